This is an optimization exercise on Yosys and OpenROAD, whose aim is small area and few clock cycles per item, not a production implementation. RTL that was checked went through simulation tests only; none was proved equivalent to the original. The runs stand in the order in which they began. Some may have run side by side, so a run need not build on the results above it, and the first need not be the original design. Not every run is shown, and edits may drop behaviour that the tests do not exercise. Function not checked in runs 1, 2, 4 to 7, 10 to 12, 15 to 18, 22 and 24: the RTL went through the layout flow alone.

==> design.v <==
module ax5031_qunit (
    input  wire        clk,
    input  wire        rst,
    input  wire        in_valid,
    output wire        in_ready,
    input  wire [31:0] in_v,
    output reg         out_valid,
    input  wire        out_ready,
    output wire [32:0] out_q
);
    localparam [47:0] BIAS    = 48'd46874;
    localparam [16:0] DIVISOR = 17'd31250;
    reg [47:0] nq;     
    reg [14:0] rem;    
    reg [5:0]  cnt;
    reg        busy;
    wire [16:0] trial = {1'b0, rem, nq[47]} - DIVISOR;
    assign in_ready = !busy && !out_valid;
    assign out_q    = nq[32:0];
    always @(posedge clk) begin
        if (rst) begin
            busy      <= 1'b0;
            out_valid <= 1'b0;
        end else begin
            if (out_valid && out_ready)
                out_valid <= 1'b0;
            if (in_valid && in_ready) begin
                nq   <= {in_v, 15'd0} + BIAS;
                rem  <= 15'd0;
                cnt  <= 6'd0;
                busy <= 1'b1;
            end else if (busy) begin
                if (!trial[16]) begin
                    rem <= trial[14:0];
                    nq  <= {nq[46:0], 1'b1};
                end else begin
                    rem <= {rem[13:0], nq[47]};
                    nq  <= {nq[46:0], 1'b0};
                end
                cnt <= cnt + 6'd1;
                if (cnt == 6'd47) begin
                    busy      <= 1'b0;
                    out_valid <= 1'b1;
                end
            end
        end
    end
endmodule
==> run.sh <==
#!/bin/bash
# synth_recipe.tcl (not shown) runs the flow's synth.tcl, then flattens the netlist and writes it again
# the make line also repeats each setting of config.mk as NAME=value (left out here)
make -C /OpenROAD-flow-scripts/flow DESIGN_CONFIG=/design/flow/config.mk WORK_HOME=/design/flow/orfs CLKGATE_MAP_FILE= SYNTH_SCRIPT=/design/flow/synth_recipe.tcl finish
==> config.mk <==
export PLATFORM = sky130hd
export DESIGN_NAME = ax5031_qunit
export DESIGN_NICKNAME = ax5031_qunit
export VERILOG_FILES = /design/flow/design.v
export SDC_FILE = /design/flow/constraint.sdc
export NUM_CORES = 4
export LEC_CHECK = 0
export CAP_MARGIN = 20
export CORE_MARGIN = 2
export CORE_UTILIZATION = 40
export PLACE_DENSITY = 0.6
export SLEW_MARGIN = 20
==> constraint.sdc <==
create_clock -name core_clock -period 10.0 [get_ports {clk}]
set_input_delay 2.0000 -clock core_clock [delete_from_list [all_inputs] [get_ports {clk}]]
set_output_delay 2.0000 -clock core_clock [all_outputs]
set_load 0.01 [all_outputs]
==> reports/metrics.cfg, run 1 <==
[outcome]
status=complete, no violations

[timing]
rsz0062_at_grt=no
slew_viol_final=0
setup-tns-final_ps=0
tightest_slew_ps=917
clock_skew_ps=7.28
fmax_mhz=248
slew_headroom_pct=38.8
setup_violations=0
hold_violations=0
layout_min_cycle_time_ps=4030
fin_crit_sh_pct=40.3

[finish]
n_antenna_cell=0
fin_nets=465
fill_cells=935
syn_to_final_growth_pct=20.8
layout_common_cells=clkdlybuf4s50_1, edfxtp_1, nand2_1
drive_gt1_share_pct=5.80
final_common_cell=clkdlybuf4s50_1

[global_route]
track_usage_pct=15.3
grt_pass1_wl_mm=13.4
grt_antenna_before_repair=0
grt_pass1_vias=2760
grt_overflow=0
grt_max_degree=90

[clocking]
clock_latency_ps=350
cts.sinks=71
ctsHoldBuffers=0
path_clk_slew_ps=80
postCtsResizedCells=0
post_cts_buffers=0
numCtsBuffers=9
clockRootBuffer=clkbuf_8
ctsHtreeMaxLevel=3
cts_buffer_depth=2
cts_tree=built

[setup_path]
critPathKind=primary input to flop
crit_required_ps=10070
cpPeakStageDelay_ps=560
critPathMaxFanout=13
cpMaxStageDelayCell=clkdlybuf4s50_1
end_kind=flop
start_kind=primary input
crit_chain=clkdlybuf4s50_1 > and4_1 > nand4_1 > nor4_1 > xnor2_1 > o21ai_0
critPathArrivalTime_ps=4100

[synth]
synth-edff-count=69
synth_cell_types=39
syn_inst=391
synth_top_area_share_pct=51.8
ys_async_sr_fraction_pct=0
syn_area_um2=4000
synth-seq-cells=71
syn_avg_cell_area_um2=10.2
synth_ff_type=edfxtp_1
yosys.area.top_type=edfxtp_1
ys_seq_area_share_pct=52.8
synth_area_leaders=edfxtp_1, xnor2_1, buf_4
yosys_warnings=1

[drt]
ant_nets=0
detail_route.first_pass.iterations=4
drc=0
vias=2848
wire_per_inst_um=14.0
drtIter0Drc=142
viasPerCell=5.05
drt_wl_total_mm=7.92

[min_path]
hp-class=flop to flop

[floorplanning]
row_count=36
initial_core_util_pct=41.1
boundaryPins=71
die_area_um2=10800
die_h_um=104
die_w_um=104
core-area_um2=9730

[placement]
portBuffers=70
place_congestion=0.789
dp_hpwl_mm=5.31

[flow_run]
maxCapViolCount=0

==> cell usage after synthesis, types with 5 or more instances <==
library cell	instances
inv_1	7
nand2b_1	12
nor3_1	11
and3_1	5
and2_1	10
xnor2_1	30
nor4_1	9
a21oi_1	13
nand2_1	53
clkbuf_1	12
nand3_1	16
o21ai_0	37
xor2_1	8
buf_4	33
nor2_1	23
edfxtp_1	69
==> layout make-up <==
cell class,count,area (um2),share of cell area (%)
multi-input cells,265,1570,32.4
repair buffers,72,716,14.8
clock inverters,7,120,2.49
inverters,7,26.3,0.544
well taps,133,166,3.44
flip-flops and latches,71,2110,43.7
clock buffers,9,124,2.56
==> critical path: cells and delay by family <==
kind | cells | cell delay, ps
buffers and inverters | 1 | 560
AND/OR/NAND/NOR | 3 | 1310
XOR/XNOR | 1 | 150
AO/OA/AOI/OAI | 1 | 70
==> sequential cells by signal, summed over array words and instances (netlist names) <==
| name | cells |
|---|---|
| cnt | 6 |
| rem | 15 |
| busy | 1 |
| nq | 48 |
| out_valid | 1 |
==> kinds of logic after synthesis <==
family                     Yosys count  synth area share, %
and+or+nand+nor                    157                 19.9
AOI/OAI and AO/OA                   67                 9.67
DFF                                 71                 52.8
xor gates and xnor gates            38                 8.32
buffers and inverters               55                 8.35
adders and majority gates            3                0.938
==> stage by stage <==
step | instances | worst slack (ps) | hold slack [ps] | area, um2 | utilization [%]
CTS | 564 | 5940 | 493 | 4830 | 49.7
global route | 564 | 5760 | 537 | 4830 | 49.7
finish | 564 | 5970 | 490 | 4830 | 49.7
global placement | 548 | 5640 | 475 | 4590 | 47.2
detailed placement | 548 | 5590 | 481 | 4590 | 47.2
floorplan | 391 | 3540 | 460 | 4000 | -
==> layer usage <==
| layer | global-route usage (%) | wire [um] | up-vias |
|---|---|---|---|
| met4 | 5.89 | 114 | 0 |
| li1 | - | - | 1434 |
| met1 | 20.4 | 3830 | 1337 |
| met2 | 23.7 | 3560 | 64 |
| met3 | 4.20 | 413 | 13 |
| met5 | 0 | 0 | - |
==> path summary, 6_finish.rpt <==
path | slack, ps | cells past startpoint | end | from
worst max register to register | 7710 | 5 | nq[0] | out_valid
worst min register to register | 490 | 2 | out_valid | out_valid
worst max-delay path | 5970 | 6 | nq[43] | in_v[4]
worst min-delay path | 490 | 2 | out_valid | out_valid
Power of run 1 is not shown: the default activity estimate is doubtful for this run.
==> inputs of run 2 (changes only) <==
==> design.v (replaced) <==
module ax5031_qunit (
    input  wire        clk,
    input  wire        rst,
    input  wire        in_valid,
    output wire        in_ready,
    input  wire [31:0] in_v,
    output reg         out_valid,
    input  wire        out_ready,
    output wire [32:0] out_q
);
    reg  [31:0] v_r;
    wire [31:0] nv = ~v_r;
    assign in_ready = !out_valid || out_ready;
    always @(posedge clk) begin
        if (rst)
            out_valid <= 1'b0;
        else if (in_ready)
            out_valid <= in_valid;
        if (in_ready)
            v_r <= in_v;
    end
    wire w1, w2;
    qfa f1 (.a(nv[27]), .b(nv[25]), .c(nv[22]), .s(w1), .co(w2));
    wire w3, w4;
    qfa f2 (.a(nv[17]), .b(nv[15]), .c(nv[12]), .s(w3), .co(w4));
    wire w5, w6;
    qfa f3 (.a(v_r[10]), .b(v_r[5]), .c(nv[3]), .s(w5), .co(w6));
    wire w7, w8;
    qfa f4 (.a(w1), .b(w3), .c(w5), .s(w7), .co(w8));
    wire w9, w10;
    qfa f5 (.a(nv[28]), .b(nv[26]), .c(nv[23]), .s(w9), .co(w10));
    wire w11, w12;
    qfa f6 (.a(nv[18]), .b(nv[16]), .c(nv[13]), .s(w11), .co(w12));
    wire w13, w14;
    qfa f7 (.a(v_r[11]), .b(v_r[6]), .c(nv[4]), .s(w13), .co(w14));
    wire w15, w16;
    qfa f8 (.a(nv[0]), .b(w2), .c(w4), .s(w15), .co(w16));
    wire w17, w18;
    qfa f9 (.a(w6), .b(w9), .c(w11), .s(w17), .co(w18));
    wire w19, w20;
    qfa f10 (.a(w13), .b(w8), .c(w15), .s(w19), .co(w20));
    wire w21, w22;
    qfa f11 (.a(nv[29]), .b(nv[27]), .c(nv[24]), .s(w21), .co(w22));
    wire w23, w24;
    qfa f12 (.a(nv[19]), .b(nv[17]), .c(nv[14]), .s(w23), .co(w24));
    wire w25, w26;
    qfa f13 (.a(v_r[12]), .b(v_r[7]), .c(nv[5]), .s(w25), .co(w26));
    wire w27, w28;
    qfa f14 (.a(nv[1]), .b(1'b1), .c(w10), .s(w27), .co(w28));
    wire w29, w30;
    qfa f15 (.a(w12), .b(w14), .c(w21), .s(w29), .co(w30));
    wire w31, w32;
    qfa f16 (.a(w23), .b(w25), .c(w16), .s(w31), .co(w32));
    wire w33, w34;
    qfa f17 (.a(w18), .b(w27), .c(w29), .s(w33), .co(w34));
    wire w35, w36;
    qfa f18 (.a(w20), .b(w31), .c(w33), .s(w35), .co(w36));
    wire w37, w38;
    qfa f19 (.a(nv[30]), .b(nv[28]), .c(nv[25]), .s(w37), .co(w38));
    wire w39, w40;
    qfa f20 (.a(nv[20]), .b(nv[18]), .c(nv[15]), .s(w39), .co(w40));
    wire w41, w42;
    qfa f21 (.a(v_r[13]), .b(v_r[8]), .c(nv[6]), .s(w41), .co(w42));
    wire w43, w44;
    qfa f22 (.a(nv[2]), .b(w22), .c(w24), .s(w43), .co(w44));
    wire w45, w46;
    qfa f23 (.a(w26), .b(w37), .c(w39), .s(w45), .co(w46));
    wire w47, w48;
    qfa f24 (.a(w41), .b(w28), .c(w30), .s(w47), .co(w48));
    wire w49, w50;
    qfa f25 (.a(w43), .b(w45), .c(w32), .s(w49), .co(w50));
    wire w51, w52;
    qfa f26 (.a(w34), .b(w47), .c(w49), .s(w51), .co(w52));
    wire w53, w54;
    qfa f27 (.a(nv[31]), .b(nv[29]), .c(nv[26]), .s(w53), .co(w54));
    wire w55, w56;
    qfa f28 (.a(nv[21]), .b(nv[19]), .c(nv[16]), .s(w55), .co(w56));
    wire w57, w58;
    qfa f29 (.a(v_r[14]), .b(v_r[9]), .c(nv[7]), .s(w57), .co(w58));
    wire w59, w60;
    qfa f30 (.a(nv[3]), .b(w38), .c(w40), .s(w59), .co(w60));
    wire w61, w62;
    qfa f31 (.a(w42), .b(w53), .c(w55), .s(w61), .co(w62));
    wire w63, w64;
    qfa f32 (.a(w57), .b(w44), .c(w46), .s(w63), .co(w64));
    wire w65, w66;
    qfa f33 (.a(w59), .b(w61), .c(w48), .s(w65), .co(w66));
    wire w67, w68;
    qfa f34 (.a(w63), .b(w50), .c(w65), .s(w67), .co(w68));
    wire w69, w70;
    qfa f35 (.a(nv[30]), .b(nv[27]), .c(nv[22]), .s(w69), .co(w70));
    wire w71, w72;
    qfa f36 (.a(nv[20]), .b(nv[17]), .c(v_r[15]), .s(w71), .co(w72));
    wire w73, w74;
    qfa f37 (.a(v_r[10]), .b(nv[8]), .c(nv[4]), .s(w73), .co(w74));
    wire w75, w76;
    qfa f38 (.a(1'b1), .b(w54), .c(w56), .s(w75), .co(w76));
    wire w77, w78;
    qfa f39 (.a(w58), .b(w69), .c(w71), .s(w77), .co(w78));
    wire w79, w80;
    qfa f40 (.a(w73), .b(w60), .c(w62), .s(w79), .co(w80));
    wire w81, w82;
    qfa f41 (.a(w75), .b(w77), .c(w64), .s(w81), .co(w82));
    wire w83, w84;
    qfa f42 (.a(w79), .b(w66), .c(w81), .s(w83), .co(w84));
    wire w85, w86;
    qfa f43 (.a(nv[31]), .b(nv[28]), .c(nv[23]), .s(w85), .co(w86));
    wire w87, w88;
    qfa f44 (.a(nv[21]), .b(nv[18]), .c(v_r[16]), .s(w87), .co(w88));
    wire w89, w90;
    qfa f45 (.a(v_r[11]), .b(nv[9]), .c(nv[5]), .s(w89), .co(w90));
    wire w91, w92;
    qfa f46 (.a(nv[0]), .b(w70), .c(w72), .s(w91), .co(w92));
    wire w93, w94;
    qfa f47 (.a(w74), .b(w85), .c(w87), .s(w93), .co(w94));
    wire w95, w96;
    qfa f48 (.a(w89), .b(w76), .c(w78), .s(w95), .co(w96));
    wire w97, w98;
    qfa f49 (.a(w91), .b(w93), .c(w80), .s(w97), .co(w98));
    wire w99, w100;
    qfa f50 (.a(w95), .b(w82), .c(w97), .s(w99), .co(w100));
    wire w101, w102;
    qfa f51 (.a(nv[29]), .b(nv[24]), .c(nv[22]), .s(w101), .co(w102));
    wire w103, w104;
    qfa f52 (.a(nv[19]), .b(v_r[17]), .c(v_r[12]), .s(w103), .co(w104));
    wire w105, w106;
    qfa f53 (.a(nv[10]), .b(nv[6]), .c(nv[1]), .s(w105), .co(w106));
    wire w107, w108;
    qfa f54 (.a(1'b1), .b(w86), .c(w88), .s(w107), .co(w108));
    wire w109, w110;
    qfa f55 (.a(w90), .b(w101), .c(w103), .s(w109), .co(w110));
    wire w111, w112;
    qfa f56 (.a(w105), .b(w92), .c(w94), .s(w111), .co(w112));
    wire w113, w114;
    qfa f57 (.a(w107), .b(w109), .c(w96), .s(w113), .co(w114));
    wire w115, w116;
    qfa f58 (.a(w111), .b(w98), .c(w113), .s(w115), .co(w116));
    wire w117, w118;
    qfa f59 (.a(nv[30]), .b(nv[25]), .c(nv[23]), .s(w117), .co(w118));
    wire w119, w120;
    qfa f60 (.a(nv[20]), .b(v_r[18]), .c(v_r[13]), .s(w119), .co(w120));
    wire w121, w122;
    qfa f61 (.a(nv[11]), .b(nv[7]), .c(nv[2]), .s(w121), .co(w122));
    wire w123, w124;
    qfa f62 (.a(1'b1), .b(w102), .c(w104), .s(w123), .co(w124));
    wire w125, w126;
    qfa f63 (.a(w106), .b(w117), .c(w119), .s(w125), .co(w126));
    wire w127, w128;
    qfa f64 (.a(w121), .b(w108), .c(w110), .s(w127), .co(w128));
    wire w129, w130;
    qfa f65 (.a(w123), .b(w125), .c(w112), .s(w129), .co(w130));
    wire w131, w132;
    qfa f66 (.a(w127), .b(w114), .c(w129), .s(w131), .co(w132));
    wire w133, w134;
    qfa f67 (.a(nv[31]), .b(nv[26]), .c(nv[24]), .s(w133), .co(w134));
    wire w135, w136;
    qfa f68 (.a(nv[21]), .b(v_r[19]), .c(v_r[14]), .s(w135), .co(w136));
    wire w137, w138;
    qfa f69 (.a(nv[12]), .b(nv[8]), .c(nv[3]), .s(w137), .co(w138));
    wire w139, w140;
    qfa f70 (.a(v_r[0]), .b(1'b1), .c(w118), .s(w139), .co(w140));
    wire w141, w142;
    qfa f71 (.a(w120), .b(w122), .c(w133), .s(w141), .co(w142));
    wire w143, w144;
    qfa f72 (.a(w135), .b(w137), .c(w124), .s(w143), .co(w144));
    wire w145, w146;
    qfa f73 (.a(w126), .b(w139), .c(w141), .s(w145), .co(w146));
    wire w147, w148;
    qfa f74 (.a(w128), .b(w143), .c(w145), .s(w147), .co(w148));
    wire w149, w150;
    qfa f75 (.a(w130), .b(w147), .c(w132), .s(w149), .co(w150));
    wire w151, w152;
    qfa f76 (.a(nv[27]), .b(nv[25]), .c(nv[22]), .s(w151), .co(w152));
    wire w153, w154;
    qfa f77 (.a(v_r[20]), .b(v_r[15]), .c(nv[13]), .s(w153), .co(w154));
    wire w155, w156;
    qfa f78 (.a(nv[9]), .b(nv[4]), .c(v_r[1]), .s(w155), .co(w156));
    wire w157, w158;
    qfa f79 (.a(w134), .b(w136), .c(w138), .s(w157), .co(w158));
    wire w159, w160;
    qfa f80 (.a(w151), .b(w153), .c(w155), .s(w159), .co(w160));
    wire w161, w162;
    qfa f81 (.a(w140), .b(w142), .c(w157), .s(w161), .co(w162));
    wire w163, w164;
    qfa f82 (.a(w159), .b(w144), .c(w146), .s(w163), .co(w164));
    wire w165, w166;
    qfa f83 (.a(w161), .b(w148), .c(w163), .s(w165), .co(w166));
    wire w167, w168;
    qfa f84 (.a(nv[28]), .b(nv[26]), .c(nv[23]), .s(w167), .co(w168));
    wire w169, w170;
    qfa f85 (.a(v_r[21]), .b(v_r[16]), .c(nv[14]), .s(w169), .co(w170));
    wire w171, w172;
    qfa f86 (.a(nv[10]), .b(nv[5]), .c(v_r[2]), .s(w171), .co(w172));
    wire w173, w174;
    qfa f87 (.a(1'b1), .b(w152), .c(w154), .s(w173), .co(w174));
    wire w175, w176;
    qfa f88 (.a(w156), .b(w167), .c(w169), .s(w175), .co(w176));
    wire w177, w178;
    qfa f89 (.a(w171), .b(w158), .c(w160), .s(w177), .co(w178));
    wire w179, w180;
    qfa f90 (.a(w173), .b(w175), .c(w162), .s(w179), .co(w180));
    wire w181, w182;
    qfa f91 (.a(w177), .b(w179), .c(w164), .s(w181), .co(w182));
    wire w183, w184;
    qfa f92 (.a(nv[29]), .b(nv[27]), .c(nv[24]), .s(w183), .co(w184));
    wire w185, w186;
    qfa f93 (.a(v_r[22]), .b(v_r[17]), .c(nv[15]), .s(w185), .co(w186));
    wire w187, w188;
    qfa f94 (.a(nv[11]), .b(nv[6]), .c(v_r[3]), .s(w187), .co(w188));
    wire w189, w190;
    qfa f95 (.a(nv[0]), .b(w168), .c(w170), .s(w189), .co(w190));
    wire w191, w192;
    qfa f96 (.a(w172), .b(w183), .c(w185), .s(w191), .co(w192));
    wire w193, w194;
    qfa f97 (.a(w187), .b(w174), .c(w176), .s(w193), .co(w194));
    wire w195, w196;
    qfa f98 (.a(w189), .b(w191), .c(w178), .s(w195), .co(w196));
    wire w197, w198;
    qfa f99 (.a(w193), .b(w180), .c(w195), .s(w197), .co(w198));
    wire w199, w200;
    qfa f100 (.a(nv[30]), .b(nv[28]), .c(nv[25]), .s(w199), .co(w200));
    wire w201, w202;
    qfa f101 (.a(v_r[23]), .b(v_r[18]), .c(nv[16]), .s(w201), .co(w202));
    wire w203, w204;
    qfa f102 (.a(nv[12]), .b(nv[7]), .c(v_r[4]), .s(w203), .co(w204));
    wire w205, w206;
    qfa f103 (.a(nv[1]), .b(w184), .c(w186), .s(w205), .co(w206));
    wire w207, w208;
    qfa f104 (.a(w188), .b(w199), .c(w201), .s(w207), .co(w208));
    wire w209, w210;
    qfa f105 (.a(w203), .b(w190), .c(w192), .s(w209), .co(w210));
    wire w211, w212;
    qfa f106 (.a(w205), .b(w207), .c(w194), .s(w211), .co(w212));
    wire w213, w214;
    qfa f107 (.a(w209), .b(w196), .c(w211), .s(w213), .co(w214));
    wire w215, w216;
    qfa f108 (.a(nv[31]), .b(nv[29]), .c(nv[26]), .s(w215), .co(w216));
    wire w217, w218;
    qfa f109 (.a(v_r[24]), .b(v_r[19]), .c(nv[17]), .s(w217), .co(w218));
    wire w219, w220;
    qfa f110 (.a(nv[13]), .b(nv[8]), .c(v_r[5]), .s(w219), .co(w220));
    wire w221, w222;
    qfa f111 (.a(nv[2]), .b(v_r[0]), .c(w200), .s(w221), .co(w222));
    wire w223, w224;
    qfa f112 (.a(w202), .b(w204), .c(w215), .s(w223), .co(w224));
    wire w225, w226;
    qfa f113 (.a(w217), .b(w219), .c(w206), .s(w225), .co(w226));
    wire w227, w228;
    qfa f114 (.a(w208), .b(w221), .c(w223), .s(w227), .co(w228));
    wire w229, w230;
    qfa f115 (.a(w210), .b(w225), .c(w227), .s(w229), .co(w230));
    wire w231, w232;
    qfa f116 (.a(w212), .b(w229), .c(w214), .s(w231), .co(w232));
    wire w233, w234;
    qfa f117 (.a(nv[30]), .b(nv[27]), .c(v_r[25]), .s(w233), .co(w234));
    wire w235, w236;
    qfa f118 (.a(v_r[20]), .b(nv[18]), .c(nv[14]), .s(w235), .co(w236));
    wire w237, w238;
    qfa f119 (.a(nv[9]), .b(v_r[6]), .c(nv[3]), .s(w237), .co(w238));
    wire w239, w240;
    qfa f120 (.a(v_r[1]), .b(1'b1), .c(w216), .s(w239), .co(w240));
    wire w241, w242;
    qfa f121 (.a(w218), .b(w220), .c(w233), .s(w241), .co(w242));
    wire w243, w244;
    qfa f122 (.a(w235), .b(w237), .c(w222), .s(w243), .co(w244));
    wire w245, w246;
    qfa f123 (.a(w224), .b(w239), .c(w241), .s(w245), .co(w246));
    wire w247, w248;
    qfa f124 (.a(w226), .b(w243), .c(w228), .s(w247), .co(w248));
    wire w249, w250;
    qfa f125 (.a(w245), .b(w230), .c(w247), .s(w249), .co(w250));
    wire w251, w252;
    qfa f126 (.a(nv[31]), .b(nv[28]), .c(v_r[26]), .s(w251), .co(w252));
    wire w253, w254;
    qfa f127 (.a(v_r[21]), .b(nv[19]), .c(nv[15]), .s(w253), .co(w254));
    wire w255, w256;
    qfa f128 (.a(nv[10]), .b(v_r[7]), .c(nv[4]), .s(w255), .co(w256));
    wire w257, w258;
    qfa f129 (.a(v_r[2]), .b(1'b1), .c(w234), .s(w257), .co(w258));
    wire w259, w260;
    qfa f130 (.a(w236), .b(w238), .c(w251), .s(w259), .co(w260));
    wire w261, w262;
    qfa f131 (.a(w253), .b(w255), .c(w240), .s(w261), .co(w262));
    wire w263, w264;
    qfa f132 (.a(w242), .b(w257), .c(w259), .s(w263), .co(w264));
    wire w265, w266;
    qfa f133 (.a(w244), .b(w261), .c(w246), .s(w265), .co(w266));
    wire w267, w268;
    qfa f134 (.a(w263), .b(w248), .c(w265), .s(w267), .co(w268));
    wire w269, w270;
    qfa f135 (.a(nv[29]), .b(v_r[27]), .c(v_r[22]), .s(w269), .co(w270));
    wire w271, w272;
    qfa f136 (.a(nv[20]), .b(nv[16]), .c(nv[11]), .s(w271), .co(w272));
    wire w273, w274;
    qfa f137 (.a(v_r[8]), .b(nv[5]), .c(v_r[3]), .s(w273), .co(w274));
    wire w275, w276;
    qfa f138 (.a(1'b1), .b(w252), .c(w254), .s(w275), .co(w276));
    wire w277, w278;
    qfa f139 (.a(w256), .b(w269), .c(w271), .s(w277), .co(w278));
    wire w279, w280;
    qfa f140 (.a(w273), .b(w258), .c(w260), .s(w279), .co(w280));
    wire w281, w282;
    qfa f141 (.a(w275), .b(w277), .c(w262), .s(w281), .co(w282));
    wire w283, w284;
    qfa f142 (.a(w264), .b(w279), .c(w281), .s(w283), .co(w284));
    wire w285, w286;
    qfa f143 (.a(w266), .b(w283), .c(w268), .s(w285), .co(w286));
    wire w287, w288;
    qfa f144 (.a(nv[30]), .b(v_r[28]), .c(v_r[23]), .s(w287), .co(w288));
    wire w289, w290;
    qfa f145 (.a(nv[21]), .b(nv[17]), .c(nv[12]), .s(w289), .co(w290));
    wire w291, w292;
    qfa f146 (.a(v_r[9]), .b(nv[6]), .c(v_r[4]), .s(w291), .co(w292));
    wire w293, w294;
    qfa f147 (.a(v_r[0]), .b(w270), .c(w272), .s(w293), .co(w294));
    wire w295, w296;
    qfa f148 (.a(w274), .b(w287), .c(w289), .s(w295), .co(w296));
    wire w297, w298;
    qfa f149 (.a(w291), .b(w276), .c(w278), .s(w297), .co(w298));
    wire w299, w300;
    qfa f150 (.a(w293), .b(w295), .c(w280), .s(w299), .co(w300));
    wire w301, w302;
    qfa f151 (.a(w297), .b(w282), .c(w299), .s(w301), .co(w302));
    wire w303, w304;
    qfa f152 (.a(w284), .b(w301), .c(w286), .s(w303), .co(w304));
    wire w305, w306;
    qfa f153 (.a(nv[31]), .b(v_r[29]), .c(v_r[24]), .s(w305), .co(w306));
    wire w307, w308;
    qfa f154 (.a(nv[22]), .b(nv[18]), .c(nv[13]), .s(w307), .co(w308));
    wire w309, w310;
    qfa f155 (.a(v_r[10]), .b(nv[7]), .c(v_r[5]), .s(w309), .co(w310));
    wire w311, w312;
    qfa f156 (.a(v_r[1]), .b(w288), .c(w290), .s(w311), .co(w312));
    wire w313, w314;
    qfa f157 (.a(w292), .b(w305), .c(w307), .s(w313), .co(w314));
    wire w315, w316;
    qfa f158 (.a(w309), .b(w294), .c(w296), .s(w315), .co(w316));
    wire w317, w318;
    qfa f159 (.a(w311), .b(w313), .c(w298), .s(w317), .co(w318));
    wire w319, w320;
    qfa f160 (.a(w315), .b(w300), .c(w317), .s(w319), .co(w320));
    wire w321, w322;
    qfa f161 (.a(w302), .b(w319), .c(w304), .s(w321), .co(w322));
    wire w323, w324;
    qfa f162 (.a(v_r[30]), .b(v_r[25]), .c(nv[23]), .s(w323), .co(w324));
    wire w325, w326;
    qfa f163 (.a(nv[19]), .b(nv[14]), .c(v_r[11]), .s(w325), .co(w326));
    wire w327, w328;
    qfa f164 (.a(nv[8]), .b(v_r[6]), .c(v_r[2]), .s(w327), .co(w328));
    wire w329, w330;
    qfa f165 (.a(1'b1), .b(w306), .c(w308), .s(w329), .co(w330));
    wire w331, w332;
    qfa f166 (.a(w310), .b(w323), .c(w325), .s(w331), .co(w332));
    wire w333, w334;
    qfa f167 (.a(w327), .b(w312), .c(w314), .s(w333), .co(w334));
    wire w335, w336;
    qfa f168 (.a(w329), .b(w331), .c(w316), .s(w335), .co(w336));
    wire w337, w338;
    qfa f169 (.a(w333), .b(w318), .c(w335), .s(w337), .co(w338));
    wire w339, w340;
    qfa f170 (.a(w320), .b(w337), .c(w322), .s(w339), .co(w340));
    wire w341, w342;
    qfa f171 (.a(v_r[31]), .b(v_r[26]), .c(nv[24]), .s(w341), .co(w342));
    wire w343, w344;
    qfa f172 (.a(nv[20]), .b(nv[15]), .c(v_r[12]), .s(w343), .co(w344));
    wire w345, w346;
    qfa f173 (.a(nv[9]), .b(v_r[7]), .c(v_r[3]), .s(w345), .co(w346));
    wire w347, w348;
    qfa f174 (.a(1'b1), .b(w324), .c(w326), .s(w347), .co(w348));
    wire w349, w350;
    qfa f175 (.a(w328), .b(w341), .c(w343), .s(w349), .co(w350));
    wire w351, w352;
    qfa f176 (.a(w345), .b(w330), .c(w332), .s(w351), .co(w352));
    wire w353, w354;
    qfa f177 (.a(w347), .b(w349), .c(w334), .s(w353), .co(w354));
    wire w355, w356;
    qfa f178 (.a(w351), .b(w336), .c(w353), .s(w355), .co(w356));
    wire w357, w358;
    qfa f179 (.a(w338), .b(w355), .c(w340), .s(w357), .co(w358));
    wire w359, w360;
    qfa f180 (.a(v_r[27]), .b(nv[25]), .c(nv[21]), .s(w359), .co(w360));
    wire w361, w362;
    qfa f181 (.a(nv[16]), .b(v_r[13]), .c(nv[10]), .s(w361), .co(w362));
    wire w363, w364;
    qfa f182 (.a(v_r[8]), .b(v_r[4]), .c(1'b1), .s(w363), .co(w364));
    wire w365, w366;
    qfa f183 (.a(w342), .b(w344), .c(w346), .s(w365), .co(w366));
    wire w367, w368;
    qfa f184 (.a(w359), .b(w361), .c(w363), .s(w367), .co(w368));
    wire w369, w370;
    qfa f185 (.a(w348), .b(w350), .c(w365), .s(w369), .co(w370));
    wire w371, w372;
    qfa f186 (.a(w367), .b(w352), .c(w369), .s(w371), .co(w372));
    wire w373, w374;
    qfa f187 (.a(w354), .b(w371), .c(w356), .s(w373), .co(w374));
    wire w375, w376;
    qfa f188 (.a(v_r[28]), .b(nv[26]), .c(nv[22]), .s(w375), .co(w376));
    wire w377, w378;
    qfa f189 (.a(nv[17]), .b(v_r[14]), .c(nv[11]), .s(w377), .co(w378));
    wire w379, w380;
    qfa f190 (.a(v_r[9]), .b(v_r[5]), .c(1'b1), .s(w379), .co(w380));
    wire w381, w382;
    qfa f191 (.a(w360), .b(w362), .c(w364), .s(w381), .co(w382));
    wire w383, w384;
    qfa f192 (.a(w375), .b(w377), .c(w379), .s(w383), .co(w384));
    wire w385, w386;
    qfa f193 (.a(w366), .b(w368), .c(w381), .s(w385), .co(w386));
    wire w387, w388;
    qfa f194 (.a(w383), .b(w370), .c(w385), .s(w387), .co(w388));
    wire w389, w390;
    qfa f195 (.a(w372), .b(w387), .c(w374), .s(w389), .co(w390));
    wire w391, w392;
    qfa f196 (.a(v_r[29]), .b(nv[27]), .c(nv[23]), .s(w391), .co(w392));
    wire w393, w394;
    qfa f197 (.a(nv[18]), .b(v_r[15]), .c(nv[12]), .s(w393), .co(w394));
    wire w395, w396;
    qfa f198 (.a(v_r[10]), .b(v_r[6]), .c(1'b1), .s(w395), .co(w396));
    wire w397, w398;
    qfa f199 (.a(w376), .b(w378), .c(w380), .s(w397), .co(w398));
    wire w399, w400;
    qfa f200 (.a(w391), .b(w393), .c(w395), .s(w399), .co(w400));
    wire w401, w402;
    qfa f201 (.a(w382), .b(w384), .c(w397), .s(w401), .co(w402));
    wire w403, w404;
    qfa f202 (.a(w399), .b(w386), .c(w401), .s(w403), .co(w404));
    wire w405, w406;
    qfa f203 (.a(w388), .b(w403), .c(w390), .s(w405), .co(w406));
    wire w407, w408;
    qfa f204 (.a(v_r[30]), .b(nv[28]), .c(nv[24]), .s(w407), .co(w408));
    wire w409, w410;
    qfa f205 (.a(nv[19]), .b(v_r[16]), .c(nv[13]), .s(w409), .co(w410));
    wire w411, w412;
    qfa f206 (.a(v_r[11]), .b(v_r[7]), .c(1'b1), .s(w411), .co(w412));
    wire w413, w414;
    qfa f207 (.a(w392), .b(w394), .c(w396), .s(w413), .co(w414));
    wire w415, w416;
    qfa f208 (.a(w407), .b(w409), .c(w411), .s(w415), .co(w416));
    wire w417, w418;
    qfa f209 (.a(w398), .b(w400), .c(w413), .s(w417), .co(w418));
    wire w419, w420;
    qfa f210 (.a(w415), .b(w402), .c(w417), .s(w419), .co(w420));
    wire w421, w422;
    qfa f211 (.a(w404), .b(w419), .c(w406), .s(w421), .co(w422));
    wire w423, w424;
    qfa f212 (.a(v_r[31]), .b(nv[29]), .c(nv[25]), .s(w423), .co(w424));
    wire w425, w426;
    qfa f213 (.a(nv[20]), .b(v_r[17]), .c(nv[14]), .s(w425), .co(w426));
    wire w427, w428;
    qfa f214 (.a(v_r[12]), .b(v_r[8]), .c(1'b1), .s(w427), .co(w428));
    wire w429, w430;
    qfa f215 (.a(w408), .b(w410), .c(w412), .s(w429), .co(w430));
    wire w431, w432;
    qfa f216 (.a(w423), .b(w425), .c(w427), .s(w431), .co(w432));
    wire w433, w434;
    qfa f217 (.a(w414), .b(w416), .c(w429), .s(w433), .co(w434));
    wire w435, w436;
    qfa f218 (.a(w431), .b(w418), .c(w433), .s(w435), .co(w436));
    wire w437, w438;
    qfa f219 (.a(w420), .b(w435), .c(w422), .s(w437), .co(w438));
    wire w439, w440;
    qfa f220 (.a(nv[30]), .b(nv[26]), .c(nv[21]), .s(w439), .co(w440));
    wire w441, w442;
    qfa f221 (.a(v_r[18]), .b(nv[15]), .c(v_r[13]), .s(w441), .co(w442));
    wire w443, w444;
    qfa f222 (.a(v_r[9]), .b(1'b1), .c(w424), .s(w443), .co(w444));
    wire w445, w446;
    qfa f223 (.a(w426), .b(w428), .c(w439), .s(w445), .co(w446));
    wire w447, w448;
    qfa f224 (.a(w441), .b(w430), .c(w432), .s(w447), .co(w448));
    wire w449, w450;
    qfa f225 (.a(w443), .b(w445), .c(w434), .s(w449), .co(w450));
    wire w451, w452;
    qfa f226 (.a(w447), .b(w449), .c(w436), .s(w451), .co(w452));
    wire w453, w454;
    qfa f227 (.a(nv[31]), .b(nv[27]), .c(nv[22]), .s(w453), .co(w454));
    wire w455, w456;
    qfa f228 (.a(v_r[19]), .b(nv[16]), .c(v_r[14]), .s(w455), .co(w456));
    wire w457, w458;
    qfa f229 (.a(v_r[10]), .b(1'b1), .c(w440), .s(w457), .co(w458));
    wire w459, w460;
    qfa f230 (.a(w442), .b(w453), .c(w455), .s(w459), .co(w460));
    wire w461, w462;
    qfa f231 (.a(w444), .b(w446), .c(w457), .s(w461), .co(w462));
    wire w463, w464;
    qfa f232 (.a(w459), .b(w448), .c(w461), .s(w463), .co(w464));
    wire w465, w466;
    qfa f233 (.a(w450), .b(w463), .c(w452), .s(w465), .co(w466));
    wire w467, w468;
    qfa f234 (.a(nv[28]), .b(nv[23]), .c(v_r[20]), .s(w467), .co(w468));
    wire w469, w470;
    qfa f235 (.a(nv[17]), .b(v_r[15]), .c(v_r[11]), .s(w469), .co(w470));
    wire w471, w472;
    qfa f236 (.a(w454), .b(w456), .c(w467), .s(w471), .co(w472));
    wire w473, w474;
    qfa f237 (.a(w469), .b(w458), .c(w460), .s(w473), .co(w474));
    wire w475, w476;
    qfa f238 (.a(w471), .b(w462), .c(w473), .s(w475), .co(w476));
    wire w477, w478;
    qfa f239 (.a(w464), .b(w475), .c(w466), .s(w477), .co(w478));
    wire w479, w480;
    qfa f240 (.a(nv[29]), .b(nv[24]), .c(v_r[21]), .s(w479), .co(w480));
    wire w481, w482;
    qfa f241 (.a(nv[18]), .b(v_r[16]), .c(v_r[12]), .s(w481), .co(w482));
    wire w483, w484;
    qfa f242 (.a(1'b1), .b(w468), .c(w470), .s(w483), .co(w484));
    wire w485, w486;
    qfa f243 (.a(w479), .b(w481), .c(w472), .s(w485), .co(w486));
    wire w487, w488;
    qfa f244 (.a(w483), .b(w474), .c(w485), .s(w487), .co(w488));
    wire w489, w490;
    qfa f245 (.a(w476), .b(w487), .c(w478), .s(w489), .co(w490));
    wire w491, w492;
    qfa f246 (.a(nv[30]), .b(nv[25]), .c(v_r[22]), .s(w491), .co(w492));
    wire w493, w494;
    qfa f247 (.a(nv[19]), .b(v_r[17]), .c(v_r[13]), .s(w493), .co(w494));
    wire w495, w496;
    qfa f248 (.a(1'b1), .b(w480), .c(w482), .s(w495), .co(w496));
    wire w497, w498;
    qfa f249 (.a(w491), .b(w493), .c(w484), .s(w497), .co(w498));
    wire w499, w500;
    qfa f250 (.a(w495), .b(w486), .c(w497), .s(w499), .co(w500));
    wire w501, w502;
    qfa f251 (.a(w499), .b(w488), .c(w490), .s(w501), .co(w502));
    wire w503, w504;
    qfa f252 (.a(nv[31]), .b(nv[26]), .c(v_r[23]), .s(w503), .co(w504));
    wire w505, w506;
    qfa f253 (.a(nv[20]), .b(v_r[18]), .c(v_r[14]), .s(w505), .co(w506));
    wire w507, w508;
    qfa f254 (.a(1'b1), .b(w492), .c(w494), .s(w507), .co(w508));
    wire w509, w510;
    qfa f255 (.a(w503), .b(w505), .c(w496), .s(w509), .co(w510));
    wire w511, w512;
    qfa f256 (.a(w507), .b(w498), .c(w509), .s(w511), .co(w512));
    wire w513, w514;
    qfa f257 (.a(w500), .b(w511), .c(w502), .s(w513), .co(w514));
    wire w515, w516;
    qfa f258 (.a(nv[27]), .b(v_r[24]), .c(nv[21]), .s(w515), .co(w516));
    wire w517, w518;
    qfa f259 (.a(v_r[19]), .b(v_r[15]), .c(w504), .s(w517), .co(w518));
    wire w519, w520;
    qfa f260 (.a(w506), .b(w515), .c(w508), .s(w519), .co(w520));
    wire w521, w522;
    qfa f261 (.a(w517), .b(w510), .c(w519), .s(w521), .co(w522));
    wire w523, w524;
    qfa f262 (.a(w512), .b(w521), .c(w514), .s(w523), .co(w524));
    wire w525, w526;
    qfa f263 (.a(nv[28]), .b(v_r[25]), .c(nv[22]), .s(w525), .co(w526));
    wire w527, w528;
    qfa f264 (.a(v_r[20]), .b(v_r[16]), .c(1'b1), .s(w527), .co(w528));
    wire w529, w530;
    qfa f265 (.a(w516), .b(w525), .c(w527), .s(w529), .co(w530));
    wire w531, w532;
    qfa f266 (.a(w518), .b(w529), .c(w520), .s(w531), .co(w532));
    wire w533, w534;
    qfa f267 (.a(w522), .b(w531), .c(w524), .s(w533), .co(w534));
    wire w535, w536;
    qfa f268 (.a(nv[29]), .b(v_r[26]), .c(nv[23]), .s(w535), .co(w536));
    wire w537, w538;
    qfa f269 (.a(v_r[21]), .b(v_r[17]), .c(1'b1), .s(w537), .co(w538));
    wire w539, w540;
    qfa f270 (.a(w526), .b(w528), .c(w535), .s(w539), .co(w540));
    wire w541, w542;
    qfa f271 (.a(w537), .b(w530), .c(w539), .s(w541), .co(w542));
    wire w543, w544;
    qfa f272 (.a(w541), .b(w532), .c(w534), .s(w543), .co(w544));
    wire w545, w546;
    qfa f273 (.a(nv[30]), .b(v_r[27]), .c(nv[24]), .s(w545), .co(w546));
    wire w547, w548;
    qfa f274 (.a(v_r[22]), .b(v_r[18]), .c(1'b1), .s(w547), .co(w548));
    wire w549, w550;
    qfa f275 (.a(w536), .b(w538), .c(w545), .s(w549), .co(w550));
    wire w551, w552;
    qfa f276 (.a(w547), .b(w540), .c(w549), .s(w551), .co(w552));
    wire w553, w554;
    qfa f277 (.a(w542), .b(w551), .c(w544), .s(w553), .co(w554));
    wire w555, w556;
    qfa f278 (.a(nv[31]), .b(v_r[28]), .c(nv[25]), .s(w555), .co(w556));
    wire w557, w558;
    qfa f279 (.a(v_r[23]), .b(v_r[19]), .c(1'b1), .s(w557), .co(w558));
    wire w559, w560;
    qfa f280 (.a(w546), .b(w548), .c(w555), .s(w559), .co(w560));
    wire w561, w562;
    qfa f281 (.a(w557), .b(w550), .c(w559), .s(w561), .co(w562));
    wire w563, w564;
    qfa f282 (.a(w552), .b(w561), .c(w554), .s(w563), .co(w564));
    wire w565, w566;
    qfa f283 (.a(v_r[29]), .b(nv[26]), .c(v_r[24]), .s(w565), .co(w566));
    wire w567, w568;
    qfa f284 (.a(v_r[20]), .b(w556), .c(w558), .s(w567), .co(w568));
    wire w569, w570;
    qfa f285 (.a(w565), .b(w560), .c(w567), .s(w569), .co(w570));
    wire w571, w572;
    qfa f286 (.a(w562), .b(w569), .c(w564), .s(w571), .co(w572));
    wire w573, w574;
    qfa f287 (.a(v_r[30]), .b(nv[27]), .c(v_r[25]), .s(w573), .co(w574));
    wire w575, w576;
    qfa f288 (.a(v_r[21]), .b(1'b1), .c(w566), .s(w575), .co(w576));
    wire w577, w578;
    qfa f289 (.a(w573), .b(w568), .c(w575), .s(w577), .co(w578));
    wire w579, w580;
    qfa f290 (.a(w570), .b(w577), .c(w572), .s(w579), .co(w580));
    wire w581, w582;
    qfa f291 (.a(v_r[31]), .b(nv[28]), .c(v_r[26]), .s(w581), .co(w582));
    wire w583, w584;
    qfa f292 (.a(v_r[22]), .b(1'b1), .c(w574), .s(w583), .co(w584));
    wire w585, w586;
    qfa f293 (.a(w581), .b(w576), .c(w583), .s(w585), .co(w586));
    wire w587, w588;
    qfa f294 (.a(w578), .b(w585), .c(w580), .s(w587), .co(w588));
    wire w589, w590;
    qfa f295 (.a(nv[29]), .b(v_r[27]), .c(v_r[23]), .s(w589), .co(w590));
    wire w591, w592;
    qfa f296 (.a(1'b1), .b(w582), .c(w589), .s(w591), .co(w592));
    wire w593, w594;
    qfa f297 (.a(w584), .b(w591), .c(w586), .s(w593), .co(w594));
    wire w595, w596;
    qfa f298 (.a(nv[30]), .b(v_r[28]), .c(v_r[24]), .s(w595), .co(w596));
    wire w597, w598;
    qfa f299 (.a(1'b1), .b(w590), .c(w595), .s(w597), .co(w598));
    wire w599, w600;
    qfa f300 (.a(w592), .b(w597), .c(w594), .s(w599), .co(w600));
    wire w601, w602;
    qfa f301 (.a(nv[31]), .b(v_r[29]), .c(v_r[25]), .s(w601), .co(w602));
    wire w603, w604;
    qfa f302 (.a(1'b1), .b(w596), .c(w601), .s(w603), .co(w604));
    wire w605, w606;
    qfa f303 (.a(w598), .b(w603), .c(w600), .s(w605), .co(w606));
    wire w607, w608;
    qfa f304 (.a(v_r[30]), .b(v_r[26]), .c(w602), .s(w607), .co(w608));
    wire w609, w610;
    qfa f305 (.a(w604), .b(w607), .c(w606), .s(w609), .co(w610));
    wire w611, w612;
    qfa f306 (.a(v_r[31]), .b(v_r[27]), .c(1'b1), .s(w611), .co(w612));
    wire w613, w614;
    qfa f307 (.a(w611), .b(w608), .c(w610), .s(w613), .co(w614));
    wire w615, w616;
    qfa f308 (.a(v_r[28]), .b(1'b1), .c(w612), .s(w615), .co(w616));
    wire w617, w618;
    qfa f309 (.a(v_r[29]), .b(1'b1), .c(w616), .s(w617), .co(w618));
    wire w619, w620;
    qfa f310 (.a(v_r[30]), .b(1'b1), .c(w618), .s(w619), .co(w620));
    wire w621, w622;
    qfa f311 (.a(v_r[31]), .b(1'b1), .c(w620), .s(w621), .co(w622));
    wire [50:0] ra = {1'b1, w621, w619, w617, w614, w613, w609, w605, w599, w588, w587, w579, w571, w563, w553, w543, w533, w523, w513, w501, w489, w477, w465, w438, w437, w421, w405, w389, w358, w357, w339, w321, w303, w285, w250, w232, w231, w198, w182, w166, w150, w149, w116, w100, w84, w68, w52, w36, w35, w17, w7};
    wire [50:0] rb = {w622, 1'b0, 1'b0, 1'b0, w615, 1'b0, 1'b0, 1'b0, 1'b0, w593, 1'b0, 1'b0, 1'b0, 1'b0, 1'b0, 1'b0, 1'b0, 1'b0, 1'b0, 1'b0, 1'b0, 1'b0, 1'b0, w451, 1'b0, 1'b0, 1'b0, 1'b0, w373, 1'b0, 1'b0, 1'b0, 1'b0, 1'b0, w267, w249, 1'b0, w213, w197, w181, w165, 1'b0, w131, w115, w99, w83, w67, w51, 1'b0, w19, 1'b0};
    wire [50:0] sum = ra + rb;
    assign out_q = sum[50:18];
endmodule
module qfa (input wire a, input wire b, input wire c, output wire s, output wire co);
    assign s  = a ^ b ^ c;
    assign co = (a & b) | (a & c) | (b & c);
endmodule
--- a/config.mk
+++ b/config.mk
@@ -11,2 +11,4 @@
 export PLACE_DENSITY = 0.6
 export SLEW_MARGIN = 20
+export SYNTH_HIERARCHICAL = 1
+export SYNTH_MINIMUM_KEEP_SIZE = 0
==> run 2 against run 1 <==
Effect of this change: now fails the layout checks on setup timing; critical path depth is 24 higher; synthesized cell count is 33% higher; worst hold slack better by 350 ps; utilization is 1.4 points higher; clock-buffer cell count is 4 lower.
==> reports/metrics.cfg, run 2 <==
[outcome]
status=finished with violations
violatedChecks=setup timing

[placement]
portBuffers=70
pre_cts_ws_ps=-1140
place_congestion=0.937
dp_hpwl_mm=21.0
dp.cells=954

[finish]
fill_cells=1723
n_antenna_cell=0
largest_register_ffs=32
top_regs=v_r (32), out_valid (1)
fin_cells=976
regMostFlops=v_r
fin_nets=1068
drive_gt1_share_pct=19.1
final_common_cell=fa_1
layout_common_cells=fa_1, buf_4, clkdlybuf4s50_1
syn_to_final_growth_pct=24.1

[setup_path]
cp_common_cell=fa_2
r2r.worst_path.cells=2
critPathArrivalTime_ps=8990
end_kind=output port
start_kind=flop
cpPeakStageDelay_ps=470
critPathMaxFanout=3
crit_required_ps=8000
critPathKind=flop to output port
cpMaxStageDelayCell=fa_1

[synth]
synth-xor-area-share_pct=2.82
synth_area_leaders=fa_1, edfxtp_1, ha_1
syn_avg_cell_area_um2=16.1
synth-compound-area-share_pct=3.21
synth-seq-cells=33
synth-edff-count=32
synth_top_area_share_pct=74.3
yosys.area.top_type=fa_1
ys_seq_area_share_pct=11.7
syn_area_um2=8380
synth_ff_type=edfxtp_1
synth.area.mux_share_pct=0
yosys_warnings=7
synth_cell_types=40
ys_top_cells_by_count=fa_1, inv_1, edfxtp_1, xnor2_1, ha_1
syn_inst=519
synth_comb_area_leader=adder cells
ys_async_sr_fraction_pct=0
synth.most_common_cell=fa_1
yosys.area_share.adder_pct=76.7
synthSimpleGateAreaFrac_pct=3.87

[global_route]
grt_antenna_before_repair=0
grt_pass1_vias=6316
grt_max_degree=35
track_usage_pct=23.6
grt_overflow=0
grt_pass1_wl_mm=37.4

[timing]
setup_violations=12
fin_ws_ps=-993
tightest_slew_ps=521
rsz0062_at_grt=yes
slew_viol_final=0
clock_skew_ps=1.87
slew_headroom_pct=65.2
hold_violations=0
fmax_mhz=91.0
layout_min_cycle_time_ps=10990
fin_crit_sh_pct=110

[drt]
drt_wl_total_mm=24.1
wire_per_inst_um=24.7
viasPerCell=5.23
drc=0
ant_nets=0
detail_route.first_pass.iterations=5
drtIter0Drc=393
vias=5107

[clocking]
path_clk_slew_ps=50
numCtsBuffers=5
cts_tree=built
cts.sinks=33
clockRootBuffer=clkbuf_16
cts_buffer_depth=2
ctsHtreeMaxLevel=2
clock_latency_ps=270

[min_path]
worstHoldPathCells=2
hp-class=flop to flop

[floorplanning]
die_h_um=149
core-area_um2=20400
initial_core_util_pct=41.1
die_area_um2=22100
boundaryPins=71
die_w_um=149
row_count=52

[flow_run]
maxCapViolCount=0

-- run 2: cell count changes after synthesis, sizes merged, moves of 11 or more --
| cell | delta |
|---|---|
| ha | +13 |
| fa | +311 |
| buf | -36 |
| clkbuf | -11 |
| nor2 | -12 |
| nand2 | -42 |
| edfxtp | -37 |
| inv | +29 |
| o21ai | -31 |
-- run 2: cell type report --
| class | instances | area [um2] | area share [%] |
|---|---|---|---|
| tap | 270 | 338 | 3.25 |
| multi-input combinational | 483 | 7520 | 72.3 |
| clock buffer | 5 | 125 | 1.20 |
| sequential | 33 | 981 | 9.43 |
| timing repair buffer | 146 | 1250 | 12.1 |
| inverter | 36 | 139 | 1.34 |
| clock inverter | 3 | 41.3 | 0.397 |
-- run 2: path summary, 6_finish.rpt --
check                           slack, ps   endpoint  startpoint
worst min-delay path                  840     v_r[0]   out_valid
worst max-delay path                 -990  out_q[32]     v_r[28]
worst max register to register       8920    v_r[31]   out_valid
worst min register to register        840     v_r[0]   out_valid
-- run 2: repair_timing --
action / CTS / global route
hold endpoints to repair: 0 / 0
setup endpoints to repair: 12 / 17
gates resized for setup: 56 / 11
pin swaps: 14 / 7
hold buffers: 0 / 0
setup buffers: 10 / 5
-- run 2: worst max-delay path, delay by kind of cell (launching register included) --
kind,cells,cell delay (ps)
AO/OA/AOI/OAI,2,260
buffers and inverters,5,680
flip-flops,1,440
XOR/XNOR,1,160
AND/OR/NAND/NOR,3,240
adder cells (fa/ha/maj),19,6950
-- run 2: stage by stage --
stage / utilization [%] / setup TNS (ps) / area [um2] / hold WS [ps]
2_1_floorplan: - / -6240 / 8590 / 1360
3_3_place_gp: 49.5 / -9130 / 10100 / 829
3_5_place_dp: 49.5 / -10290 / 10100 / 847
4_1_cts: 50.7 / -9340 / 10300 / 857
5_1_grt: 51.1 / -11890 / 10400 / 887
6_report: 51.1 / -9050 / 10400 / 843
-- run 2: layer usage --
metal | up-vias | global-route usage [%] | wire (um) | part of all wire (%)
li1 | 2003 | - | - | -
met1 | 2809 | 32.3 | 9680 | 40
met2 | 249 | 38.6 | 11600 | 48
met3 | 46 | 5.32 | 1970 | 8.2
met4 | 0 | 6.10 | 793 | 3.3
met5 | - | 0 | 0 | 0
-- run 2: kinds of logic after synthesis --
logic type	Yosys count
compound gates	35
xor+xnor	27
fa+ha+maj	327
flops	33
buf+inv	37
other cells	1
simple gates	59
-- run 2: Yosys stat by module, one instance, submodules excluded --
| module | times used | cells |
|---|---|---|
| qfa | 311 | 1 |
| ax5031_qunit | 1 | 208 |
Power of run 2 is not shown: the default activity estimate is doubtful for this run.
--- run 3: outline of the changes from run 2 ---
design.v: 652 -> 865 lines; modules unchanged: 1
  ax5031_qunit: edited, 648 -> 857 lines, shown in part
  qha: new, 4 lines
==> module ax5031_qunit, changes in run 3, first 46 of 1227 lines <==
@@ -9,7 +9,9 @@
     output wire [32:0] out_q
 );
-    reg  [31:0] v_r;
-    wire [31:0] nv = ~v_r;
+    wire [31:0] nv = ~in_v;
+    wire [32:0] q;
+    reg  [32:0] q_r;
     assign in_ready = !out_valid || out_ready;
+    assign out_q    = q_r;
     always @(posedge clk) begin
         if (rst)
@@ -17,632 +19,839 @@
         else if (in_ready)
             out_valid <= in_valid;
-        if (in_ready)
-            v_r <= in_v;
+        if (in_ready && in_valid)
+            q_r <= q;
     end
     wire w1, w2;
-    qfa f1 (.a(nv[27]), .b(nv[25]), .c(nv[22]), .s(w1), .co(w2));
+    qha h1 (.a(in_v[28]), .b(in_v[26]), .s(w1), .co(w2));
     wire w3, w4;
-    qfa f2 (.a(nv[17]), .b(nv[15]), .c(nv[12]), .s(w3), .co(w4));
+    qfa f1 (.a(in_v[29]), .b(in_v[27]), .c(in_v[24]), .s(w3), .co(w4));
     wire w5, w6;
-    qfa f3 (.a(v_r[10]), .b(v_r[5]), .c(nv[3]), .s(w5), .co(w6));
+    qfa f2 (.a(in_v[30]), .b(in_v[28]), .c(in_v[25]), .s(w5), .co(w6));
     wire w7, w8;
-    qfa f4 (.a(w1), .b(w3), .c(w5), .s(w7), .co(w8));
+    qfa f3 (.a(in_v[31]), .b(in_v[29]), .c(in_v[26]), .s(w7), .co(w8));
     wire w9, w10;
-    qfa f5 (.a(nv[28]), .b(nv[26]), .c(nv[23]), .s(w9), .co(w10));
+    qha h2 (.a(in_v[30]), .b(in_v[27]), .s(w9), .co(w10));
     wire w11, w12;
-    qfa f6 (.a(nv[18]), .b(nv[16]), .c(nv[13]), .s(w11), .co(w12));
+    qfa f4 (.a(in_v[31]), .b(in_v[28]), .c(in_v[23]), .s(w11), .co(w12));
     wire w13, w14;
-    qfa f7 (.a(v_r[11]), .b(v_r[6]), .c(nv[4]), .s(w13), .co(w14));
+    qha h3 (.a(in_v[29]), .b(in_v[24]), .s(w13), .co(w14));
     wire w15, w16;
-    qfa f8 (.a(nv[0]), .b(w2), .c(w4), .s(w15), .co(w16));
+    qha h4 (.a(in_v[30]), .b(in_v[25]), .s(w15), .co(w16));
     wire w17, w18;
-    qfa f9 (.a(w6), .b(w9), .c(w11), .s(w17), .co(w18));
==> module qha as of run 3 <==
module qha (input wire a, input wire b, output wire s, output wire co);
    assign s  = a ^ b;
    assign co = a & b;
endmodule
==> run 3 against run 2 <==
Effect of this change: clock-buffer cell count rose by 1; synthesized cell count rose by 9.8%; area after synthesis grew 4.0%; wire length shrank 3.6%; now clean on timing, DRC and antenna; sequential share of layout area increased by 0.47 points.
==> reports/metrics.cfg, run 3 <==
[floorplanning]
die_h_um=152
core-area_um2=21600
die_area_um2=23000
row_count=54
boundaryPins=71
initial_core_util_pct=40.3
die_w_um=152

[synth]
synth_top_area_share_pct=68.4
synth_comb_area_leader=adder cells
synth-seq-cells=34
syn_inst=570
synth.area.mux_share_pct=0.129
ys_top_cells_by_count=fa_1, inv_1, ha_1, edfxtp_1, nand2_1
synth.most_common_cell=fa_1
synth-edff-count=33
yosys_warnings=7
synth_ff_type=edfxtp_1
syn_area_um2=8720
ys_async_sr_fraction_pct=0
synth-xor-area-share_pct=2.31
synthSimpleGateAreaFrac_pct=3.29
synth_area_leaders=fa_1, edfxtp_1, ha_1
ys_seq_area_share_pct=11.6
yosys.area_share.adder_pct=76.8
synth_cell_types=41
yosys.area.top_type=fa_1
synth-compound-area-share_pct=2.63
syn_avg_cell_area_um2=15.3

[global_route]
grt_pass1_wl_mm=36.7
grt_pass1_vias=6165
grt_overflow=0
track_usage_pct=22.6
grt_max_degree=34
grt_antenna_before_repair=0

[finish]
layout_common_cells=fa_1, inv_1, clkdlybuf4s50_1
regMostFlops=q_r
largest_register_ffs=33
final_common_cell=fa_1
n_antenna_cell=0
fin_nets=1080
drive_gt1_share_pct=8.13
top_regs=q_r (33), out_valid (1)
syn_to_final_growth_pct=17.2
fill_cells=1920

[drt]
viasPerCell=5.15
drt_wl_total_mm=23.2
ant_nets=0
detail_route.first_pass.iterations=5
drtIter0Drc=257
wire_per_inst_um=23.9
vias=4993
drc=0

[timing]
slew_headroom_pct=52.5
fin_crit_sh_pct=93.4
slew_viol_final=0
layout_min_cycle_time_ps=9340
fmax_mhz=107
clock_skew_ps=8.05
hold_violations=0
setup-tns-final_ps=0
setup_violations=0
rsz0062_at_grt=no
tightest_slew_ps=711

[clocking]
ctsHtreeMaxLevel=2
postCtsResizedCells=0
clockRootBuffer=clkbuf_16
path_clk_slew_ps=50
ctsHoldBuffers=0
cts_tree=built
numCtsBuffers=5
post_cts_buffers=0
clock_latency_ps=280
cts_buffer_depth=2
cts.sinks=34

[setup_path]
critPathArrivalTime_ps=9370
crit_buf_inv=1
critPathMaxFanout=6
crit_chain=clkdlybuf4s50_1 > fa_1 > fa_1 > fa_1 > fa_1 > fa_1 > ha_1 > fa_1 > fa_1 > fa_1 > fa_1 > fa_1 > a31oi_1 > or4_1 > a21oi_1 > a41o_1 > ha_1 > xnor2_1
crit_required_ps=10030
cpPeakStageDelay_ps=770
critPathKind=primary input to flop
cpMaxStageDelayCell=clkdlybuf4s50_1
start_kind=primary input
cp_common_cell=fa_1
path_delay_family=adder cells
end_kind=flop

[placement]
dp_hpwl_mm=20.8
portBuffers=70
place_congestion=0.985

[flow_run]
maxCapViolCount=0

[min_path]
hp-class=flop to flop

[outcome]
status=complete, no violations

==> run 3: through the flow <==
step | utilization [%] | area, um2 | worst slack [ps] | cells | hold WS [ps]
4_1_cts | 47.2 | 10200 | 707 | 969 | 534
3_3_place_gp | 46.6 | 10100 | 598 | 961 | 491
6_report | 47.2 | 10200 | 659 | 969 | 527
3_5_place_dp | 46.6 | 10100 | 442 | 961 | 527
5_1_grt | 47.2 | 10200 | 387 | 969 | 567
2_1_floorplan | - | 8720 | 1830 | 570 | 593
==> run 3: Yosys stat by module, one instance, submodules excluded <==
module | times used | cells inside | flops+latches
qha | 36 | 1 | 0
qfa | 298 | 1 | 0
ax5031_qunit | 1 | 236 | 34
==> run 3: final cells by class <==
| class | count | area, um2 | share of cell area [%] |
|---|---|---|---|
| multi-input cells | 461 | 7420 | 72.7 |
| flip-flops and latches | 34 | 1010 | 9.90 |
| repair buffers | 111 | 1010 | 9.88 |
| well taps | 280 | 350 | 3.43 |
| inverters | 75 | 282 | 2.76 |
| clock buffers | 6 | 129 | 1.26 |
| clock inverters | 2 | 8.76 | 0.0858 |
==> run 3: routing by layer <==
| metal | track usage [%] | wire length (um) | vias to the layer above |
|---|---|---|---|
| met5 | 0 | 0 | - |
| met4 | 7.69 | 872 | 0 |
| met3 | 5.15 | 1590 | 51 |
| met2 | 37.9 | 11500 | 184 |
| met1 | 29.3 | 9270 | 2712 |
| li1 | - | - | 2046 |
==> run 3: cell families (layout without fill, tap and decap cells) <==
kind of cell,Yosys count,after routing
adders and majority gates,356,356
xor gates and xnor gates,23,23
other,1,1
DFF,34,34
buffers and inverters,75,194
muxes,1,1
and+or+nand+nor,54,54
AOI/OAI and AO/OA,26,26
==> run 3: path summary, 6_finish.rpt <==
check | from | endpoint | slack [ps] | cells after the start
max reg2reg | out_valid | q_r[4] | 8710 | 3
min reg2reg | out_valid | out_valid | 530 | 2
min | out_valid | out_valid | 530 | 2
max | in_v[29] | q_r[21] | 660 | 18
==> run 3: worst min-delay path, cell delays in order (launching register included) <==
cell      delay, ps
dfxtp_1         310
nand2b_1        100
a21oi_1          70
Testbench counts for the RTL of run 3, summed over its fixed seeds: cycles 6,006, items 6,000.
Power of run 3 is not shown: the default activity estimate is doubtful for this run.
==> inputs of run 4 (changes only) <==
--- a/design.v
+++ b/design.v
@@ -39,6 +39,6 @@
     qha h4 (.a(in_v[30]), .b(in_v[25]), .s(w15), .co(w16));
     wire w17, w18;
-    assign w17 = ~(in_v[31] ^ in_v[26]);
-    assign w18 = in_v[31] | in_v[26];
+    qxnor cx1 (.a(in_v[31]), .b(in_v[26]), .y(w17));
+    qor co1 (.a(in_v[31]), .b(in_v[26]), .y(w18));
     wire w19, w20;
     qha h5 (.a(in_v[24]), .b(in_v[21]), .s(w19), .co(w20));
@@ -52,6 +52,6 @@
     qfa f7 (.a(in_v[30]), .b(in_v[28]), .c(in_v[25]), .s(w27), .co(w28));
     wire w29, w30;
-    assign w29 = ~(in_v[31] ^ in_v[29]);
-    assign w30 = in_v[31] | in_v[29];
+    qxnor cx2 (.a(in_v[31]), .b(in_v[29]), .y(w29));
+    qor co2 (.a(in_v[31]), .b(in_v[29]), .y(w30));
     wire w31, w32;
     qfa f8 (.a(in_v[26]), .b(nv[24]), .c(nv[19]), .s(w31), .co(w32));
@@ -65,26 +65,26 @@
     qha h8 (.a(nv[21]), .b(in_v[19]), .s(w39), .co(w40));
     wire w41, w42;
-    assign w41 = ~(in_v[29] ^ nv[27]);
-    assign w42 = in_v[29] | nv[27];
+    qxnor cx3 (.a(in_v[29]), .b(nv[27]), .y(w41));
+    qor co3 (.a(in_v[29]), .b(nv[27]), .y(w42));
     wire w43, w44;
     qha h9 (.a(nv[22]), .b(in_v[20]), .s(w43), .co(w44));
     wire w45, w46;
-    assign w45 = ~(in_v[30] ^ nv[28]);
-    assign w46 = in_v[30] | nv[28];
+    qxnor cx4 (.a(in_v[30]), .b(nv[28]), .y(w45));
+    qor co4 (.a(in_v[30]), .b(nv[28]), .y(w46));
     wire w47, w48;
     qfa f11 (.a(nv[23]), .b(in_v[21]), .c(in_v[17]), .s(w47), .co(w48));
     wire w49, w50;
-    assign w49 = ~(in_v[31] ^ nv[29]);
-    assign w50 = in_v[31] | nv[29];
+    qxnor cx5 (.a(in_v[31]), .b(nv[29]), .y(w49));
+    qor co5 (.a(in_v[31]), .b(nv[29]), .y(w50));
     wire w51, w52;
     qfa f12 (.a(nv[24]), .b(in_v[22]), .c(in_v[18]), .s(w51), .co(w52));
     wire w53, w54;
-    assign w53 = ~(nv[30] ^ nv[25]);
-    assign w54 = nv[30] | nv[25];
+    qxnor cx6 (.a(nv[30]), .b(nv[25]), .y(w53));
+    qor co6 (.a(nv[30]), .b(nv[25]), .y(w54));
     wire w55, w56;
     qha h10 (.a(in_v[23]), .b(in_v[19]), .s(w55), .co(w56));
     wire w57, w58;
-    assign w57 = ~(nv[31] ^ nv[26]);
-    assign w58 = nv[31] | nv[26];
+    qxnor cx7 (.a(nv[31]), .b(nv[26]), .y(w57));
+    qor co7 (.a(nv[31]), .b(nv[26]), .y(w58));
     wire w59, w60;
     qha h11 (.a(in_v[24]), .b(in_v[20]), .s(w59), .co(w60));
@@ -262,6 +262,6 @@
     qha h15 (.a(nv[9]), .b(nv[31]), .s(w231), .co(w232));
     wire w233, w234;
-    assign w233 = ~(in_v[31] ^ in_v[27]);
-    assign w234 = in_v[31] | in_v[27];
+    qxnor cx8 (.a(in_v[31]), .b(in_v[27]), .y(w233));
+    qor co8 (.a(in_v[31]), .b(in_v[27]), .y(w234));
     wire w235, w236;
     qfa f93 (.a(in_v[22]), .b(nv[19]), .c(in_v[16]), .s(w235), .co(w236));
@@ -269,26 +269,26 @@
     qha h16 (.a(nv[14]), .b(nv[10]), .s(w237), .co(w238));
     wire w239, w240;
-    assign w239 = ~(in_v[28] ^ in_v[23]);
-    assign w240 = in_v[28] | in_v[23];
+    qxnor cx9 (.a(in_v[28]), .b(in_v[23]), .y(w239));
+    qor co9 (.a(in_v[28]), .b(in_v[23]), .y(w240));
     wire w241, w242;
     qfa f94 (.a(nv[20]), .b(in_v[17]), .c(nv[15]), .s(w241), .co(w242));
     wire w243, w244;
-    assign w243 = ~(in_v[29] ^ in_v[24]);
-    assign w244 = in_v[29] | in_v[24];
+    qxnor cx10 (.a(in_v[29]), .b(in_v[24]), .y(w243));
+    qor co10 (.a(in_v[29]), .b(in_v[24]), .y(w244));
     wire w245, w246;
     qha h17 (.a(nv[21]), .b(in_v[18]), .s(w245), .co(w246));
     wire w247, w248;
-    assign w247 = ~(in_v[30] ^ in_v[25]);
-    assign w248 = in_v[30] | in_v[25];
+    qxnor cx11 (.a(in_v[30]), .b(in_v[25]), .y(w247));
+    qor co11 (.a(in_v[30]), .b(in_v[25]), .y(w248));
     wire w249, w250;
     qha h18 (.a(nv[22]), .b(in_v[19]), .s(w249), .co(w250));
     wire w251, w252;
-    assign w251 = ~(in_v[31] ^ in_v[26]);
-    assign w252 = in_v[31] | in_v[26];
+    qxnor cx12 (.a(in_v[31]), .b(in_v[26]), .y(w251));
+    qor co12 (.a(in_v[31]), .b(in_v[26]), .y(w252));
     wire w253, w254;
     qha h19 (.a(nv[23]), .b(in_v[20]), .s(w253), .co(w254));
     wire w255, w256;
-    assign w255 = ~(in_v[27] ^ nv[24]);
-    assign w256 = in_v[27] | nv[24];
+    qxnor cx13 (.a(in_v[27]), .b(nv[24]), .y(w255));
+    qor co13 (.a(in_v[27]), .b(nv[24]), .y(w256));
     wire w257 = ~in_v[28];
     wire w258 = ~in_v[29];
@@ -446,16 +446,16 @@
     qfa f168 (.a(nv[19]), .b(in_v[30]), .c(w260), .s(w409), .co(w410));
     wire w411, w412;
-    assign w411 = ~(nv[29] ^ in_v[26]);
-    assign w412 = nv[29] | in_v[26];
+    qxnor cx14 (.a(nv[29]), .b(in_v[26]), .y(w411));
+    qor co14 (.a(nv[29]), .b(in_v[26]), .y(w412));
     wire w413, w414;
     qfa f169 (.a(nv[24]), .b(nv[20]), .c(in_v[31]), .s(w413), .co(w414));
     wire w415, w416;
-    assign w415 = ~(nv[30] ^ in_v[27]);
-    assign w416 = nv[30] | in_v[27];
+    qxnor cx15 (.a(nv[30]), .b(in_v[27]), .y(w415));
+    qor co15 (.a(nv[30]), .b(in_v[27]), .y(w416));
     wire w417, w418;
     qha h21 (.a(nv[25]), .b(nv[21]), .s(w417), .co(w418));
     wire w419, w420;
-    assign w419 = ~(nv[31] ^ in_v[28]);
-    assign w420 = nv[31] | in_v[28];
+    qxnor cx16 (.a(nv[31]), .b(in_v[28]), .y(w419));
+    qor co16 (.a(nv[31]), .b(in_v[28]), .y(w420));
     wire w421, w422;
     qha h22 (.a(nv[26]), .b(nv[22]), .s(w421), .co(w422));
@@ -553,6 +553,6 @@
     qfa f212 (.a(nv[29]), .b(nv[25]), .c(in_v[30]), .s(w513), .co(w514));
     wire w515, w516;
-    assign w515 = ~(nv[30] ^ nv[26]);
-    assign w516 = nv[30] | nv[26];
+    qxnor cx17 (.a(nv[30]), .b(nv[26]), .y(w515));
+    qor co17 (.a(nv[30]), .b(nv[26]), .y(w516));
     wire w517 = ~nv[31];
     wire w518, w519;
@@ -656,70 +656,51 @@
     wire [50:0] rb = {1'b0, w614, w613, w612, w610, w608, w606, w604, w602, w600, w598, w596, w594, w592, w590, w588, w586, w584, w582, w580, w578, w576, w574, w572, w570, w568, w566, w564, w562, w560, w558, w556, w554, w552, w550, w548, w546, w544, w542, w540, w538, w536, w534, w532, w530, w528, w526, w524, w522, w520, w427};
     wire [50:0] sum;
-    wire b1s0, b1c0;
-    qha bh1_0 (.a(ra[0]), .b(rb[0]), .s(b1s0), .co(b1c0));
-    wire b1s1, b1c1;
-    qfa bf1_1 (.a(ra[1]), .b(rb[1]), .c(b1c0), .s(b1s1), .co(b1c1));
-    wire b1s2, b1c2;
-    qfa bf1_2 (.a(ra[2]), .b(rb[2]), .c(b1c1), .s(b1s2), .co(b1c2));
-    wire b1s3, b1c3;
-    qfa bf1_3 (.a(ra[3]), .b(rb[3]), .c(b1c2), .s(b1s3), .co(b1c3));
-    wire b1s4, b1c4;
-    qfa bf1_4 (.a(ra[4]), .b(rb[4]), .c(b1c3), .s(b1s4), .co(b1c4));
-    wire b1s5, b1c5;
-    qfa bf1_5 (.a(ra[5]), .b(rb[5]), .c(b1c4), .s(b1s5), .co(b1c5));
-    assign sum[0] = b1s0;
-    assign sum[1] = b1s1;
-    assign sum[2] = b1s2;
-    assign sum[3] = b1s3;
-    assign sum[4] = b1s4;
-    assign sum[5] = b1s5;
-    wire b2s6, b2c6;
-    qha bh2_6 (.a(ra[6]), .b(rb[6]), .s(b2s6), .co(b2c6));
-    wire b2s7, b2c7;
-    qfa bf2_7 (.a(ra[7]), .b(rb[7]), .c(b2c6), .s(b2s7), .co(b2c7));
-    wire b2s8, b2c8;
-    qfa bf2_8 (.a(ra[8]), .b(rb[8]), .c(b2c7), .s(b2s8), .co(b2c8));
-    wire b2s9, b2c9;
-    qfa bf2_9 (.a(ra[9]), .b(rb[9]), .c(b2c8), .s(b2s9), .co(b2c9));
-    wire b2s10, b2c10;
-    qfa bf2_10 (.a(ra[10]), .b(rb[10]), .c(b2c9), .s(b2s10), .co(b2c10));
-    wire b2s11, b2c11;
-    qfa bf2_11 (.a(ra[11]), .b(rb[11]), .c(b2c10), .s(b2s11), .co(b2c11));
-    assign sum[6] = b2s6 ^ (b1c5 & 1'b1);
-    assign sum[7] = b2s7 ^ (b1c5 & b2s6);
-    wire b2p7 = b2s6 & b2s7;
-    assign sum[8] = b2s8 ^ (b1c5 & b2p7);
-    wire b2p8 = b2p7 & b2s8;
-    assign sum[9] = b2s9 ^ (b1c5 & b2p8);
-    wire b2p9 = b2p8 & b2s9;
-    assign sum[10] = b2s10 ^ (b1c5 & b2p9);
-    wire b2p10 = b2p9 & b2s10;
-    assign sum[11] = b2s11 ^ (b1c5 & b2p10);
-    wire b2p11 = b2p10 & b2s11;
-    wire bc2 = b2c11 | (b1c5 & b2p11);
-    wire b3s12, b3c12;
-    qha bh3_12 (.a(ra[12]), .b(rb[12]), .s(b3s12), .co(b3c12));
-    wire b3s13, b3c13;
-    qfa bf3_13 (.a(ra[13]), .b(rb[13]), .c(b3c12), .s(b3s13), .co(b3c13));
-    wire b3s14, b3c14;
-    qfa bf3_14 (.a(ra[14]), .b(rb[14]), .c(b3c13), .s(b3s14), .co(b3c14));
-    wire b3s15, b3c15;
-    qfa bf3_15 (.a(ra[15]), .b(rb[15]), .c(b3c14), .s(b3s15), .co(b3c15));
-    wire b3s16, b3c16;
-    qfa bf3_16 (.a(ra[16]), .b(rb[16]), .c(b3c15), .s(b3s16), .co(b3c16));
-    wire b3s17, b3c17;
-    qfa bf3_17 (.a(ra[17]), .b(rb[17]), .c(b3c16), .s(b3s17), .co(b3c17));
-    assign sum[12] = b3s12 ^ (bc2 & 1'b1);
-    assign sum[13] = b3s13 ^ (bc2 & b3s12);
-    wire b3p13 = b3s12 & b3s13;
-    assign sum[14] = b3s14 ^ (bc2 & b3p13);
-    wire b3p14 = b3p13 & b3s14;
-    assign sum[15] = b3s15 ^ (bc2 & b3p14);
-    wire b3p15 = b3p14 & b3s15;
-    assign sum[16] = b3s16 ^ (bc2 & b3p15);
-    wire b3p16 = b3p15 & b3s16;
-    assign sum[17] = b3s17 ^ (bc2 & b3p16);
-    wire b3p17 = b3p16 & b3s17;
-    wire bc3 = b3c17 | (bc2 & b3p17);
+    wire l1c0 = ra[0] & rb[0];
+    wire l1c1;
+    qmaj lm1_1 (.a(ra[1]), .b(rb[1]), .c(l1c0), .y(l1c1));
+    wire l1c2;
+    qmaj lm1_2 (.a(ra[2]), .b(rb[2]), .c(l1c1), .y(l1c2));
+    wire l1c3;
+    qmaj lm1_3 (.a(ra[3]), .b(rb[3]), .c(l1c2), .y(l1c3));
+    wire l1c4;
+    qmaj lm1_4 (.a(ra[4]), .b(rb[4]), .c(l1c3), .y(l1c4));
+    wire l1c5;
+    qmaj lm1_5 (.a(ra[5]), .b(rb[5]), .c(l1c4), .y(l1c5));
+    wire l2z6 = ra[6] & rb[6];
+    wire l2o6 = ra[6] | rb[6];
+    wire l2z7, l2o7;
+    qmaj lz2_7 (.a(ra[7]), .b(rb[7]), .c(l2z6), .y(l2z7));
+    qmaj lo2_7 (.a(ra[7]), .b(rb[7]), .c(l2o6), .y(l2o7));
+    wire l2z8, l2o8;
+    qmaj lz2_8 (.a(ra[8]), .b(rb[8]), .c(l2z7), .y(l2z8));
+    qmaj lo2_8 (.a(ra[8]), .b(rb[8]), .c(l2o7), .y(l2o8));
+    wire l2z9, l2o9;
+    qmaj lz2_9 (.a(ra[9]), .b(rb[9]), .c(l2z8), .y(l2z9));
+    qmaj lo2_9 (.a(ra[9]), .b(rb[9]), .c(l2o8), .y(l2o9));
+    wire l2z10, l2o10;
+    qmaj lz2_10 (.a(ra[10]), .b(rb[10]), .c(l2z9), .y(l2z10));
+    qmaj lo2_10 (.a(ra[10]), .b(rb[10]), .c(l2o9), .y(l2o10));
+    wire l2z11, l2o11;
+    qmaj lz2_11 (.a(ra[11]), .b(rb[11]), .c(l2z10), .y(l2z11));
+    qmaj lo2_11 (.a(ra[11]), .b(rb[11]), .c(l2o10), .y(l2o11));
+    wire lc2 = l2z11 | (l1c5 & l2o11);
+    wire l3z12 = ra[12] & rb[12];
+    wire l3o12 = ra[12] | rb[12];
+    wire l3z13, l3o13;
+    qmaj lz3_13 (.a(ra[13]), .b(rb[13]), .c(l3z12), .y(l3z13));
+    qmaj lo3_13 (.a(ra[13]), .b(rb[13]), .c(l3o12), .y(l3o13));
+    wire l3z14, l3o14;
+    qmaj lz3_14 (.a(ra[14]), .b(rb[14]), .c(l3z13), .y(l3z14));
+    qmaj lo3_14 (.a(ra[14]), .b(rb[14]), .c(l3o13), .y(l3o14));
+    wire l3z15, l3o15;
+    qmaj lz3_15 (.a(ra[15]), .b(rb[15]), .c(l3z14), .y(l3z15));
+    qmaj lo3_15 (.a(ra[15]), .b(rb[15]), .c(l3o14), .y(l3o15));
+    wire l3z16, l3o16;
+    qmaj lz3_16 (.a(ra[16]), .b(rb[16]), .c(l3z15), .y(l3z16));
+    qmaj lo3_16 (.a(ra[16]), .b(rb[16]), .c(l3o15), .y(l3o16));
+    wire l3z17, l3o17;
+    qmaj lz3_17 (.a(ra[17]), .b(rb[17]), .c(l3z16), .y(l3z17));
+    qmaj lo3_17 (.a(ra[17]), .b(rb[17]), .c(l3o16), .y(l3o17));
+    wire lc3 = l3z17 | (lc2 & l3o17);
     wire b4s18, b4c18;
     qha bh4_18 (.a(ra[18]), .b(rb[18]), .s(b4s18), .co(b4c18));
@@ -732,14 +713,14 @@
     wire b4s22, b4c22;
     qfa bf4_22 (.a(ra[22]), .b(rb[22]), .c(b4c21), .s(b4s22), .co(b4c22));
-    assign sum[18] = b4s18 ^ (bc3 & 1'b1);
-    assign sum[19] = b4s19 ^ (bc3 & b4s18);
+    assign sum[18] = b4s18 ^ lc3;
+    assign sum[19] = b4s19 ^ (lc3 & b4s18);
     wire b4p19 = b4s18 & b4s19;
-    assign sum[20] = b4s20 ^ (bc3 & b4p19);
+    assign sum[20] = b4s20 ^ (lc3 & b4p19);
     wire b4p20 = b4p19 & b4s20;
-    assign sum[21] = b4s21 ^ (bc3 & b4p20);
+    assign sum[21] = b4s21 ^ (lc3 & b4p20);
     wire b4p21 = b4p20 & b4s21;
-    assign sum[22] = b4s22 ^ (bc3 & b4p21);
+    assign sum[22] = b4s22 ^ (lc3 & b4p21);
     wire b4p22 = b4p21 & b4s22;
-    wire bc4 = b4c22 | (bc3 & b4p22);
+    wire bc4 = b4c22 | (lc3 & b4p22);
     wire b5s23, b5c23;
     qha bh5_23 (.a(ra[23]), .b(rb[23]), .s(b5s23), .co(b5c23));
@@ -752,5 +733,5 @@
     wire b5s27, b5c27;
     qfa bf5_27 (.a(ra[27]), .b(rb[27]), .c(b5c26), .s(b5s27), .co(b5c27));
-    assign sum[23] = b5s23 ^ (bc4 & 1'b1);
+    assign sum[23] = b5s23 ^ bc4;
     assign sum[24] = b5s24 ^ (bc4 & b5s23);
     wire b5p24 = b5s23 & b5s24;
@@ -772,5 +753,5 @@
     wire b6s32, b6c32;
     qfa bf6_32 (.a(ra[32]), .b(rb[32]), .c(b6c31), .s(b6s32), .co(b6c32));
-    assign sum[28] = b6s28 ^ (bc5 & 1'b1);
+    assign sum[28] = b6s28 ^ bc5;
     assign sum[29] = b6s29 ^ (bc5 & b6s28);
     wire b6p29 = b6s28 & b6s29;
@@ -792,5 +773,5 @@
     wire b7s37, b7c37;
     qfa bf7_37 (.a(ra[37]), .b(rb[37]), .c(b7c36), .s(b7s37), .co(b7c37));
-    assign sum[33] = b7s33 ^ (bc6 & 1'b1);
+    assign sum[33] = b7s33 ^ bc6;
     assign sum[34] = b7s34 ^ (bc6 & b7s33);
     wire b7p34 = b7s33 & b7s34;
@@ -812,5 +793,5 @@
     wire b8s42, b8c42;
     qfa bf8_42 (.a(ra[42]), .b(rb[42]), .c(b8c41), .s(b8s42), .co(b8c42));
-    assign sum[38] = b8s38 ^ (bc7 & 1'b1);
+    assign sum[38] = b8s38 ^ bc7;
     assign sum[39] = b8s39 ^ (bc7 & b8s38);
     wire b8p39 = b8s38 & b8s39;
@@ -830,5 +811,5 @@
     wire b9s46, b9c46;
     qfa bf9_46 (.a(ra[46]), .b(rb[46]), .c(b9c45), .s(b9s46), .co(b9c46));
-    assign sum[43] = b9s43 ^ (bc8 & 1'b1);
+    assign sum[43] = b9s43 ^ bc8;
     assign sum[44] = b9s44 ^ (bc8 & b9s43);
     wire b9p44 = b9s43 & b9s44;
@@ -846,5 +827,5 @@
     wire b10s50, b10c50;
     qfa bf10_50 (.a(ra[50]), .b(rb[50]), .c(b10c49), .s(b10s50), .co(b10c50));
-    assign sum[47] = b10s47 ^ (bc9 & 1'b1);
+    assign sum[47] = b10s47 ^ bc9;
     assign sum[48] = b10s48 ^ (bc9 & b10s47);
     wire b10p48 = b10s47 & b10s48;
@@ -860,4 +841,13 @@
     assign co = (a & b) | (a & c) | (b & c);
 endmodule
+module qmaj (input wire a, input wire b, input wire c, output wire y);
+    assign y = (a & b) | (a & c) | (b & c);
+endmodule
+module qxnor (input wire a, input wire b, output wire y);
+    assign y = ~(a ^ b);
+endmodule
+module qor (input wire a, input wire b, output wire y);
+    assign y = a | b;
+endmodule
 module qha (input wire a, input wire b, output wire s, output wire co);
     assign s  = a ^ b;
==> run 4 against run 3 <==
Effect of this change: still clean; area after synthesis fell by 2.2%; maximum frequency grew 5.9%; final cell count shrank 4.5%; utilization shrank 0.094 points; worst hold slack gained 4.7 ps; design area down 3.3%; die area down 2.2%; sequential share of layout area grew 0.33 points.
==> reports/metrics.cfg, run 4 <==
[min_path]
worstHoldPathCells=2
hp-class=flop to flop
hold_path_startpoint=out_valid
hold_end=out_valid

[timing]
fin_hold_ws_ps=532
rsz0062_at_grt=no
fmax_mhz=113
setup_violations=0
hold_violations=0
fin_crit_sh_pct=88.2
tightest_slew_ps=784
slew_viol_final=0
clock_skew_ps=2.29
layout_min_cycle_time_ps=8820
setup-tns-final_ps=0
slew_headroom_pct=47.6

[finish]
n_antenna_cell=0
final_common_cell=fa_1
layout_common_cells=fa_1, clkdlybuf4s50_1, inv_1
syn_to_final_growth_pct=15.9
multiInputGateArea_um2=7350
seqCellArea_um2=1010
largest_register_ffs=33
regMostFlops=q_r
top_regs=q_r (33), out_valid (1)
drive_gt1_share_pct=10.0
fill_cells=1890
fin_nets=1007

[drt]
ant_nets=0
vias=4880
drt_wl_total_mm=22.6
detail_route.first_pass.iterations=4
drc=0
wire_per_inst_um=24.5
drtIter0Drc=306
viasPerCell=5.28

[clocking]
cts_buffer_depth=2
clockRootBuffer=clkbuf_16
cts.sinks=34
path_clk_slew_ps=50
ctsHtreeMaxLevel=2
post_cts_buffers=0
postCtsResizedCells=0
ctsHoldBuffers=0
clock_latency_ps=280
cts_tree=built
numCtsBuffers=5

[flow_run]
maxCapViolCount=0

[synth]
ys_seq_area_share_pct=11.9
syn_avg_cell_area_um2=15.5
syn_area_um2=8520
yosys.area.top_type=fa_1
synth_comb_area_leader=adder cells
synth.most_common_cell=fa_1
synth_top_area_share_pct=66.5
synth-edff-count=33
synth-compound-area-share_pct=1.63
ys_async_sr_fraction_pct=0
synthSimpleGateAreaFrac_pct=4.59
synth-xor-area-share_pct=4.52
yosys.area_share.adder_pct=75.5
synth-seq-cells=34
yosys_warnings=7
synth_area_leaders=fa_1, edfxtp_1, ha_1
ys_top_cells_by_count=fa_1, inv_1, ha_1, edfxtp_1, xnor2_1
synth_cell_types=37
synth_ff_type=edfxtp_1
syn_inst=549
synth.area.mux_share_pct=0

[setup_path]
end_kind=flop
cp_common_cell=fa_1
critPathArrivalTime_ps=8850
critPathKind=primary input to flop
r2r-start=out_valid
start_kind=primary input
cpMaxStageDelayCell=clkdlybuf4s50_1
cpPeakStageDelay_ps=910
crit_chain=clkdlybuf4s50_1 > inv_1 > fa_1 > fa_1 > fa_1 > fa_1 > fa_1 > ha_1 > fa_1 > fa_1 > fa_1 > fa_1 > nand3_1 > nor3_2 > a21oi_1 > nor2b_2 > a31oi_1 > inv_1 > ha_1 > xnor2_1
r2r_setup_slack_ps=8700
r2r.worst_path.cells=3
r2r-end=q_r[20]
critPathMaxFanout=8
crit_required_ps=10030

[floorplanning]
die_h_um=150
die_area_um2=22500
row_count=53
die_w_um=150
boundaryPins=71
initial_core_util_pct=40.7
core-area_um2=21000

[outcome]
status=complete, no violations

[global_route]
grt_pass1_wl_mm=36.1
grt_antenna_before_repair=0
grt_overflow=0
track_usage_pct=22.3
grt_pass1_vias=6133
grt_max_degree=34

[placement]
place_congestion=0.902
dp_hpwl_mm=19.2
portBuffers=70

## run 4: cell types whose count changed in the layout (fill, tap and decap cells not counted), moves of 3 or more
cell	delta
xnor2_1	+18
maj3_2	+25
xor2_1	+3
ha_1	-19
or4_1	-3
or2_1	+17
nor3_1	-3
nand2_1	-6
buf_4	-18
fa_1	-15
inv_1	-33
and2_1	+3
## run 4: final cells by class
class                      instances  share of cell area (%)
multi-input combinational        473                    74.5
sequential                        34                    10.2
timing repair buffer              93                    8.84
tap                              275                    3.48
inverter                          42                    1.60
clock buffer                       6                    1.30
clock inverter                     2                  0.0887
## run 4: kinds of logic (layout without fill, tap and decap cells)
group | count (synthesis) | in the layout
compound gates | 15 | 15
xor+xnor | 44 | 44
fa+ha+maj | 347 | 347
buf+inv | 42 | 143
flops | 34 | 34
other cells | 1 | 1
simple gates | 66 | 66
## run 4: how the worst max path moves through the flow
stage                   from  endpoint  slack, ps  cells after the start
global placement    in_v[27]   q_r[32]       1030                     19
CTS                 in_v[27]   q_r[32]       1220                     19
floorplan           in_v[29]   q_r[16]       2350                     19
finish              in_v[26]   q_r[16]       1180                     20
global route        in_v[26]   q_r[16]        920                     20
detailed placement  in_v[27]   q_r[32]        920                     19
## run 4: modules after synthesis, one instance, submodules excluded
module	flip-flops and latches	times used
qmaj	0	25
qxnor	0	17
ax5031_qunit	34	1
qha	0	33
qor	0	17
qfa	0	283
## run 4: routing by layer
| layer | part of all wire [%] | vias up | GRT usage (%) |
|---|---|---|---|
| met5 | 0 | - | 0 |
| met4 | 3.0 | 0 | 7.26 |
| met3 | 8.7 | 49 | 5.95 |
| met2 | 51 | 196 | 37.2 |
| met1 | 38 | 2676 | 28.5 |
| li1 | - | 1959 | - |
## run 4: per-stage QoR
stage | setup slack [ps] | cell area [um2] | utilization (%) | cells
CTS | 1220 | 9880 | 47.1 | 925
detailed placement | 920 | 9740 | 46.5 | 917
global route | 915 | 9880 | 47.1 | 925
global placement | 1030 | 9740 | 46.5 | 917
floorplan | 2350 | 8520 | - | 549
finish | 1180 | 9880 | 47.1 | 925
## run 4: critical path, delay by kind of cell
kind | cells | cell delay [ps]
AOI/OAI and AO/OA | 2 | 340
xor gates and xnor gates | 1 | 60
adders and majority gates | 11 | 4370
buffers and inverters | 3 | 1370
and+or+nand+nor | 3 | 700
Power of run 4 is not shown: the default activity estimate is doubtful for this run.
==> inputs of run 5 (changes only) <==
==> flow/run.sh (new file) <==
#!/bin/bash
# The standard layout (standard.sh), with the ports buffered by the
# smallest buffer cell instead of ORFS's default choice.
set -euo pipefail
export BUFFER_PORTS_ARGS="-buffer_cell sky130_fd_sc_hd__buf_1"
bash standard.sh > standard_flow.log 2>&1
==> standard.sh (new file) <==
#!/bin/bash
# synth_recipe.tcl (not shown) runs the flow's synth.tcl, then flattens the netlist and writes it again
# the make line also repeats each setting of config.mk as NAME=value (left out here)
make -C /OpenROAD-flow-scripts/flow DESIGN_CONFIG=/design/flow/config.mk WORK_HOME=/design/flow/orfs CLKGATE_MAP_FILE= SYNTH_SCRIPT=/design/flow/synth_recipe.tcl "${@:-finish}"
removed: run.sh
==> run 5 against run 4 <==
Effect of this change: flip-flop and latch count unchanged; first-iteration DRC count down 0.98%; final cell count fell by 0.54%.
==> reports/metrics.cfg, run 5 <==
[floorplanning]
die_w_um=150
row_count=53
initial_core_util_pct=40.7
die_area_um2=22500
boundaryPins=71
core-area_um2=21000
die_h_um=150

[min_path]
hold_path_startpoint=out_valid
hold_end=out_valid
hp-class=flop to flop
worstHoldPathCells=2

[timing]
fmax_mhz=120
slew_headroom_pct=43.0
rsz0062_at_grt=no
setup_violations=0
setup-tns-final_ps=0
hold_violations=0
slew_viol_final=0
clock_skew_ps=1.72
layout_min_cycle_time_ps=8360
fin_crit_sh_pct=83.6
tightest_slew_ps=855

[finish]
top_regs=q_r (33), out_valid (1)
drive_gt1_share_pct=9.46
n_antenna_cell=0
fin_nets=1002
syn_to_final_growth_pct=10.3
layout_common_cells=fa_1, buf_1, inv_1
regMostFlops=q_r
largest_register_ffs=33
final_common_cell=fa_1

[setup_path]
cpMaxStageDelayCell=fa_1
critPathKind=primary input to flop
crit_buf_inv=3
crit_chain=buf_1 > inv_1 > fa_1 > fa_1 > fa_1 > fa_1 > fa_1 > ha_1 > fa_1 > fa_1 > fa_1 > fa_1 > nand3_1 > nor3_2 > a21oi_1 > nor2b_2 > a31oi_1 > inv_1 > ha_1 > xnor2_1
crit_required_ps=10030
start_kind=primary input
cp_common_cell=fa_1
r2r.worst_path.cells=3
cpPeakStageDelay_ps=590
r2r_setup_slack_ps=8710
critPathMaxFanout=7
r2r-start=out_valid
path_delay_family=adder cells
end_kind=flop
r2r-end=q_r[14]
critPathArrivalTime_ps=8380

[global_route]
grt_pass1_wl_mm=36.0
grt_overflow=0
grt_pass1_vias=6029
track_usage_pct=22.2
grt_max_degree=34
grt_antenna_before_repair=0

[drt]
drt_wl_total_mm=22.5
detail_route.first_pass.iterations=4
vias=4917
drc=0
drtIter0Drc=303
viasPerCell=5.34
wire_per_inst_um=24.4
ant_nets=0

[synth]
synth-edff-count=33
synth.most_common_cell=fa_1
synth_ff_type=edfxtp_1
syn_inst=549
ys_async_sr_fraction_pct=0
ys_seq_area_share_pct=11.9
syn_area_um2=8520
yosys.area.top_type=fa_1
synth-seq-cells=34
synth_top_area_share_pct=66.5
syn_avg_cell_area_um2=15.5
synth_cell_types=37
ys_top_cells_by_count=fa_1, inv_1, ha_1, edfxtp_1, xnor2_1
synth_area_leaders=fa_1, edfxtp_1, ha_1
yosys_warnings=7

[placement]
portBuffers=70
place_congestion=0.991
dp_hpwl_mm=19.2

[clocking]
cts_buffer_depth=2
path_clk_slew_ps=50
post_cts_buffers=0
clock_latency_ps=280
postCtsResizedCells=0
numCtsBuffers=5
ctsHoldBuffers=0
cts_tree=built
clockRootBuffer=clkbuf_16
ctsHtreeMaxLevel=2
cts.sinks=34

[outcome]
status=complete, no violations

[flow_run]
maxCapViolCount=0

run 5: per-module statistics from Yosys (local to each module, per instance):
module	flip-flops and latches	cells inside
ax5031_qunit	34	174
qfa	0	1
qha	0	1
qmaj	0	1
qor	0	1
qxnor	0	1
run 5: final cells by class:
class	count	area, um2
timing repair buffer	88	398
clock buffer	6	129
tap	275	344
multi-input combinational	473	7350
fill	1936	11600
sequential	34	1010
inverter	42	158
clock inverter	2	10.0
run 5: how the worst max path moves through the flow:
stage | from | end | depth (start not counted)
2_1_floorplan | in_v[29] | q_r[16] | 19
3_3_place_gp | in_v[31] | q_r[32] | 20
3_5_place_dp | in_v[16] | q_r[16] | 20
4_1_cts | in_v[16] | q_r[16] | 20
5_1_grt | in_v[26] | q_r[16] | 20
6_report | in_v[26] | q_r[16] | 20
run 5: tightest hold or removal path, delay by kind of cell (launching register included):
kind | cells | cell delay (ps)
DFF | 1 | 310
and+or+nand+nor | 1 | 100
AOI/OAI and AO/OA | 1 | 70
run 5: metrics by stage:
| step | cells | util, % | area (um2) | setup slack [ps] | hold slack (ps) |
|---|---|---|---|---|---|
| floorplan | 549 | - | 8520 | 2350 | 593 |
| global placement | 912 | 44.2 | 9270 | 1470 | 488 |
| detailed placement | 912 | 44.2 | 9270 | 1290 | 523 |
| CTS | 920 | 44.9 | 9400 | 1620 | 527 |
| global route | 920 | 44.9 | 9400 | 1350 | 554 |
| finish | 920 | 44.9 | 9400 | 1640 | 524 |
run 5: per-layer routing:
layer	wire length (um)	track usage [%]	vias to the layer above
li1	-	-	1947
met1	8690	28.6	2688
met2	11200	36.1	227
met3	1880	6.83	55
met4	663	7.22	0
met5	0	0	-
run 5: cell families (layout without fill, tap and decap cells):
group	after synthesis	count (layout)	synth area share, %
XOR/XNOR	44	44	4.52
AO/OA/AOI/OAI	15	15	1.63
adder cells (fa/ha/maj)	347	347	75.5
AND/OR/NAND/NOR	66	66	4.59
other	1	1	0.0440
flip-flops	34	34	11.9
buffers and inverters	42	138	1.85
Power of run 5 is not shown: the default activity estimate is doubtful for this run.
--- run 6: outline of the changes from run 5 ---
design.v: 855 -> 849 lines; modules unchanged: 5
  ax5031_qunit: edited, 838 -> 832 lines, shown in part
==> module ax5031_qunit, changes in run 6, first 37 of 970 lines <==
@@ -23,272 +23,274 @@
     end
     wire w1, w2;
-    qha h1 (.a(in_v[28]), .b(in_v[26]), .s(w1), .co(w2));
+    qxnor cx1 (.a(in_v[28]), .b(in_v[26]), .y(w1));
+    qor co1 (.a(in_v[28]), .b(in_v[26]), .y(w2));
     wire w3, w4;
-    qfa f1 (.a(in_v[29]), .b(in_v[27]), .c(in_v[24]), .s(w3), .co(w4));
+    qxnor cx2 (.a(in_v[29]), .b(in_v[27]), .y(w3));
+    qor co2 (.a(in_v[29]), .b(in_v[27]), .y(w4));
     wire w5, w6;
-    qfa f2 (.a(in_v[30]), .b(in_v[28]), .c(in_v[25]), .s(w5), .co(w6));
+    qha h1 (.a(in_v[24]), .b(in_v[19]), .s(w5), .co(w6));
     wire w7, w8;
-    qfa f3 (.a(in_v[31]), .b(in_v[29]), .c(in_v[26]), .s(w7), .co(w8));
+    qfa f1 (.a(in_v[30]), .b(in_v[28]), .c(in_v[25]), .s(w7), .co(w8));
     wire w9, w10;
-    qha h2 (.a(in_v[30]), .b(in_v[27]), .s(w9), .co(w10));
+    qha h2 (.a(in_v[20]), .b(in_v[18]), .s(w9), .co(w10));
     wire w11, w12;
-    qfa f4 (.a(in_v[31]), .b(in_v[28]), .c(in_v[23]), .s(w11), .co(w12));
+    qfa f2 (.a(in_v[31]), .b(in_v[29]), .c(in_v[26]), .s(w11), .co(w12));
     wire w13, w14;
-    qha h3 (.a(in_v[29]), .b(in_v[24]), .s(w13), .co(w14));
+    qha h3 (.a(in_v[21]), .b(in_v[19]), .s(w13), .co(w14));
     wire w15, w16;
-    qha h4 (.a(in_v[30]), .b(in_v[25]), .s(w15), .co(w16));
+    qfa f3 (.a(in_v[30]), .b(in_v[27]), .c(in_v[22]), .s(w15), .co(w16));
     wire w17, w18;
-    qxnor cx1 (.a(in_v[31]), .b(in_v[26]), .y(w17));
-    qor co1 (.a(in_v[31]), .b(in_v[26]), .y(w18));
+    qfa f4 (.a(in_v[31]), .b(in_v[28]), .c(in_v[23]), .s(w17), .co(w18));
     wire w19, w20;
-    qha h5 (.a(in_v[24]), .b(in_v[21]), .s(w19), .co(w20));
+    qha h4 (.a(in_v[29]), .b(in_v[24]), .s(w19), .co(w20));
     wire w21, w22;
-    qfa f5 (.a(in_v[27]), .b(in_v[25]), .c(in_v[22]), .s(w21), .co(w22));
==> run 6 against run 5 <==
Effect of this change: non-clock buffer count decreased by 4; via count decreased by 3.5%; global-route usage fell by 1.3 points; die area shrank 1.1%; clock-buffer cell count shrank 1; sequential share of layout area up 0.15 points; critical path depth unchanged; final cell count down 0.54%; synthesized cell count fell by 0.18%; clock skew is 5.3 ps higher; critical endpoint unchanged; highest routed layer unchanged.
==> reports/metrics.cfg, run 6 <==
[outcome]
status=complete, no violations

[synth]
ys_top_cells_by_count=fa_1, inv_1, ha_1, xnor2_1, edfxtp_1
syn_area_um2=8420
synth-edff-count=33
synth_ff_type=edfxtp_1
synth_area_leaders=fa_1, edfxtp_1, ha_1
ys_seq_area_share_pct=12.0
yosys.area.top_type=fa_1
ys_async_sr_fraction_pct=0
synth.most_common_cell=fa_1
synth_top_area_share_pct=65.6
syn_avg_cell_area_um2=15.4
yosys_warnings=7
synth-seq-cells=34
syn_inst=548
synth_cell_types=40

[drt]
drt_wl_total_mm=21.3
detail_route.first_pass.iterations=4
ant_nets=0
wire_per_inst_um=23.3
viasPerCell=5.19
drc=0
vias=4746
drtIter0Drc=297

[setup_path]
crit_required_ps=10030
start_kind=primary input
critPathCapture=q_r[16]
r2r_setup_slack_ps=8750
critPathArrivalTime_ps=8500
crit_start=in_v[31]
r2r-start=out_valid
critPathKind=primary input to flop
r2r.worst_path.cells=3
end_kind=flop
critPathMaxFanout=9
r2r-end=q_r[6]

[clocking]
ctsHtreeMaxLevel=2
postCtsResizedCells=0
path_clk_slew_ps=60
cts.sinks=34
numCtsBuffers=5
clock_latency_ps=280
post_cts_buffers=0
cts_buffer_depth=2
ctsHoldBuffers=0
clockRootBuffer=clkbuf_16
cts_tree=built

[timing]
fin_crit_sh_pct=84.6
clock_skew_ps=6.99
fin_hold_ws_ps=519
setup-tns-final_ps=0
rsz0062_at_grt=no
layout_min_cycle_time_ps=8460
slew_viol_final=0
fmax_mhz=118
slew_headroom_pct=46.3
hold_violations=0
setup_violations=0
tightest_slew_ps=806

[finish]
final_common_cell=fa_1
drive_gt1_share_pct=9.38
top_regs=q_r (33), out_valid (1)
fin_nets=991
n_antenna_cell=0
layout_common_cells=fa_1, buf_1, inv_1
syn_to_final_growth_pct=10.1
regMostFlops=q_r
largest_register_ffs=33

[floorplanning]
die_w_um=149
boundaryPins=71
core-area_um2=20800
die_area_um2=22200
row_count=53
initial_core_util_pct=40.5
die_h_um=149

[global_route]
grt_pass1_vias=5774
grt_max_degree=34
grt_overflow=0
track_usage_pct=20.9
grt_pass1_wl_mm=33.6
grt_antenna_before_repair=0

[min_path]
hp-class=flop to flop

[placement]
dp_hpwl_mm=18.3
place_congestion=1.03
portBuffers=70

[flow_run]
maxCapViolCount=0

-- run 6: worst min path at each step --
stage	startpoint	endpoint	slack (ps)	cells after the start
6_report	out_valid	out_valid	520	2
2_1_floorplan	out_valid	out_valid	590	2
3_3_place_gp	out_valid	out_valid	490	2
3_5_place_dp	out_valid	out_valid	520	2
4_1_cts	out_valid	out_valid	520	2
5_1_grt	out_valid	out_valid	570	2
-- run 6: worst max-delay path, stage by stage --
cell,delay (ps)
buf_1,550
inv_1,460
or2_1,350
fa_1,480
fa_1,420
fa_1,510
fa_1,420
ha_1,200
fa_1,390
fa_1,390
fa_1,390
fa_1,500
nand4_1,150
o21ai_0,170
a21oi_1,270
nor2b_2,110
a31oi_1,310
inv_1,80
ha_1,190
xnor2_1,130
-- run 6: metrics by stage --
step                cells  util (%)  setup WS (ps)  cell area (um2)
floorplan             548         -           2350             8420
global placement      907      43.9           1380             9140
detailed placement    907      43.9           1270             9140
CTS                   915      44.6           1580             9280
global route          915      44.6           1170             9280
finish                915      44.6           1540             9280
-- run 6: area by class of cell --
class | count | area, um2
inverters | 43 | 161
repair buffers | 84 | 368
multi-input cells | 471 | 7250
clock inverters | 3 | 16.3
clock buffers | 5 | 125
well taps | 275 | 344
flip-flops and latches | 34 | 1010
fillers | 1957 | 11500
-- run 6: cells by family (layout without fill, tap and decap cells) --
group,count (synthesis),after routing,synth area share [%]
adders and majority gates,341,341,74.9
and+or+nand+nor,68,68,4.89
DFF,34,34,12.0
xor gates and xnor gates,46,46,4.87
buffers and inverters,43,135,1.92
other,1,1,0.0445
AOI/OAI and AO/OA,15,15,1.41
-- run 6: modules after synthesis (local to each module, per instance) --
| module | area, um2 | times used |
|---|---|---|
| ax5031_qunit | 1910 | 1 |
| qfa | 20.0 | 276 |
| qha | 12.5 | 34 |
| qmaj | 11.3 | 25 |
| qxnor | 8.76 | 19 |
| qor | 6.26 | 19 |
-- run 6: layer usage --
metal	global-route usage [%]	wire length, um	vias up	share of wire [%]
met5	0	0	-	0
met4	5.81	507	0	2.4
met3	5.20	1950	34	9.1
met2	34.7	10600	214	49
met1	27.6	8310	2565	39
li1	-	-	1933	-
Power of run 6 is not shown: the default activity estimate is doubtful for this run.
==> inputs of run 7 (changes only) <==
--- a/config.mk
+++ b/config.mk
@@ -9,4 +9,5 @@
 export CORE_MARGIN = 2
 export CORE_UTILIZATION = 40
+export CTS_BUF_LIST = sky130_fd_sc_hd__clkbuf_4
 export PLACE_DENSITY = 0.6
 export SLEW_MARGIN = 20
==> run 7 against run 6 <==
Effect of this change: still clean on timing, DRC and antenna; die area did not move; flip-flop and latch count did not move; first-iteration DRC count fell by 12%; clock-buffer cell count did not move; final cell count rose by 0.11%; via count rose by 0.46%; maximum frequency rose by 1.1%; synthesized cell count did not move; critical path type unchanged.
==> reports/metrics.cfg, run 7 <==
[synth]
syn_avg_cell_area_um2=15.4
yosys_warnings=7
synth.most_common_cell=fa_1
syn_inst=548
ys_async_sr_fraction_pct=0
syn_area_um2=8420
yosys.area.top_type=fa_1
ys_seq_area_share_pct=12.0
synth-edff-count=33
ys_top_cells_by_count=fa_1, inv_1, ha_1, xnor2_1, edfxtp_1
synth_area_leaders=fa_1, edfxtp_1, ha_1
synth_top_area_share_pct=65.6
synth_cell_types=40
synth-seq-cells=34
synth_ff_type=edfxtp_1

[finish]
top_regs=q_r (33), out_valid (1)
layout_common_cells=fa_1, buf_1, inv_1
fin_nets=991
final_common_cell=fa_1
drive_gt1_share_pct=9.38
largest_register_ffs=33
fill_cells=1965
design_area_um2=9190
syn_to_final_growth_pct=9.12
regMostFlops=q_r

[flow_run]
maxCapViolCount=0

[setup_path]
crit_chain=buf_1 > inv_1 > or2_1 > fa_1 > fa_1 > fa_1 > fa_1 > ha_1 > fa_1 > fa_1 > fa_1 > fa_1 > nand4_1 > o21ai_0 > a21oi_1 > nor2b_2 > a31oi_1 > inv_1 > ha_1 > xnor2_1
crit_buf_inv=3
critPathKind=primary input to flop
cpMaxStageDelayCell=buf_1
critPathArrivalTime_ps=8490
r2r_setup_slack_ps=8730
critPathMaxFanout=9
start_kind=primary input
crit_required_ps=10120
path_delay_family=adder cells
cpPeakStageDelay_ps=550
end_kind=flop
cp_common_cell=fa_1

[floorplanning]
boundaryPins=71
die_w_um=149
row_count=53
initial_core_util_pct=40.5
die_area_um2=22200
die_h_um=149
core-area_um2=20800

[clocking]
ctsHtreeMaxLevel=2
path_clk_slew_ps=120
clockRootBuffer=clkbuf_4
cts_tree=built
post_cts_buffers=0
clock_latency_ps=350
cts_buffer_depth=2
numCtsBuffers=5
postCtsResizedCells=0
cts.sinks=34
ctsHoldBuffers=0

[timing]
slew_headroom_pct=46.2
rsz0062_at_grt=no
fin_crit_sh_pct=83.7
hold_violations=0
clock_skew_ps=17.3
fmax_mhz=119
layout_min_cycle_time_ps=8370
slew_viol_final=0
tightest_slew_ps=807
setup-tns-final_ps=0
setup_violations=0

[placement]
dp_hpwl_mm=18.3
place_congestion=1.03
placed_area_um2=9140
portBuffers=70

[drt]
drt_wl_total_mm=21.3
ant_nets=0
vias=4768
drc=0
viasPerCell=5.21
drtIter0Drc=260
detail_route.first_pass.iterations=4
wire_per_inst_um=23.2

[global_route]
grt_antenna_before_repair=1
grt_overflow=0
grt_max_degree=34
grt_pass1_vias=5747
grt_pass1_wl_mm=33.4
track_usage_pct=20.8

[outcome]
status=complete, no violations

[min_path]
hp-class=flop to flop

run 7: cell counts after synthesis:
No cell type changed its count.
run 7: Yosys stat by module, one instance, submodules excluded:
module        cells  flip-flops and latches
qmaj              1                       0
qha               1                       0
qfa               1                       0
qxnor             1                       0
ax5031_qunit    175                      34
qor               1                       0
run 7: area by class of cell:
type	instances	area, um2	area share, %
inverter	43	161	1.76
antenna	1	2.50	0.0272
clock inverter	3	16.3	0.177
sequential	34	1010	11.0
tap	275	344	3.74
clock buffer	5	37.5	0.408
multi-input combinational	471	7250	78.9
timing repair buffer	84	368	4.00
run 7: logic make-up after synthesis:
group / share of synthesized area (%)
and+or+nand+nor: 4.89
DFF: 12.0
xor gates and xnor gates: 4.87
other: 0.0445
AOI/OAI and AO/OA: 1.41
adders and majority gates: 74.9
buffers and inverters: 1.92
run 7: worst min-delay path: stages, from the launching register on:
cell	delay [ps]
dfxtp_1	320
nand2b_1	100
a21oi_1	70
run 7: stage by stage:
| step | util (%) | hold slack [ps] | instances | worst slack, ps |
|---|---|---|---|---|
| 4_1_cts | 44.1 | 530 | 915 | 1660 |
| 3_5_place_dp | 43.9 | 516 | 907 | 1270 |
| 2_1_floorplan | - | 593 | 548 | 2350 |
| 3_3_place_gp | 43.9 | 487 | 907 | 1380 |
| 6_report | 44.1 | 526 | 916 | 1630 |
| 5_1_grt | 44.1 | 577 | 916 | 1290 |
run 7: worst paths after layout:
path / start / endpoint / cells after the start
worst max-delay path: in_v[31] / q_r[16] / 20
worst min-delay path: out_valid / out_valid / 2
worst max register to register: out_valid / q_r[6] / 3
worst min register to register: out_valid / out_valid / 2
run 7: per-layer routing:
metal	GRT usage (%)	vias to the layer above	share of wire, %
li1	-	1935	-
met1	27.7	2591	41
met2	34.3	205	49
met3	5.11	37	7.9
met4	5.43	0	2.3
met5	0	-	0
Power of run 7 is not shown: the default activity estimate is doubtful for this run.
## Run 8: large edit since run 7, in outline
design.v: 849 -> 853 lines; modules unchanged: 5
  ax5031_qunit: edited, 832 -> 836 lines, shown in part
==> module ax5031_qunit, changes in run 8, first 37 of 1349 lines <==
@@ -23,631 +23,638 @@
     end
     wire w1, w2;
-    qxnor cx1 (.a(in_v[28]), .b(in_v[26]), .y(w1));
-    qor co1 (.a(in_v[28]), .b(in_v[26]), .y(w2));
+    qha p3h1 (.a(in_v[1]), .b(in_v[0]), .s(w1), .co(w2));
     wire w3, w4;
-    qxnor cx2 (.a(in_v[29]), .b(in_v[27]), .y(w3));
-    qor co2 (.a(in_v[29]), .b(in_v[27]), .y(w4));
+    qfa p3f1 (.a(in_v[2]), .b(in_v[1]), .c(w2), .s(w3), .co(w4));
     wire w5, w6;
-    qha h1 (.a(in_v[24]), .b(in_v[19]), .s(w5), .co(w6));
+    qfa p3f2 (.a(in_v[3]), .b(in_v[2]), .c(w4), .s(w5), .co(w6));
     wire w7, w8;
-    qfa f1 (.a(in_v[30]), .b(in_v[28]), .c(in_v[25]), .s(w7), .co(w8));
+    qfa p3f3 (.a(in_v[4]), .b(in_v[3]), .c(w6), .s(w7), .co(w8));
     wire w9, w10;
-    qha h2 (.a(in_v[20]), .b(in_v[18]), .s(w9), .co(w10));
+    qha p3h2 (.a(in_v[5]), .b(in_v[4]), .s(w9), .co(w10));
     wire w11, w12;
-    qfa f2 (.a(in_v[31]), .b(in_v[29]), .c(in_v[26]), .s(w11), .co(w12));
+    qfa p3f4 (.a(in_v[6]), .b(in_v[5]), .c(w10), .s(w11), .co(w12));
     wire w13, w14;
-    qha h3 (.a(in_v[21]), .b(in_v[19]), .s(w13), .co(w14));
+    qfa p3f5 (.a(in_v[7]), .b(in_v[6]), .c(w12), .s(w13), .co(w14));
     wire w15, w16;
-    qfa f3 (.a(in_v[30]), .b(in_v[27]), .c(in_v[22]), .s(w15), .co(w16));
+    qfa p3f6 (.a(in_v[8]), .b(in_v[7]), .c(w14), .s(w15), .co(w16));
     wire w17, w18;
-    qfa f4 (.a(in_v[31]), .b(in_v[28]), .c(in_v[23]), .s(w17), .co(w18));
+    qha p3h3 (.a(in_v[9]), .b(in_v[8]), .s(w17), .co(w18));
     wire w19, w20;
-    qha h4 (.a(in_v[29]), .b(in_v[24]), .s(w19), .co(w20));
+    qfa p3f7 (.a(in_v[10]), .b(in_v[9]), .c(w18), .s(w19), .co(w20));
     wire w21, w22;
-    qha h5 (.a(in_v[30]), .b(in_v[25]), .s(w21), .co(w22));
+    qfa p3f8 (.a(in_v[11]), .b(in_v[10]), .c(w20), .s(w21), .co(w22));
--- a/config.mk
+++ b/config.mk
@@ -9,5 +9,5 @@
 export CORE_MARGIN = 2
 export CORE_UTILIZATION = 40
-export CTS_BUF_LIST = sky130_fd_sc_hd__clkbuf_4
+export CTS_BUF_LIST = sky130_fd_sc_hd__clkbuf_8
 export PLACE_DENSITY = 0.6
 export SLEW_MARGIN = 20
==> run 8 against run 7 <==
Effect of this change: first-iteration DRC count rose by 16%; sequential share of layout area rose by 0.38 points; wire length rose by 3.2%; die area fell by 4.4%; clock-buffer cell count rose by 3; clock skew fell by 6.1 ps; synthesized cell count rose by 5.5%; flip-flop and latch count did not move; area after synthesis fell by 4.5%; utilization rose by 1.2 points; worst setup slack got worse by 450 ps; largest cell class unchanged.
==> reports/metrics.cfg, run 8 <==
[outcome]
status=complete, no violations

[drt]
wire_per_inst_um=23.4
ant_nets=0
viasPerCell=5.15
drc=0
drt_wl_total_mm=22.0
detail_route.first_pass.iterations=5
drtIter0Drc=301
vias=4835

[synth]
synth.most_common_cell=fa_1
syn_area_um2=8050
synth-edff-count=33
ys_top_cells_by_count=fa_1, inv_1, ha_1, xnor2_1, edfxtp_1
synthSimpleGateAreaFrac_pct=5.89
ys_seq_area_share_pct=12.6
syn_inst=578
synth-seq-cells=34
yosys_warnings=7
synth_comb_area_leader=adder cells
ys_async_sr_fraction_pct=0
synth_top_area_share_pct=58.5
synth.area.mux_share_pct=0
synth_cell_types=40
yosys.area.top_type=fa_1
syn_avg_cell_area_um2=13.9
synth_ff_type=edfxtp_1
synth-compound-area-share_pct=1.48
yosys.area_share.adder_pct=70.1
synth-xor-area-share_pct=6.08
synth_area_leaders=fa_1, edfxtp_1, ha_1

[timing]
slew_headroom_pct=47.1
clock_skew_ps=11.2
rsz0062_at_grt=no
setup_violations=0
setup-tns-final_ps=0
layout_min_cycle_time_ps=8820
fin_crit_sh_pct=88.2
slew_viol_final=0
hold_violations=0
tightest_slew_ps=794
fmax_mhz=113

[clocking]
numCtsBuffers=5
ctsHtreeMaxLevel=2
clockRootBuffer=clkbuf_8
ctsHoldBuffers=0
path_clk_slew_ps=60
post_cts_buffers=0
postCtsResizedCells=0
clock_latency_ps=300
cts_tree=built
cts.sinks=34
cts_buffer_depth=2

[global_route]
track_usage_pct=21.9
grt_max_degree=34
grt_antenna_before_repair=0
grt_pass1_wl_mm=34.0
grt_pass1_vias=5788
grt_overflow=0

[finish]
design_area_um2=8890
regMostFlops=q_r
syn_to_final_growth_pct=10.4
fill_cells=1793
n_antenna_cell=0
layout_common_cells=fa_1, inv_1, buf_1
fin_nets=998
final_common_cell=fa_1
drive_gt1_share_pct=9.35
top_regs=q_r (33), out_valid (1)
largest_register_ffs=33

[floorplanning]
core-area_um2=19600
boundaryPins=71
die_w_um=146
initial_core_util_pct=41.1
die_h_um=146
die_area_um2=21300
row_count=51

[flow_run]
maxCapViolCount=0

[placement]
placed_area_um2=8780
place_congestion=0.991
dp_hpwl_mm=19.8
portBuffers=70

[setup_path]
start_kind=primary input
critPathKind=primary input to flop
r2r.worst_path.cells=3
critPathMaxFanout=3
critPathArrivalTime_ps=8860
crit_required_ps=10040
end_kind=flop

[min_path]
worstHoldPathCells=2
hp-class=flop to flop

## run 8: final cells by class
class	count	area, um2	share of cell area, %
multi-input cells	461	6730	75.7
flip-flops and latches	34	1010	11.4
repair buffers	88	398	4.48
well taps	265	332	3.73
inverters	83	312	3.51
clock buffers	8	110	1.24
## run 8: kinds of logic after synthesis
logic type | Yosys count
and+or+nand+nor | 78
buffers and inverters | 83
other | 1
AOI/OAI and AO/OA | 15
adders and majority gates | 312
xor gates and xnor gates | 55
DFF | 34
## run 8: path summary, 6_finish.rpt
path / startpoint / slack, ps / endpoint
hold reg to reg: out_valid / 510 / out_valid
setup reg to reg: out_valid / 8740 / q_r[12]
hold / removal: out_valid / 510 / out_valid
setup / recovery: in_v[13] / 1180 / q_r[16]
## run 8: per-stage QoR
stage | std cells | util, % | hold slack (ps) | setup slack [ps]
3_5_place_dp | 931 | 44.8 | 510 | 840
5_1_grt | 939 | 45.4 | 534 | 948
2_1_floorplan | 578 | - | 593 | 1650
3_3_place_gp | 931 | 44.8 | 492 | 996
4_1_cts | 939 | 45.4 | 518 | 1180
6_report | 939 | 45.4 | 509 | 1180
## run 8: layer usage
metal / vias up / global-route usage [%] / wire (um)
li1: 2016 / - / -
met1: 2590 / 28.8 / 9140
met2: 197 / 36.7 / 10800
met3: 32 / 4.95 / 1540
met4: 0 / 5.88 / 488
met5: - / 0 / 0
## run 8: critical path: stages
cell      delay (ps)
buf_1            120
ha_1             230
fa_1             390
fa_1             400
fa_1             540
inv_1            100
fa_1             470
fa_1             410
fa_1             390
fa_1             380
or2_2            290
maj3_2           320
maj3_2           310
maj3_2           310
maj3_2           310
maj3_2           330
a211oi_2         370
nor3_2           160
a21oi_1          270
nor2b_2          100
a31oi_1          260
inv_1             90
ha_1             200
xnor2_1          120
## run 8: Yosys stat by module, one instance, submodules excluded
module        times used  flops+latches  cells  area (um2)
qha                   48              0      1        12.5
ax5031_qunit           1             34    216        2060
qor                   28              0      1        6.26
qmaj                  23              0      1        11.3
qfa                  235              0      1        20.0
qxnor                 28              0      1        8.76
Testbench counts for the RTL of run 8, summed over its fixed seeds: cycles 6,006, items 6,000.
Power of run 8 is not shown: the default activity estimate is doubtful for this run.
==> inputs of run 9 (changes only) <==
--- a/config.mk
+++ b/config.mk
@@ -6,10 +6,10 @@
 export NUM_CORES = 4
 export LEC_CHECK = 0
-export CAP_MARGIN = 20
+export CAP_MARGIN = 0
 export CORE_MARGIN = 2
 export CORE_UTILIZATION = 40
 export CTS_BUF_LIST = sky130_fd_sc_hd__clkbuf_8
 export PLACE_DENSITY = 0.6
-export SLEW_MARGIN = 20
+export SLEW_MARGIN = 0
 export SYNTH_HIERARCHICAL = 1
 export SYNTH_MINIMUM_KEEP_SIZE = 0
==> run 9 against run 8 <==
Effect of this change: final cell count unchanged; critical endpoint unchanged; non-clock buffer count unchanged; clock-buffer cell count unchanged; synthesized cell count unchanged; flip-flop and latch count unchanged; via count unchanged; design area unchanged; worst hold slack unchanged.
==> reports/metrics.cfg, run 9 <==
[setup_path]
end_kind=flop
critPathArrivalTime_ps=8860
critPathKind=primary input to flop
r2r.worst_path.cells=3
crit_chain=buf_1 > ha_1 > fa_1 > fa_1 > fa_1 > inv_1 > fa_1 > fa_1 > fa_1 > fa_1 > or2_2 > maj3_2 > maj3_2 > maj3_2 > maj3_2 > maj3_2 > a211oi_2 > nor3_2 > a21oi_1 > nor2b_2 > a31oi_1 > inv_1 > ha_1 > xnor2_1
crit_cells=24
r2r-start=out_valid
critPathMaxFanout=3
start_kind=primary input
path_delay_family=adder cells
cpPeakStageDelay_ps=540
critPathCapture=q_r[16]
crit_buf_inv=3
cp_common_cell=fa_1
crit_required_ps=10040
crit_start=in_v[13]
r2r_setup_slack_ps=8740
r2r-end=q_r[12]
cpMaxStageDelayCell=fa_1

[timing]
setup_violations=0
rsz0062_at_grt=no
layout_min_cycle_time_ps=8820
tightest_slew_ps=794
hold_violations=0
fin_hold_ws_ps=509
fmax_mhz=113
slew_viol_final=0
fin_crit_sh_pct=88.2
slew_headroom_pct=47.1
setup-tns-final_ps=0
clock_skew_ps=11.2

[synth]
synthSimpleGateAreaFrac_pct=5.89
yosys.area_share.adder_pct=70.1
yosys.area.top_type=fa_1
synth.most_common_cell=fa_1
synth_top_area_share_pct=58.5
ys_seq_area_share_pct=12.6
synth_comb_area_leader=adder cells
synth-edff-count=33
synth_ff_type=edfxtp_1
synth-xor-area-share_pct=6.08
synth_cell_types=40
ys_async_sr_fraction_pct=0
synth.area.mux_share_pct=0
synth-compound-area-share_pct=1.48
syn_inst=578
synth_area_leaders=fa_1, edfxtp_1, ha_1
syn_area_um2=8050
ys_top_cells_by_count=fa_1, inv_1, ha_1, xnor2_1, edfxtp_1
syn_avg_cell_area_um2=13.9
synth-seq-cells=34
yosys_warnings=7

[clocking]
post_cts_buffers=0
numCtsBuffers=5
path_clk_slew_ps=60
ctsHtreeMaxLevel=2
cts_tree=built
clockRootBuffer=clkbuf_8
cts_buffer_depth=2
clock_latency_ps=300
ctsHoldBuffers=0
cts.sinks=34
postCtsResizedCells=0

[drt]
drt_wl_total_mm=22.0
drc=0
vias=4835
ant_nets=0
drtIter0Drc=301
wire_per_inst_um=23.4
viasPerCell=5.15
detail_route.first_pass.iterations=5

[floorplanning]
initial_core_util_pct=41.1
row_count=51
core-area_um2=19600
die_h_um=146
die_w_um=146
die_area_um2=21300
boundaryPins=71

[min_path]
hp-class=flop to flop
worstHoldPathCells=2

[placement]
place_congestion=0.991
portBuffers=70
dp_hpwl_mm=19.8
dp.cells=931
placed_area_um2=8780

[global_route]
grt_overflow=0
grt_max_degree=34
grt_antenna_before_repair=0
track_usage_pct=21.9
grt_pass1_vias=5788
grt_pass1_wl_mm=34.0

[finish]
drive_gt1_share_pct=9.35
regMostFlops=q_r
fin_cells=939
syn_to_final_growth_pct=10.4
top_regs=q_r (33), out_valid (1)
final_common_cell=fa_1
design_area_um2=8890
largest_register_ffs=33
n_antenna_cell=0
fin_nets=998
layout_common_cells=fa_1, inv_1, buf_1

[outcome]
status=complete, no violations

[flow_run]
maxCapViolCount=0

run 9: cell counts in the layout (fill, tap and decap cells not counted):
Identical to the previous run, type by type.
run 9: kinds of logic (layout without fill, tap and decap cells):
kind of cell,after synthesis,after routing
adder cells (fa/ha/maj),312,312
other,1,1
flip-flops,34,34
AO/OA/AOI/OAI,15,15
AND/OR/NAND/NOR,78,78
XOR/XNOR,55,55
buffers and inverters,83,179
run 9: per-module statistics from Yosys, one instance, submodules excluded:
module        cell area [um2]  flip-flops and latches  times used  cells
qha                      12.5                       0          48      1
qxnor                    8.76                       0          28      1
qfa                      20.0                       0         235      1
ax5031_qunit             2060                      34           1    216
qmaj                     11.3                       0          23      1
qor                      6.26                       0          28      1
run 9: how the worst min path moves through the flow:
stage | startpoint | end | slack, ps
floorplan | out_valid | out_valid | 590
global placement | out_valid | out_valid | 490
detailed placement | out_valid | out_valid | 510
CTS | out_valid | out_valid | 520
global route | out_valid | out_valid | 530
finish | out_valid | out_valid | 510
run 9: routing by layer:
layer	routed length [um]	vias up	GRT usage, %
met4	488	0	5.88
met3	1540	32	4.95
met5	0	-	0
met2	10800	197	36.7
li1	-	2016	-
met1	9140	2590	28.8
run 9: layout make-up:
type                            count  area (um2)
Fill cell                        1793       10700
Multi-Input combinational cell    461        6730
Sequential cell                    34        1010
Timing Repair Buffer               88         398
Tap cell                          265         332
Inverter                           83         312
Clock buffer                        8         110
run 9: worst register-to-register path, stage by stage (launching register included):
cell and delay (ps):
dfxtp_1 310, nand2b_1 90, and2_1 130, buf_4 360
run 9: stage by stage:
step                utilization [%]  setup slack, ps
floorplan                         -             1650
global placement               44.8              996
detailed placement             44.8              840
CTS                            45.4             1180
global route                   45.4              948
finish                         45.4             1180
Power of run 9 is not shown: the default activity estimate is doubtful for this run.
--- run 10: outline of the changes from run 9 ---
design.v: 853 -> 841 lines; modules unchanged: 5
  ax5031_qunit: edited, 836 -> 824 lines, shown in part
==> module ax5031_qunit, changes in run 10, first 35 of 1038 lines <==
@@ -128,540 +128,542 @@
     wire w105 = ~w56;
     wire w106, w107;
-    qha h10 (.a(in_v[0]), .b(in_v[16]), .s(w106), .co(w107));
+    qxnor cx1 (.a(in_v[0]), .b(in_v[16]), .y(w106));
+    qor co1 (.a(in_v[0]), .b(in_v[16]), .y(w107));
     wire w108, w109;
-    qha h11 (.a(nv[0]), .b(in_v[3]), .s(w108), .co(w109));
+    qfa f24 (.a(in_v[18]), .b(in_v[23]), .c(in_v[26]), .s(w108), .co(w109));
     wire w110, w111;
-    qha h12 (.a(nv[4]), .b(in_v[7]), .s(w110), .co(w111));
+    qfa f25 (.a(in_v[28]), .b(w78), .c(w108), .s(w110), .co(w111));
     wire w112, w113;
-    qha h13 (.a(nv[5]), .b(in_v[8]), .s(w112), .co(w113));
+    qfa f26 (.a(w106), .b(w11), .c(w110), .s(w112), .co(w113));
     wire w114, w115;
-    qxnor cx1 (.a(in_v[18]), .b(in_v[23]), .y(w114));
-    qor co1 (.a(in_v[18]), .b(in_v[23]), .y(w115));
+    qfa f27 (.a(in_v[1]), .b(in_v[17]), .c(in_v[19]), .s(w114), .co(w115));
     wire w116, w117;
-    qha h14 (.a(in_v[26]), .b(in_v[28]), .s(w116), .co(w117));
+    qfa f28 (.a(in_v[24]), .b(in_v[27]), .c(in_v[29]), .s(w116), .co(w117));
     wire w118, w119;
-    qfa f24 (.a(in_v[1]), .b(in_v[17]), .c(in_v[19]), .s(w118), .co(w119));
+    qfa f29 (.a(w109), .b(w114), .c(w116), .s(w118), .co(w119));
     wire w120, w121;
-    qfa f25 (.a(in_v[24]), .b(in_v[27]), .c(in_v[29]), .s(w120), .co(w121));
+    qfa f30 (.a(w107), .b(w79), .c(w111), .s(w120), .co(w121));
     wire w122, w123;
-    qha h15 (.a(w107), .b(w79), .s(w122), .co(w123));
+    qfa f31 (.a(w118), .b(w13), .c(w113), .s(w122), .co(w123));
     wire w124, w125;
-    qfa f26 (.a(in_v[2]), .b(in_v[18]), .c(in_v[20]), .s(w124), .co(w125));
+    qfa f32 (.a(in_v[2]), .b(in_v[18]), .c(in_v[20]), .s(w124), .co(w125));
     wire w126, w127;
--- a/config.mk
+++ b/config.mk
@@ -6,10 +6,10 @@
 export NUM_CORES = 4
 export LEC_CHECK = 0
-export CAP_MARGIN = 0
+export CAP_MARGIN = 20
 export CORE_MARGIN = 2
 export CORE_UTILIZATION = 40
 export CTS_BUF_LIST = sky130_fd_sc_hd__clkbuf_8
 export PLACE_DENSITY = 0.6
-export SLEW_MARGIN = 0
+export SLEW_MARGIN = 20
 export SYNTH_HIERARCHICAL = 1
 export SYNTH_MINIMUM_KEEP_SIZE = 0
==> run 10 against run 9 <==
Effect of this change: area after synthesis shrank 2.9%; sequential share of layout area grew 0.31 points; global-route usage grew 0.16 points; critical path depth fell by 1; still clean; utilization is 0.62 points lower; highest routed layer unchanged; wire length decreased by 5.6%; via count shrank 5.7%; die area shrank 2.8%; critical endpoint is now q_r[32]; register-to-register slack got worse by 20 ps.
==> reports/metrics.cfg, run 10 <==
[synth]
ys_top_cells_by_count=fa_1, inv_1, xnor2_1, ha_1, or2_1
synth_area_leaders=fa_1, edfxtp_1, ha_1
yosys.area.top_type=fa_1
ys_seq_area_share_pct=12.9
ys_async_sr_fraction_pct=0
synth.most_common_cell=fa_1
synth-seq-cells=34
yosys_warnings=7
syn_area_um2=7820
synth-edff-count=33
synth_top_area_share_pct=60.7
synth_cell_types=34
syn_inst=559
syn_avg_cell_area_um2=14.0
synth_ff_type=edfxtp_1

[clocking]
clock_latency_ps=290
ctsHtreeMaxLevel=2
path_clk_slew_ps=70
post_cts_buffers=0
cts_tree=built
cts.sinks=34
cts_buffer_depth=2
ctsHoldBuffers=0
numCtsBuffers=5
clockRootBuffer=clkbuf_8
postCtsResizedCells=0

[setup_path]
cp_common_cell=fa_1
critPathArrivalTime_ps=9240
cpMaxStageDelayCell=fa_1
path_delay_family=adder cells
critPathKind=primary input to flop
critPathMaxFanout=6
start_kind=primary input
crit_buf_inv=2
end_kind=flop
crit_required_ps=10040
crit_chain=buf_1 > inv_1 > fa_1 > fa_1 > fa_1 > fa_1 > fa_1 > fa_1 > fa_1 > fa_1 > fa_1 > fa_1 > ha_1 > ha_1 > ha_1 > ha_1 > and3_1 > nand3_1 > or3_4 > o21ai_4 > a31oi_4 > nor4b_2 > xnor2_1
cpPeakStageDelay_ps=540

[floorplanning]
die_h_um=144
core-area_um2=19300
row_count=51
boundaryPins=71
die_w_um=144
die_area_um2=20700
initial_core_util_pct=40.4

[global_route]
grt_overflow=0
track_usage_pct=22.0
grt_max_degree=34
grt_antenna_before_repair=0
grt_pass1_wl_mm=32.2
grt_pass1_vias=5500

[placement]
place_congestion=1.02
dp_hpwl_mm=19.1
portBuffers=70

[finish]
fin_nets=965
drive_gt1_share_pct=7.18
syn_to_final_growth_pct=10.7
largest_register_ffs=33
regMostFlops=q_r
n_antenna_cell=0
layout_common_cells=fa_1, inv_1, buf_1
top_regs=q_r (33), out_valid (1)
final_common_cell=fa_1

[timing]
hold_violations=0
fin_crit_sh_pct=92.1
fmax_mhz=109
setup-tns-final_ps=0
slew_headroom_pct=36.2
tightest_slew_ps=957
clock_skew_ps=5.84
setup_violations=0
slew_viol_final=0
rsz0062_at_grt=no
layout_min_cycle_time_ps=9210

[drt]
wire_per_inst_um=22.5
vias=4557
detail_route.first_pass.iterations=4
viasPerCell=4.95
drc=0
drt_wl_total_mm=20.7
drtIter0Drc=249
ant_nets=0

[flow_run]
maxCapViolCount=0

[outcome]
status=complete, no violations

[min_path]
hp-class=flop to flop

==> run 10: worst paths after layout <==
check	slack, ps	cells past startpoint	from	to
worst max-delay path	790	23	in_v[13]	q_r[32]
worst min-delay path	520	2	out_valid	out_valid
worst max register to register	8720	3	out_valid	q_r[11]
worst min register to register	520	2	out_valid	out_valid
==> run 10: Yosys stat by module (local to each module, per instance) <==
module / copies in the design / flops+latches / cells inside
qmaj: 13 / 0 / 1
ax5031_qunit: 1 / 34 / 208
qfa: 237 / 0 / 1
qxnor: 35 / 0 / 1
qor: 35 / 0 / 1
qha: 31 / 0 / 1
==> run 10: metrics by stage <==
stage                     hold WS [ps]  instances  cell area (um2)  worst slack (ps)  utilization [%]
after floorplan                    593        560             7820              1400                -
after global placement             490        912             8540               651             44.2
after detailed placement           530        912             8540               406             44.2
after CTS                          537        920             8650               724             44.7
after global routing               572        920             8650               461             44.7
final                              524        920             8650               793             44.7
==> run 10: final cells by class <==
cell class / instances / area (um2)
fillers: 1787 / 10700
clock buffers: 5 / 68.8
clock inverters: 3 / 40.0
multi-input cells: 443 / 6500
flip-flops and latches: 34 / 1010
well taps: 265 / 332
repair buffers: 87 / 390
inverters: 83 / 312
==> run 10: kinds of logic after synthesis <==
family	after synthesis	share of synthesized area, %
fa+ha+maj	288	68.7
buf+inv	83	3.99
simple gates	82	6.16
xor+xnor	61	6.84
flops	34	12.9
compound gates	10	1.38
other cells	1	0.0480
==> run 10: metal layers <==
metal	GRT usage (%)	up-vias	wire [um]
li1	-	1917	-
met1	29.0	2434	8260
met2	37.1	181	10300
met3	4.60	25	1690
met4	6.30	0	501
met5	0	-	0
==> run 10: tightest hold or removal path, cell delays in order, from the launching register on <==
cell      delay (ps)
dfxtp_1          310
nand2b_1         100
a21oi_1           70
Power of run 10 is not shown: the default activity estimate is doubtful for this run.
==> inputs of run 11 (changes only) <==
--- a/config.mk
+++ b/config.mk
@@ -10,4 +10,5 @@
 export CORE_UTILIZATION = 40
 export CTS_BUF_LIST = sky130_fd_sc_hd__clkbuf_8
+export GPL_TIMING_DRIVEN = 0
 export PLACE_DENSITY = 0.6
 export SLEW_MARGIN = 20
==> run 11 against run 10 <==
Effect of this change: wire length shrank 5.5%; critical endpoint unchanged; critical path depth is the same; worst hold slack lost 12 ps; via count shrank 2.2%; largest cell class unchanged; die area is the same.
==> reports/metrics.cfg, run 11 <==
[finish]
final_common_cell=fa_1
largest_register_ffs=33
drive_gt1_share_pct=5.02
design_area_um2=8510
multiInputGateArea_um2=6500
n_antenna_cell=0
fill_cells=1782
regMostFlops=q_r
seqCellArea_um2=1010
layout_common_cells=fa_1, inv_1, buf_1
fin_nets=948
top_regs=q_r (33), out_valid (1)
syn_to_final_growth_pct=8.90

[clocking]
numCtsBuffers=5
post_cts_buffers=0
clockRootBuffer=clkbuf_8
clock_latency_ps=290
cts.sinks=34
cts_buffer_depth=2
path_clk_slew_ps=70
ctsHoldBuffers=0
postCtsResizedCells=0
ctsHtreeMaxLevel=2
cts_tree=built

[drt]
drt_wl_total_mm=19.6
viasPerCell=4.94
wire_per_inst_um=21.7
ant_nets=0
drtIter0Drc=233
detail_route.first_pass.iterations=4
vias=4458
drc=0

[timing]
setup-tns-final_ps=0
setup_violations=0
hold_violations=0
slew_viol_final=0
layout_min_cycle_time_ps=9390
rsz0062_at_grt=no
fmax_mhz=106
tightest_slew_ps=1110
fin_crit_sh_pct=93.9
clock_skew_ps=7.12
slew_headroom_pct=25.9

[setup_path]
critPathArrivalTime_ps=9440
r2r-start=out_valid
end_kind=flop
r2r.worst_path.cells=2
crit_required_ps=10040
r2r_setup_slack_ps=8560
critPathMaxFanout=7
r2r-end=q_r[19]
start_kind=primary input
critPathKind=primary input to flop

[outcome]
status=complete, no violations

[synth]
synth_area_leaders=fa_1, edfxtp_1, ha_1
syn_inst=559
yosys.area.top_type=fa_1
yosys_warnings=7
ys_async_sr_fraction_pct=0
syn_area_um2=7820
ys_top_cells_by_count=fa_1, inv_1, xnor2_1, ha_1, or2_1
ys_seq_area_share_pct=12.9
synth.most_common_cell=fa_1
synth_top_area_share_pct=60.7
synth-edff-count=33
synth_ff_type=edfxtp_1
syn_avg_cell_area_um2=14.0
synth-seq-cells=34
synth_cell_types=34

[floorplanning]
boundaryPins=71
row_count=51
initial_core_util_pct=40.4
die_w_um=144
die_area_um2=20700
core-area_um2=19300
die_h_um=144

[placement]
portBuffers=70
dp_hpwl_mm=17.6
placed_area_um2=8420
place_congestion=1.00

[global_route]
grt_max_degree=34
grt_overflow=0
grt_pass1_vias=5391
grt_pass1_wl_mm=30.6
grt_antenna_before_repair=0
track_usage_pct=20.8

[min_path]
hp-class=flop to flop
hold_path_startpoint=out_valid
worstHoldPathCells=2
hold_end=out_valid

[flow_run]
maxCapViolCount=0

==> run 11: cell counts after synthesis <==
No cell type changed its count.
==> run 11: modules after synthesis (local to each module, per instance) <==
| module | flops+latches | area (um2) | cells inside |
|---|---|---|---|
| ax5031_qunit | 34 | 2010 | 208 |
| qfa | 0 | 20.0 | 1 |
| qha | 0 | 12.5 | 1 |
| qmaj | 0 | 11.3 | 1 |
| qxnor | 0 | 8.76 | 1 |
| qor | 0 | 6.26 | 1 |
==> run 11: cell type report <==
class / instances / area share, %
inverter: 83 / 3.66
clock inverter: 2 / 0.147
timing repair buffer: 70 / 3.10
sequential: 34 / 11.9
clock buffer: 6 / 0.970
multi-input combinational: 443 / 76.3
tap: 265 / 3.90
==> run 11: stage by stage <==
stage          instances  worst slack (ps)  hold WS, ps  util, %
2_1_floorplan        560              1400          593        -
3_3_place_gp         895               345          498     43.5
3_5_place_dp         895               258          504     43.5
4_1_cts              903               588          513     44.0
5_1_grt              903               304          572     44.0
6_report             903               605          512     44.0
==> run 11: worst max path at each step <==
stage	startpoint	end	slack, ps	cells after the start
after CTS	in_v[4]	q_r[32]	590	23
after global routing	in_v[4]	q_r[32]	300	23
after detailed placement	in_v[4]	q_r[32]	260	23
final	in_v[4]	q_r[32]	610	23
after global placement	in_v[4]	q_r[32]	350	23
after floorplan	in_v[4]	q_r[32]	1400	22
==> run 11: per-layer routing <==
metal	part of all wire (%)	GRT usage, %	vias to the layer above
met5	0	0	-
met4	3.3	7.48	0
met3	9.1	4.53	37
met2	48	34.4	202
met1	40	27.1	2336
li1	-	-	1883
==> run 11: cell families after synthesis <==
group / synth area share, %
adders and majority gates: 68.7
and+or+nand+nor: 6.16
AOI/OAI and AO/OA: 1.38
DFF: 12.9
other: 0.0480
buffers and inverters: 3.99
xor gates and xnor gates: 6.84
==> run 11: worst max-delay path, stage by stage <==
cell	delay, ps
buf_1	420
inv_1	290
fa_1	600
fa_1	440
fa_1	410
fa_1	510
fa_1	470
fa_1	430
fa_1	390
fa_1	390
fa_1	400
fa_1	380
ha_1	190
ha_1	180
ha_1	190
ha_1	300
and3_1	170
nand3_1	100
or3_4	390
o21ai_4	240
a31oi_4	160
nor4b_2	310
xnor2_1	90
Power of run 11 is not shown: the default activity estimate is doubtful for this run.
==> inputs of run 12 (changes only) <==
--- a/design.v
+++ b/design.v
@@ -701,119 +701,102 @@
     wire b4s17, b4c17;
     qha bh4_17 (.a(ra[17]), .b(rb[17]), .s(b4s17), .co(b4c17));
-    wire b4s18, b4c18;
-    qfa bf4_18 (.a(ra[18]), .b(rb[18]), .c(b4c17), .s(b4s18), .co(b4c18));
-    wire b4s19, b4c19;
-    qha bh4_19 (.a(ra[19]), .b(b4c18), .s(b4s19), .co(b4c19));
-    wire b4s20, b4c20;
-    qha bh4_20 (.a(ra[20]), .b(b4c19), .s(b4s20), .co(b4c20));
-    wire b4s21, b4c21;
-    qha bh4_21 (.a(ra[21]), .b(b4c20), .s(b4s21), .co(b4c21));
     assign sum[17] = b4s17 ^ lc3;
-    assign sum[18] = b4s18 ^ (lc3 & b4s17);
-    wire b4p18 = b4s17 & b4s18;
-    assign sum[19] = b4s19 ^ (lc3 & b4p18);
-    wire b4p19 = b4p18 & b4s19;
-    assign sum[20] = b4s20 ^ (lc3 & b4p19);
-    wire b4p20 = b4p19 & b4s20;
-    assign sum[21] = b4s21 ^ (lc3 & b4p20);
-    wire b4p21 = b4p20 & b4s21;
-    wire bc4 = b4c21 | (lc3 & b4p21);
-    wire b5s22 = ra[22];
-    wire b5s23, b5c23;
-    qha bh5_23 (.a(ra[23]), .b(rb[23]), .s(b5s23), .co(b5c23));
-    wire b5s24, b5c24;
-    qha bh5_24 (.a(ra[24]), .b(b5c23), .s(b5s24), .co(b5c24));
-    wire b5s25, b5c25;
-    qha bh5_25 (.a(ra[25]), .b(b5c24), .s(b5s25), .co(b5c25));
-    wire b5s26, b5c26;
-    qha bh5_26 (.a(ra[26]), .b(b5c25), .s(b5s26), .co(b5c26));
-    assign sum[22] = b5s22 ^ bc4;
-    assign sum[23] = b5s23 ^ (bc4 & b5s22);
-    wire b5p23 = b5s22 & b5s23;
-    assign sum[24] = b5s24 ^ (bc4 & b5p23);
-    wire b5p24 = b5p23 & b5s24;
-    assign sum[25] = b5s25 ^ (bc4 & b5p24);
-    wire b5p25 = b5p24 & b5s25;
-    assign sum[26] = b5s26 ^ (bc4 & b5p25);
-    wire b5p26 = b5p25 & b5s26;
-    wire bc5 = b5c26 | (bc4 & b5p26);
-    wire b6s27 = ra[27];
-    wire b6s28, b6c28;
-    qha bh6_28 (.a(ra[28]), .b(rb[28]), .s(b6s28), .co(b6c28));
-    wire b6s29, b6c29;
-    qha bh6_29 (.a(ra[29]), .b(b6c28), .s(b6s29), .co(b6c29));
-    wire b6s30, b6c30;
-    qha bh6_30 (.a(ra[30]), .b(b6c29), .s(b6s30), .co(b6c30));
-    wire b6s31, b6c31;
-    qha bh6_31 (.a(ra[31]), .b(b6c30), .s(b6s31), .co(b6c31));
-    assign sum[27] = b6s27 ^ bc5;
-    assign sum[28] = b6s28 ^ (bc5 & b6s27);
-    wire b6p28 = b6s27 & b6s28;
-    assign sum[29] = b6s29 ^ (bc5 & b6p28);
-    wire b6p29 = b6p28 & b6s29;
-    assign sum[30] = b6s30 ^ (bc5 & b6p29);
-    wire b6p30 = b6p29 & b6s30;
-    assign sum[31] = b6s31 ^ (bc5 & b6p30);
-    wire b6p31 = b6p30 & b6s31;
-    wire bc6 = b6c31 | (bc5 & b6p31);
-    wire b7s32, b7c32;
-    qha bh7_32 (.a(ra[32]), .b(rb[32]), .s(b7s32), .co(b7c32));
-    wire b7s33, b7c33;
-    qha bh7_33 (.a(ra[33]), .b(b7c32), .s(b7s33), .co(b7c33));
-    wire b7s34, b7c34;
-    qha bh7_34 (.a(ra[34]), .b(b7c33), .s(b7s34), .co(b7c34));
-    wire b7s35, b7c35;
-    qha bh7_35 (.a(ra[35]), .b(b7c34), .s(b7s35), .co(b7c35));
-    wire b7s36, b7c36;
-    qha bh7_36 (.a(ra[36]), .b(b7c35), .s(b7s36), .co(b7c36));
-    assign sum[32] = b7s32 ^ bc6;
-    assign sum[33] = b7s33 ^ (bc6 & b7s32);
-    wire b7p33 = b7s32 & b7s33;
-    assign sum[34] = b7s34 ^ (bc6 & b7p33);
-    wire b7p34 = b7p33 & b7s34;
-    assign sum[35] = b7s35 ^ (bc6 & b7p34);
-    wire b7p35 = b7p34 & b7s35;
-    assign sum[36] = b7s36 ^ (bc6 & b7p35);
-    wire b7p36 = b7p35 & b7s36;
-    wire bc7 = b7c36 | (bc6 & b7p36);
-    wire b8s37, b8c37;
-    qha bh8_37 (.a(ra[37]), .b(rb[37]), .s(b8s37), .co(b8c37));
-    wire b8s38, b8c38;
-    qha bh8_38 (.a(ra[38]), .b(b8c37), .s(b8s38), .co(b8c38));
-    wire b8s39, b8c39;
-    qha bh8_39 (.a(ra[39]), .b(b8c38), .s(b8s39), .co(b8c39));
-    wire b8s40, b8c40;
-    qha bh8_40 (.a(ra[40]), .b(b8c39), .s(b8s40), .co(b8c40));
-    wire b8s41, b8c41;
-    qha bh8_41 (.a(ra[41]), .b(b8c40), .s(b8s41), .co(b8c41));
-    assign sum[37] = b8s37 ^ bc7;
-    assign sum[38] = b8s38 ^ (bc7 & b8s37);
-    wire b8p38 = b8s37 & b8s38;
-    assign sum[39] = b8s39 ^ (bc7 & b8p38);
-    wire b8p39 = b8p38 & b8s39;
-    assign sum[40] = b8s40 ^ (bc7 & b8p39);
-    wire b8p40 = b8p39 & b8s40;
-    assign sum[41] = b8s41 ^ (bc7 & b8p40);
-    wire b8p41 = b8p40 & b8s41;
-    wire bc8 = b8c41 | (bc7 & b8p41);
-    wire b9s42 = ra[42];
-    wire b9s43 = ra[43];
-    wire b9s44 = ra[44];
-    wire b9s45 = ra[45];
-    assign sum[42] = b9s42 ^ bc8;
-    assign sum[43] = b9s43 ^ (bc8 & b9s42);
-    wire b9p43 = b9s42 & b9s43;
-    assign sum[44] = b9s44 ^ (bc8 & b9p43);
-    wire b9p44 = b9p43 & b9s44;
-    assign sum[45] = b9s45 ^ (bc8 & b9p44);
-    wire b9p45 = b9p44 & b9s45;
-    wire bc9 = bc8 & b9p45;
+    wire bc4 = b4c17 | (lc3 & b4s17);
+    wire b5s18, b5c18;
+    qha bh5_18 (.a(ra[18]), .b(rb[18]), .s(b5s18), .co(b5c18));
+    assign sum[18] = b5s18 ^ bc4;
+    wire bc5 = b5c18 | (bc4 & b5s18);
+    wire b6s19 = ra[19];
+    wire b6s20 = ra[20];
+    wire b6s21 = ra[21];
+    wire b6s22 = ra[22];
+    wire b6s23, b6c23;
+    qha bh6_23 (.a(ra[23]), .b(rb[23]), .s(b6s23), .co(b6c23));
+    assign sum[19] = b6s19 ^ bc5;
+    assign sum[20] = b6s20 ^ (bc5 & b6s19);
+    wire b6p20 = b6s19 & b6s20;
+    assign sum[21] = b6s21 ^ (bc5 & b6p20);
+    wire b6p21 = b6p20 & b6s21;
+    assign sum[22] = b6s22 ^ (bc5 & b6p21);
+    wire b6p22 = b6p21 & b6s22;
+    assign sum[23] = b6s23 ^ (bc5 & b6p22);
+    wire b6p23 = b6p22 & b6s23;
+    wire bc6 = b6c23 | (bc5 & b6p23);
+    wire b7s24 = ra[24];
+    wire b7s25 = ra[25];
+    wire b7s26 = ra[26];
+    wire b7s27 = ra[27];
+    wire b7s28, b7c28;
+    qha bh7_28 (.a(ra[28]), .b(rb[28]), .s(b7s28), .co(b7c28));
+    assign sum[24] = b7s24 ^ bc6;
+    assign sum[25] = b7s25 ^ (bc6 & b7s24);
+    wire b7p25 = b7s24 & b7s25;
+    assign sum[26] = b7s26 ^ (bc6 & b7p25);
+    wire b7p26 = b7p25 & b7s26;
+    assign sum[27] = b7s27 ^ (bc6 & b7p26);
+    wire b7p27 = b7p26 & b7s27;
+    assign sum[28] = b7s28 ^ (bc6 & b7p27);
+    wire b7p28 = b7p27 & b7s28;
+    wire bc7 = b7c28 | (bc6 & b7p28);
+    wire b8s29 = ra[29];
+    wire b8s30 = ra[30];
+    wire b8s31 = ra[31];
+    wire b8s32, b8c32;
+    qha bh8_32 (.a(ra[32]), .b(rb[32]), .s(b8s32), .co(b8c32));
+    assign sum[29] = b8s29 ^ bc7;
+    assign sum[30] = b8s30 ^ (bc7 & b8s29);
+    wire b8p30 = b8s29 & b8s30;
+    assign sum[31] = b8s31 ^ (bc7 & b8p30);
+    wire b8p31 = b8p30 & b8s31;
+    assign sum[32] = b8s32 ^ (bc7 & b8p31);
+    wire b8p32 = b8p31 & b8s32;
+    wire bc8 = b8c32 | (bc7 & b8p32);
+    wire b9s33 = ra[33];
+    wire b9s34 = ra[34];
+    wire b9s35 = ra[35];
+    wire b9s36 = ra[36];
+    wire b9s37, b9c37;
+    qha bh9_37 (.a(ra[37]), .b(rb[37]), .s(b9s37), .co(b9c37));
+    assign sum[33] = b9s33 ^ bc8;
+    assign sum[34] = b9s34 ^ (bc8 & b9s33);
+    wire b9p34 = b9s33 & b9s34;
+    assign sum[35] = b9s35 ^ (bc8 & b9p34);
+    wire b9p35 = b9p34 & b9s35;
+    assign sum[36] = b9s36 ^ (bc8 & b9p35);
+    wire b9p36 = b9p35 & b9s36;
+    assign sum[37] = b9s37 ^ (bc8 & b9p36);
+    wire b9p37 = b9p36 & b9s37;
+    wire bc9 = b9c37 | (bc8 & b9p37);
+    wire b10s38 = ra[38];
+    wire b10s39 = ra[39];
+    wire b10s40 = ra[40];
+    wire b10s41 = ra[41];
+    wire b10s42 = ra[42];
+    wire b10s43 = ra[43];
+    wire b10s44 = ra[44];
+    wire b10s45 = ra[45];
     wire b10s46 = ra[46];
     wire b10s47 = ra[47];
     wire b10s48 = ra[48];
     wire b10s49 = ra[49];
-    assign sum[46] = b10s46 ^ bc9;
-    assign sum[47] = b10s47 ^ (bc9 & b10s46);
-    wire b10p47 = b10s46 & b10s47;
+    assign sum[38] = b10s38 ^ bc9;
+    assign sum[39] = b10s39 ^ (bc9 & b10s38);
+    wire b10p39 = b10s38 & b10s39;
+    assign sum[40] = b10s40 ^ (bc9 & b10p39);
+    wire b10p40 = b10p39 & b10s40;
+    assign sum[41] = b10s41 ^ (bc9 & b10p40);
+    wire b10p41 = b10p40 & b10s41;
+    assign sum[42] = b10s42 ^ (bc9 & b10p41);
+    wire b10p42 = b10p41 & b10s42;
+    assign sum[43] = b10s43 ^ (bc9 & b10p42);
+    wire b10p43 = b10p42 & b10s43;
+    assign sum[44] = b10s44 ^ (bc9 & b10p43);
+    wire b10p44 = b10p43 & b10s44;
+    assign sum[45] = b10s45 ^ (bc9 & b10p44);
+    wire b10p45 = b10p44 & b10s45;
+    assign sum[46] = b10s46 ^ (bc9 & b10p45);
+    wire b10p46 = b10p45 & b10s46;
+    assign sum[47] = b10s47 ^ (bc9 & b10p46);
+    wire b10p47 = b10p46 & b10s47;
     assign sum[48] = b10s48 ^ (bc9 & b10p47);
     wire b10p48 = b10p47 & b10s48;
==> run 12 against run 11 <==
Effect of this change: clock skew fell by 0.78 ps; sequential share of layout area rose by 0.33 points; global-route usage rose by 0.21 points; critical endpoint is now q_r[22]; critical path depth rose by 1.
==> reports/metrics.cfg, run 12 <==
[outcome]
status=complete, no violations

[finish]
n_antenna_cell=0
syn_to_final_growth_pct=8.72
final_common_cell=fa_1
drive_gt1_share_pct=5.08
fin_nets=923
top_regs=q_r (33), out_valid (1)
largest_register_ffs=33
fin_cells=864
regMostFlops=q_r
layout_common_cells=fa_1, inv_1, buf_1

[setup_path]
critPathMaxFanout=9
cpMaxStageDelayCell=buf_1
critPathArrivalTime_ps=9430
crit_cells=24
path_delay_family=adder cells
r2r-start=out_valid
critPathKind=primary input to flop
r2r.worst_path.cells=2
crit_buf_inv=1
crit_chain=buf_1 > fa_1 > fa_1 > fa_1 > fa_1 > fa_1 > fa_1 > fa_1 > fa_1 > and2_1 > maj3_2 > maj3_2 > a21oi_1 > nor2b_1 > ha_1 > or2_2 > ha_1 > o211a_1 > and4_1 > o21a_1 > o21ai_0 > nand2_1 > ha_1 > xnor2_1
crit_required_ps=10040
end_kind=flop
start_kind=primary input
r2r-end=q_r[9]
cpPeakStageDelay_ps=690
cp_common_cell=fa_1
r2r_setup_slack_ps=8580

[timing]
setup-tns-final_ps=0
slew_viol_final=0
rsz0062_at_grt=no
clock_skew_ps=6.34
fin_crit_sh_pct=93.9
setup_violations=0
hold_violations=0
layout_min_cycle_time_ps=9390
tightest_slew_ps=1080
slew_headroom_pct=28.1
fmax_mhz=107

[floorplanning]
die_area_um2=20200
row_count=50
boundaryPins=71
die_h_um=142
die_w_um=142
core-area_um2=18700
initial_core_util_pct=40.7

[clocking]
ctsHoldBuffers=0
postCtsResizedCells=0
cts_buffer_depth=2
numCtsBuffers=5
cts_tree=built
cts.sinks=34
path_clk_slew_ps=70
clockRootBuffer=clkbuf_8
ctsHtreeMaxLevel=2
post_cts_buffers=0
clock_latency_ps=280

[min_path]
worstHoldPathCells=2
hp-class=flop to flop
hold_end=out_valid
hold_path_startpoint=out_valid

[synth]
syn_inst=550
synth_top_area_share_pct=62.0
ys_async_sr_fraction_pct=0
synth-seq-cells=34
ys_seq_area_share_pct=13.3
synth_cell_types=33
synth.most_common_cell=fa_1
syn_area_um2=7620
yosys_warnings=7
yosys.area.top_type=fa_1
ys_top_cells_by_count=fa_1, inv_1, xnor2_1, or2_1, edfxtp_1
syn_avg_cell_area_um2=13.9
synth_area_leaders=fa_1, edfxtp_1, xnor2_1
synth_ff_type=edfxtp_1
synth-edff-count=33

[placement]
dp_hpwl_mm=17.3
dp.cells=855
place_congestion=0.952
portBuffers=70

[drt]
viasPerCell=5.06
drt_wl_total_mm=19.3
drc=0
wire_per_inst_um=22.3
drtIter0Drc=217
ant_nets=0
vias=4369
detail_route.first_pass.iterations=4

[global_route]
grt_overflow=0
grt_pass1_wl_mm=30.4
grt_antenna_before_repair=0
grt_pass1_vias=5186
grt_max_degree=34
track_usage_pct=21.0

[flow_run]
maxCapViolCount=0

[run 12: worst max path at each step]
stage,start,endpoint,slack [ps]
6_report,in_v[27],q_r[22],610
5_1_grt,in_v[26],q_r[22],230
4_1_cts,in_v[29],q_r[22],440
3_5_place_dp,in_v[29],q_r[22],130
3_3_place_gp,in_v[28],q_r[22],180
2_1_floorplan,in_v[10],q_r[17],1500
[run 12: Yosys stat by module, one instance, submodules excluded]
module	area [um2]	copies in the design	cells inside
ax5031_qunit	2030	1	216
qfa	20.0	236	1
qha	12.5	15	1
qmaj	11.3	13	1
qor	6.26	35	1
qxnor	8.76	35	1
[run 12: cell families (layout without fill, tap and decap cells)]
group           Yosys count  in the layout  synth area share [%]
other cells               1              2                0.0492
fa+ha+maj               271            271                  67.5
buf+inv                  83            162                  4.09
compound gates           15             15                  1.38
flops                    34             34                  13.3
xor+xnor                 61             61                  7.01
simple gates             85             85                  6.65
[run 12: cell type report]
class / instances / area, um2
multi-input combinational: 434 / 6300
tap: 234 / 293
inverter: 83 / 312
fill: 1719 / 10400
clock inverter: 2 / 8.76
timing repair buffer: 71 / 275
clock buffer: 6 / 82.6
sequential: 34 / 1010
[run 12: metal layers]
layer | track usage [%] | wire [um] | share of wire [%] | vias up
met5 | 0 | 0 | 0 | -
met4 | 8.26 | 688 | 3.6 | 0
met3 | 2.86 | 1070 | 5.6 | 32
met2 | 33.8 | 9310 | 48 | 148
met1 | 29.2 | 8230 | 43 | 2340
li1 | - | - | - | 1849
[run 12: worst min-delay path, delay by kind of cell (launching register included)]
| family | cells | cell delay (ps) |
|---|---|---|
| compound gates | 1 | 70 |
| flops | 1 | 310 |
| simple gates | 1 | 100 |
[run 12: metrics by stage]
step | area, um2 | worst slack [ps] | util, % | hold WS (ps)
6_report | 8280 | 611 | 44.3 | 523
5_1_grt | 8280 | 226 | 44.3 | 564
4_1_cts | 8270 | 437 | 44.2 | 521
3_5_place_dp | 8180 | 135 | 43.7 | 513
3_3_place_gp | 8180 | 183 | 43.7 | 495
2_1_floorplan | 7620 | 1500 | - | 593
Power of run 12 is not shown: the default activity estimate is doubtful for this run.
==> inputs of run 13 (changes only) <==
==> design.v (replaced) <==
module ax5031_qunit (
    input  wire        clk,
    input  wire        rst,
    input  wire        in_valid,
    output wire        in_ready,
    input  wire [31:0] in_v,
    output reg         out_valid,
    input  wire        out_ready,
    output wire [32:0] out_q
);
    wire [31:0] nv = ~in_v;
    wire [32:0] q;
    reg  [32:0] q_r;
    assign in_ready = !out_valid || out_ready;
    assign out_q    = q_r;
    always @(posedge clk) begin
        if (rst)
            out_valid <= 1'b0;
        else if (in_ready)
            out_valid <= in_valid;
        if (in_ready && in_valid)
            q_r <= q;
    end
    wire w1, w2;
    qha p3h1 (.a(in_v[1]), .b(in_v[0]), .s(w1), .co(w2));
    wire w3, w4;
    qfa p3f1 (.a(in_v[2]), .b(in_v[1]), .c(w2), .s(w3), .co(w4));
    wire w5, w6;
    qfa p3f2 (.a(in_v[3]), .b(in_v[2]), .c(w4), .s(w5), .co(w6));
    wire w7, w8;
    qha p3h2 (.a(in_v[4]), .b(in_v[3]), .s(w7), .co(w8));
    wire w9, w10;
    qfa p3f3 (.a(in_v[5]), .b(in_v[4]), .c(w8), .s(w9), .co(w10));
    wire w11, w12;
    qfa p3f4 (.a(in_v[6]), .b(in_v[5]), .c(w10), .s(w11), .co(w12));
    wire w13, w14;
    qfa p3f5 (.a(in_v[7]), .b(in_v[6]), .c(w12), .s(w13), .co(w14));
    wire w15, w16;
    qha p3h3 (.a(in_v[8]), .b(in_v[7]), .s(w15), .co(w16));
    wire w17, w18;
    qfa p3f6 (.a(in_v[9]), .b(in_v[8]), .c(w16), .s(w17), .co(w18));
    wire w19, w20;
    qfa p3f7 (.a(in_v[10]), .b(in_v[9]), .c(w18), .s(w19), .co(w20));
    wire w21, w22;
    qfa p3f8 (.a(in_v[11]), .b(in_v[10]), .c(w20), .s(w21), .co(w22));
    wire w23, w24;
    qha p3h4 (.a(in_v[12]), .b(in_v[11]), .s(w23), .co(w24));
    wire w25, w26;
    qfa p3f9 (.a(in_v[13]), .b(in_v[12]), .c(w24), .s(w25), .co(w26));
    wire w27, w28;
    qfa p3f10 (.a(in_v[14]), .b(in_v[13]), .c(w26), .s(w27), .co(w28));
    wire w29, w30;
    qfa p3f11 (.a(in_v[15]), .b(in_v[14]), .c(w28), .s(w29), .co(w30));
    wire w31, w32;
    qha p3h5 (.a(in_v[16]), .b(in_v[15]), .s(w31), .co(w32));
    wire w33, w34;
    qfa p3f12 (.a(in_v[17]), .b(in_v[16]), .c(w32), .s(w33), .co(w34));
    wire w35, w36;
    qfa p3f13 (.a(in_v[18]), .b(in_v[17]), .c(w34), .s(w35), .co(w36));
    wire w37, w38;
    qfa p3f14 (.a(in_v[19]), .b(in_v[18]), .c(w36), .s(w37), .co(w38));
    wire w39, w40;
    qha p3h6 (.a(in_v[20]), .b(in_v[19]), .s(w39), .co(w40));
    wire w41, w42;
    qfa p3f15 (.a(in_v[21]), .b(in_v[20]), .c(w40), .s(w41), .co(w42));
    wire w43, w44;
    qfa p3f16 (.a(in_v[22]), .b(in_v[21]), .c(w42), .s(w43), .co(w44));
    wire w45, w46;
    qfa p3f17 (.a(in_v[23]), .b(in_v[22]), .c(w44), .s(w45), .co(w46));
    wire w47, w48;
    qha p3h7 (.a(in_v[24]), .b(in_v[23]), .s(w47), .co(w48));
    wire w49, w50;
    qfa p3f18 (.a(in_v[25]), .b(in_v[24]), .c(w48), .s(w49), .co(w50));
    wire w51, w52;
    qfa p3f19 (.a(in_v[26]), .b(in_v[25]), .c(w50), .s(w51), .co(w52));
    wire w53, w54;
    qfa p3f20 (.a(in_v[27]), .b(in_v[26]), .c(w52), .s(w53), .co(w54));
    wire w55, w56;
    qha p3h8 (.a(in_v[28]), .b(in_v[27]), .s(w55), .co(w56));
    wire w57, w58;
    qfa p3f21 (.a(in_v[29]), .b(in_v[28]), .c(w56), .s(w57), .co(w58));
    wire w59, w60;
    qfa p3f22 (.a(in_v[30]), .b(in_v[29]), .c(w58), .s(w59), .co(w60));
    wire w61, w62;
    qfa p3f23 (.a(in_v[31]), .b(in_v[30]), .c(w60), .s(w61), .co(w62));
    wire w63, w64;
    qha p3h9 (.a(in_v[31]), .b(w62), .s(w63), .co(w64));
    wire w65 = ~in_v[0];
    wire w66 = ~w1;
    wire w67 = ~w3;
    wire w68 = ~w5;
    wire w69 = ~w7;
    wire w70 = ~w9;
    wire w71 = ~w11;
    wire w72 = ~w13;
    wire w73 = ~w15;
    wire w74 = ~w17;
    wire w75 = ~w19;
    wire w76 = ~w21;
    wire w77 = ~w23;
    wire w78 = ~w25;
    wire w79 = ~w27;
    wire w80 = ~w29;
    wire w81 = ~w31;
    wire w82 = ~w33;
    wire w83 = ~w35;
    wire w84 = ~w37;
    wire w85 = ~w39;
    wire w86 = ~w41;
    wire w87 = ~w43;
    wire w88 = ~w45;
    wire w89 = ~w47;
    wire w90 = ~w49;
    wire w91 = ~w51;
    wire w92 = ~w53;
    wire w93 = ~w55;
    wire w94 = ~w57;
    wire w95 = ~w59;
    wire w96 = ~w61;
    wire w97 = ~w63;
    wire w98 = ~w64;
    wire w99 = ~w6;
    wire w100 = ~w14;
    wire w101 = ~w22;
    wire w102 = ~w30;
    wire w103 = ~w38;
    wire w104 = ~w46;
    wire w105 = ~w54;
    wire w106, w107;
    qfa f24 (.a(in_v[0]), .b(in_v[16]), .c(in_v[18]), .s(w106), .co(w107));
    wire w108, w109;
    qfa f25 (.a(in_v[23]), .b(in_v[26]), .c(in_v[28]), .s(w108), .co(w109));
    wire w110, w111;
    qfa f26 (.a(w106), .b(w108), .c(w78), .s(w110), .co(w111));
    wire w112, w113;
    qxnor cx1 (.a(in_v[1]), .b(in_v[17]), .y(w112));
    qor co1 (.a(in_v[1]), .b(in_v[17]), .y(w113));
    wire w114, w115;
    qfa f27 (.a(in_v[19]), .b(in_v[24]), .c(in_v[27]), .s(w114), .co(w115));
    wire w116, w117;
    qfa f28 (.a(in_v[29]), .b(w107), .c(w109), .s(w116), .co(w117));
    wire w118, w119;
    qfa f29 (.a(w114), .b(w112), .c(w116), .s(w118), .co(w119));
    wire w120, w121;
    qfa f30 (.a(w111), .b(w79), .c(w118), .s(w120), .co(w121));
    wire w122, w123;
    qfa f31 (.a(in_v[2]), .b(in_v[18]), .c(in_v[20]), .s(w122), .co(w123));
    wire w124, w125;
    qfa f32 (.a(in_v[25]), .b(in_v[28]), .c(in_v[30]), .s(w124), .co(w125));
    wire w126, w127;
    qfa f33 (.a(w15), .b(w115), .c(w122), .s(w126), .co(w127));
    wire w128, w129;
    qfa f34 (.a(w124), .b(w113), .c(w117), .s(w128), .co(w129));
    wire w130, w131;
    qfa f35 (.a(w126), .b(w128), .c(w119), .s(w130), .co(w131));
    wire w132, w133;
    qfa f36 (.a(w14), .b(w80), .c(w121), .s(w132), .co(w133));
    wire w134, w135;
    qxnor cx2 (.a(in_v[3]), .b(in_v[19]), .y(w134));
    qor co2 (.a(in_v[3]), .b(in_v[19]), .y(w135));
    wire w136, w137;
    qfa f37 (.a(in_v[21]), .b(in_v[26]), .c(in_v[29]), .s(w136), .co(w137));
    wire w138, w139;
    qfa f38 (.a(in_v[31]), .b(w123), .c(w125), .s(w138), .co(w139));
    wire w140, w141;
    qfa f39 (.a(w81), .b(w136), .c(w134), .s(w140), .co(w141));
    wire w142, w143;
    qfa f40 (.a(w17), .b(w127), .c(w138), .s(w142), .co(w143));
    wire w144, w145;
    qfa f41 (.a(w140), .b(w129), .c(w142), .s(w144), .co(w145));
    wire w146, w147;
    qfa f42 (.a(w102), .b(w131), .c(w144), .s(w146), .co(w147));
    wire w148, w149;
    qxnor cx3 (.a(in_v[4]), .b(in_v[20]), .y(w148));
    qor co3 (.a(in_v[4]), .b(in_v[20]), .y(w149));
    wire w150, w151;
    qfa f43 (.a(in_v[22]), .b(in_v[27]), .c(in_v[30]), .s(w150), .co(w151));
    wire w152, w153;
    qfa f44 (.a(w137), .b(w150), .c(w135), .s(w152), .co(w153));
    wire w154, w155;
    qfa f45 (.a(w148), .b(w139), .c(w82), .s(w154), .co(w155));
    wire w156, w157;
    qfa f46 (.a(w152), .b(w141), .c(w19), .s(w156), .co(w157));
    wire w158, w159;
    qfa f47 (.a(w143), .b(w154), .c(w156), .s(w158), .co(w159));
    wire w160, w161;
    qfa f48 (.a(w145), .b(w158), .c(w147), .s(w160), .co(w161));
    wire w162, w163;
    qxnor cx4 (.a(in_v[0]), .b(in_v[5]), .y(w162));
    qor co4 (.a(in_v[0]), .b(in_v[5]), .y(w163));
    wire w164, w165;
    qfa f49 (.a(in_v[21]), .b(in_v[23]), .c(in_v[28]), .s(w164), .co(w165));
    wire w166, w167;
    qfa f50 (.a(in_v[31]), .b(w151), .c(w164), .s(w166), .co(w167));
    wire w168, w169;
    qfa f51 (.a(w149), .b(w162), .c(w153), .s(w168), .co(w169));
    wire w170, w171;
    qfa f52 (.a(w166), .b(w155), .c(w83), .s(w170), .co(w171));
    wire w172, w173;
    qfa f53 (.a(w168), .b(w21), .c(w157), .s(w172), .co(w173));
    wire w174, w175;
    qfa f54 (.a(w170), .b(w159), .c(w172), .s(w174), .co(w175));
    wire w176, w177;
    qxnor cx5 (.a(in_v[1]), .b(in_v[6]), .y(w176));
    qor co5 (.a(in_v[1]), .b(in_v[6]), .y(w177));
    wire w178, w179;
    qfa f55 (.a(in_v[22]), .b(in_v[24]), .c(in_v[29]), .s(w178), .co(w179));
    wire w180, w181;
    qfa f56 (.a(w23), .b(w165), .c(w178), .s(w180), .co(w181));
    wire w182, w183;
    qfa f57 (.a(w163), .b(w176), .c(w167), .s(w182), .co(w183));
    wire w184, w185;
    qfa f58 (.a(w180), .b(w169), .c(w182), .s(w184), .co(w185));
    wire w186, w187;
    qfa f59 (.a(w22), .b(w84), .c(w171), .s(w186), .co(w187));
    wire w188, w189;
    qfa f60 (.a(w184), .b(w173), .c(w186), .s(w188), .co(w189));
    wire w190, w191;
    qfa f61 (.a(in_v[2]), .b(in_v[7]), .c(in_v[23]), .s(w190), .co(w191));
    wire w192, w193;
    qfa f62 (.a(in_v[25]), .b(in_v[30]), .c(w179), .s(w192), .co(w193));
    wire w194, w195;
    qfa f63 (.a(w85), .b(w190), .c(w177), .s(w194), .co(w195));
    wire w196, w197;
    qfa f64 (.a(w25), .b(w181), .c(w192), .s(w196), .co(w197));
    wire w198, w199;
    qfa f65 (.a(w194), .b(w183), .c(w196), .s(w198), .co(w199));
    wire w200, w201;
    qfa f66 (.a(w103), .b(w185), .c(w198), .s(w200), .co(w201));
    wire w202, w203;
    qfa f67 (.a(w187), .b(w200), .c(w189), .s(w202), .co(w203));
    wire w204, w205;
    qfa f68 (.a(nv[0]), .b(in_v[3]), .c(in_v[8]), .s(w204), .co(w205));
    wire w206, w207;
    qfa f69 (.a(in_v[24]), .b(in_v[26]), .c(in_v[31]), .s(w206), .co(w207));
    wire w208, w209;
    qfa f70 (.a(w191), .b(w204), .c(w206), .s(w208), .co(w209));
    wire w210, w211;
    qfa f71 (.a(w193), .b(w86), .c(w195), .s(w210), .co(w211));
    wire w212, w213;
    qfa f72 (.a(w208), .b(w27), .c(w197), .s(w212), .co(w213));
    wire w214, w215;
    qfa f73 (.a(w210), .b(w199), .c(w212), .s(w214), .co(w215));
    wire w216, w217;
    qfa f74 (.a(w201), .b(w214), .c(w203), .s(w216), .co(w217));
    wire w218, w219;
    qfa f75 (.a(nv[1]), .b(in_v[4]), .c(in_v[9]), .s(w218), .co(w219));
    wire w220, w221;
    qfa f76 (.a(in_v[25]), .b(in_v[27]), .c(w205), .s(w220), .co(w221));
    wire w222, w223;
    qfa f77 (.a(w207), .b(w218), .c(w209), .s(w222), .co(w223));
    wire w224, w225;
    qfa f78 (.a(w220), .b(w87), .c(w211), .s(w224), .co(w225));
    wire w226, w227;
    qfa f79 (.a(w222), .b(w29), .c(w213), .s(w226), .co(w227));
    wire w228, w229;
    qfa f80 (.a(w224), .b(w215), .c(w226), .s(w228), .co(w229));
    wire w230, w231;
    qfa f81 (.a(nv[2]), .b(in_v[5]), .c(in_v[10]), .s(w230), .co(w231));
    wire w232, w233;
    qfa f82 (.a(in_v[26]), .b(in_v[28]), .c(w31), .s(w232), .co(w233));
    wire w234, w235;
    qfa f83 (.a(w219), .b(w230), .c(w221), .s(w234), .co(w235));
    wire w236, w237;
    qfa f84 (.a(w232), .b(w234), .c(w223), .s(w236), .co(w237));
    wire w238, w239;
    qfa f85 (.a(w30), .b(w88), .c(w225), .s(w238), .co(w239));
    wire w240, w241;
    qfa f86 (.a(w236), .b(w227), .c(w238), .s(w240), .co(w241));
    wire w242, w243;
    qfa f87 (.a(nv[3]), .b(in_v[6]), .c(in_v[11]), .s(w242), .co(w243));
    wire w244, w245;
    qfa f88 (.a(in_v[27]), .b(in_v[29]), .c(w65), .s(w244), .co(w245));
    wire w246, w247;
    qfa f89 (.a(w231), .b(w89), .c(w242), .s(w246), .co(w247));
    wire w248, w249;
    qfa f90 (.a(w244), .b(w33), .c(w233), .s(w248), .co(w249));
    wire w250, w251;
    qfa f91 (.a(w246), .b(w235), .c(w248), .s(w250), .co(w251));
    wire w252, w253;
    qfa f92 (.a(w104), .b(w237), .c(w250), .s(w252), .co(w253));
    wire w254, w255;
    qfa f93 (.a(w239), .b(w252), .c(w241), .s(w254), .co(w255));
    wire w256, w257;
    qfa f94 (.a(nv[4]), .b(in_v[7]), .c(in_v[12]), .s(w256), .co(w257));
    wire w258, w259;
    qfa f95 (.a(in_v[28]), .b(in_v[30]), .c(w243), .s(w258), .co(w259));
    wire w260, w261;
    qfa f96 (.a(w66), .b(w256), .c(w245), .s(w260), .co(w261));
    wire w262, w263;
    qfa f97 (.a(w90), .b(w247), .c(w258), .s(w262), .co(w263));
    wire w264, w265;
    qfa f98 (.a(w260), .b(w249), .c(w35), .s(w264), .co(w265));
    wire w266, w267;
    qfa f99 (.a(w262), .b(w251), .c(w264), .s(w266), .co(w267));
    wire w268, w269;
    qfa f100 (.a(w253), .b(w266), .c(w255), .s(w268), .co(w269));
    wire w270, w271;
    qfa f101 (.a(nv[5]), .b(in_v[8]), .c(in_v[13]), .s(w270), .co(w271));
    wire w272, w273;
    qfa f102 (.a(in_v[29]), .b(in_v[31]), .c(w257), .s(w272), .co(w273));
    wire w274, w275;
    qfa f103 (.a(w270), .b(w259), .c(w67), .s(w274), .co(w275));
    wire w276, w277;
    qfa f104 (.a(w272), .b(w261), .c(w91), .s(w276), .co(w277));
    wire w278, w279;
    qfa f105 (.a(w263), .b(w274), .c(w37), .s(w278), .co(w279));
    wire w280, w281;
    qfa f106 (.a(w265), .b(w276), .c(w267), .s(w280), .co(w281));
    wire w282, w283;
    qfa f107 (.a(w278), .b(w280), .c(w269), .s(w282), .co(w283));
    wire w284, w285;
    qfa f108 (.a(nv[6]), .b(in_v[9]), .c(in_v[14]), .s(w284), .co(w285));
    wire w286, w287;
    qfa f109 (.a(in_v[30]), .b(w39), .c(w271), .s(w286), .co(w287));
    wire w288, w289;
    qfa f110 (.a(w284), .b(w273), .c(w286), .s(w288), .co(w289));
    wire w290, w291;
    qfa f111 (.a(w275), .b(w68), .c(w288), .s(w290), .co(w291));
    wire w292, w293;
    qfa f112 (.a(w38), .b(w92), .c(w277), .s(w292), .co(w293));
    wire w294, w295;
    qfa f113 (.a(w290), .b(w279), .c(w292), .s(w294), .co(w295));
    wire w296, w297;
    qfa f114 (.a(w281), .b(w294), .c(w283), .s(w296), .co(w297));
    wire w298, w299;
    qfa f115 (.a(nv[7]), .b(in_v[10]), .c(in_v[15]), .s(w298), .co(w299));
    wire w300, w301;
    qfa f116 (.a(in_v[31]), .b(w285), .c(w69), .s(w300), .co(w301));
    wire w302, w303;
    qfa f117 (.a(w93), .b(w298), .c(w41), .s(w302), .co(w303));
    wire w304, w305;
    qfa f118 (.a(w287), .b(w300), .c(w99), .s(w304), .co(w305));
    wire w306, w307;
    qfa f119 (.a(w302), .b(w289), .c(w105), .s(w306), .co(w307));
    wire w308, w309;
    qfa f120 (.a(w304), .b(w291), .c(w306), .s(w308), .co(w309));
    wire w310, w311;
    qfa f121 (.a(w293), .b(w308), .c(w295), .s(w310), .co(w311));
    wire w312, w313;
    qfa f122 (.a(nv[8]), .b(in_v[11]), .c(in_v[16]), .s(w312), .co(w313));
    wire w314, w315;
    qfa f123 (.a(w299), .b(w312), .c(w70), .s(w314), .co(w315));
    wire w316, w317;
    qfa f124 (.a(w94), .b(w301), .c(w303), .s(w316), .co(w317));
    wire w318, w319;
    qfa f125 (.a(w43), .b(w314), .c(w305), .s(w318), .co(w319));
    wire w320, w321;
    qfa f126 (.a(w316), .b(w307), .c(w318), .s(w320), .co(w321));
    wire w322, w323;
    qfa f127 (.a(w309), .b(w320), .c(w311), .s(w322), .co(w323));
    wire w324, w325;
    qxnor cx6 (.a(nv[0]), .b(nv[9]), .y(w324));
    qor co6 (.a(nv[0]), .b(nv[9]), .y(w325));
    wire w326, w327;
    qfa f128 (.a(in_v[12]), .b(in_v[17]), .c(w313), .s(w326), .co(w327));
    wire w328, w329;
    qfa f129 (.a(w324), .b(w326), .c(w315), .s(w328), .co(w329));
    wire w330, w331;
    qfa f130 (.a(w71), .b(w95), .c(w317), .s(w330), .co(w331));
    wire w332, w333;
    qfa f131 (.a(w45), .b(w328), .c(w319), .s(w332), .co(w333));
    wire w334, w335;
    qfa f132 (.a(w330), .b(w321), .c(w332), .s(w334), .co(w335));
    wire w336, w337;
    qxnor cx7 (.a(nv[1]), .b(nv[10]), .y(w336));
    qor co7 (.a(nv[1]), .b(nv[10]), .y(w337));
    wire w338, w339;
    qfa f133 (.a(in_v[13]), .b(in_v[18]), .c(w47), .s(w338), .co(w339));
    wire w340, w341;
    qfa f134 (.a(w325), .b(w336), .c(w327), .s(w340), .co(w341));
    wire w342, w343;
    qfa f135 (.a(w338), .b(w340), .c(w46), .s(w342), .co(w343));
    wire w344, w345;
    qfa f136 (.a(w329), .b(w72), .c(w96), .s(w344), .co(w345));
    wire w346, w347;
    qfa f137 (.a(w342), .b(w331), .c(w344), .s(w346), .co(w347));
    wire w348, w349;
    qfa f138 (.a(w333), .b(w346), .c(w335), .s(w348), .co(w349));
    wire w350, w351;
    qfa f139 (.a(nv[2]), .b(nv[11]), .c(in_v[14]), .s(w350), .co(w351));
    wire w352, w353;
    qfa f140 (.a(in_v[19]), .b(w73), .c(w350), .s(w352), .co(w353));
    wire w354, w355;
    qfa f141 (.a(w337), .b(w49), .c(w339), .s(w354), .co(w355));
    wire w356, w357;
    qfa f142 (.a(w352), .b(w341), .c(w354), .s(w356), .co(w357));
    wire w358, w359;
    qfa f143 (.a(w100), .b(w356), .c(w343), .s(w358), .co(w359));
    wire w360, w361;
    qfa f144 (.a(w97), .b(w345), .c(w358), .s(w360), .co(w361));
    wire w362, w363;
    qfa f145 (.a(w347), .b(w360), .c(w349), .s(w362), .co(w363));
    wire w364, w365;
    qxnor cx8 (.a(nv[3]), .b(nv[12]), .y(w364));
    qor co8 (.a(nv[3]), .b(nv[12]), .y(w365));
    wire w366, w367;
    qfa f146 (.a(in_v[15]), .b(in_v[20]), .c(w351), .s(w366), .co(w367));
    wire w368, w369;
    qfa f147 (.a(w364), .b(w74), .c(w353), .s(w368), .co(w369));
    wire w370, w371;
    qfa f148 (.a(w366), .b(w355), .c(w51), .s(w370), .co(w371));
    wire w372, w373;
    qfa f149 (.a(w368), .b(w357), .c(w370), .s(w372), .co(w373));
    wire w374, w375;
    qfa f150 (.a(w98), .b(w372), .c(w359), .s(w374), .co(w375));
    wire w376, w377;
    qfa f151 (.a(w361), .b(w374), .c(w363), .s(w376), .co(w377));
    wire w378, w379;
    qfa f152 (.a(nv[4]), .b(nv[13]), .c(in_v[16]), .s(w378), .co(w379));
    wire w380, w381;
    qfa f153 (.a(in_v[21]), .b(w378), .c(w365), .s(w380), .co(w381));
    wire w382, w383;
    qfa f154 (.a(w367), .b(w380), .c(w75), .s(w382), .co(w383));
    wire w384, w385;
    qfa f155 (.a(w369), .b(w53), .c(w371), .s(w384), .co(w385));
    wire w386, w387;
    qfa f156 (.a(w382), .b(w373), .c(w384), .s(w386), .co(w387));
    wire w388, w389;
    qfa f157 (.a(w386), .b(w375), .c(w377), .s(w388), .co(w389));
    wire w390, w391;
    qxnor cx9 (.a(nv[5]), .b(nv[14]), .y(w390));
    qor co9 (.a(nv[5]), .b(nv[14]), .y(w391));
    wire w392, w393;
    qfa f158 (.a(in_v[17]), .b(in_v[22]), .c(w55), .s(w392), .co(w393));
    wire w394, w395;
    qfa f159 (.a(w379), .b(w390), .c(w392), .s(w394), .co(w395));
    wire w396, w397;
    qfa f160 (.a(w381), .b(w394), .c(w54), .s(w396), .co(w397));
    wire w398, w399;
    qfa f161 (.a(w76), .b(w383), .c(w396), .s(w398), .co(w399));
    wire w400, w401;
    qfa f162 (.a(w385), .b(w398), .c(w387), .s(w400), .co(w401));
    wire w402, w403;
    qfa f163 (.a(nv[6]), .b(nv[15]), .c(in_v[18]), .s(w402), .co(w403));
    wire w404, w405;
    qfa f164 (.a(in_v[23]), .b(w77), .c(w402), .s(w404), .co(w405));
    wire w406, w407;
    qfa f165 (.a(w391), .b(w57), .c(w393), .s(w406), .co(w407));
    wire w408, w409;
    qfa f166 (.a(w404), .b(w395), .c(w406), .s(w408), .co(w409));
    wire w410, w411;
    qfa f167 (.a(w101), .b(w408), .c(w397), .s(w410), .co(w411));
    wire w412, w413;
    qfa f168 (.a(w399), .b(w410), .c(w401), .s(w412), .co(w413));
    wire w414, w415;
    qxnor cx10 (.a(nv[7]), .b(nv[16]), .y(w414));
    qor co10 (.a(nv[7]), .b(nv[16]), .y(w415));
    wire w416, w417;
    qfa f169 (.a(in_v[19]), .b(in_v[24]), .c(w403), .s(w416), .co(w417));
    wire w418, w419;
    qfa f170 (.a(w414), .b(w78), .c(w405), .s(w418), .co(w419));
    wire w420, w421;
    qfa f171 (.a(w416), .b(w407), .c(w59), .s(w420), .co(w421));
    wire w422, w423;
    qfa f172 (.a(w418), .b(w409), .c(w420), .s(w422), .co(w423));
    wire w424, w425;
    qfa f173 (.a(w422), .b(w411), .c(w413), .s(w424), .co(w425));
    wire w426, w427;
    qxnor cx11 (.a(nv[8]), .b(nv[17]), .y(w426));
    qor co11 (.a(nv[8]), .b(nv[17]), .y(w427));
    wire w428, w429;
    qfa f174 (.a(in_v[20]), .b(in_v[25]), .c(w415), .s(w428), .co(w429));
    wire w430, w431;
    qfa f175 (.a(w426), .b(w417), .c(w428), .s(w430), .co(w431));
    wire w432, w433;
    qfa f176 (.a(w79), .b(w419), .c(w430), .s(w432), .co(w433));
    wire w434, w435;
    qfa f177 (.a(w61), .b(w421), .c(w432), .s(w434), .co(w435));
    wire w436, w437;
    qfa f178 (.a(w423), .b(w434), .c(w425), .s(w436), .co(w437));
    wire w438, w439;
    qxnor cx12 (.a(nv[9]), .b(nv[18]), .y(w438));
    qor co12 (.a(nv[9]), .b(nv[18]), .y(w439));
    wire w440, w441;
    qfa f179 (.a(in_v[21]), .b(in_v[26]), .c(w427), .s(w440), .co(w441));
    wire w442, w443;
    qfa f180 (.a(w438), .b(w429), .c(w440), .s(w442), .co(w443));
    wire w444, w445;
    qfa f181 (.a(w431), .b(w442), .c(w80), .s(w444), .co(w445));
    wire w446, w447;
    qfa f182 (.a(w433), .b(w63), .c(w444), .s(w446), .co(w447));
    wire w448, w449;
    qfa f183 (.a(w435), .b(w446), .c(w437), .s(w448), .co(w449));
    wire w450, w451;
    qfa f184 (.a(nv[10]), .b(nv[19]), .c(in_v[22]), .s(w450), .co(w451));
    wire w452, w453;
    qfa f185 (.a(in_v[27]), .b(w81), .c(w450), .s(w452), .co(w453));
    wire w454, w455;
    qfa f186 (.a(w439), .b(w441), .c(w452), .s(w454), .co(w455));
    wire w456, w457;
    qfa f187 (.a(w443), .b(w454), .c(w102), .s(w456), .co(w457));
    wire w458, w459;
    qfa f188 (.a(w64), .b(w456), .c(w445), .s(w458), .co(w459));
    wire w460, w461;
    qfa f189 (.a(w447), .b(w458), .c(w449), .s(w460), .co(w461));
    wire w462, w463;
    qxnor cx13 (.a(nv[11]), .b(nv[20]), .y(w462));
    qor co13 (.a(nv[11]), .b(nv[20]), .y(w463));
    wire w464, w465;
    qfa f190 (.a(in_v[23]), .b(in_v[28]), .c(w451), .s(w464), .co(w465));
    wire w466, w467;
    qfa f191 (.a(w462), .b(w82), .c(w453), .s(w466), .co(w467));
    wire w468, w469;
    qfa f192 (.a(w464), .b(w455), .c(w466), .s(w468), .co(w469));
    wire w470, w471;
    qfa f193 (.a(w468), .b(w457), .c(w459), .s(w470), .co(w471));
    wire w472, w473;
    qxnor cx14 (.a(nv[12]), .b(nv[21]), .y(w472));
    qor co14 (.a(nv[12]), .b(nv[21]), .y(w473));
    wire w474, w475;
    qfa f194 (.a(in_v[24]), .b(in_v[29]), .c(w463), .s(w474), .co(w475));
    wire w476, w477;
    qfa f195 (.a(w472), .b(w465), .c(w474), .s(w476), .co(w477));
    wire w478, w479;
    qfa f196 (.a(w83), .b(w467), .c(w476), .s(w478), .co(w479));
    wire w480, w481;
    qfa f197 (.a(w469), .b(w478), .c(w471), .s(w480), .co(w481));
    wire w482, w483;
    qxnor cx15 (.a(nv[13]), .b(nv[22]), .y(w482));
    qor co15 (.a(nv[13]), .b(nv[22]), .y(w483));
    wire w484, w485;
    qfa f198 (.a(in_v[25]), .b(in_v[30]), .c(w473), .s(w484), .co(w485));
    wire w486, w487;
    qfa f199 (.a(w482), .b(w475), .c(w484), .s(w486), .co(w487));
    wire w488, w489;
    qfa f200 (.a(w477), .b(w486), .c(w84), .s(w488), .co(w489));
    wire w490, w491;
    qfa f201 (.a(w479), .b(w488), .c(w481), .s(w490), .co(w491));
    wire w492, w493;
    qfa f202 (.a(nv[14]), .b(nv[23]), .c(in_v[26]), .s(w492), .co(w493));
    wire w494, w495;
    qfa f203 (.a(in_v[31]), .b(w85), .c(w492), .s(w494), .co(w495));
    wire w496, w497;
    qfa f204 (.a(w483), .b(w485), .c(w494), .s(w496), .co(w497));
    wire w498, w499;
    qfa f205 (.a(w487), .b(w496), .c(w103), .s(w498), .co(w499));
    wire w500, w501;
    qfa f206 (.a(w498), .b(w489), .c(w491), .s(w500), .co(w501));
    wire w502, w503;
    qxnor cx16 (.a(nv[15]), .b(nv[24]), .y(w502));
    qor co16 (.a(nv[15]), .b(nv[24]), .y(w503));
    wire w504, w505;
    qfa f207 (.a(in_v[27]), .b(w493), .c(w502), .s(w504), .co(w505));
    wire w506, w507;
    qfa f208 (.a(w86), .b(w495), .c(w504), .s(w506), .co(w507));
    wire w508, w509;
    qfa f209 (.a(w497), .b(w506), .c(w499), .s(w508), .co(w509));
    wire w510, w511;
    qxnor cx17 (.a(nv[16]), .b(nv[25]), .y(w510));
    qor co17 (.a(nv[16]), .b(nv[25]), .y(w511));
    wire w512, w513;
    qfa f210 (.a(in_v[28]), .b(w503), .c(w510), .s(w512), .co(w513));
    wire w514, w515;
    qfa f211 (.a(w505), .b(w512), .c(w87), .s(w514), .co(w515));
    wire w516, w517;
    qfa f212 (.a(w507), .b(w514), .c(w509), .s(w516), .co(w517));
    wire w518, w519;
    qxnor cx18 (.a(nv[17]), .b(nv[26]), .y(w518));
    qor co18 (.a(nv[17]), .b(nv[26]), .y(w519));
    wire w520, w521;
    qfa f213 (.a(in_v[29]), .b(w511), .c(w518), .s(w520), .co(w521));
    wire w522, w523;
    qfa f214 (.a(w513), .b(w520), .c(w88), .s(w522), .co(w523));
    wire w524, w525;
    qfa f215 (.a(w515), .b(w522), .c(w517), .s(w524), .co(w525));
    wire w526, w527;
    qfa f216 (.a(nv[18]), .b(nv[27]), .c(in_v[30]), .s(w526), .co(w527));
    wire w528, w529;
    qfa f217 (.a(w89), .b(w526), .c(w519), .s(w528), .co(w529));
    wire w530, w531;
    qfa f218 (.a(w528), .b(w521), .c(w104), .s(w530), .co(w531));
    wire w532, w533;
    qfa f219 (.a(w530), .b(w523), .c(w525), .s(w532), .co(w533));
    wire w534, w535;
    qxnor cx19 (.a(nv[19]), .b(nv[28]), .y(w534));
    qor co19 (.a(nv[19]), .b(nv[28]), .y(w535));
    wire w536, w537;
    qfa f220 (.a(in_v[31]), .b(w527), .c(w534), .s(w536), .co(w537));
    wire w538, w539;
    qfa f221 (.a(w90), .b(w529), .c(w536), .s(w538), .co(w539));
    wire w540, w541;
    qfa f222 (.a(w538), .b(w531), .c(w533), .s(w540), .co(w541));
    wire w542, w543;
    qxnor cx20 (.a(nv[20]), .b(nv[29]), .y(w542));
    qor co20 (.a(nv[20]), .b(nv[29]), .y(w543));
    wire w544, w545;
    qfa f223 (.a(w535), .b(w542), .c(w537), .s(w544), .co(w545));
    wire w546, w547;
    qfa f224 (.a(w91), .b(w539), .c(w544), .s(w546), .co(w547));
    wire w548, w549;
    qxnor cx21 (.a(nv[21]), .b(nv[30]), .y(w548));
    qor co21 (.a(nv[21]), .b(nv[30]), .y(w549));
    wire w550, w551;
    qfa f225 (.a(w543), .b(w548), .c(w545), .s(w550), .co(w551));
    wire w552, w553;
    qfa f226 (.a(w92), .b(w550), .c(w547), .s(w552), .co(w553));
    wire w554, w555;
    qfa f227 (.a(nv[22]), .b(nv[31]), .c(w93), .s(w554), .co(w555));
    wire w556, w557;
    qfa f228 (.a(w549), .b(w554), .c(w105), .s(w556), .co(w557));
    wire w558, w559;
    qfa f229 (.a(w551), .b(w556), .c(w553), .s(w558), .co(w559));
    wire w560, w561;
    qfa f230 (.a(nv[23]), .b(w94), .c(w555), .s(w560), .co(w561));
    wire w562, w563;
    qfa f231 (.a(w560), .b(w557), .c(w559), .s(w562), .co(w563));
    wire w564, w565;
    qxnor cx22 (.a(nv[24]), .b(w561), .y(w564));
    qor co22 (.a(nv[24]), .b(w561), .y(w565));
    wire w566, w567;
    qfa f232 (.a(w95), .b(w564), .c(w563), .s(w566), .co(w567));
    wire w568, w569;
    qxnor cx23 (.a(nv[25]), .b(w96), .y(w568));
    qor co23 (.a(nv[25]), .b(w96), .y(w569));
    wire w570, w571;
    qfa f233 (.a(w565), .b(w568), .c(w567), .s(w570), .co(w571));
    wire w572, w573;
    qxnor cx24 (.a(nv[26]), .b(w97), .y(w572));
    qor co24 (.a(nv[26]), .b(w97), .y(w573));
    wire w574, w575;
    qfa f234 (.a(w569), .b(w572), .c(w571), .s(w574), .co(w575));
    wire w576, w577;
    qxnor cx25 (.a(nv[27]), .b(w98), .y(w576));
    qor co25 (.a(nv[27]), .b(w98), .y(w577));
    wire w578, w579;
    qfa f235 (.a(w576), .b(w573), .c(w575), .s(w578), .co(w579));
    wire w580, w581;
    qfa f236 (.a(nv[28]), .b(w577), .c(w579), .s(w580), .co(w581));
    wire w582, w583;
    qxnor cx26 (.a(nv[29]), .b(w581), .y(w582));
    qor co26 (.a(nv[29]), .b(w581), .y(w583));
    wire w584, w585;
    qxnor cx27 (.a(nv[30]), .b(w583), .y(w584));
    qor co27 (.a(nv[30]), .b(w583), .y(w585));
    wire w586, w587;
    qxnor cx28 (.a(nv[31]), .b(w585), .y(w586));
    qor co28 (.a(nv[31]), .b(w585), .y(w587));
    wire [49:0] ra = {w587, w586, w584, w582, w580, w578, w574, w570, w566, w562, w558, w552, w546, w540, w532, w524, w516, w508, w500, w490, w480, w470, w460, w448, w436, w424, w412, w400, w388, w376, w362, w348, w334, w322, w310, w296, w282, w268, w254, w229, w228, w216, w202, w175, w174, w160, w133, w130, w13, w11};
    wire [49:0] rb = {1'b0, 1'b0, 1'b0, 1'b0, 1'b0, 1'b0, 1'b0, 1'b0, 1'b0, 1'b0, 1'b0, 1'b0, w541, 1'b0, 1'b0, 1'b0, 1'b0, w501, 1'b0, 1'b0, 1'b0, w461, 1'b0, 1'b0, 1'b0, 1'b0, 1'b0, w389, 1'b0, 1'b0, 1'b0, 1'b0, w323, 1'b0, w297, 1'b0, 1'b0, 1'b0, 1'b0, w240, w217, 1'b0, 1'b0, w188, w161, 1'b0, w146, w132, w120, w110};
    wire [49:0] sum;
    wire l1c0 = ra[0] & rb[0];
    wire l1c1;
    qmaj lm1_1 (.a(ra[1]), .b(rb[1]), .c(l1c0), .y(l1c1));
    wire l1c2;
    qmaj lm1_2 (.a(ra[2]), .b(rb[2]), .c(l1c1), .y(l1c2));
    wire l1c3;
    qmaj lm1_3 (.a(ra[3]), .b(rb[3]), .c(l1c2), .y(l1c3));
    wire l1c4 = ra[4] & l1c3;
    wire l1c5;
    qmaj lm1_5 (.a(ra[5]), .b(rb[5]), .c(l1c4), .y(l1c5));
    wire l2z6 = ra[6] & rb[6];
    wire l2o6 = ra[6] | rb[6];
    wire l2z7 = ra[7] & l2z6;
    wire l2o7 = ra[7] & l2o6;
    wire l2z8 = ra[8] & l2z7;
    wire l2o8 = ra[8] & l2o7;
    wire l2z9, l2o9;
    qmaj lz2_9 (.a(ra[9]), .b(rb[9]), .c(l2z8), .y(l2z9));
    qmaj lo2_9 (.a(ra[9]), .b(rb[9]), .c(l2o8), .y(l2o9));
    wire l2z10, l2o10;
    qmaj lz2_10 (.a(ra[10]), .b(rb[10]), .c(l2z9), .y(l2z10));
    qmaj lo2_10 (.a(ra[10]), .b(rb[10]), .c(l2o9), .y(l2o10));
    wire l2z11 = ra[11] & l2z10;
    wire l2o11 = ra[11] & l2o10;
    wire lc2 = l2z11 | (l1c5 & l2o11);
    wire l3z12 = ra[12] & rb[12];
    wire l3o12 = ra[12] | rb[12];
    wire l3z13 = ra[13] & l3z12;
    wire l3o13 = ra[13] & l3o12;
    wire l3z14 = ra[14] & l3z13;
    wire l3o14 = ra[14] & l3o13;
    wire l3z15, l3o15;
    qmaj lz3_15 (.a(ra[15]), .b(rb[15]), .c(l3z14), .y(l3z15));
    qmaj lo3_15 (.a(ra[15]), .b(rb[15]), .c(l3o14), .y(l3o15));
    wire l3z16 = ra[16] & l3z15;
    wire l3o16 = ra[16] & l3o15;
    wire lc3 = l3z16 | (lc2 & l3o16);
    wire b4s17, b4c17;
    qha bh4_17 (.a(ra[17]), .b(rb[17]), .s(b4s17), .co(b4c17));
    assign sum[17] = b4s17 ^ lc3;
    wire bc4 = b4c17 | (lc3 & b4s17);
    wire b5s18 = ra[18];
    wire b5s19 = ra[19];
    wire b5s20 = ra[20];
    wire b5s21 = ra[21];
    wire b5s22, b5c22;
    qha bh5_22 (.a(ra[22]), .b(rb[22]), .s(b5s22), .co(b5c22));
    assign sum[18] = b5s18 ^ bc4;
    assign sum[19] = b5s19 ^ (bc4 & b5s18);
    wire b5p19 = b5s18 & b5s19;
    assign sum[20] = b5s20 ^ (bc4 & b5p19);
    wire b5p20 = b5p19 & b5s20;
    assign sum[21] = b5s21 ^ (bc4 & b5p20);
    wire b5p21 = b5p20 & b5s21;
    assign sum[22] = b5s22 ^ (bc4 & b5p21);
    wire b5p22 = b5p21 & b5s22;
    wire bc5 = b5c22 | (bc4 & b5p22);
    wire b6s23 = ra[23];
    wire b6s24 = ra[24];
    wire b6s25 = ra[25];
    wire b6s26 = ra[26];
    wire b6s27 = ra[27];
    wire b6s28, b6c28;
    qha bh6_28 (.a(ra[28]), .b(rb[28]), .s(b6s28), .co(b6c28));
    assign sum[23] = b6s23 ^ bc5;
    assign sum[24] = b6s24 ^ (bc5 & b6s23);
    wire b6p24 = b6s23 & b6s24;
    assign sum[25] = b6s25 ^ (bc5 & b6p24);
    wire b6p25 = b6p24 & b6s25;
    assign sum[26] = b6s26 ^ (bc5 & b6p25);
    wire b6p26 = b6p25 & b6s26;
    assign sum[27] = b6s27 ^ (bc5 & b6p26);
    wire b6p27 = b6p26 & b6s27;
    assign sum[28] = b6s28 ^ (bc5 & b6p27);
    wire b6p28 = b6p27 & b6s28;
    wire bc6 = b6c28 | (bc5 & b6p28);
    wire b7s29 = ra[29];
    wire b7s30 = ra[30];
    wire b7s31 = ra[31];
    wire b7s32, b7c32;
    qha bh7_32 (.a(ra[32]), .b(rb[32]), .s(b7s32), .co(b7c32));
    assign sum[29] = b7s29 ^ bc6;
    assign sum[30] = b7s30 ^ (bc6 & b7s29);
    wire b7p30 = b7s29 & b7s30;
    assign sum[31] = b7s31 ^ (bc6 & b7p30);
    wire b7p31 = b7p30 & b7s31;
    assign sum[32] = b7s32 ^ (bc6 & b7p31);
    wire b7p32 = b7p31 & b7s32;
    wire bc7 = b7c32 | (bc6 & b7p32);
    wire b8s33 = ra[33];
    wire b8s34 = ra[34];
    wire b8s35 = ra[35];
    wire b8s36 = ra[36];
    wire b8s37, b8c37;
    qha bh8_37 (.a(ra[37]), .b(rb[37]), .s(b8s37), .co(b8c37));
    assign sum[33] = b8s33 ^ bc7;
    assign sum[34] = b8s34 ^ (bc7 & b8s33);
    wire b8p34 = b8s33 & b8s34;
    assign sum[35] = b8s35 ^ (bc7 & b8p34);
    wire b8p35 = b8p34 & b8s35;
    assign sum[36] = b8s36 ^ (bc7 & b8p35);
    wire b8p36 = b8p35 & b8s36;
    assign sum[37] = b8s37 ^ (bc7 & b8p36);
    wire b8p37 = b8p36 & b8s37;
    wire bc8 = b8c37 | (bc7 & b8p37);
    wire b9s38 = ra[38];
    wire b9s39 = ra[39];
    wire b9s40 = ra[40];
    wire b9s41 = ra[41];
    wire b9s42 = ra[42];
    wire b9s43 = ra[43];
    wire b9s44 = ra[44];
    wire b9s45 = ra[45];
    wire b9s46 = ra[46];
    wire b9s47 = ra[47];
    wire b9s48 = ra[48];
    wire b9s49 = ra[49];
    assign sum[38] = b9s38 ^ bc8;
    assign sum[39] = b9s39 ^ (bc8 & b9s38);
    wire b9p39 = b9s38 & b9s39;
    assign sum[40] = b9s40 ^ (bc8 & b9p39);
    wire b9p40 = b9p39 & b9s40;
    assign sum[41] = b9s41 ^ (bc8 & b9p40);
    wire b9p41 = b9p40 & b9s41;
    assign sum[42] = b9s42 ^ (bc8 & b9p41);
    wire b9p42 = b9p41 & b9s42;
    assign sum[43] = b9s43 ^ (bc8 & b9p42);
    wire b9p43 = b9p42 & b9s43;
    assign sum[44] = b9s44 ^ (bc8 & b9p43);
    wire b9p44 = b9p43 & b9s44;
    assign sum[45] = b9s45 ^ (bc8 & b9p44);
    wire b9p45 = b9p44 & b9s45;
    assign sum[46] = b9s46 ^ (bc8 & b9p45);
    wire b9p46 = b9p45 & b9s46;
    assign sum[47] = b9s47 ^ (bc8 & b9p46);
    wire b9p47 = b9p46 & b9s47;
    assign sum[48] = b9s48 ^ (bc8 & b9p47);
    wire b9p48 = b9p47 & b9s48;
    assign sum[49] = b9s49 ^ (bc8 & b9p48);
    wire b9p49 = b9p48 & b9s49;
    wire bc9 = bc8 & b9p49;
    assign q = ~sum[49:17];
endmodule
module qfa (input wire a, input wire b, input wire c, output wire s, output wire co);
    assign s  = a ^ b ^ c;
    assign co = (a & b) | (a & c) | (b & c);
endmodule
module qha (input wire a, input wire b, output wire s, output wire co);
    assign s  = a ^ b;
    assign co = a & b;
endmodule
module qmaj (input wire a, input wire b, input wire c, output wire y);
    assign y = (a & b) | (a & c) | (b & c);
endmodule
module qxnor (input wire a, input wire b, output wire y);
    assign y = ~(a ^ b);
endmodule
module qor (input wire a, input wire b, output wire y);
    assign y = a | b;
endmodule
--- a/config.mk
+++ b/config.mk
@@ -10,4 +10,6 @@
 export CORE_UTILIZATION = 40
 export CTS_BUF_LIST = sky130_fd_sc_hd__clkbuf_8
+export CTS_CLUSTER_DIAMETER = 500
+export CTS_CLUSTER_SIZE = 40
 export GPL_TIMING_DRIVEN = 0
 export PLACE_DENSITY = 0.6
==> run 13 against run 12 <==
Effect of this change: register-to-register slack about the same; clock skew down 0.67 ps; global-route usage down 0.92 points.
==> reports/metrics.cfg, run 13 <==
[synth]
synth_top_area_share_pct=63.2
ys_seq_area_share_pct=13.5
syn_area_um2=7480
yosys.area.top_type=fa_1
yosys_warnings=7
ys_async_sr_fraction_pct=0
synth_area_leaders=fa_1, edfxtp_1, xnor2_1
synth-seq-cells=34
ys_top_cells_by_count=fa_1, inv_1, xnor2_1, edfxtp_1, or2_1
synth-edff-count=33
synth.most_common_cell=fa_1
synth_cell_types=36
syn_inst=533
syn_avg_cell_area_um2=14.0
synth_ff_type=edfxtp_1

[finish]
syn_to_final_growth_pct=8.57
n_antenna_cell=0
regMostFlops=q_r
drive_gt1_share_pct=3.93
final_common_cell=fa_1
top_regs=q_r (33), out_valid (1)
largest_register_ffs=33
fin_nets=902
fill_cells=1723
layout_common_cells=fa_1, inv_1, buf_1

[global_route]
grt_pass1_vias=5111
grt_pass1_wl_mm=28.8
grt_antenna_before_repair=0
grt_max_degree=34
track_usage_pct=20.1
grt_overflow=0

[drt]
ant_nets=0
vias=4355
drt_wl_total_mm=18.6
drtIter0Drc=265
viasPerCell=5.15
drc=0
wire_per_inst_um=22.0
detail_route.first_pass.iterations=4

[floorplanning]
initial_core_util_pct=40.4
boundaryPins=71
row_count=50
die_w_um=141
die_h_um=141
core-area_um2=18500
die_area_um2=19800

[timing]
rsz0062_at_grt=no
clock_skew_ps=5.67
setup-tns-final_ps=0
slew_headroom_pct=24.8
slew_viol_final=0
layout_min_cycle_time_ps=9210
setup_violations=0
fin_crit_sh_pct=92.1
tightest_slew_ps=1130
fmax_mhz=109
hold_violations=0

[placement]
dp_hpwl_mm=16.8
portBuffers=70
place_congestion=0.970

[clocking]
post_cts_buffers=0
postCtsResizedCells=0
cts.sinks=34
clockRootBuffer=clkbuf_8
ctsHtreeMaxLevel=2
cts_tree=built
cts_buffer_depth=2
numCtsBuffers=5
path_clk_slew_ps=60
ctsHoldBuffers=0
clock_latency_ps=290

[min_path]
hp-class=flop to flop

[outcome]
status=complete, no violations

[setup_path]
crit_required_ps=10040
critPathKind=primary input to flop
critPathArrivalTime_ps=9250
start_kind=primary input
critPathMaxFanout=8
end_kind=flop

[flow_run]
maxCapViolCount=0

==> run 13: cells by family (layout without fill, tap and decap cells) <==
logic type | count (synthesis) | after routing | share of synthesized area [%]
other | 1 | 1 | 0.0502
AO/OA/AOI/OAI | 22 | 22 | 2.09
AND/OR/NAND/NOR | 74 | 74 | 5.79
XOR/XNOR | 55 | 55 | 6.44
adder cells (fa/ha/maj) | 266 | 266 | 68.0
buffers and inverters | 81 | 159 | 4.07
flip-flops | 34 | 34 | 13.5
==> run 13: critical path, stage by stage <==
cell	delay (ps)
buf_1	600
fa_1	570
fa_1	420
fa_1	410
fa_1	410
fa_1	460
fa_1	410
fa_1	410
fa_1	420
fa_1	400
fa_1	420
and3_1	190
maj3_2	290
nand2_1	60
nor2_1	40
o21a_1	200
ha_1	190
o211a_1	270
a41o_2	370
a21o_1	240
inv_1	70
o21bai_1	70
ha_1	190
xnor2_1	110
==> run 13: worst paths after layout <==
path                            startpoint        end  slack [ps]  cells past startpoint
worst max-delay path              in_v[23]    q_r[17]         790                     24
worst min-delay path             out_valid  out_valid         530                      2
worst max register to register   out_valid    q_r[30]        8570                      2
worst min register to register   out_valid  out_valid         530                      2
==> run 13: final cells by class <==
class	instances	area (um2)	share of cell area (%)
repair buffers	70	265	3.27
inverters	81	304	3.75
multi-input cells	418	6160	75.9
well taps	234	293	3.61
clock inverters	3	12.5	0.154
flip-flops and latches	34	1010	12.5
clock buffers	5	68.8	0.848
==> run 13: Yosys stat by module, one instance, submodules excluded <==
module / times used / cell area [um2] / cells inside
ax5031_qunit: 1 / 2040 / 217
qmaj: 10 / 11.3 / 1
qha: 14 / 12.5 / 1
qxnor: 28 / 8.76 / 1
qor: 28 / 6.26 / 1
qfa: 236 / 20.0 / 1
==> run 13: through the flow <==
stage                     hold slack, ps  utilization (%)  cells  cell area (um2)  setup slack [ps]
after floorplan                      593                -    533             7480              1590
after global placement               502             43.4    837             8030               350
after detailed placement             522             43.4    837             8030               259
after CTS                            533             43.8    845             8120               540
after global routing                 575             43.8    845             8120               538
final                                526             43.8    845             8120               791
==> run 13: per-layer routing <==
layer | global-route usage [%] | wire, um | vias to the layer above
met1 | 26.5 | 7430 | 2324
met2 | 33.0 | 9130 | 195
met5 | 0 | 0 | -
li1 | - | - | 1805
met4 | 6.68 | 535 | 0
met3 | 4.82 | 1460 | 31
Testbench counts for the RTL of run 13, summed over its fixed seeds: cycles 6,006, items 6,000.
Power of run 13 is not shown: the default activity estimate is doubtful for this run.
==> inputs of run 14 (changes only) <==
--- a/config.mk
+++ b/config.mk
@@ -10,6 +10,4 @@
 export CORE_UTILIZATION = 40
 export CTS_BUF_LIST = sky130_fd_sc_hd__clkbuf_8
-export CTS_CLUSTER_DIAMETER = 500
-export CTS_CLUSTER_SIZE = 40
 export GPL_TIMING_DRIVEN = 0
 export PLACE_DENSITY = 0.6
==> run 14 against run 13 <==
Effect of this change: critical path depth unchanged; area after synthesis unchanged; register-to-register slack about the same; largest cell class unchanged.
==> reports/metrics.cfg, run 14 <==
[min_path]
hold_end=out_valid
hp-class=flop to flop
hold_path_startpoint=out_valid
worstHoldPathCells=2

[finish]
final_common_cell=fa_1
drive_gt1_share_pct=3.93
layout_common_cells=fa_1, inv_1, buf_1
largest_register_ffs=33
multiInputGateArea_um2=6160
fin_nets=902
fill_cells=1723
syn_to_final_growth_pct=8.57
n_antenna_cell=0
regMostFlops=q_r
final_util_pct=43.8
top_regs=q_r (33), out_valid (1)
seqCellArea_um2=1010

[timing]
layout_min_cycle_time_ps=9210
setup_violations=0
fin_crit_sh_pct=92.1
setup-tns-final_ps=0
slew_viol_final=0
hold_violations=0
rsz0062_at_grt=no
clock_skew_ps=5.67
tightest_slew_ps=1130
slew_headroom_pct=24.8
fmax_mhz=109
fin_ws_ps=791

[setup_path]
crit_buf_inv=2
cpMaxStageDelayCell=buf_1
cpPeakStageDelay_ps=600
critPathKind=primary input to flop
r2r_setup_slack_ps=8570
r2r-end=q_r[30]
critPathArrivalTime_ps=9250
path_delay_family=adder cells
end_kind=flop
start_kind=primary input
r2r.worst_path.cells=2
critPathMaxFanout=8
crit_required_ps=10040
r2r-start=out_valid
cp_common_cell=fa_1
crit_chain=buf_1 > fa_1 > fa_1 > fa_1 > fa_1 > fa_1 > fa_1 > fa_1 > fa_1 > fa_1 > fa_1 > and3_1 > maj3_2 > nand2_1 > nor2_1 > o21a_1 > ha_1 > o211a_1 > a41o_2 > a21o_1 > inv_1 > o21bai_1 > ha_1 > xnor2_1

[global_route]
grt_max_degree=34
grt_antenna_before_repair=0
grt_overflow=0
grt_pass1_vias=5111
grt_pass1_wl_mm=28.8
track_usage_pct=20.1

[clocking]
postCtsResizedCells=0
numCtsBuffers=5
clock_latency_ps=290
cts.sinks=34
post_cts_buffers=0
clockRootBuffer=clkbuf_8
cts_tree=built
ctsHtreeMaxLevel=2
path_clk_slew_ps=60
cts_buffer_depth=2
ctsHoldBuffers=0

[synth]
synth_cell_types=36
syn_area_um2=7480
synth_top_area_share_pct=63.2
synth.most_common_cell=fa_1
yosys_warnings=7
yosys.area.top_type=fa_1
ys_async_sr_fraction_pct=0
synth_ff_type=edfxtp_1
syn_inst=533
synth_area_leaders=fa_1, edfxtp_1, xnor2_1
synth-seq-cells=34
synth-edff-count=33
ys_top_cells_by_count=fa_1, inv_1, xnor2_1, edfxtp_1, or2_1
ys_seq_area_share_pct=13.5
syn_avg_cell_area_um2=14.0

[placement]
pre_cts_ws_ps=259
place_congestion=0.970
portBuffers=70
dp_hpwl_mm=16.8

[drt]
drtIter0Drc=265
drc=0
vias=4355
detail_route.first_pass.iterations=4
drt_wl_total_mm=18.6
ant_nets=0
wire_per_inst_um=22.0
viasPerCell=5.15

[floorplanning]
die_w_um=141
die_h_um=141
initial_core_util_pct=40.4
die_area_um2=19800
boundaryPins=71
row_count=50
core-area_um2=18500

[outcome]
status=complete, no violations

[flow_run]
maxCapViolCount=0

[run 14: cell counts in the layout (fill, tap and decap cells not counted)]
No cell type changed its count.
[run 14: worst reg2reg max path, stage by stage, from the launching register on]
cell      delay (ps)
dfxtp_1          310
nand2b_1         100
and2_2           640
[run 14: area by class of cell]
class	instances	share of cell area, %
Clock inverter	3	0.154
Timing Repair Buffer	70	3.27
Multi-Input combinational cell	418	75.9
Sequential cell	34	12.5
Inverter	81	3.75
Tap cell	234	3.61
Clock buffer	5	0.848
[run 14: how the worst max path moves through the flow]
stage,from,to,slack [ps],cells past startpoint
floorplan,in_v[2],q_r[17],1590,23
global placement,in_v[29],q_r[17],350,24
detailed placement,in_v[29],q_r[17],260,24
CTS,in_v[29],q_r[17],540,24
global route,in_v[24],q_r[17],540,24
finish,in_v[23],q_r[17],790,24
[run 14: stage by stage]
| stage | instances | hold slack, ps | area [um2] |
|---|---|---|---|
| 5_1_grt | 845 | 575 | 8120 |
| 6_report | 845 | 526 | 8120 |
| 4_1_cts | 845 | 533 | 8120 |
| 2_1_floorplan | 533 | 593 | 7480 |
| 3_3_place_gp | 837 | 502 | 8030 |
| 3_5_place_dp | 837 | 522 | 8030 |
[run 14: cell families after synthesis]
kind of cell / count (synthesis) / share of synthesized area [%]
other cells: 1 / 0.0502
compound gates: 22 / 2.09
flops: 34 / 13.5
buf+inv: 81 / 4.07
simple gates: 74 / 5.79
xor+xnor: 55 / 6.44
fa+ha+maj: 266 / 68.0
[run 14: metal layers]
layer / part of all wire (%) / GRT usage (%) / vias up
met5: 0 / 0 / -
li1: - / - / 1805
met3: 7.9 / 4.82 / 31
met4: 2.9 / 6.68 / 0
met2: 49 / 33.0 / 195
met1: 40 / 26.5 / 2324
[run 14: per-module statistics from Yosys, one instance, submodules excluded]
module	area [um2]	times used	flops+latches
qor	6.26	28	0
qmaj	11.3	10	0
qxnor	8.76	28	0
qfa	20.0	236	0
qha	12.5	14	0
ax5031_qunit	2040	1	34
Power of run 14 is not shown: the default activity estimate is doubtful for this run.
==> inputs of run 15 (changes only) <==
--- a/design.v
+++ b/design.v
@@ -650,135 +650,130 @@
     wire l1c5;
     qmaj lm1_5 (.a(ra[5]), .b(rb[5]), .c(l1c4), .y(l1c5));
-    wire l2z6 = ra[6] & rb[6];
-    wire l2o6 = ra[6] | rb[6];
-    wire l2z7 = ra[7] & l2z6;
-    wire l2o7 = ra[7] & l2o6;
-    wire l2z8 = ra[8] & l2z7;
-    wire l2o8 = ra[8] & l2o7;
-    wire l2z9, l2o9;
-    qmaj lz2_9 (.a(ra[9]), .b(rb[9]), .c(l2z8), .y(l2z9));
-    qmaj lo2_9 (.a(ra[9]), .b(rb[9]), .c(l2o8), .y(l2o9));
-    wire l2z10, l2o10;
-    qmaj lz2_10 (.a(ra[10]), .b(rb[10]), .c(l2z9), .y(l2z10));
-    qmaj lo2_10 (.a(ra[10]), .b(rb[10]), .c(l2o9), .y(l2o10));
-    wire l2z11 = ra[11] & l2z10;
-    wire l2o11 = ra[11] & l2o10;
-    wire lc2 = l2z11 | (l1c5 & l2o11);
-    wire l3z12 = ra[12] & rb[12];
-    wire l3o12 = ra[12] | rb[12];
-    wire l3z13 = ra[13] & l3z12;
-    wire l3o13 = ra[13] & l3o12;
-    wire l3z14 = ra[14] & l3z13;
-    wire l3o14 = ra[14] & l3o13;
-    wire l3z15, l3o15;
-    qmaj lz3_15 (.a(ra[15]), .b(rb[15]), .c(l3z14), .y(l3z15));
-    qmaj lo3_15 (.a(ra[15]), .b(rb[15]), .c(l3o14), .y(l3o15));
-    wire l3z16 = ra[16] & l3z15;
-    wire l3o16 = ra[16] & l3o15;
-    wire lc3 = l3z16 | (lc2 & l3o16);
-    wire b4s17, b4c17;
-    qha bh4_17 (.a(ra[17]), .b(rb[17]), .s(b4s17), .co(b4c17));
-    assign sum[17] = b4s17 ^ lc3;
-    wire bc4 = b4c17 | (lc3 & b4s17);
-    wire b5s18 = ra[18];
-    wire b5s19 = ra[19];
-    wire b5s20 = ra[20];
-    wire b5s21 = ra[21];
-    wire b5s22, b5c22;
-    qha bh5_22 (.a(ra[22]), .b(rb[22]), .s(b5s22), .co(b5c22));
-    assign sum[18] = b5s18 ^ bc4;
-    assign sum[19] = b5s19 ^ (bc4 & b5s18);
-    wire b5p19 = b5s18 & b5s19;
-    assign sum[20] = b5s20 ^ (bc4 & b5p19);
-    wire b5p20 = b5p19 & b5s20;
-    assign sum[21] = b5s21 ^ (bc4 & b5p20);
-    wire b5p21 = b5p20 & b5s21;
-    assign sum[22] = b5s22 ^ (bc4 & b5p21);
-    wire b5p22 = b5p21 & b5s22;
-    wire bc5 = b5c22 | (bc4 & b5p22);
-    wire b6s23 = ra[23];
-    wire b6s24 = ra[24];
-    wire b6s25 = ra[25];
-    wire b6s26 = ra[26];
-    wire b6s27 = ra[27];
-    wire b6s28, b6c28;
-    qha bh6_28 (.a(ra[28]), .b(rb[28]), .s(b6s28), .co(b6c28));
-    assign sum[23] = b6s23 ^ bc5;
-    assign sum[24] = b6s24 ^ (bc5 & b6s23);
-    wire b6p24 = b6s23 & b6s24;
-    assign sum[25] = b6s25 ^ (bc5 & b6p24);
-    wire b6p25 = b6p24 & b6s25;
-    assign sum[26] = b6s26 ^ (bc5 & b6p25);
-    wire b6p26 = b6p25 & b6s26;
-    assign sum[27] = b6s27 ^ (bc5 & b6p26);
-    wire b6p27 = b6p26 & b6s27;
-    assign sum[28] = b6s28 ^ (bc5 & b6p27);
-    wire b6p28 = b6p27 & b6s28;
-    wire bc6 = b6c28 | (bc5 & b6p28);
-    wire b7s29 = ra[29];
-    wire b7s30 = ra[30];
-    wire b7s31 = ra[31];
-    wire b7s32, b7c32;
-    qha bh7_32 (.a(ra[32]), .b(rb[32]), .s(b7s32), .co(b7c32));
-    assign sum[29] = b7s29 ^ bc6;
-    assign sum[30] = b7s30 ^ (bc6 & b7s29);
-    wire b7p30 = b7s29 & b7s30;
-    assign sum[31] = b7s31 ^ (bc6 & b7p30);
-    wire b7p31 = b7p30 & b7s31;
-    assign sum[32] = b7s32 ^ (bc6 & b7p31);
-    wire b7p32 = b7p31 & b7s32;
-    wire bc7 = b7c32 | (bc6 & b7p32);
-    wire b8s33 = ra[33];
-    wire b8s34 = ra[34];
-    wire b8s35 = ra[35];
-    wire b8s36 = ra[36];
-    wire b8s37, b8c37;
-    qha bh8_37 (.a(ra[37]), .b(rb[37]), .s(b8s37), .co(b8c37));
-    assign sum[33] = b8s33 ^ bc7;
-    assign sum[34] = b8s34 ^ (bc7 & b8s33);
-    wire b8p34 = b8s33 & b8s34;
-    assign sum[35] = b8s35 ^ (bc7 & b8p34);
-    wire b8p35 = b8p34 & b8s35;
-    assign sum[36] = b8s36 ^ (bc7 & b8p35);
-    wire b8p36 = b8p35 & b8s36;
-    assign sum[37] = b8s37 ^ (bc7 & b8p36);
-    wire b8p37 = b8p36 & b8s37;
-    wire bc8 = b8c37 | (bc7 & b8p37);
-    wire b9s38 = ra[38];
-    wire b9s39 = ra[39];
-    wire b9s40 = ra[40];
-    wire b9s41 = ra[41];
-    wire b9s42 = ra[42];
-    wire b9s43 = ra[43];
-    wire b9s44 = ra[44];
-    wire b9s45 = ra[45];
-    wire b9s46 = ra[46];
-    wire b9s47 = ra[47];
-    wire b9s48 = ra[48];
-    wire b9s49 = ra[49];
-    assign sum[38] = b9s38 ^ bc8;
-    assign sum[39] = b9s39 ^ (bc8 & b9s38);
-    wire b9p39 = b9s38 & b9s39;
-    assign sum[40] = b9s40 ^ (bc8 & b9p39);
-    wire b9p40 = b9p39 & b9s40;
-    assign sum[41] = b9s41 ^ (bc8 & b9p40);
-    wire b9p41 = b9p40 & b9s41;
-    assign sum[42] = b9s42 ^ (bc8 & b9p41);
-    wire b9p42 = b9p41 & b9s42;
-    assign sum[43] = b9s43 ^ (bc8 & b9p42);
-    wire b9p43 = b9p42 & b9s43;
-    assign sum[44] = b9s44 ^ (bc8 & b9p43);
-    wire b9p44 = b9p43 & b9s44;
-    assign sum[45] = b9s45 ^ (bc8 & b9p44);
-    wire b9p45 = b9p44 & b9s45;
-    assign sum[46] = b9s46 ^ (bc8 & b9p45);
-    wire b9p46 = b9p45 & b9s46;
-    assign sum[47] = b9s47 ^ (bc8 & b9p46);
-    wire b9p47 = b9p46 & b9s47;
-    assign sum[48] = b9s48 ^ (bc8 & b9p47);
-    wire b9p48 = b9p47 & b9s48;
-    assign sum[49] = b9s49 ^ (bc8 & b9p48);
-    wire b9p49 = b9p48 & b9s49;
-    wire bc9 = bc8 & b9p49;
+    wire l1c6;
+    qmaj lm1_6 (.a(ra[6]), .b(rb[6]), .c(l1c5), .y(l1c6));
+    wire l1c7 = ra[7] & l1c6;
+    wire l1c8 = ra[8] & l1c7;
+    wire l1c9;
+    qmaj lm1_9 (.a(ra[9]), .b(rb[9]), .c(l1c8), .y(l1c9));
+    wire l1c10;
+    qmaj lm1_10 (.a(ra[10]), .b(rb[10]), .c(l1c9), .y(l1c10));
+    wire l2z11 = ra[11] & rb[11];
+    wire l2o11 = ra[11] | rb[11];
+    wire l2z12 = ra[12] & l2z11;
+    wire l2o12 = ra[12] & l2o11;
+    wire l2z13 = ra[13] & l2z12;
+    wire l2o13 = ra[13] & l2o12;
+    wire l2z14 = ra[14] & l2z13;
+    wire l2o14 = ra[14] & l2o13;
+    wire l2z15, l2o15;
+    qmaj lz2_15 (.a(ra[15]), .b(rb[15]), .c(l2z14), .y(l2z15));
+    qmaj lo2_15 (.a(ra[15]), .b(rb[15]), .c(l2o14), .y(l2o15));
+    wire l2z16 = ra[16] & l2z15;
+    wire l2o16 = ra[16] & l2o15;
+    wire lc2 = l2z16 | (l1c10 & l2o16);
+    wire b3s17, b3c17;
+    qha bh3_17 (.a(ra[17]), .b(rb[17]), .s(b3s17), .co(b3c17));
+    assign sum[17] = b3s17 ^ lc2;
+    wire bc3 = b3c17 | (lc2 & b3s17);
+    wire b4s18 = ra[18];
+    wire b4s19 = ra[19];
+    wire b4s20 = ra[20];
+    wire b4s21 = ra[21];
+    wire b4s22, b4c22;
+    qha bh4_22 (.a(ra[22]), .b(rb[22]), .s(b4s22), .co(b4c22));
+    assign sum[18] = b4s18 ^ bc3;
+    assign sum[19] = b4s19 ^ (bc3 & b4s18);
+    wire b4p19 = b4s18 & b4s19;
+    assign sum[20] = b4s20 ^ (bc3 & b4p19);
+    wire b4p20 = b4p19 & b4s20;
+    assign sum[21] = b4s21 ^ (bc3 & b4p20);
+    wire b4p21 = b4p20 & b4s21;
+    assign sum[22] = b4s22 ^ (bc3 & b4p21);
+    wire b4p22 = b4p21 & b4s22;
+    wire bc4 = b4c22 | (bc3 & b4p22);
+    wire b5s23 = ra[23];
+    wire b5s24 = ra[24];
+    wire b5s25 = ra[25];
+    wire b5s26 = ra[26];
+    wire b5s27 = ra[27];
+    wire b5s28, b5c28;
+    qha bh5_28 (.a(ra[28]), .b(rb[28]), .s(b5s28), .co(b5c28));
+    assign sum[23] = b5s23 ^ bc4;
+    assign sum[24] = b5s24 ^ (bc4 & b5s23);
+    wire b5p24 = b5s23 & b5s24;
+    assign sum[25] = b5s25 ^ (bc4 & b5p24);
+    wire b5p25 = b5p24 & b5s25;
+    assign sum[26] = b5s26 ^ (bc4 & b5p25);
+    wire b5p26 = b5p25 & b5s26;
+    assign sum[27] = b5s27 ^ (bc4 & b5p26);
+    wire b5p27 = b5p26 & b5s27;
+    assign sum[28] = b5s28 ^ (bc4 & b5p27);
+    wire b5p28 = b5p27 & b5s28;
+    wire bc5 = b5c28 | (bc4 & b5p28);
+    wire b6s29 = ra[29];
+    wire b6s30 = ra[30];
+    wire b6s31 = ra[31];
+    wire b6s32, b6c32;
+    qha bh6_32 (.a(ra[32]), .b(rb[32]), .s(b6s32), .co(b6c32));
+    assign sum[29] = b6s29 ^ bc5;
+    assign sum[30] = b6s30 ^ (bc5 & b6s29);
+    wire b6p30 = b6s29 & b6s30;
+    assign sum[31] = b6s31 ^ (bc5 & b6p30);
+    wire b6p31 = b6p30 & b6s31;
+    assign sum[32] = b6s32 ^ (bc5 & b6p31);
+    wire b6p32 = b6p31 & b6s32;
+    wire bc6 = b6c32 | (bc5 & b6p32);
+    wire b7s33 = ra[33];
+    wire b7s34 = ra[34];
+    wire b7s35 = ra[35];
+    wire b7s36 = ra[36];
+    wire b7s37, b7c37;
+    qha bh7_37 (.a(ra[37]), .b(rb[37]), .s(b7s37), .co(b7c37));
+    assign sum[33] = b7s33 ^ bc6;
+    assign sum[34] = b7s34 ^ (bc6 & b7s33);
+    wire b7p34 = b7s33 & b7s34;
+    assign sum[35] = b7s35 ^ (bc6 & b7p34);
+    wire b7p35 = b7p34 & b7s35;
+    assign sum[36] = b7s36 ^ (bc6 & b7p35);
+    wire b7p36 = b7p35 & b7s36;
+    assign sum[37] = b7s37 ^ (bc6 & b7p36);
+    wire b7p37 = b7p36 & b7s37;
+    wire bc7 = b7c37 | (bc6 & b7p37);
+    wire b8s38 = ra[38];
+    wire b8s39 = ra[39];
+    wire b8s40 = ra[40];
+    wire b8s41 = ra[41];
+    wire b8s42 = ra[42];
+    wire b8s43 = ra[43];
+    wire b8s44 = ra[44];
+    wire b8s45 = ra[45];
+    wire b8s46 = ra[46];
+    wire b8s47 = ra[47];
+    wire b8s48 = ra[48];
+    wire b8s49 = ra[49];
+    assign sum[38] = b8s38 ^ bc7;
+    assign sum[39] = b8s39 ^ (bc7 & b8s38);
+    wire b8p39 = b8s38 & b8s39;
+    assign sum[40] = b8s40 ^ (bc7 & b8p39);
+    wire b8p40 = b8p39 & b8s40;
+    assign sum[41] = b8s41 ^ (bc7 & b8p40);
+    wire b8p41 = b8p40 & b8s41;
+    assign sum[42] = b8s42 ^ (bc7 & b8p41);
+    wire b8p42 = b8p41 & b8s42;
+    assign sum[43] = b8s43 ^ (bc7 & b8p42);
+    wire b8p43 = b8p42 & b8s43;
+    assign sum[44] = b8s44 ^ (bc7 & b8p43);
+    wire b8p44 = b8p43 & b8s44;
+    assign sum[45] = b8s45 ^ (bc7 & b8p44);
+    wire b8p45 = b8p44 & b8s45;
+    assign sum[46] = b8s46 ^ (bc7 & b8p45);
+    wire b8p46 = b8p45 & b8s46;
+    assign sum[47] = b8s47 ^ (bc7 & b8p46);
+    wire b8p47 = b8p46 & b8s47;
+    assign sum[48] = b8s48 ^ (bc7 & b8p47);
+    wire b8p48 = b8p47 & b8s48;
+    assign sum[49] = b8s49 ^ (bc7 & b8p48);
+    wire b8p49 = b8p48 & b8s49;
+    wire bc8 = bc7 & b8p49;
     assign q = ~sum[49:17];
 endmodule
==> run 15 against run 14 <==
Effect of this change: first-iteration DRC count shrank 25%; die area decreased by 0.39%; worst hold slack lost 2.1 ps; wire length shrank 1.0%; sequential share of layout area barely moved; area after synthesis fell by 0.40%; largest cell class unchanged.
==> reports/metrics.cfg, run 15 <==
[synth]
synth-edff-count=33
synth.most_common_cell=fa_1
yosys.area.top_type=fa_1
synth-seq-cells=34
synth_cell_types=37
syn_area_um2=7450
ys_async_sr_fraction_pct=0
syn_avg_cell_area_um2=14.1
syn_inst=529
synth_top_area_share_pct=63.4
ys_seq_area_share_pct=13.6
yosys_warnings=7
ys_top_cells_by_count=fa_1, inv_1, xnor2_1, edfxtp_1, or2_1
synth_area_leaders=fa_1, edfxtp_1, xnor2_1
synth_ff_type=edfxtp_1

[placement]
pre_cts_ws_ps=245
portBuffers=70
place_congestion=0.985
dp_hpwl_mm=16.6

[setup_path]
critPathKind=primary input to flop
cpMaxStageDelayCell=buf_1
critPathArrivalTime_ps=9320
crit_cells=22
path_delay_family=adder cells
start_kind=primary input
crit_chain=buf_1 > fa_1 > fa_1 > fa_1 > fa_1 > fa_1 > fa_1 > fa_1 > fa_1 > fa_1 > fa_1 > and4_1 > maj3_2 > a21oi_1 > nor2b_1 > ha_1 > o211a_1 > a41o_2 > a21oi_2 > o21bai_1 > ha_1 > xnor2_1
end_kind=flop
critPathMaxFanout=8
crit_required_ps=10040
cpPeakStageDelay_ps=650
r2r.worst_path.cells=2
crit_buf_inv=1
cp_common_cell=fa_1

[clocking]
ctsHtreeMaxLevel=2
cts_tree=built
path_clk_slew_ps=60
clock_latency_ps=290
cts_buffer_depth=2
numCtsBuffers=5
clockRootBuffer=clkbuf_8
post_cts_buffers=0
cts.sinks=34
postCtsResizedCells=0
ctsHoldBuffers=0

[timing]
fin_crit_sh_pct=92.9
setup-tns-final_ps=0
layout_min_cycle_time_ps=9290
clock_skew_ps=6.67
fmax_mhz=108
fin_ws_ps=714
setup_violations=0
hold_violations=0
slew_viol_final=0
rsz0062_at_grt=no
slew_headroom_pct=27.7
tightest_slew_ps=1090

[floorplanning]
die_w_um=140
boundaryPins=71
initial_core_util_pct=41.2
die_h_um=140
core-area_um2=18100
row_count=49
die_area_um2=19700

[min_path]
hp-class=flop to flop
worstHoldPathCells=2

[finish]
final_common_cell=fa_1
syn_to_final_growth_pct=8.85
layout_common_cells=fa_1, inv_1, buf_1
top_regs=q_r (33), out_valid (1)
fin_nets=898
n_antenna_cell=0
final_util_pct=44.8
largest_register_ffs=33
regMostFlops=q_r
drive_gt1_share_pct=3.79

[global_route]
grt_pass1_vias=5090
track_usage_pct=20.0
grt_overflow=0
grt_max_degree=34
grt_pass1_wl_mm=28.7
grt_antenna_before_repair=0

[drt]
ant_nets=0
wire_per_inst_um=22.0
vias=4337
drt_wl_total_mm=18.4
drc=0
drtIter0Drc=198
detail_route.first_pass.iterations=4
viasPerCell=5.19

[outcome]
status=complete, no violations

[flow_run]
maxCapViolCount=0

## run 15: cell count changes after synthesis, sizes merged, moves of 2 or more
cell | previous run | this run
and4 | 1 | 3
nand4 | 8 | 6
nor2 | 4 | 2
xnor2 | 47 | 49
xor2 | 8 | 6
## run 15: layout make-up
class / count / area [um2]
clock buffers: 5 / 68.8
fillers: 1635 / 9980
clock inverters: 3 / 37.5
flip-flops and latches: 34 / 1010
repair buffers: 70 / 265
inverters: 80 / 300
multi-input cells: 415 / 6140
well taps: 229 / 287
## run 15: Yosys stat by module, one instance, submodules excluded
module        cells  copies in the design  cell area, um2
ax5031_qunit    214                     1            2030
qha               1                    14            12.5
qmaj              1                     9            11.3
qxnor             1                    28            8.76
qfa               1                   236            20.0
qor               1                    28            6.26
## run 15: kinds of logic after synthesis
kind of cell	after synthesis	share of synthesized area (%)
adder cells (fa/ha/maj)	265	68.2
buffers and inverters	80	4.03
AND/OR/NAND/NOR	74	5.95
XOR/XNOR	55	6.47
flip-flops	34	13.6
AO/OA/AOI/OAI	20	1.76
other	1	0.0504
## run 15: per-stage QoR
| step | area, um2 | std cells | hold WS, ps |
|---|---|---|---|
| final | 8110 | 836 | 524 |
| after CTS | 8100 | 836 | 530 |
| after detailed placement | 8000 | 828 | 521 |
| after global routing | 8110 | 836 | 543 |
| after global placement | 8000 | 828 | 498 |
| after floorplan | 7450 | 529 | 593 |
## run 15: worst paths after layout
kind             start   endpoint  slack (ps)
max           in_v[23]    q_r[17]         710
min          out_valid  out_valid         520
min reg2reg  out_valid  out_valid         520
max reg2reg  out_valid    q_r[31]        8580
## run 15: worst register-to-register path, cell delays in order (launching register included)
cell and delay, ps:
dfxtp_1 310, nand2b_1 100, and2_2 630
## run 15: per-layer routing
metal	share of wire, %	global-route usage, %	vias to the layer above
met2	49	32.9	184
li1	-	-	1796
met4	2.0	5.37	0
met1	41	27.1	2334
met5	0	0	-
met3	8.2	4.58	23
Power of run 15 is not shown: the default activity estimate is doubtful for this run.
==> inputs of run 16 (changes only) <==
--- a/design.v
+++ b/design.v
@@ -9,9 +9,9 @@
     output wire [32:0] out_q
 );
-    wire [31:0] nv = ~in_v;
+    wire [31:0] nv = ~v_r;
+    reg  [31:0] v_r;
     wire [32:0] q;
-    reg  [32:0] q_r;
     assign in_ready = !out_valid || out_ready;
-    assign out_q    = q_r;
+    assign out_q    = q;
     always @(posedge clk) begin
         if (rst)
@@ -19,72 +19,72 @@
         else if (in_ready)
             out_valid <= in_valid;
-        if (in_ready && in_valid)
-            q_r <= q;
+        if (in_ready)
+            v_r <= in_v;
     end
     wire w1, w2;
-    qha p3h1 (.a(in_v[1]), .b(in_v[0]), .s(w1), .co(w2));
+    qha p3h1 (.a(v_r[1]), .b(v_r[0]), .s(w1), .co(w2));
     wire w3, w4;
-    qfa p3f1 (.a(in_v[2]), .b(in_v[1]), .c(w2), .s(w3), .co(w4));
+    qfa p3f1 (.a(v_r[2]), .b(v_r[1]), .c(w2), .s(w3), .co(w4));
     wire w5, w6;
-    qfa p3f2 (.a(in_v[3]), .b(in_v[2]), .c(w4), .s(w5), .co(w6));
+    qfa p3f2 (.a(v_r[3]), .b(v_r[2]), .c(w4), .s(w5), .co(w6));
     wire w7, w8;
-    qha p3h2 (.a(in_v[4]), .b(in_v[3]), .s(w7), .co(w8));
+    qha p3h2 (.a(v_r[4]), .b(v_r[3]), .s(w7), .co(w8));
     wire w9, w10;
-    qfa p3f3 (.a(in_v[5]), .b(in_v[4]), .c(w8), .s(w9), .co(w10));
+    qfa p3f3 (.a(v_r[5]), .b(v_r[4]), .c(w8), .s(w9), .co(w10));
     wire w11, w12;
-    qfa p3f4 (.a(in_v[6]), .b(in_v[5]), .c(w10), .s(w11), .co(w12));
+    qfa p3f4 (.a(v_r[6]), .b(v_r[5]), .c(w10), .s(w11), .co(w12));
     wire w13, w14;
-    qfa p3f5 (.a(in_v[7]), .b(in_v[6]), .c(w12), .s(w13), .co(w14));
+    qfa p3f5 (.a(v_r[7]), .b(v_r[6]), .c(w12), .s(w13), .co(w14));
     wire w15, w16;
-    qha p3h3 (.a(in_v[8]), .b(in_v[7]), .s(w15), .co(w16));
+    qha p3h3 (.a(v_r[8]), .b(v_r[7]), .s(w15), .co(w16));
     wire w17, w18;
-    qfa p3f6 (.a(in_v[9]), .b(in_v[8]), .c(w16), .s(w17), .co(w18));
+    qfa p3f6 (.a(v_r[9]), .b(v_r[8]), .c(w16), .s(w17), .co(w18));
     wire w19, w20;
-    qfa p3f7 (.a(in_v[10]), .b(in_v[9]), .c(w18), .s(w19), .co(w20));
+    qfa p3f7 (.a(v_r[10]), .b(v_r[9]), .c(w18), .s(w19), .co(w20));
     wire w21, w22;
-    qfa p3f8 (.a(in_v[11]), .b(in_v[10]), .c(w20), .s(w21), .co(w22));
+    qfa p3f8 (.a(v_r[11]), .b(v_r[10]), .c(w20), .s(w21), .co(w22));
     wire w23, w24;
-    qha p3h4 (.a(in_v[12]), .b(in_v[11]), .s(w23), .co(w24));
+    qha p3h4 (.a(v_r[12]), .b(v_r[11]), .s(w23), .co(w24));
     wire w25, w26;
-    qfa p3f9 (.a(in_v[13]), .b(in_v[12]), .c(w24), .s(w25), .co(w26));
+    qfa p3f9 (.a(v_r[13]), .b(v_r[12]), .c(w24), .s(w25), .co(w26));
     wire w27, w28;
-    qfa p3f10 (.a(in_v[14]), .b(in_v[13]), .c(w26), .s(w27), .co(w28));
+    qfa p3f10 (.a(v_r[14]), .b(v_r[13]), .c(w26), .s(w27), .co(w28));
     wire w29, w30;
-    qfa p3f11 (.a(in_v[15]), .b(in_v[14]), .c(w28), .s(w29), .co(w30));
+    qfa p3f11 (.a(v_r[15]), .b(v_r[14]), .c(w28), .s(w29), .co(w30));
     wire w31, w32;
-    qha p3h5 (.a(in_v[16]), .b(in_v[15]), .s(w31), .co(w32));
+    qha p3h5 (.a(v_r[16]), .b(v_r[15]), .s(w31), .co(w32));
     wire w33, w34;
-    qfa p3f12 (.a(in_v[17]), .b(in_v[16]), .c(w32), .s(w33), .co(w34));
+    qfa p3f12 (.a(v_r[17]), .b(v_r[16]), .c(w32), .s(w33), .co(w34));
     wire w35, w36;
-    qfa p3f13 (.a(in_v[18]), .b(in_v[17]), .c(w34), .s(w35), .co(w36));
+    qfa p3f13 (.a(v_r[18]), .b(v_r[17]), .c(w34), .s(w35), .co(w36));
     wire w37, w38;
-    qfa p3f14 (.a(in_v[19]), .b(in_v[18]), .c(w36), .s(w37), .co(w38));
+    qfa p3f14 (.a(v_r[19]), .b(v_r[18]), .c(w36), .s(w37), .co(w38));
     wire w39, w40;
-    qha p3h6 (.a(in_v[20]), .b(in_v[19]), .s(w39), .co(w40));
+    qha p3h6 (.a(v_r[20]), .b(v_r[19]), .s(w39), .co(w40));
     wire w41, w42;
-    qfa p3f15 (.a(in_v[21]), .b(in_v[20]), .c(w40), .s(w41), .co(w42));
+    qfa p3f15 (.a(v_r[21]), .b(v_r[20]), .c(w40), .s(w41), .co(w42));
     wire w43, w44;
-    qfa p3f16 (.a(in_v[22]), .b(in_v[21]), .c(w42), .s(w43), .co(w44));
+    qfa p3f16 (.a(v_r[22]), .b(v_r[21]), .c(w42), .s(w43), .co(w44));
     wire w45, w46;
-    qfa p3f17 (.a(in_v[23]), .b(in_v[22]), .c(w44), .s(w45), .co(w46));
+    qfa p3f17 (.a(v_r[23]), .b(v_r[22]), .c(w44), .s(w45), .co(w46));
     wire w47, w48;
-    qha p3h7 (.a(in_v[24]), .b(in_v[23]), .s(w47), .co(w48));
+    qha p3h7 (.a(v_r[24]), .b(v_r[23]), .s(w47), .co(w48));
     wire w49, w50;
-    qfa p3f18 (.a(in_v[25]), .b(in_v[24]), .c(w48), .s(w49), .co(w50));
+    qfa p3f18 (.a(v_r[25]), .b(v_r[24]), .c(w48), .s(w49), .co(w50));
     wire w51, w52;
-    qfa p3f19 (.a(in_v[26]), .b(in_v[25]), .c(w50), .s(w51), .co(w52));
+    qfa p3f19 (.a(v_r[26]), .b(v_r[25]), .c(w50), .s(w51), .co(w52));
     wire w53, w54;
-    qfa p3f20 (.a(in_v[27]), .b(in_v[26]), .c(w52), .s(w53), .co(w54));
+    qfa p3f20 (.a(v_r[27]), .b(v_r[26]), .c(w52), .s(w53), .co(w54));
     wire w55, w56;
-    qha p3h8 (.a(in_v[28]), .b(in_v[27]), .s(w55), .co(w56));
+    qha p3h8 (.a(v_r[28]), .b(v_r[27]), .s(w55), .co(w56));
     wire w57, w58;
-    qfa p3f21 (.a(in_v[29]), .b(in_v[28]), .c(w56), .s(w57), .co(w58));
+    qfa p3f21 (.a(v_r[29]), .b(v_r[28]), .c(w56), .s(w57), .co(w58));
     wire w59, w60;
-    qfa p3f22 (.a(in_v[30]), .b(in_v[29]), .c(w58), .s(w59), .co(w60));
+    qfa p3f22 (.a(v_r[30]), .b(v_r[29]), .c(w58), .s(w59), .co(w60));
     wire w61, w62;
-    qfa p3f23 (.a(in_v[31]), .b(in_v[30]), .c(w60), .s(w61), .co(w62));
+    qfa p3f23 (.a(v_r[31]), .b(v_r[30]), .c(w60), .s(w61), .co(w62));
     wire w63, w64;
-    qha p3h9 (.a(in_v[31]), .b(w62), .s(w63), .co(w64));
-    wire w65 = ~in_v[0];
+    qha p3h9 (.a(v_r[31]), .b(w62), .s(w63), .co(w64));
+    wire w65 = ~v_r[0];
     wire w66 = ~w1;
     wire w67 = ~w3;
@@ -128,16 +128,16 @@
     wire w105 = ~w54;
     wire w106, w107;
-    qfa f24 (.a(in_v[0]), .b(in_v[16]), .c(in_v[18]), .s(w106), .co(w107));
+    qfa f24 (.a(v_r[0]), .b(v_r[16]), .c(v_r[18]), .s(w106), .co(w107));
     wire w108, w109;
-    qfa f25 (.a(in_v[23]), .b(in_v[26]), .c(in_v[28]), .s(w108), .co(w109));
+    qfa f25 (.a(v_r[23]), .b(v_r[26]), .c(v_r[28]), .s(w108), .co(w109));
     wire w110, w111;
     qfa f26 (.a(w106), .b(w108), .c(w78), .s(w110), .co(w111));
     wire w112, w113;
-    qxnor cx1 (.a(in_v[1]), .b(in_v[17]), .y(w112));
-    qor co1 (.a(in_v[1]), .b(in_v[17]), .y(w113));
+    qxnor cx1 (.a(v_r[1]), .b(v_r[17]), .y(w112));
+    qor co1 (.a(v_r[1]), .b(v_r[17]), .y(w113));
     wire w114, w115;
-    qfa f27 (.a(in_v[19]), .b(in_v[24]), .c(in_v[27]), .s(w114), .co(w115));
+    qfa f27 (.a(v_r[19]), .b(v_r[24]), .c(v_r[27]), .s(w114), .co(w115));
     wire w116, w117;
-    qfa f28 (.a(in_v[29]), .b(w107), .c(w109), .s(w116), .co(w117));
+    qfa f28 (.a(v_r[29]), .b(w107), .c(w109), .s(w116), .co(w117));
     wire w118, w119;
     qfa f29 (.a(w114), .b(w112), .c(w116), .s(w118), .co(w119));
@@ -145,7 +145,7 @@
     qfa f30 (.a(w111), .b(w79), .c(w118), .s(w120), .co(w121));
     wire w122, w123;
-    qfa f31 (.a(in_v[2]), .b(in_v[18]), .c(in_v[20]), .s(w122), .co(w123));
+    qfa f31 (.a(v_r[2]), .b(v_r[18]), .c(v_r[20]), .s(w122), .co(w123));
     wire w124, w125;
-    qfa f32 (.a(in_v[25]), .b(in_v[28]), .c(in_v[30]), .s(w124), .co(w125));
+    qfa f32 (.a(v_r[25]), .b(v_r[28]), .c(v_r[30]), .s(w124), .co(w125));
     wire w126, w127;
     qfa f33 (.a(w15), .b(w115), .c(w122), .s(w126), .co(w127));
@@ -157,10 +157,10 @@
     qfa f36 (.a(w14), .b(w80), .c(w121), .s(w132), .co(w133));
     wire w134, w135;
-    qxnor cx2 (.a(in_v[3]), .b(in_v[19]), .y(w134));
-    qor co2 (.a(in_v[3]), .b(in_v[19]), .y(w135));
+    qxnor cx2 (.a(v_r[3]), .b(v_r[19]), .y(w134));
+    qor co2 (.a(v_r[3]), .b(v_r[19]), .y(w135));
     wire w136, w137;
-    qfa f37 (.a(in_v[21]), .b(in_v[26]), .c(in_v[29]), .s(w136), .co(w137));
+    qfa f37 (.a(v_r[21]), .b(v_r[26]), .c(v_r[29]), .s(w136), .co(w137));
     wire w138, w139;
-    qfa f38 (.a(in_v[31]), .b(w123), .c(w125), .s(w138), .co(w139));
+    qfa f38 (.a(v_r[31]), .b(w123), .c(w125), .s(w138), .co(w139));
     wire w140, w141;
     qfa f39 (.a(w81), .b(w136), .c(w134), .s(w140), .co(w141));
@@ -172,8 +172,8 @@
     qfa f42 (.a(w102), .b(w131), .c(w144), .s(w146), .co(w147));
     wire w148, w149;
-    qxnor cx3 (.a(in_v[4]), .b(in_v[20]), .y(w148));
-    qor co3 (.a(in_v[4]), .b(in_v[20]), .y(w149));
+    qxnor cx3 (.a(v_r[4]), .b(v_r[20]), .y(w148));
+    qor co3 (.a(v_r[4]), .b(v_r[20]), .y(w149));
     wire w150, w151;
-    qfa f43 (.a(in_v[22]), .b(in_v[27]), .c(in_v[30]), .s(w150), .co(w151));
+    qfa f43 (.a(v_r[22]), .b(v_r[27]), .c(v_r[30]), .s(w150), .co(w151));
     wire w152, w153;
     qfa f44 (.a(w137), .b(w150), .c(w135), .s(w152), .co(w153));
@@ -187,10 +187,10 @@
     qfa f48 (.a(w145), .b(w158), .c(w147), .s(w160), .co(w161));
     wire w162, w163;
-    qxnor cx4 (.a(in_v[0]), .b(in_v[5]), .y(w162));
-    qor co4 (.a(in_v[0]), .b(in_v[5]), .y(w163));
+    qxnor cx4 (.a(v_r[0]), .b(v_r[5]), .y(w162));
+    qor co4 (.a(v_r[0]), .b(v_r[5]), .y(w163));
     wire w164, w165;
-    qfa f49 (.a(in_v[21]), .b(in_v[23]), .c(in_v[28]), .s(w164), .co(w165));
+    qfa f49 (.a(v_r[21]), .b(v_r[23]), .c(v_r[28]), .s(w164), .co(w165));
     wire w166, w167;
-    qfa f50 (.a(in_v[31]), .b(w151), .c(w164), .s(w166), .co(w167));
+    qfa f50 (.a(v_r[31]), .b(w151), .c(w164), .s(w166), .co(w167));
     wire w168, w169;
     qfa f51 (.a(w149), .b(w162), .c(w153), .s(w168), .co(w169));
@@ -202,8 +202,8 @@
     qfa f54 (.a(w170), .b(w159), .c(w172), .s(w174), .co(w175));
     wire w176, w177;
-    qxnor cx5 (.a(in_v[1]), .b(in_v[6]), .y(w176));
-    qor co5 (.a(in_v[1]), .b(in_v[6]), .y(w177));
+    qxnor cx5 (.a(v_r[1]), .b(v_r[6]), .y(w176));
+    qor co5 (.a(v_r[1]), .b(v_r[6]), .y(w177));
     wire w178, w179;
-    qfa f55 (.a(in_v[22]), .b(in_v[24]), .c(in_v[29]), .s(w178), .co(w179));
+    qfa f55 (.a(v_r[22]), .b(v_r[24]), .c(v_r[29]), .s(w178), .co(w179));
     wire w180, w181;
     qfa f56 (.a(w23), .b(w165), .c(w178), .s(w180), .co(w181));
@@ -217,7 +217,7 @@
     qfa f60 (.a(w184), .b(w173), .c(w186), .s(w188), .co(w189));
     wire w190, w191;
-    qfa f61 (.a(in_v[2]), .b(in_v[7]), .c(in_v[23]), .s(w190), .co(w191));
+    qfa f61 (.a(v_r[2]), .b(v_r[7]), .c(v_r[23]), .s(w190), .co(w191));
     wire w192, w193;
-    qfa f62 (.a(in_v[25]), .b(in_v[30]), .c(w179), .s(w192), .co(w193));
+    qfa f62 (.a(v_r[25]), .b(v_r[30]), .c(w179), .s(w192), .co(w193));
     wire w194, w195;
     qfa f63 (.a(w85), .b(w190), .c(w177), .s(w194), .co(w195));
@@ -231,7 +231,7 @@
     qfa f67 (.a(w187), .b(w200), .c(w189), .s(w202), .co(w203));
     wire w204, w205;
-    qfa f68 (.a(nv[0]), .b(in_v[3]), .c(in_v[8]), .s(w204), .co(w205));
+    qfa f68 (.a(nv[0]), .b(v_r[3]), .c(v_r[8]), .s(w204), .co(w205));
     wire w206, w207;
-    qfa f69 (.a(in_v[24]), .b(in_v[26]), .c(in_v[31]), .s(w206), .co(w207));
+    qfa f69 (.a(v_r[24]), .b(v_r[26]), .c(v_r[31]), .s(w206), .co(w207));
     wire w208, w209;
     qfa f70 (.a(w191), .b(w204), .c(w206), .s(w208), .co(w209));
@@ -245,7 +245,7 @@
     qfa f74 (.a(w201), .b(w214), .c(w203), .s(w216), .co(w217));
     wire w218, w219;
-    qfa f75 (.a(nv[1]), .b(in_v[4]), .c(in_v[9]), .s(w218), .co(w219));
+    qfa f75 (.a(nv[1]), .b(v_r[4]), .c(v_r[9]), .s(w218), .co(w219));
     wire w220, w221;
-    qfa f76 (.a(in_v[25]), .b(in_v[27]), .c(w205), .s(w220), .co(w221));
+    qfa f76 (.a(v_r[25]), .b(v_r[27]), .c(w205), .s(w220), .co(w221));
     wire w222, w223;
     qfa f77 (.a(w207), .b(w218), .c(w209), .s(w222), .co(w223));
@@ -257,7 +257,7 @@
     qfa f80 (.a(w224), .b(w215), .c(w226), .s(w228), .co(w229));
     wire w230, w231;
-    qfa f81 (.a(nv[2]), .b(in_v[5]), .c(in_v[10]), .s(w230), .co(w231));
+    qfa f81 (.a(nv[2]), .b(v_r[5]), .c(v_r[10]), .s(w230), .co(w231));
     wire w232, w233;
-    qfa f82 (.a(in_v[26]), .b(in_v[28]), .c(w31), .s(w232), .co(w233));
+    qfa f82 (.a(v_r[26]), .b(v_r[28]), .c(w31), .s(w232), .co(w233));
     wire w234, w235;
     qfa f83 (.a(w219), .b(w230), .c(w221), .s(w234), .co(w235));
@@ -269,7 +269,7 @@
     qfa f86 (.a(w236), .b(w227), .c(w238), .s(w240), .co(w241));
     wire w242, w243;
-    qfa f87 (.a(nv[3]), .b(in_v[6]), .c(in_v[11]), .s(w242), .co(w243));
+    qfa f87 (.a(nv[3]), .b(v_r[6]), .c(v_r[11]), .s(w242), .co(w243));
     wire w244, w245;
-    qfa f88 (.a(in_v[27]), .b(in_v[29]), .c(w65), .s(w244), .co(w245));
+    qfa f88 (.a(v_r[27]), .b(v_r[29]), .c(w65), .s(w244), .co(w245));
     wire w246, w247;
     qfa f89 (.a(w231), .b(w89), .c(w242), .s(w246), .co(w247));
@@ -283,7 +283,7 @@
     qfa f93 (.a(w239), .b(w252), .c(w241), .s(w254), .co(w255));
     wire w256, w257;
-    qfa f94 (.a(nv[4]), .b(in_v[7]), .c(in_v[12]), .s(w256), .co(w257));
+    qfa f94 (.a(nv[4]), .b(v_r[7]), .c(v_r[12]), .s(w256), .co(w257));
     wire w258, w259;
-    qfa f95 (.a(in_v[28]), .b(in_v[30]), .c(w243), .s(w258), .co(w259));
+    qfa f95 (.a(v_r[28]), .b(v_r[30]), .c(w243), .s(w258), .co(w259));
     wire w260, w261;
     qfa f96 (.a(w66), .b(w256), .c(w245), .s(w260), .co(w261));
@@ -297,7 +297,7 @@
     qfa f100 (.a(w253), .b(w266), .c(w255), .s(w268), .co(w269));
     wire w270, w271;
-    qfa f101 (.a(nv[5]), .b(in_v[8]), .c(in_v[13]), .s(w270), .co(w271));
+    qfa f101 (.a(nv[5]), .b(v_r[8]), .c(v_r[13]), .s(w270), .co(w271));
     wire w272, w273;
-    qfa f102 (.a(in_v[29]), .b(in_v[31]), .c(w257), .s(w272), .co(w273));
+    qfa f102 (.a(v_r[29]), .b(v_r[31]), .c(w257), .s(w272), .co(w273));
     wire w274, w275;
     qfa f103 (.a(w270), .b(w259), .c(w67), .s(w274), .co(w275));
@@ -311,7 +311,7 @@
     qfa f107 (.a(w278), .b(w280), .c(w269), .s(w282), .co(w283));
     wire w284, w285;
-    qfa f108 (.a(nv[6]), .b(in_v[9]), .c(in_v[14]), .s(w284), .co(w285));
+    qfa f108 (.a(nv[6]), .b(v_r[9]), .c(v_r[14]), .s(w284), .co(w285));
     wire w286, w287;
-    qfa f109 (.a(in_v[30]), .b(w39), .c(w271), .s(w286), .co(w287));
+    qfa f109 (.a(v_r[30]), .b(w39), .c(w271), .s(w286), .co(w287));
     wire w288, w289;
     qfa f110 (.a(w284), .b(w273), .c(w286), .s(w288), .co(w289));
@@ -325,7 +325,7 @@
     qfa f114 (.a(w281), .b(w294), .c(w283), .s(w296), .co(w297));
     wire w298, w299;
-    qfa f115 (.a(nv[7]), .b(in_v[10]), .c(in_v[15]), .s(w298), .co(w299));
+    qfa f115 (.a(nv[7]), .b(v_r[10]), .c(v_r[15]), .s(w298), .co(w299));
     wire w300, w301;
-    qfa f116 (.a(in_v[31]), .b(w285), .c(w69), .s(w300), .co(w301));
+    qfa f116 (.a(v_r[31]), .b(w285), .c(w69), .s(w300), .co(w301));
     wire w302, w303;
     qfa f117 (.a(w93), .b(w298), .c(w41), .s(w302), .co(w303));
@@ -339,5 +339,5 @@
     qfa f121 (.a(w293), .b(w308), .c(w295), .s(w310), .co(w311));
     wire w312, w313;
-    qfa f122 (.a(nv[8]), .b(in_v[11]), .c(in_v[16]), .s(w312), .co(w313));
+    qfa f122 (.a(nv[8]), .b(v_r[11]), .c(v_r[16]), .s(w312), .co(w313));
     wire w314, w315;
     qfa f123 (.a(w299), .b(w312), .c(w70), .s(w314), .co(w315));
@@ -354,5 +354,5 @@
     qor co6 (.a(nv[0]), .b(nv[9]), .y(w325));
     wire w326, w327;
-    qfa f128 (.a(in_v[12]), .b(in_v[17]), .c(w313), .s(w326), .co(w327));
+    qfa f128 (.a(v_r[12]), .b(v_r[17]), .c(w313), .s(w326), .co(w327));
     wire w328, w329;
     qfa f129 (.a(w324), .b(w326), .c(w315), .s(w328), .co(w329));
@@ -367,5 +367,5 @@
     qor co7 (.a(nv[1]), .b(nv[10]), .y(w337));
     wire w338, w339;
-    qfa f133 (.a(in_v[13]), .b(in_v[18]), .c(w47), .s(w338), .co(w339));
+    qfa f133 (.a(v_r[13]), .b(v_r[18]), .c(w47), .s(w338), .co(w339));
     wire w340, w341;
     qfa f134 (.a(w325), .b(w336), .c(w327), .s(w340), .co(w341));
@@ -379,7 +379,7 @@
     qfa f138 (.a(w333), .b(w346), .c(w335), .s(w348), .co(w349));
     wire w350, w351;
-    qfa f139 (.a(nv[2]), .b(nv[11]), .c(in_v[14]), .s(w350), .co(w351));
+    qfa f139 (.a(nv[2]), .b(nv[11]), .c(v_r[14]), .s(w350), .co(w351));
     wire w352, w353;
-    qfa f140 (.a(in_v[19]), .b(w73), .c(w350), .s(w352), .co(w353));
+    qfa f140 (.a(v_r[19]), .b(w73), .c(w350), .s(w352), .co(w353));
     wire w354, w355;
     qfa f141 (.a(w337), .b(w49), .c(w339), .s(w354), .co(w355));
@@ -396,5 +396,5 @@
     qor co8 (.a(nv[3]), .b(nv[12]), .y(w365));
     wire w366, w367;
-    qfa f146 (.a(in_v[15]), .b(in_v[20]), .c(w351), .s(w366), .co(w367));
+    qfa f146 (.a(v_r[15]), .b(v_r[20]), .c(w351), .s(w366), .co(w367));
     wire w368, w369;
     qfa f147 (.a(w364), .b(w74), .c(w353), .s(w368), .co(w369));
@@ -408,7 +408,7 @@
     qfa f151 (.a(w361), .b(w374), .c(w363), .s(w376), .co(w377));
     wire w378, w379;
-    qfa f152 (.a(nv[4]), .b(nv[13]), .c(in_v[16]), .s(w378), .co(w379));
+    qfa f152 (.a(nv[4]), .b(nv[13]), .c(v_r[16]), .s(w378), .co(w379));
     wire w380, w381;
-    qfa f153 (.a(in_v[21]), .b(w378), .c(w365), .s(w380), .co(w381));
+    qfa f153 (.a(v_r[21]), .b(w378), .c(w365), .s(w380), .co(w381));
     wire w382, w383;
     qfa f154 (.a(w367), .b(w380), .c(w75), .s(w382), .co(w383));
@@ -423,5 +423,5 @@
     qor co9 (.a(nv[5]), .b(nv[14]), .y(w391));
     wire w392, w393;
-    qfa f158 (.a(in_v[17]), .b(in_v[22]), .c(w55), .s(w392), .co(w393));
+    qfa f158 (.a(v_r[17]), .b(v_r[22]), .c(w55), .s(w392), .co(w393));
     wire w394, w395;
     qfa f159 (.a(w379), .b(w390), .c(w392), .s(w394), .co(w395));
@@ -433,7 +433,7 @@
     qfa f162 (.a(w385), .b(w398), .c(w387), .s(w400), .co(w401));
     wire w402, w403;
-    qfa f163 (.a(nv[6]), .b(nv[15]), .c(in_v[18]), .s(w402), .co(w403));
+    qfa f163 (.a(nv[6]), .b(nv[15]), .c(v_r[18]), .s(w402), .co(w403));
     wire w404, w405;
-    qfa f164 (.a(in_v[23]), .b(w77), .c(w402), .s(w404), .co(w405));
+    qfa f164 (.a(v_r[23]), .b(w77), .c(w402), .s(w404), .co(w405));
     wire w406, w407;
     qfa f165 (.a(w391), .b(w57), .c(w393), .s(w406), .co(w407));
@@ -448,5 +448,5 @@
     qor co10 (.a(nv[7]), .b(nv[16]), .y(w415));
     wire w416, w417;
-    qfa f169 (.a(in_v[19]), .b(in_v[24]), .c(w403), .s(w416), .co(w417));
+    qfa f169 (.a(v_r[19]), .b(v_r[24]), .c(w403), .s(w416), .co(w417));
     wire w418, w419;
     qfa f170 (.a(w414), .b(w78), .c(w405), .s(w418), .co(w419));
@@ -461,5 +461,5 @@
     qor co11 (.a(nv[8]), .b(nv[17]), .y(w427));
     wire w428, w429;
-    qfa f174 (.a(in_v[20]), .b(in_v[25]), .c(w415), .s(w428), .co(w429));
+    qfa f174 (.a(v_r[20]), .b(v_r[25]), .c(w415), .s(w428), .co(w429));
     wire w430, w431;
     qfa f175 (.a(w426), .b(w417), .c(w428), .s(w430), .co(w431));
@@ -474,5 +474,5 @@
     qor co12 (.a(nv[9]), .b(nv[18]), .y(w439));
     wire w440, w441;
-    qfa f179 (.a(in_v[21]), .b(in_v[26]), .c(w427), .s(w440), .co(w441));
+    qfa f179 (.a(v_r[21]), .b(v_r[26]), .c(w427), .s(w440), .co(w441));
     wire w442, w443;
     qfa f180 (.a(w438), .b(w429), .c(w440), .s(w442), .co(w443));
@@ -484,7 +484,7 @@
     qfa f183 (.a(w435), .b(w446), .c(w437), .s(w448), .co(w449));
     wire w450, w451;
-    qfa f184 (.a(nv[10]), .b(nv[19]), .c(in_v[22]), .s(w450), .co(w451));
+    qfa f184 (.a(nv[10]), .b(nv[19]), .c(v_r[22]), .s(w450), .co(w451));
     wire w452, w453;
-    qfa f185 (.a(in_v[27]), .b(w81), .c(w450), .s(w452), .co(w453));
+    qfa f185 (.a(v_r[27]), .b(w81), .c(w450), .s(w452), .co(w453));
     wire w454, w455;
     qfa f186 (.a(w439), .b(w441), .c(w452), .s(w454), .co(w455));
@@ -499,5 +499,5 @@
     qor co13 (.a(nv[11]), .b(nv[20]), .y(w463));
     wire w464, w465;
-    qfa f190 (.a(in_v[23]), .b(in_v[28]), .c(w451), .s(w464), .co(w465));
+    qfa f190 (.a(v_r[23]), .b(v_r[28]), .c(w451), .s(w464), .co(w465));
     wire w466, w467;
     qfa f191 (.a(w462), .b(w82), .c(w453), .s(w466), .co(w467));
@@ -510,5 +510,5 @@
     qor co14 (.a(nv[12]), .b(nv[21]), .y(w473));
     wire w474, w475;
-    qfa f194 (.a(in_v[24]), .b(in_v[29]), .c(w463), .s(w474), .co(w475));
+    qfa f194 (.a(v_r[24]), .b(v_r[29]), .c(w463), .s(w474), .co(w475));
     wire w476, w477;
     qfa f195 (.a(w472), .b(w465), .c(w474), .s(w476), .co(w477));
@@ -521,5 +521,5 @@
     qor co15 (.a(nv[13]), .b(nv[22]), .y(w483));
     wire w484, w485;
-    qfa f198 (.a(in_v[25]), .b(in_v[30]), .c(w473), .s(w484), .co(w485));
+    qfa f198 (.a(v_r[25]), .b(v_r[30]), .c(w473), .s(w484), .co(w485));
     wire w486, w487;
     qfa f199 (.a(w482), .b(w475), .c(w484), .s(w486), .co(w487));
@@ -529,7 +529,7 @@
     qfa f201 (.a(w479), .b(w488), .c(w481), .s(w490), .co(w491));
     wire w492, w493;
-    qfa f202 (.a(nv[14]), .b(nv[23]), .c(in_v[26]), .s(w492), .co(w493));
+    qfa f202 (.a(nv[14]), .b(nv[23]), .c(v_r[26]), .s(w492), .co(w493));
     wire w494, w495;
-    qfa f203 (.a(in_v[31]), .b(w85), .c(w492), .s(w494), .co(w495));
+    qfa f203 (.a(v_r[31]), .b(w85), .c(w492), .s(w494), .co(w495));
     wire w496, w497;
     qfa f204 (.a(w483), .b(w485), .c(w494), .s(w496), .co(w497));
@@ -542,5 +542,5 @@
     qor co16 (.a(nv[15]), .b(nv[24]), .y(w503));
     wire w504, w505;
-    qfa f207 (.a(in_v[27]), .b(w493), .c(w502), .s(w504), .co(w505));
+    qfa f207 (.a(v_r[27]), .b(w493), .c(w502), .s(w504), .co(w505));
     wire w506, w507;
     qfa f208 (.a(w86), .b(w495), .c(w504), .s(w506), .co(w507));
@@ -551,5 +551,5 @@
     qor co17 (.a(nv[16]), .b(nv[25]), .y(w511));
     wire w512, w513;
-    qfa f210 (.a(in_v[28]), .b(w503), .c(w510), .s(w512), .co(w513));
+    qfa f210 (.a(v_r[28]), .b(w503), .c(w510), .s(w512), .co(w513));
     wire w514, w515;
     qfa f211 (.a(w505), .b(w512), .c(w87), .s(w514), .co(w515));
@@ -560,5 +560,5 @@
     qor co18 (.a(nv[17]), .b(nv[26]), .y(w519));
     wire w520, w521;
-    qfa f213 (.a(in_v[29]), .b(w511), .c(w518), .s(w520), .co(w521));
+    qfa f213 (.a(v_r[29]), .b(w511), .c(w518), .s(w520), .co(w521));
     wire w522, w523;
     qfa f214 (.a(w513), .b(w520), .c(w88), .s(w522), .co(w523));
@@ -566,5 +566,5 @@
     qfa f215 (.a(w515), .b(w522), .c(w517), .s(w524), .co(w525));
     wire w526, w527;
-    qfa f216 (.a(nv[18]), .b(nv[27]), .c(in_v[30]), .s(w526), .co(w527));
+    qfa f216 (.a(nv[18]), .b(nv[27]), .c(v_r[30]), .s(w526), .co(w527));
     wire w528, w529;
     qfa f217 (.a(w89), .b(w526), .c(w519), .s(w528), .co(w529));
@@ -577,5 +577,5 @@
     qor co19 (.a(nv[19]), .b(nv[28]), .y(w535));
     wire w536, w537;
-    qfa f220 (.a(in_v[31]), .b(w527), .c(w534), .s(w536), .co(w537));
+    qfa f220 (.a(v_r[31]), .b(w527), .c(w534), .s(w536), .co(w537));
     wire w538, w539;
     qfa f221 (.a(w90), .b(w529), .c(w536), .s(w538), .co(w539));
@@ -650,130 +650,135 @@
     wire l1c5;
     qmaj lm1_5 (.a(ra[5]), .b(rb[5]), .c(l1c4), .y(l1c5));
-    wire l1c6;
-    qmaj lm1_6 (.a(ra[6]), .b(rb[6]), .c(l1c5), .y(l1c6));
-    wire l1c7 = ra[7] & l1c6;
-    wire l1c8 = ra[8] & l1c7;
-    wire l1c9;
-    qmaj lm1_9 (.a(ra[9]), .b(rb[9]), .c(l1c8), .y(l1c9));
-    wire l1c10;
-    qmaj lm1_10 (.a(ra[10]), .b(rb[10]), .c(l1c9), .y(l1c10));
-    wire l2z11 = ra[11] & rb[11];
-    wire l2o11 = ra[11] | rb[11];
-    wire l2z12 = ra[12] & l2z11;
-    wire l2o12 = ra[12] & l2o11;
-    wire l2z13 = ra[13] & l2z12;
-    wire l2o13 = ra[13] & l2o12;
-    wire l2z14 = ra[14] & l2z13;
-    wire l2o14 = ra[14] & l2o13;
-    wire l2z15, l2o15;
-    qmaj lz2_15 (.a(ra[15]), .b(rb[15]), .c(l2z14), .y(l2z15));
-    qmaj lo2_15 (.a(ra[15]), .b(rb[15]), .c(l2o14), .y(l2o15));
-    wire l2z16 = ra[16] & l2z15;
-    wire l2o16 = ra[16] & l2o15;
-    wire lc2 = l2z16 | (l1c10 & l2o16);
-    wire b3s17, b3c17;
-    qha bh3_17 (.a(ra[17]), .b(rb[17]), .s(b3s17), .co(b3c17));
-    assign sum[17] = b3s17 ^ lc2;
-    wire bc3 = b3c17 | (lc2 & b3s17);
-    wire b4s18 = ra[18];
-    wire b4s19 = ra[19];
-    wire b4s20 = ra[20];
-    wire b4s21 = ra[21];
-    wire b4s22, b4c22;
-    qha bh4_22 (.a(ra[22]), .b(rb[22]), .s(b4s22), .co(b4c22));
-    assign sum[18] = b4s18 ^ bc3;
-    assign sum[19] = b4s19 ^ (bc3 & b4s18);
-    wire b4p19 = b4s18 & b4s19;
-    assign sum[20] = b4s20 ^ (bc3 & b4p19);
-    wire b4p20 = b4p19 & b4s20;
-    assign sum[21] = b4s21 ^ (bc3 & b4p20);
-    wire b4p21 = b4p20 & b4s21;
-    assign sum[22] = b4s22 ^ (bc3 & b4p21);
-    wire b4p22 = b4p21 & b4s22;
-    wire bc4 = b4c22 | (bc3 & b4p22);
-    wire b5s23 = ra[23];
-    wire b5s24 = ra[24];
-    wire b5s25 = ra[25];
-    wire b5s26 = ra[26];
-    wire b5s27 = ra[27];
-    wire b5s28, b5c28;
-    qha bh5_28 (.a(ra[28]), .b(rb[28]), .s(b5s28), .co(b5c28));
-    assign sum[23] = b5s23 ^ bc4;
-    assign sum[24] = b5s24 ^ (bc4 & b5s23);
-    wire b5p24 = b5s23 & b5s24;
-    assign sum[25] = b5s25 ^ (bc4 & b5p24);
-    wire b5p25 = b5p24 & b5s25;
-    assign sum[26] = b5s26 ^ (bc4 & b5p25);
-    wire b5p26 = b5p25 & b5s26;
-    assign sum[27] = b5s27 ^ (bc4 & b5p26);
-    wire b5p27 = b5p26 & b5s27;
-    assign sum[28] = b5s28 ^ (bc4 & b5p27);
-    wire b5p28 = b5p27 & b5s28;
-    wire bc5 = b5c28 | (bc4 & b5p28);
-    wire b6s29 = ra[29];
-    wire b6s30 = ra[30];
-    wire b6s31 = ra[31];
-    wire b6s32, b6c32;
-    qha bh6_32 (.a(ra[32]), .b(rb[32]), .s(b6s32), .co(b6c32));
-    assign sum[29] = b6s29 ^ bc5;
-    assign sum[30] = b6s30 ^ (bc5 & b6s29);
-    wire b6p30 = b6s29 & b6s30;
-    assign sum[31] = b6s31 ^ (bc5 & b6p30);
-    wire b6p31 = b6p30 & b6s31;
-    assign sum[32] = b6s32 ^ (bc5 & b6p31);
-    wire b6p32 = b6p31 & b6s32;
-    wire bc6 = b6c32 | (bc5 & b6p32);
-    wire b7s33 = ra[33];
-    wire b7s34 = ra[34];
-    wire b7s35 = ra[35];
-    wire b7s36 = ra[36];
-    wire b7s37, b7c37;
-    qha bh7_37 (.a(ra[37]), .b(rb[37]), .s(b7s37), .co(b7c37));
-    assign sum[33] = b7s33 ^ bc6;
-    assign sum[34] = b7s34 ^ (bc6 & b7s33);
-    wire b7p34 = b7s33 & b7s34;
-    assign sum[35] = b7s35 ^ (bc6 & b7p34);
-    wire b7p35 = b7p34 & b7s35;
-    assign sum[36] = b7s36 ^ (bc6 & b7p35);
-    wire b7p36 = b7p35 & b7s36;
-    assign sum[37] = b7s37 ^ (bc6 & b7p36);
-    wire b7p37 = b7p36 & b7s37;
-    wire bc7 = b7c37 | (bc6 & b7p37);
-    wire b8s38 = ra[38];
-    wire b8s39 = ra[39];
-    wire b8s40 = ra[40];
-    wire b8s41 = ra[41];
-    wire b8s42 = ra[42];
-    wire b8s43 = ra[43];
-    wire b8s44 = ra[44];
-    wire b8s45 = ra[45];
-    wire b8s46 = ra[46];
-    wire b8s47 = ra[47];
-    wire b8s48 = ra[48];
-    wire b8s49 = ra[49];
-    assign sum[38] = b8s38 ^ bc7;
-    assign sum[39] = b8s39 ^ (bc7 & b8s38);
-    wire b8p39 = b8s38 & b8s39;
-    assign sum[40] = b8s40 ^ (bc7 & b8p39);
-    wire b8p40 = b8p39 & b8s40;
-    assign sum[41] = b8s41 ^ (bc7 & b8p40);
-    wire b8p41 = b8p40 & b8s41;
-    assign sum[42] = b8s42 ^ (bc7 & b8p41);
-    wire b8p42 = b8p41 & b8s42;
-    assign sum[43] = b8s43 ^ (bc7 & b8p42);
-    wire b8p43 = b8p42 & b8s43;
-    assign sum[44] = b8s44 ^ (bc7 & b8p43);
-    wire b8p44 = b8p43 & b8s44;
-    assign sum[45] = b8s45 ^ (bc7 & b8p44);
-    wire b8p45 = b8p44 & b8s45;
-    assign sum[46] = b8s46 ^ (bc7 & b8p45);
-    wire b8p46 = b8p45 & b8s46;
-    assign sum[47] = b8s47 ^ (bc7 & b8p46);
-    wire b8p47 = b8p46 & b8s47;
-    assign sum[48] = b8s48 ^ (bc7 & b8p47);
-    wire b8p48 = b8p47 & b8s48;
-    assign sum[49] = b8s49 ^ (bc7 & b8p48);
-    wire b8p49 = b8p48 & b8s49;
-    wire bc8 = bc7 & b8p49;
+    wire l2z6 = ra[6] & rb[6];
+    wire l2o6 = ra[6] | rb[6];
+    wire l2z7 = ra[7] & l2z6;
+    wire l2o7 = ra[7] & l2o6;
+    wire l2z8 = ra[8] & l2z7;
+    wire l2o8 = ra[8] & l2o7;
+    wire l2z9, l2o9;
+    qmaj lz2_9 (.a(ra[9]), .b(rb[9]), .c(l2z8), .y(l2z9));
+    qmaj lo2_9 (.a(ra[9]), .b(rb[9]), .c(l2o8), .y(l2o9));
+    wire l2z10, l2o10;
+    qmaj lz2_10 (.a(ra[10]), .b(rb[10]), .c(l2z9), .y(l2z10));
+    qmaj lo2_10 (.a(ra[10]), .b(rb[10]), .c(l2o9), .y(l2o10));
+    wire l2z11 = ra[11] & l2z10;
+    wire l2o11 = ra[11] & l2o10;
+    wire lc2 = l2z11 | (l1c5 & l2o11);
+    wire l3z12 = ra[12] & rb[12];
+    wire l3o12 = ra[12] | rb[12];
+    wire l3z13 = ra[13] & l3z12;
+    wire l3o13 = ra[13] & l3o12;
+    wire l3z14 = ra[14] & l3z13;
+    wire l3o14 = ra[14] & l3o13;
+    wire l3z15, l3o15;
+    qmaj lz3_15 (.a(ra[15]), .b(rb[15]), .c(l3z14), .y(l3z15));
+    qmaj lo3_15 (.a(ra[15]), .b(rb[15]), .c(l3o14), .y(l3o15));
+    wire l3z16 = ra[16] & l3z15;
+    wire l3o16 = ra[16] & l3o15;
+    wire lc3 = l3z16 | (lc2 & l3o16);
+    wire b4s17, b4c17;
+    qha bh4_17 (.a(ra[17]), .b(rb[17]), .s(b4s17), .co(b4c17));
+    assign sum[17] = b4s17 ^ lc3;
+    wire bc4 = b4c17 | (lc3 & b4s17);
+    wire b5s18 = ra[18];
+    wire b5s19 = ra[19];
+    wire b5s20 = ra[20];
+    wire b5s21 = ra[21];
+    wire b5s22, b5c22;
+    qha bh5_22 (.a(ra[22]), .b(rb[22]), .s(b5s22), .co(b5c22));
+    assign sum[18] = b5s18 ^ bc4;
+    assign sum[19] = b5s19 ^ (bc4 & b5s18);
+    wire b5p19 = b5s18 & b5s19;
+    assign sum[20] = b5s20 ^ (bc4 & b5p19);
+    wire b5p20 = b5p19 & b5s20;
+    assign sum[21] = b5s21 ^ (bc4 & b5p20);
+    wire b5p21 = b5p20 & b5s21;
+    assign sum[22] = b5s22 ^ (bc4 & b5p21);
+    wire b5p22 = b5p21 & b5s22;
+    wire bc5 = b5c22 | (bc4 & b5p22);
+    wire b6s23 = ra[23];
+    wire b6s24 = ra[24];
+    wire b6s25 = ra[25];
+    wire b6s26 = ra[26];
+    wire b6s27 = ra[27];
+    wire b6s28, b6c28;
+    qha bh6_28 (.a(ra[28]), .b(rb[28]), .s(b6s28), .co(b6c28));
+    assign sum[23] = b6s23 ^ bc5;
+    assign sum[24] = b6s24 ^ (bc5 & b6s23);
+    wire b6p24 = b6s23 & b6s24;
+    assign sum[25] = b6s25 ^ (bc5 & b6p24);
+    wire b6p25 = b6p24 & b6s25;
+    assign sum[26] = b6s26 ^ (bc5 & b6p25);
+    wire b6p26 = b6p25 & b6s26;
+    assign sum[27] = b6s27 ^ (bc5 & b6p26);
+    wire b6p27 = b6p26 & b6s27;
+    assign sum[28] = b6s28 ^ (bc5 & b6p27);
+    wire b6p28 = b6p27 & b6s28;
+    wire bc6 = b6c28 | (bc5 & b6p28);
+    wire b7s29 = ra[29];
+    wire b7s30 = ra[30];
+    wire b7s31 = ra[31];
+    wire b7s32, b7c32;
+    qha bh7_32 (.a(ra[32]), .b(rb[32]), .s(b7s32), .co(b7c32));
+    assign sum[29] = b7s29 ^ bc6;
+    assign sum[30] = b7s30 ^ (bc6 & b7s29);
+    wire b7p30 = b7s29 & b7s30;
+    assign sum[31] = b7s31 ^ (bc6 & b7p30);
+    wire b7p31 = b7p30 & b7s31;
+    assign sum[32] = b7s32 ^ (bc6 & b7p31);
+    wire b7p32 = b7p31 & b7s32;
+    wire bc7 = b7c32 | (bc6 & b7p32);
+    wire b8s33 = ra[33];
+    wire b8s34 = ra[34];
+    wire b8s35 = ra[35];
+    wire b8s36 = ra[36];
+    wire b8s37, b8c37;
+    qha bh8_37 (.a(ra[37]), .b(rb[37]), .s(b8s37), .co(b8c37));
+    assign sum[33] = b8s33 ^ bc7;
+    assign sum[34] = b8s34 ^ (bc7 & b8s33);
+    wire b8p34 = b8s33 & b8s34;
+    assign sum[35] = b8s35 ^ (bc7 & b8p34);
+    wire b8p35 = b8p34 & b8s35;
+    assign sum[36] = b8s36 ^ (bc7 & b8p35);
+    wire b8p36 = b8p35 & b8s36;
+    assign sum[37] = b8s37 ^ (bc7 & b8p36);
+    wire b8p37 = b8p36 & b8s37;
+    wire bc8 = b8c37 | (bc7 & b8p37);
+    wire b9s38 = ra[38];
+    wire b9s39 = ra[39];
+    wire b9s40 = ra[40];
+    wire b9s41 = ra[41];
+    wire b9s42 = ra[42];
+    wire b9s43 = ra[43];
+    wire b9s44 = ra[44];
+    wire b9s45 = ra[45];
+    wire b9s46 = ra[46];
+    wire b9s47 = ra[47];
+    wire b9s48 = ra[48];
+    wire b9s49 = ra[49];
+    assign sum[38] = b9s38 ^ bc8;
+    assign sum[39] = b9s39 ^ (bc8 & b9s38);
+    wire b9p39 = b9s38 & b9s39;
+    assign sum[40] = b9s40 ^ (bc8 & b9p39);
+    wire b9p40 = b9p39 & b9s40;
+    assign sum[41] = b9s41 ^ (bc8 & b9p40);
+    wire b9p41 = b9p40 & b9s41;
+    assign sum[42] = b9s42 ^ (bc8 & b9p41);
+    wire b9p42 = b9p41 & b9s42;
+    assign sum[43] = b9s43 ^ (bc8 & b9p42);
+    wire b9p43 = b9p42 & b9s43;
+    assign sum[44] = b9s44 ^ (bc8 & b9p43);
+    wire b9p44 = b9p43 & b9s44;
+    assign sum[45] = b9s45 ^ (bc8 & b9p44);
+    wire b9p45 = b9p44 & b9s45;
+    assign sum[46] = b9s46 ^ (bc8 & b9p45);
+    wire b9p46 = b9p45 & b9s46;
+    assign sum[47] = b9s47 ^ (bc8 & b9p46);
+    wire b9p47 = b9p46 & b9s47;
+    assign sum[48] = b9s48 ^ (bc8 & b9p47);
+    wire b9p48 = b9p47 & b9s48;
+    assign sum[49] = b9s49 ^ (bc8 & b9p48);
+    wire b9p49 = b9p48 & b9s49;
+    wire bc9 = bc8 & b9p49;
     assign q = ~sum[49:17];
 endmodule
==> run 16 against run 15 <==
Effect of this change: die area about the same; critical path depth increased by 3; highest routed layer unchanged; utilization increased by 1.9 points; global-route usage increased by 0.45 points; flip-flop and latch count decreased by 1; maximum frequency decreased by 3.9%; critical endpoint is now out_q[17]; register-to-register slack improved by 170 ps; critical path type is now flop to output port; worst setup slack got worse by 380 ps.
==> reports/metrics.cfg, run 16 <==
[setup_path]
start_kind=flop
crit_buf_inv=3
critPathMaxFanout=7
critPathArrivalTime_ps=7670
cp_common_cell=fa_1
r2r.worst_path.cells=1
crit_required_ps=8000
crit_cells=25
path_delay_family=adder cells
cpMaxStageDelayCell=fa_1
end_kind=output port
critPathKind=flop to output port
cpPeakStageDelay_ps=550

[synth]
synth.most_common_cell=fa_1
ys_async_sr_fraction_pct=0
yosys_warnings=7
synth-edff-count=32
synth_cell_types=36
syn_area_um2=7440
syn_inst=531
syn_avg_cell_area_um2=14.0
synth-seq-cells=33
ys_seq_area_share_pct=13.2
yosys.area.top_type=fa_1
synth_area_leaders=fa_1, edfxtp_1, xnor2_1
ys_top_cells_by_count=fa_1, inv_1, xnor2_1, edfxtp_1, or2_1
synth_top_area_share_pct=63.5
synth_ff_type=edfxtp_1

[floorplanning]
die_w_um=140
initial_core_util_pct=41.1
die_area_um2=19700
die_h_um=140
core-area_um2=18100
row_count=49
boundaryPins=71

[timing]
setup-tns-final_ps=0
slew_headroom_pct=45.7
fmax_mhz=103
setup_violations=0
fin_ws_ps=334
hold_violations=0
layout_min_cycle_time_ps=9670
rsz0062_at_grt=no
slew_viol_final=0
clock_skew_ps=5.07
fin_crit_sh_pct=96.7
tightest_slew_ps=814
fin_hold_ws_ps=1060

[global_route]
grt_pass1_vias=5210
grt_antenna_before_repair=0
grt_overflow=0
grt_pass1_wl_mm=29.7
track_usage_pct=20.5
grt_max_degree=35

[clocking]
cts_tree=built
postCtsResizedCells=0
numCtsBuffers=5
ctsHtreeMaxLevel=2
cts.sinks=33
path_clk_slew_ps=60
cts_buffer_depth=2
clock_latency_ps=270
clockRootBuffer=clkbuf_8

[placement]
portBuffers=70
pre_cts_ws_ps=227
place_congestion=0.992
dp_hpwl_mm=16.5

[drt]
drt_wl_total_mm=19.3
vias=4566
drc=0
wire_per_inst_um=21.7
ant_nets=0
drtIter0Drc=297
viasPerCell=5.15
detail_route.first_pass.iterations=4

[finish]
top_regs=v_r (32), out_valid (1)
regMostFlops=v_r
final_common_cell=fa_1
fill_cells=1602
layout_common_cells=fa_1, inv_1, buf_1
fin_nets=950
n_antenna_cell=0
largest_register_ffs=32
syn_to_final_growth_pct=13.5
final_util_pct=46.7
drive_gt1_share_pct=10.8

[min_path]
hp-class=flop to flop
worstHoldPathCells=2

[outcome]
status=complete, no violations

[flow_run]
maxCapViolCount=0

## run 16: layer usage
layer	wire [um]	track usage (%)	part of all wire (%)	vias up
met1	8060	27.7	42	2449
met4	433	5.26	2.2	0
met2	9120	33.8	47	192
li1	-	-	-	1898
met5	0	0	0	-
met3	1650	4.51	8.6	27
## run 16: worst paths after layout
path                                 from   endpoint  slack, ps
worst min register to register  out_valid  out_valid       1060
worst max-delay path              v_r[19]  out_q[17]        330
worst min-delay path            out_valid  out_valid       1060
worst max register to register  out_valid    v_r[28]       8750
## run 16: through the flow
| step | cells | cell area, um2 |
|---|---|---|
| floorplan | 531 | 7440 |
| global placement | 830 | 7990 |
| detailed placement | 830 | 7990 |
| CTS | 838 | 8080 |
| global route | 887 | 8440 |
| finish | 887 | 8440 |
## run 16: cell type report
cell class	instances	area, um2	area share (%)
Sequential cell	33	981	11.6
Inverter	81	304	3.60
Clock buffer	5	68.8	0.815
Timing Repair Buffer	120	638	7.56
Multi-Input combinational cell	417	6160	72.9
Tap cell	229	287	3.39
Clock inverter	2	7.51	0.0889
## run 16: Yosys stat by module, one instance, submodules excluded
module | cells inside | times used | flip-flops and latches
qfa | 1 | 236 | 0
qxnor | 1 | 28 | 0
qor | 1 | 28 | 0
qmaj | 1 | 10 | 0
qha | 1 | 14 | 0
ax5031_qunit | 215 | 1 | 33
## run 16: cell families after synthesis
kind of cell	after synthesis	share of synthesized area, %
flip-flops	33	13.2
buffers and inverters	81	4.09
AND/OR/NAND/NOR	73	5.73
XOR/XNOR	55	6.47
AO/OA/AOI/OAI	22	2.10
adder cells (fa/ha/maj)	266	68.4
other	1	0.0504
## run 16: timing repair
action | in CTS | in global routing
pin swaps | 0 | 0
setup buffers | 1 | 49
setup endpoints to repair | 3 | 20
hold buffers | 0 | 0
Power of run 16 is left out: the tool's default activity adds up to more than one toggle a clock period on the data nets, which glitch-free logic cannot reach.
==> inputs of run 17 (changes only) <==
==> design.v: back to that of run 15 <==
--- a/config.mk
+++ b/config.mk
@@ -9,5 +9,7 @@
 export CORE_MARGIN = 2
 export CORE_UTILIZATION = 40
-export CTS_BUF_LIST = sky130_fd_sc_hd__clkbuf_8
+export CTS_BUF_LIST = sky130_fd_sc_hd__clkbuf_4
+export CTS_CLUSTER_DIAMETER = 60
+export CTS_CLUSTER_SIZE = 6
 export GPL_TIMING_DRIVEN = 0
 export PLACE_DENSITY = 0.6
==> run 17 against run 16 <==
Effect of this change: still clean on timing, DRC and antenna; first-iteration DRC count down 37%; die area about the same; sequential share of layout area up 0.89 points; global-route usage down 0.38 points; worst setup slack better by 500 ps.
==> reports/metrics.cfg, run 17 <==
[timing]
clock_skew_ps=11.6
slew_viol_final=0
setup-tns-final_ps=0
fin_crit_sh_pct=91.7
fin_ws_ps=832
tightest_slew_ps=1110
setup_violations=0
slew_headroom_pct=26.1
rsz0062_at_grt=no
layout_min_cycle_time_ps=9170
fmax_mhz=109
hold_violations=0

[setup_path]
path_delay_family=adder cells
cp_common_cell=fa_1
cpMaxStageDelayCell=buf_1
critPathArrivalTime_ps=9270
critPathKind=primary input to flop
cpPeakStageDelay_ps=610
crit_chain=buf_1 > fa_1 > fa_1 > fa_1 > fa_1 > fa_1 > fa_1 > fa_1 > fa_1 > fa_1 > fa_1 > and4_1 > maj3_2 > a21oi_1 > nor2b_1 > ha_1 > o211a_1 > a41o_2 > a21oi_2 > o21bai_1 > ha_1 > xnor2_1
end_kind=flop
crit_buf_inv=1
crit_required_ps=10110
start_kind=primary input
critPathMaxFanout=8

[floorplanning]
die_w_um=140
die_area_um2=19700
core-area_um2=18100
die_h_um=140
initial_core_util_pct=41.2
boundaryPins=71
row_count=49

[synth]
synth_area_leaders=fa_1, edfxtp_1, xnor2_1
syn_area_um2=7450
synth-seq-cells=34
synth.most_common_cell=fa_1
syn_avg_cell_area_um2=14.1
ys_top_cells_by_count=fa_1, inv_1, xnor2_1, edfxtp_1, or2_1
synth_ff_type=edfxtp_1
yosys_warnings=7
yosys.area.top_type=fa_1
synth_cell_types=37
syn_inst=529
ys_seq_area_share_pct=13.6
ys_async_sr_fraction_pct=0
synth_top_area_share_pct=63.4
synth-edff-count=33

[clocking]
clock_latency_ps=350
ctsHoldBuffers=0
post_cts_buffers=0
cts.sinks=34
ctsHtreeMaxLevel=2
path_clk_slew_ps=100
numCtsBuffers=5
cts_tree=built
postCtsResizedCells=0
clockRootBuffer=clkbuf_4
cts_buffer_depth=2

[finish]
regMostFlops=q_r
fin_nets=898
top_regs=q_r (33), out_valid (1)
syn_to_final_growth_pct=8.53
final_common_cell=fa_1
fin_cells=836
drive_gt1_share_pct=4.12
fill_cells=1633
largest_register_ffs=33
layout_common_cells=fa_1, inv_1, buf_1
n_antenna_cell=0

[placement]
dp_hpwl_mm=16.6
pre_cts_ws_ps=245
dp.cells=828
portBuffers=70
place_congestion=0.985

[drt]
drt_wl_total_mm=18.5
vias=4333
viasPerCell=5.18
ant_nets=0
drc=0
detail_route.first_pass.iterations=4
wire_per_inst_um=22.1
drtIter0Drc=187

[global_route]
grt_pass1_wl_mm=28.8
grt_antenna_before_repair=0
grt_pass1_vias=5091
grt_max_degree=34
grt_overflow=0
track_usage_pct=20.1

[outcome]
status=complete, no violations

[min_path]
hp-class=flop to flop

[flow_run]
maxCapViolCount=0

## run 17: area by class of cell
type | instances | area [um2] | share of cell area (%)
Tap cell | 229 | 287 | 3.54
Inverter | 80 | 300 | 3.72
Clock buffer | 7 | 52.6 | 0.650
Multi-Input combinational cell | 415 | 6140 | 75.9
Timing Repair Buffer | 70 | 265 | 3.28
Clock inverter | 1 | 30.0 | 0.372
Sequential cell | 34 | 1010 | 12.5
## run 17: Yosys stat by module (local to each module, per instance)
module | cell area (um2) | cells inside | flip-flops and latches | copies in the design
qxnor | 8.76 | 1 | 0 | 28
ax5031_qunit | 2030 | 214 | 34 | 1
qor | 6.26 | 1 | 0 | 28
qha | 12.5 | 1 | 0 | 14
qmaj | 11.3 | 1 | 0 | 9
qfa | 20.0 | 1 | 0 | 236
## run 17: per-stage QoR
step	util [%]	cell area (um2)	hold WS, ps
finish	44.7	8080	529
global route	44.7	8080	548
CTS	44.7	8080	535
detailed placement	44.2	8000	521
global placement	44.2	8000	498
floorplan	-	7450	593
## run 17: per-layer routing
metal	vias to the layer above	global-route usage, %	routed length [um]
met5	-	0	0
met2	166	33.2	9070
met3	25	4.72	1400
li1	1797	-	-
met4	0	4.84	373
met1	2345	27.2	7610
## run 17: logic make-up (layout without fill, tap and decap cells)
logic type	Yosys count	in the layout	share of synthesized area, %
adder cells (fa/ha/maj)	265	265	68.2
buffers and inverters	80	158	4.03
AND/OR/NAND/NOR	74	74	5.95
XOR/XNOR	55	55	6.47
flip-flops	34	34	13.6
AO/OA/AOI/OAI	20	20	1.76
other	1	1	0.0504
## run 17: worst reg2reg max path: stages, from the launching register on
cell and delay [ps]:
dfxtp_1 320, nand2b_1 100, and2_2 630
## run 17: final timing paths
| check | from | to | slack [ps] | cells after the start |
|---|---|---|---|---|
| hold / removal | out_valid | out_valid | 530 | 2 |
| setup / recovery | in_v[23] | q_r[17] | 830 | 22 |
| setup reg to reg | out_valid | q_r[31] | 8570 | 2 |
| hold reg to reg | out_valid | out_valid | 530 | 2 |
Power of run 17 is not shown: the default activity estimate is doubtful for this run.
==> inputs of run 18 (changes only) <==
--- a/config.mk
+++ b/config.mk
@@ -9,7 +9,5 @@
 export CORE_MARGIN = 2
 export CORE_UTILIZATION = 40
-export CTS_BUF_LIST = sky130_fd_sc_hd__clkbuf_4
-export CTS_CLUSTER_DIAMETER = 60
-export CTS_CLUSTER_SIZE = 6
+export CTS_BUF_LIST = sky130_fd_sc_hd__clkbuf_4 sky130_fd_sc_hd__clkbuf_8
 export GPL_TIMING_DRIVEN = 0
 export PLACE_DENSITY = 0.6
==> run 18 against run 17 <==
Effect of this change: still clean; maximum frequency fell by 1.3%; flip-flop and latch count unchanged; non-clock buffer count is the same; critical path type unchanged; critical endpoint unchanged.
==> reports/metrics.cfg, run 18 <==
[finish]
regMostFlops=q_r
top_regs=q_r (33), out_valid (1)
syn_to_final_growth_pct=8.95
largest_register_ffs=33
layout_common_cells=fa_1, inv_1, buf_1
fill_cells=1632
final_common_cell=fa_1
n_antenna_cell=0
fin_nets=898
drive_gt1_share_pct=4.12

[timing]
setup_violations=0
tightest_slew_ps=1080
rsz0062_at_grt=no
hold_violations=0
clock_skew_ps=6.76
slew_viol_final=0
setup-tns-final_ps=0
fin_crit_sh_pct=92.9
layout_min_cycle_time_ps=9290
fmax_mhz=108
slew_headroom_pct=28.1

[placement]
place_congestion=0.985
portBuffers=70
dp_hpwl_mm=16.6

[drt]
wire_per_inst_um=22.0
drt_wl_total_mm=18.4
viasPerCell=5.18
ant_nets=0
drtIter0Drc=199
detail_route.first_pass.iterations=4
drc=0
vias=4330

[synth]
synth_area_leaders=fa_1, edfxtp_1, xnor2_1
ys_seq_area_share_pct=13.6
ys_async_sr_fraction_pct=0
synth_ff_type=edfxtp_1
synth-edff-count=33
yosys_warnings=7
syn_area_um2=7450
synth-seq-cells=34
yosys.area.top_type=fa_1
synth_cell_types=37
syn_inst=529
ys_top_cells_by_count=fa_1, inv_1, xnor2_1, edfxtp_1, or2_1
syn_avg_cell_area_um2=14.1
synth_top_area_share_pct=63.4
synth.most_common_cell=fa_1

[setup_path]
crit_required_ps=10040
r2r-end=q_r[31]
critPathKind=primary input to flop
start_kind=primary input
critPathMaxFanout=8
critPathArrivalTime_ps=9320
r2r-start=out_valid
r2r_setup_slack_ps=8580
crit_start=in_v[23]
critPathCapture=q_r[17]
end_kind=flop
r2r.worst_path.cells=2

[global_route]
track_usage_pct=20.0
grt_pass1_wl_mm=28.7
grt_pass1_vias=5090
grt_max_degree=34
grt_overflow=0
grt_antenna_before_repair=0

[floorplanning]
die_h_um=140
boundaryPins=71
row_count=49
core-area_um2=18100
initial_core_util_pct=41.2
die_w_um=140
die_area_um2=19700

[clocking]
cts.sinks=34
postCtsResizedCells=0
numCtsBuffers=5
cts_buffer_depth=2
ctsHoldBuffers=0
path_clk_slew_ps=60
post_cts_buffers=0
clockRootBuffer=clkbuf_8
cts_tree=built
ctsHtreeMaxLevel=2
clock_latency_ps=290

[min_path]
hp-class=flop to flop
worstHoldPathCells=2

[flow_run]
maxCapViolCount=0

[outcome]
status=complete, no violations

## run 18: how the worst min path moves through the flow
stage,start,to
finish,out_valid,out_valid
global route,out_valid,out_valid
CTS,out_valid,out_valid
detailed placement,out_valid,out_valid
global placement,out_valid,out_valid
floorplan,out_valid,out_valid
## run 18: critical path: stages
cell and delay [ps]:
buf_1 640, fa_1 580, fa_1 420, fa_1 420, fa_1 410, fa_1 460, fa_1 420, fa_1 410
fa_1 410, fa_1 410, fa_1 450, and4_1 230, maj3_2 300, a21oi_1 160, nor2b_1 80, ha_1 190
o211a_1 270, a41o_2 370, a21oi_2 270, o21bai_1 110, ha_1 200, xnor2_1 120
## run 18: per-stage QoR
stage | setup slack [ps] | util (%) | std cells | hold WS (ps) | instance area, um2
after floorplan | 1680 | - | 529 | 593 | 7450
after global placement | 393 | 44.2 | 828 | 498 | 8000
after detailed placement | 245 | 44.2 | 828 | 521 | 8000
after CTS | 541 | 44.8 | 836 | 530 | 8110
after global routing | 471 | 44.9 | 836 | 542 | 8110
final | 715 | 44.9 | 836 | 524 | 8110
## run 18: Yosys stat by module, one instance, submodules excluded
module	flops+latches	times used	cells	area, um2
qfa	0	236	1	20.0
qxnor	0	28	1	8.76
qmaj	0	9	1	11.3
qha	0	14	1	12.5
qor	0	28	1	6.26
ax5031_qunit	34	1	214	2030
## run 18: layer usage
layer | track usage (%) | vias up | part of all wire [%]
met4 | 5.37 | 0 | 2.1
met3 | 4.58 | 23 | 8.2
li1 | - | 1795 | -
met1 | 27.1 | 2331 | 41
met5 | 0 | - | 0
met2 | 32.9 | 181 | 49
## run 18: logic make-up (layout without fill, tap and decap cells)
family	Yosys count	after routing	synth area share [%]
DFF	34	34	13.6
adders and majority gates	265	265	68.2
and+or+nand+nor	74	74	5.95
xor gates and xnor gates	55	55	6.47
AOI/OAI and AO/OA	20	20	1.76
other	1	1	0.0504
buffers and inverters	80	158	4.03
## run 18: cell type report
class	instances	area, um2	area share, %
multi-input cells	415	6140	75.6
repair buffers	70	265	3.27
clock inverters	1	30.0	0.370
clock buffers	7	83.8	1.03
flip-flops and latches	34	1010	12.5
well taps	229	287	3.53
inverters	80	300	3.70
Power of run 18 is not shown: the default activity estimate is doubtful for this run.
==> inputs of run 19 (changes only) <==
--- a/design.v
+++ b/design.v
@@ -658,122 +658,115 @@
     wire l1c10;
     qmaj lm1_10 (.a(ra[10]), .b(rb[10]), .c(l1c9), .y(l1c10));
-    wire l2z11 = ra[11] & rb[11];
-    wire l2o11 = ra[11] | rb[11];
-    wire l2z12 = ra[12] & l2z11;
-    wire l2o12 = ra[12] & l2o11;
-    wire l2z13 = ra[13] & l2z12;
-    wire l2o13 = ra[13] & l2o12;
-    wire l2z14 = ra[14] & l2z13;
-    wire l2o14 = ra[14] & l2o13;
-    wire l2z15, l2o15;
-    qmaj lz2_15 (.a(ra[15]), .b(rb[15]), .c(l2z14), .y(l2z15));
-    qmaj lo2_15 (.a(ra[15]), .b(rb[15]), .c(l2o14), .y(l2o15));
-    wire l2z16 = ra[16] & l2z15;
-    wire l2o16 = ra[16] & l2o15;
-    wire lc2 = l2z16 | (l1c10 & l2o16);
-    wire b3s17, b3c17;
-    qha bh3_17 (.a(ra[17]), .b(rb[17]), .s(b3s17), .co(b3c17));
-    assign sum[17] = b3s17 ^ lc2;
-    wire bc3 = b3c17 | (lc2 & b3s17);
-    wire b4s18 = ra[18];
-    wire b4s19 = ra[19];
-    wire b4s20 = ra[20];
-    wire b4s21 = ra[21];
-    wire b4s22, b4c22;
-    qha bh4_22 (.a(ra[22]), .b(rb[22]), .s(b4s22), .co(b4c22));
-    assign sum[18] = b4s18 ^ bc3;
-    assign sum[19] = b4s19 ^ (bc3 & b4s18);
-    wire b4p19 = b4s18 & b4s19;
-    assign sum[20] = b4s20 ^ (bc3 & b4p19);
-    wire b4p20 = b4p19 & b4s20;
-    assign sum[21] = b4s21 ^ (bc3 & b4p20);
-    wire b4p21 = b4p20 & b4s21;
-    assign sum[22] = b4s22 ^ (bc3 & b4p21);
-    wire b4p22 = b4p21 & b4s22;
-    wire bc4 = b4c22 | (bc3 & b4p22);
-    wire b5s23 = ra[23];
-    wire b5s24 = ra[24];
-    wire b5s25 = ra[25];
-    wire b5s26 = ra[26];
-    wire b5s27 = ra[27];
-    wire b5s28, b5c28;
-    qha bh5_28 (.a(ra[28]), .b(rb[28]), .s(b5s28), .co(b5c28));
-    assign sum[23] = b5s23 ^ bc4;
-    assign sum[24] = b5s24 ^ (bc4 & b5s23);
-    wire b5p24 = b5s23 & b5s24;
-    assign sum[25] = b5s25 ^ (bc4 & b5p24);
-    wire b5p25 = b5p24 & b5s25;
-    assign sum[26] = b5s26 ^ (bc4 & b5p25);
-    wire b5p26 = b5p25 & b5s26;
-    assign sum[27] = b5s27 ^ (bc4 & b5p26);
-    wire b5p27 = b5p26 & b5s27;
-    assign sum[28] = b5s28 ^ (bc4 & b5p27);
-    wire b5p28 = b5p27 & b5s28;
-    wire bc5 = b5c28 | (bc4 & b5p28);
-    wire b6s29 = ra[29];
-    wire b6s30 = ra[30];
-    wire b6s31 = ra[31];
-    wire b6s32, b6c32;
-    qha bh6_32 (.a(ra[32]), .b(rb[32]), .s(b6s32), .co(b6c32));
-    assign sum[29] = b6s29 ^ bc5;
-    assign sum[30] = b6s30 ^ (bc5 & b6s29);
-    wire b6p30 = b6s29 & b6s30;
-    assign sum[31] = b6s31 ^ (bc5 & b6p30);
-    wire b6p31 = b6p30 & b6s31;
-    assign sum[32] = b6s32 ^ (bc5 & b6p31);
-    wire b6p32 = b6p31 & b6s32;
-    wire bc6 = b6c32 | (bc5 & b6p32);
-    wire b7s33 = ra[33];
-    wire b7s34 = ra[34];
-    wire b7s35 = ra[35];
-    wire b7s36 = ra[36];
-    wire b7s37, b7c37;
-    qha bh7_37 (.a(ra[37]), .b(rb[37]), .s(b7s37), .co(b7c37));
-    assign sum[33] = b7s33 ^ bc6;
-    assign sum[34] = b7s34 ^ (bc6 & b7s33);
-    wire b7p34 = b7s33 & b7s34;
-    assign sum[35] = b7s35 ^ (bc6 & b7p34);
-    wire b7p35 = b7p34 & b7s35;
-    assign sum[36] = b7s36 ^ (bc6 & b7p35);
-    wire b7p36 = b7p35 & b7s36;
-    assign sum[37] = b7s37 ^ (bc6 & b7p36);
-    wire b7p37 = b7p36 & b7s37;
-    wire bc7 = b7c37 | (bc6 & b7p37);
-    wire b8s38 = ra[38];
-    wire b8s39 = ra[39];
-    wire b8s40 = ra[40];
-    wire b8s41 = ra[41];
-    wire b8s42 = ra[42];
-    wire b8s43 = ra[43];
-    wire b8s44 = ra[44];
-    wire b8s45 = ra[45];
-    wire b8s46 = ra[46];
-    wire b8s47 = ra[47];
-    wire b8s48 = ra[48];
-    wire b8s49 = ra[49];
-    assign sum[38] = b8s38 ^ bc7;
-    assign sum[39] = b8s39 ^ (bc7 & b8s38);
-    wire b8p39 = b8s38 & b8s39;
-    assign sum[40] = b8s40 ^ (bc7 & b8p39);
-    wire b8p40 = b8p39 & b8s40;
-    assign sum[41] = b8s41 ^ (bc7 & b8p40);
-    wire b8p41 = b8p40 & b8s41;
-    assign sum[42] = b8s42 ^ (bc7 & b8p41);
-    wire b8p42 = b8p41 & b8s42;
-    assign sum[43] = b8s43 ^ (bc7 & b8p42);
-    wire b8p43 = b8p42 & b8s43;
-    assign sum[44] = b8s44 ^ (bc7 & b8p43);
-    wire b8p44 = b8p43 & b8s44;
-    assign sum[45] = b8s45 ^ (bc7 & b8p44);
-    wire b8p45 = b8p44 & b8s45;
-    assign sum[46] = b8s46 ^ (bc7 & b8p45);
-    wire b8p46 = b8p45 & b8s46;
-    assign sum[47] = b8s47 ^ (bc7 & b8p46);
-    wire b8p47 = b8p46 & b8s47;
-    assign sum[48] = b8s48 ^ (bc7 & b8p47);
-    wire b8p48 = b8p47 & b8s48;
-    assign sum[49] = b8s49 ^ (bc7 & b8p48);
-    wire b8p49 = b8p48 & b8s49;
-    wire bc8 = bc7 & b8p49;
+    wire l1c11 = ra[11] & l1c10;
+    wire l1c12 = ra[12] & l1c11;
+    wire l1c13 = ra[13] & l1c12;
+    wire l1c14 = ra[14] & l1c13;
+    wire l1c15;
+    qmaj lm1_15 (.a(ra[15]), .b(rb[15]), .c(l1c14), .y(l1c15));
+    wire l1c16 = ra[16] & l1c15;
+    wire b2s17, b2c17;
+    qha bh2_17 (.a(ra[17]), .b(rb[17]), .s(b2s17), .co(b2c17));
+    assign sum[17] = b2s17 ^ l1c16;
+    wire bc2 = b2c17 | (l1c16 & b2s17);
+    wire b3s18 = ra[18];
+    wire b3s19 = ra[19];
+    wire b3s20 = ra[20];
+    wire b3s21 = ra[21];
+    wire b3s22, b3c22;
+    qha bh3_22 (.a(ra[22]), .b(rb[22]), .s(b3s22), .co(b3c22));
+    assign sum[18] = b3s18 ^ bc2;
+    assign sum[19] = b3s19 ^ (bc2 & b3s18);
+    wire b3p19 = b3s18 & b3s19;
+    assign sum[20] = b3s20 ^ (bc2 & b3p19);
+    wire b3p20 = b3p19 & b3s20;
+    assign sum[21] = b3s21 ^ (bc2 & b3p20);
+    wire b3p21 = b3p20 & b3s21;
+    assign sum[22] = b3s22 ^ (bc2 & b3p21);
+    wire b3p22 = b3p21 & b3s22;
+    wire bc3 = b3c22 | (bc2 & b3p22);
+    wire b4s23 = ra[23];
+    wire b4s24 = ra[24];
+    wire b4s25 = ra[25];
+    wire b4s26 = ra[26];
+    wire b4s27 = ra[27];
+    wire b4s28, b4c28;
+    qha bh4_28 (.a(ra[28]), .b(rb[28]), .s(b4s28), .co(b4c28));
+    assign sum[23] = b4s23 ^ bc3;
+    assign sum[24] = b4s24 ^ (bc3 & b4s23);
+    wire b4p24 = b4s23 & b4s24;
+    assign sum[25] = b4s25 ^ (bc3 & b4p24);
+    wire b4p25 = b4p24 & b4s25;
+    assign sum[26] = b4s26 ^ (bc3 & b4p25);
+    wire b4p26 = b4p25 & b4s26;
+    assign sum[27] = b4s27 ^ (bc3 & b4p26);
+    wire b4p27 = b4p26 & b4s27;
+    assign sum[28] = b4s28 ^ (bc3 & b4p27);
+    wire b4p28 = b4p27 & b4s28;
+    wire bc4 = b4c28 | (bc3 & b4p28);
+    wire b5s29 = ra[29];
+    wire b5s30 = ra[30];
+    wire b5s31 = ra[31];
+    wire b5s32, b5c32;
+    qha bh5_32 (.a(ra[32]), .b(rb[32]), .s(b5s32), .co(b5c32));
+    assign sum[29] = b5s29 ^ bc4;
+    assign sum[30] = b5s30 ^ (bc4 & b5s29);
+    wire b5p30 = b5s29 & b5s30;
+    assign sum[31] = b5s31 ^ (bc4 & b5p30);
+    wire b5p31 = b5p30 & b5s31;
+    assign sum[32] = b5s32 ^ (bc4 & b5p31);
+    wire b5p32 = b5p31 & b5s32;
+    wire bc5 = b5c32 | (bc4 & b5p32);
+    wire b6s33 = ra[33];
+    wire b6s34 = ra[34];
+    wire b6s35 = ra[35];
+    wire b6s36 = ra[36];
+    wire b6s37, b6c37;
+    qha bh6_37 (.a(ra[37]), .b(rb[37]), .s(b6s37), .co(b6c37));
+    assign sum[33] = b6s33 ^ bc5;
+    assign sum[34] = b6s34 ^ (bc5 & b6s33);
+    wire b6p34 = b6s33 & b6s34;
+    assign sum[35] = b6s35 ^ (bc5 & b6p34);
+    wire b6p35 = b6p34 & b6s35;
+    assign sum[36] = b6s36 ^ (bc5 & b6p35);
+    wire b6p36 = b6p35 & b6s36;
+    assign sum[37] = b6s37 ^ (bc5 & b6p36);
+    wire b6p37 = b6p36 & b6s37;
+    wire bc6 = b6c37 | (bc5 & b6p37);
+    wire b7s38 = ra[38];
+    wire b7s39 = ra[39];
+    wire b7s40 = ra[40];
+    wire b7s41 = ra[41];
+    wire b7s42 = ra[42];
+    wire b7s43 = ra[43];
+    wire b7s44 = ra[44];
+    wire b7s45 = ra[45];
+    wire b7s46 = ra[46];
+    wire b7s47 = ra[47];
+    wire b7s48 = ra[48];
+    wire b7s49 = ra[49];
+    assign sum[38] = b7s38 ^ bc6;
+    assign sum[39] = b7s39 ^ (bc6 & b7s38);
+    wire b7p39 = b7s38 & b7s39;
+    assign sum[40] = b7s40 ^ (bc6 & b7p39);
+    wire b7p40 = b7p39 & b7s40;
+    assign sum[41] = b7s41 ^ (bc6 & b7p40);
+    wire b7p41 = b7p40 & b7s41;
+    assign sum[42] = b7s42 ^ (bc6 & b7p41);
+    wire b7p42 = b7p41 & b7s42;
+    assign sum[43] = b7s43 ^ (bc6 & b7p42);
+    wire b7p43 = b7p42 & b7s43;
+    assign sum[44] = b7s44 ^ (bc6 & b7p43);
+    wire b7p44 = b7p43 & b7s44;
+    assign sum[45] = b7s45 ^ (bc6 & b7p44);
+    wire b7p45 = b7p44 & b7s45;
+    assign sum[46] = b7s46 ^ (bc6 & b7p45);
+    wire b7p46 = b7p45 & b7s46;
+    assign sum[47] = b7s47 ^ (bc6 & b7p46);
+    wire b7p47 = b7p46 & b7s47;
+    assign sum[48] = b7s48 ^ (bc6 & b7p47);
+    wire b7p48 = b7p47 & b7s48;
+    assign sum[49] = b7s49 ^ (bc6 & b7p48);
+    wire b7p49 = b7p48 & b7s49;
+    wire bc7 = bc6 & b7p49;
     assign q = ~sum[49:17];
 endmodule
--- a/config.mk
+++ b/config.mk
@@ -9,5 +9,7 @@
 export CORE_MARGIN = 2
 export CORE_UTILIZATION = 40
-export CTS_BUF_LIST = sky130_fd_sc_hd__clkbuf_4 sky130_fd_sc_hd__clkbuf_8
+export CTS_BUF_LIST = sky130_fd_sc_hd__clkbuf_4
+export CTS_CLUSTER_DIAMETER = 40
+export CTS_CLUSTER_SIZE = 4
 export GPL_TIMING_DRIVEN = 0
 export PLACE_DENSITY = 0.6
==> run 19 against run 18 <==
Effect of this change: still clean; maximum frequency increased by 2.2%; area after synthesis decreased by 0.22%; register-to-register slack got worse by 30 ps; clock-buffer cell count decreased by 1.
==> reports/metrics.cfg, run 19 <==
[outcome]
status=complete, no violations

[synth]
synth_area_leaders=fa_1, edfxtp_1, xnor2_1
ys_async_sr_fraction_pct=0
syn_inst=528
synth-edff-count=33
ys_top_cells_by_count=fa_1, inv_1, xnor2_1, edfxtp_1, or2_1
synth_top_area_share_pct=63.6
synth-seq-cells=34
syn_avg_cell_area_um2=14.1
yosys.area.top_type=fa_1
yosys_warnings=7
syn_area_um2=7430
synth.most_common_cell=fa_1
ys_seq_area_share_pct=13.6
synth_ff_type=edfxtp_1
synth_cell_types=36

[drt]
ant_nets=0
wire_per_inst_um=22.4
viasPerCell=5.15
drt_wl_total_mm=18.8
detail_route.first_pass.iterations=5
drc=0
vias=4306
drtIter0Drc=231

[timing]
rsz0062_at_grt=no
slew_headroom_pct=26.2
clock_skew_ps=13.8
fin_hold_ws_ps=527
hold_violations=0
slew_viol_final=0
fin_ws_ps=911
fmax_mhz=110
tightest_slew_ps=1110
fin_crit_sh_pct=90.9
setup_violations=0
setup-tns-final_ps=0
layout_min_cycle_time_ps=9090

[finish]
layout_common_cells=fa_1, inv_1, buf_1
final_util_pct=44.5
fin_nets=898
top_regs=q_r (33), out_valid (1)
final_common_cell=fa_1
largest_register_ffs=33
n_antenna_cell=0
drive_gt1_share_pct=3.95
regMostFlops=q_r
syn_to_final_growth_pct=8.32

[clocking]
post_cts_buffers=0
numCtsBuffers=5
ctsHtreeMaxLevel=2
clockRootBuffer=clkbuf_4
cts.sinks=34
cts_buffer_depth=2
postCtsResizedCells=0
path_clk_slew_ps=110
clock_latency_ps=350
cts_tree=built
ctsHoldBuffers=0

[floorplanning]
die_w_um=140
core-area_um2=18100
die_area_um2=19700
die_h_um=140
initial_core_util_pct=41.1
row_count=49
boundaryPins=71

[placement]
place_congestion=0.950
dp_hpwl_mm=16.7
portBuffers=70
pre_cts_ws_ps=443

[setup_path]
critPathKind=primary input to flop
critPathMaxFanout=10
r2r_setup_slack_ps=8550
crit_required_ps=10110
critPathArrivalTime_ps=9200
end_kind=flop
start_kind=primary input

[global_route]
grt_pass1_vias=5102
grt_pass1_wl_mm=29.2
grt_overflow=0
grt_antenna_before_repair=0
track_usage_pct=20.3
grt_max_degree=34

[min_path]
hp-class=flop to flop

[flow_run]
maxCapViolCount=0

==> run 19: logic make-up after synthesis <==
logic type	count (synthesis)	share of synthesized area, %
AND/OR/NAND/NOR	76	6.01
AO/OA/AOI/OAI	19	1.70
adder cells (fa/ha/maj)	264	68.2
XOR/XNOR	55	6.48
flip-flops	34	13.6
buffers and inverters	80	4.04
==> run 19: modules after synthesis (local to each module, per instance) <==
module / cell area [um2] / flip-flops and latches
ax5031_qunit: 2020 / 34
qfa: 20.0 / 0
qha: 12.5 / 0
qmaj: 11.3 / 0
qor: 6.26 / 0
qxnor: 8.76 / 0
==> run 19: path summary, 6_finish.rpt <==
path / startpoint / end / cells past startpoint
min: out_valid / out_valid / 2
min reg2reg: out_valid / out_valid / 2
max: in_v[28] / q_r[17] / 25
max reg2reg: out_valid / q_r[30] / 2
==> run 19: cell type report <==
cell class                      count  area, um2
Fill cell                        1687      10000
Multi-Input combinational cell    414       6120
Sequential cell                    34       1010
Inverter                           80        300
Tap cell                          229        287
Timing Repair Buffer               71        277
Clock buffer                        6       45.0
Clock inverter                      2       8.76
==> run 19: through the flow <==
| stage | area, um2 | instances |
|---|---|---|
| global placement | 7980 | 827 |
| detailed placement | 7980 | 827 |
| finish | 8050 | 836 |
| CTS | 8040 | 835 |
| floorplan | 7430 | 528 |
| global route | 8050 | 836 |
==> run 19: per-layer routing <==
| metal | up-vias | global-route usage [%] | part of all wire (%) |
|---|---|---|---|
| met3 | 25 | 3.04 | 6.6 |
| met4 | 0 | 4.47 | 1.9 |
| met5 | - | 0 | 0 |
| met2 | 187 | 33.8 | 50 |
| li1 | 1789 | - | - |
| met1 | 2305 | 28.6 | 42 |
==> run 19: critical path: stages <==
cell	delay (ps)
buf_1	760
fa_1	350
fa_1	430
fa_1	470
fa_1	400
fa_1	450
maj3_2	330
maj3_2	300
and2_1	140
maj3_2	310
maj3_2	310
and3_1	150
maj3_2	320
maj3_2	320
nand3_1	90
nor2_1	50
maj3_2	300
and2_1	150
ha_1	180
o211a_1	270
a41o_2	380
a21oi_2	270
o21bai_1	120
ha_1	200
xnor2_1	120
Testbench counts for the RTL of run 19, summed over its fixed seeds: cycles 6,006, items 6,000.
Power of run 19 is not shown: the default activity estimate is doubtful for this run.
==> inputs of run 20 (changes only) <==
--- a/config.mk
+++ b/config.mk
@@ -10,6 +10,6 @@
 export CORE_UTILIZATION = 40
 export CTS_BUF_LIST = sky130_fd_sc_hd__clkbuf_4
-export CTS_CLUSTER_DIAMETER = 40
-export CTS_CLUSTER_SIZE = 4
+export CTS_CLUSTER_DIAMETER = 60
+export CTS_CLUSTER_SIZE = 6
 export GPL_TIMING_DRIVEN = 0
 export PLACE_DENSITY = 0.6
==> run 20 against run 19 <==
Effect of this change: design area is the same; still clean; first-iteration DRC count is the same; worst setup slack is the same; highest routed layer unchanged; non-clock buffer count is the same; via count is the same; wire length is the same; critical path depth is the same.
==> reports/metrics.cfg, run 20 <==
[floorplanning]
boundaryPins=71
row_count=49
die_h_um=140
core-area_um2=18100
die_w_um=140
initial_core_util_pct=41.1
die_area_um2=19700

[global_route]
grt_overflow=0
grt_pass1_wl_mm=29.2
grt_pass1_vias=5102
grt_antenna_before_repair=0
track_usage_pct=20.3
grt_max_degree=34

[setup_path]
r2r.worst_path.cells=2
r2r-end=q_r[30]
critPathKind=primary input to flop
critPathMaxFanout=10
cpPeakStageDelay_ps=760
end_kind=flop
crit_cells=25
r2r_setup_slack_ps=8550
r2r-start=out_valid
crit_buf_inv=1
cpMaxStageDelayCell=buf_1
cp_common_cell=maj3_2
critPathArrivalTime_ps=9200
path_delay_family=adder cells
crit_required_ps=10110
start_kind=primary input

[synth]
synth_area_leaders=fa_1, edfxtp_1, xnor2_1
syn_area_um2=7430
syn_inst=528
synth_top_area_share_pct=63.6
synth_ff_type=edfxtp_1
ys_async_sr_fraction_pct=0
synth-seq-cells=34
synth-compound-area-share_pct=1.70
yosys.area.top_type=fa_1
yosys_warnings=7
syn_avg_cell_area_um2=14.1
synth_cell_types=36
synth-edff-count=33
ys_top_cells_by_count=fa_1, inv_1, xnor2_1, edfxtp_1, or2_1
synth.area.mux_share_pct=0
synthSimpleGateAreaFrac_pct=6.01
synth-xor-area-share_pct=6.48
yosys.area_share.adder_pct=68.2
synth_comb_area_leader=adder cells
ys_seq_area_share_pct=13.6
synth.most_common_cell=fa_1

[finish]
n_antenna_cell=0
fin_nets=898
seqCellArea_um2=1010
layout_common_cells=fa_1, inv_1, buf_1
fill_cells=1687
multiInputGateArea_um2=6120
syn_to_final_growth_pct=8.32
drive_gt1_share_pct=3.95
top_regs=q_r (33), out_valid (1)
regMostFlops=q_r
final_common_cell=fa_1
largest_register_ffs=33

[timing]
fin_hold_ws_ps=527
layout_min_cycle_time_ps=9090
fin_ws_ps=911
clock_skew_ps=13.8
fin_crit_sh_pct=90.9
setup_violations=0
rsz0062_at_grt=no
setup-tns-final_ps=0
tightest_slew_ps=1110
fmax_mhz=110
hold_violations=0
slew_viol_final=0
slew_headroom_pct=26.2

[clocking]
clock_latency_ps=350
post_cts_buffers=0
ctsHoldBuffers=0
numCtsBuffers=5
postCtsResizedCells=0
cts_tree=built
cts_buffer_depth=2
cts.sinks=34
ctsHtreeMaxLevel=2
path_clk_slew_ps=110
clockRootBuffer=clkbuf_4

[drt]
detail_route.first_pass.iterations=5
drc=0
highest_layer=met4
dr_wl_met3_mm=1.23
ant_nets=0
met2_length_mm=9.32
vias=4306
drt_wl_total_mm=18.8
drtIter0Drc=231
m1WireLength_mm=7.86
viasPerCell=5.15
wire_per_inst_um=22.4

[outcome]
status=complete, no violations

[placement]
portBuffers=70
dp_hpwl_mm=16.7
place_congestion=0.950
pre_cts_ws_ps=443

[min_path]
worstHoldPathCells=2
hp-class=flop to flop
hold_end=out_valid
hold_path_startpoint=out_valid

[flow_run]
maxCapViolCount=0

## run 20: worst max path at each step
stage               startpoint  endpoint  slack (ps)
floorplan              in_v[0]   q_r[17]        1600
global placement      in_v[28]   q_r[17]         560
detailed placement    in_v[29]   q_r[17]         440
CTS                   in_v[27]   q_r[32]         830
global route          in_v[26]   q_r[17]         630
finish                in_v[28]   q_r[17]         910
## run 20: final cells by class
type                    count  share of cell area (%)
clock buffers               6                   0.560
clock inverters             2                   0.109
inverters                  80                    3.73
multi-input cells         414                    76.0
flip-flops and latches     34                    12.6
well taps                 229                    3.56
repair buffers             71                    3.44
## run 20: tightest hold or removal path: cells and delay by family (launching register included)
| family | cells | cell delay (ps) |
|---|---|---|
| simple gates | 1 | 100 |
| flops | 1 | 330 |
| compound gates | 1 | 70 |
## run 20: logic make-up after synthesis
group,after synthesis
AND/OR/NAND/NOR,76
adder cells (fa/ha/maj),264
AO/OA/AOI/OAI,19
flip-flops,34
buffers and inverters,80
XOR/XNOR,55
## run 20: routing by layer
layer	GRT usage [%]	vias to the layer above
met4	4.47	0
met3	3.04	25
li1	-	1789
met2	33.8	187
met1	28.6	2305
met5	0	-
## run 20: per-module statistics from Yosys, one instance, submodules excluded
module	area [um2]	cells
ax5031_qunit	2020	214
qfa	20.0	1
qha	12.5	1
qmaj	11.3	1
qor	6.26	1
qxnor	8.76	1
## run 20: through the flow
stage / cell area [um2] / util, % / std cells
final: 8050 / 44.5 / 836
after CTS: 8040 / 44.4 / 835
after global placement: 7980 / 44.1 / 827
after floorplan: 7430 / - / 528
after global routing: 8050 / 44.5 / 836
after detailed placement: 7980 / 44.1 / 827
Power of run 20 is not shown: the default activity estimate is doubtful for this run.
==> inputs of run 21 (changes only) <==
--- a/config.mk
+++ b/config.mk
@@ -9,7 +9,5 @@
 export CORE_MARGIN = 2
 export CORE_UTILIZATION = 40
-export CTS_BUF_LIST = sky130_fd_sc_hd__clkbuf_4
-export CTS_CLUSTER_DIAMETER = 60
-export CTS_CLUSTER_SIZE = 6
+export CTS_BUF_LIST = sky130_fd_sc_hd__clkbuf_8
 export GPL_TIMING_DRIVEN = 0
 export PLACE_DENSITY = 0.6
==> run 21 against run 20 <==
Effect of this change: still clean on timing, DRC and antenna; via count grew 0.88%; non-clock buffer count is the same; worst setup slack lost 77 ps; sequential share of layout area is essentially flat; final cell count is the same; wire length shrank 0.38%; register-to-register slack is essentially flat; design area grew 0.34%; highest routed layer unchanged.
==> reports/metrics.cfg, run 21 <==
[drt]
drt_wl_total_mm=18.7
drtIter0Drc=252
highest_layer=met4
met2_length_mm=9.27
dr_wl_met3_mm=1.11
m1WireLength_mm=7.97
detail_route.first_pass.iterations=5
viasPerCell=5.20
vias=4344
ant_nets=0
wire_per_inst_um=22.4
drc=0

[synth]
ys_seq_area_share_pct=13.6
synth_area_leaders=fa_1, edfxtp_1, xnor2_1
synth-seq-cells=34
synth_cell_types=36
ys_top_cells_by_count=fa_1, inv_1, xnor2_1, edfxtp_1, or2_1
syn_area_um2=7430
synth_top_area_share_pct=63.6
synth_ff_type=edfxtp_1
yosys_warnings=7
yosys.area.top_type=fa_1
synth-edff-count=33
syn_avg_cell_area_um2=14.1
syn_inst=528
synth.most_common_cell=fa_1
ys_async_sr_fraction_pct=0

[finish]
n_antenna_cell=0
syn_to_final_growth_pct=8.69
regMostFlops=q_r
largest_register_ffs=33
fin_nets=898
top_regs=q_r (33), out_valid (1)
final_util_pct=44.7
layout_common_cells=fa_1, inv_1, buf_1
drive_gt1_share_pct=3.79
final_common_cell=fa_1

[clocking]
post_cts_buffers=0
cts_buffer_depth=2
cts_tree=built
clock_latency_ps=280
numCtsBuffers=5
postCtsResizedCells=0
ctsHtreeMaxLevel=2
path_clk_slew_ps=70
clockRootBuffer=clkbuf_8
ctsHoldBuffers=0
cts.sinks=34

[floorplanning]
boundaryPins=71
die_w_um=140
core-area_um2=18100
die_h_um=140
die_area_um2=19700
row_count=49
initial_core_util_pct=41.1

[placement]
portBuffers=70
pre_cts_ws_ps=443
place_congestion=0.950
dp_hpwl_mm=16.7

[setup_path]
r2r.worst_path.cells=2
r2r_setup_slack_ps=8550
crit_start=in_v[28]
r2r-start=out_valid
critPathMaxFanout=10
crit_required_ps=10040
r2r-end=q_r[27]
end_kind=flop
start_kind=primary input
critPathArrivalTime_ps=9200
critPathKind=primary input to flop

[timing]
setup_violations=0
hold_violations=0
slew_headroom_pct=27.8
rsz0062_at_grt=no
setup-tns-final_ps=0
fmax_mhz=109
slew_viol_final=0
fin_ws_ps=835
fin_hold_ws_ps=521
fin_crit_sh_pct=91.7
tightest_slew_ps=1080
layout_min_cycle_time_ps=9170
clock_skew_ps=8.39

[global_route]
grt_antenna_before_repair=0
grt_overflow=0
grt_pass1_wl_mm=29.2
track_usage_pct=20.2
grt_pass1_vias=5109
grt_max_degree=34

[flow_run]
maxCapViolCount=0

[min_path]
hp-class=flop to flop
hold_end=out_valid
worstHoldPathCells=2
hold_path_startpoint=out_valid

[outcome]
status=complete, no violations

## run 21: cell types whose count changed in the layout (fill, tap and decap cells not counted)
cell,change
inv_1,+1
clkbuf_8,+5
clkbuf_4,-6
## run 21: routing by layer
metal | vias up | GRT usage (%)
met1 | 2344 | 28.5
met2 | 183 | 33.7
li1 | 1789 | -
met5 | - | 0
met4 | 0 | 4.36
met3 | 28 | 3.15
## run 21: worst max-delay path by stage
stage / slack [ps] / endpoint
floorplan: 1600 / q_r[17]
global placement: 560 / q_r[17]
detailed placement: 440 / q_r[17]
CTS: 760 / q_r[32]
global route: 540 / q_r[17]
finish: 830 / q_r[17]
## run 21: modules after synthesis (local to each module, per instance)
module / cells inside / times used
qha: 1 / 14
qmaj: 1 / 8
qor: 1 / 28
ax5031_qunit: 214 / 1
qfa: 1 / 236
qxnor: 1 / 28
## run 21: area by class of cell
cell class              instances  area [um2]
inverters                      80         300
repair buffers                 71         277
clock buffers                   5        68.8
flip-flops and latches         34        1010
well taps                     229         287
multi-input cells             414        6120
clock inverters                 3        12.5
fillers                      1684       10000
## run 21: through the flow
stage,instance area [um2],instances
floorplan,7430,528
global route,8080,836
detailed placement,7980,827
global placement,7980,827
finish,8080,836
CTS,8060,835
## run 21: logic make-up after synthesis
kind of cell / share of synthesized area, %
adder cells (fa/ha/maj): 68.2
buffers and inverters: 4.04
AND/OR/NAND/NOR: 6.01
XOR/XNOR: 6.48
flip-flops: 13.6
AO/OA/AOI/OAI: 1.70
## run 21: worst max-delay path, cell delays in order
cell and delay (ps):
buf_1 760, fa_1 350, fa_1 430, fa_1 470, fa_1 400, fa_1 450
maj3_2 330, maj3_2 300, and2_1 140, maj3_2 310, maj3_2 310, and3_1 150
maj3_2 320, maj3_2 320, nand3_1 90, nor2_1 50, maj3_2 300, and2_1 150
ha_1 180, o211a_1 270, a41o_2 380, a21oi_2 270, o21bai_1 120, ha_1 200
xnor2_1 120
Power of run 21 is not shown: the default activity estimate is doubtful for this run.
==> inputs of run 22 (changes only) <==
==> design.v (replaced) <==
module ax5031_qunit (
    input  wire        clk,
    input  wire        rst,
    input  wire        in_valid,
    output wire        in_ready,
    input  wire [31:0] in_v,
    output reg         out_valid,
    input  wire        out_ready,
    output wire [32:0] out_q
);
    wire [31:0] nv = ~in_v;
    wire [32:0] q;
    reg  [32:0] q_r;
    assign in_ready = !out_valid || out_ready;
    assign out_q    = q_r;
    always @(posedge clk) begin
        if (rst)
            out_valid <= 1'b0;
        else if (in_ready)
            out_valid <= in_valid;
        if (in_ready && in_valid)
            q_r <= q;
    end
    wire w1, w2;
    qha p3h1 (.a(in_v[1]), .b(in_v[0]), .s(w1), .co(w2));
    wire w3, w4;
    qfa p3f1 (.a(in_v[2]), .b(in_v[1]), .c(w2), .s(w3), .co(w4));
    wire w5, w6;
    qfa p3f2 (.a(in_v[3]), .b(in_v[2]), .c(w4), .s(w5), .co(w6));
    wire w7, w8;
    qfa p3f3 (.a(in_v[4]), .b(in_v[3]), .c(w6), .s(w7), .co(w8));
    wire w9, w10;
    qfa p3f4 (.a(in_v[5]), .b(in_v[4]), .c(w8), .s(w9), .co(w10));
    wire w11, w12;
    qha p3h2 (.a(in_v[6]), .b(in_v[5]), .s(w11), .co(w12));
    wire w13, w14;
    qfa p3f5 (.a(in_v[7]), .b(in_v[6]), .c(w12), .s(w13), .co(w14));
    wire w15, w16;
    qfa p3f6 (.a(in_v[8]), .b(in_v[7]), .c(w14), .s(w15), .co(w16));
    wire w17, w18;
    qfa p3f7 (.a(in_v[9]), .b(in_v[8]), .c(w16), .s(w17), .co(w18));
    wire w19, w20;
    qfa p3f8 (.a(in_v[10]), .b(in_v[9]), .c(w18), .s(w19), .co(w20));
    wire w21, w22;
    qfa p3f9 (.a(in_v[11]), .b(in_v[10]), .c(w20), .s(w21), .co(w22));
    wire w23, w24;
    qha p3h3 (.a(in_v[12]), .b(in_v[11]), .s(w23), .co(w24));
    wire w25, w26;
    qfa p3f10 (.a(in_v[13]), .b(in_v[12]), .c(w24), .s(w25), .co(w26));
    wire w27, w28;
    qfa p3f11 (.a(in_v[14]), .b(in_v[13]), .c(w26), .s(w27), .co(w28));
    wire w29, w30;
    qfa p3f12 (.a(in_v[15]), .b(in_v[14]), .c(w28), .s(w29), .co(w30));
    wire w31, w32;
    qfa p3f13 (.a(in_v[16]), .b(in_v[15]), .c(w30), .s(w31), .co(w32));
    wire w33, w34;
    qfa p3f14 (.a(in_v[17]), .b(in_v[16]), .c(w32), .s(w33), .co(w34));
    wire w35, w36;
    qha p3h4 (.a(in_v[18]), .b(in_v[17]), .s(w35), .co(w36));
    wire w37, w38;
    qfa p3f15 (.a(in_v[19]), .b(in_v[18]), .c(w36), .s(w37), .co(w38));
    wire w39, w40;
    qfa p3f16 (.a(in_v[20]), .b(in_v[19]), .c(w38), .s(w39), .co(w40));
    wire w41, w42;
    qfa p3f17 (.a(in_v[21]), .b(in_v[20]), .c(w40), .s(w41), .co(w42));
    wire w43, w44;
    qfa p3f18 (.a(in_v[22]), .b(in_v[21]), .c(w42), .s(w43), .co(w44));
    wire w45, w46;
    qfa p3f19 (.a(in_v[23]), .b(in_v[22]), .c(w44), .s(w45), .co(w46));
    wire w47, w48;
    qha p3h5 (.a(in_v[24]), .b(in_v[23]), .s(w47), .co(w48));
    wire w49, w50;
    qfa p3f20 (.a(in_v[25]), .b(in_v[24]), .c(w48), .s(w49), .co(w50));
    wire w51, w52;
    qfa p3f21 (.a(in_v[26]), .b(in_v[25]), .c(w50), .s(w51), .co(w52));
    wire w53, w54;
    qfa p3f22 (.a(in_v[27]), .b(in_v[26]), .c(w52), .s(w53), .co(w54));
    wire w55, w56;
    qfa p3f23 (.a(in_v[28]), .b(in_v[27]), .c(w54), .s(w55), .co(w56));
    wire w57, w58;
    qfa p3f24 (.a(in_v[29]), .b(in_v[28]), .c(w56), .s(w57), .co(w58));
    wire w59, w60;
    qha p3h6 (.a(in_v[30]), .b(in_v[29]), .s(w59), .co(w60));
    wire w61, w62;
    qfa p3f25 (.a(in_v[31]), .b(in_v[30]), .c(w60), .s(w61), .co(w62));
    wire w63, w64;
    qha p3h7 (.a(in_v[31]), .b(w62), .s(w63), .co(w64));
    wire w65 = ~in_v[0];
    wire w66 = ~w1;
    wire w67 = ~w3;
    wire w68 = ~w5;
    wire w69 = ~w7;
    wire w70 = ~w9;
    wire w71 = ~w11;
    wire w72 = ~w13;
    wire w73 = ~w15;
    wire w74 = ~w17;
    wire w75 = ~w19;
    wire w76 = ~w21;
    wire w77 = ~w23;
    wire w78 = ~w25;
    wire w79 = ~w27;
    wire w80 = ~w29;
    wire w81 = ~w31;
    wire w82 = ~w33;
    wire w83 = ~w35;
    wire w84 = ~w37;
    wire w85 = ~w39;
    wire w86 = ~w41;
    wire w87 = ~w43;
    wire w88 = ~w45;
    wire w89 = ~w47;
    wire w90 = ~w49;
    wire w91 = ~w51;
    wire w92 = ~w53;
    wire w93 = ~w55;
    wire w94 = ~w57;
    wire w95 = ~w59;
    wire w96 = ~w61;
    wire w97 = ~w63;
    wire w98 = ~w64;
    wire w99 = ~w10;
    wire w100 = ~w22;
    wire w101 = ~w34;
    wire w102 = ~w46;
    wire w103 = ~w58;
    wire w104, w105;
    qfa f26 (.a(in_v[0]), .b(in_v[16]), .c(in_v[18]), .s(w104), .co(w105));
    wire w106, w107;
    qfa f27 (.a(in_v[23]), .b(in_v[26]), .c(in_v[28]), .s(w106), .co(w107));
    wire w108, w109;
    qfa f28 (.a(w11), .b(w104), .c(w106), .s(w108), .co(w109));
    wire w110, w111;
    qfa f29 (.a(w78), .b(w108), .c(w10), .s(w110), .co(w111));
    wire w112, w113;
    qxnor cx1 (.a(in_v[1]), .b(in_v[17]), .y(w112));
    qor co1 (.a(in_v[1]), .b(in_v[17]), .y(w113));
    wire w114, w115;
    qfa f30 (.a(in_v[19]), .b(in_v[24]), .c(in_v[27]), .s(w114), .co(w115));
    wire w116, w117;
    qfa f31 (.a(in_v[29]), .b(w105), .c(w107), .s(w116), .co(w117));
    wire w118, w119;
    qfa f32 (.a(w114), .b(w112), .c(w13), .s(w118), .co(w119));
    wire w120, w121;
    qfa f33 (.a(w109), .b(w116), .c(w118), .s(w120), .co(w121));
    wire w122, w123;
    qfa f34 (.a(w79), .b(w120), .c(w111), .s(w122), .co(w123));
    wire w124, w125;
    qfa f35 (.a(in_v[2]), .b(in_v[18]), .c(in_v[20]), .s(w124), .co(w125));
    wire w126, w127;
    qfa f36 (.a(in_v[25]), .b(in_v[28]), .c(in_v[30]), .s(w126), .co(w127));
    wire w128, w129;
    qfa f37 (.a(w115), .b(w124), .c(w126), .s(w128), .co(w129));
    wire w130, w131;
    qfa f38 (.a(w113), .b(w117), .c(w128), .s(w130), .co(w131));
    wire w132, w133;
    qfa f39 (.a(w119), .b(w15), .c(w130), .s(w132), .co(w133));
    wire w134, w135;
    qfa f40 (.a(w121), .b(w80), .c(w132), .s(w134), .co(w135));
    wire w136, w137;
    qfa f41 (.a(in_v[3]), .b(in_v[19]), .c(in_v[21]), .s(w136), .co(w137));
    wire w138, w139;
    qfa f42 (.a(in_v[26]), .b(in_v[29]), .c(in_v[31]), .s(w138), .co(w139));
    wire w140, w141;
    qfa f43 (.a(w125), .b(w127), .c(w136), .s(w140), .co(w141));
    wire w142, w143;
    qfa f44 (.a(w138), .b(w129), .c(w140), .s(w142), .co(w143));
    wire w144, w145;
    qfa f45 (.a(w131), .b(w142), .c(w17), .s(w144), .co(w145));
    wire w146, w147;
    qfa f46 (.a(w133), .b(w144), .c(w81), .s(w146), .co(w147));
    wire w148, w149;
    qfa f47 (.a(in_v[4]), .b(in_v[20]), .c(in_v[22]), .s(w148), .co(w149));
    wire w150, w151;
    qfa f48 (.a(in_v[27]), .b(in_v[30]), .c(w137), .s(w150), .co(w151));
    wire w152, w153;
    qfa f49 (.a(w139), .b(w148), .c(w141), .s(w152), .co(w153));
    wire w154, w155;
    qfa f50 (.a(w150), .b(w143), .c(w152), .s(w154), .co(w155));
    wire w156, w157;
    qfa f51 (.a(w154), .b(w19), .c(w145), .s(w156), .co(w157));
    wire w158, w159;
    qfa f52 (.a(w156), .b(w82), .c(w147), .s(w158), .co(w159));
    wire w160, w161;
    qxnor cx2 (.a(in_v[0]), .b(in_v[5]), .y(w160));
    qor co2 (.a(in_v[0]), .b(in_v[5]), .y(w161));
    wire w162, w163;
    qfa f53 (.a(in_v[21]), .b(in_v[23]), .c(in_v[28]), .s(w162), .co(w163));
    wire w164, w165;
    qfa f54 (.a(in_v[31]), .b(w149), .c(w83), .s(w164), .co(w165));
    wire w166, w167;
    qfa f55 (.a(w162), .b(w160), .c(w151), .s(w166), .co(w167));
    wire w168, w169;
    qfa f56 (.a(w164), .b(w166), .c(w153), .s(w168), .co(w169));
    wire w170, w171;
    qfa f57 (.a(w155), .b(w168), .c(w21), .s(w170), .co(w171));
    wire w172, w173;
    qfa f58 (.a(w101), .b(w157), .c(w170), .s(w172), .co(w173));
    wire w174, w175;
    qxnor cx3 (.a(in_v[1]), .b(in_v[6]), .y(w174));
    qor co3 (.a(in_v[1]), .b(in_v[6]), .y(w175));
    wire w176, w177;
    qfa f59 (.a(in_v[22]), .b(in_v[24]), .c(in_v[29]), .s(w176), .co(w177));
    wire w178, w179;
    qfa f60 (.a(w23), .b(w163), .c(w176), .s(w178), .co(w179));
    wire w180, w181;
    qfa f61 (.a(w161), .b(w174), .c(w84), .s(w180), .co(w181));
    wire w182, w183;
    qfa f62 (.a(w165), .b(w178), .c(w167), .s(w182), .co(w183));
    wire w184, w185;
    qfa f63 (.a(w180), .b(w169), .c(w182), .s(w184), .co(w185));
    wire w186, w187;
    qfa f64 (.a(w184), .b(w22), .c(w171), .s(w186), .co(w187));
    wire w188, w189;
    qxnor cx4 (.a(in_v[2]), .b(in_v[7]), .y(w188));
    qor co4 (.a(in_v[2]), .b(in_v[7]), .y(w189));
    wire w190, w191;
    qfa f65 (.a(in_v[23]), .b(in_v[25]), .c(in_v[30]), .s(w190), .co(w191));
    wire w192, w193;
    qfa f66 (.a(w177), .b(w190), .c(w175), .s(w192), .co(w193));
    wire w194, w195;
    qfa f67 (.a(w188), .b(w25), .c(w179), .s(w194), .co(w195));
    wire w196, w197;
    qfa f68 (.a(w192), .b(w181), .c(w85), .s(w196), .co(w197));
    wire w198, w199;
    qfa f69 (.a(w194), .b(w183), .c(w196), .s(w198), .co(w199));
    wire w200, w201;
    qfa f70 (.a(w185), .b(w198), .c(w187), .s(w200), .co(w201));
    wire w202, w203;
    qfa f71 (.a(nv[0]), .b(in_v[3]), .c(in_v[8]), .s(w202), .co(w203));
    wire w204, w205;
    qfa f72 (.a(in_v[24]), .b(in_v[26]), .c(in_v[31]), .s(w204), .co(w205));
    wire w206, w207;
    qfa f73 (.a(w191), .b(w202), .c(w204), .s(w206), .co(w207));
    wire w208, w209;
    qfa f74 (.a(w189), .b(w193), .c(w206), .s(w208), .co(w209));
    wire w210, w211;
    qfa f75 (.a(w27), .b(w195), .c(w208), .s(w210), .co(w211));
    wire w212, w213;
    qfa f76 (.a(w86), .b(w197), .c(w210), .s(w212), .co(w213));
    wire w214, w215;
    qfa f77 (.a(w199), .b(w212), .c(w201), .s(w214), .co(w215));
    wire w216, w217;
    qfa f78 (.a(nv[1]), .b(in_v[4]), .c(in_v[9]), .s(w216), .co(w217));
    wire w218, w219;
    qfa f79 (.a(in_v[25]), .b(in_v[27]), .c(w203), .s(w218), .co(w219));
    wire w220, w221;
    qfa f80 (.a(w205), .b(w216), .c(w207), .s(w220), .co(w221));
    wire w222, w223;
    qfa f81 (.a(w218), .b(w209), .c(w220), .s(w222), .co(w223));
    wire w224, w225;
    qfa f82 (.a(w29), .b(w222), .c(w211), .s(w224), .co(w225));
    wire w226, w227;
    qfa f83 (.a(w87), .b(w213), .c(w224), .s(w226), .co(w227));
    wire w228, w229;
    qfa f84 (.a(nv[2]), .b(in_v[5]), .c(in_v[10]), .s(w228), .co(w229));
    wire w230, w231;
    qfa f85 (.a(in_v[26]), .b(in_v[28]), .c(w217), .s(w230), .co(w231));
    wire w232, w233;
    qfa f86 (.a(w228), .b(w219), .c(w230), .s(w232), .co(w233));
    wire w234, w235;
    qfa f87 (.a(w221), .b(w232), .c(w223), .s(w234), .co(w235));
    wire w236, w237;
    qfa f88 (.a(w31), .b(w225), .c(w234), .s(w236), .co(w237));
    wire w238, w239;
    qfa f89 (.a(w88), .b(w227), .c(w236), .s(w238), .co(w239));
    wire w240, w241;
    qfa f90 (.a(nv[3]), .b(in_v[6]), .c(in_v[11]), .s(w240), .co(w241));
    wire w242, w243;
    qfa f91 (.a(in_v[27]), .b(in_v[29]), .c(w65), .s(w242), .co(w243));
    wire w244, w245;
    qfa f92 (.a(w229), .b(w89), .c(w240), .s(w244), .co(w245));
    wire w246, w247;
    qfa f93 (.a(w242), .b(w231), .c(w244), .s(w246), .co(w247));
    wire w248, w249;
    qfa f94 (.a(w233), .b(w246), .c(w235), .s(w248), .co(w249));
    wire w250, w251;
    qfa f95 (.a(w33), .b(w102), .c(w237), .s(w250), .co(w251));
    wire w252, w253;
    qfa f96 (.a(w248), .b(w239), .c(w250), .s(w252), .co(w253));
    wire w254, w255;
    qfa f97 (.a(nv[4]), .b(in_v[7]), .c(in_v[12]), .s(w254), .co(w255));
    wire w256, w257;
    qfa f98 (.a(in_v[28]), .b(in_v[30]), .c(w35), .s(w256), .co(w257));
    wire w258, w259;
    qfa f99 (.a(w241), .b(w66), .c(w254), .s(w258), .co(w259));
    wire w260, w261;
    qfa f100 (.a(w243), .b(w256), .c(w90), .s(w260), .co(w261));
    wire w262, w263;
    qfa f101 (.a(w245), .b(w258), .c(w260), .s(w262), .co(w263));
    wire w264, w265;
    qfa f102 (.a(w247), .b(w262), .c(w34), .s(w264), .co(w265));
    wire w266, w267;
    qfa f103 (.a(w249), .b(w264), .c(w251), .s(w266), .co(w267));
    wire w268, w269;
    qfa f104 (.a(nv[5]), .b(in_v[8]), .c(in_v[13]), .s(w268), .co(w269));
    wire w270, w271;
    qfa f105 (.a(in_v[29]), .b(in_v[31]), .c(w255), .s(w270), .co(w271));
    wire w272, w273;
    qfa f106 (.a(w268), .b(w37), .c(w257), .s(w272), .co(w273));
    wire w274, w275;
    qfa f107 (.a(w67), .b(w259), .c(w270), .s(w274), .co(w275));
    wire w276, w277;
    qfa f108 (.a(w272), .b(w261), .c(w91), .s(w276), .co(w277));
    wire w278, w279;
    qfa f109 (.a(w274), .b(w263), .c(w276), .s(w278), .co(w279));
    wire w280, w281;
    qfa f110 (.a(w278), .b(w265), .c(w267), .s(w280), .co(w281));
    wire w282, w283;
    qfa f111 (.a(nv[6]), .b(in_v[9]), .c(in_v[14]), .s(w282), .co(w283));
    wire w284, w285;
    qfa f112 (.a(in_v[30]), .b(w269), .c(w282), .s(w284), .co(w285));
    wire w286, w287;
    qfa f113 (.a(w271), .b(w284), .c(w273), .s(w286), .co(w287));
    wire w288, w289;
    qfa f114 (.a(w39), .b(w68), .c(w275), .s(w288), .co(w289));
    wire w290, w291;
    qfa f115 (.a(w286), .b(w92), .c(w277), .s(w290), .co(w291));
    wire w292, w293;
    qfa f116 (.a(w288), .b(w279), .c(w290), .s(w292), .co(w293));
    wire w294, w295;
    qfa f117 (.a(nv[7]), .b(in_v[10]), .c(in_v[15]), .s(w294), .co(w295));
    wire w296, w297;
    qfa f118 (.a(in_v[31]), .b(w283), .c(w294), .s(w296), .co(w297));
    wire w298, w299;
    qfa f119 (.a(w285), .b(w296), .c(w287), .s(w298), .co(w299));
    wire w300, w301;
    qfa f120 (.a(w41), .b(w69), .c(w289), .s(w300), .co(w301));
    wire w302, w303;
    qfa f121 (.a(w298), .b(w93), .c(w291), .s(w302), .co(w303));
    wire w304, w305;
    qfa f122 (.a(w300), .b(w293), .c(w302), .s(w304), .co(w305));
    wire w306, w307;
    qxnor cx5 (.a(nv[8]), .b(in_v[11]), .y(w306));
    qor co5 (.a(nv[8]), .b(in_v[11]), .y(w307));
    wire w308, w309;
    qfa f123 (.a(in_v[16]), .b(w295), .c(w306), .s(w308), .co(w309));
    wire w310, w311;
    qfa f124 (.a(w297), .b(w308), .c(w299), .s(w310), .co(w311));
    wire w312, w313;
    qfa f125 (.a(w43), .b(w70), .c(w301), .s(w312), .co(w313));
    wire w314, w315;
    qfa f126 (.a(w310), .b(w94), .c(w303), .s(w314), .co(w315));
    wire w316, w317;
    qfa f127 (.a(w312), .b(w305), .c(w314), .s(w316), .co(w317));
    wire w318, w319;
    qxnor cx6 (.a(nv[0]), .b(nv[9]), .y(w318));
    qor co6 (.a(nv[0]), .b(nv[9]), .y(w319));
    wire w320, w321;
    qfa f128 (.a(in_v[12]), .b(in_v[17]), .c(w71), .s(w320), .co(w321));
    wire w322, w323;
    qfa f129 (.a(w95), .b(w307), .c(w318), .s(w322), .co(w323));
    wire w324, w325;
    qfa f130 (.a(w320), .b(w309), .c(w322), .s(w324), .co(w325));
    wire w326, w327;
    qfa f131 (.a(w324), .b(w99), .c(w311), .s(w326), .co(w327));
    wire w328, w329;
    qfa f132 (.a(w45), .b(w103), .c(w313), .s(w328), .co(w329));
    wire w330, w331;
    qfa f133 (.a(w326), .b(w315), .c(w328), .s(w330), .co(w331));
    wire w332, w333;
    qfa f134 (.a(nv[1]), .b(nv[10]), .c(in_v[13]), .s(w332), .co(w333));
    wire w334, w335;
    qfa f135 (.a(in_v[18]), .b(w47), .c(w332), .s(w334), .co(w335));
    wire w336, w337;
    qfa f136 (.a(w319), .b(w72), .c(w96), .s(w336), .co(w337));
    wire w338, w339;
    qfa f137 (.a(w321), .b(w334), .c(w323), .s(w338), .co(w339));
    wire w340, w341;
    qfa f138 (.a(w336), .b(w325), .c(w338), .s(w340), .co(w341));
    wire w342, w343;
    qfa f139 (.a(w340), .b(w46), .c(w327), .s(w342), .co(w343));
    wire w344, w345;
    qfa f140 (.a(w329), .b(w342), .c(w331), .s(w344), .co(w345));
    wire w346, w347;
    qxnor cx7 (.a(nv[2]), .b(nv[11]), .y(w346));
    qor co7 (.a(nv[2]), .b(nv[11]), .y(w347));
    wire w348, w349;
    qfa f141 (.a(in_v[14]), .b(in_v[19]), .c(w333), .s(w348), .co(w349));
    wire w350, w351;
    qfa f142 (.a(w346), .b(w49), .c(w335), .s(w350), .co(w351));
    wire w352, w353;
    qfa f143 (.a(w348), .b(w97), .c(w337), .s(w352), .co(w353));
    wire w354, w355;
    qfa f144 (.a(w73), .b(w350), .c(w339), .s(w354), .co(w355));
    wire w356, w357;
    qfa f145 (.a(w352), .b(w354), .c(w341), .s(w356), .co(w357));
    wire w358, w359;
    qfa f146 (.a(w356), .b(w343), .c(w345), .s(w358), .co(w359));
    wire w360, w361;
    qxnor cx8 (.a(nv[3]), .b(nv[12]), .y(w360));
    qor co8 (.a(nv[3]), .b(nv[12]), .y(w361));
    wire w362, w363;
    qfa f147 (.a(in_v[15]), .b(in_v[20]), .c(w347), .s(w362), .co(w363));
    wire w364, w365;
    qfa f148 (.a(w360), .b(w349), .c(w362), .s(w364), .co(w365));
    wire w366, w367;
    qfa f149 (.a(w98), .b(w51), .c(w351), .s(w366), .co(w367));
    wire w368, w369;
    qfa f150 (.a(w364), .b(w353), .c(w74), .s(w368), .co(w369));
    wire w370, w371;
    qfa f151 (.a(w366), .b(w355), .c(w368), .s(w370), .co(w371));
    wire w372, w373;
    qfa f152 (.a(w357), .b(w370), .c(w359), .s(w372), .co(w373));
    wire w374, w375;
    qfa f153 (.a(nv[4]), .b(nv[13]), .c(in_v[16]), .s(w374), .co(w375));
    wire w376, w377;
    qfa f154 (.a(in_v[21]), .b(w374), .c(w361), .s(w376), .co(w377));
    wire w378, w379;
    qfa f155 (.a(w363), .b(w376), .c(w365), .s(w378), .co(w379));
    wire w380, w381;
    qfa f156 (.a(w53), .b(w367), .c(w378), .s(w380), .co(w381));
    wire w382, w383;
    qfa f157 (.a(w75), .b(w369), .c(w380), .s(w382), .co(w383));
    wire w384, w385;
    qfa f158 (.a(w371), .b(w382), .c(w373), .s(w384), .co(w385));
    wire w386, w387;
    qxnor cx9 (.a(nv[5]), .b(nv[14]), .y(w386));
    qor co9 (.a(nv[5]), .b(nv[14]), .y(w387));
    wire w388, w389;
    qfa f159 (.a(in_v[17]), .b(in_v[22]), .c(w375), .s(w388), .co(w389));
    wire w390, w391;
    qfa f160 (.a(w386), .b(w388), .c(w377), .s(w390), .co(w391));
    wire w392, w393;
    qfa f161 (.a(w390), .b(w379), .c(w55), .s(w392), .co(w393));
    wire w394, w395;
    qfa f162 (.a(w381), .b(w392), .c(w76), .s(w394), .co(w395));
    wire w396, w397;
    qfa f163 (.a(w383), .b(w394), .c(w385), .s(w396), .co(w397));
    wire w398, w399;
    qfa f164 (.a(nv[6]), .b(nv[15]), .c(in_v[18]), .s(w398), .co(w399));
    wire w400, w401;
    qfa f165 (.a(in_v[23]), .b(w77), .c(w398), .s(w400), .co(w401));
    wire w402, w403;
    qfa f166 (.a(w387), .b(w389), .c(w400), .s(w402), .co(w403));
    wire w404, w405;
    qfa f167 (.a(w391), .b(w402), .c(w100), .s(w404), .co(w405));
    wire w406, w407;
    qfa f168 (.a(w57), .b(w393), .c(w404), .s(w406), .co(w407));
    wire w408, w409;
    qfa f169 (.a(w395), .b(w406), .c(w397), .s(w408), .co(w409));
    wire w410, w411;
    qxnor cx10 (.a(nv[7]), .b(nv[16]), .y(w410));
    qor co10 (.a(nv[7]), .b(nv[16]), .y(w411));
    wire w412, w413;
    qfa f170 (.a(in_v[19]), .b(in_v[24]), .c(w59), .s(w412), .co(w413));
    wire w414, w415;
    qfa f171 (.a(w399), .b(w410), .c(w412), .s(w414), .co(w415));
    wire w416, w417;
    qfa f172 (.a(w78), .b(w401), .c(w414), .s(w416), .co(w417));
    wire w418, w419;
    qfa f173 (.a(w403), .b(w416), .c(w58), .s(w418), .co(w419));
    wire w420, w421;
    qfa f174 (.a(w418), .b(w405), .c(w407), .s(w420), .co(w421));
    wire w422, w423;
    qxnor cx11 (.a(nv[8]), .b(nv[17]), .y(w422));
    qor co11 (.a(nv[8]), .b(nv[17]), .y(w423));
    wire w424, w425;
    qfa f175 (.a(in_v[20]), .b(in_v[25]), .c(w411), .s(w424), .co(w425));
    wire w426, w427;
    qfa f176 (.a(w422), .b(w61), .c(w413), .s(w426), .co(w427));
    wire w428, w429;
    qfa f177 (.a(w424), .b(w415), .c(w426), .s(w428), .co(w429));
    wire w430, w431;
    qfa f178 (.a(w79), .b(w417), .c(w428), .s(w430), .co(w431));
    wire w432, w433;
    qfa f179 (.a(w430), .b(w419), .c(w421), .s(w432), .co(w433));
    wire w434, w435;
    qxnor cx12 (.a(nv[9]), .b(nv[18]), .y(w434));
    qor co12 (.a(nv[9]), .b(nv[18]), .y(w435));
    wire w436, w437;
    qfa f180 (.a(in_v[21]), .b(in_v[26]), .c(w423), .s(w436), .co(w437));
    wire w438, w439;
    qfa f181 (.a(w434), .b(w425), .c(w436), .s(w438), .co(w439));
    wire w440, w441;
    qfa f182 (.a(w63), .b(w427), .c(w438), .s(w440), .co(w441));
    wire w442, w443;
    qfa f183 (.a(w429), .b(w80), .c(w440), .s(w442), .co(w443));
    wire w444, w445;
    qfa f184 (.a(w431), .b(w442), .c(w433), .s(w444), .co(w445));
    wire w446, w447;
    qxnor cx13 (.a(nv[10]), .b(nv[19]), .y(w446));
    qor co13 (.a(nv[10]), .b(nv[19]), .y(w447));
    wire w448, w449;
    qfa f185 (.a(in_v[22]), .b(in_v[27]), .c(w435), .s(w448), .co(w449));
    wire w450, w451;
    qfa f186 (.a(w446), .b(w437), .c(w64), .s(w450), .co(w451));
    wire w452, w453;
    qfa f187 (.a(w448), .b(w439), .c(w450), .s(w452), .co(w453));
    wire w454, w455;
    qfa f188 (.a(w441), .b(w452), .c(w81), .s(w454), .co(w455));
    wire w456, w457;
    qfa f189 (.a(w443), .b(w454), .c(w445), .s(w456), .co(w457));
    wire w458, w459;
    qxnor cx14 (.a(nv[11]), .b(nv[20]), .y(w458));
    qor co14 (.a(nv[11]), .b(nv[20]), .y(w459));
    wire w460, w461;
    qfa f190 (.a(in_v[23]), .b(in_v[28]), .c(w447), .s(w460), .co(w461));
    wire w462, w463;
    qfa f191 (.a(w458), .b(w449), .c(w460), .s(w462), .co(w463));
    wire w464, w465;
    qfa f192 (.a(w451), .b(w462), .c(w453), .s(w464), .co(w465));
    wire w466, w467;
    qfa f193 (.a(w464), .b(w82), .c(w455), .s(w466), .co(w467));
    wire w468, w469;
    qfa f194 (.a(nv[12]), .b(nv[21]), .c(in_v[24]), .s(w468), .co(w469));
    wire w470, w471;
    qfa f195 (.a(in_v[29]), .b(w83), .c(w468), .s(w470), .co(w471));
    wire w472, w473;
    qfa f196 (.a(w459), .b(w461), .c(w470), .s(w472), .co(w473));
    wire w474, w475;
    qfa f197 (.a(w463), .b(w472), .c(w465), .s(w474), .co(w475));
    wire w476, w477;
    qfa f198 (.a(w101), .b(w474), .c(w467), .s(w476), .co(w477));
    wire w478, w479;
    qxnor cx15 (.a(nv[13]), .b(nv[22]), .y(w478));
    qor co15 (.a(nv[13]), .b(nv[22]), .y(w479));
    wire w480, w481;
    qfa f199 (.a(in_v[25]), .b(in_v[30]), .c(w469), .s(w480), .co(w481));
    wire w482, w483;
    qfa f200 (.a(w478), .b(w84), .c(w471), .s(w482), .co(w483));
    wire w484, w485;
    qfa f201 (.a(w480), .b(w473), .c(w482), .s(w484), .co(w485));
    wire w486, w487;
    qfa f202 (.a(w484), .b(w475), .c(w477), .s(w486), .co(w487));
    wire w488, w489;
    qxnor cx16 (.a(nv[14]), .b(nv[23]), .y(w488));
    qor co16 (.a(nv[14]), .b(nv[23]), .y(w489));
    wire w490, w491;
    qfa f203 (.a(in_v[26]), .b(in_v[31]), .c(w479), .s(w490), .co(w491));
    wire w492, w493;
    qfa f204 (.a(w488), .b(w481), .c(w490), .s(w492), .co(w493));
    wire w494, w495;
    qfa f205 (.a(w85), .b(w483), .c(w492), .s(w494), .co(w495));
    wire w496, w497;
    qfa f206 (.a(w485), .b(w494), .c(w487), .s(w496), .co(w497));
    wire w498, w499;
    qxnor cx17 (.a(nv[15]), .b(nv[24]), .y(w498));
    qor co17 (.a(nv[15]), .b(nv[24]), .y(w499));
    wire w500, w501;
    qfa f207 (.a(in_v[27]), .b(w489), .c(w498), .s(w500), .co(w501));
    wire w502, w503;
    qfa f208 (.a(w491), .b(w500), .c(w493), .s(w502), .co(w503));
    wire w504, w505;
    qfa f209 (.a(w86), .b(w495), .c(w502), .s(w504), .co(w505));
    wire w506, w507;
    qxnor cx18 (.a(nv[16]), .b(nv[25]), .y(w506));
    qor co18 (.a(nv[16]), .b(nv[25]), .y(w507));
    wire w508, w509;
    qfa f210 (.a(in_v[28]), .b(w499), .c(w506), .s(w508), .co(w509));
    wire w510, w511;
    qfa f211 (.a(w501), .b(w508), .c(w503), .s(w510), .co(w511));
    wire w512, w513;
    qfa f212 (.a(w87), .b(w505), .c(w510), .s(w512), .co(w513));
    wire w514, w515;
    qxnor cx19 (.a(nv[17]), .b(nv[26]), .y(w514));
    qor co19 (.a(nv[17]), .b(nv[26]), .y(w515));
    wire w516, w517;
    qfa f213 (.a(in_v[29]), .b(w507), .c(w514), .s(w516), .co(w517));
    wire w518, w519;
    qfa f214 (.a(w509), .b(w516), .c(w511), .s(w518), .co(w519));
    wire w520, w521;
    qfa f215 (.a(w88), .b(w513), .c(w518), .s(w520), .co(w521));
    wire w522, w523;
    qfa f216 (.a(nv[18]), .b(nv[27]), .c(in_v[30]), .s(w522), .co(w523));
    wire w524, w525;
    qfa f217 (.a(w89), .b(w522), .c(w515), .s(w524), .co(w525));
    wire w526, w527;
    qfa f218 (.a(w524), .b(w517), .c(w102), .s(w526), .co(w527));
    wire w528, w529;
    qfa f219 (.a(w519), .b(w526), .c(w521), .s(w528), .co(w529));
    wire w530, w531;
    qxnor cx20 (.a(nv[19]), .b(nv[28]), .y(w530));
    qor co20 (.a(nv[19]), .b(nv[28]), .y(w531));
    wire w532, w533;
    qfa f220 (.a(in_v[31]), .b(w523), .c(w530), .s(w532), .co(w533));
    wire w534, w535;
    qfa f221 (.a(w90), .b(w525), .c(w532), .s(w534), .co(w535));
    wire w536, w537;
    qfa f222 (.a(w534), .b(w527), .c(w529), .s(w536), .co(w537));
    wire w538, w539;
    qxnor cx21 (.a(nv[20]), .b(nv[29]), .y(w538));
    qor co21 (.a(nv[20]), .b(nv[29]), .y(w539));
    wire w540, w541;
    qfa f223 (.a(w531), .b(w538), .c(w533), .s(w540), .co(w541));
    wire w542, w543;
    qfa f224 (.a(w91), .b(w535), .c(w540), .s(w542), .co(w543));
    wire w544, w545;
    qxnor cx22 (.a(nv[21]), .b(nv[30]), .y(w544));
    qor co22 (.a(nv[21]), .b(nv[30]), .y(w545));
    wire w546, w547;
    qfa f225 (.a(w539), .b(w544), .c(w541), .s(w546), .co(w547));
    wire w548, w549;
    qfa f226 (.a(w92), .b(w546), .c(w543), .s(w548), .co(w549));
    wire w550, w551;
    qxnor cx23 (.a(nv[22]), .b(nv[31]), .y(w550));
    qor co23 (.a(nv[22]), .b(nv[31]), .y(w551));
    wire w552, w553;
    qfa f227 (.a(w545), .b(w550), .c(w547), .s(w552), .co(w553));
    wire w554, w555;
    qfa f228 (.a(w93), .b(w549), .c(w552), .s(w554), .co(w555));
    wire w556, w557;
    qfa f229 (.a(nv[23]), .b(w551), .c(w553), .s(w556), .co(w557));
    wire w558, w559;
    qfa f230 (.a(w94), .b(w555), .c(w556), .s(w558), .co(w559));
    wire w560, w561;
    qfa f231 (.a(nv[24]), .b(w95), .c(w103), .s(w560), .co(w561));
    wire w562, w563;
    qfa f232 (.a(w557), .b(w560), .c(w559), .s(w562), .co(w563));
    wire w564, w565;
    qxnor cx24 (.a(nv[25]), .b(w96), .y(w564));
    qor co24 (.a(nv[25]), .b(w96), .y(w565));
    wire w566, w567;
    qfa f233 (.a(w564), .b(w561), .c(w563), .s(w566), .co(w567));
    wire w568, w569;
    qxnor cx25 (.a(nv[26]), .b(w97), .y(w568));
    qor co25 (.a(nv[26]), .b(w97), .y(w569));
    wire w570, w571;
    qfa f234 (.a(w565), .b(w568), .c(w567), .s(w570), .co(w571));
    wire w572, w573;
    qxnor cx26 (.a(nv[27]), .b(w98), .y(w572));
    qor co26 (.a(nv[27]), .b(w98), .y(w573));
    wire w574, w575;
    qfa f235 (.a(w572), .b(w569), .c(w571), .s(w574), .co(w575));
    wire w576, w577;
    qfa f236 (.a(nv[28]), .b(w573), .c(w575), .s(w576), .co(w577));
    wire w578, w579;
    qxnor cx27 (.a(nv[29]), .b(w577), .y(w578));
    qor co27 (.a(nv[29]), .b(w577), .y(w579));
    wire w580, w581;
    qxnor cx28 (.a(nv[30]), .b(w579), .y(w580));
    qor co28 (.a(nv[30]), .b(w579), .y(w581));
    wire w582, w583;
    qxnor cx29 (.a(nv[31]), .b(w581), .y(w582));
    qor co29 (.a(nv[31]), .b(w581), .y(w583));
    wire [49:0] ra = {w583, w582, w580, w578, w576, w574, w570, w566, w562, w558, w554, w548, w542, w536, w528, w520, w512, w504, w496, w486, w476, w466, w456, w444, w432, w420, w408, w396, w384, w372, w358, w344, w317, w316, w304, w292, w280, w253, w252, w238, w226, w214, w200, w173, w159, w158, w135, w134, w122, w110};
    wire [49:0] rb = {1'b0, 1'b0, 1'b0, 1'b0, 1'b0, 1'b0, 1'b0, 1'b0, 1'b0, 1'b0, 1'b0, 1'b0, w537, 1'b0, 1'b0, 1'b0, 1'b0, w497, 1'b0, 1'b0, 1'b0, w457, 1'b0, 1'b0, 1'b0, w409, 1'b0, 1'b0, 1'b0, 1'b0, 1'b0, 1'b0, w330, 1'b0, 1'b0, w281, 1'b0, w266, 1'b0, 1'b0, w215, 1'b0, 1'b0, w186, w172, 1'b0, w146, w123, 1'b0, 1'b0};
    wire [49:0] sum;
    wire l1c0 = ra[0] & rb[0];
    wire l1c1 = ra[1] & l1c0;
    wire l1c2;
    qmaj lm1_2 (.a(ra[2]), .b(rb[2]), .c(l1c1), .y(l1c2));
    wire l1c3;
    qmaj lm1_3 (.a(ra[3]), .b(rb[3]), .c(l1c2), .y(l1c3));
    wire l1c4 = ra[4] & l1c3;
    wire l1c5;
    qmaj lm1_5 (.a(ra[5]), .b(rb[5]), .c(l1c4), .y(l1c5));
    wire l1c6;
    qmaj lm1_6 (.a(ra[6]), .b(rb[6]), .c(l1c5), .y(l1c6));
    wire l1c7 = ra[7] & l1c6;
    wire l1c8 = ra[8] & l1c7;
    wire l1c9;
    qmaj lm1_9 (.a(ra[9]), .b(rb[9]), .c(l1c8), .y(l1c9));
    wire l1c10 = ra[10] & l1c9;
    wire l1c11 = ra[11] & l1c10;
    wire l1c12;
    qmaj lm1_12 (.a(ra[12]), .b(rb[12]), .c(l1c11), .y(l1c12));
    wire l1c13 = ra[13] & l1c12;
    wire l1c14;
    qmaj lm1_14 (.a(ra[14]), .b(rb[14]), .c(l1c13), .y(l1c14));
    wire l1c15 = ra[15] & l1c14;
    wire l1c16 = ra[16] & l1c15;
    wire b2s17, b2c17;
    qha bh2_17 (.a(ra[17]), .b(rb[17]), .s(b2s17), .co(b2c17));
    assign sum[17] = b2s17 ^ l1c16;
    wire bc2 = b2c17 | (l1c16 & b2s17);
    wire b3s18 = ra[18];
    wire b3s19 = ra[19];
    wire b3s20 = ra[20];
    wire b3s21 = ra[21];
    wire b3s22 = ra[22];
    wire b3s23 = ra[23];
    wire b3s24, b3c24;
    qha bh3_24 (.a(ra[24]), .b(rb[24]), .s(b3s24), .co(b3c24));
    assign sum[18] = b3s18 ^ bc2;
    assign sum[19] = b3s19 ^ (bc2 & b3s18);
    wire b3p19 = b3s18 & b3s19;
    assign sum[20] = b3s20 ^ (bc2 & b3p19);
    wire b3p20 = b3p19 & b3s20;
    assign sum[21] = b3s21 ^ (bc2 & b3p20);
    wire b3p21 = b3p20 & b3s21;
    assign sum[22] = b3s22 ^ (bc2 & b3p21);
    wire b3p22 = b3p21 & b3s22;
    assign sum[23] = b3s23 ^ (bc2 & b3p22);
    wire b3p23 = b3p22 & b3s23;
    assign sum[24] = b3s24 ^ (bc2 & b3p23);
    wire b3p24 = b3p23 & b3s24;
    wire bc3 = b3c24 | (bc2 & b3p24);
    wire b4s25 = ra[25];
    wire b4s26 = ra[26];
    wire b4s27 = ra[27];
    wire b4s28, b4c28;
    qha bh4_28 (.a(ra[28]), .b(rb[28]), .s(b4s28), .co(b4c28));
    assign sum[25] = b4s25 ^ bc3;
    assign sum[26] = b4s26 ^ (bc3 & b4s25);
    wire b4p26 = b4s25 & b4s26;
    assign sum[27] = b4s27 ^ (bc3 & b4p26);
    wire b4p27 = b4p26 & b4s27;
    assign sum[28] = b4s28 ^ (bc3 & b4p27);
    wire b4p28 = b4p27 & b4s28;
    wire bc4 = b4c28 | (bc3 & b4p28);
    wire b5s29 = ra[29];
    wire b5s30 = ra[30];
    wire b5s31 = ra[31];
    wire b5s32, b5c32;
    qha bh5_32 (.a(ra[32]), .b(rb[32]), .s(b5s32), .co(b5c32));
    assign sum[29] = b5s29 ^ bc4;
    assign sum[30] = b5s30 ^ (bc4 & b5s29);
    wire b5p30 = b5s29 & b5s30;
    assign sum[31] = b5s31 ^ (bc4 & b5p30);
    wire b5p31 = b5p30 & b5s31;
    assign sum[32] = b5s32 ^ (bc4 & b5p31);
    wire b5p32 = b5p31 & b5s32;
    wire bc5 = b5c32 | (bc4 & b5p32);
    wire b6s33 = ra[33];
    wire b6s34 = ra[34];
    wire b6s35 = ra[35];
    wire b6s36 = ra[36];
    wire b6s37, b6c37;
    qha bh6_37 (.a(ra[37]), .b(rb[37]), .s(b6s37), .co(b6c37));
    assign sum[33] = b6s33 ^ bc5;
    assign sum[34] = b6s34 ^ (bc5 & b6s33);
    wire b6p34 = b6s33 & b6s34;
    assign sum[35] = b6s35 ^ (bc5 & b6p34);
    wire b6p35 = b6p34 & b6s35;
    assign sum[36] = b6s36 ^ (bc5 & b6p35);
    wire b6p36 = b6p35 & b6s36;
    assign sum[37] = b6s37 ^ (bc5 & b6p36);
    wire b6p37 = b6p36 & b6s37;
    wire bc6 = b6c37 | (bc5 & b6p37);
    wire b7s38 = ra[38];
    wire b7s39 = ra[39];
    wire b7s40 = ra[40];
    wire b7s41 = ra[41];
    wire b7s42 = ra[42];
    wire b7s43 = ra[43];
    wire b7s44 = ra[44];
    wire b7s45 = ra[45];
    wire b7s46 = ra[46];
    wire b7s47 = ra[47];
    wire b7s48 = ra[48];
    wire b7s49 = ra[49];
    assign sum[38] = b7s38 ^ bc6;
    assign sum[39] = b7s39 ^ (bc6 & b7s38);
    wire b7p39 = b7s38 & b7s39;
    assign sum[40] = b7s40 ^ (bc6 & b7p39);
    wire b7p40 = b7p39 & b7s40;
    assign sum[41] = b7s41 ^ (bc6 & b7p40);
    wire b7p41 = b7p40 & b7s41;
    assign sum[42] = b7s42 ^ (bc6 & b7p41);
    wire b7p42 = b7p41 & b7s42;
    assign sum[43] = b7s43 ^ (bc6 & b7p42);
    wire b7p43 = b7p42 & b7s43;
    assign sum[44] = b7s44 ^ (bc6 & b7p43);
    wire b7p44 = b7p43 & b7s44;
    assign sum[45] = b7s45 ^ (bc6 & b7p44);
    wire b7p45 = b7p44 & b7s45;
    assign sum[46] = b7s46 ^ (bc6 & b7p45);
    wire b7p46 = b7p45 & b7s46;
    assign sum[47] = b7s47 ^ (bc6 & b7p46);
    wire b7p47 = b7p46 & b7s47;
    assign sum[48] = b7s48 ^ (bc6 & b7p47);
    wire b7p48 = b7p47 & b7s48;
    assign sum[49] = b7s49 ^ (bc6 & b7p48);
    wire b7p49 = b7p48 & b7s49;
    wire bc7 = bc6 & b7p49;
    assign q = ~sum[49:17];
endmodule
module qfa (input wire a, input wire b, input wire c, output wire s, output wire co);
    assign s  = a ^ b ^ c;
    assign co = (a & b) | (a & c) | (b & c);
endmodule
module qha (input wire a, input wire b, output wire s, output wire co);
    assign s  = a ^ b;
    assign co = a & b;
endmodule
module qmaj (input wire a, input wire b, input wire c, output wire y);
    assign y = (a & b) | (a & c) | (b & c);
endmodule
module qxnor (input wire a, input wire b, output wire y);
    assign y = ~(a ^ b);
endmodule
module qor (input wire a, input wire b, output wire y);
    assign y = a | b;
endmodule
--- a/config.mk
+++ b/config.mk
@@ -9,5 +9,7 @@
 export CORE_MARGIN = 2
 export CORE_UTILIZATION = 40
-export CTS_BUF_LIST = sky130_fd_sc_hd__clkbuf_8
+export CTS_BUF_LIST = sky130_fd_sc_hd__clkbuf_4
+export CTS_CLUSTER_DIAMETER = 60
+export CTS_CLUSTER_SIZE = 6
 export GPL_TIMING_DRIVEN = 0
 export PLACE_DENSITY = 0.6
==> run 22 against run 21 <==
Effect of this change: still clean on timing, DRC and antenna; clock skew up 10 ps; maximum frequency down 5.5%; design area down 0.19%; synthesized cell count up 0.76%; first-iteration DRC count down 25%; global-route usage up 0.092 points.
==> reports/metrics.cfg, run 22 <==
[placement]
place_congestion=1.00
dp_hpwl_mm=16.5
portBuffers=70
placed_area_um2=8000

[clocking]
cts_tree=built
ctsHoldBuffers=0
clockRootBuffer=clkbuf_4
ctsHtreeMaxLevel=2
cts.sinks=34
numCtsBuffers=5
clock_latency_ps=340
cts_buffer_depth=2
path_clk_slew_ps=100

[timing]
rsz0062_at_grt=no
layout_min_cycle_time_ps=9700
fin_crit_sh_pct=97.0
slew_headroom_pct=26.3
slew_viol_final=0
hold_violations=0
clock_skew_ps=18.7
setup_violations=0
tightest_slew_ps=1110
fmax_mhz=103

[drt]
drtIter0Drc=189
wire_per_inst_um=22.1
detail_route.first_pass.iterations=4
drt_wl_total_mm=18.6
drc=0
ant_nets=0
vias=4388
viasPerCell=5.23

[floorplanning]
boundaryPins=71
core-area_um2=18100
die_h_um=140
initial_core_util_pct=41.2
row_count=49
die_area_um2=19700
die_w_um=140

[synth]
ys_top_cells_by_count=fa_1, inv_1, xnor2_1, edfxtp_1, or2_1
synth.most_common_cell=fa_1
synth_ff_type=edfxtp_1
synth_top_area_share_pct=63.5
yosys.area_share.adder_pct=67.5
synth_cell_types=36
ys_seq_area_share_pct=13.6
syn_area_um2=7450
synth_comb_area_leader=adder cells
syn_inst=532
syn_avg_cell_area_um2=14.0
synth-compound-area-share_pct=2.34
ys_async_sr_fraction_pct=0
synth_area_leaders=fa_1, edfxtp_1, xnor2_1
synthSimpleGateAreaFrac_pct=6.17
synth.area.mux_share_pct=0
yosys.area.top_type=fa_1
synth-edff-count=33
synth-xor-area-share_pct=6.35
yosys_warnings=7
synth-seq-cells=34

[setup_path]
cpPeakStageDelay_ps=800
critPathKind=primary input to flop
end_kind=flop
r2r-end=q_r[15]
critPathMaxFanout=10
crit_required_ps=10110
cpMaxStageDelayCell=buf_1
crit_cells=22
r2r.worst_path.cells=2
r2r-start=out_valid
path_delay_family=adder cells
start_kind=primary input
crit_buf_inv=2
cp_common_cell=fa_1
critPathArrivalTime_ps=9810
critPathCapture=q_r[21]
r2r_setup_slack_ps=8530
crit_start=in_v[28]
crit_chain=buf_1 > fa_1 > fa_1 > fa_1 > fa_1 > fa_1 > fa_1 > fa_1 > fa_1 > fa_1 > fa_1 > fa_1 > fa_1 > fa_1 > ha_1 > nand2_1 > nor4_4 > o21ai_2 > nand2_1 > a21o_1 > ha_1 > inv_1

[global_route]
grt_antenna_before_repair=0
grt_max_degree=34
track_usage_pct=20.3
grt_pass1_vias=5238
grt_overflow=0
grt_pass1_wl_mm=29.3

[finish]
n_antenna_cell=0
fin_nets=899
drive_gt1_share_pct=4.92
regMostFlops=q_r
syn_to_final_growth_pct=8.27
top_regs=q_r (33), out_valid (1)
largest_register_ffs=33
fill_cells=1643
layout_common_cells=fa_1, inv_1, buf_1
multiInputGateArea_um2=6140
design_area_um2=8060
seqCellArea_um2=1010
final_common_cell=fa_1

[flow_run]
maxCapViolCount=0

[min_path]
worstHoldPathCells=2
hp-class=flop to flop
hold_path_startpoint=out_valid

[outcome]
status=complete, no violations

-- run 22: cell count changes in the layout (fill, tap and decap cells not counted), moves of 3 or more --
cell      previous run  this run
clkbuf_8             5         0
and3_1               2         7
buf_1               68        64
clkbuf_4             0         6
clkbuf_2             2         5
o21bai_1             1         4
-- run 22: worst min-delay path by stage --
| stage | to | slack (ps) |
|---|---|---|
| 6_report | out_valid | 530 |
| 5_1_grt | out_valid | 570 |
| 4_1_cts | out_valid | 540 |
| 3_5_place_dp | out_valid | 520 |
| 3_3_place_gp | out_valid | 500 |
| 2_1_floorplan | out_valid | 590 |
-- run 22: cells by family (layout without fill, tap and decap cells) --
family,count (synthesis),after routing
adder cells (fa/ha/maj),261,261
buffers and inverters,79,157
flip-flops,34,34
AO/OA/AOI/OAI,24,24
AND/OR/NAND/NOR,79,79
XOR/XNOR,54,54
other,1,1
-- run 22: Yosys stat by module (local to each module, per instance) --
module	cell area (um2)	flops+latches
qha	12.5	0
qfa	20.0	0
qxnor	8.76	0
ax5031_qunit	2060	34
qor	6.26	0
qmaj	11.3	0
-- run 22: cell type report --
type	instances	share of cell area (%)
Multi-Input combinational cell	419	76.2
Sequential cell	34	12.5
Inverter	79	3.68
Tap cell	229	3.55
Timing Repair Buffer	70	3.35
Clock buffer	6	0.559
Clock inverter	2	0.109
-- run 22: routing by layer --
layer	vias to the layer above	share of wire [%]	global-route usage, %
met2	232	47	32.6
li1	1799	-	-
met3	50	9.3	6.05
met4	0	3.9	8.51
met1	2307	39	26.0
met5	-	0	0
-- run 22: repair_timing --
action / 4_1_cts / 5_1_grt
resized for setup: 2 / 6
setup buffers: 0 / 0
setup endpoints to repair: 2 / 14
gates cloned: 0 / 0
-- run 22: worst reg2reg max path: stages, from the launching register on --
cell and delay [ps]:
dfxtp_1 330, nand2b_1 100, and2_2 650
-- run 22: through the flow --
step                hold WS (ps)  setup WS [ps]  instances  setup TNS [ps]  utilization, %
floorplan                    593            747        532               0               -
finish                       529            299        839               0            44.6
CTS                          538            120        839               0            44.5
global placement             500           -352        831           -1360            44.2
global route                 571           1.90        839               0            44.6
detailed placement           522           -453        831           -3020            44.2
Power of run 22 is not shown: the default activity estimate is doubtful for this run.
==> inputs of run 23 (changes only) <==
==> design.v (replaced) <==
module ax5031_qunit (
    input  wire        clk,
    input  wire        rst,
    input  wire        in_valid,
    output wire        in_ready,
    input  wire [31:0] in_v,
    output reg         out_valid,
    input  wire        out_ready,
    output wire [32:0] out_q
);
    wire [31:0] nv = ~in_v;
    wire [32:0] q;
    reg  [32:0] q_r;
    assign in_ready = !out_valid || out_ready;
    assign out_q    = q_r;
    always @(posedge clk) begin
        if (rst)
            out_valid <= 1'b0;
        else if (in_ready)
            out_valid <= in_valid;
        if (in_ready && in_valid)
            q_r <= q;
    end
    wire w1, w2;
    qha p3h1 (.a(in_v[1]), .b(in_v[0]), .s(w1), .co(w2));
    wire w3, w4;
    qfa p3f1 (.a(in_v[2]), .b(in_v[1]), .c(w2), .s(w3), .co(w4));
    wire w5, w6;
    qfa p3f2 (.a(in_v[3]), .b(in_v[2]), .c(w4), .s(w5), .co(w6));
    wire w7, w8;
    qfa p3f3 (.a(in_v[4]), .b(in_v[3]), .c(w6), .s(w7), .co(w8));
    wire w9, w10;
    qfa p3f4 (.a(in_v[5]), .b(in_v[4]), .c(w8), .s(w9), .co(w10));
    wire w11, w12;
    qfa p3f5 (.a(in_v[6]), .b(in_v[5]), .c(w10), .s(w11), .co(w12));
    wire w13, w14;
    qha p3h2 (.a(in_v[7]), .b(in_v[6]), .s(w13), .co(w14));
    wire w15, w16;
    qfa p3f6 (.a(in_v[8]), .b(in_v[7]), .c(w14), .s(w15), .co(w16));
    wire w17, w18;
    qfa p3f7 (.a(in_v[9]), .b(in_v[8]), .c(w16), .s(w17), .co(w18));
    wire w19, w20;
    qfa p3f8 (.a(in_v[10]), .b(in_v[9]), .c(w18), .s(w19), .co(w20));
    wire w21, w22;
    qfa p3f9 (.a(in_v[11]), .b(in_v[10]), .c(w20), .s(w21), .co(w22));
    wire w23, w24;
    qha p3h3 (.a(in_v[12]), .b(in_v[11]), .s(w23), .co(w24));
    wire w25, w26;
    qfa p3f10 (.a(in_v[13]), .b(in_v[12]), .c(w24), .s(w25), .co(w26));
    wire w27, w28;
    qfa p3f11 (.a(in_v[14]), .b(in_v[13]), .c(w26), .s(w27), .co(w28));
    wire w29, w30;
    qfa p3f12 (.a(in_v[15]), .b(in_v[14]), .c(w28), .s(w29), .co(w30));
    wire w31, w32;
    qfa p3f13 (.a(in_v[16]), .b(in_v[15]), .c(w30), .s(w31), .co(w32));
    wire w33, w34;
    qfa p3f14 (.a(in_v[17]), .b(in_v[16]), .c(w32), .s(w33), .co(w34));
    wire w35, w36;
    qha p3h4 (.a(in_v[18]), .b(in_v[17]), .s(w35), .co(w36));
    wire w37, w38;
    qfa p3f15 (.a(in_v[19]), .b(in_v[18]), .c(w36), .s(w37), .co(w38));
    wire w39, w40;
    qfa p3f16 (.a(in_v[20]), .b(in_v[19]), .c(w38), .s(w39), .co(w40));
    wire w41, w42;
    qfa p3f17 (.a(in_v[21]), .b(in_v[20]), .c(w40), .s(w41), .co(w42));
    wire w43, w44;
    qfa p3f18 (.a(in_v[22]), .b(in_v[21]), .c(w42), .s(w43), .co(w44));
    wire w45, w46;
    qha p3h5 (.a(in_v[23]), .b(in_v[22]), .s(w45), .co(w46));
    wire w47, w48;
    qfa p3f19 (.a(in_v[24]), .b(in_v[23]), .c(w46), .s(w47), .co(w48));
    wire w49, w50;
    qfa p3f20 (.a(in_v[25]), .b(in_v[24]), .c(w48), .s(w49), .co(w50));
    wire w51, w52;
    qfa p3f21 (.a(in_v[26]), .b(in_v[25]), .c(w50), .s(w51), .co(w52));
    wire w53, w54;
    qfa p3f22 (.a(in_v[27]), .b(in_v[26]), .c(w52), .s(w53), .co(w54));
    wire w55, w56;
    qha p3h6 (.a(in_v[28]), .b(in_v[27]), .s(w55), .co(w56));
    wire w57, w58;
    qfa p3f23 (.a(in_v[29]), .b(in_v[28]), .c(w56), .s(w57), .co(w58));
    wire w59, w60;
    qfa p3f24 (.a(in_v[30]), .b(in_v[29]), .c(w58), .s(w59), .co(w60));
    wire w61, w62;
    qfa p3f25 (.a(in_v[31]), .b(in_v[30]), .c(w60), .s(w61), .co(w62));
    wire w63, w64;
    qha p3h7 (.a(in_v[31]), .b(w62), .s(w63), .co(w64));
    wire w65 = ~in_v[0];
    wire w66 = ~w1;
    wire w67 = ~w3;
    wire w68 = ~w5;
    wire w69 = ~w7;
    wire w70 = ~w9;
    wire w71 = ~w11;
    wire w72 = ~w13;
    wire w73 = ~w15;
    wire w74 = ~w17;
    wire w75 = ~w19;
    wire w76 = ~w21;
    wire w77 = ~w23;
    wire w78 = ~w25;
    wire w79 = ~w27;
    wire w80 = ~w29;
    wire w81 = ~w31;
    wire w82 = ~w33;
    wire w83 = ~w35;
    wire w84 = ~w37;
    wire w85 = ~w39;
    wire w86 = ~w41;
    wire w87 = ~w43;
    wire w88 = ~w45;
    wire w89 = ~w47;
    wire w90 = ~w49;
    wire w91 = ~w51;
    wire w92 = ~w53;
    wire w93 = ~w55;
    wire w94 = ~w57;
    wire w95 = ~w59;
    wire w96 = ~w61;
    wire w97 = ~w63;
    wire w98 = ~w64;
    wire w99 = ~w12;
    wire w100 = ~w22;
    wire w101 = ~w34;
    wire w102 = ~w44;
    wire w103 = ~w54;
    wire w104, w105;
    qfa f26 (.a(in_v[0]), .b(in_v[16]), .c(in_v[18]), .s(w104), .co(w105));
    wire w106, w107;
    qfa f27 (.a(in_v[23]), .b(in_v[26]), .c(in_v[28]), .s(w106), .co(w107));
    wire w108, w109;
    qfa f28 (.a(w104), .b(w106), .c(w78), .s(w108), .co(w109));
    wire w110, w111;
    qxnor cx1 (.a(in_v[1]), .b(in_v[17]), .y(w110));
    qor co1 (.a(in_v[1]), .b(in_v[17]), .y(w111));
    wire w112, w113;
    qfa f29 (.a(in_v[19]), .b(in_v[24]), .c(in_v[27]), .s(w112), .co(w113));
    wire w114, w115;
    qfa f30 (.a(in_v[29]), .b(w13), .c(w105), .s(w114), .co(w115));
    wire w116, w117;
    qfa f31 (.a(w107), .b(w112), .c(w110), .s(w116), .co(w117));
    wire w118, w119;
    qfa f32 (.a(w114), .b(w116), .c(w109), .s(w118), .co(w119));
    wire w120, w121;
    qfa f33 (.a(w79), .b(w118), .c(w12), .s(w120), .co(w121));
    wire w122, w123;
    qfa f34 (.a(in_v[2]), .b(in_v[18]), .c(in_v[20]), .s(w122), .co(w123));
    wire w124, w125;
    qfa f35 (.a(in_v[25]), .b(in_v[28]), .c(in_v[30]), .s(w124), .co(w125));
    wire w126, w127;
    qfa f36 (.a(w113), .b(w122), .c(w124), .s(w126), .co(w127));
    wire w128, w129;
    qfa f37 (.a(w111), .b(w15), .c(w115), .s(w128), .co(w129));
    wire w130, w131;
    qfa f38 (.a(w126), .b(w117), .c(w128), .s(w130), .co(w131));
    wire w132, w133;
    qfa f39 (.a(w119), .b(w80), .c(w130), .s(w132), .co(w133));
    wire w134, w135;
    qfa f40 (.a(in_v[3]), .b(in_v[19]), .c(in_v[21]), .s(w134), .co(w135));
    wire w136, w137;
    qfa f41 (.a(in_v[26]), .b(in_v[29]), .c(in_v[31]), .s(w136), .co(w137));
    wire w138, w139;
    qfa f42 (.a(w123), .b(w125), .c(w134), .s(w138), .co(w139));
    wire w140, w141;
    qfa f43 (.a(w136), .b(w127), .c(w138), .s(w140), .co(w141));
    wire w142, w143;
    qfa f44 (.a(w17), .b(w129), .c(w140), .s(w142), .co(w143));
    wire w144, w145;
    qfa f45 (.a(w131), .b(w142), .c(w81), .s(w144), .co(w145));
    wire w146, w147;
    qfa f46 (.a(in_v[4]), .b(in_v[20]), .c(in_v[22]), .s(w146), .co(w147));
    wire w148, w149;
    qfa f47 (.a(in_v[27]), .b(in_v[30]), .c(w135), .s(w148), .co(w149));
    wire w150, w151;
    qfa f48 (.a(w137), .b(w146), .c(w139), .s(w150), .co(w151));
    wire w152, w153;
    qfa f49 (.a(w148), .b(w141), .c(w150), .s(w152), .co(w153));
    wire w154, w155;
    qfa f50 (.a(w19), .b(w152), .c(w143), .s(w154), .co(w155));
    wire w156, w157;
    qfa f51 (.a(w154), .b(w82), .c(w145), .s(w156), .co(w157));
    wire w158, w159;
    qxnor cx2 (.a(in_v[0]), .b(in_v[5]), .y(w158));
    qor co2 (.a(in_v[0]), .b(in_v[5]), .y(w159));
    wire w160, w161;
    qfa f52 (.a(in_v[21]), .b(in_v[23]), .c(in_v[28]), .s(w160), .co(w161));
    wire w162, w163;
    qfa f53 (.a(in_v[31]), .b(w147), .c(w83), .s(w162), .co(w163));
    wire w164, w165;
    qfa f54 (.a(w160), .b(w158), .c(w149), .s(w164), .co(w165));
    wire w166, w167;
    qfa f55 (.a(w162), .b(w164), .c(w151), .s(w166), .co(w167));
    wire w168, w169;
    qfa f56 (.a(w153), .b(w166), .c(w21), .s(w168), .co(w169));
    wire w170, w171;
    qfa f57 (.a(w155), .b(w101), .c(w168), .s(w170), .co(w171));
    wire w172, w173;
    qxnor cx3 (.a(in_v[1]), .b(in_v[6]), .y(w172));
    qor co3 (.a(in_v[1]), .b(in_v[6]), .y(w173));
    wire w174, w175;
    qfa f58 (.a(in_v[22]), .b(in_v[24]), .c(in_v[29]), .s(w174), .co(w175));
    wire w176, w177;
    qfa f59 (.a(w23), .b(w161), .c(w174), .s(w176), .co(w177));
    wire w178, w179;
    qfa f60 (.a(w159), .b(w172), .c(w84), .s(w178), .co(w179));
    wire w180, w181;
    qfa f61 (.a(w163), .b(w176), .c(w165), .s(w180), .co(w181));
    wire w182, w183;
    qfa f62 (.a(w178), .b(w167), .c(w180), .s(w182), .co(w183));
    wire w184, w185;
    qfa f63 (.a(w22), .b(w182), .c(w169), .s(w184), .co(w185));
    wire w186, w187;
    qxnor cx4 (.a(in_v[2]), .b(in_v[7]), .y(w186));
    qor co4 (.a(in_v[2]), .b(in_v[7]), .y(w187));
    wire w188, w189;
    qfa f64 (.a(in_v[23]), .b(in_v[25]), .c(in_v[30]), .s(w188), .co(w189));
    wire w190, w191;
    qfa f65 (.a(w175), .b(w188), .c(w173), .s(w190), .co(w191));
    wire w192, w193;
    qfa f66 (.a(w186), .b(w25), .c(w177), .s(w192), .co(w193));
    wire w194, w195;
    qfa f67 (.a(w190), .b(w179), .c(w85), .s(w194), .co(w195));
    wire w196, w197;
    qfa f68 (.a(w192), .b(w181), .c(w194), .s(w196), .co(w197));
    wire w198, w199;
    qfa f69 (.a(w183), .b(w196), .c(w185), .s(w198), .co(w199));
    wire w200, w201;
    qfa f70 (.a(nv[0]), .b(in_v[3]), .c(in_v[8]), .s(w200), .co(w201));
    wire w202, w203;
    qfa f71 (.a(in_v[24]), .b(in_v[26]), .c(in_v[31]), .s(w202), .co(w203));
    wire w204, w205;
    qfa f72 (.a(w189), .b(w200), .c(w202), .s(w204), .co(w205));
    wire w206, w207;
    qfa f73 (.a(w187), .b(w191), .c(w204), .s(w206), .co(w207));
    wire w208, w209;
    qfa f74 (.a(w27), .b(w193), .c(w206), .s(w208), .co(w209));
    wire w210, w211;
    qfa f75 (.a(w86), .b(w195), .c(w208), .s(w210), .co(w211));
    wire w212, w213;
    qfa f76 (.a(w197), .b(w210), .c(w199), .s(w212), .co(w213));
    wire w214, w215;
    qfa f77 (.a(nv[1]), .b(in_v[4]), .c(in_v[9]), .s(w214), .co(w215));
    wire w216, w217;
    qfa f78 (.a(in_v[25]), .b(in_v[27]), .c(w201), .s(w216), .co(w217));
    wire w218, w219;
    qfa f79 (.a(w203), .b(w214), .c(w205), .s(w218), .co(w219));
    wire w220, w221;
    qfa f80 (.a(w216), .b(w207), .c(w218), .s(w220), .co(w221));
    wire w222, w223;
    qfa f81 (.a(w29), .b(w220), .c(w209), .s(w222), .co(w223));
    wire w224, w225;
    qfa f82 (.a(w87), .b(w211), .c(w222), .s(w224), .co(w225));
    wire w226, w227;
    qxnor cx5 (.a(nv[2]), .b(in_v[5]), .y(w226));
    qor co5 (.a(nv[2]), .b(in_v[5]), .y(w227));
    wire w228, w229;
    qfa f83 (.a(in_v[10]), .b(in_v[26]), .c(in_v[28]), .s(w228), .co(w229));
    wire w230, w231;
    qfa f84 (.a(w215), .b(w88), .c(w228), .s(w230), .co(w231));
    wire w232, w233;
    qfa f85 (.a(w226), .b(w217), .c(w230), .s(w232), .co(w233));
    wire w234, w235;
    qfa f86 (.a(w219), .b(w232), .c(w221), .s(w234), .co(w235));
    wire w236, w237;
    qfa f87 (.a(w31), .b(w102), .c(w223), .s(w236), .co(w237));
    wire w238, w239;
    qfa f88 (.a(w234), .b(w225), .c(w236), .s(w238), .co(w239));
    wire w240, w241;
    qfa f89 (.a(nv[3]), .b(in_v[6]), .c(in_v[11]), .s(w240), .co(w241));
    wire w242, w243;
    qfa f90 (.a(in_v[27]), .b(in_v[29]), .c(w65), .s(w242), .co(w243));
    wire w244, w245;
    qfa f91 (.a(w229), .b(w240), .c(w227), .s(w244), .co(w245));
    wire w246, w247;
    qfa f92 (.a(w242), .b(w89), .c(w231), .s(w246), .co(w247));
    wire w248, w249;
    qfa f93 (.a(w244), .b(w233), .c(w246), .s(w248), .co(w249));
    wire w250, w251;
    qfa f94 (.a(w248), .b(w235), .c(w33), .s(w250), .co(w251));
    wire w252, w253;
    qfa f95 (.a(w237), .b(w250), .c(w239), .s(w252), .co(w253));
    wire w254, w255;
    qfa f96 (.a(nv[4]), .b(in_v[7]), .c(in_v[12]), .s(w254), .co(w255));
    wire w256, w257;
    qfa f97 (.a(in_v[28]), .b(in_v[30]), .c(w35), .s(w256), .co(w257));
    wire w258, w259;
    qfa f98 (.a(w241), .b(w66), .c(w254), .s(w258), .co(w259));
    wire w260, w261;
    qfa f99 (.a(w243), .b(w256), .c(w245), .s(w260), .co(w261));
    wire w262, w263;
    qfa f100 (.a(w258), .b(w90), .c(w247), .s(w262), .co(w263));
    wire w264, w265;
    qfa f101 (.a(w260), .b(w249), .c(w262), .s(w264), .co(w265));
    wire w266, w267;
    qfa f102 (.a(w264), .b(w34), .c(w251), .s(w266), .co(w267));
    wire w268, w269;
    qfa f103 (.a(nv[5]), .b(in_v[8]), .c(in_v[13]), .s(w268), .co(w269));
    wire w270, w271;
    qfa f104 (.a(in_v[29]), .b(in_v[31]), .c(w255), .s(w270), .co(w271));
    wire w272, w273;
    qfa f105 (.a(w268), .b(w37), .c(w257), .s(w272), .co(w273));
    wire w274, w275;
    qfa f106 (.a(w67), .b(w259), .c(w270), .s(w274), .co(w275));
    wire w276, w277;
    qfa f107 (.a(w272), .b(w261), .c(w274), .s(w276), .co(w277));
    wire w278, w279;
    qfa f108 (.a(w91), .b(w263), .c(w276), .s(w278), .co(w279));
    wire w280, w281;
    qfa f109 (.a(w265), .b(w278), .c(w267), .s(w280), .co(w281));
    wire w282, w283;
    qfa f110 (.a(nv[6]), .b(in_v[9]), .c(in_v[14]), .s(w282), .co(w283));
    wire w284, w285;
    qfa f111 (.a(in_v[30]), .b(w269), .c(w282), .s(w284), .co(w285));
    wire w286, w287;
    qfa f112 (.a(w271), .b(w284), .c(w273), .s(w286), .co(w287));
    wire w288, w289;
    qfa f113 (.a(w39), .b(w68), .c(w275), .s(w288), .co(w289));
    wire w290, w291;
    qfa f114 (.a(w286), .b(w277), .c(w288), .s(w290), .co(w291));
    wire w292, w293;
    qfa f115 (.a(w92), .b(w279), .c(w290), .s(w292), .co(w293));
    wire w294, w295;
    qxnor cx6 (.a(nv[7]), .b(in_v[10]), .y(w294));
    qor co6 (.a(nv[7]), .b(in_v[10]), .y(w295));
    wire w296, w297;
    qfa f116 (.a(in_v[15]), .b(in_v[31]), .c(w283), .s(w296), .co(w297));
    wire w298, w299;
    qfa f117 (.a(w93), .b(w294), .c(w285), .s(w298), .co(w299));
    wire w300, w301;
    qfa f118 (.a(w296), .b(w298), .c(w287), .s(w300), .co(w301));
    wire w302, w303;
    qfa f119 (.a(w41), .b(w69), .c(w289), .s(w302), .co(w303));
    wire w304, w305;
    qfa f120 (.a(w103), .b(w300), .c(w291), .s(w304), .co(w305));
    wire w306, w307;
    qfa f121 (.a(w302), .b(w293), .c(w304), .s(w306), .co(w307));
    wire w308, w309;
    qfa f122 (.a(nv[8]), .b(in_v[11]), .c(in_v[16]), .s(w308), .co(w309));
    wire w310, w311;
    qfa f123 (.a(w308), .b(w295), .c(w297), .s(w310), .co(w311));
    wire w312, w313;
    qfa f124 (.a(w94), .b(w310), .c(w299), .s(w312), .co(w313));
    wire w314, w315;
    qfa f125 (.a(w312), .b(w301), .c(w43), .s(w314), .co(w315));
    wire w316, w317;
    qfa f126 (.a(w70), .b(w303), .c(w314), .s(w316), .co(w317));
    wire w318, w319;
    qfa f127 (.a(w305), .b(w316), .c(w307), .s(w318), .co(w319));
    wire w320, w321;
    qxnor cx7 (.a(nv[0]), .b(nv[9]), .y(w320));
    qor co7 (.a(nv[0]), .b(nv[9]), .y(w321));
    wire w322, w323;
    qfa f128 (.a(in_v[12]), .b(in_v[17]), .c(w45), .s(w322), .co(w323));
    wire w324, w325;
    qfa f129 (.a(w309), .b(w320), .c(w322), .s(w324), .co(w325));
    wire w326, w327;
    qfa f130 (.a(w311), .b(w95), .c(w324), .s(w326), .co(w327));
    wire w328, w329;
    qfa f131 (.a(w313), .b(w326), .c(w44), .s(w328), .co(w329));
    wire w330, w331;
    qfa f132 (.a(w328), .b(w315), .c(w71), .s(w330), .co(w331));
    wire w332, w333;
    qfa f133 (.a(w317), .b(w330), .c(w319), .s(w332), .co(w333));
    wire w334, w335;
    qfa f134 (.a(nv[1]), .b(nv[10]), .c(in_v[13]), .s(w334), .co(w335));
    wire w336, w337;
    qfa f135 (.a(in_v[18]), .b(w72), .c(w334), .s(w336), .co(w337));
    wire w338, w339;
    qfa f136 (.a(w321), .b(w47), .c(w323), .s(w338), .co(w339));
    wire w340, w341;
    qfa f137 (.a(w336), .b(w325), .c(w338), .s(w340), .co(w341));
    wire w342, w343;
    qfa f138 (.a(w96), .b(w327), .c(w340), .s(w342), .co(w343));
    wire w344, w345;
    qfa f139 (.a(w342), .b(w329), .c(w99), .s(w344), .co(w345));
    wire w346, w347;
    qfa f140 (.a(w344), .b(w331), .c(w333), .s(w346), .co(w347));
    wire w348, w349;
    qxnor cx8 (.a(nv[2]), .b(nv[11]), .y(w348));
    qor co8 (.a(nv[2]), .b(nv[11]), .y(w349));
    wire w350, w351;
    qfa f141 (.a(in_v[14]), .b(in_v[19]), .c(w335), .s(w350), .co(w351));
    wire w352, w353;
    qfa f142 (.a(w348), .b(w73), .c(w337), .s(w352), .co(w353));
    wire w354, w355;
    qfa f143 (.a(w350), .b(w339), .c(w49), .s(w354), .co(w355));
    wire w356, w357;
    qfa f144 (.a(w352), .b(w341), .c(w354), .s(w356), .co(w357));
    wire w358, w359;
    qfa f145 (.a(w97), .b(w343), .c(w356), .s(w358), .co(w359));
    wire w360, w361;
    qfa f146 (.a(w358), .b(w345), .c(w347), .s(w360), .co(w361));
    wire w362, w363;
    qxnor cx9 (.a(nv[3]), .b(nv[12]), .y(w362));
    qor co9 (.a(nv[3]), .b(nv[12]), .y(w363));
    wire w364, w365;
    qfa f147 (.a(in_v[15]), .b(in_v[20]), .c(w349), .s(w364), .co(w365));
    wire w366, w367;
    qfa f148 (.a(w362), .b(w351), .c(w364), .s(w366), .co(w367));
    wire w368, w369;
    qfa f149 (.a(w74), .b(w353), .c(w366), .s(w368), .co(w369));
    wire w370, w371;
    qfa f150 (.a(w51), .b(w355), .c(w98), .s(w370), .co(w371));
    wire w372, w373;
    qfa f151 (.a(w368), .b(w357), .c(w370), .s(w372), .co(w373));
    wire w374, w375;
    qfa f152 (.a(w359), .b(w372), .c(w361), .s(w374), .co(w375));
    wire w376, w377;
    qfa f153 (.a(nv[4]), .b(nv[13]), .c(in_v[16]), .s(w376), .co(w377));
    wire w378, w379;
    qfa f154 (.a(in_v[21]), .b(w376), .c(w363), .s(w378), .co(w379));
    wire w380, w381;
    qfa f155 (.a(w365), .b(w378), .c(w367), .s(w380), .co(w381));
    wire w382, w383;
    qfa f156 (.a(w75), .b(w369), .c(w380), .s(w382), .co(w383));
    wire w384, w385;
    qfa f157 (.a(w53), .b(w371), .c(w382), .s(w384), .co(w385));
    wire w386, w387;
    qfa f158 (.a(w373), .b(w384), .c(w375), .s(w386), .co(w387));
    wire w388, w389;
    qxnor cx10 (.a(nv[5]), .b(nv[14]), .y(w388));
    qor co10 (.a(nv[5]), .b(nv[14]), .y(w389));
    wire w390, w391;
    qfa f159 (.a(in_v[17]), .b(in_v[22]), .c(w55), .s(w390), .co(w391));
    wire w392, w393;
    qfa f160 (.a(w377), .b(w388), .c(w390), .s(w392), .co(w393));
    wire w394, w395;
    qfa f161 (.a(w379), .b(w392), .c(w381), .s(w394), .co(w395));
    wire w396, w397;
    qfa f162 (.a(w54), .b(w76), .c(w383), .s(w396), .co(w397));
    wire w398, w399;
    qfa f163 (.a(w394), .b(w385), .c(w396), .s(w398), .co(w399));
    wire w400, w401;
    qfa f164 (.a(nv[6]), .b(nv[15]), .c(in_v[18]), .s(w400), .co(w401));
    wire w402, w403;
    qfa f165 (.a(in_v[23]), .b(w77), .c(w400), .s(w402), .co(w403));
    wire w404, w405;
    qfa f166 (.a(w389), .b(w57), .c(w391), .s(w404), .co(w405));
    wire w406, w407;
    qfa f167 (.a(w402), .b(w393), .c(w404), .s(w406), .co(w407));
    wire w408, w409;
    qfa f168 (.a(w406), .b(w100), .c(w395), .s(w408), .co(w409));
    wire w410, w411;
    qfa f169 (.a(w397), .b(w408), .c(w399), .s(w410), .co(w411));
    wire w412, w413;
    qxnor cx11 (.a(nv[7]), .b(nv[16]), .y(w412));
    qor co11 (.a(nv[7]), .b(nv[16]), .y(w413));
    wire w414, w415;
    qfa f170 (.a(in_v[19]), .b(in_v[24]), .c(w401), .s(w414), .co(w415));
    wire w416, w417;
    qfa f171 (.a(w412), .b(w78), .c(w403), .s(w416), .co(w417));
    wire w418, w419;
    qfa f172 (.a(w414), .b(w405), .c(w59), .s(w418), .co(w419));
    wire w420, w421;
    qfa f173 (.a(w416), .b(w407), .c(w418), .s(w420), .co(w421));
    wire w422, w423;
    qfa f174 (.a(w420), .b(w409), .c(w411), .s(w422), .co(w423));
    wire w424, w425;
    qxnor cx12 (.a(nv[8]), .b(nv[17]), .y(w424));
    qor co12 (.a(nv[8]), .b(nv[17]), .y(w425));
    wire w426, w427;
    qfa f175 (.a(in_v[20]), .b(in_v[25]), .c(w413), .s(w426), .co(w427));
    wire w428, w429;
    qfa f176 (.a(w424), .b(w415), .c(w426), .s(w428), .co(w429));
    wire w430, w431;
    qfa f177 (.a(w79), .b(w417), .c(w428), .s(w430), .co(w431));
    wire w432, w433;
    qfa f178 (.a(w61), .b(w419), .c(w430), .s(w432), .co(w433));
    wire w434, w435;
    qfa f179 (.a(w421), .b(w432), .c(w423), .s(w434), .co(w435));
    wire w436, w437;
    qxnor cx13 (.a(nv[9]), .b(nv[18]), .y(w436));
    qor co13 (.a(nv[9]), .b(nv[18]), .y(w437));
    wire w438, w439;
    qfa f180 (.a(in_v[21]), .b(in_v[26]), .c(w425), .s(w438), .co(w439));
    wire w440, w441;
    qfa f181 (.a(w436), .b(w427), .c(w438), .s(w440), .co(w441));
    wire w442, w443;
    qfa f182 (.a(w429), .b(w440), .c(w80), .s(w442), .co(w443));
    wire w444, w445;
    qfa f183 (.a(w431), .b(w63), .c(w442), .s(w444), .co(w445));
    wire w446, w447;
    qfa f184 (.a(w433), .b(w444), .c(w435), .s(w446), .co(w447));
    wire w448, w449;
    qxnor cx14 (.a(nv[10]), .b(nv[19]), .y(w448));
    qor co14 (.a(nv[10]), .b(nv[19]), .y(w449));
    wire w450, w451;
    qfa f185 (.a(in_v[22]), .b(in_v[27]), .c(w437), .s(w450), .co(w451));
    wire w452, w453;
    qfa f186 (.a(w448), .b(w439), .c(w450), .s(w452), .co(w453));
    wire w454, w455;
    qfa f187 (.a(w441), .b(w452), .c(w64), .s(w454), .co(w455));
    wire w456, w457;
    qfa f188 (.a(w81), .b(w443), .c(w454), .s(w456), .co(w457));
    wire w458, w459;
    qfa f189 (.a(w445), .b(w456), .c(w447), .s(w458), .co(w459));
    wire w460, w461;
    qxnor cx15 (.a(nv[11]), .b(nv[20]), .y(w460));
    qor co15 (.a(nv[11]), .b(nv[20]), .y(w461));
    wire w462, w463;
    qfa f190 (.a(in_v[23]), .b(in_v[28]), .c(w449), .s(w462), .co(w463));
    wire w464, w465;
    qfa f191 (.a(w460), .b(w451), .c(w462), .s(w464), .co(w465));
    wire w466, w467;
    qfa f192 (.a(w453), .b(w464), .c(w455), .s(w466), .co(w467));
    wire w468, w469;
    qfa f193 (.a(w82), .b(w457), .c(w466), .s(w468), .co(w469));
    wire w470, w471;
    qfa f194 (.a(nv[12]), .b(nv[21]), .c(in_v[24]), .s(w470), .co(w471));
    wire w472, w473;
    qfa f195 (.a(in_v[29]), .b(w83), .c(w470), .s(w472), .co(w473));
    wire w474, w475;
    qfa f196 (.a(w461), .b(w463), .c(w472), .s(w474), .co(w475));
    wire w476, w477;
    qfa f197 (.a(w465), .b(w474), .c(w101), .s(w476), .co(w477));
    wire w478, w479;
    qfa f198 (.a(w467), .b(w476), .c(w469), .s(w478), .co(w479));
    wire w480, w481;
    qxnor cx16 (.a(nv[13]), .b(nv[22]), .y(w480));
    qor co16 (.a(nv[13]), .b(nv[22]), .y(w481));
    wire w482, w483;
    qfa f199 (.a(in_v[25]), .b(in_v[30]), .c(w471), .s(w482), .co(w483));
    wire w484, w485;
    qfa f200 (.a(w480), .b(w84), .c(w473), .s(w484), .co(w485));
    wire w486, w487;
    qfa f201 (.a(w482), .b(w475), .c(w484), .s(w486), .co(w487));
    wire w488, w489;
    qfa f202 (.a(w486), .b(w477), .c(w479), .s(w488), .co(w489));
    wire w490, w491;
    qxnor cx17 (.a(nv[14]), .b(nv[23]), .y(w490));
    qor co17 (.a(nv[14]), .b(nv[23]), .y(w491));
    wire w492, w493;
    qfa f203 (.a(in_v[26]), .b(in_v[31]), .c(w481), .s(w492), .co(w493));
    wire w494, w495;
    qfa f204 (.a(w490), .b(w483), .c(w492), .s(w494), .co(w495));
    wire w496, w497;
    qfa f205 (.a(w85), .b(w485), .c(w494), .s(w496), .co(w497));
    wire w498, w499;
    qfa f206 (.a(w487), .b(w496), .c(w489), .s(w498), .co(w499));
    wire w500, w501;
    qxnor cx18 (.a(nv[15]), .b(nv[24]), .y(w500));
    qor co18 (.a(nv[15]), .b(nv[24]), .y(w501));
    wire w502, w503;
    qfa f207 (.a(in_v[27]), .b(w491), .c(w500), .s(w502), .co(w503));
    wire w504, w505;
    qfa f208 (.a(w493), .b(w502), .c(w495), .s(w504), .co(w505));
    wire w506, w507;
    qfa f209 (.a(w86), .b(w497), .c(w504), .s(w506), .co(w507));
    wire w508, w509;
    qxnor cx19 (.a(nv[16]), .b(nv[25]), .y(w508));
    qor co19 (.a(nv[16]), .b(nv[25]), .y(w509));
    wire w510, w511;
    qfa f210 (.a(in_v[28]), .b(w501), .c(w508), .s(w510), .co(w511));
    wire w512, w513;
    qfa f211 (.a(w503), .b(w510), .c(w505), .s(w512), .co(w513));
    wire w514, w515;
    qfa f212 (.a(w87), .b(w507), .c(w512), .s(w514), .co(w515));
    wire w516, w517;
    qfa f213 (.a(nv[17]), .b(nv[26]), .c(in_v[29]), .s(w516), .co(w517));
    wire w518, w519;
    qfa f214 (.a(w88), .b(w516), .c(w509), .s(w518), .co(w519));
    wire w520, w521;
    qfa f215 (.a(w518), .b(w511), .c(w102), .s(w520), .co(w521));
    wire w522, w523;
    qfa f216 (.a(w513), .b(w520), .c(w515), .s(w522), .co(w523));
    wire w524, w525;
    qxnor cx20 (.a(nv[18]), .b(nv[27]), .y(w524));
    qor co20 (.a(nv[18]), .b(nv[27]), .y(w525));
    wire w526, w527;
    qfa f217 (.a(in_v[30]), .b(w517), .c(w524), .s(w526), .co(w527));
    wire w528, w529;
    qfa f218 (.a(w89), .b(w519), .c(w526), .s(w528), .co(w529));
    wire w530, w531;
    qfa f219 (.a(w528), .b(w521), .c(w523), .s(w530), .co(w531));
    wire w532, w533;
    qxnor cx21 (.a(nv[19]), .b(nv[28]), .y(w532));
    qor co21 (.a(nv[19]), .b(nv[28]), .y(w533));
    wire w534, w535;
    qfa f220 (.a(in_v[31]), .b(w525), .c(w532), .s(w534), .co(w535));
    wire w536, w537;
    qfa f221 (.a(w527), .b(w534), .c(w90), .s(w536), .co(w537));
    wire w538, w539;
    qfa f222 (.a(w529), .b(w536), .c(w531), .s(w538), .co(w539));
    wire w540, w541;
    qxnor cx22 (.a(nv[20]), .b(nv[29]), .y(w540));
    qor co22 (.a(nv[20]), .b(nv[29]), .y(w541));
    wire w542, w543;
    qfa f223 (.a(w533), .b(w540), .c(w535), .s(w542), .co(w543));
    wire w544, w545;
    qfa f224 (.a(w542), .b(w91), .c(w537), .s(w544), .co(w545));
    wire w546, w547;
    qxnor cx23 (.a(nv[21]), .b(nv[30]), .y(w546));
    qor co23 (.a(nv[21]), .b(nv[30]), .y(w547));
    wire w548, w549;
    qfa f225 (.a(w541), .b(w546), .c(w543), .s(w548), .co(w549));
    wire w550, w551;
    qfa f226 (.a(w548), .b(w92), .c(w545), .s(w550), .co(w551));
    wire w552, w553;
    qfa f227 (.a(nv[22]), .b(nv[31]), .c(w93), .s(w552), .co(w553));
    wire w554, w555;
    qfa f228 (.a(w547), .b(w552), .c(w549), .s(w554), .co(w555));
    wire w556, w557;
    qfa f229 (.a(w103), .b(w554), .c(w551), .s(w556), .co(w557));
    wire w558, w559;
    qfa f230 (.a(nv[23]), .b(w94), .c(w553), .s(w558), .co(w559));
    wire w560, w561;
    qfa f231 (.a(w558), .b(w555), .c(w557), .s(w560), .co(w561));
    wire w562, w563;
    qxnor cx24 (.a(nv[24]), .b(w559), .y(w562));
    qor co24 (.a(nv[24]), .b(w559), .y(w563));
    wire w564, w565;
    qfa f232 (.a(w95), .b(w562), .c(w561), .s(w564), .co(w565));
    wire w566, w567;
    qxnor cx25 (.a(nv[25]), .b(w96), .y(w566));
    qor co25 (.a(nv[25]), .b(w96), .y(w567));
    wire w568, w569;
    qfa f233 (.a(w563), .b(w566), .c(w565), .s(w568), .co(w569));
    wire w570, w571;
    qxnor cx26 (.a(nv[26]), .b(w97), .y(w570));
    qor co26 (.a(nv[26]), .b(w97), .y(w571));
    wire w572, w573;
    qfa f234 (.a(w567), .b(w570), .c(w569), .s(w572), .co(w573));
    wire w574, w575;
    qxnor cx27 (.a(nv[27]), .b(w98), .y(w574));
    qor co27 (.a(nv[27]), .b(w98), .y(w575));
    wire w576, w577;
    qfa f235 (.a(w574), .b(w571), .c(w573), .s(w576), .co(w577));
    wire w578, w579;
    qfa f236 (.a(nv[28]), .b(w575), .c(w577), .s(w578), .co(w579));
    wire w580, w581;
    qxnor cx28 (.a(nv[29]), .b(w579), .y(w580));
    qor co28 (.a(nv[29]), .b(w579), .y(w581));
    wire w582, w583;
    qxnor cx29 (.a(nv[30]), .b(w581), .y(w582));
    qor co29 (.a(nv[30]), .b(w581), .y(w583));
    wire w584, w585;
    qxnor cx30 (.a(nv[31]), .b(w583), .y(w584));
    qor co30 (.a(nv[31]), .b(w583), .y(w585));
    wire [49:0] ra = {w585, w584, w582, w580, w578, w576, w572, w568, w564, w560, w556, w550, w544, w538, w530, w522, w514, w506, w498, w488, w478, w468, w458, w446, w434, w422, w410, w398, w386, w374, w360, w346, w332, w318, w306, w292, w280, w266, w252, w238, w224, w212, w198, w171, w157, w156, w133, w132, w120, w108};
    wire [49:0] rb = {1'b0, 1'b0, 1'b0, 1'b0, 1'b0, 1'b0, 1'b0, 1'b0, 1'b0, 1'b0, 1'b0, 1'b0, w539, 1'b0, 1'b0, 1'b0, 1'b0, w499, 1'b0, 1'b0, 1'b0, w459, 1'b0, 1'b0, 1'b0, 1'b0, 1'b0, w387, 1'b0, 1'b0, 1'b0, 1'b0, 1'b0, 1'b0, 1'b0, w281, 1'b0, w253, 1'b0, 1'b0, w213, 1'b0, 1'b0, w184, w170, 1'b0, w144, w121, 1'b0, w11};
    wire [49:0] sum;
    wire l1c0 = ra[0] & rb[0];
    wire l1c1 = ra[1] & l1c0;
    wire l1c2;
    qmaj lm1_2 (.a(ra[2]), .b(rb[2]), .c(l1c1), .y(l1c2));
    wire l1c3;
    qmaj lm1_3 (.a(ra[3]), .b(rb[3]), .c(l1c2), .y(l1c3));
    wire l1c4 = ra[4] & l1c3;
    wire l1c5;
    qmaj lm1_5 (.a(ra[5]), .b(rb[5]), .c(l1c4), .y(l1c5));
    wire l1c6;
    qmaj lm1_6 (.a(ra[6]), .b(rb[6]), .c(l1c5), .y(l1c6));
    wire l1c7 = ra[7] & l1c6;
    wire l1c8 = ra[8] & l1c7;
    wire l1c9;
    qmaj lm1_9 (.a(ra[9]), .b(rb[9]), .c(l1c8), .y(l1c9));
    wire l1c10 = ra[10] & l1c9;
    wire l1c11 = ra[11] & l1c10;
    wire l1c12;
    qmaj lm1_12 (.a(ra[12]), .b(rb[12]), .c(l1c11), .y(l1c12));
    wire l1c13 = ra[13] & l1c12;
    wire l1c14;
    qmaj lm1_14 (.a(ra[14]), .b(rb[14]), .c(l1c13), .y(l1c14));
    wire l1c15 = ra[15] & l1c14;
    wire l1c16 = ra[16] & l1c15;
    wire b2s17 = ra[17];
    wire b2s18 = ra[18];
    wire b2s19 = ra[19];
    wire b2s20 = ra[20];
    wire b2s21 = ra[21];
    wire b2s22, b2c22;
    qha bh2_22 (.a(ra[22]), .b(rb[22]), .s(b2s22), .co(b2c22));
    assign sum[17] = b2s17 ^ l1c16;
    assign sum[18] = b2s18 ^ (l1c16 & b2s17);
    wire b2p18 = b2s17 & b2s18;
    assign sum[19] = b2s19 ^ (l1c16 & b2p18);
    wire b2p19 = b2p18 & b2s19;
    assign sum[20] = b2s20 ^ (l1c16 & b2p19);
    wire b2p20 = b2p19 & b2s20;
    assign sum[21] = b2s21 ^ (l1c16 & b2p20);
    wire b2p21 = b2p20 & b2s21;
    assign sum[22] = b2s22 ^ (l1c16 & b2p21);
    wire b2p22 = b2p21 & b2s22;
    wire bc2 = b2c22 | (l1c16 & b2p22);
    wire b3s23 = ra[23];
    wire b3s24 = ra[24];
    wire b3s25 = ra[25];
    wire b3s26 = ra[26];
    wire b3s27 = ra[27];
    wire b3s28, b3c28;
    qha bh3_28 (.a(ra[28]), .b(rb[28]), .s(b3s28), .co(b3c28));
    assign sum[23] = b3s23 ^ bc2;
    assign sum[24] = b3s24 ^ (bc2 & b3s23);
    wire b3p24 = b3s23 & b3s24;
    assign sum[25] = b3s25 ^ (bc2 & b3p24);
    wire b3p25 = b3p24 & b3s25;
    assign sum[26] = b3s26 ^ (bc2 & b3p25);
    wire b3p26 = b3p25 & b3s26;
    assign sum[27] = b3s27 ^ (bc2 & b3p26);
    wire b3p27 = b3p26 & b3s27;
    assign sum[28] = b3s28 ^ (bc2 & b3p27);
    wire b3p28 = b3p27 & b3s28;
    wire bc3 = b3c28 | (bc2 & b3p28);
    wire b4s29 = ra[29];
    wire b4s30 = ra[30];
    wire b4s31 = ra[31];
    wire b4s32, b4c32;
    qha bh4_32 (.a(ra[32]), .b(rb[32]), .s(b4s32), .co(b4c32));
    assign sum[29] = b4s29 ^ bc3;
    assign sum[30] = b4s30 ^ (bc3 & b4s29);
    wire b4p30 = b4s29 & b4s30;
    assign sum[31] = b4s31 ^ (bc3 & b4p30);
    wire b4p31 = b4p30 & b4s31;
    assign sum[32] = b4s32 ^ (bc3 & b4p31);
    wire b4p32 = b4p31 & b4s32;
    wire bc4 = b4c32 | (bc3 & b4p32);
    wire b5s33 = ra[33];
    wire b5s34 = ra[34];
    wire b5s35 = ra[35];
    wire b5s36 = ra[36];
    wire b5s37, b5c37;
    qha bh5_37 (.a(ra[37]), .b(rb[37]), .s(b5s37), .co(b5c37));
    assign sum[33] = b5s33 ^ bc4;
    assign sum[34] = b5s34 ^ (bc4 & b5s33);
    wire b5p34 = b5s33 & b5s34;
    assign sum[35] = b5s35 ^ (bc4 & b5p34);
    wire b5p35 = b5p34 & b5s35;
    assign sum[36] = b5s36 ^ (bc4 & b5p35);
    wire b5p36 = b5p35 & b5s36;
    assign sum[37] = b5s37 ^ (bc4 & b5p36);
    wire b5p37 = b5p36 & b5s37;
    wire bc5 = b5c37 | (bc4 & b5p37);
    wire b6s38 = ra[38];
    wire b6s39 = ra[39];
    wire b6s40 = ra[40];
    wire b6s41 = ra[41];
    wire b6s42 = ra[42];
    wire b6s43 = ra[43];
    wire b6s44 = ra[44];
    wire b6s45 = ra[45];
    wire b6s46 = ra[46];
    wire b6s47 = ra[47];
    wire b6s48 = ra[48];
    wire b6s49 = ra[49];
    assign sum[38] = b6s38 ^ bc5;
    assign sum[39] = b6s39 ^ (bc5 & b6s38);
    wire b6p39 = b6s38 & b6s39;
    assign sum[40] = b6s40 ^ (bc5 & b6p39);
    wire b6p40 = b6p39 & b6s40;
    assign sum[41] = b6s41 ^ (bc5 & b6p40);
    wire b6p41 = b6p40 & b6s41;
    assign sum[42] = b6s42 ^ (bc5 & b6p41);
    wire b6p42 = b6p41 & b6s42;
    assign sum[43] = b6s43 ^ (bc5 & b6p42);
    wire b6p43 = b6p42 & b6s43;
    assign sum[44] = b6s44 ^ (bc5 & b6p43);
    wire b6p44 = b6p43 & b6s44;
    assign sum[45] = b6s45 ^ (bc5 & b6p44);
    wire b6p45 = b6p44 & b6s45;
    assign sum[46] = b6s46 ^ (bc5 & b6p45);
    wire b6p46 = b6p45 & b6s46;
    assign sum[47] = b6s47 ^ (bc5 & b6p46);
    wire b6p47 = b6p46 & b6s47;
    assign sum[48] = b6s48 ^ (bc5 & b6p47);
    wire b6p48 = b6p47 & b6s48;
    assign sum[49] = b6s49 ^ (bc5 & b6p48);
    wire b6p49 = b6p48 & b6s49;
    wire bc6 = bc5 & b6p49;
    assign q = ~sum[49:17];
endmodule
module qfa (input wire a, input wire b, input wire c, output wire s, output wire co);
    assign s  = a ^ b ^ c;
    assign co = (a & b) | (a & c) | (b & c);
endmodule
module qha (input wire a, input wire b, output wire s, output wire co);
    assign s  = a ^ b;
    assign co = a & b;
endmodule
module qmaj (input wire a, input wire b, input wire c, output wire y);
    assign y = (a & b) | (a & c) | (b & c);
endmodule
module qxnor (input wire a, input wire b, output wire y);
    assign y = ~(a ^ b);
endmodule
module qor (input wire a, input wire b, output wire y);
    assign y = a | b;
endmodule
==> run 23 against run 22 <==
Effect of this change: still clean on timing, DRC and antenna; critical path depth down 1; clock skew shrank 9.1 ps; clock-buffer cell count unchanged; utilization decreased by 0.22 points; area after synthesis decreased by 1.3%; non-clock buffer count increased by 3; design area down 0.84%; final cell count fell by 2.5%; critical path type unchanged; critical endpoint is now q_r[31].
==> reports/metrics.cfg, run 23 <==
[outcome]
status=complete, no violations

[floorplanning]
row_count=49
die_w_um=140
die_h_um=140
boundaryPins=71
die_area_um2=19500
initial_core_util_pct=40.8
core-area_um2=18000

[clocking]
cts.sinks=34
post_cts_buffers=0
clock_latency_ps=330
ctsHtreeMaxLevel=2
ctsHoldBuffers=0
numCtsBuffers=5
clockRootBuffer=clkbuf_4
cts_buffer_depth=2
path_clk_slew_ps=90
cts_tree=built

[setup_path]
crit_buf_inv=2
crit_cells=21
path_delay_family=adder cells
end_kind=flop
critPathMaxFanout=10
crit_chain=clkdlybuf4s15_2 > fa_1 > fa_1 > fa_1 > fa_1 > fa_1 > fa_1 > fa_1 > fa_1 > fa_1 > fa_1 > fa_1 > fa_1 > fa_1 > ha_1 > a41oi_4 > o41ai_4 > a41o_1 > buf_6 > nand3_1 > xor2_1
critPathKind=primary input to flop
cpMaxStageDelayCell=fa_1
r2r.worst_path.cells=2
start_kind=primary input
cpPeakStageDelay_ps=530
critPathArrivalTime_ps=9780
cp_common_cell=fa_1
crit_required_ps=10080

[global_route]
grt_use_met1_pct=26.6
top_usage_layer=met2
grt_pass1_vias=5147
grt_max_degree=34
grt_use_met2_pct=33.5
track_usage_pct=20.2
grt_antenna_before_repair=1
grt_pass1_wl_mm=29.0
use_met3_pct=5.13
grt_overflow=0

[timing]
fin_hold_ws_ps=540
slew_headroom_pct=26.4
setup_violations=0
fmax_mhz=103
fin_ws_ps=302
slew_viol_final=0
fin_crit_sh_pct=97.0
tightest_slew_ps=1100
clock_skew_ps=9.59
layout_min_cycle_time_ps=9700
hold_violations=0
rsz0062_at_grt=no

[synth]
synth-edff-count=33
synth_top_area_share_pct=64.3
synth-seq-cells=34
syn_area_um2=7350
yosys_warnings=7
synth-compound-area-share_pct=1.19
ys_seq_area_share_pct=13.8
synth_comb_area_leader=adder cells
yosys.area.top_type=fa_1
synth_area_leaders=fa_1, edfxtp_1, xnor2_1
synth_ff_type=edfxtp_1
syn_avg_cell_area_um2=14.4
synth.most_common_cell=fa_1
synth_cell_types=28
syn_inst=509
ys_top_cells_by_count=fa_1, inv_1, xnor2_1, edfxtp_1, or2_1
synthSimpleGateAreaFrac_pct=5.82
ys_async_sr_fraction_pct=0
yosys.area_share.adder_pct=68.1
synth-xor-area-share_pct=6.91
synth.area.mux_share_pct=0

[placement]
portBuffers=70
placed_area_um2=7920
pre_cts_ws_ps=-367
place_congestion=1.01
dp_hpwl_mm=16.3

[finish]
final_util_pct=44.3
top_regs=q_r (33), out_valid (1)
drive_gt1_share_pct=5.78
layout_common_cells=fa_1, inv_1, buf_1
regMostFlops=q_r
largest_register_ffs=33
syn_to_final_growth_pct=8.77
final_common_cell=fa_1
fin_nets=875
design_area_um2=7990

[drt]
drtIter0Drc=266
wire_per_inst_um=22.4
drt_wl_total_mm=18.3
detail_route.first_pass.iterations=4
vias=4191
drc=0
ant_nets=0
viasPerCell=5.12

[min_path]
worstHoldPathCells=2
hp-class=flop to flop

[flow_run]
maxCapViolCount=0

run 23: cell type report:
type | count | area [um2]
fillers | 1701 | 10000
multi-input cells | 395 | 6030
flip-flops and latches | 34 | 1010
repair buffers | 71 | 299
inverters | 78 | 293
well taps | 229 | 287
clock buffers | 6 | 45.0
plain buffers | 2 | 18.8
clock inverters | 2 | 10.0
diodes | 1 | 2.50
run 23: tightest hold or removal path, stage by stage, from the launching register on:
cell	delay, ps
dfxtp_1	320
nand2b_1	110
a21oi_1	80
run 23: per-module statistics from Yosys, one instance, submodules excluded:
module        flip-flops and latches  area [um2]
qxnor                              0        8.76
qor                                0        6.26
qha                                0        12.5
ax5031_qunit                      34        1960
qmaj                               0        11.3
qfa                                0        20.0
run 23: per-stage QoR:
stage | setup TNS, ps | std cells
2_1_floorplan | 0 | 509
3_3_place_gp | -3810 | 808
3_5_place_dp | -3920 | 809
4_1_cts | 0 | 817
5_1_grt | 0 | 818
6_report | 0 | 818
run 23: path summary, 6_finish.rpt:
check / from / end / slack [ps]
worst min register to register: out_valid / out_valid / 540
worst max register to register: out_valid / q_r[5] / 8570
worst max-delay path: in_v[26] / q_r[31] / 300
worst min-delay path: out_valid / out_valid / 540
run 23: repair_timing:
action                                  CTS  global route
resized for setup                         5             4
endpoints found under the setup margin    7            12
gates cloned                              0             0
run 23: per-layer routing:
| layer | wire length [um] | vias up |
|---|---|---|
| met2 | 8850 | 213 |
| met1 | 7090 | 2226 |
| li1 | - | 1717 |
| met4 | 488 | 0 |
| met5 | 0 | - |
| met3 | 1880 | 35 |
run 23: logic make-up (layout without fill, tap and decap cells):
family | after synthesis | in the layout
simple gates | 72 | 72
xor+xnor | 58 | 58
flops | 34 | 34
fa+ha+maj | 259 | 259
other cells | 0 | 1
buf+inv | 80 | 159
compound gates | 6 | 6
Testbench counts for the RTL of run 23, summed over its fixed seeds: cycles 6,006, items 6,000.
Power of run 23 is not shown: the default activity estimate is doubtful for this run.
==> inputs of run 24 (changes only) <==
--- a/design.v
+++ b/design.v
@@ -659,112 +659,117 @@
     wire l1c12;
     qmaj lm1_12 (.a(ra[12]), .b(rb[12]), .c(l1c11), .y(l1c12));
-    wire l1c13 = ra[13] & l1c12;
-    wire l1c14;
-    qmaj lm1_14 (.a(ra[14]), .b(rb[14]), .c(l1c13), .y(l1c14));
-    wire l1c15 = ra[15] & l1c14;
-    wire l1c16 = ra[16] & l1c15;
-    wire b2s17 = ra[17];
-    wire b2s18 = ra[18];
-    wire b2s19 = ra[19];
-    wire b2s20 = ra[20];
-    wire b2s21 = ra[21];
-    wire b2s22, b2c22;
-    qha bh2_22 (.a(ra[22]), .b(rb[22]), .s(b2s22), .co(b2c22));
-    assign sum[17] = b2s17 ^ l1c16;
-    assign sum[18] = b2s18 ^ (l1c16 & b2s17);
-    wire b2p18 = b2s17 & b2s18;
-    assign sum[19] = b2s19 ^ (l1c16 & b2p18);
-    wire b2p19 = b2p18 & b2s19;
-    assign sum[20] = b2s20 ^ (l1c16 & b2p19);
-    wire b2p20 = b2p19 & b2s20;
-    assign sum[21] = b2s21 ^ (l1c16 & b2p20);
-    wire b2p21 = b2p20 & b2s21;
-    assign sum[22] = b2s22 ^ (l1c16 & b2p21);
-    wire b2p22 = b2p21 & b2s22;
-    wire bc2 = b2c22 | (l1c16 & b2p22);
-    wire b3s23 = ra[23];
-    wire b3s24 = ra[24];
-    wire b3s25 = ra[25];
-    wire b3s26 = ra[26];
-    wire b3s27 = ra[27];
-    wire b3s28, b3c28;
-    qha bh3_28 (.a(ra[28]), .b(rb[28]), .s(b3s28), .co(b3c28));
-    assign sum[23] = b3s23 ^ bc2;
-    assign sum[24] = b3s24 ^ (bc2 & b3s23);
-    wire b3p24 = b3s23 & b3s24;
-    assign sum[25] = b3s25 ^ (bc2 & b3p24);
-    wire b3p25 = b3p24 & b3s25;
-    assign sum[26] = b3s26 ^ (bc2 & b3p25);
-    wire b3p26 = b3p25 & b3s26;
-    assign sum[27] = b3s27 ^ (bc2 & b3p26);
-    wire b3p27 = b3p26 & b3s27;
-    assign sum[28] = b3s28 ^ (bc2 & b3p27);
-    wire b3p28 = b3p27 & b3s28;
-    wire bc3 = b3c28 | (bc2 & b3p28);
-    wire b4s29 = ra[29];
-    wire b4s30 = ra[30];
-    wire b4s31 = ra[31];
-    wire b4s32, b4c32;
-    qha bh4_32 (.a(ra[32]), .b(rb[32]), .s(b4s32), .co(b4c32));
-    assign sum[29] = b4s29 ^ bc3;
-    assign sum[30] = b4s30 ^ (bc3 & b4s29);
-    wire b4p30 = b4s29 & b4s30;
-    assign sum[31] = b4s31 ^ (bc3 & b4p30);
-    wire b4p31 = b4p30 & b4s31;
-    assign sum[32] = b4s32 ^ (bc3 & b4p31);
-    wire b4p32 = b4p31 & b4s32;
-    wire bc4 = b4c32 | (bc3 & b4p32);
-    wire b5s33 = ra[33];
-    wire b5s34 = ra[34];
-    wire b5s35 = ra[35];
-    wire b5s36 = ra[36];
-    wire b5s37, b5c37;
-    qha bh5_37 (.a(ra[37]), .b(rb[37]), .s(b5s37), .co(b5c37));
-    assign sum[33] = b5s33 ^ bc4;
-    assign sum[34] = b5s34 ^ (bc4 & b5s33);
-    wire b5p34 = b5s33 & b5s34;
-    assign sum[35] = b5s35 ^ (bc4 & b5p34);
-    wire b5p35 = b5p34 & b5s35;
-    assign sum[36] = b5s36 ^ (bc4 & b5p35);
-    wire b5p36 = b5p35 & b5s36;
-    assign sum[37] = b5s37 ^ (bc4 & b5p36);
-    wire b5p37 = b5p36 & b5s37;
-    wire bc5 = b5c37 | (bc4 & b5p37);
-    wire b6s38 = ra[38];
-    wire b6s39 = ra[39];
-    wire b6s40 = ra[40];
-    wire b6s41 = ra[41];
-    wire b6s42 = ra[42];
-    wire b6s43 = ra[43];
-    wire b6s44 = ra[44];
-    wire b6s45 = ra[45];
-    wire b6s46 = ra[46];
-    wire b6s47 = ra[47];
-    wire b6s48 = ra[48];
-    wire b6s49 = ra[49];
-    assign sum[38] = b6s38 ^ bc5;
-    assign sum[39] = b6s39 ^ (bc5 & b6s38);
-    wire b6p39 = b6s38 & b6s39;
-    assign sum[40] = b6s40 ^ (bc5 & b6p39);
-    wire b6p40 = b6p39 & b6s40;
-    assign sum[41] = b6s41 ^ (bc5 & b6p40);
-    wire b6p41 = b6p40 & b6s41;
-    assign sum[42] = b6s42 ^ (bc5 & b6p41);
-    wire b6p42 = b6p41 & b6s42;
-    assign sum[43] = b6s43 ^ (bc5 & b6p42);
-    wire b6p43 = b6p42 & b6s43;
-    assign sum[44] = b6s44 ^ (bc5 & b6p43);
-    wire b6p44 = b6p43 & b6s44;
-    assign sum[45] = b6s45 ^ (bc5 & b6p44);
-    wire b6p45 = b6p44 & b6s45;
-    assign sum[46] = b6s46 ^ (bc5 & b6p45);
-    wire b6p46 = b6p45 & b6s46;
-    assign sum[47] = b6s47 ^ (bc5 & b6p46);
-    wire b6p47 = b6p46 & b6s47;
-    assign sum[48] = b6s48 ^ (bc5 & b6p47);
-    wire b6p48 = b6p47 & b6s48;
-    assign sum[49] = b6s49 ^ (bc5 & b6p48);
-    wire b6p49 = b6p48 & b6s49;
-    wire bc6 = bc5 & b6p49;
+    wire l2z13 = ra[13] & rb[13];
+    wire l2o13 = ra[13] | rb[13];
+    wire l2z14, l2o14;
+    qmaj lz2_14 (.a(ra[14]), .b(rb[14]), .c(l2z13), .y(l2z14));
+    qmaj lo2_14 (.a(ra[14]), .b(rb[14]), .c(l2o13), .y(l2o14));
+    wire l2z15 = ra[15] & l2z14;
+    wire l2o15 = ra[15] & l2o14;
+    wire l2z16 = ra[16] & l2z15;
+    wire l2o16 = ra[16] & l2o15;
+    wire lc2 = l2z16 | (l1c12 & l2o16);
+    wire b3s17 = ra[17];
+    wire b3s18 = ra[18];
+    wire b3s19 = ra[19];
+    wire b3s20 = ra[20];
+    wire b3s21 = ra[21];
+    wire b3s22, b3c22;
+    qha bh3_22 (.a(ra[22]), .b(rb[22]), .s(b3s22), .co(b3c22));
+    assign sum[17] = b3s17 ^ lc2;
+    assign sum[18] = b3s18 ^ (lc2 & b3s17);
+    wire b3p18 = b3s17 & b3s18;
+    assign sum[19] = b3s19 ^ (lc2 & b3p18);
+    wire b3p19 = b3p18 & b3s19;
+    assign sum[20] = b3s20 ^ (lc2 & b3p19);
+    wire b3p20 = b3p19 & b3s20;
+    assign sum[21] = b3s21 ^ (lc2 & b3p20);
+    wire b3p21 = b3p20 & b3s21;
+    assign sum[22] = b3s22 ^ (lc2 & b3p21);
+    wire b3p22 = b3p21 & b3s22;
+    wire bc3 = b3c22 | (lc2 & b3p22);
+    wire b4s23 = ra[23];
+    wire b4s24 = ra[24];
+    wire b4s25 = ra[25];
+    wire b4s26 = ra[26];
+    wire b4s27 = ra[27];
+    wire b4s28, b4c28;
+    qha bh4_28 (.a(ra[28]), .b(rb[28]), .s(b4s28), .co(b4c28));
+    assign sum[23] = b4s23 ^ bc3;
+    assign sum[24] = b4s24 ^ (bc3 & b4s23);
+    wire b4p24 = b4s23 & b4s24;
+    assign sum[25] = b4s25 ^ (bc3 & b4p24);
+    wire b4p25 = b4p24 & b4s25;
+    assign sum[26] = b4s26 ^ (bc3 & b4p25);
+    wire b4p26 = b4p25 & b4s26;
+    assign sum[27] = b4s27 ^ (bc3 & b4p26);
+    wire b4p27 = b4p26 & b4s27;
+    assign sum[28] = b4s28 ^ (bc3 & b4p27);
+    wire b4p28 = b4p27 & b4s28;
+    wire bc4 = b4c28 | (bc3 & b4p28);
+    wire b5s29 = ra[29];
+    wire b5s30 = ra[30];
+    wire b5s31 = ra[31];
+    wire b5s32, b5c32;
+    qha bh5_32 (.a(ra[32]), .b(rb[32]), .s(b5s32), .co(b5c32));
+    assign sum[29] = b5s29 ^ bc4;
+    assign sum[30] = b5s30 ^ (bc4 & b5s29);
+    wire b5p30 = b5s29 & b5s30;
+    assign sum[31] = b5s31 ^ (bc4 & b5p30);
+    wire b5p31 = b5p30 & b5s31;
+    assign sum[32] = b5s32 ^ (bc4 & b5p31);
+    wire b5p32 = b5p31 & b5s32;
+    wire bc5 = b5c32 | (bc4 & b5p32);
+    wire b6s33 = ra[33];
+    wire b6s34 = ra[34];
+    wire b6s35 = ra[35];
+    wire b6s36 = ra[36];
+    wire b6s37, b6c37;
+    qha bh6_37 (.a(ra[37]), .b(rb[37]), .s(b6s37), .co(b6c37));
+    assign sum[33] = b6s33 ^ bc5;
+    assign sum[34] = b6s34 ^ (bc5 & b6s33);
+    wire b6p34 = b6s33 & b6s34;
+    assign sum[35] = b6s35 ^ (bc5 & b6p34);
+    wire b6p35 = b6p34 & b6s35;
+    assign sum[36] = b6s36 ^ (bc5 & b6p35);
+    wire b6p36 = b6p35 & b6s36;
+    assign sum[37] = b6s37 ^ (bc5 & b6p36);
+    wire b6p37 = b6p36 & b6s37;
+    wire bc6 = b6c37 | (bc5 & b6p37);
+    wire b7s38 = ra[38];
+    wire b7s39 = ra[39];
+    wire b7s40 = ra[40];
+    wire b7s41 = ra[41];
+    wire b7s42 = ra[42];
+    wire b7s43 = ra[43];
+    wire b7s44 = ra[44];
+    wire b7s45 = ra[45];
+    wire b7s46 = ra[46];
+    wire b7s47 = ra[47];
+    wire b7s48 = ra[48];
+    wire b7s49 = ra[49];
+    assign sum[38] = b7s38 ^ bc6;
+    assign sum[39] = b7s39 ^ (bc6 & b7s38);
+    wire b7p39 = b7s38 & b7s39;
+    assign sum[40] = b7s40 ^ (bc6 & b7p39);
+    wire b7p40 = b7p39 & b7s40;
+    assign sum[41] = b7s41 ^ (bc6 & b7p40);
+    wire b7p41 = b7p40 & b7s41;
+    assign sum[42] = b7s42 ^ (bc6 & b7p41);
+    wire b7p42 = b7p41 & b7s42;
+    assign sum[43] = b7s43 ^ (bc6 & b7p42);
+    wire b7p43 = b7p42 & b7s43;
+    assign sum[44] = b7s44 ^ (bc6 & b7p43);
+    wire b7p44 = b7p43 & b7s44;
+    assign sum[45] = b7s45 ^ (bc6 & b7p44);
+    wire b7p45 = b7p44 & b7s45;
+    assign sum[46] = b7s46 ^ (bc6 & b7p45);
+    wire b7p46 = b7p45 & b7s46;
+    assign sum[47] = b7s47 ^ (bc6 & b7p46);
+    wire b7p47 = b7p46 & b7s47;
+    assign sum[48] = b7s48 ^ (bc6 & b7p47);
+    wire b7p48 = b7p47 & b7s48;
+    assign sum[49] = b7s49 ^ (bc6 & b7p48);
+    wire b7p49 = b7p48 & b7s49;
+    wire bc7 = bc6 & b7p49;
     assign q = ~sum[49:17];
 endmodule
==> run 24 against run 23 <==
Effect of this change: still clean; flip-flop and latch count unchanged; worst setup slack lost 51 ps; sequential share of layout area decreased by 0.14 points; final cell count is 1.2% higher; die area rose by 0.42%; worst hold slack lost 15 ps; clock skew grew 3.2 ps; critical path depth increased by 2; register-to-register slack worse by 20 ps; synthesized cell count increased by 2.0%; first-iteration DRC count decreased by 27%; highest routed layer unchanged.
==> reports/metrics.cfg, run 24 <==
[outcome]
status=complete, no violations

[timing]
rsz0062_at_grt=no
slew_viol_final=0
tightest_slew_ps=1020
layout_min_cycle_time_ps=9750
fin_crit_sh_pct=97.5
fin_ws_ps=252
fin_hold_ws_ps=526
fmax_mhz=103
clock_skew_ps=12.8
setup_violations=0
hold_violations=0
slew_headroom_pct=32.1

[floorplanning]
die_area_um2=19600
boundaryPins=71
core-area_um2=18000
die_h_um=140
initial_core_util_pct=40.9
die_w_um=140
row_count=49

[clocking]
numCtsBuffers=5
clock_latency_ps=360
clockRootBuffer=clkbuf_4
ctsHtreeMaxLevel=2
cts_buffer_depth=2
cts.sinks=34
cts_tree=built
path_clk_slew_ps=110

[drt]
detail_route.first_pass.iterations=4
drc=0
wire_per_inst_um=22.5
ant_nets=0
viasPerCell=5.08
drt_wl_total_mm=18.7
drtIter0Drc=193
vias=4209

[finish]
final_common_cell=fa_1
layout_common_cells=fa_1, inv_1, buf_1
fin_cells=828
top_regs=q_r (33), out_valid (1)
largest_register_ffs=33
fin_nets=885
drive_gt1_share_pct=6.86
regMostFlops=q_r
design_area_um2=8080
syn_to_final_growth_pct=9.48

[synth]
syn_area_um2=7380
synth_top_area_share_pct=64.0
ys_top_cells_by_count=fa_1, inv_1, xnor2_1, edfxtp_1, or2_1
ys_seq_area_share_pct=13.7
yosys_warnings=7
synth_area_leaders=fa_1, edfxtp_1, xnor2_1
synth_cell_types=31
syn_avg_cell_area_um2=14.2
synth_ff_type=edfxtp_1
syn_inst=519
synth.most_common_cell=fa_1
synth-edff-count=33
ys_async_sr_fraction_pct=0
yosys.area.top_type=fa_1
synth-seq-cells=34

[setup_path]
cpMaxStageDelayCell=fa_1
critPathArrivalTime_ps=9870
cp_common_cell=fa_1
end_kind=flop
crit_required_ps=10120
start_kind=primary input
critPathMaxFanout=10
crit_chain=clkbuf_4 > inv_1 > fa_1 > fa_1 > fa_1 > fa_1 > fa_1 > fa_1 > fa_1 > fa_1 > fa_1 > fa_1 > fa_1 > fa_1 > fa_1 > ha_1 > nand4_1 > o31ai_4 > a41oi_4 > o21ba_1 > buf_6 > nor4b_2 > xnor2_1
cpPeakStageDelay_ps=550
critPathKind=primary input to flop

[placement]
placed_area_um2=7930
dp.cells=818
dp_hpwl_mm=16.8
place_congestion=0.979
pre_cts_ws_ps=-513
portBuffers=70

[flow_run]
maxCapViolCount=0

[global_route]
grt_overflow=0
grt_pass1_wl_mm=29.3
grt_antenna_before_repair=1
track_usage_pct=20.7
grt_pass1_vias=5057
grt_max_degree=34

[min_path]
hp-class=flop to flop

-- run 24: repair_timing --
| item | in CTS | in global routing |
|---|---|---|
| pin swaps | 0 | 1 |
| setup endpoints to repair | 8 | 12 |
| hold buffers | 0 | 0 |
| resized for setup | 5 | 20 |
| setup buffers | 0 | 1 |
-- run 24: area by class of cell --
type / count / area [um2]
fillers: 1705 / 9940
multi-input cells: 404 / 6070
flip-flops and latches: 34 / 1010
inverters: 80 / 300
repair buffers: 71 / 292
well taps: 229 / 287
clock inverters: 3 / 68.8
clock buffers: 5 / 37.5
plain buffers: 1 / 11.3
diodes: 1 / 2.50
-- run 24: worst max-delay path: cells and delay by family --
family / cells / cell delay [ps]
AO/OA/AOI/OAI: 3 / 860
XOR/XNOR: 1 / 100
adder cells (fa/ha/maj): 14 / 5960
buffers and inverters: 3 / 480
AND/OR/NAND/NOR: 2 / 450
-- run 24: routing by layer --
| metal | wire [um] | track usage, % |
|---|---|---|
| met5 | 0 | 0 |
| met2 | 9120 | 33.1 |
| met1 | 7500 | 28.1 |
| met4 | 478 | 7.32 |
| met3 | 1570 | 4.71 |
-- run 24: final timing paths --
| kind | startpoint | to | slack (ps) | cells past startpoint |
|---|---|---|---|---|
| max | in_v[3] | q_r[31] | 250 | 23 |
| min | out_valid | out_valid | 530 | 2 |
| max reg2reg | out_valid | q_r[15] | 8550 | 2 |
| min reg2reg | out_valid | out_valid | 530 | 2 |
-- run 24: through the flow --
stage                     setup TNS, ps  util [%]
final                                 0      44.8
after global routing                  0      44.8
after CTS                             0      44.7
after detailed placement          -4940      44.0
after global placement            -4120      44.0
after floorplan                       0         -
-- run 24: cells by family after synthesis --
family / after synthesis / synth area share (%)
and+or+nand+nor: 78 / 6.24
DFF: 34 / 13.7
AOI/OAI and AO/OA: 7 / 0.966
buffers and inverters: 81 / 4.22
other: 1 / 0.0508
adders and majority gates: 260 / 67.9
xor gates and xnor gates: 58 / 6.88
-- run 24: modules after synthesis (local to each module, per instance) --
| module | flops+latches | times used | cell area [um2] | cells |
|---|---|---|---|---|
| ax5031_qunit | 34 | 1 | 1980 | 204 |
| qfa | 0 | 236 | 20.0 | 1 |
| qha | 0 | 11 | 12.5 | 1 |
| qmaj | 0 | 8 | 11.3 | 1 |
| qxnor | 0 | 30 | 8.76 | 1 |
| qor | 0 | 30 | 6.26 | 1 |
Power of run 24 is not shown: the default activity estimate is doubtful for this run.
==> inputs of run 25 (changes only) <==
==> design.v: back to that of run 23 <==
--- a/config.mk
+++ b/config.mk
@@ -8,10 +8,10 @@
 export CAP_MARGIN = 20
 export CORE_MARGIN = 2
-export CORE_UTILIZATION = 40
+export CORE_UTILIZATION = 55
 export CTS_BUF_LIST = sky130_fd_sc_hd__clkbuf_4
 export CTS_CLUSTER_DIAMETER = 60
 export CTS_CLUSTER_SIZE = 6
 export GPL_TIMING_DRIVEN = 0
-export PLACE_DENSITY = 0.6
+export PLACE_DENSITY = 0.75
 export SLEW_MARGIN = 20
 export SYNTH_HIERARCHICAL = 1
==> run 25 against run 24 <==
Effect of this change: still clean; area after synthesis fell by 0.42%; critical path depth decreased by 1; via count grew 1.2%; synthesized cell count down 1.9%; wire length is 3.6% lower; utilization rose by 16 points; sequential share of layout area up 0.24 points; non-clock buffer count grew 1; flip-flop and latch count unchanged; final cell count is 7.7% lower; critical endpoint unchanged; highest routed layer unchanged.
==> reports/metrics.cfg, run 25 <==
[outcome]
status=complete, no violations

[finish]
syn_to_final_growth_pct=7.85
design_area_um2=7930
n_antenna_cell=0
fill_cells=1055
final_common_cell=fa_1
regMostFlops=q_r
top_regs=q_r (33), out_valid (1)
fin_cells=764
drive_gt1_share_pct=6.46
fin_nets=875
largest_register_ffs=33
layout_common_cells=fa_1, inv_1, buf_1

[drt]
wire_per_inst_um=23.6
drc=0
detail_route.first_pass.iterations=4
drtIter0Drc=267
viasPerCell=5.57
ant_nets=0
vias=4258
drt_wl_total_mm=18.0

[setup_path]
end_kind=flop
path_delay_family=adder cells
crit_buf_inv=3
cpMaxStageDelayCell=fa_1
crit_chain=clkbuf_2 > inv_1 > fa_1 > fa_1 > fa_1 > fa_1 > fa_1 > fa_1 > fa_1 > fa_1 > fa_1 > fa_1 > fa_1 > fa_1 > fa_1 > ha_1 > a41oi_4 > o41ai_4 > a41o_1 > buf_6 > nand3_1 > xor2_1
critPathArrivalTime_ps=9680
critPathKind=primary input to flop
cp_common_cell=fa_1
crit_required_ps=10100
cpPeakStageDelay_ps=530
critPathMaxFanout=10
start_kind=primary input

[clocking]
ctsHtreeMaxLevel=2
path_clk_slew_ps=100
cts_tree=built
clock_latency_ps=350
clockRootBuffer=clkbuf_4
ctsHoldBuffers=0
numCtsBuffers=5
cts_buffer_depth=2
post_cts_buffers=0
cts.sinks=34

[synth]
synth-edff-count=33
ys_async_sr_fraction_pct=0
synth-seq-cells=34
syn_avg_cell_area_um2=14.4
synth.most_common_cell=fa_1
syn_area_um2=7350
synth_cell_types=28
syn_inst=509
synth_top_area_share_pct=64.3
ys_top_cells_by_count=fa_1, inv_1, xnor2_1, edfxtp_1, or2_1
yosys_warnings=7
yosys.area.top_type=fa_1
ys_seq_area_share_pct=13.8
synth_ff_type=edfxtp_1
synth_area_leaders=fa_1, edfxtp_1, xnor2_1

[timing]
setup_violations=0
layout_min_cycle_time_ps=9580
setup-tns-final_ps=0
clock_skew_ps=7.12
slew_headroom_pct=36.3
rsz0062_at_grt=no
slew_viol_final=0
hold_violations=0
tightest_slew_ps=956
fmax_mhz=104
fin_crit_sh_pct=95.8

[placement]
place_congestion=1.05
dp_hpwl_mm=16.1
dp.cells=755
portBuffers=70
placed_area_um2=7830

[flow_run]
maxCapViolCount=0

[floorplanning]
row_count=42
die_w_um=120
initial_core_util_pct=55.9
boundaryPins=71
core-area_um2=13100
die_h_um=120
die_area_um2=14300

[global_route]
grt_antenna_before_repair=0
grt_pass1_vias=5038
grt_pass1_wl_mm=28.3
track_usage_pct=28.0
grt_overflow=0
grt_max_degree=34

[min_path]
hp-class=flop to flop

## run 25: what timing repair did
action                     in CTS  in global routing
hold endpoints to repair        0                  0
setup endpoints to repair       1                 12
resized for setup               4                 10
pin swaps                       0                  1
## run 25: per-module statistics from Yosys, one instance, submodules excluded
module        cell area (um2)  copies in the design  cells inside
qxnor                    8.76                    30             1
qha                      12.5                    11             1
qfa                      20.0                   236             1
qor                      6.26                    30             1
qmaj                     11.3                     7             1
ax5031_qunit             1960                     1           195
## run 25: cell families (layout without fill, tap and decap cells)
logic type                 Yosys count  after routing  share of synthesized area, %
AOI/OAI and AO/OA                    6              6                          1.19
and+or+nand+nor                     72             72                          5.82
buffers and inverters               80            159                          4.24
adders and majority gates          259            259                          68.1
xor gates and xnor gates            58             58                          6.91
DFF                                 34             34                          13.8
## run 25: layout make-up
| type | count | area, um2 | area share, % |
|---|---|---|---|
| Buffer | 2 | 18.8 | 0.237 |
| Clock buffer | 6 | 45.0 | 0.568 |
| Clock inverter | 2 | 10.0 | 0.126 |
| Inverter | 78 | 293 | 3.69 |
| Multi-Input combinational cell | 395 | 6030 | 76.1 |
| Sequential cell | 34 | 1010 | 12.8 |
| Tap cell | 176 | 220 | 2.78 |
| Timing Repair Buffer | 71 | 300 | 3.79 |
## run 25: final timing paths
check,startpoint,to,slack (ps),cells past startpoint
worst max-delay path,in_v[3],q_r[31],420,22
worst min-delay path,out_valid,out_valid,530,2
worst max register to register,out_valid,q_r[4],8580,2
worst min register to register,out_valid,out_valid,530,2
## run 25: layer usage
layer / track usage [%] / share of wire, %
met1: 36.9 / 37
met2: 45.2 / 49
met3: 4.80 / 9.3
met4: 14.6 / 5.0
met5: 0 / 0
## run 25: metrics by stage
step / utilization, % / hold slack [ps] / setup WS, ps
finish: 60.3 / 534 / 421
global route: 60.3 / 571 / 134
CTS: 60.2 / 543 / 6.34
detailed placement: 59.6 / 529 / -372
global placement: 59.6 / 496 / -289
floorplan: - / 593 / 848
## run 25: tightest hold or removal path: stages (launching register included)
cell and delay, ps:
dfxtp_1 320, nand2b_1 100, a21oi_1 70
Testbench counts for the RTL of run 25, summed over its fixed seeds: cycles 6,006, items 6,000.
Power of run 25 is not shown: the default activity estimate is doubtful for this run.

## re-timing with driven ports
How much do the figures lean on ideal ports? The routed layouts below were timed once more, with nothing changed but the port constraints. Step 1: set_driving_cell puts a clkbuf_16 on clk and a buf_2 on each other input, an assumption about the parent block. Step 2 times the ports against the registers' clock, not the clock port: input delays grow and output delays shrink by t, the midpoint of the rising clock arrivals with the driver on. a / b / c = ideal / step 1 / step 2; a / b = the first two.
run | t, ns | setup slack, ns | hold slack, ns | clock arrival spread, ns | pins driven straight from the clock port
run 1 | 0.377 | 5.975 / 5.984 / 5.607 | 0.490 / 0.490 / 0.490 | 0.010 / 0.011 | 1
run 2 | 0.296 | -0.993 / -1.017 / -0.721 | 0.843 / 0.843 / 0.843 | 0.002 / 0.002 | 1
run 3 | 0.308 | 0.659 / 0.669 / 0.360 | 0.527 / 0.527 / 0.527 | 0.010 / 0.009 | 1
run 4 | 0.315 | 1.181 / 1.193 / 0.878 | 0.532 / 0.532 / 0.532 | 0.004 / 0.004 | 1
run 5 | 0.316 | 1.643 / 1.642 / 1.327 | 0.524 / 0.524 / 0.524 | 0.003 / 0.003 | 1
run 6 | 0.316 | 1.535 / 1.543 / 1.227 | 0.519 / 0.519 / 0.519 | 0.009 / 0.009 | 1
run 7 | 0.373 | 1.631 / 1.633 / 1.259 | 0.526 / 0.526 / 0.526 | 0.025 / 0.025 | 1
run 8 | 0.322 | 1.180 / 1.183 / 0.862 | 0.509 / 0.509 / 0.509 | 0.014 / 0.013 | 1
run 9 | 0.322 | 1.180 / 1.183 / 0.862 | 0.509 / 0.509 / 0.509 | 0.014 / 0.013 | 1
run 10 | 0.320 | 0.793 / 0.798 / 0.478 | 0.524 / 0.524 / 0.524 | 0.008 / 0.008 | 1
run 11 | 0.316 | 0.605 / 0.607 / 0.291 | 0.512 / 0.512 / 0.512 | 0.010 / 0.010 | 1
run 12 | 0.314 | 0.611 / 0.610 / 0.296 | 0.523 / 0.523 / 0.523 | 0.010 / 0.010 | 1
run 13 | 0.318 | 0.791 / 0.793 / 0.475 | 0.526 / 0.526 / 0.526 | 0.008 / 0.008 | 1
run 14 | 0.318 | 0.791 / 0.793 / 0.475 | 0.526 / 0.526 / 0.526 | 0.008 / 0.008 | 1
run 15 | 0.316 | 0.714 / 0.716 / 0.400 | 0.524 / 0.524 / 0.524 | 0.012 / 0.012 | 1
run 16 | 0.290 | 0.334 / 0.312 / 0.603 | 1.064 / 1.064 / 1.064 | 0.006 / 0.005 | 1
run 17 | 0.372 | 0.832 / 0.832 / 0.460 | 0.529 / 0.529 / 0.529 | 0.018 / 0.018 | 1
run 18 | 0.316 | 0.715 / 0.716 / 0.400 | 0.524 / 0.524 / 0.524 | 0.011 / 0.012 | 1
run 19 | 0.377 | 0.911 / 0.913 / 0.536 | 0.527 / 0.527 / 0.527 | 0.022 / 0.021 | 1
run 20 | 0.377 | 0.911 / 0.913 / 0.536 | 0.527 / 0.527 / 0.527 | 0.022 / 0.021 | 1
run 21 | 0.315 | 0.835 / 0.841 / 0.526 | 0.521 / 0.521 / 0.521 | 0.012 / 0.012 | 1
run 22 | 0.360 | 0.299 / 0.296 / -0.064 | 0.529 / 0.529 / 0.529 | 0.019 / 0.019 | 1
run 23 | 0.356 | 0.302 / 0.316 / -0.040 | 0.540 / 0.540 / 0.540 | 0.013 / 0.014 | 1
run 24 | 0.383 | 0.252 / 0.256 / -0.127 | 0.526 / 0.526 / 0.526 | 0.012 / 0.013 | 1
run 25 | 0.364 | 0.421 / 0.423 / 0.058 | 0.534 / 0.534 / 0.534 | 0.013 / 0.013 | 1
Met with ideal ports but missed after step 2: setup timing in run 22, run 23 and run 24. The setup slack of run 24, which loses most, moves by +0.004 ns with the drivers and by -0.379 ns with both steps.
